Source: an optimization exercise on an open RTL-to-GDS flow (aim: a short achievable clock period and few clock cycles). Production flows keep margins and buffers that such runs may drop. The RTL was checked by simulation tests, not by an equivalence proof against the original design. The runs stand in the order in which they began. Some may have run side by side, so a run need not build on the results above it, and the first need not be the original design. The series may have gaps, and a smaller design here may also do less where the tests do not look.

$ cat design/flow/config.mk
export PLATFORM = sky130hd
export DESIGN_NAME = col216_core
export DESIGN_NICKNAME = col216_core
export VERILOG_FILES = /design/flow/design.v
export SDC_FILE = /design/flow/constraint.sdc
export NUM_CORES = 4
export LEC_CHECK = 0
export CAP_MARGIN = 20
export CORE_MARGIN = 2
export CORE_UTILIZATION = 40
export SLEW_MARGIN = 20
$ cat design/flow/constraint.sdc
create_clock -name core_clock -period 11.0 [get_ports {clk}]
set_input_delay 2.2000 -clock core_clock [delete_from_list [all_inputs] [get_ports {clk}]]
set_output_delay 2.2000 -clock core_clock [all_outputs]
set_load 0.01 [all_outputs]
$ cat design/flow/design.v
module col216_core (
    input  wire        clk,
    input  wire        rst,           
    input  wire [15:0] prog_len,      
    output wire [15:0] imem_addr,
    input  wire [31:0] imem_rdata,
    output wire [17:0] dmem_addr,     
    output wire        dmem_we,
    output wire [31:0] dmem_wdata,
    input  wire [31:0] dmem_rdata,
    output wire        wb_valid,      
    output wire [4:0]  wb_rd,
    output wire [31:0] wb_data,
    output wire        halted,
    output wire        fault,
    output wire [2:0]  fault_code,
    output wire [15:0] fault_pc
);
    localparam OP_ADD  = 6'd1;
    localparam OP_SUB  = 6'd2;
    localparam OP_MUL  = 6'd3;
    localparam OP_SLT  = 6'd4;
    localparam OP_ADDI = 6'd5;
    localparam OP_LW   = 6'd6;
    localparam OP_SW   = 6'd7;
    localparam OP_BEQ  = 6'd8;
    localparam OP_BNE  = 6'd9;
    localparam OP_J    = 6'd10;
    localparam F_INVREG  = 3'd1;
    localparam F_INVLAB  = 3'd2;
    localparam F_MEMADDR = 3'd3;
    localparam F_SYNTAX  = 3'd4;
    reg [31:0] rf [1:31];             
    reg [31:1] sb;                    
    reg        started;               
    reg [15:0] front;                 
    reg        bp;                    
    reg        fault_r;
    reg [2:0]  fault_code_r;
    reg [15:0] fault_pc_r;
    reg        idex_v;
    reg [15:0] idex_pc;
    reg [5:0]  idex_op;
    reg [31:0] idex_d1;
    reg [31:0] idex_d2;
    reg [15:0] idex_imm;
    reg [4:0]  idex_dest;
    reg        idex_rw;
    reg [15:0] idex_tgt;
    reg        exmem_v;
    reg        exmem_rw;
    reg        exmem_mr;
    reg        exmem_mw;
    reg [4:0]  exmem_dest;
    reg [31:0] exmem_res;
    reg [31:0] exmem_sv;
    reg        exmem_taken;
    reg [15:0] exmem_tgt;
    reg        memwb_v;
    reg        memwb_rw;
    reg [4:0]  memwb_dest;
    reg [31:0] memwb_val;
    wire        wb_en   = memwb_v & memwb_rw;
    wire [31:0] wb_dec  = 32'd1 << memwb_dest;
    wire [31:1] sb_clr  = wb_en ? wb_dec[31:1] : 31'd0;
    wire [31:1] sb_now  = sb & ~sb_clr;      
    wire        mem_redirect = exmem_v & exmem_taken;
    wire [31:0] mem_wbval    = exmem_mr ? dmem_rdata : exmem_res;
    wire [31:0] imm_sx  = {{16{idex_imm[15]}}, idex_imm};
    wire [31:0] ex_add  = idex_d1 + idex_d2;
    wire [31:0] ex_sub  = idex_d1 - idex_d2;
    wire [31:0] ex_mul  = idex_d1 * idex_d2;
    wire        ex_slt  = $signed(idex_d1) < $signed(idex_d2);
    wire [31:0] ex_addi = idex_d1 + imm_sx;
    wire [32:0] ex_ea   = {idex_d1[31], idex_d1} + {imm_sx[31], imm_sx};
    wire        ex_is_mem  = (idex_op == OP_LW) | (idex_op == OP_SW);
    wire        ex_ea_bad  = (ex_ea[1:0] != 2'b00)           
                           | ex_ea[32]                       
                           | (ex_ea[31:20] != 12'd0)         
                           | (ex_ea[19:0] < {2'b00, prog_len, 2'b00});  
    wire        ex_fault   = idex_v & ex_is_mem & ex_ea_bad;
    wire        ex_eq      = (idex_d1 == idex_d2);
    wire        ex_is_br   = (idex_op == OP_BEQ) | (idex_op == OP_BNE);
    wire        ex_taken   = ((idex_op == OP_BEQ) & ex_eq) | ((idex_op == OP_BNE) & ~ex_eq);
    wire        ex_jump    = idex_v & (idex_op == OP_J);
    wire        ex_nottaken = idex_v & ex_is_br & ~ex_taken;
    reg [31:0] ex_res;
    always @(*) begin
        case (idex_op)
            OP_ADD:  ex_res = ex_add;
            OP_SUB:  ex_res = ex_sub;
            OP_MUL:  ex_res = ex_mul;
            OP_SLT:  ex_res = {31'd0, ex_slt};
            OP_ADDI: ex_res = ex_addi;
            OP_LW,
            OP_SW:   ex_res = {14'd0, ex_ea[19:2]};
            default: ex_res = 32'd0;
        endcase
    end
    wire        squash   = mem_redirect | ex_jump;
    wire        bp_now   = bp & ~ex_nottaken;
    wire        fq_avail = started & (front < prog_len) & ~squash;
    wire        inspect  = fq_avail & ~bp_now & ~ex_fault;
    wire [31:0] instr = imem_rdata;
    wire [5:0]  op    = instr[31:26];
    wire [4:0]  rs    = instr[25:21];
    wire [4:0]  rt    = instr[20:16];
    wire [4:0]  rd    = instr[15:11];
    wire is_r    = (op == OP_ADD) | (op == OP_SUB) | (op == OP_MUL) | (op == OP_SLT);
    wire is_addi = (op == OP_ADDI);
    wire is_lw   = (op == OP_LW);
    wire is_sw   = (op == OP_SW);
    wire is_br   = (op == OP_BEQ) | (op == OP_BNE);
    wire is_j    = (op == OP_J);
    wire op_ok   = (op >= 6'd1) & (op <= 6'd10);
    wire bad_syntax = ~op_ok | (is_r & (instr[10:0] != 11'd0));
    wire bad_reg    = (is_r & (rd == 5'd0)) | ((is_addi | is_lw) & (rt == 5'd0));
    wire bad_label  = (is_br & (instr[15] | (instr[15:0] > prog_len)))
                    | (is_j  & (instr[25] | (instr[24:16] != 9'd0) | (instr[15:0] > prog_len)));
    wire       dec_fault = inspect & (bad_syntax | bad_reg | bad_label);
    wire [2:0] dec_code  = bad_syntax ? F_SYNTAX : bad_reg ? F_INVREG : F_INVLAB;
    wire       use_rs   = is_r | is_addi | is_lw | is_sw | is_br;
    wire       use_rt   = is_r | is_sw | is_br;
    wire       writes   = is_r | is_addi | is_lw;
    wire [4:0] dest     = is_r ? rd : rt;
    wire [31:0] dest_dec = 32'd1 << dest;
    wire [31:0] sb_full  = {sb_now, 1'b0};
    wire hazard = (use_rs & sb_full[rs]) | (use_rt & sb_full[rt]) | (writes & sb_full[dest]);
    wire issue = inspect & ~bad_syntax & ~bad_reg & ~bad_label & ~hazard;
    wire [31:0] rdata1 = (rs == 5'd0) ? 32'd0 :
                         (wb_en && memwb_dest == rs) ? memwb_val : rf[rs];
    wire [31:0] rdata2 = (rt == 5'd0) ? 32'd0 :
                         (wb_en && memwb_dest == rt) ? memwb_val : rf[rt];
    wire [15:0] redirect_tgt = ex_jump ? idex_tgt : exmem_tgt;
    wire tick_fault = ex_fault | dec_fault;
    integer i;
    always @(posedge clk) begin
        if (rst) begin
            for (i = 1; i < 32; i = i + 1)
                rf[i] <= 32'd0;
            sb           <= 31'd0;
            started      <= 1'b0;
            front        <= 16'd0;
            bp           <= 1'b0;
            fault_r      <= 1'b0;
            fault_code_r <= 3'd0;
            fault_pc_r   <= 16'd0;
            idex_v       <= 1'b0;
            exmem_v      <= 1'b0;
            memwb_v      <= 1'b0;
        end else if (!fault_r) begin
            if (wb_en)
                rf[memwb_dest] <= memwb_val;
            memwb_v    <= exmem_v;
            memwb_rw   <= exmem_rw;
            memwb_dest <= exmem_dest;
            memwb_val  <= mem_wbval;
            if (tick_fault) begin
                fault_r      <= 1'b1;
                fault_code_r <= ex_fault ? F_MEMADDR : dec_code;
                fault_pc_r   <= ex_fault ? idex_pc : front;
            end else begin
                exmem_v     <= idex_v;
                exmem_rw    <= idex_rw;
                exmem_mr    <= idex_op == OP_LW;
                exmem_mw    <= idex_op == OP_SW;
                exmem_dest  <= idex_dest;
                exmem_res   <= ex_res;
                exmem_sv    <= idex_d2;
                exmem_taken <= idex_v & ex_is_br & ex_taken;
                exmem_tgt   <= idex_tgt;
                idex_v    <= issue;
                idex_pc   <= front;
                idex_op   <= op;
                idex_d1   <= rdata1;
                idex_d2   <= rdata2;
                idex_imm  <= instr[15:0];
                idex_dest <= dest;
                idex_rw   <= writes;
                idex_tgt  <= instr[15:0];
                sb <= sb_now | ((issue & writes) ? dest_dec[31:1] : 31'd0);
                started <= 1'b1;
                if (squash) begin
                    front <= redirect_tgt;
                    bp    <= 1'b0;
                end else begin
                    if (issue)
                        front <= front + 16'd1;
                    bp <= bp_now | (issue & is_br);
                end
            end
        end
    end
    assign imem_addr  = front;
    assign dmem_addr  = exmem_res[17:0];
    assign dmem_we    = exmem_v & exmem_mw & ~fault_r;
    assign dmem_wdata = exmem_sv;
    assign wb_valid   = wb_en & ~fault_r;
    assign wb_rd      = memwb_dest;
    assign wb_data    = memwb_val;
    assign halted     = started & ~fault_r & (front >= prog_len)
                      & ~idex_v & ~exmem_v & ~memwb_v;
    assign fault      = fault_r;
    assign fault_code = fault_code_r;
    assign fault_pc   = fault_pc_r;
endmodule
$ cat design/flow/run.sh
#!/bin/bash
# synth_recipe.tcl (not shown) runs the flow's synth.tcl, then flattens the netlist and writes it again
# the make line also repeats each setting of config.mk as NAME=value (left out here)
make -C /OpenROAD-flow-scripts/flow DESIGN_CONFIG=/design/flow/config.mk WORK_HOME=/design/flow/orfs CLKGATE_MAP_FILE= SYNTH_SCRIPT=/design/flow/synth_recipe.tcl finish
==> results of run 1 <==
-- flip-flops by register name, indices dropped and copies added, names as in the netlist, 3 cells and up --
register      count
rf             1024
exmem_res        32
exmem_sv         32
idex_d1          32
idex_d2          32
memwb_val        32
sb               31
exmem_tgt        16
fault_pc_r       16
front            16
idex_pc          16
idex_tgt         16
idex_op           6
exmem_dest        5
idex_dest         5
memwb_dest        5
fault_code_r      3
-- per-layer routing --
| metal | vias up | track usage [%] |
|---|---|---|
| met4 | 10 | 11.25 |
| met1 | 32340 | 36.35 |
| li1 | 25990 | - |
| met5 | - | 0 |
| met2 | 3270 | 45.13 |
| met3 | 756 | 6.103 |
-- per-stage QoR --
stage               hold WS, ps  cell area [um^2]  std cells
floorplan                 400.3             90120       7223
global placement          401.2             95670      10020
detailed placement        405.5             95700      10020
CTS                       397.9            100600      10310
global route              421.9            100600      10310
finish                    410.2            100600      10310
-- Yosys cell counts, types with 10 or more instances --
cell | count | area (um^2)
a21o_1 | 79 | 593.1
and2_1 | 1254 | 7845
and3_1 | 13 | 81.33
nand2_1 | 347 | 1303
a22oi_1 | 22 | 165.2
or3_1 | 29 | 181.4
mux2_2 | 65 | 732.0
o21bai_1 | 12 | 90.09
nand2b_1 | 28 | 175.2
edfxtp_1 | 1259 | 37810
nand3_1 | 51 | 255.2
o21a_1 | 20 | 150.1
a21oi_1 | 191 | 955.9
or2_2 | 22 | 137.6
o22ai_1 | 14 | 87.58
o211ai_1 | 29 | 217.7
o21ai_0 | 155 | 775.7
o221a_2 | 18 | 202.7
buf_1 | 81 | 304.0
nand4_1 | 26 | 162.7
a221oi_1 | 40 | 350.3
buf_2 | 10 | 50.05
ha_1 | 282 | 3528
a211oi_1 | 131 | 983.4
nor2_1 | 356 | 1336
nor2b_1 | 35 | 219.0
buf_4 | 19 | 142.6
clkbuf_1 | 468 | 1757
inv_1 | 487 | 1828
nor4_1 | 20 | 125.1
mux2i_1 | 176 | 1762
xor2_1 | 58 | 508.0
mux4_2 | 563 | 12680
xnor2_1 | 119 | 1042
o31ai_1 | 32 | 240.2
dfxtp_1 | 72 | 1441
fa_1 | 411 | 8228
o311ai_0 | 14 | 122.6
a31oi_1 | 26 | 162.7
nor3_1 | 70 | 350.3
-- logic make-up after synthesis --
kind of cell,synth area share [%]
XOR/XNOR,1.720
adder cells (fa/ha/maj),13.05
multiplexers,16.85
AO/OA/AOI/OAI,6.400
flip-flops,43.55
buffers and inverters,4.575
AND/OR/NAND/NOR,13.85
-- critical path, stage by stage (launching register included) --
cell and delay, ps:
edfxtp_1 1090, buf_4 400, and2_1 190, fa_1 430
inv_1 80, fa_1 430, fa_1 480, fa_1 550
inv_1 60, ha_1 270, ha_1 290, fa_1 500
fa_1 430, ha_1 330, a21oi_1 320, nand3_1 110
o21ai_0 140, o31ai_1 200, o41ai_1 600, o31a_1 280
nand2b_1 100, a31oi_1 210, xor2_1 170, nor2_1 60
a211o_1 260
-- cell type report --
cell class / instances / area, um^2 / area share (%)
Tap cell: 2992 / 3744 / 3.720
Clock inverter: 84 / 867.1 / 0.8615
Multi-Input combinational cell: 4820 / 47320 / 47.02
Timing Repair Buffer: 391 / 3571 / 3.548
Inverter: 492 / 1849 / 1.837
Antenna cell: 6 / 15.01 / 0.01492
Clock buffer: 198 / 4028 / 4.002
Sequential cell: 1331 / 39250 / 39.00
-- worst max path at each step --
stage	startpoint	slack [ps]	depth (start not counted)	end
floorplan	imem_rdata[17]	870	13	exmem_dest[0]
global placement	idex_d2[3]	2910	24	exmem_res[30]
detailed placement	idex_d2[3]	2870	24	exmem_res[30]
CTS	idex_d2[3]	2770	24	exmem_res[30]
global route	idex_d2[3]	2390	24	exmem_res[30]
finish	idex_d2[3]	2730	24	exmem_res[30]
==> flow_summary.json, run 1 <==
{
  "cts_root_buf": "clkbuf_16",
  "syn_area_per_cell_um2": 12.48,
  "antenna_found_initial": 23,
  "ys_warn_count": 1,
  "final.fill_count": 20050,
  "grt_max_degree": 97,
  "clkTransAtPathRegs_ps": 60,
  "netlist_instances": 7223,
  "syn_to_final_growth_pct": 11.69,
  "r2r_cells": 24,
  "core_um2": 224500,
  "period_share_pct": 75.15,
  "postCtsSetupRepairBufs": 0,
  "pre_cts_ws_ps": 2871,
  "cts_buffer_depth": 3,
  "synth_async_sr_flop_share_pct": 0,
  "postCtsHoldBufs": 0,
  "drt_iter0_drc": 7430,
  "end_kind": "flip-flop",
  "drive_above_1_share_pct": 16.01,
  "io_pins": 208,
  "setup_viol": 0,
  "overflow": 0,
  "dieArea_um2": 229100,
  "period_needed_ps": 8266,
  "ys_ff_latch": 1331,
  "via_count": 62360,
  "start_util_pct": 40.15,
  "drv_slew": 0,
  "fin_ws_ps": 2734,
  "dp_hpwl_um": 202300,
  "status": "timing/DRC/antenna clean",
  "fin_util_pct": 44.84,
  "hold_class": "reg -> reg",
  "clk_latency_ps": 830,
  "row_count": 174,
  "max-slew-margin-rel_pct": 23.75,
  "first_global_vias": 63660,
  "cap_violations": 0,
  "rsz0062_at_grt": "no",
  "drtPass1Iterations": 6,
  "synth_area_um2": 90110,
  "hold_viol_final": 0,
  "cts.sinks": 1331,
  "yosys_most_used_dff": "edfxtp_1",
  "place_congestion": 0.9360,
  "worst_pin_slew_ps": 1139,
  "ant_nets": 0,
  "startpoint_type": "flip-flop",
  "crit_type": "reg -> reg",
  "syn-num-nets": 7998,
  "crit_fanout": 18,
  "holdPathStages": 0,
  "met2_length_um": 151400,
  "cts_tree": "done",
  "fmax_mhz": 121.0,
  "viasPerCell": 6.046,
  "final_nets": 7964,
  "skew_ps": 48.72,
  "min_from": "exmem_dest[2]",
  "post_drt_wl_per_cell_um": 31.11,
  "met3WireLength_um": 31040,
  "m1WireLength_um": 123600,
  "cts_made_buffers": 153,
  "reg2reg_to": "exmem_res[30]",
  "required_ps": 11530,
  "hold_end": "memwb_dest[2]",
  "topRoutingLayerUsed": "met5",
  "r2r_start": "idex_d2[3]",
  "tns_ps": 0,
  "ys_types": 80,
  "die_w_um": 478.6,
  "cts_resized": 0,
  "portBuffers": 207,
  "die_h_um": 478.6,
  "cts_max_level": 4,
  "final_cell_mix": "edfxtp_1, and2_1, mux4_2",
  "grt_usage_pct": 27.86,
  "critPathArrivalTime_ps": 8800,
  "synth_edf_count": 1259,
  "final_common_cell": "edfxtp_1",
  "grt_pass1_wl_um": 461600,
  "drc_errors": 0,
  "regToRegSetupSlack_ps": 2730,
  "ys_seq_area_share_pct": 43.55,
  "wl_um": 320900
}
Testbench counts, summed over its fixed seeds: cycles 182,954.
Power of run 1 is not shown: the default activity estimate is doubtful for this run.
==> run 2: changes to the inputs <==
==> design/flow/design.v (replaced) <==
module col216_core (
    input  wire        clk,
    input  wire        rst,           
    input  wire [15:0] prog_len,      
    output wire [15:0] imem_addr,
    input  wire [31:0] imem_rdata,
    output wire [17:0] dmem_addr,     
    output wire        dmem_we,
    output wire [31:0] dmem_wdata,
    input  wire [31:0] dmem_rdata,
    output wire        wb_valid,      
    output wire [4:0]  wb_rd,
    output wire [31:0] wb_data,
    output wire        halted,
    output wire        fault,
    output wire [2:0]  fault_code,
    output wire [15:0] fault_pc
);
    localparam OP_ADD  = 6'd1;
    localparam OP_SUB  = 6'd2;
    localparam OP_MUL  = 6'd3;
    localparam OP_SLT  = 6'd4;
    localparam OP_ADDI = 6'd5;
    localparam OP_LW   = 6'd6;
    localparam OP_SW   = 6'd7;
    localparam OP_BEQ  = 6'd8;
    localparam OP_BNE  = 6'd9;
    localparam OP_J    = 6'd10;
    localparam F_INVREG  = 3'd1;
    localparam F_INVLAB  = 3'd2;
    localparam F_MEMADDR = 3'd3;
    localparam F_SYNTAX  = 3'd4;
    reg [31:0] rf [1:31];             
    reg [15:0] n_r;                   
    reg        fault_r;
    reg [2:0]  fault_code_r;
    reg [15:0] fault_pc_r;
    reg        halted_r;
    reg [15:0] pc;
    reg [1:0]  bht_c [0:63];          
    reg [63:0] bht_seen;              
    reg        ir_v;
    reg [31:0] ir;
    reg [15:0] ir_pc;
    reg        ir_pred;
    reg        idex_v;
    reg [15:0] idex_pc;
    reg [31:0] idex_d1;
    reg [31:0] idex_d2;
    reg [1:0]  idex_s1;               
    reg [1:0]  idex_s2;
    reg [31:0] idex_imm;
    reg [4:0]  idex_dest;
    reg        idex_rw;
    reg        idex_add, idex_sub, idex_mul, idex_slt, idex_addi;
    reg        idex_lw, idex_sw, idex_beq, idex_bne;
    reg        idex_pred;
    reg [15:0] idex_alt;              
    reg        idex_df;               
    reg [2:0]  idex_dcode;
    reg        exmem_v;
    reg        exmem_rw;
    reg        exmem_mr;
    reg        exmem_mw;
    reg        exmem_mul;
    reg [4:0]  exmem_dest;
    reg [31:0] exmem_res;
    reg [31:0] exmem_sv;
    reg  [31:0] exmem_mv0;
    reg  [31:0] exmem_mv1;
    reg  [31:0] exmem_mv2;
    reg  [31:0] exmem_mv3;
    reg  [31:0] exmem_mv4;
    reg        memwb_v;
    reg        memwb_rw;
    reg [4:0]  memwb_dest;
    reg [31:0] memwb_val;
    wire       run = ~fault_r & ~halted_r;
    wire [31:0] ex_a = idex_s1[0] ? exmem_res : idex_s1[1] ? memwb_val : idex_d1;
    wire [31:0] ex_b = idex_s2[0] ? exmem_res : idex_s2[1] ? memwb_val : idex_d2;
    wire [31:0] ex_add  = ex_a + ex_b;
    wire [31:0] ex_sub  = ex_a - ex_b;
    wire        ex_slt  = $signed(ex_a) < $signed(ex_b);
    wire [31:0] ex_addi = ex_a + idex_imm;
    wire [32:0] ex_ea   = {ex_a[31], ex_a} + {idex_imm[31], idex_imm};
    wire        ex_ea_bad = (ex_ea[1:0] != 2'b00)
                          | ex_ea[32]
                          | (ex_ea[31:20] != 12'd0)
                          | (ex_ea[19:0] < {2'b00, n_r, 2'b00});
    wire        ex_fault  = idex_v & (idex_df | ((idex_lw | idex_sw) & ex_ea_bad));
    wire [2:0]  ex_fcode  = idex_df ? idex_dcode : F_MEMADDR;
    wire        ex_eq    = (ex_a == ex_b);
    wire        ex_taken = (idex_beq & ex_eq) | (idex_bne & ~ex_eq);
    wire        ex_isbr  = idex_beq | idex_bne;
    wire        redir    = idex_v & ex_isbr & (ex_taken ^ idex_pred);
    wire [31:0] ex_res = ({32{idex_add}}  & ex_add)
                       | ({32{idex_sub}}  & ex_sub)
                       | ({32{idex_slt}}  & {31'd0, ex_slt})
                       | ({32{idex_addi}} & ex_addi)
                       | ({32{idex_lw | idex_sw}} & {14'd0, ex_ea[19:2]});
    wire [31:0] mul_a = ex_a;
    wire [31:0] mul_b = ex_b;
    wire [31:0] mpp0 = {32{mul_b[0]}} & (mul_a << 0);
    wire [31:0] mpp1 = {32{mul_b[1]}} & (mul_a << 1);
    wire [31:0] mpp2 = {32{mul_b[2]}} & (mul_a << 2);
    wire [31:0] mpp3 = {32{mul_b[3]}} & (mul_a << 3);
    wire [31:0] mpp4 = {32{mul_b[4]}} & (mul_a << 4);
    wire [31:0] mpp5 = {32{mul_b[5]}} & (mul_a << 5);
    wire [31:0] mpp6 = {32{mul_b[6]}} & (mul_a << 6);
    wire [31:0] mpp7 = {32{mul_b[7]}} & (mul_a << 7);
    wire [31:0] mpp8 = {32{mul_b[8]}} & (mul_a << 8);
    wire [31:0] mpp9 = {32{mul_b[9]}} & (mul_a << 9);
    wire [31:0] mpp10 = {32{mul_b[10]}} & (mul_a << 10);
    wire [31:0] mpp11 = {32{mul_b[11]}} & (mul_a << 11);
    wire [31:0] mpp12 = {32{mul_b[12]}} & (mul_a << 12);
    wire [31:0] mpp13 = {32{mul_b[13]}} & (mul_a << 13);
    wire [31:0] mpp14 = {32{mul_b[14]}} & (mul_a << 14);
    wire [31:0] mpp15 = {32{mul_b[15]}} & (mul_a << 15);
    wire [31:0] mpp16 = {32{mul_b[16]}} & (mul_a << 16);
    wire [31:0] mpp17 = {32{mul_b[17]}} & (mul_a << 17);
    wire [31:0] mpp18 = {32{mul_b[18]}} & (mul_a << 18);
    wire [31:0] mpp19 = {32{mul_b[19]}} & (mul_a << 19);
    wire [31:0] mpp20 = {32{mul_b[20]}} & (mul_a << 20);
    wire [31:0] mpp21 = {32{mul_b[21]}} & (mul_a << 21);
    wire [31:0] mpp22 = {32{mul_b[22]}} & (mul_a << 22);
    wire [31:0] mpp23 = {32{mul_b[23]}} & (mul_a << 23);
    wire [31:0] mpp24 = {32{mul_b[24]}} & (mul_a << 24);
    wire [31:0] mpp25 = {32{mul_b[25]}} & (mul_a << 25);
    wire [31:0] mpp26 = {32{mul_b[26]}} & (mul_a << 26);
    wire [31:0] mpp27 = {32{mul_b[27]}} & (mul_a << 27);
    wire [31:0] mpp28 = {32{mul_b[28]}} & (mul_a << 28);
    wire [31:0] mpp29 = {32{mul_b[29]}} & (mul_a << 29);
    wire [31:0] mpp30 = {32{mul_b[30]}} & (mul_a << 30);
    wire [31:0] mpp31 = {32{mul_b[31]}} & (mul_a << 31);
    wire [31:0] mts0_0 = mpp0 ^ mpp1 ^ mpp2;
    wire [31:0] mtc0_0 = {((mpp0[30:0] & mpp1[30:0]) | (mpp0[30:0] & mpp2[30:0]) | (mpp1[30:0] & mpp2[30:0])), 1'b0};
    wire [31:0] mts0_1 = mpp3 ^ mpp4 ^ mpp5;
    wire [31:0] mtc0_1 = {((mpp3[30:0] & mpp4[30:0]) | (mpp3[30:0] & mpp5[30:0]) | (mpp4[30:0] & mpp5[30:0])), 1'b0};
    wire [31:0] mts0_2 = mpp6 ^ mpp7 ^ mpp8;
    wire [31:0] mtc0_2 = {((mpp6[30:0] & mpp7[30:0]) | (mpp6[30:0] & mpp8[30:0]) | (mpp7[30:0] & mpp8[30:0])), 1'b0};
    wire [31:0] mts0_3 = mpp9 ^ mpp10 ^ mpp11;
    wire [31:0] mtc0_3 = {((mpp9[30:0] & mpp10[30:0]) | (mpp9[30:0] & mpp11[30:0]) | (mpp10[30:0] & mpp11[30:0])), 1'b0};
    wire [31:0] mts0_4 = mpp12 ^ mpp13 ^ mpp14;
    wire [31:0] mtc0_4 = {((mpp12[30:0] & mpp13[30:0]) | (mpp12[30:0] & mpp14[30:0]) | (mpp13[30:0] & mpp14[30:0])), 1'b0};
    wire [31:0] mts0_5 = mpp15 ^ mpp16 ^ mpp17;
    wire [31:0] mtc0_5 = {((mpp15[30:0] & mpp16[30:0]) | (mpp15[30:0] & mpp17[30:0]) | (mpp16[30:0] & mpp17[30:0])), 1'b0};
    wire [31:0] mts0_6 = mpp18 ^ mpp19 ^ mpp20;
    wire [31:0] mtc0_6 = {((mpp18[30:0] & mpp19[30:0]) | (mpp18[30:0] & mpp20[30:0]) | (mpp19[30:0] & mpp20[30:0])), 1'b0};
    wire [31:0] mts0_7 = mpp21 ^ mpp22 ^ mpp23;
    wire [31:0] mtc0_7 = {((mpp21[30:0] & mpp22[30:0]) | (mpp21[30:0] & mpp23[30:0]) | (mpp22[30:0] & mpp23[30:0])), 1'b0};
    wire [31:0] mts0_8 = mpp24 ^ mpp25 ^ mpp26;
    wire [31:0] mtc0_8 = {((mpp24[30:0] & mpp25[30:0]) | (mpp24[30:0] & mpp26[30:0]) | (mpp25[30:0] & mpp26[30:0])), 1'b0};
    wire [31:0] mts0_9 = mpp27 ^ mpp28 ^ mpp29;
    wire [31:0] mtc0_9 = {((mpp27[30:0] & mpp28[30:0]) | (mpp27[30:0] & mpp29[30:0]) | (mpp28[30:0] & mpp29[30:0])), 1'b0};
    wire [31:0] mts1_0 = mts0_0 ^ mtc0_0 ^ mts0_1;
    wire [31:0] mtc1_0 = {((mts0_0[30:0] & mtc0_0[30:0]) | (mts0_0[30:0] & mts0_1[30:0]) | (mtc0_0[30:0] & mts0_1[30:0])), 1'b0};
    wire [31:0] mts1_1 = mtc0_1 ^ mts0_2 ^ mtc0_2;
    wire [31:0] mtc1_1 = {((mtc0_1[30:0] & mts0_2[30:0]) | (mtc0_1[30:0] & mtc0_2[30:0]) | (mts0_2[30:0] & mtc0_2[30:0])), 1'b0};
    wire [31:0] mts1_2 = mts0_3 ^ mtc0_3 ^ mts0_4;
    wire [31:0] mtc1_2 = {((mts0_3[30:0] & mtc0_3[30:0]) | (mts0_3[30:0] & mts0_4[30:0]) | (mtc0_3[30:0] & mts0_4[30:0])), 1'b0};
    wire [31:0] mts1_3 = mtc0_4 ^ mts0_5 ^ mtc0_5;
    wire [31:0] mtc1_3 = {((mtc0_4[30:0] & mts0_5[30:0]) | (mtc0_4[30:0] & mtc0_5[30:0]) | (mts0_5[30:0] & mtc0_5[30:0])), 1'b0};
    wire [31:0] mts1_4 = mts0_6 ^ mtc0_6 ^ mts0_7;
    wire [31:0] mtc1_4 = {((mts0_6[30:0] & mtc0_6[30:0]) | (mts0_6[30:0] & mts0_7[30:0]) | (mtc0_6[30:0] & mts0_7[30:0])), 1'b0};
    wire [31:0] mts1_5 = mtc0_7 ^ mts0_8 ^ mtc0_8;
    wire [31:0] mtc1_5 = {((mtc0_7[30:0] & mts0_8[30:0]) | (mtc0_7[30:0] & mtc0_8[30:0]) | (mts0_8[30:0] & mtc0_8[30:0])), 1'b0};
    wire [31:0] mts1_6 = mts0_9 ^ mtc0_9 ^ mpp30;
    wire [31:0] mtc1_6 = {((mts0_9[30:0] & mtc0_9[30:0]) | (mts0_9[30:0] & mpp30[30:0]) | (mtc0_9[30:0] & mpp30[30:0])), 1'b0};
    wire [31:0] mts2_0 = mts1_0 ^ mtc1_0 ^ mts1_1;
    wire [31:0] mtc2_0 = {((mts1_0[30:0] & mtc1_0[30:0]) | (mts1_0[30:0] & mts1_1[30:0]) | (mtc1_0[30:0] & mts1_1[30:0])), 1'b0};
    wire [31:0] mts2_1 = mtc1_1 ^ mts1_2 ^ mtc1_2;
    wire [31:0] mtc2_1 = {((mtc1_1[30:0] & mts1_2[30:0]) | (mtc1_1[30:0] & mtc1_2[30:0]) | (mts1_2[30:0] & mtc1_2[30:0])), 1'b0};
    wire [31:0] mts2_2 = mts1_3 ^ mtc1_3 ^ mts1_4;
    wire [31:0] mtc2_2 = {((mts1_3[30:0] & mtc1_3[30:0]) | (mts1_3[30:0] & mts1_4[30:0]) | (mtc1_3[30:0] & mts1_4[30:0])), 1'b0};
    wire [31:0] mts2_3 = mtc1_4 ^ mts1_5 ^ mtc1_5;
    wire [31:0] mtc2_3 = {((mtc1_4[30:0] & mts1_5[30:0]) | (mtc1_4[30:0] & mtc1_5[30:0]) | (mts1_5[30:0] & mtc1_5[30:0])), 1'b0};
    wire [31:0] mts2_4 = mts1_6 ^ mtc1_6 ^ mpp31;
    wire [31:0] mtc2_4 = {((mts1_6[30:0] & mtc1_6[30:0]) | (mts1_6[30:0] & mpp31[30:0]) | (mtc1_6[30:0] & mpp31[30:0])), 1'b0};
    wire [31:0] mts3_0 = mts2_0 ^ mtc2_0 ^ mts2_1;
    wire [31:0] mtc3_0 = {((mts2_0[30:0] & mtc2_0[30:0]) | (mts2_0[30:0] & mts2_1[30:0]) | (mtc2_0[30:0] & mts2_1[30:0])), 1'b0};
    wire [31:0] mts3_1 = mtc2_1 ^ mts2_2 ^ mtc2_2;
    wire [31:0] mtc3_1 = {((mtc2_1[30:0] & mts2_2[30:0]) | (mtc2_1[30:0] & mtc2_2[30:0]) | (mts2_2[30:0] & mtc2_2[30:0])), 1'b0};
    wire [31:0] mts3_2 = mts2_3 ^ mtc2_3 ^ mts2_4;
    wire [31:0] mtc3_2 = {((mts2_3[30:0] & mtc2_3[30:0]) | (mts2_3[30:0] & mts2_4[30:0]) | (mtc2_3[30:0] & mts2_4[30:0])), 1'b0};
    wire [31:0] mts4_0 = mts3_0 ^ mtc3_0 ^ mts3_1;
    wire [31:0] mtc4_0 = {((mts3_0[30:0] & mtc3_0[30:0]) | (mts3_0[30:0] & mts3_1[30:0]) | (mtc3_0[30:0] & mts3_1[30:0])), 1'b0};
    wire [31:0] mts4_1 = mtc3_1 ^ mts3_2 ^ mtc3_2;
    wire [31:0] mtc4_1 = {((mtc3_1[30:0] & mts3_2[30:0]) | (mtc3_1[30:0] & mtc3_2[30:0]) | (mts3_2[30:0] & mtc3_2[30:0])), 1'b0};
    wire [5:0]  bu_idx  = idex_pc[5:0];
    wire [1:0]  bu_old  = bht_seen[bu_idx] ? bht_c[bu_idx] : (idex_bne ? 2'd2 : 2'd1);
    wire [1:0]  bu_new  = ex_taken ? ((bu_old == 2'd3) ? 2'd3 : bu_old + 2'd1)
                                   : ((bu_old == 2'd0) ? 2'd0 : bu_old - 2'd1);
    wire [31:0] mms5_0 = exmem_mv0 ^ exmem_mv1 ^ exmem_mv2;
    wire [31:0] mmc5_0 = {((exmem_mv0[30:0] & exmem_mv1[30:0]) | (exmem_mv0[30:0] & exmem_mv2[30:0]) | (exmem_mv1[30:0] & exmem_mv2[30:0])), 1'b0};
    wire [31:0] mms6_0 = mms5_0 ^ mmc5_0 ^ exmem_mv3;
    wire [31:0] mmc6_0 = {((mms5_0[30:0] & mmc5_0[30:0]) | (mms5_0[30:0] & exmem_mv3[30:0]) | (mmc5_0[30:0] & exmem_mv3[30:0])), 1'b0};
    wire [31:0] mms7_0 = mms6_0 ^ mmc6_0 ^ exmem_mv4;
    wire [31:0] mmc7_0 = {((mms6_0[30:0] & mmc6_0[30:0]) | (mms6_0[30:0] & exmem_mv4[30:0]) | (mmc6_0[30:0] & exmem_mv4[30:0])), 1'b0};
    wire [31:0] mul_final = mms7_0 + mmc7_0;
    wire [31:0] mem_val = exmem_mr ? dmem_rdata : exmem_mul ? mul_final : exmem_res;
    wire [5:0]  op    = ir[31:26];
    wire [4:0]  rs    = ir[25:21];
    wire [4:0]  rt    = ir[20:16];
    wire [4:0]  rd    = ir[15:11];
    wire d_add  = (op == OP_ADD);
    wire d_sub  = (op == OP_SUB);
    wire d_mul  = (op == OP_MUL);
    wire d_slt  = (op == OP_SLT);
    wire d_addi = (op == OP_ADDI);
    wire d_lw   = (op == OP_LW);
    wire d_sw   = (op == OP_SW);
    wire d_beq  = (op == OP_BEQ);
    wire d_bne  = (op == OP_BNE);
    wire d_j    = (op == OP_J);
    wire is_r   = d_add | d_sub | d_mul | d_slt;
    wire is_br  = d_beq | d_bne;
    wire op_ok  = (op >= 6'd1) & (op <= 6'd10);
    wire bad_syntax = ~op_ok | (is_r & (ir[10:0] != 11'd0));
    wire bad_reg    = (is_r & (rd == 5'd0)) | ((d_addi | d_lw) & (rt == 5'd0));
    wire bad_label  = (is_br & (ir[15] | (ir[15:0] > n_r)))
                    | (d_j  & (ir[25] | (ir[24:16] != 9'd0) | (ir[15:0] > n_r)));
    wire d_df       = bad_syntax | bad_reg | bad_label;
    wire [2:0] d_dcode = bad_syntax ? F_SYNTAX : bad_reg ? F_INVREG : F_INVLAB;
    wire       use_rs = (is_r | d_addi | d_lw | d_sw | is_br) & (rs != 5'd0);
    wire       use_rt = (is_r | d_sw | is_br) & (rt != 5'd0);
    wire       writes = is_r | d_addi | d_lw;
    wire [4:0] dest   = is_r ? rd : rt;
    wire ex_late  = idex_v & idex_rw & (idex_lw | idex_mul);
    wire hazard   = ex_late & ((use_rs & (rs == idex_dest)) | (use_rt & (rt == idex_dest)));
    wire stall    = ir_v & hazard;
    wire f1_ex  = use_rs & idex_v  & idex_rw  & (idex_dest  == rs);
    wire f1_mem = use_rs & exmem_v & exmem_rw & (exmem_dest == rs);
    wire f2_ex  = use_rt & idex_v  & idex_rw  & (idex_dest  == rt);
    wire f2_mem = use_rt & exmem_v & exmem_rw & (exmem_dest == rt);
    wire [31:0] rdata1 = (rs == 5'd0) ? 32'd0 : rf[rs];
    wire [31:0] rdata2 = (rt == 5'd0) ? 32'd0 : rf[rt];
    wire [15:0] ir_pc1 = ir_pc + 16'd1;
    wire        f_ok   = pc < n_r;
    wire [5:0]  f_op   = imem_rdata[31:26];
    wire        f_j    = (f_op == OP_J);
    wire        f_br   = (f_op == OP_BEQ) | (f_op == OP_BNE);
    wire [5:0]  f_idx  = pc[5:0];
    wire        f_hint = bht_seen[f_idx] ? bht_c[f_idx][1] : (f_op == OP_BNE);
    wire        f_pred = f_br & f_hint;
    wire        f_take = f_j | f_pred;
    integer i;
    always @(posedge clk) begin
        if (rst) begin
            for (i = 1; i < 32; i = i + 1)
                rf[i] <= 32'd0;
            n_r          <= prog_len;
            fault_r      <= 1'b0;
            fault_code_r <= 3'd0;
            fault_pc_r   <= 16'd0;
            halted_r     <= 1'b0;
            pc           <= 16'd0;
            bht_seen     <= 64'd0;
            ir_v         <= 1'b0;
            idex_v       <= 1'b0;
            exmem_v      <= 1'b0;
            memwb_v      <= 1'b0;
        end else if (run) begin
            halted_r <= halted;
            if (exmem_v & exmem_rw)
                rf[exmem_dest] <= mem_val;
            memwb_v    <= exmem_v;
            memwb_rw   <= exmem_rw;
            memwb_dest <= exmem_dest;
            memwb_val  <= mem_val;
            if (ex_fault) begin
                fault_r      <= 1'b1;
                fault_code_r <= ex_fcode;
                fault_pc_r   <= idex_pc;
            end
            exmem_v    <= idex_v & ~ex_fault;
            exmem_rw   <= idex_rw;
            exmem_mr   <= idex_lw;
            exmem_mw   <= idex_sw;
            exmem_mul  <= idex_mul;
            exmem_dest <= idex_dest;
            exmem_res  <= ex_res;
            exmem_sv   <= ex_b;
                exmem_mv0 <= mts4_0;
                exmem_mv1 <= mtc4_0;
                exmem_mv2 <= mts4_1;
                exmem_mv3 <= mtc4_1;
                exmem_mv4 <= mtc2_4;
            if (idex_v & ex_isbr) begin
                bht_c[bu_idx]    <= bu_new;
                bht_seen[bu_idx] <= 1'b1;
            end
            idex_v     <= ir_v & ~stall & ~redir;
            idex_pc    <= ir_pc;
            idex_d1    <= rdata1;
            idex_d2    <= rdata2;
            idex_s1    <= {f1_mem & ~f1_ex, f1_ex};
            idex_s2    <= {f2_mem & ~f2_ex, f2_ex};
            idex_imm   <= {{16{ir[15]}}, ir[15:0]};
            idex_dest  <= dest;
            idex_rw    <= writes;
            idex_add   <= d_add;
            idex_sub   <= d_sub;
            idex_mul   <= d_mul;
            idex_slt   <= d_slt;
            idex_addi  <= d_addi;
            idex_lw    <= d_lw;
            idex_sw    <= d_sw;
            idex_beq   <= d_beq;
            idex_bne   <= d_bne;
            idex_pred  <= ir_pred;
            idex_alt   <= ir_pred ? ir_pc1 : ir[15:0];
            idex_df    <= d_df;
            idex_dcode <= d_dcode;
            if (redir) begin
                ir_v <= 1'b0;
                pc   <= idex_alt;
            end else if (!stall) begin
                ir_v    <= f_ok;
                ir      <= imem_rdata;
                ir_pc   <= pc;
                ir_pred <= f_pred;
                if (f_ok)
                    pc <= f_take ? imem_rdata[15:0] : pc + 16'd1;
            end
        end
    end
    assign imem_addr  = pc;
    assign dmem_addr  = exmem_res[17:0];
    assign dmem_we    = exmem_v & exmem_mw & ~fault_r;
    assign dmem_wdata = exmem_sv;
    assign wb_valid   = memwb_v & memwb_rw & ~fault_r;
    assign wb_rd      = memwb_dest;
    assign wb_data    = memwb_val;
    assign halted     = halted_r | (~fault_r & ~f_ok & ~ir_v & ~idex_v & ~exmem_v & ~memwb_v);
    assign fault      = fault_r;
    assign fault_code = fault_code_r;
    assign fault_pc   = fault_pc_r;
endmodule
==> run 2 against run 1 <==
Still clean on timing, DRC and antenna. Fmax is 19% higher. Synthesized area is 11% higher. Via count is 8.2% higher. Final cell count is 9.0% higher. First-iteration DRC count is 17% higher. Critical path depth is 3 lower. Sequential share of layout area is 4.9 points higher. Critical endpoint is now fault_code_r[1].
==> flow_summary.json, run 2 <==
{
  "drive_above_1_share_pct": 16.72,
  "setup_viol": 0,
  "yosys.area.top_type": "edfxtp_1",
  "path_buf_inv": 3,
  "drtPass1Iterations": 7,
  "synth_async_sr_flop_share_pct": 0,
  "ys_seq_area_share_pct": 49.03,
  "syn_to_final_growth_pct": 11.67,
  "final_common_cell": "nor2_1",
  "cts_root_buf": "clkbuf_16",
  "cts.sinks": 1667,
  "postCtsSetupRepairBufs": 0,
  "viasPerCell": 6.000,
  "grt_pass1_wl_um": 483300,
  "cp_slowest_stage_delay_ps": 870,
  "end_kind": "flip-flop",
  "tns_ps": 0,
  "place_congestion": 0.9528,
  "path_delay_family": "compound AO/OA/AOI/OAI gates",
  "clkTransAtPathRegs_ps": 60,
  "cts_made_buffers": 179,
  "regMostFlops": "rf",
  "startpoint_type": "flip-flop",
  "antenna_found_initial": 23,
  "largest_reg_flops": 1024,
  "final_cell_mix": "nor2_1, edfxtp_1, mux4_2",
  "met2_length_um": 156300,
  "synth_edf_count": 1550,
  "cts_max_level": 4,
  "final_nets": 8519,
  "postCtsHoldBufs": 0,
  "largestRegisters": "rf: 1024 flops, bht_c: 128 flops, bht_seen: 64 flops",
  "clk_latency_ps": 900,
  "drc_errors": 0,
  "yosysTopAreaCellShare_pct": 46.68,
  "syn-num-nets": 8576,
  "cts_resized": 0,
  "yosys_most_used_dff": "edfxtp_1",
  "start_util_pct": 40.18,
  "syn_area_per_cell_um2": 12.76,
  "path_cells": "buf_4 -> mux2i_1 -> o21a_1 -> clkinv_1 -> ha_1 -> o21ai_0 -> nand2b_1 -> a31o_2 -> a21oi_1 -> xnor2_1 -> ha_1 -> nand4_1 -> a211oi_1 -> o21ai_0 -> a31oi_1 -> nor4_1 -> nor3_1 -> nand4b_1 -> o21a_1 -> buf_4 -> o221a_2",
  "skew_ps": 100.1,
  "rsz0062_at_grt": "no",
  "critPathArrivalTime_ps": 7680,
  "synth_area_um2": 99720,
  "status": "timing/DRC/antenna clean",
  "final.fill_count": 22320,
  "worst_pin_slew_ps": 1216,
  "cts_buffer_depth": 3,
  "core_um2": 248200,
  "wl_um": 336800,
  "crit_type": "reg -> reg",
  "max-slew-margin-rel_pct": 18.93,
  "grt_usage_pct": 26.55,
  "ys_warn_count": 1,
  "die_w_um": 503.3,
  "crit_fanout": 32,
  "ys_ff_latch": 1667,
  "ys_top_cells_by_count": "nor2_1, edfxtp_1, mux4_2, inv_1, clkbuf_1",
  "cap_violations": 0,
  "period_needed_ps": 6929,
  "required_ps": 11750,
  "hold_viol_final": 0,
  "cpMaxStageDelayCell": "o21a_1",
  "first_global_vias": 67440,
  "cts_tree": "done",
  "met3WireLength_um": 34400,
  "row_count": 183,
  "synth_area_leaders": "edfxtp_1, mux4_2, fa_1",
  "overflow": 0,
  "ys_types": 84,
  "netlist_instances": 7813,
  "m1WireLength_um": 127500,
  "grt_max_degree": 124,
  "drt_iter0_drc": 8700,
  "die_h_um": 503.3,
  "dieArea_um2": 253300,
  "via_count": 67480,
  "regArea_um2": 48890,
  "dp_hpwl_um": 236400,
  "post_drt_wl_per_cell_um": 29.95,
  "fmax_mhz": 144.3,
  "period_share_pct": 62.99,
  "yosysMostFrequentCell": "nor2_1",
  "ant_nets": 0,
  "drv_slew": 0,
  "io_pins": 208,
  "hold_class": "reg -> reg",
  "multi_input_area_um2": 46960,
  "portBuffers": 207,
  "topRoutingLayerUsed": "met5"
}
## run 2: cell count changes after synthesis, sizes merged, moves of 75 or more
cell,before,now
edfxtp,1259,1550
nor2,356,1742
a21oi,193,268
and2,1254,16
a211oi,131,31
mux4,563,727
## run 2: area by class of cell
cell class	count	area share (%)
well taps	3330	3.742
inverters	519	1.757
clock buffers	234	4.291
multi-input cells	5010	42.17
flip-flops and latches	1667	43.90
diodes	8	0.01798
repair buffers	379	3.135
clock inverters	100	0.9843
## run 2: cell families after synthesis
kind of cell / share of synthesized area (%)
AOI/OAI and AO/OA: 4.900
xor gates and xnor gates: 1.414
adders and majority gates: 11.68
buffers and inverters: 4.377
DFF: 49.03
muxes: 18.46
and+or+nand+nor: 10.14
## run 2: metrics by stage
stage / instances / hold WS, ps / worst slack (ps) / utilization [%] / cell area [um^2]
6_report: 11250 / 459.9 / 4071 / 44.86 / 111400
5_1_grt: 11240 / 469.8 / 3595 / 44.86 / 111300
4_1_cts: 11240 / 460.8 / 4118 / 44.82 / 111200
3_5_place_dp: 10900 / 452.2 / 3601 / 42.45 / 105400
3_3_place_gp: 10900 / 446.3 / 3763 / 42.45 / 105400
2_1_floorplan: 7813 / 424.4 / 1556 / - / 99720
## run 2: worst paths after layout
kind,depth (start not counted),start,end,slack [ps]
worst max-delay path,21,idex_s1[1],fault_code_r[1],4070
worst min-delay path,2,fault_pc_r[13],fault_pc_r[13],460
worst max register to register,21,idex_s1[1],fault_code_r[1],4070
worst min register to register,2,fault_pc_r[13],fault_pc_r[13],460
## run 2: routing by layer
layer,vias to the layer above,global-route usage (%)
met4,12,12.90
met2,3755,41.67
met1,34850,35.03
li1,28160,-
met3,706,5.820
met5,-,0
## run 2: tightest hold or removal path, stage by stage, from the launching register on
cell and delay, ps:
dfxtp_1 310, nand2_1 50, mux2i_1 50
Testbench counts for the RTL of run 2, summed over its fixed seeds: cycles 102,758.
Power of run 2 is left out: the tool's default activity adds up to more than one toggle a clock period on the data nets, which glitch-free logic cannot reach.
==> run 3: changes to the inputs <==
--- a/design/flow/design.v
+++ b/design/flow/design.v
@@ -58,4 +58,6 @@
     reg [15:0] idex_alt;              
     reg        idex_df;               
+    reg [33:0] idex_klo;              
+    reg [33:0] idex_khi;              
     reg [2:0]  idex_dcode;
     reg        exmem_v;
@@ -84,8 +86,9 @@
     wire [31:0] ex_addi = ex_a + idex_imm;
     wire [32:0] ex_ea   = {ex_a[31], ex_a} + {idex_imm[31], idex_imm};
-    wire        ex_ea_bad = (ex_ea[1:0] != 2'b00)
-                          | ex_ea[32]
-                          | (ex_ea[31:20] != 12'd0)
-                          | (ex_ea[19:0] < {2'b00, n_r, 2'b00});
+    wire [33:0] ex_elo  = {{2{ex_a[31]}}, ex_a} + idex_klo;
+    wire [33:0] ex_ehi  = {{2{ex_a[31]}}, ex_a} + idex_khi;
+    wire        ex_ea_bad = (ex_a[1:0] != idex_imm[1:0] * 2'd3)   
+                          | ex_elo[33]                           
+                          | ~ex_ehi[33];                         
     wire        ex_fault  = idex_v & (idex_df | ((idex_lw | idex_sw) & ex_ea_bad));
     wire [2:0]  ex_fcode  = idex_df ? idex_dcode : F_MEMADDR;
@@ -268,10 +271,8 @@
             memwb_dest <= exmem_dest;
             memwb_val  <= mem_val;
-            if (ex_fault) begin
-                fault_r      <= 1'b1;
-                fault_code_r <= ex_fcode;
-                fault_pc_r   <= idex_pc;
-            end
-            exmem_v    <= idex_v & ~ex_fault;
+            fault_r      <= ex_fault;
+            fault_code_r <= ex_fcode;
+            fault_pc_r   <= idex_pc;
+            exmem_v    <= idex_v;
             exmem_rw   <= idex_rw;
             exmem_mr   <= idex_lw;
@@ -311,4 +312,6 @@
             idex_alt   <= ir_pred ? ir_pc1 : ir[15:0];
             idex_df    <= d_df;
+            idex_klo   <= {{18{ir[15]}}, ir[15:0]} - {16'd0, n_r, 2'b00};
+            idex_khi   <= {{18{ir[15]}}, ir[15:0]} - 34'h100000;
             idex_dcode <= d_dcode;
             if (redir) begin
--- a/design/flow/config.mk
+++ b/design/flow/config.mk
@@ -6,6 +6,9 @@
 export NUM_CORES = 4
 export LEC_CHECK = 0
+export ABC_CLOCK_PERIOD_IN_PS = 4000
 export CAP_MARGIN = 20
 export CORE_MARGIN = 2
 export CORE_UTILIZATION = 40
+export SETUP_SLACK_MARGIN = 5
 export SLEW_MARGIN = 20
+export TNS_END_PERCENT = 100
==> run 3 against run 2 <==
Critical path depth is 6 lower. Critical endpoint is now exmem_mv2[31]. Sequential cell count is 19 higher. Final cell count is 1.7% higher.
==> flow_summary.json, run 3 <==
{
  "status": "timing/DRC/antenna clean",
  "hold_end": "exmem_mw",
  "required_ps": 11550,
  "postCtsHoldBufs": 0,
  "cts.sinks": 1686,
  "start_util_pct": 40.25,
  "yosysMostFrequentCell": "nor2_1",
  "wl_um": 377600,
  "holdPathStages": 0,
  "final_cell_area_um2": 113700,
  "ys_types": 85,
  "drive_above_1_share_pct": 16.50,
  "ys_seq_area_share_pct": 48.84,
  "io_pins": 208,
  "regMostFlops": "rf",
  "period_needed_ps": 5897,
  "crit_type": "reg -> reg",
  "synth_async_sr_flop_share_pct": 0,
  "final_cell_mix": "nor2_1, edfxtp_1, mux4_2",
  "fin_cells": 11430,
  "dp.cells": 11090,
  "core_um2": 251600,
  "ys_warn_count": 1,
  "drt_iter0_drc": 9232,
  "die_h_um": 507.2,
  "grt_pass1_wl_um": 530700,
  "ys_ff_latch": 1686,
  "fin_util_pct": 45.19,
  "end_kind": "flip-flop",
  "startpoint_type": "flip-flop",
  "first_global_vias": 70540,
  "hold_class": "reg -> reg",
  "drv_slew": 0,
  "critPathArrivalTime_ps": 6450,
  "setup_viol": 0,
  "min_from": "idex_sw",
  "syn-num-nets": 8738,
  "fmax_mhz": 169.6,
  "placed_area_um2": 107300,
  "largestRegisters": "rf: 1024 flops, bht_c: 128 flops, bht_seen: 64 flops",
  "tns_ps": 0,
  "final.fill_count": 22520,
  "clkTransAtPathRegs_ps": 60,
  "r2r_start": "idex_s2[1]",
  "r2r_cells": 15,
  "clk_latency_ps": 890,
  "post_drt_wl_per_cell_um": 33.02,
  "die_w_um": 507.2,
  "portBuffers": 207,
  "ys_top_cells_by_count": "nor2_1, edfxtp_1, mux4_2, inv_1, clkbuf_1",
  "cap_violations": 0,
  "dieArea_um2": 257200,
  "drtPass1Iterations": 6,
  "final_nets": 8722,
  "synth_area_um2": 101300,
  "ant_nets": 0,
  "cts_max_level": 4,
  "crit_fanout": 32,
  "cts_buffer_depth": 3,
  "synth_edf_count": 1569,
  "place_congestion": 1.013,
  "path_cells": "buf_4 -> mux2i_1 -> o21a_1 -> clkinvlp_4 -> nand2_1 -> fa_1 -> fa_1 -> fa_1 -> fa_1 -> xor2_1 -> xnor2_1 -> xnor2_1 -> xnor2_1 -> xnor2_1 -> xnor2_1",
  "regToRegSetupSlack_ps": 5100,
  "netlist_instances": 7943,
  "syn_to_final_growth_pct": 12.28,
  "synth_area_leaders": "edfxtp_1, mux4_2, fa_1",
  "skew_ps": 101.8,
  "largest_reg_flops": 1024,
  "final_common_cell": "nor2_1",
  "viasPerCell": 6.147,
  "rsz0062_at_grt": "no",
  "cts_made_buffers": 182,
  "hold_viol_final": 0,
  "syn_area_per_cell_um2": 12.75,
  "dp_hpwl_um": 255700,
  "worst_pin_slew_ps": 1213,
  "grt_usage_pct": 29.14,
  "grt_max_degree": 111,
  "reg2reg_to": "exmem_mv2[31]",
  "crit_top_cell": "xnor2_1",
  "cts_tree": "done",
  "max-slew-margin-rel_pct": 19.17,
  "period_share_pct": 53.61,
  "via_count": 70290,
  "cpMaxStageDelayCell": "o21a_1",
  "cts_root_buf": "clkbuf_16",
  "yosysTopAreaCellShare_pct": 46.52,
  "drc_errors": 0,
  "yosys_most_used_dff": "edfxtp_1",
  "yosys.area.top_type": "edfxtp_1",
  "antenna_found_initial": 16,
  "overflow": 0,
  "cp_slowest_stage_delay_ps": 800,
  "row_count": 184
}
run 3: changes by cell type after synthesis, moves of 15 or more:
cell      previous run  this run
inv_1              509       534
ha_1               264       295
edfxtp_1          1550      1569
mux4_2             727       712
nor2_1            1742      1724
and3_1              13        33
nor3_1              99        56
nand2_1            401       458
a21oi_1            268       251
clkbuf_1           483       465
run 3: area by class of cell:
type	instances	area [um^2]	area share [%]
repair buffers	385	3537	3.111
flip-flops and latches	1686	49460	43.50
clock buffers	215	4688	4.123
clock inverters	125	1588	1.396
multi-input cells	5116	48130	42.32
inverters	556	2115	1.860
diodes	3	7.507	0.006602
well taps	3348	4189	3.684
run 3: what timing repair did:
item / CTS / global route
setup buffers: 0 / 0
setup endpoints to repair: 20 / 24
gates cloned: 0 / 0
hold endpoints to repair: 0 / 0
resized for setup: 6 / 11
run 3: worst max-delay path: cells and delay by family, from the launching register on:
kind / cells / cell delay (ps)
fa+ha+maj: 4 / 1770
mux: 1 / 290
compound gates: 1 / 800
simple gates: 1 / 220
buf+inv: 2 / 1180
flops: 1 / 330
xor+xnor: 6 / 980
run 3: worst max-delay path by stage:
stage	startpoint	endpoint	slack (ps)	cells after the start
floorplan	rst	rf[16][0]	1530	7
global placement	idex_s1[1]	flip-flop	4770	14
detailed placement	idex_s1[1]	pc[7]	4510	13
CTS	idex_s1[1]	pc[7]	5010	14
global route	idex_s1[1]	pc[2]	5020	14
finish	idex_s2[1]	exmem_mv2[31]	5100	15
run 3: per-layer routing:
layer | GRT usage (%) | up-vias | part of all wire (%)
met1 | 38.17 | 36760 | 38
met5 | 0 | - | 0.015
li1 | - | 28720 | -
met3 | 6.588 | 785 | 10
met2 | 45.65 | 4009 | 46
met4 | 14.71 | 8 | 5.9
run 3: kinds of logic (layout without fill, tap and decap cells):
| logic type | after synthesis | in the layout | share of synthesized area, % |
|---|---|---|---|
| buffers and inverters | 1141 | 1281 | 4.316 |
| other | 0 | 3 | 0 |
| multiplexers | 921 | 921 | 18.10 |
| AND/OR/NAND/NOR | 2530 | 2530 | 10.17 |
| adder cells (fa/ha/maj) | 715 | 715 | 11.93 |
| AO/OA/AOI/OAI | 774 | 774 | 5.121 |
| flip-flops | 1686 | 1686 | 48.84 |
| XOR/XNOR | 176 | 176 | 1.522 |
run 3: through the flow:
stage,worst slack (ps),hold slack (ps)
floorplan,1526,417.4
global placement,4767,430.2
detailed placement,4507,430.5
CTS,5014,451.6
global route,5016,458.8
finish,5103,449.6
Testbench counts for the RTL of run 3, summed over its fixed seeds: cycles 102,758.
Power of run 3 is left out for the same reason.
==> run 4: changes to the inputs <==
==> design/flow/design.v (replaced) <==
module col216_core (
    input  wire        clk,
    input  wire        rst,           
    input  wire [15:0] prog_len,      
    output wire [15:0] imem_addr,
    input  wire [31:0] imem_rdata,
    output wire [17:0] dmem_addr,     
    output wire        dmem_we,
    output wire [31:0] dmem_wdata,
    input  wire [31:0] dmem_rdata,
    output wire        wb_valid,      
    output wire [4:0]  wb_rd,
    output wire [31:0] wb_data,
    output wire        halted,
    output wire        fault,
    output wire [2:0]  fault_code,
    output wire [15:0] fault_pc
);
    localparam OP_ADD  = 6'd1;
    localparam OP_SUB  = 6'd2;
    localparam OP_MUL  = 6'd3;
    localparam OP_SLT  = 6'd4;
    localparam OP_ADDI = 6'd5;
    localparam OP_LW   = 6'd6;
    localparam OP_SW   = 6'd7;
    localparam OP_BEQ  = 6'd8;
    localparam OP_BNE  = 6'd9;
    localparam OP_J    = 6'd10;
    localparam F_INVREG  = 3'd1;
    localparam F_INVLAB  = 3'd2;
    localparam F_MEMADDR = 3'd3;
    localparam F_SYNTAX  = 3'd4;
    reg [31:0] rf [1:31];             
    reg [31:1] rf_ok;                 
    reg [15:0] n_r;                   
    reg        fault_r;
    reg [2:0]  fault_code_r;
    reg [15:0] fault_pc_r;
    reg        halted_r;              
    reg        dmem_we_r;             
    reg        wb_valid_r;            
    reg [15:0] pc;
    reg        f_ok;                  
    reg [1:0]  bht_c [0:63];          
    reg [63:0] bht_seen;              
    reg [63:0] lp_tv;                 
    reg [3:0]  lp_trip [0:63];
    reg [3:0]  lp_cnt  [0:63];
    reg [63:0] lp_cv;                 
    reg        ir_v;
    reg [31:0] ir;
    reg [15:0] ir_pc;
    reg        ir_pred;
    reg        idex_v;
    reg [15:0] idex_pc;
    reg [31:0] idex_d1;
    reg [31:0] idex_d2;
    reg [1:0]  idex_s1;               
    reg [1:0]  idex_s2;
    reg [31:0] idex_md1;              
    reg [31:0] idex_md2;
    reg [1:0]  idex_ms1;              
    reg [1:0]  idex_ms2;
    reg [31:0] idex_imm;
    reg [4:0]  idex_dest;
    reg        idex_rw;
    reg        idex_add, idex_sub, idex_mul, idex_slt, idex_addi;
    reg        idex_lw, idex_sw, idex_beq, idex_bne;
    reg        idex_pred;
    reg        idex_r_eq;             
    reg        idex_r_ne;             
    reg [8:0]  idex_cmp;              
    reg        idex_eq_dd;            
    reg        idex_back;             
    reg [15:0] idex_alt;              
    reg        idex_alt_ok;           
    reg        idex_df;               
    reg [2:0]  idex_dcode;
    reg [33:0] idex_klo;              
    reg [33:0] idex_khi;              
    reg        exmem_v;
    reg        exmem_rw;
    reg        exmem_mr;
    reg        exmem_mw;
    reg        exmem_mul;
    reg [4:0]  exmem_dest;
    reg [31:0] exmem_res;
    reg [31:0] exmem_sv;
    reg        exmem_br;              
    reg        exmem_back;
    reg        exmem_bne;
    reg        exmem_taken;
    reg [5:0]  exmem_bidx;
    reg  [31:0] exmem_mv0;
    reg  [31:0] exmem_mv1;
    reg  [31:0] exmem_mv2;
    reg  [31:0] exmem_mv3;
    reg        memwb_v;
    reg        memwb_rw;
    reg [4:0]  memwb_dest;
    reg [31:0] memwb_val;
    wire [31:0] ex_a = idex_s1[0] ? exmem_res : idex_s1[1] ? memwb_val : idex_d1;
    wire [31:0] ex_b = idex_s2[0] ? exmem_res : idex_s2[1] ? memwb_val : idex_d2;
    wire [31:0] ex_add  = ex_a + ex_b;
    wire [31:0] ex_sub  = ex_a - ex_b;
    wire        ex_slt  = $signed(ex_a) < $signed(ex_b);
    wire [32:0] ex_ea   = {ex_a[31], ex_a} + {idex_imm[31], idex_imm};
    wire [31:0] ex_addi = ex_ea[31:0];
    wire [33:0] ex_elo  = {{2{ex_a[31]}}, ex_a} + idex_klo;
    wire [33:0] ex_ehi  = {{2{ex_a[31]}}, ex_a} + idex_khi;
    wire        ex_ea_bad = (ex_a[1:0] != idex_imm[1:0] * 2'd3)   
                          | ex_elo[33]                           
                          | ~ex_ehi[33];                         
    wire        ex_fault  = idex_v & (idex_df | ((idex_lw | idex_sw) & ex_ea_bad));
    wire [2:0]  ex_fcode  = idex_df ? idex_dcode : F_MEMADDR;
    wire        eq_em    = (exmem_res == memwb_val);
    wire        eq_ed    = (exmem_res == idex_d2);
    wire        eq_md    = (memwb_val == idex_d2);
    wire        eq_de    = (idex_d1 == exmem_res);
    wire        eq_dm    = (idex_d1 == memwb_val);
    wire        ex_eq    = idex_cmp[0] | idex_cmp[4]
                         | ((idex_cmp[1] | idex_cmp[3]) & eq_em)
                         | (idex_cmp[2] & eq_ed)
                         | (idex_cmp[5] & eq_md)
                         | (idex_cmp[6] & eq_de)
                         | (idex_cmp[7] & eq_dm)
                         | (idex_cmp[8] & idex_eq_dd);
    wire        ex_taken = (idex_beq & ex_eq) | (idex_bne & ~ex_eq);
    wire        ex_isbr  = idex_beq | idex_bne;
    wire        redir    = ex_eq ? idex_r_eq : idex_r_ne;
    wire [31:0] ex_res = ({32{idex_add}}  & ex_add)
                       | ({32{idex_sub}}  & ex_sub)
                       | ({32{idex_slt}}  & {31'd0, ex_slt})
                       | ({32{idex_addi}} & ex_addi)
                       | ({32{idex_lw | idex_sw}} & {14'd0, ex_ea[19:2]});
    wire [31:0] mul_a = idex_ms1[0] ? exmem_res : idex_ms1[1] ? memwb_val : idex_md1;
    wire [31:0] mul_b = idex_ms2[0] ? exmem_res : idex_ms2[1] ? memwb_val : idex_md2;
    wire [32:0] mbb = {mul_b, 1'b0};
    wire [31:0] mul_a2 = {mul_a[30:0], 1'b0};
    wire mb1_0 = mbb[1] ^ mbb[0];
    wire mb2_0 = (mbb[2] & ~mbb[1] & ~mbb[0]) | (~mbb[2] & mbb[1] & mbb[0]);
    wire mbn_0 = mbb[2];
    wire [31:0] mpp0 = ((({32{mb1_0}} & mul_a) | ({32{mb2_0}} & mul_a2)) ^ {32{mbn_0}}) << 0;
    wire mb1_1 = mbb[3] ^ mbb[2];
    wire mb2_1 = (mbb[4] & ~mbb[3] & ~mbb[2]) | (~mbb[4] & mbb[3] & mbb[2]);
    wire mbn_1 = mbb[4];
    wire [31:0] mpp1 = ((({32{mb1_1}} & mul_a) | ({32{mb2_1}} & mul_a2)) ^ {32{mbn_1}}) << 2;
    wire mb1_2 = mbb[5] ^ mbb[4];
    wire mb2_2 = (mbb[6] & ~mbb[5] & ~mbb[4]) | (~mbb[6] & mbb[5] & mbb[4]);
    wire mbn_2 = mbb[6];
    wire [31:0] mpp2 = ((({32{mb1_2}} & mul_a) | ({32{mb2_2}} & mul_a2)) ^ {32{mbn_2}}) << 4;
    wire mb1_3 = mbb[7] ^ mbb[6];
    wire mb2_3 = (mbb[8] & ~mbb[7] & ~mbb[6]) | (~mbb[8] & mbb[7] & mbb[6]);
    wire mbn_3 = mbb[8];
    wire [31:0] mpp3 = ((({32{mb1_3}} & mul_a) | ({32{mb2_3}} & mul_a2)) ^ {32{mbn_3}}) << 6;
    wire mb1_4 = mbb[9] ^ mbb[8];
    wire mb2_4 = (mbb[10] & ~mbb[9] & ~mbb[8]) | (~mbb[10] & mbb[9] & mbb[8]);
    wire mbn_4 = mbb[10];
    wire [31:0] mpp4 = ((({32{mb1_4}} & mul_a) | ({32{mb2_4}} & mul_a2)) ^ {32{mbn_4}}) << 8;
    wire mb1_5 = mbb[11] ^ mbb[10];
    wire mb2_5 = (mbb[12] & ~mbb[11] & ~mbb[10]) | (~mbb[12] & mbb[11] & mbb[10]);
    wire mbn_5 = mbb[12];
    wire [31:0] mpp5 = ((({32{mb1_5}} & mul_a) | ({32{mb2_5}} & mul_a2)) ^ {32{mbn_5}}) << 10;
    wire mb1_6 = mbb[13] ^ mbb[12];
    wire mb2_6 = (mbb[14] & ~mbb[13] & ~mbb[12]) | (~mbb[14] & mbb[13] & mbb[12]);
    wire mbn_6 = mbb[14];
    wire [31:0] mpp6 = ((({32{mb1_6}} & mul_a) | ({32{mb2_6}} & mul_a2)) ^ {32{mbn_6}}) << 12;
    wire mb1_7 = mbb[15] ^ mbb[14];
    wire mb2_7 = (mbb[16] & ~mbb[15] & ~mbb[14]) | (~mbb[16] & mbb[15] & mbb[14]);
    wire mbn_7 = mbb[16];
    wire [31:0] mpp7 = ((({32{mb1_7}} & mul_a) | ({32{mb2_7}} & mul_a2)) ^ {32{mbn_7}}) << 14;
    wire mb1_8 = mbb[17] ^ mbb[16];
    wire mb2_8 = (mbb[18] & ~mbb[17] & ~mbb[16]) | (~mbb[18] & mbb[17] & mbb[16]);
    wire mbn_8 = mbb[18];
    wire [31:0] mpp8 = ((({32{mb1_8}} & mul_a) | ({32{mb2_8}} & mul_a2)) ^ {32{mbn_8}}) << 16;
    wire mb1_9 = mbb[19] ^ mbb[18];
    wire mb2_9 = (mbb[20] & ~mbb[19] & ~mbb[18]) | (~mbb[20] & mbb[19] & mbb[18]);
    wire mbn_9 = mbb[20];
    wire [31:0] mpp9 = ((({32{mb1_9}} & mul_a) | ({32{mb2_9}} & mul_a2)) ^ {32{mbn_9}}) << 18;
    wire mb1_10 = mbb[21] ^ mbb[20];
    wire mb2_10 = (mbb[22] & ~mbb[21] & ~mbb[20]) | (~mbb[22] & mbb[21] & mbb[20]);
    wire mbn_10 = mbb[22];
    wire [31:0] mpp10 = ((({32{mb1_10}} & mul_a) | ({32{mb2_10}} & mul_a2)) ^ {32{mbn_10}}) << 20;
    wire mb1_11 = mbb[23] ^ mbb[22];
    wire mb2_11 = (mbb[24] & ~mbb[23] & ~mbb[22]) | (~mbb[24] & mbb[23] & mbb[22]);
    wire mbn_11 = mbb[24];
    wire [31:0] mpp11 = ((({32{mb1_11}} & mul_a) | ({32{mb2_11}} & mul_a2)) ^ {32{mbn_11}}) << 22;
    wire mb1_12 = mbb[25] ^ mbb[24];
    wire mb2_12 = (mbb[26] & ~mbb[25] & ~mbb[24]) | (~mbb[26] & mbb[25] & mbb[24]);
    wire mbn_12 = mbb[26];
    wire [31:0] mpp12 = ((({32{mb1_12}} & mul_a) | ({32{mb2_12}} & mul_a2)) ^ {32{mbn_12}}) << 24;
    wire mb1_13 = mbb[27] ^ mbb[26];
    wire mb2_13 = (mbb[28] & ~mbb[27] & ~mbb[26]) | (~mbb[28] & mbb[27] & mbb[26]);
    wire mbn_13 = mbb[28];
    wire [31:0] mpp13 = ((({32{mb1_13}} & mul_a) | ({32{mb2_13}} & mul_a2)) ^ {32{mbn_13}}) << 26;
    wire mb1_14 = mbb[29] ^ mbb[28];
    wire mb2_14 = (mbb[30] & ~mbb[29] & ~mbb[28]) | (~mbb[30] & mbb[29] & mbb[28]);
    wire mbn_14 = mbb[30];
    wire [31:0] mpp14 = ((({32{mb1_14}} & mul_a) | ({32{mb2_14}} & mul_a2)) ^ {32{mbn_14}}) << 28;
    wire mb1_15 = mbb[31] ^ mbb[30];
    wire mb2_15 = (mbb[32] & ~mbb[31] & ~mbb[30]) | (~mbb[32] & mbb[31] & mbb[30]);
    wire mbn_15 = mbb[32];
    wire [31:0] mpp15 = ((({32{mb1_15}} & mul_a) | ({32{mb2_15}} & mul_a2)) ^ {32{mbn_15}}) << 30;
    wire [31:0] mppc = {1'b0, mbn_15, 1'b0, mbn_14, 1'b0, mbn_13, 1'b0, mbn_12, 1'b0, mbn_11, 1'b0, mbn_10, 1'b0, mbn_9, 1'b0, mbn_8, 1'b0, mbn_7, 1'b0, mbn_6, 1'b0, mbn_5, 1'b0, mbn_4, 1'b0, mbn_3, 1'b0, mbn_2, 1'b0, mbn_1, 1'b0, mbn_0};
    wire [31:0] mts0_0 = mpp0 ^ mpp1 ^ mpp2;
    wire [31:0] mtc0_0 = {((mpp0[30:0] & mpp1[30:0]) | (mpp0[30:0] & mpp2[30:0]) | (mpp1[30:0] & mpp2[30:0])), 1'b0};
    wire [31:0] mts0_1 = mpp3 ^ mpp4 ^ mpp5;
    wire [31:0] mtc0_1 = {((mpp3[30:0] & mpp4[30:0]) | (mpp3[30:0] & mpp5[30:0]) | (mpp4[30:0] & mpp5[30:0])), 1'b0};
    wire [31:0] mts0_2 = mpp6 ^ mpp7 ^ mpp8;
    wire [31:0] mtc0_2 = {((mpp6[30:0] & mpp7[30:0]) | (mpp6[30:0] & mpp8[30:0]) | (mpp7[30:0] & mpp8[30:0])), 1'b0};
    wire [31:0] mts0_3 = mpp9 ^ mpp10 ^ mpp11;
    wire [31:0] mtc0_3 = {((mpp9[30:0] & mpp10[30:0]) | (mpp9[30:0] & mpp11[30:0]) | (mpp10[30:0] & mpp11[30:0])), 1'b0};
    wire [31:0] mts0_4 = mpp12 ^ mpp13 ^ mpp14;
    wire [31:0] mtc0_4 = {((mpp12[30:0] & mpp13[30:0]) | (mpp12[30:0] & mpp14[30:0]) | (mpp13[30:0] & mpp14[30:0])), 1'b0};
    wire [31:0] mts1_0 = mts0_0 ^ mtc0_0 ^ mts0_1;
    wire [31:0] mtc1_0 = {((mts0_0[30:0] & mtc0_0[30:0]) | (mts0_0[30:0] & mts0_1[30:0]) | (mtc0_0[30:0] & mts0_1[30:0])), 1'b0};
    wire [31:0] mts1_1 = mtc0_1 ^ mts0_2 ^ mtc0_2;
    wire [31:0] mtc1_1 = {((mtc0_1[30:0] & mts0_2[30:0]) | (mtc0_1[30:0] & mtc0_2[30:0]) | (mts0_2[30:0] & mtc0_2[30:0])), 1'b0};
    wire [31:0] mts1_2 = mts0_3 ^ mtc0_3 ^ mts0_4;
    wire [31:0] mtc1_2 = {((mts0_3[30:0] & mtc0_3[30:0]) | (mts0_3[30:0] & mts0_4[30:0]) | (mtc0_3[30:0] & mts0_4[30:0])), 1'b0};
    wire [31:0] mts1_3 = mtc0_4 ^ mpp15 ^ mppc;
    wire [31:0] mtc1_3 = {((mtc0_4[30:0] & mpp15[30:0]) | (mtc0_4[30:0] & mppc[30:0]) | (mpp15[30:0] & mppc[30:0])), 1'b0};
    wire [31:0] mts2_0 = mts1_0 ^ mtc1_0 ^ mts1_1;
    wire [31:0] mtc2_0 = {((mts1_0[30:0] & mtc1_0[30:0]) | (mts1_0[30:0] & mts1_1[30:0]) | (mtc1_0[30:0] & mts1_1[30:0])), 1'b0};
    wire [31:0] mts2_1 = mtc1_1 ^ mts1_2 ^ mtc1_2;
    wire [31:0] mtc2_1 = {((mtc1_1[30:0] & mts1_2[30:0]) | (mtc1_1[30:0] & mtc1_2[30:0]) | (mts1_2[30:0] & mtc1_2[30:0])), 1'b0};
    wire [31:0] mts3_0 = mts2_0 ^ mtc2_0 ^ mts2_1;
    wire [31:0] mtc3_0 = {((mts2_0[30:0] & mtc2_0[30:0]) | (mts2_0[30:0] & mts2_1[30:0]) | (mtc2_0[30:0] & mts2_1[30:0])), 1'b0};
    wire [31:0] mts3_1 = mtc2_1 ^ mts1_3 ^ mtc1_3;
    wire [31:0] mtc3_1 = {((mtc2_1[30:0] & mts1_3[30:0]) | (mtc2_1[30:0] & mtc1_3[30:0]) | (mts1_3[30:0] & mtc1_3[30:0])), 1'b0};
    wire [31:0] mms4_0 = exmem_mv0 ^ exmem_mv1 ^ exmem_mv2;
    wire [31:0] mmc4_0 = {((exmem_mv0[30:0] & exmem_mv1[30:0]) | (exmem_mv0[30:0] & exmem_mv2[30:0]) | (exmem_mv1[30:0] & exmem_mv2[30:0])), 1'b0};
    wire [31:0] mms5_0 = mms4_0 ^ mmc4_0 ^ exmem_mv3;
    wire [31:0] mmc5_0 = {((mms4_0[30:0] & mmc4_0[30:0]) | (mms4_0[30:0] & exmem_mv3[30:0]) | (mmc4_0[30:0] & exmem_mv3[30:0])), 1'b0};
    wire [31:0] mul_final = mms5_0 + mmc5_0;
    wire [31:0] mem_val = exmem_mr ? dmem_rdata : exmem_mul ? mul_final : exmem_res;
    wire [1:0]  bu_old  = bht_seen[exmem_bidx] ? bht_c[exmem_bidx] : (exmem_bne ? 2'd2 : 2'd1);
    wire [3:0]  bu_cnt  = lp_cv[exmem_bidx] ? lp_cnt[exmem_bidx] : 4'd0;
    wire [1:0]  bu_new  = exmem_taken ? ((bu_old == 2'd3) ? 2'd3 : bu_old + 2'd1)
                                      : ((bu_old == 2'd0) ? 2'd0 : bu_old - 2'd1);
    wire [5:0]  op    = ir[31:26];
    wire [4:0]  rs    = ir[25:21];
    wire [4:0]  rt    = ir[20:16];
    wire [4:0]  rd    = ir[15:11];
    wire d_add  = (op == OP_ADD);
    wire d_sub  = (op == OP_SUB);
    wire d_mul  = (op == OP_MUL);
    wire d_slt  = (op == OP_SLT);
    wire d_addi = (op == OP_ADDI);
    wire d_lw   = (op == OP_LW);
    wire d_sw   = (op == OP_SW);
    wire d_beq  = (op == OP_BEQ);
    wire d_bne  = (op == OP_BNE);
    wire d_j    = (op == OP_J);
    wire is_r   = d_add | d_sub | d_mul | d_slt;
    wire is_br  = d_beq | d_bne;
    wire op_ok  = (op >= 6'd1) & (op <= 6'd10);
    wire bad_syntax = ~op_ok | (is_r & (ir[10:0] != 11'd0));
    wire bad_reg    = (is_r & (rd == 5'd0)) | ((d_addi | d_lw) & (rt == 5'd0));
    wire bad_label  = (is_br & (ir[15] | (ir[15:0] > n_r)))
                    | (d_j  & (ir[25] | (ir[24:16] != 9'd0) | (ir[15:0] > n_r)));
    wire d_df       = bad_syntax | bad_reg | bad_label;
    wire [2:0] d_dcode = bad_syntax ? F_SYNTAX : bad_reg ? F_INVREG : F_INVLAB;
    wire       use_rs = (is_r | d_addi | d_lw | d_sw | is_br) & (rs != 5'd0);
    wire       use_rt = (is_r | d_sw | is_br) & (rt != 5'd0);
    wire       writes = is_r | d_addi | d_lw;
    wire [4:0] dest   = is_r ? rd : rt;
    wire ex_late  = idex_v & idex_rw & (idex_lw | idex_mul);
    wire hazard   = ex_late & ((use_rs & (rs == idex_dest)) | (use_rt & (rt == idex_dest)));
    wire stall    = ir_v & hazard;
    wire f1_ex  = use_rs & idex_v  & idex_rw  & (idex_dest  == rs);
    wire f1_mem = use_rs & exmem_v & exmem_rw & (exmem_dest == rs);
    wire f2_ex  = use_rt & idex_v  & idex_rw  & (idex_dest  == rt);
    wire f2_mem = use_rt & exmem_v & exmem_rw & (exmem_dest == rt);
    wire        wb_en  = memwb_v & memwb_rw;
    wire [31:0] wb_dec = 32'd1 << memwb_dest;
    wire [31:0] rf_ok0 = {rf_ok, 1'b0};
    wire [31:0] rdata1 = (wb_en && rs != 5'd0 && memwb_dest == rs) ? memwb_val :
                         rf_ok0[rs] ? rf[rs] : 32'd0;
    wire [31:0] rdata2 = (wb_en && rt != 5'd0 && memwb_dest == rt) ? memwb_val :
                         rf_ok0[rt] ? rf[rt] : 32'd0;
    wire [2:0]  src1   = f1_ex ? 3'b001 : f1_mem ? 3'b010 : 3'b100;    
    wire [2:0]  src2   = f2_ex ? 3'b001 : f2_mem ? 3'b010 : 3'b100;
    wire [15:0] ir_pc1 = ir_pc + 16'd1;
    wire [15:0] d_alt  = ir_pred ? ir_pc1 : ir[15:0];
    wire [15:0] f_pc1  = pc + 16'd1;
    wire [5:0]  f_op   = imem_rdata[31:26];
    wire        f_j    = (f_op == OP_J);
    wire        f_br   = (f_op == OP_BEQ) | (f_op == OP_BNE);
    wire [5:0]  f_idx  = pc[5:0];
    wire [3:0]  f_cnt  = lp_cv[f_idx] ? lp_cnt[f_idx] : 4'd0;
    wire        f_hint = lp_tv[f_idx]    ? (f_cnt != lp_trip[f_idx]) :
                         bht_seen[f_idx] ? bht_c[f_idx][1] : (f_op == OP_BNE);
    wire        f_pred = f_br & f_hint;
    wire        f_take = f_j | f_pred;
    integer i;
    always @(posedge clk) begin
        if (rst) begin
            n_r          <= prog_len;
            fault_r      <= 1'b0;
            fault_code_r <= 3'd0;
            fault_pc_r   <= 16'd0;
        end else if (!fault_r) begin
            fault_r      <= ex_fault;
            fault_code_r <= ex_fcode;
            fault_pc_r   <= idex_pc;
        end
    end
    always @(posedge clk) begin
        if (rst) begin
            halted_r   <= prog_len == 16'd0;
            dmem_we_r  <= 1'b0;
            wb_valid_r <= 1'b0;
        end else begin
            halted_r   <= ~fault_r & ~f_ok & ~ir_v & ~idex_v & ~exmem_v;
            dmem_we_r  <= idex_v & idex_sw & ~fault_r & ~ex_fault;
            wb_valid_r <= exmem_v & exmem_rw & ~fault_r & ~ex_fault;
        end
    end
    always @(posedge clk) begin
        if (rst) begin
            pc           <= 16'd0;
            f_ok         <= prog_len != 16'd0;
            ir_v         <= 1'b0;
            idex_v       <= 1'b0;
            idex_r_eq    <= 1'b0;
            idex_r_ne    <= 1'b0;
            exmem_v      <= 1'b0;
            memwb_v      <= 1'b0;
            bht_seen     <= 64'd0;
            lp_tv        <= 64'd0;
            lp_cv        <= 64'd0;
        end else begin
            memwb_v <= exmem_v;
            exmem_v <= idex_v;
            idex_v  <= ir_v & ~stall & ~redir;
            idex_r_eq <= ir_v & ~stall & ~redir & ((d_beq & ~ir_pred) | (d_bne & ir_pred));
            idex_r_ne <= ir_v & ~stall & ~redir & ((d_beq & ir_pred) | (d_bne & ~ir_pred));
            if (redir) begin
                ir_v <= 1'b0;
                pc   <= idex_alt;
                f_ok <= idex_alt_ok;
            end else if (!stall) begin
                ir_v <= f_ok;
                if (f_ok) begin
                    pc   <= f_take ? imem_rdata[15:0] : f_pc1;
                    f_ok <= f_take ? (imem_rdata[15:0] < n_r) : (f_pc1 < n_r);
                end
            end
            if (exmem_v & exmem_br) begin
                bht_seen[exmem_bidx] <= 1'b1;
                if (exmem_back) begin
                    lp_cv[exmem_bidx] <= 1'b1;
                    if (exmem_taken) begin
                        if (bu_cnt == 4'hf)
                            lp_tv[exmem_bidx] <= 1'b0;
                    end else begin
                        lp_tv[exmem_bidx] <= 1'b1;
                    end
                end
            end
        end
    end
    always @(posedge clk) begin
        if (rst)
            rf_ok <= 31'd0;
        else if (wb_en)
            rf_ok <= rf_ok | wb_dec[31:1];
    end
    always @(posedge clk) begin
        if (wb_en)
            rf[memwb_dest] <= memwb_val;
    end
    always @(posedge clk) begin
        if (exmem_br) begin
            bht_c[exmem_bidx] <= bu_new;
            if (exmem_back) begin
                lp_cnt[exmem_bidx] <= exmem_taken ? bu_cnt + 4'd1 : 4'd0;
                if (~exmem_taken)
                    lp_trip[exmem_bidx] <= bu_cnt;
            end
        end
        memwb_rw   <= exmem_rw;
        memwb_dest <= exmem_dest;
        memwb_val  <= mem_val;
        exmem_rw    <= idex_rw;
        exmem_mr    <= idex_lw;
        exmem_mw    <= idex_sw;
        exmem_mul   <= idex_mul;
        exmem_dest  <= idex_dest;
        exmem_res   <= ex_res;
        exmem_sv    <= ex_b;
        exmem_br    <= idex_v & ex_isbr;
        exmem_back  <= idex_back;
        exmem_bne   <= idex_bne;
        exmem_taken <= ex_taken;
        exmem_bidx  <= idex_pc[5:0];
        exmem_mv0 <= mts3_0;
        exmem_mv1 <= mtc3_0;
        exmem_mv2 <= mts3_1;
        exmem_mv3 <= mtc3_1;
        idex_pc     <= ir_pc;
        idex_d1     <= rdata1;
        idex_d2     <= rdata2;
        idex_s1     <= {f1_mem & ~f1_ex, f1_ex};
        idex_s2     <= {f2_mem & ~f2_ex, f2_ex};
        idex_md1    <= d_mul ? rdata1 : 32'd0;
        idex_md2    <= d_mul ? rdata2 : 32'd0;
        idex_ms1    <= {f1_mem & ~f1_ex & d_mul, f1_ex & d_mul};
        idex_ms2    <= {f2_mem & ~f2_ex & d_mul, f2_ex & d_mul};
        idex_imm    <= {{16{ir[15]}}, ir[15:0]};
        idex_dest   <= dest;
        idex_rw     <= writes;
        idex_add    <= d_add;
        idex_sub    <= d_sub;
        idex_mul    <= d_mul;
        idex_slt    <= d_slt;
        idex_addi   <= d_addi;
        idex_lw     <= d_lw;
        idex_sw     <= d_sw;
        idex_beq    <= d_beq;
        idex_bne    <= d_bne;
        idex_pred   <= ir_pred;
        idex_cmp    <= {src1[2] & src2[2], src1[2] & src2[1], src1[2] & src2[0],
                        src1[1] & src2[2], src1[1] & src2[1], src1[1] & src2[0],
                        src1[0] & src2[2], src1[0] & src2[1], src1[0] & src2[0]};
        idex_eq_dd  <= rdata1 == rdata2;
        idex_back   <= ir[15:0] <= ir_pc;
        idex_alt    <= d_alt;
        idex_alt_ok <= d_alt < n_r;
        idex_df     <= d_df;
        idex_dcode  <= d_dcode;
        idex_klo    <= {{18{ir[15]}}, ir[15:0]} - {16'd0, n_r, 2'b00};
        idex_khi    <= {{18{ir[15]}}, ir[15:0]} - 34'h100000;
        if (!stall) begin
            ir      <= imem_rdata;
            ir_pc   <= pc;
            ir_pred <= f_pred;
        end
    end
    assign imem_addr  = pc;
    assign dmem_addr  = exmem_res[17:0];
    assign dmem_we    = dmem_we_r;
    assign dmem_wdata = exmem_sv;
    assign wb_valid   = wb_valid_r;
    assign wb_rd      = memwb_dest;
    assign wb_data    = memwb_val;
    assign halted     = halted_r;
    assign fault      = fault_r;
    assign fault_code = fault_code_r;
    assign fault_pc   = fault_pc_r;
endmodule
==> design/flow/flow/run.sh (new file) <==
#!/bin/bash
# The standard layout, with timing repair aiming at a 4.0 ns period (7 ns of
# setup margin at the design's 11 ns clock). ORFS's own logs stay under orfs/logs.
set -euo pipefail
bash standard.sh SETUP_SLACK_MARGIN=7 finish > standard.log 2>&1
==> design/flow/standard.sh (new file) <==
#!/bin/bash
# synth_recipe.tcl (not shown) runs the flow's synth.tcl, then flattens the netlist and writes it again
# the make line also repeats each setting of config.mk as NAME=value (left out here)
make -C /OpenROAD-flow-scripts/flow DESIGN_CONFIG=/design/flow/config.mk WORK_HOME=/design/flow/orfs CLKGATE_MAP_FILE= SYNTH_SCRIPT=/design/flow/synth_recipe.tcl "${@:-finish}"
--- a/design/flow/config.mk
+++ b/design/flow/config.mk
@@ -6,9 +6,10 @@
 export NUM_CORES = 4
 export LEC_CHECK = 0
-export ABC_CLOCK_PERIOD_IN_PS = 4000
+export ABC_CLOCK_PERIOD_IN_PS = 3000
 export CAP_MARGIN = 20
+export CELL_PAD_IN_SITES_GLOBAL_PLACEMENT = 2
 export CORE_MARGIN = 2
-export CORE_UTILIZATION = 40
-export SETUP_SLACK_MARGIN = 5
+export CORE_UTILIZATION = 35
+export PLACE_DENSITY = 0.5
 export SLEW_MARGIN = 20
 export TNS_END_PERCENT = 100
removed: design/flow/run.sh
==> run 4 against run 3 <==
Clock skew decreased by 50 ps. Die area is 45% higher. Still clean on timing, DRC and antenna. Non-clock buffer count rose by 790. Global-route usage is 2.7 points higher. Sequential share of layout area fell by 2.6 points.
==> flow_summary.json, run 4 <==
{
  "status": "timing/DRC/antenna clean",
  "met2_length_um": 265900,
  "die_h_um": 610.7,
  "grt_pass1_wl_um": 821300,
  "portBuffers": 207,
  "met3WireLength_um": 50090,
  "row_count": 222,
  "fmax_mhz": 213.6,
  "netlist_instances": 10130,
  "end_kind": "flip-flop",
  "max-slew-margin-rel_pct": 23.75,
  "start_util_pct": 35.19,
  "tns_ps": 0,
  "yosysMostFrequentCell": "edfxtp_1",
  "synth_area_leaders": "edfxtp_1, mux4_2, dfxtp_1",
  "cts_tree": "done",
  "drtPass1Iterations": 6,
  "r2r_cells": 19,
  "drc_errors": 0,
  "post_drt_wl_per_cell_um": 38.57,
  "required_ps": 11790,
  "startpoint_type": "flip-flop",
  "synth_async_sr_flop_share_pct": 0,
  "cts_root_buf": "clkbuf_16",
  "viasPerCell": 6.135,
  "cts_max_level": 5,
  "wl_um": 609700,
  "syn_area_per_cell_um2": 12.72,
  "cts.sinks": 2425,
  "final_nets": 11350,
  "die_w_um": 610.7,
  "first_global_vias": 94650,
  "syn_to_final_growth_pct": 25.01,
  "crit_type": "reg -> reg",
  "ant_nets": 0,
  "grt_max_degree": 149,
  "largest_reg_flops": 992,
  "clkTransAtPathRegs_ps": 60,
  "drt_iter0_drc": 11440,
  "critPathArrivalTime_ps": 5470,
  "ys_types": 90,
  "startpoint": "idex_ms2[0]",
  "ys_warn_count": 1,
  "ys_ff_latch": 2425,
  "crit_end": "exmem_mv0[31]",
  "final_cell_mix": "edfxtp_1, mux4_2, nor2_1",
  "antenna_found_initial": 56,
  "synth_edf_count": 1698,
  "m1WireLength_um": 266900,
  "setup_viol": 0,
  "synth_area_um2": 128800,
  "drive_above_1_share_pct": 30.08,
  "skew_ps": 51.38,
  "dieArea_um2": 373000,
  "reg2reg_to": "exmem_mv0[31]",
  "ys_seq_area_share_pct": 50.87,
  "largestRegisters": "rf: 992 flops, lp_cnt: 256 flops, lp_trip: 256 flops",
  "final.fill_count": 33380,
  "yosys.area.top_type": "edfxtp_1",
  "worst_pin_slew_ps": 1144,
  "via_count": 96990,
  "drv_slew": 0,
  "regMostFlops": "rf",
  "final_common_cell": "edfxtp_1",
  "postCtsHoldBufs": 0,
  "yosysTopAreaCellShare_pct": 39.58,
  "syn-num-nets": 10740,
  "r2r_start": "idex_ms2[0]",
  "period_share_pct": 42.56,
  "cts_buffer_depth": 4,
  "cap_violations": 0,
  "io_pins": 208,
  "rsz0062_at_grt": "yes",
  "hold_viol_final": 0,
  "yosys_most_used_dff": "edfxtp_1",
  "period_needed_ps": 4682,
  "topRoutingLayerUsed": "met5",
  "ys_top_cells_by_count": "edfxtp_1, nor2_1, mux4_2, dfxtp_1, clkbuf_1",
  "crit_fanout": 37,
  "regToRegSetupSlack_ps": 6320,
  "overflow": 0,
  "core_um2": 366100,
  "dp_hpwl_um": 372300,
  "cts_made_buffers": 294,
  "place_congestion": 0.8798,
  "grt_usage_pct": 31.83,
  "hold_class": "reg -> reg",
  "clk_latency_ps": 940
}
==> run 4: cell types whose count changed in the layout (fill, tap and decap cells not counted), sizes merged, moves of 210 or more <==
cell and delta:
nor2 -890, buf +765, dfxtp +610, o21ai +443
a21oi +342, o22ai +230, fa -215, o221ai +210
==> run 4: layer usage <==
layer,global-route usage (%),vias up
li1,-,40410
met1,45.48,50970
met5,0,-
met2,47.71,4658
met4,11.70,10
met3,6.405,943
==> run 4: kinds of logic (layout without fill, tap and decap cells) <==
group | after synthesis | in the layout | synth area share (%)
AOI/OAI and AO/OA | 2436 | 2437 | 12.29
DFF | 2425 | 2425 | 50.87
buffers and inverters | 1213 | 2054 | 3.802
muxes | 1190 | 1190 | 17.18
and+or+nand+nor | 1915 | 1926 | 6.702
other | 0 | 15 | 0
xor gates and xnor gates | 419 | 419 | 2.848
adders and majority gates | 528 | 528 | 6.310
==> run 4: area by class of cell <==
cell class / count / area [um^2] / area share, %
Sequential cell: 2425 / 65840 / 40.88
Multi-Input combinational cell: 6500 / 63850 / 39.64
Timing Repair Buffer: 1175 / 14380 / 8.927
Clock buffer: 365 / 7971 / 4.949
Tap cell: 4816 / 6026 / 3.741
Clock inverter: 167 / 1496 / 0.9291
Inverter: 343 / 1414 / 0.8778
Timing Repair inverter: 4 / 48.80 / 0.03030
Antenna cell: 15 / 37.54 / 0.02331
==> run 4: through the flow <==
stage	area [um^2]	worst slack (ps)	utilization, %	std cells	hold WS (ps)
after CTS	157300	6338	42.98	15650	334.3
final	161100	6318	43.99	15810	335.6
after global routing	161000	6182	43.99	15800	347.0
after global placement	137600	4476	37.58	14660	312.8
after detailed placement	137600	4584	37.59	14660	313.5
after floorplan	130400	6482	-	10130	309.6
==> run 4: worst min-delay path by stage <==
stage	start	endpoint	slack, ps	cells past startpoint
detailed placement	idex_back	exmem_back	310	0
global route	idex_back	exmem_back	350	0
floorplan	idex_back	exmem_back	310	0
CTS	idex_back	exmem_back	330	0
global placement	idex_back	exmem_back	310	0
finish	idex_back	exmem_back	340	0
==> run 4: timing repair <==
item,4_1_cts,5_1_grt
cloned,88,10
gates resized for setup,1375,570
setup endpoints to repair,1071,523
setup buffers,371,136
pin swaps,152,215
==> run 4: worst max-delay path: stages, from the launching register on <==
cell and delay (ps):
dfxtp_2 450, buf_12 260, o21a_2 210, buf_12 160
inv_6 130, nand2_8 160, o22ai_1 110, o21ai_1 180
o221ai_2 130, fa_2 660, fa_2 480, fa_2 370
xnor2_2 150, xnor2_1 180, xnor2_1 160, xnor2_1 160
xnor2_1 160, xnor2_1 150, xnor2_1 150, xnor2_1 90
Testbench counts for the RTL of run 4, summed over its fixed seeds: cycles 100,756.
Power of run 4 is not shown: the default activity estimate is doubtful for this run.
==> run 5: changes to the inputs <==
==> design/flow/run.sh (new file) <==
#!/bin/bash
# synth_recipe.tcl (not shown) runs the flow's synth.tcl, then flattens the netlist and writes it again
# the make line also repeats each setting of config.mk as NAME=value (left out here)
make -C /OpenROAD-flow-scripts/flow DESIGN_CONFIG=/design/flow/config.mk WORK_HOME=/design/flow/orfs CLKGATE_MAP_FILE= SYNTH_SCRIPT=/design/flow/synth_recipe.tcl finish
--- a/design/flow/config.mk
+++ b/design/flow/config.mk
@@ -8,8 +8,7 @@
 export ABC_CLOCK_PERIOD_IN_PS = 3000
 export CAP_MARGIN = 20
-export CELL_PAD_IN_SITES_GLOBAL_PLACEMENT = 2
 export CORE_MARGIN = 2
-export CORE_UTILIZATION = 35
-export PLACE_DENSITY = 0.5
+export CORE_UTILIZATION = 40
+export SETUP_SLACK_MARGIN = 5
 export SLEW_MARGIN = 20
 export TNS_END_PERCENT = 100
removed: design/flow/flow/run.sh
removed: design/flow/standard.sh
==> run 5 against run 4 <==
Wire length is 22% lower. Die area shrank 12%. Fmax is 21% lower. Global-route usage down 3.5 points. Clock skew increased by 28 ps. Sequential cell count is the same. First-iteration DRC count increased by 18%. Critical path depth grew 2. Synthesized cell count is the same. Register-to-register slack got worse by 1200 ps. Non-clock buffer count is 658 lower. Via count decreased by 3.9%. Critical path type unchanged.
==> flow_summary.json, run 5 <==
{
  "synthSimpleGateAreaFrac_pct": 6.702,
  "grt_pass1_wl_um": 669400,
  "final.fill_count": 28470,
  "cts_buffer_depth": 4,
  "ys_ff_latch": 2425,
  "ys_types": 90,
  "largest_reg_flops": 992,
  "yosysMostFrequentCell": "edfxtp_1",
  "synth_area_leaders": "edfxtp_1, mux4_2, dfxtp_1",
  "io_pins": 208,
  "startpoint_type": "flip-flop",
  "final_common_cell": "edfxtp_1",
  "required_ps": 11790,
  "syn_area_per_cell_um2": 12.72,
  "path_delay_family": "XOR/XNOR gates",
  "yosysTopAreaCellShare_pct": 39.58,
  "portBuffers": 207,
  "rsz0062_at_grt": "yes",
  "yosys.area.top_type": "edfxtp_1",
  "final_nets": 10660,
  "core_um2": 320900,
  "die_w_um": 571.5,
  "setup_viol": 0,
  "regArea_um2": 65660,
  "ant_nets": 0,
  "largestRegisters": "rf: 992 flops, lp_cnt: 256 flops, lp_trip: 256 flops",
  "drive_above_1_share_pct": 17.61,
  "grt_max_degree": 122,
  "row_count": 208,
  "wl_um": 473300,
  "worst_pin_slew_ps": 1182,
  "final_cell_mix": "edfxtp_1, mux4_2, nor2_1",
  "first_global_vias": 90490,
  "holdPathStages": 0,
  "syn_to_final_growth_pct": 12.51,
  "syn-num-nets": 10740,
  "period_share_pct": 53.71,
  "netlist_instances": 10130,
  "path_cells": "buf_6 -> mux2i_1 -> o21a_1 -> buf_4 -> clkinvlp_4 -> xnor2_1 -> nand2_2 -> o221ai_1 -> fa_1 -> inv_1 -> fa_1 -> inv_1 -> fa_1 -> xnor2_1 -> xnor2_1 -> xnor2_1 -> xnor2_1 -> xnor2_1 -> xnor2_1 -> xnor2_1 -> xnor2_1",
  "skew_ps": 79.20,
  "multi_input_area_um2": 59030,
  "synth.area.mux_share_pct": 17.18,
  "cts_max_level": 5,
  "critPathArrivalTime_ps": 6700,
  "crit_fanout": 35,
  "ys_seq_area_share_pct": 50.87,
  "viasPerCell": 6.390,
  "crit_type": "reg -> reg",
  "r2r_cells": 21,
  "cts_root_buf": "clkbuf_16",
  "pre_cts_ws_ps": 4337,
  "start_util_pct": 40.15,
  "cts_tree": "done",
  "drt_iter0_drc": 13560,
  "period_needed_ps": 5908,
  "post_drt_wl_per_cell_um": 32.46,
  "die_h_um": 571.5,
  "synth_adder_area_share_pct": 6.310,
  "status": "timing/DRC/antenna clean",
  "dp_hpwl_um": 309000,
  "clkTransAtPathRegs_ps": 60,
  "drtPass1Iterations": 8,
  "end_kind": "flip-flop",
  "path_buf_inv": 5,
  "place_congestion": 0.9612,
  "synth_area_um2": 128800,
  "synth_async_sr_flop_share_pct": 0,
  "drv_slew": 0,
  "synth_edf_count": 1698,
  "cap_violations": 0,
  "crit_top_cell": "xnor2_1",
  "cp_num_cells": 21,
  "cts.sinks": 2425,
  "tns_ps": 0,
  "synth-compound-area-share_pct": 12.29,
  "cts_made_buffers": 274,
  "dieArea_um2": 326700,
  "ys_top_cells_by_count": "edfxtp_1, nor2_1, mux4_2, dfxtp_1, clkbuf_1",
  "fmax_mhz": 169.3,
  "fin_cells": 14580,
  "regMostFlops": "rf",
  "fin_ws_ps": 5092,
  "dp.cells": 14070,
  "synth_comb_area_leader": "multiplexers",
  "cpMaxStageDelayCell": "fa_1",
  "antenna_found_initial": 20,
  "yosys.area_share.xor_xnor_pct": 2.848,
  "overflow": 0,
  "yosys_most_used_dff": "edfxtp_1",
  "grt_usage_pct": 28.30,
  "max-slew-margin-rel_pct": 20.38,
  "drc_errors": 0,
  "hold_viol_final": 0,
  "hold_class": "reg -> reg",
  "clk_latency_ps": 930,
  "cp_slowest_stage_delay_ps": 590,
  "ys_warn_count": 1,
  "via_count": 93190
}
==> run 5: timing repair <==
action	4_1_cts	5_1_grt
setup endpoints to repair	64	98
hold buffers	0	0
setup buffers	0	5
cloned	1	2
resized for setup	17	18
==> run 5: logic make-up (layout without fill, tap and decap cells) <==
group | count (synthesis) | in the layout
other | 0 | 7
flip-flops | 2425 | 2425
multiplexers | 1190 | 1190
AO/OA/AOI/OAI | 2436 | 2436
XOR/XNOR | 419 | 419
adder cells (fa/ha/maj) | 528 | 528
buffers and inverters | 1213 | 1358
AND/OR/NAND/NOR | 1915 | 1915
==> run 5: routing by layer <==
layer / GRT usage, % / share of wire (%) / up-vias
met4: 15.56 / 6.4 / 8
met2: 42.02 / 44 / 5894
li1: - / - / 38900
met3: 6.660 / 11 / 1156
met5: 0 / 0.011 / -
met1: 38.23 / 39 / 47230
==> run 5: metrics by stage <==
stage	utilization, %	hold WS, ps	instance area (um^2)
6_report	45.17	339.7	145000
5_1_grt	45.17	342.9	144900
4_1_cts	45.12	341.1	144800
3_5_place_dp	42.30	312.7	135700
3_3_place_gp	42.30	319.3	135700
2_1_floorplan	-	309.6	128900
==> run 5: final cells by class <==
| class | count | share of cell area (%) |
|---|---|---|
| Sequential cell | 2425 | 45.29 |
| Multi-Input combinational cell | 6488 | 40.72 |
| Clock buffer | 347 | 5.091 |
| Tap cell | 4305 | 3.716 |
| Timing Repair Buffer | 517 | 3.140 |
| Clock inverter | 148 | 1.114 |
| Inverter | 343 | 0.8968 |
| Antenna cell | 7 | 0.01208 |
| Timing Repair inverter | 3 | 0.01036 |
==> run 5: path summary, 6_finish.rpt <==
kind                            slack (ps)             to        start
worst max-delay path                  5090  exmem_mv0[31]  idex_ms2[1]
worst min-delay path                   340     exmem_back    idex_back
worst min register to register         340     exmem_back    idex_back
worst max register to register        5090  exmem_mv0[31]  idex_ms2[1]
Power of run 5 is not shown: the default activity estimate is doubtful for this run.
==> run 6: changes to the inputs <==
--- a/design/flow/design.v
+++ b/design/flow/design.v
@@ -86,5 +86,6 @@
     reg [4:0]  exmem_dest;
     reg [31:0] exmem_res;
-    reg [31:0] exmem_sv;
+    reg [31:0] exmem_sv;              
+    reg [17:0] exmem_addr;            
     reg        exmem_br;              
     reg        exmem_back;
@@ -100,4 +101,6 @@
     reg [4:0]  memwb_dest;
     reg [31:0] memwb_val;
+    reg [4:0]  wb_rd_r;               
+    reg [31:0] wb_data_r;
     wire [31:0] ex_a = idex_s1[0] ? exmem_res : idex_s1[1] ? memwb_val : idex_d1;
     wire [31:0] ex_b = idex_s2[0] ? exmem_res : idex_s2[1] ? memwb_val : idex_d2;
@@ -132,6 +135,5 @@
                        | ({32{idex_sub}}  & ex_sub)
                        | ({32{idex_slt}}  & {31'd0, ex_slt})
-                       | ({32{idex_addi}} & ex_addi)
-                       | ({32{idex_lw | idex_sw}} & {14'd0, ex_ea[19:2]});
+                       | ({32{idex_addi}} & ex_addi);
     wire [31:0] mul_a = idex_ms1[0] ? exmem_res : idex_ms1[1] ? memwb_val : idex_md1;
     wire [31:0] mul_b = idex_ms2[0] ? exmem_res : idex_ms2[1] ? memwb_val : idex_md2;
@@ -384,4 +386,8 @@
         memwb_dest <= exmem_dest;
         memwb_val  <= mem_val;
+        if (exmem_rw) begin
+            wb_rd_r   <= exmem_dest;
+            wb_data_r <= mem_val;
+        end
         exmem_rw    <= idex_rw;
         exmem_mr    <= idex_lw;
@@ -390,5 +396,8 @@
         exmem_dest  <= idex_dest;
         exmem_res   <= ex_res;
-        exmem_sv    <= ex_b;
+        if (idex_sw)
+            exmem_sv <= ex_b;
+        if (idex_lw | idex_sw)
+            exmem_addr <= ex_ea[19:2];
         exmem_br    <= idex_v & ex_isbr;
         exmem_back  <= idex_back;
@@ -440,10 +449,10 @@
     end
     assign imem_addr  = pc;
-    assign dmem_addr  = exmem_res[17:0];
+    assign dmem_addr  = exmem_addr;
     assign dmem_we    = dmem_we_r;
     assign dmem_wdata = exmem_sv;
     assign wb_valid   = wb_valid_r;
-    assign wb_rd      = memwb_dest;
-    assign wb_data    = memwb_val;
+    assign wb_rd      = wb_rd_r;
+    assign wb_data    = wb_data_r;
     assign halted     = halted_r;
     assign fault      = fault_r;
==> design/flow/flow/run.sh (new file) <==
#!/bin/bash
set -euo pipefail
bash standard.sh SETUP_SLACK_MARGIN=7 \
  "BUFFER_PORTS_ARGS=-buffer_cell sky130_fd_sc_hd__buf_4" \
  finish > standard.log 2>&1
==> design/flow/standard.sh (new file) <==
#!/bin/bash
# synth_recipe.tcl (not shown) runs the flow's synth.tcl, then flattens the netlist and writes it again
# the make line also repeats each setting of config.mk as NAME=value (left out here)
make -C /OpenROAD-flow-scripts/flow DESIGN_CONFIG=/design/flow/config.mk WORK_HOME=/design/flow/orfs CLKGATE_MAP_FILE= SYNTH_SCRIPT=/design/flow/synth_recipe.tcl "${@:-finish}"
--- a/design/flow/config.mk
+++ b/design/flow/config.mk
@@ -8,7 +8,8 @@
 export ABC_CLOCK_PERIOD_IN_PS = 3000
 export CAP_MARGIN = 20
+export CELL_PAD_IN_SITES_GLOBAL_PLACEMENT = 2
 export CORE_MARGIN = 2
-export CORE_UTILIZATION = 40
-export SETUP_SLACK_MARGIN = 5
+export CORE_UTILIZATION = 35
+export PLACE_DENSITY = 0.5
 export SLEW_MARGIN = 20
 export TNS_END_PERCENT = 100
removed: design/flow/run.sh
==> run 6 against run 5 <==
Still clean on timing, DRC and antenna. Die area rose by 16%. Count of clock-buffer cells in the layout grew 43. Setup slack improved by 1200 ps. Non-clock buffer count rose by 570. Via count is 4.5% higher. Critical path type unchanged.
==> flow_summary.json, run 6 <==
{
  "grt.met3_usage_pct": 4.758,
  "cts_root_buf": "clkbuf_16",
  "max-slew-margin-rel_pct": 13.84,
  "cts_made_buffers": 297,
  "netlist_instances": 10160,
  "required_ps": 11760,
  "synth_area_um2": 130900,
  "cts.sinks": 2480,
  "io_pins": 208,
  "dp_hpwl_um": 384600,
  "cts_tree": "done",
  "antenna_found_initial": 45,
  "skew_ps": 92.60,
  "syn_area_per_cell_um2": 12.89,
  "yosys_most_used_dff": "edfxtp_1",
  "worst_pin_slew_ps": 1292,
  "drt_iter0_drc": 10900,
  "ys_top_cells_by_count": "edfxtp_1, mux4_2, nor2_1, dfxtp_1, clkbuf_1",
  "clk_latency_ps": 960,
  "setup_viol": 0,
  "cap_violations": 0,
  "period_share_pct": 43.25,
  "start_util_pct": 35.16,
  "met1_usage_pct": 42.24,
  "ys_warn_count": 1,
  "end_kind": "flip-flop",
  "row_count": 224,
  "cts_max_level": 5,
  "largestRegisters": "rf: 992 flops, lp_cnt: 256 flops, lp_trip: 256 flops",
  "crit_type": "reg -> reg",
  "fmax_mhz": 210.2,
  "overflow": 0,
  "syn_to_final_growth_pct": 23.14,
  "ys_types": 95,
  "postCtsHoldBufs": 0,
  "r2r_cells": 20,
  "critPathArrivalTime_ps": 5520,
  "via_count": 97380,
  "drtPass1Iterations": 6,
  "synth_area_leaders": "edfxtp_1, mux4_2, dfxtp_1",
  "crit_fanout": 8,
  "drive_above_1_share_pct": 29.75,
  "wl_um": 616800,
  "dieArea_um2": 378800,
  "hold_viol_final": 0,
  "busiest_layer": "met2",
  "ys_ff_latch": 2480,
  "final.fill_count": 34240,
  "rsz0062_at_grt": "yes",
  "multi_input_area_um2": 63510,
  "drv_slew": 0,
  "grt_use_met2_pct": 51.02,
  "portBuffers": 207,
  "holdPathStages": 0,
  "ant_nets": 0,
  "syn-num-nets": 10770,
  "final_common_cell": "edfxtp_1",
  "hold_class": "reg -> reg",
  "period_needed_ps": 4757,
  "startpoint_type": "flip-flop",
  "ys_seq_area_share_pct": 51.59,
  "tns_ps": 0,
  "regMostFlops": "rf",
  "drc_errors": 0,
  "largest_reg_flops": 992,
  "core_um2": 372200,
  "status": "timing/DRC/antenna clean",
  "grt_pass1_wl_um": 828500,
  "cts_buffer_depth": 4,
  "yosysMostFrequentCell": "edfxtp_1",
  "die_h_um": 615.5,
  "grt_usage_pct": 31.52,
  "clkTransAtPathRegs_ps": 50,
  "first_global_vias": 96160,
  "grt_max_degree": 78,
  "viasPerCell": 6.114,
  "synth_edf_count": 1785,
  "yosys.area.top_type": "edfxtp_1",
  "post_drt_wl_per_cell_um": 38.73,
  "die_w_um": 615.5,
  "regArea_um2": 67740,
  "final_cell_mix": "edfxtp_1, mux4_2, buf_4",
  "place_congestion": 0.8849,
  "final_nets": 11310,
  "yosysTopAreaCellShare_pct": 40.96,
  "synth_async_sr_flop_share_pct": 0
}
-- run 6: cell count changes in the layout (fill, tap and decap cells not counted), moves of 68 or more --
| cell | change |
|---|---|
| mux2i_1 | -68 |
| nor2_1 | -106 |
| buf_12 | +105 |
| o21ai_0 | -103 |
| buf_4 | +463 |
| a211oi_1 | -68 |
| clkdlybuf4s50_1 | -206 |
| edfxtp_1 | +87 |
-- run 6: cell type report --
type                            instances  share of cell area, %
Clock buffer                          390                  5.087
Antenna cell                           22                0.03416
Sequential cell                      2480                  42.04
Timing Repair Buffer                 1087                  7.635
Clock inverter                        142                  1.033
Tap cell                             4972                  3.860
Timing Repair inverter                  6                0.03572
Multi-Input combinational cell       6486                  39.41
Inverter                              343                 0.8650
-- run 6: logic make-up after synthesis --
group                    after synthesis  synth area share, %
flip-flops                          2480                51.59
AO/OA/AOI/OAI                       2467                12.20
AND/OR/NAND/NOR                     1831                6.374
multiplexers                        1215                17.19
buffers and inverters               1213                3.617
adder cells (fa/ha/maj)              529                6.220
XOR/XNOR                             420                2.811
-- run 6: repair_timing --
action | in CTS | in global routing
resized for setup | 857 | 389
setup buffers | 282 | 146
cloned | 72 | 21
setup endpoints to repair | 1123 | 412
pin swaps | 135 | 196
-- run 6: worst max-delay path: stages (launching register included) --
cell and delay [ps]:
dfxtp_4 390, buf_12 170, mux2i_2 220, o21a_2 170, buf_12 140, clkinvlp_4 200, xnor2_2 240, nand2_2 100
buf_4 140, buf_4 120, buf_4 120, buf_6 120, buf_16 130, o22ai_4 150, a21oi_2 70, fa_2 560
inv_1 50, fa_2 520, inv_2 40, fa_2 540, fa_2 420
-- run 6: final timing paths --
kind                     from             to  slack (ps)
setup / recovery  idex_ms2[1]  exmem_mv0[14]        6240
hold / removal      idex_back     exmem_back         340
setup reg to reg  idex_ms2[1]  exmem_mv0[14]        6240
hold reg to reg     idex_back     exmem_back         340
-- run 6: stage by stage --
step / hold WS [ps] / instances / worst slack (ps) / cell area [um^2] / utilization, %
after floorplan: 309.6 / 10160 / 6517 / 132200 / -
after global placement: 318.1 / 14850 / 4753 / 139300 / 37.43
after detailed placement: 317.1 / 14850 / 4813 / 139400 / 37.44
after CTS: 341.3 / 15740 / 6284 / 157800 / 42.39
after global routing: 351.1 / 15910 / 6057 / 161100 / 43.29
final: 339.3 / 15930 / 6243 / 161100 / 43.30
-- run 6: layer usage --
metal / up-vias / wire length [um]
met5: - / 137
met4: 20 / 30490
met3: 1020 / 40320
met2: 4361 / 287800
met1: 51460 / 258100
li1: 40520 / -
Testbench counts for the RTL of run 6, summed over its fixed seeds: cycles 100,756.
Power of run 6 is not shown: the default activity estimate is doubtful for this run.
==> run 7: changes to the inputs <==
--- a/design/flow/design.v
+++ b/design/flow/design.v
@@ -48,4 +48,5 @@
     reg [3:0]  lp_cnt  [0:63];
     reg [63:0] lp_cv;                 
+    reg [63:0] f_hv;                  
     reg        ir_v;
     reg [31:0] ir;
@@ -97,4 +98,6 @@
     reg  [31:0] exmem_mv2;
     reg  [31:0] exmem_mv3;
+    reg  [31:0] exmem_mv4;
+    reg  [31:0] exmem_mv5;
     reg        memwb_v;
     reg        memwb_rw;
@@ -227,12 +230,12 @@
     wire [31:0] mts2_1 = mtc1_1 ^ mts1_2 ^ mtc1_2;
     wire [31:0] mtc2_1 = {((mtc1_1[30:0] & mts1_2[30:0]) | (mtc1_1[30:0] & mtc1_2[30:0]) | (mts1_2[30:0] & mtc1_2[30:0])), 1'b0};
-    wire [31:0] mts3_0 = mts2_0 ^ mtc2_0 ^ mts2_1;
-    wire [31:0] mtc3_0 = {((mts2_0[30:0] & mtc2_0[30:0]) | (mts2_0[30:0] & mts2_1[30:0]) | (mtc2_0[30:0] & mts2_1[30:0])), 1'b0};
-    wire [31:0] mts3_1 = mtc2_1 ^ mts1_3 ^ mtc1_3;
-    wire [31:0] mtc3_1 = {((mtc2_1[30:0] & mts1_3[30:0]) | (mtc2_1[30:0] & mtc1_3[30:0]) | (mts1_3[30:0] & mtc1_3[30:0])), 1'b0};
-    wire [31:0] mms4_0 = exmem_mv0 ^ exmem_mv1 ^ exmem_mv2;
-    wire [31:0] mmc4_0 = {((exmem_mv0[30:0] & exmem_mv1[30:0]) | (exmem_mv0[30:0] & exmem_mv2[30:0]) | (exmem_mv1[30:0] & exmem_mv2[30:0])), 1'b0};
-    wire [31:0] mms5_0 = mms4_0 ^ mmc4_0 ^ exmem_mv3;
-    wire [31:0] mmc5_0 = {((mms4_0[30:0] & mmc4_0[30:0]) | (mms4_0[30:0] & exmem_mv3[30:0]) | (mmc4_0[30:0] & exmem_mv3[30:0])), 1'b0};
+    wire [31:0] mms3_0 = exmem_mv0 ^ exmem_mv1 ^ exmem_mv2;
+    wire [31:0] mmc3_0 = {((exmem_mv0[30:0] & exmem_mv1[30:0]) | (exmem_mv0[30:0] & exmem_mv2[30:0]) | (exmem_mv1[30:0] & exmem_mv2[30:0])), 1'b0};
+    wire [31:0] mms3_1 = exmem_mv3 ^ exmem_mv4 ^ exmem_mv5;
+    wire [31:0] mmc3_1 = {((exmem_mv3[30:0] & exmem_mv4[30:0]) | (exmem_mv3[30:0] & exmem_mv5[30:0]) | (exmem_mv4[30:0] & exmem_mv5[30:0])), 1'b0};
+    wire [31:0] mms4_0 = mms3_0 ^ mmc3_0 ^ mms3_1;
+    wire [31:0] mmc4_0 = {((mms3_0[30:0] & mmc3_0[30:0]) | (mms3_0[30:0] & mms3_1[30:0]) | (mmc3_0[30:0] & mms3_1[30:0])), 1'b0};
+    wire [31:0] mms5_0 = mms4_0 ^ mmc4_0 ^ mmc3_1;
+    wire [31:0] mmc5_0 = {((mms4_0[30:0] & mmc4_0[30:0]) | (mms4_0[30:0] & mmc3_1[30:0]) | (mmc4_0[30:0] & mmc3_1[30:0])), 1'b0};
     wire [31:0] mul_final = mms5_0 + mmc5_0;
     wire [31:0] mem_val = exmem_mr ? dmem_rdata : exmem_mul ? mul_final : exmem_res;
@@ -241,4 +244,11 @@
     wire [1:0]  bu_new  = exmem_taken ? ((bu_old == 2'd3) ? 2'd3 : bu_old + 2'd1)
                                       : ((bu_old == 2'd0) ? 2'd0 : bu_old - 2'd1);
+    wire        bu_tv_old   = lp_tv[exmem_bidx];
+    wire [3:0]  bu_trip_old = lp_trip[exmem_bidx];
+    wire        bu_tv_new   = exmem_back ? (exmem_taken ? (bu_tv_old & (bu_cnt != 4'hf)) : 1'b1)
+                                         : bu_tv_old;
+    wire [3:0]  bu_cnt_new  = exmem_back ? (exmem_taken ? bu_cnt + 4'd1 : 4'd0) : bu_cnt;
+    wire [3:0]  bu_trip_new = (exmem_back & ~exmem_taken) ? bu_cnt : bu_trip_old;
+    wire        bu_hv       = bu_tv_new ? (bu_cnt_new != bu_trip_new) : bu_new[1];
     wire [5:0]  op    = ir[31:26];
     wire [4:0]  rs    = ir[25:21];
@@ -291,7 +301,5 @@
     wire        f_br   = (f_op == OP_BEQ) | (f_op == OP_BNE);
     wire [5:0]  f_idx  = pc[5:0];
-    wire [3:0]  f_cnt  = lp_cv[f_idx] ? lp_cnt[f_idx] : 4'd0;
-    wire        f_hint = lp_tv[f_idx]    ? (f_cnt != lp_trip[f_idx]) :
-                         bht_seen[f_idx] ? bht_c[f_idx][1] : (f_op == OP_BNE);
+    wire        f_hint = bht_seen[f_idx] ? f_hv[f_idx] : (f_op == OP_BNE);
     wire        f_pred = f_br & f_hint;
     wire        f_take = f_j | f_pred;
@@ -377,4 +385,5 @@
         if (exmem_br) begin
             bht_c[exmem_bidx] <= bu_new;
+            f_hv[exmem_bidx]  <= bu_hv;
             if (exmem_back) begin
                 lp_cnt[exmem_bidx] <= exmem_taken ? bu_cnt + 4'd1 : 4'd0;
@@ -405,8 +414,10 @@
         exmem_taken <= ex_taken;
         exmem_bidx  <= idex_pc[5:0];
-        exmem_mv0 <= mts3_0;
-        exmem_mv1 <= mtc3_0;
-        exmem_mv2 <= mts3_1;
-        exmem_mv3 <= mtc3_1;
+        exmem_mv0 <= mts2_0;
+        exmem_mv1 <= mtc2_0;
+        exmem_mv2 <= mts2_1;
+        exmem_mv3 <= mtc2_1;
+        exmem_mv4 <= mts1_3;
+        exmem_mv5 <= mtc1_3;
         idex_pc     <= ir_pc;
         idex_d1     <= rdata1;
==> run 7 against run 6 <==
Core utilization increased by 0.52 points. Critical endpoint is now wb_data_r[29]. Via count increased by 2.2%. Die area increased by 1.3%. Synthesized area increased by 1.3%. Still clean. Sequential share of layout area increased by 0.21 points. Design area increased by 2.8%. Sequential cell count increased by 81.
==> flow_summary.json, run 7 <==
{
  "antenna_found_initial": 47,
  "ys_ff_latch": 2561,
  "hold_end": "exmem_rw",
  "syn_area_per_cell_um2": 12.59,
  "required_ps": 11650,
  "cts.sinks": 2561,
  "regToRegSetupSlack_ps": 6220,
  "post_drt_wl_per_cell_um": 37.51,
  "drc_errors": 0,
  "placed_area_um2": 141200,
  "postCtsHoldBufs": 0,
  "die_w_um": 619.5,
  "crit_type": "reg -> reg",
  "via_count": 99520,
  "yosys.area.top_type": "edfxtp_1",
  "drt_iter0_drc": 11640,
  "min_from": "idex_rw",
  "setup_viol": 0,
  "cts_made_buffers": 310,
  "cap_violations": 0,
  "start_util_pct": 35.08,
  "critPathArrivalTime_ps": 5430,
  "ant_nets": 0,
  "clk_latency_ps": 950,
  "wl_um": 616100,
  "status": "timing/DRC/antenna clean",
  "rsz0062_at_grt": "yes",
  "die_h_um": 619.5,
  "fin_util_pct": 43.81,
  "fmax_mhz": 209.1,
  "yosys_most_used_dff": "edfxtp_1",
  "synth_area_um2": 132600,
  "cts_max_level": 5,
  "period_share_pct": 43.47,
  "crit_fanout": 3,
  "max-slew-margin-rel_pct": 11.56,
  "place_congestion": 0.8707,
  "portBuffers": 207,
  "worst_pin_slew_ps": 1327,
  "startpoint_type": "flip-flop",
  "end_kind": "flip-flop",
  "hold_class": "reg -> reg",
  "viasPerCell": 6.060,
  "ys_types": 88,
  "grt_pass1_wl_um": 828300,
  "final_cell_mix": "edfxtp_1, nor2_1, buf_4",
  "overflow": 0,
  "dieArea_um2": 383800,
  "synth_area_leaders": "edfxtp_1, mux4_2, dfxtp_1",
  "drv_slew": 0,
  "ys_seq_area_share_pct": 52.62,
  "final_nets": 11750,
  "synth_edf_count": 1849,
  "final.fill_count": 34310,
  "row_count": 226,
  "grt_max_degree": 104,
  "cts_buffer_depth": 4,
  "yosysTopAreaCellShare_pct": 41.87,
  "cts_tree": "done",
  "reg2reg_to": "wb_data_r[29]",
  "period_needed_ps": 4781,
  "clkTransAtPathRegs_ps": 50,
  "cts_root_buf": "clkbuf_16",
  "first_global_vias": 96150,
  "largest_reg_flops": 992,
  "ys_top_cells_by_count": "edfxtp_1, nor2_1, a21oi_1, dfxtp_1, mux4_2",
  "drive_above_1_share_pct": 29.79,
  "tns_ps": 0,
  "hold_viol_final": 0,
  "io_pins": 208,
  "grt_usage_pct": 31.13,
  "skew_ps": 57.47,
  "core_um2": 378100,
  "final_common_cell": "edfxtp_1",
  "syn-num-nets": 11140,
  "ys_warn_count": 1,
  "regMostFlops": "rf",
  "r2r_start": "exmem_mv0[15]",
  "netlist_instances": 10530,
  "r2r_cells": 16,
  "synth_async_sr_flop_share_pct": 0,
  "drtPass1Iterations": 6,
  "holdPathStages": 0,
  "largestRegisters": "rf: 992 flops, lp_cnt: 256 flops, lp_trip: 256 flops",
  "syn_to_final_growth_pct": 24.91,
  "yosysMostFrequentCell": "edfxtp_1",
  "dp_hpwl_um": 370900,
  "final_cell_area_um2": 165600
}
==> run 7: timing repair <==
item | 4_1_cts | 5_1_grt
setup buffers | 331 | 139
resized for setup | 1045 | 598
gates cloned | 75 | 26
endpoints found under the setup margin | 1231 | 439
pin swaps | 238 | 307
==> run 7: metrics by stage <==
stage	hold WS [ps]	setup WS, ps	std cells
after floorplan	309.6	6382	10530
after global placement	318.6	4607	15270
after detailed placement	312.0	4630	15280
after CTS	339.4	6170	16240
after global routing	346.8	6164	16410
final	341.3	6219	16420
==> run 7: final cells by class <==
cell class / count / area (um^2) / share of cell area, %
Tap cell: 5016 / 6276 / 3.789
Clock buffer: 408 / 8668 / 5.233
Timing Repair Buffer: 1175 / 13710 / 8.279
Timing Repair inverter: 1 / 8.758 / 0.005287
Sequential cell: 2561 / 69980 / 42.25
Antenna cell: 19 / 47.55 / 0.02870
Clock inverter: 149 / 1531 / 0.9245
Multi-Input combinational cell: 6707 / 63800 / 38.52
Inverter: 387 / 1618 / 0.9767
==> run 7: layer usage <==
metal / GRT usage [%] / vias up / part of all wire [%] / wire [um]
met5: 0 / - / 0.0086 / 53
met4: 14.23 / 8 / 5.2 / 32160
met3: 4.654 / 945 / 7.3 / 44810
met2: 46.71 / 4531 / 44 / 269200
met1: 44.38 / 52450 / 44 / 269900
li1: - / 41580 / - / -
==> run 7: worst max-delay path by stage <==
stage,start,endpoint,slack (ps),cells after the start
2_1_floorplan,exmem_bidx[0],f_hv[35],6380,21
6_report,exmem_mv0[15],wb_data_r[29],6220,16
5_1_grt,exmem_mv2[18],wb_data_r[29],6160,16
3_5_place_dp,exmem_bidx[0],f_hv[45],4630,15
3_3_place_gp,exmem_bidx[0],f_hv[47],4610,14
4_1_cts,exmem_mv2[20],wb_data_r[29],6170,16
==> run 7: cells by family (layout without fill, tap and decap cells) <==
family	Yosys count	count (layout)	synth area share, %
multiplexers	1207	1207	15.85
XOR/XNOR	410	410	2.708
flip-flops	2561	2561	52.62
AND/OR/NAND/NOR	2008	2016	6.711
AO/OA/AOI/OAI	2541	2542	12.17
other	0	19	0
adder cells (fa/ha/maj)	532	532	6.161
buffers and inverters	1274	2120	3.776
==> run 7: critical path, stage by stage, from the launching register on <==
cell	delay, ps
dfxtp_1	320
fa_1	510
fa_1	430
ha_1	320
ha_1	240
a21o_1	200
a21oi_2	130
nor2b_2	70
a311oi_4	240
o31ai_4	160
a221o_2	510
a31oi_4	230
o21bai_4	90
a21o_1	210
xor2_4	200
mux2_4	340
mux2_4	290
Testbench counts for the RTL of run 7, summed over its fixed seeds: cycles 100,756.
Power of run 7 is not shown: the default activity estimate is doubtful for this run.
==> run 8: changes to the inputs <==
--- a/design/flow/design.v
+++ b/design/flow/design.v
@@ -48,5 +48,4 @@
     reg [3:0]  lp_cnt  [0:63];
     reg [63:0] lp_cv;                 
-    reg [63:0] f_hv;                  
     reg        ir_v;
     reg [31:0] ir;
@@ -61,6 +60,5 @@
     reg [31:0] idex_md1;              
     reg [31:0] idex_md2;
-    reg [1:0]  idex_ms1;              
-    reg [1:0]  idex_ms2;
+    reg [1:0]  idex_as1;              
     reg [31:0] idex_imm;
     reg [4:0]  idex_dest;
@@ -98,6 +96,4 @@
     reg  [31:0] exmem_mv2;
     reg  [31:0] exmem_mv3;
-    reg  [31:0] exmem_mv4;
-    reg  [31:0] exmem_mv5;
     reg        memwb_v;
     reg        memwb_rw;
@@ -111,9 +107,10 @@
     wire [31:0] ex_sub  = ex_a - ex_b;
     wire        ex_slt  = $signed(ex_a) < $signed(ex_b);
-    wire [32:0] ex_ea   = {ex_a[31], ex_a} + {idex_imm[31], idex_imm};
-    wire [31:0] ex_addi = ex_ea[31:0];
-    wire [33:0] ex_elo  = {{2{ex_a[31]}}, ex_a} + idex_klo;
-    wire [33:0] ex_ehi  = {{2{ex_a[31]}}, ex_a} + idex_khi;
-    wire        ex_ea_bad = (ex_a[1:0] != idex_imm[1:0] * 2'd3)   
+    wire [31:0] ex_addi = ex_a + idex_imm;
+    wire [31:0] ex_ab   = idex_as1[0] ? exmem_res : idex_as1[1] ? memwb_val : idex_d1;
+    wire [32:0] ex_ea   = {ex_ab[31], ex_ab} + {idex_imm[31], idex_imm};
+    wire [33:0] ex_elo  = {{2{ex_ab[31]}}, ex_ab} + idex_klo;
+    wire [33:0] ex_ehi  = {{2{ex_ab[31]}}, ex_ab} + idex_khi;
+    wire        ex_ea_bad = (ex_ab[1:0] != idex_imm[1:0] * 2'd3)  
                           | ex_elo[33]                           
                           | ~ex_ehi[33];                         
@@ -139,6 +136,6 @@
                        | ({32{idex_slt}}  & {31'd0, ex_slt})
                        | ({32{idex_addi}} & ex_addi);
-    wire [31:0] mul_a = idex_ms1[0] ? exmem_res : idex_ms1[1] ? memwb_val : idex_md1;
-    wire [31:0] mul_b = idex_ms2[0] ? exmem_res : idex_ms2[1] ? memwb_val : idex_md2;
+    wire [31:0] mul_a = idex_md1;
+    wire [31:0] mul_b = idex_md2;
     wire [32:0] mbb = {mul_b, 1'b0};
     wire [31:0] mul_a2 = {mul_a[30:0], 1'b0};
@@ -230,12 +227,12 @@
     wire [31:0] mts2_1 = mtc1_1 ^ mts1_2 ^ mtc1_2;
     wire [31:0] mtc2_1 = {((mtc1_1[30:0] & mts1_2[30:0]) | (mtc1_1[30:0] & mtc1_2[30:0]) | (mts1_2[30:0] & mtc1_2[30:0])), 1'b0};
-    wire [31:0] mms3_0 = exmem_mv0 ^ exmem_mv1 ^ exmem_mv2;
-    wire [31:0] mmc3_0 = {((exmem_mv0[30:0] & exmem_mv1[30:0]) | (exmem_mv0[30:0] & exmem_mv2[30:0]) | (exmem_mv1[30:0] & exmem_mv2[30:0])), 1'b0};
-    wire [31:0] mms3_1 = exmem_mv3 ^ exmem_mv4 ^ exmem_mv5;
-    wire [31:0] mmc3_1 = {((exmem_mv3[30:0] & exmem_mv4[30:0]) | (exmem_mv3[30:0] & exmem_mv5[30:0]) | (exmem_mv4[30:0] & exmem_mv5[30:0])), 1'b0};
-    wire [31:0] mms4_0 = mms3_0 ^ mmc3_0 ^ mms3_1;
-    wire [31:0] mmc4_0 = {((mms3_0[30:0] & mmc3_0[30:0]) | (mms3_0[30:0] & mms3_1[30:0]) | (mmc3_0[30:0] & mms3_1[30:0])), 1'b0};
-    wire [31:0] mms5_0 = mms4_0 ^ mmc4_0 ^ mmc3_1;
-    wire [31:0] mmc5_0 = {((mms4_0[30:0] & mmc4_0[30:0]) | (mms4_0[30:0] & mmc3_1[30:0]) | (mmc4_0[30:0] & mmc3_1[30:0])), 1'b0};
+    wire [31:0] mts3_0 = mts2_0 ^ mtc2_0 ^ mts2_1;
+    wire [31:0] mtc3_0 = {((mts2_0[30:0] & mtc2_0[30:0]) | (mts2_0[30:0] & mts2_1[30:0]) | (mtc2_0[30:0] & mts2_1[30:0])), 1'b0};
+    wire [31:0] mts3_1 = mtc2_1 ^ mts1_3 ^ mtc1_3;
+    wire [31:0] mtc3_1 = {((mtc2_1[30:0] & mts1_3[30:0]) | (mtc2_1[30:0] & mtc1_3[30:0]) | (mts1_3[30:0] & mtc1_3[30:0])), 1'b0};
+    wire [31:0] mms4_0 = exmem_mv0 ^ exmem_mv1 ^ exmem_mv2;
+    wire [31:0] mmc4_0 = {((exmem_mv0[30:0] & exmem_mv1[30:0]) | (exmem_mv0[30:0] & exmem_mv2[30:0]) | (exmem_mv1[30:0] & exmem_mv2[30:0])), 1'b0};
+    wire [31:0] mms5_0 = mms4_0 ^ mmc4_0 ^ exmem_mv3;
+    wire [31:0] mmc5_0 = {((mms4_0[30:0] & mmc4_0[30:0]) | (mms4_0[30:0] & exmem_mv3[30:0]) | (mmc4_0[30:0] & exmem_mv3[30:0])), 1'b0};
     wire [31:0] mul_final = mms5_0 + mmc5_0;
     wire [31:0] mem_val = exmem_mr ? dmem_rdata : exmem_mul ? mul_final : exmem_res;
@@ -244,11 +241,4 @@
     wire [1:0]  bu_new  = exmem_taken ? ((bu_old == 2'd3) ? 2'd3 : bu_old + 2'd1)
                                       : ((bu_old == 2'd0) ? 2'd0 : bu_old - 2'd1);
-    wire        bu_tv_old   = lp_tv[exmem_bidx];
-    wire [3:0]  bu_trip_old = lp_trip[exmem_bidx];
-    wire        bu_tv_new   = exmem_back ? (exmem_taken ? (bu_tv_old & (bu_cnt != 4'hf)) : 1'b1)
-                                         : bu_tv_old;
-    wire [3:0]  bu_cnt_new  = exmem_back ? (exmem_taken ? bu_cnt + 4'd1 : 4'd0) : bu_cnt;
-    wire [3:0]  bu_trip_new = (exmem_back & ~exmem_taken) ? bu_cnt : bu_trip_old;
-    wire        bu_hv       = bu_tv_new ? (bu_cnt_new != bu_trip_new) : bu_new[1];
     wire [5:0]  op    = ir[31:26];
     wire [4:0]  rs    = ir[25:21];
@@ -280,5 +270,9 @@
     wire ex_late  = idex_v & idex_rw & (idex_lw | idex_mul);
     wire hazard   = ex_late & ((use_rs & (rs == idex_dest)) | (use_rt & (rt == idex_dest)));
-    wire stall    = ir_v & hazard;
+    wire mul_haz  = d_mul & ((idex_v & idex_rw &
+                              ((use_rs & (rs == idex_dest)) | (use_rt & (rt == idex_dest))))
+                           | (exmem_v & exmem_rw & (exmem_mr | exmem_mul) &
+                              ((use_rs & (rs == exmem_dest)) | (use_rt & (rt == exmem_dest)))));
+    wire stall    = ir_v & (hazard | mul_haz);
     wire f1_ex  = use_rs & idex_v  & idex_rw  & (idex_dest  == rs);
     wire f1_mem = use_rs & exmem_v & exmem_rw & (exmem_dest == rs);
@@ -301,5 +295,7 @@
     wire        f_br   = (f_op == OP_BEQ) | (f_op == OP_BNE);
     wire [5:0]  f_idx  = pc[5:0];
-    wire        f_hint = bht_seen[f_idx] ? f_hv[f_idx] : (f_op == OP_BNE);
+    wire [3:0]  f_cnt  = lp_cv[f_idx] ? lp_cnt[f_idx] : 4'd0;
+    wire        f_hint = lp_tv[f_idx]    ? (f_cnt != lp_trip[f_idx]) :
+                         bht_seen[f_idx] ? bht_c[f_idx][1] : (f_op == OP_BNE);
     wire        f_pred = f_br & f_hint;
     wire        f_take = f_j | f_pred;
@@ -385,5 +381,4 @@
         if (exmem_br) begin
             bht_c[exmem_bidx] <= bu_new;
-            f_hv[exmem_bidx]  <= bu_hv;
             if (exmem_back) begin
                 lp_cnt[exmem_bidx] <= exmem_taken ? bu_cnt + 4'd1 : 4'd0;
@@ -414,10 +409,8 @@
         exmem_taken <= ex_taken;
         exmem_bidx  <= idex_pc[5:0];
-        exmem_mv0 <= mts2_0;
-        exmem_mv1 <= mtc2_0;
-        exmem_mv2 <= mts2_1;
-        exmem_mv3 <= mtc2_1;
-        exmem_mv4 <= mts1_3;
-        exmem_mv5 <= mtc1_3;
+        exmem_mv0 <= mts3_0;
+        exmem_mv1 <= mtc3_0;
+        exmem_mv2 <= mts3_1;
+        exmem_mv3 <= mtc3_1;
         idex_pc     <= ir_pc;
         idex_d1     <= rdata1;
@@ -425,8 +418,7 @@
         idex_s1     <= {f1_mem & ~f1_ex, f1_ex};
         idex_s2     <= {f2_mem & ~f2_ex, f2_ex};
-        idex_md1    <= d_mul ? rdata1 : 32'd0;
-        idex_md2    <= d_mul ? rdata2 : 32'd0;
-        idex_ms1    <= {f1_mem & ~f1_ex & d_mul, f1_ex & d_mul};
-        idex_ms2    <= {f2_mem & ~f2_ex & d_mul, f2_ex & d_mul};
+        idex_md1    <= ~d_mul ? 32'd0 : f1_mem ? exmem_res : rdata1;
+        idex_md2    <= ~d_mul ? 32'd0 : f2_mem ? exmem_res : rdata2;
+        idex_as1    <= {f1_mem & ~f1_ex & (d_lw | d_sw), f1_ex & (d_lw | d_sw)};
         idex_imm    <= {{16{ir[15]}}, ir[15:0]};
         idex_dest   <= dest;
==> run 8 against run 7 <==
Synthesized area increased by 0.56%. Clock skew increased by 8.0 ps. Non-clock buffer count decreased by 181. Fmax increased by 9.7%. Synthesized cell count increased by 2.1%. First-iteration DRC count decreased by 0.34%. Hold slack got worse by 14 ps. Setup slack improved by 420 ps.
==> flow_summary.json, run 8 <==
{
  "reg2reg_to": "pc[3]",
  "crit_fanout": 10,
  "via_count": 98810,
  "r2r_cells": 15,
  "grt_max_degree": 91,
  "cts_root_buf": "clkbuf_16",
  "cts_max_level": 5,
  "max-slew-margin-rel_pct": 16.40,
  "ys_warn_count": 1,
  "rsz0062_at_grt": "yes",
  "end_kind": "flip-flop",
  "final_common_cell": "edfxtp_1",
  "regToRegSetupSlack_ps": 6640,
  "portBuffers": 207,
  "startpoint_type": "flip-flop",
  "period_share_pct": 39.63,
  "grt_pass1_wl_um": 836800,
  "dp_hpwl_um": 391800,
  "cp_slowest_stage_delay_ps": 560,
  "worst_pin_slew_ps": 1254,
  "synth_area_um2": 133400,
  "setup_viol": 0,
  "clk_latency_ps": 950,
  "cts_tree": "done",
  "overflow": 0,
  "syn-num-nets": 11390,
  "first_global_vias": 96260,
  "io_pins": 208,
  "drive_above_1_share_pct": 26.77,
  "status": "timing/DRC/antenna clean",
  "final_nets": 11780,
  "netlist_instances": 10760,
  "wl_um": 620000,
  "cpMaxStageDelayCell": "mux4_1",
  "syn_to_final_growth_pct": 21.99,
  "pre_cts_ws_ps": 4156,
  "grt_usage_pct": 31.20,
  "viasPerCell": 6.015,
  "dieArea_um2": 386000,
  "start_util_pct": 35.17,
  "antenna_found_initial": 44,
  "die_w_um": 621.3,
  "ys_ff_latch": 2478,
  "final.fill_count": 34690,
  "fmax_mhz": 229.4,
  "synth_area_leaders": "edfxtp_1, mux4_2, dfxtp_1",
  "die_h_um": 621.3,
  "fin_ws_ps": 6641,
  "yosys.area.top_type": "edfxtp_1",
  "skew_ps": 65.52,
  "post_drt_wl_per_cell_um": 37.74,
  "drt_iter0_drc": 11600,
  "ys_types": 92,
  "cap_violations": 0,
  "drv_slew": 0,
  "row_count": 226,
  "cts.sinks": 2478,
  "yosys_most_used_dff": "edfxtp_1",
  "period_needed_ps": 4359,
  "path_cells": "buf_12 -> buf_4 -> mux4_1 -> mux2i_2 -> o32ai_2 -> a2111oi_4 -> nand2_1 -> xnor2_1 -> or4b_1 -> and3_4 -> nor3b_4 -> buf_12 -> mux2_2 -> mux2i_2 -> a211oi_1",
  "core_um2": 379200,
  "tns_ps": 0,
  "ys_seq_area_share_pct": 50.60,
  "hold_class": "reg -> reg",
  "synth_edf_count": 1785,
  "cts_made_buffers": 301,
  "required_ps": 11750,
  "place_congestion": 0.8671,
  "clkTransAtPathRegs_ps": 60,
  "hold_viol_final": 0,
  "regMostFlops": "rf",
  "multi_input_area_um2": 65090,
  "critPathArrivalTime_ps": 5110,
  "crit_type": "reg -> reg",
  "syn_area_per_cell_um2": 12.40,
  "drc_errors": 0,
  "crit_end": "pc[3]",
  "cts_buffer_depth": 4,
  "ys_top_cells_by_count": "edfxtp_1, nor2_1, nand2_1, mux4_2, dfxtp_1",
  "largest_reg_flops": 992,
  "drtPass1Iterations": 6,
  "yosysTopAreaCellShare_pct": 40.19,
  "regArea_um2": 67740,
  "largestRegisters": "rf: 992 flops, lp_cnt: 256 flops, lp_trip: 256 flops",
  "ant_nets": 0,
  "final_cell_mix": "edfxtp_1, nor2_1, nand2_1, mux4_2, buf_4",
  "synth_async_sr_flop_share_pct": 0,
  "yosysMostFrequentCell": "edfxtp_1"
}
==> run 8: worst min path at each step <==
stage                    from         end  slack, ps  cells past startpoint
floorplan           idex_back  exmem_back        310                      0
CTS                 idex_back  exmem_back        330                      0
global route        idex_back  exmem_back        330                      0
detailed placement  idex_back  exmem_back        320                      0
finish              idex_back  exmem_back        330                      0
global placement    idex_back  exmem_back        310                      0
==> run 8: area by class of cell <==
| cell class | instances | share of cell area, % |
|---|---|---|
| repair buffers | 994 | 7.570 |
| flip-flops and latches | 2478 | 41.64 |
| diodes | 18 | 0.02769 |
| well taps | 5016 | 3.858 |
| clock buffers | 398 | 5.088 |
| multi-input cells | 7052 | 40.01 |
| clock inverters | 148 | 1.034 |
| inverters | 325 | 0.7737 |
==> run 8: timing repair <==
item	in CTS	in global routing
resized for setup	968	336
hold buffers	0	0
hold endpoints to repair	0	0
pin swaps	143	196
setup buffers	267	90
setup endpoints to repair	1029	430
gates cloned	77	19
==> run 8: metrics by stage <==
step / util (%) / instance area, um^2 / hold slack [ps] / cells
3_5_place_dp: 37.19 / 141000 / 318.9 / 15410
6_report: 42.90 / 162700 / 327.0 / 16430
2_1_floorplan: - / 133900 / 309.6 / 10760
4_1_cts: 42.23 / 160100 / 328.0 / 16300
3_3_place_gp: 37.18 / 141000 / 314.8 / 15410
5_1_grt: 42.90 / 162700 / 333.6 / 16420
==> run 8: per-layer routing <==
metal / global-route usage [%] / part of all wire, % / up-vias
met4: 11.20 / 4.2 / 8
met5: 0 / 0.0092 / -
met3: 5.083 / 7.2 / 874
met1: 43.89 / 43 / 51860
met2: 48.60 / 45 / 4402
li1: - / - / 41670
==> run 8: cell families (layout without fill, tap and decap cells) <==
family | Yosys count | in the layout | synth area share, %
flip-flops | 2478 | 2478 | 50.60
AND/OR/NAND/NOR | 2459 | 2468 | 8.130
AO/OA/AOI/OAI | 2260 | 2261 | 10.71
multiplexers | 1264 | 1264 | 17.19
buffers and inverters | 1238 | 1865 | 3.649
adder cells (fa/ha/maj) | 644 | 644 | 7.005
XOR/XNOR | 415 | 415 | 2.725
other | 0 | 18 | 0
==> run 8: critical path, delay by kind of cell (launching register included) <==
family          cells  cell delay (ps)
simple gates        4             1160
buf+inv             3              500
compound gates      3              570
flops               1              350
mux                 4             1400
xor+xnor            1              160
Testbench counts for the RTL of run 8, summed over its fixed seeds: cycles 103,971.
Power of run 8 is not shown: the default activity estimate is doubtful for this run.
==> run 9: changes to the inputs <==
--- a/design/flow/design.v
+++ b/design/flow/design.v
@@ -60,4 +60,6 @@
     reg [31:0] idex_md1;              
     reg [31:0] idex_md2;
+    reg [1:0]  idex_ms1;              
+    reg [1:0]  idex_ms2;
     reg [1:0]  idex_as1;              
     reg [31:0] idex_imm;
@@ -92,4 +94,5 @@
     reg        exmem_taken;
     reg [5:0]  exmem_bidx;
+    reg  [47:0] idex_mdig;
     reg  [31:0] exmem_mv0;
     reg  [31:0] exmem_mv1;
@@ -136,71 +139,171 @@
                        | ({32{idex_slt}}  & {31'd0, ex_slt})
                        | ({32{idex_addi}} & ex_addi);
-    wire [31:0] mul_a = idex_md1;
-    wire [31:0] mul_b = idex_md2;
-    wire [32:0] mbb = {mul_b, 1'b0};
+    wire [31:0] mul_a = idex_ms1[0] ? exmem_res : idex_ms1[1] ? memwb_val : idex_md1;
+    wire [31:0] mul_b = idex_ms2[0] ? exmem_res : idex_ms2[1] ? memwb_val : idex_md2;
     wire [31:0] mul_a2 = {mul_a[30:0], 1'b0};
-    wire mb1_0 = mbb[1] ^ mbb[0];
-    wire mb2_0 = (mbb[2] & ~mbb[1] & ~mbb[0]) | (~mbb[2] & mbb[1] & mbb[0]);
-    wire mbn_0 = mbb[2];
+    wire [32:0] mbbE = {exmem_res, 1'b0};
+    wire mb1E_0 = mbbE[1] ^ mbbE[0];
+    wire mb2E_0 = (mbbE[2] & ~mbbE[1] & ~mbbE[0]) | (~mbbE[2] & mbbE[1] & mbbE[0]);
+    wire mbnE_0 = mbbE[2];
+    wire mb1E_1 = mbbE[3] ^ mbbE[2];
+    wire mb2E_1 = (mbbE[4] & ~mbbE[3] & ~mbbE[2]) | (~mbbE[4] & mbbE[3] & mbbE[2]);
+    wire mbnE_1 = mbbE[4];
+    wire mb1E_2 = mbbE[5] ^ mbbE[4];
+    wire mb2E_2 = (mbbE[6] & ~mbbE[5] & ~mbbE[4]) | (~mbbE[6] & mbbE[5] & mbbE[4]);
+    wire mbnE_2 = mbbE[6];
+    wire mb1E_3 = mbbE[7] ^ mbbE[6];
+    wire mb2E_3 = (mbbE[8] & ~mbbE[7] & ~mbbE[6]) | (~mbbE[8] & mbbE[7] & mbbE[6]);
+    wire mbnE_3 = mbbE[8];
+    wire mb1E_4 = mbbE[9] ^ mbbE[8];
+    wire mb2E_4 = (mbbE[10] & ~mbbE[9] & ~mbbE[8]) | (~mbbE[10] & mbbE[9] & mbbE[8]);
+    wire mbnE_4 = mbbE[10];
+    wire mb1E_5 = mbbE[11] ^ mbbE[10];
+    wire mb2E_5 = (mbbE[12] & ~mbbE[11] & ~mbbE[10]) | (~mbbE[12] & mbbE[11] & mbbE[10]);
+    wire mbnE_5 = mbbE[12];
+    wire mb1E_6 = mbbE[13] ^ mbbE[12];
+    wire mb2E_6 = (mbbE[14] & ~mbbE[13] & ~mbbE[12]) | (~mbbE[14] & mbbE[13] & mbbE[12]);
+    wire mbnE_6 = mbbE[14];
+    wire mb1E_7 = mbbE[15] ^ mbbE[14];
+    wire mb2E_7 = (mbbE[16] & ~mbbE[15] & ~mbbE[14]) | (~mbbE[16] & mbbE[15] & mbbE[14]);
+    wire mbnE_7 = mbbE[16];
+    wire mb1E_8 = mbbE[17] ^ mbbE[16];
+    wire mb2E_8 = (mbbE[18] & ~mbbE[17] & ~mbbE[16]) | (~mbbE[18] & mbbE[17] & mbbE[16]);
+    wire mbnE_8 = mbbE[18];
+    wire mb1E_9 = mbbE[19] ^ mbbE[18];
+    wire mb2E_9 = (mbbE[20] & ~mbbE[19] & ~mbbE[18]) | (~mbbE[20] & mbbE[19] & mbbE[18]);
+    wire mbnE_9 = mbbE[20];
+    wire mb1E_10 = mbbE[21] ^ mbbE[20];
+    wire mb2E_10 = (mbbE[22] & ~mbbE[21] & ~mbbE[20]) | (~mbbE[22] & mbbE[21] & mbbE[20]);
+    wire mbnE_10 = mbbE[22];
+    wire mb1E_11 = mbbE[23] ^ mbbE[22];
+    wire mb2E_11 = (mbbE[24] & ~mbbE[23] & ~mbbE[22]) | (~mbbE[24] & mbbE[23] & mbbE[22]);
+    wire mbnE_11 = mbbE[24];
+    wire mb1E_12 = mbbE[25] ^ mbbE[24];
+    wire mb2E_12 = (mbbE[26] & ~mbbE[25] & ~mbbE[24]) | (~mbbE[26] & mbbE[25] & mbbE[24]);
+    wire mbnE_12 = mbbE[26];
+    wire mb1E_13 = mbbE[27] ^ mbbE[26];
+    wire mb2E_13 = (mbbE[28] & ~mbbE[27] & ~mbbE[26]) | (~mbbE[28] & mbbE[27] & mbbE[26]);
+    wire mbnE_13 = mbbE[28];
+    wire mb1E_14 = mbbE[29] ^ mbbE[28];
+    wire mb2E_14 = (mbbE[30] & ~mbbE[29] & ~mbbE[28]) | (~mbbE[30] & mbbE[29] & mbbE[28]);
+    wire mbnE_14 = mbbE[30];
+    wire mb1E_15 = mbbE[31] ^ mbbE[30];
+    wire mb2E_15 = (mbbE[32] & ~mbbE[31] & ~mbbE[30]) | (~mbbE[32] & mbbE[31] & mbbE[30]);
+    wire mbnE_15 = mbbE[32];
+    wire [47:0] mdigE = {mbnE_15, mb2E_15, mb1E_15, mbnE_14, mb2E_14, mb1E_14, mbnE_13, mb2E_13, mb1E_13, mbnE_12, mb2E_12, mb1E_12, mbnE_11, mb2E_11, mb1E_11, mbnE_10, mb2E_10, mb1E_10, mbnE_9, mb2E_9, mb1E_9, mbnE_8, mb2E_8, mb1E_8, mbnE_7, mb2E_7, mb1E_7, mbnE_6, mb2E_6, mb1E_6, mbnE_5, mb2E_5, mb1E_5, mbnE_4, mb2E_4, mb1E_4, mbnE_3, mb2E_3, mb1E_3, mbnE_2, mb2E_2, mb1E_2, mbnE_1, mb2E_1, mb1E_1, mbnE_0, mb2E_0, mb1E_0};
+    wire [32:0] mbbM = {memwb_val, 1'b0};
+    wire mb1M_0 = mbbM[1] ^ mbbM[0];
+    wire mb2M_0 = (mbbM[2] & ~mbbM[1] & ~mbbM[0]) | (~mbbM[2] & mbbM[1] & mbbM[0]);
+    wire mbnM_0 = mbbM[2];
+    wire mb1M_1 = mbbM[3] ^ mbbM[2];
+    wire mb2M_1 = (mbbM[4] & ~mbbM[3] & ~mbbM[2]) | (~mbbM[4] & mbbM[3] & mbbM[2]);
+    wire mbnM_1 = mbbM[4];
+    wire mb1M_2 = mbbM[5] ^ mbbM[4];
+    wire mb2M_2 = (mbbM[6] & ~mbbM[5] & ~mbbM[4]) | (~mbbM[6] & mbbM[5] & mbbM[4]);
+    wire mbnM_2 = mbbM[6];
+    wire mb1M_3 = mbbM[7] ^ mbbM[6];
+    wire mb2M_3 = (mbbM[8] & ~mbbM[7] & ~mbbM[6]) | (~mbbM[8] & mbbM[7] & mbbM[6]);
+    wire mbnM_3 = mbbM[8];
+    wire mb1M_4 = mbbM[9] ^ mbbM[8];
+    wire mb2M_4 = (mbbM[10] & ~mbbM[9] & ~mbbM[8]) | (~mbbM[10] & mbbM[9] & mbbM[8]);
+    wire mbnM_4 = mbbM[10];
+    wire mb1M_5 = mbbM[11] ^ mbbM[10];
+    wire mb2M_5 = (mbbM[12] & ~mbbM[11] & ~mbbM[10]) | (~mbbM[12] & mbbM[11] & mbbM[10]);
+    wire mbnM_5 = mbbM[12];
+    wire mb1M_6 = mbbM[13] ^ mbbM[12];
+    wire mb2M_6 = (mbbM[14] & ~mbbM[13] & ~mbbM[12]) | (~mbbM[14] & mbbM[13] & mbbM[12]);
+    wire mbnM_6 = mbbM[14];
+    wire mb1M_7 = mbbM[15] ^ mbbM[14];
+    wire mb2M_7 = (mbbM[16] & ~mbbM[15] & ~mbbM[14]) | (~mbbM[16] & mbbM[15] & mbbM[14]);
+    wire mbnM_7 = mbbM[16];
+    wire mb1M_8 = mbbM[17] ^ mbbM[16];
+    wire mb2M_8 = (mbbM[18] & ~mbbM[17] & ~mbbM[16]) | (~mbbM[18] & mbbM[17] & mbbM[16]);
+    wire mbnM_8 = mbbM[18];
+    wire mb1M_9 = mbbM[19] ^ mbbM[18];
+    wire mb2M_9 = (mbbM[20] & ~mbbM[19] & ~mbbM[18]) | (~mbbM[20] & mbbM[19] & mbbM[18]);
+    wire mbnM_9 = mbbM[20];
+    wire mb1M_10 = mbbM[21] ^ mbbM[20];
+    wire mb2M_10 = (mbbM[22] & ~mbbM[21] & ~mbbM[20]) | (~mbbM[22] & mbbM[21] & mbbM[20]);
+    wire mbnM_10 = mbbM[22];
+    wire mb1M_11 = mbbM[23] ^ mbbM[22];
+    wire mb2M_11 = (mbbM[24] & ~mbbM[23] & ~mbbM[22]) | (~mbbM[24] & mbbM[23] & mbbM[22]);
+    wire mbnM_11 = mbbM[24];
+    wire mb1M_12 = mbbM[25] ^ mbbM[24];
+    wire mb2M_12 = (mbbM[26] & ~mbbM[25] & ~mbbM[24]) | (~mbbM[26] & mbbM[25] & mbbM[24]);
+    wire mbnM_12 = mbbM[26];
+    wire mb1M_13 = mbbM[27] ^ mbbM[26];
+    wire mb2M_13 = (mbbM[28] & ~mbbM[27] & ~mbbM[26]) | (~mbbM[28] & mbbM[27] & mbbM[26]);
+    wire mbnM_13 = mbbM[28];
+    wire mb1M_14 = mbbM[29] ^ mbbM[28];
+    wire mb2M_14 = (mbbM[30] & ~mbbM[29] & ~mbbM[28]) | (~mbbM[30] & mbbM[29] & mbbM[28]);
+    wire mbnM_14 = mbbM[30];
+    wire mb1M_15 = mbbM[31] ^ mbbM[30];
+    wire mb2M_15 = (mbbM[32] & ~mbbM[31] & ~mbbM[30]) | (~mbbM[32] & mbbM[31] & mbbM[30]);
+    wire mbnM_15 = mbbM[32];
+    wire [47:0] mdigM = {mbnM_15, mb2M_15, mb1M_15, mbnM_14, mb2M_14, mb1M_14, mbnM_13, mb2M_13, mb1M_13, mbnM_12, mb2M_12, mb1M_12, mbnM_11, mb2M_11, mb1M_11, mbnM_10, mb2M_10, mb1M_10, mbnM_9, mb2M_9, mb1M_9, mbnM_8, mb2M_8, mb1M_8, mbnM_7, mb2M_7, mb1M_7, mbnM_6, mb2M_6, mb1M_6, mbnM_5, mb2M_5, mb1M_5, mbnM_4, mb2M_4, mb1M_4, mbnM_3, mb2M_3, mb1M_3, mbnM_2, mb2M_2, mb1M_2, mbnM_1, mb2M_1, mb1M_1, mbnM_0, mb2M_0, mb1M_0};
+    wire [47:0] mdig = idex_ms2[0] ? mdigE : idex_ms2[1] ? mdigM : idex_mdig;
+    wire mb1_0 = mdig[0];
+    wire mb2_0 = mdig[1];
+    wire mbn_0 = mdig[2];
     wire [31:0] mpp0 = ((({32{mb1_0}} & mul_a) | ({32{mb2_0}} & mul_a2)) ^ {32{mbn_0}}) << 0;
-    wire mb1_1 = mbb[3] ^ mbb[2];
-    wire mb2_1 = (mbb[4] & ~mbb[3] & ~mbb[2]) | (~mbb[4] & mbb[3] & mbb[2]);
-    wire mbn_1 = mbb[4];
+    wire mb1_1 = mdig[3];
+    wire mb2_1 = mdig[4];
+    wire mbn_1 = mdig[5];
     wire [31:0] mpp1 = ((({32{mb1_1}} & mul_a) | ({32{mb2_1}} & mul_a2)) ^ {32{mbn_1}}) << 2;
-    wire mb1_2 = mbb[5] ^ mbb[4];
-    wire mb2_2 = (mbb[6] & ~mbb[5] & ~mbb[4]) | (~mbb[6] & mbb[5] & mbb[4]);
-    wire mbn_2 = mbb[6];
+    wire mb1_2 = mdig[6];
+    wire mb2_2 = mdig[7];
+    wire mbn_2 = mdig[8];
     wire [31:0] mpp2 = ((({32{mb1_2}} & mul_a) | ({32{mb2_2}} & mul_a2)) ^ {32{mbn_2}}) << 4;
-    wire mb1_3 = mbb[7] ^ mbb[6];
-    wire mb2_3 = (mbb[8] & ~mbb[7] & ~mbb[6]) | (~mbb[8] & mbb[7] & mbb[6]);
-    wire mbn_3 = mbb[8];
+    wire mb1_3 = mdig[9];
+    wire mb2_3 = mdig[10];
+    wire mbn_3 = mdig[11];
     wire [31:0] mpp3 = ((({32{mb1_3}} & mul_a) | ({32{mb2_3}} & mul_a2)) ^ {32{mbn_3}}) << 6;
-    wire mb1_4 = mbb[9] ^ mbb[8];
-    wire mb2_4 = (mbb[10] & ~mbb[9] & ~mbb[8]) | (~mbb[10] & mbb[9] & mbb[8]);
-    wire mbn_4 = mbb[10];
+    wire mb1_4 = mdig[12];
+    wire mb2_4 = mdig[13];
+    wire mbn_4 = mdig[14];
     wire [31:0] mpp4 = ((({32{mb1_4}} & mul_a) | ({32{mb2_4}} & mul_a2)) ^ {32{mbn_4}}) << 8;
-    wire mb1_5 = mbb[11] ^ mbb[10];
-    wire mb2_5 = (mbb[12] & ~mbb[11] & ~mbb[10]) | (~mbb[12] & mbb[11] & mbb[10]);
-    wire mbn_5 = mbb[12];
+    wire mb1_5 = mdig[15];
+    wire mb2_5 = mdig[16];
+    wire mbn_5 = mdig[17];
     wire [31:0] mpp5 = ((({32{mb1_5}} & mul_a) | ({32{mb2_5}} & mul_a2)) ^ {32{mbn_5}}) << 10;
-    wire mb1_6 = mbb[13] ^ mbb[12];
-    wire mb2_6 = (mbb[14] & ~mbb[13] & ~mbb[12]) | (~mbb[14] & mbb[13] & mbb[12]);
-    wire mbn_6 = mbb[14];
+    wire mb1_6 = mdig[18];
+    wire mb2_6 = mdig[19];
+    wire mbn_6 = mdig[20];
     wire [31:0] mpp6 = ((({32{mb1_6}} & mul_a) | ({32{mb2_6}} & mul_a2)) ^ {32{mbn_6}}) << 12;
-    wire mb1_7 = mbb[15] ^ mbb[14];
-    wire mb2_7 = (mbb[16] & ~mbb[15] & ~mbb[14]) | (~mbb[16] & mbb[15] & mbb[14]);
-    wire mbn_7 = mbb[16];
+    wire mb1_7 = mdig[21];
+    wire mb2_7 = mdig[22];
+    wire mbn_7 = mdig[23];
     wire [31:0] mpp7 = ((({32{mb1_7}} & mul_a) | ({32{mb2_7}} & mul_a2)) ^ {32{mbn_7}}) << 14;
-    wire mb1_8 = mbb[17] ^ mbb[16];
-    wire mb2_8 = (mbb[18] & ~mbb[17] & ~mbb[16]) | (~mbb[18] & mbb[17] & mbb[16]);
-    wire mbn_8 = mbb[18];
+    wire mb1_8 = mdig[24];
+    wire mb2_8 = mdig[25];
+    wire mbn_8 = mdig[26];
     wire [31:0] mpp8 = ((({32{mb1_8}} & mul_a) | ({32{mb2_8}} & mul_a2)) ^ {32{mbn_8}}) << 16;
-    wire mb1_9 = mbb[19] ^ mbb[18];
-    wire mb2_9 = (mbb[20] & ~mbb[19] & ~mbb[18]) | (~mbb[20] & mbb[19] & mbb[18]);
-    wire mbn_9 = mbb[20];
+    wire mb1_9 = mdig[27];
+    wire mb2_9 = mdig[28];
+    wire mbn_9 = mdig[29];
     wire [31:0] mpp9 = ((({32{mb1_9}} & mul_a) | ({32{mb2_9}} & mul_a2)) ^ {32{mbn_9}}) << 18;
-    wire mb1_10 = mbb[21] ^ mbb[20];
-    wire mb2_10 = (mbb[22] & ~mbb[21] & ~mbb[20]) | (~mbb[22] & mbb[21] & mbb[20]);
-    wire mbn_10 = mbb[22];
+    wire mb1_10 = mdig[30];
+    wire mb2_10 = mdig[31];
+    wire mbn_10 = mdig[32];
     wire [31:0] mpp10 = ((({32{mb1_10}} & mul_a) | ({32{mb2_10}} & mul_a2)) ^ {32{mbn_10}}) << 20;
-    wire mb1_11 = mbb[23] ^ mbb[22];
-    wire mb2_11 = (mbb[24] & ~mbb[23] & ~mbb[22]) | (~mbb[24] & mbb[23] & mbb[22]);
-    wire mbn_11 = mbb[24];
+    wire mb1_11 = mdig[33];
+    wire mb2_11 = mdig[34];
+    wire mbn_11 = mdig[35];
     wire [31:0] mpp11 = ((({32{mb1_11}} & mul_a) | ({32{mb2_11}} & mul_a2)) ^ {32{mbn_11}}) << 22;
-    wire mb1_12 = mbb[25] ^ mbb[24];
-    wire mb2_12 = (mbb[26] & ~mbb[25] & ~mbb[24]) | (~mbb[26] & mbb[25] & mbb[24]);
-    wire mbn_12 = mbb[26];
+    wire mb1_12 = mdig[36];
+    wire mb2_12 = mdig[37];
+    wire mbn_12 = mdig[38];
     wire [31:0] mpp12 = ((({32{mb1_12}} & mul_a) | ({32{mb2_12}} & mul_a2)) ^ {32{mbn_12}}) << 24;
-    wire mb1_13 = mbb[27] ^ mbb[26];
-    wire mb2_13 = (mbb[28] & ~mbb[27] & ~mbb[26]) | (~mbb[28] & mbb[27] & mbb[26]);
-    wire mbn_13 = mbb[28];
+    wire mb1_13 = mdig[39];
+    wire mb2_13 = mdig[40];
+    wire mbn_13 = mdig[41];
     wire [31:0] mpp13 = ((({32{mb1_13}} & mul_a) | ({32{mb2_13}} & mul_a2)) ^ {32{mbn_13}}) << 26;
-    wire mb1_14 = mbb[29] ^ mbb[28];
-    wire mb2_14 = (mbb[30] & ~mbb[29] & ~mbb[28]) | (~mbb[30] & mbb[29] & mbb[28]);
-    wire mbn_14 = mbb[30];
+    wire mb1_14 = mdig[42];
+    wire mb2_14 = mdig[43];
+    wire mbn_14 = mdig[44];
     wire [31:0] mpp14 = ((({32{mb1_14}} & mul_a) | ({32{mb2_14}} & mul_a2)) ^ {32{mbn_14}}) << 28;
-    wire mb1_15 = mbb[31] ^ mbb[30];
-    wire mb2_15 = (mbb[32] & ~mbb[31] & ~mbb[30]) | (~mbb[32] & mbb[31] & mbb[30]);
-    wire mbn_15 = mbb[32];
+    wire mb1_15 = mdig[45];
+    wire mb2_15 = mdig[46];
+    wire mbn_15 = mdig[47];
     wire [31:0] mpp15 = ((({32{mb1_15}} & mul_a) | ({32{mb2_15}} & mul_a2)) ^ {32{mbn_15}}) << 30;
     wire [31:0] mppc = {1'b0, mbn_15, 1'b0, mbn_14, 1'b0, mbn_13, 1'b0, mbn_12, 1'b0, mbn_11, 1'b0, mbn_10, 1'b0, mbn_9, 1'b0, mbn_8, 1'b0, mbn_7, 1'b0, mbn_6, 1'b0, mbn_5, 1'b0, mbn_4, 1'b0, mbn_3, 1'b0, mbn_2, 1'b0, mbn_1, 1'b0, mbn_0};
@@ -270,9 +373,5 @@
     wire ex_late  = idex_v & idex_rw & (idex_lw | idex_mul);
     wire hazard   = ex_late & ((use_rs & (rs == idex_dest)) | (use_rt & (rt == idex_dest)));
-    wire mul_haz  = d_mul & ((idex_v & idex_rw &
-                              ((use_rs & (rs == idex_dest)) | (use_rt & (rt == idex_dest))))
-                           | (exmem_v & exmem_rw & (exmem_mr | exmem_mul) &
-                              ((use_rs & (rs == exmem_dest)) | (use_rt & (rt == exmem_dest)))));
-    wire stall    = ir_v & (hazard | mul_haz);
+    wire stall    = ir_v & hazard;
     wire f1_ex  = use_rs & idex_v  & idex_rw  & (idex_dest  == rs);
     wire f1_mem = use_rs & exmem_v & exmem_rw & (exmem_dest == rs);
@@ -289,4 +388,55 @@
     wire [2:0]  src2   = f2_ex ? 3'b001 : f2_mem ? 3'b010 : 3'b100;
     wire [15:0] ir_pc1 = ir_pc + 16'd1;
+    wire [31:0] mul_bd = d_mul ? rdata2 : 32'd0;
+    wire [32:0] mbbD = {mul_bd, 1'b0};
+    wire mb1D_0 = mbbD[1] ^ mbbD[0];
+    wire mb2D_0 = (mbbD[2] & ~mbbD[1] & ~mbbD[0]) | (~mbbD[2] & mbbD[1] & mbbD[0]);
+    wire mbnD_0 = mbbD[2];
+    wire mb1D_1 = mbbD[3] ^ mbbD[2];
+    wire mb2D_1 = (mbbD[4] & ~mbbD[3] & ~mbbD[2]) | (~mbbD[4] & mbbD[3] & mbbD[2]);
+    wire mbnD_1 = mbbD[4];
+    wire mb1D_2 = mbbD[5] ^ mbbD[4];
+    wire mb2D_2 = (mbbD[6] & ~mbbD[5] & ~mbbD[4]) | (~mbbD[6] & mbbD[5] & mbbD[4]);
+    wire mbnD_2 = mbbD[6];
+    wire mb1D_3 = mbbD[7] ^ mbbD[6];
+    wire mb2D_3 = (mbbD[8] & ~mbbD[7] & ~mbbD[6]) | (~mbbD[8] & mbbD[7] & mbbD[6]);
+    wire mbnD_3 = mbbD[8];
+    wire mb1D_4 = mbbD[9] ^ mbbD[8];
+    wire mb2D_4 = (mbbD[10] & ~mbbD[9] & ~mbbD[8]) | (~mbbD[10] & mbbD[9] & mbbD[8]);
+    wire mbnD_4 = mbbD[10];
+    wire mb1D_5 = mbbD[11] ^ mbbD[10];
+    wire mb2D_5 = (mbbD[12] & ~mbbD[11] & ~mbbD[10]) | (~mbbD[12] & mbbD[11] & mbbD[10]);
+    wire mbnD_5 = mbbD[12];
+    wire mb1D_6 = mbbD[13] ^ mbbD[12];
+    wire mb2D_6 = (mbbD[14] & ~mbbD[13] & ~mbbD[12]) | (~mbbD[14] & mbbD[13] & mbbD[12]);
+    wire mbnD_6 = mbbD[14];
+    wire mb1D_7 = mbbD[15] ^ mbbD[14];
+    wire mb2D_7 = (mbbD[16] & ~mbbD[15] & ~mbbD[14]) | (~mbbD[16] & mbbD[15] & mbbD[14]);
+    wire mbnD_7 = mbbD[16];
+    wire mb1D_8 = mbbD[17] ^ mbbD[16];
+    wire mb2D_8 = (mbbD[18] & ~mbbD[17] & ~mbbD[16]) | (~mbbD[18] & mbbD[17] & mbbD[16]);
+    wire mbnD_8 = mbbD[18];
+    wire mb1D_9 = mbbD[19] ^ mbbD[18];
+    wire mb2D_9 = (mbbD[20] & ~mbbD[19] & ~mbbD[18]) | (~mbbD[20] & mbbD[19] & mbbD[18]);
+    wire mbnD_9 = mbbD[20];
+    wire mb1D_10 = mbbD[21] ^ mbbD[20];
+    wire mb2D_10 = (mbbD[22] & ~mbbD[21] & ~mbbD[20]) | (~mbbD[22] & mbbD[21] & mbbD[20]);
+    wire mbnD_10 = mbbD[22];
+    wire mb1D_11 = mbbD[23] ^ mbbD[22];
+    wire mb2D_11 = (mbbD[24] & ~mbbD[23] & ~mbbD[22]) | (~mbbD[24] & mbbD[23] & mbbD[22]);
+    wire mbnD_11 = mbbD[24];
+    wire mb1D_12 = mbbD[25] ^ mbbD[24];
+    wire mb2D_12 = (mbbD[26] & ~mbbD[25] & ~mbbD[24]) | (~mbbD[26] & mbbD[25] & mbbD[24]);
+    wire mbnD_12 = mbbD[26];
+    wire mb1D_13 = mbbD[27] ^ mbbD[26];
+    wire mb2D_13 = (mbbD[28] & ~mbbD[27] & ~mbbD[26]) | (~mbbD[28] & mbbD[27] & mbbD[26]);
+    wire mbnD_13 = mbbD[28];
+    wire mb1D_14 = mbbD[29] ^ mbbD[28];
+    wire mb2D_14 = (mbbD[30] & ~mbbD[29] & ~mbbD[28]) | (~mbbD[30] & mbbD[29] & mbbD[28]);
+    wire mbnD_14 = mbbD[30];
+    wire mb1D_15 = mbbD[31] ^ mbbD[30];
+    wire mb2D_15 = (mbbD[32] & ~mbbD[31] & ~mbbD[30]) | (~mbbD[32] & mbbD[31] & mbbD[30]);
+    wire mbnD_15 = mbbD[32];
+    wire [47:0] mdigD = {mbnD_15, mb2D_15, mb1D_15, mbnD_14, mb2D_14, mb1D_14, mbnD_13, mb2D_13, mb1D_13, mbnD_12, mb2D_12, mb1D_12, mbnD_11, mb2D_11, mb1D_11, mbnD_10, mb2D_10, mb1D_10, mbnD_9, mb2D_9, mb1D_9, mbnD_8, mb2D_8, mb1D_8, mbnD_7, mb2D_7, mb1D_7, mbnD_6, mb2D_6, mb1D_6, mbnD_5, mb2D_5, mb1D_5, mbnD_4, mb2D_4, mb1D_4, mbnD_3, mb2D_3, mb1D_3, mbnD_2, mb2D_2, mb1D_2, mbnD_1, mb2D_1, mb1D_1, mbnD_0, mb2D_0, mb1D_0};
     wire [15:0] d_alt  = ir_pred ? ir_pc1 : ir[15:0];
     wire [15:0] f_pc1  = pc + 16'd1;
@@ -409,4 +559,5 @@
         exmem_taken <= ex_taken;
         exmem_bidx  <= idex_pc[5:0];
+        idex_mdig <= mdigD;
         exmem_mv0 <= mts3_0;
         exmem_mv1 <= mtc3_0;
@@ -418,6 +569,8 @@
         idex_s1     <= {f1_mem & ~f1_ex, f1_ex};
         idex_s2     <= {f2_mem & ~f2_ex, f2_ex};
-        idex_md1    <= ~d_mul ? 32'd0 : f1_mem ? exmem_res : rdata1;
-        idex_md2    <= ~d_mul ? 32'd0 : f2_mem ? exmem_res : rdata2;
+        idex_md1    <= d_mul ? rdata1 : 32'd0;
+        idex_md2    <= d_mul ? rdata2 : 32'd0;
+        idex_ms1    <= {f1_mem & ~f1_ex & d_mul, f1_ex & d_mul};
+        idex_ms2    <= {f2_mem & ~f2_ex & d_mul, f2_ex & d_mul};
         idex_as1    <= {f1_mem & ~f1_ex & (d_lw | d_sw), f1_ex & (d_lw | d_sw)};
         idex_imm    <= {{16{ir[15]}}, ir[15:0]};
==> run 9 against run 8 <==
Critical endpoint is now exmem_mv0[14]. Via count down 5.1%. Design area down 0.52%. First-iteration DRC count down 3.1%. Setup slack worse by 80 ps.
==> flow_summary.json, run 9 <==
{
  "cts_root_buf": "clkbuf_16",
  "cts_buffer_depth": 4,
  "yosys_most_used_dff": "edfxtp_1",
  "cts_made_buffers": 304,
  "synth_comb_area_leader": "multiplexers",
  "place_congestion": 0.8765,
  "tns_ps": 0,
  "die_h_um": 613.5,
  "fmax_mhz": 225.3,
  "startpoint_type": "flip-flop",
  "final_cell_mix": "edfxtp_1, nor2_1, mux4_2",
  "grt_max_degree": 103,
  "largestRegisters": "rf: 992 flops, lp_cnt: 256 flops, lp_trip: 256 flops",
  "cts_max_level": 5,
  "drc_errors": 0,
  "dp_hpwl_um": 360000,
  "ys_top_cells_by_count": "edfxtp_1, nor2_1, mux4_2, dfxtp_1, a21oi_1",
  "drt_iter0_drc": 11230,
  "period_needed_ps": 4439,
  "synth-compound-area-share_pct": 9.581,
  "viasPerCell": 5.924,
  "clkTransAtPathRegs_ps": 60,
  "final_nets": 11240,
  "skew_ps": 72.07,
  "synth_area_leaders": "edfxtp_1, mux4_2, dfxtp_1",
  "postCtsHoldBufs": 0,
  "die_w_um": 613.5,
  "hold_class": "reg -> reg",
  "synthSimpleGateAreaFrac_pct": 6.688,
  "crit_type": "reg -> reg",
  "drive_above_1_share_pct": 30.17,
  "synth_async_sr_flop_share_pct": 0,
  "io_pins": 208,
  "period_share_pct": 40.36,
  "status": "timing/DRC/antenna clean",
  "grt_usage_pct": 30.43,
  "final_common_cell": "edfxtp_1",
  "yosys.area.top_type": "edfxtp_1",
  "cap_violations": 0,
  "syn-num-nets": 10520,
  "synth_area_um2": 130000,
  "critPathArrivalTime_ps": 5200,
  "multi_input_area_um2": 62430,
  "worst_pin_slew_ps": 1125,
  "yosysTopAreaCellShare_pct": 41.23,
  "setup_viol": 0,
  "synth_adder_area_share_pct": 6.446,
  "yosysMostFrequentCell": "edfxtp_1",
  "drtPass1Iterations": 6,
  "cts_tree": "done",
  "overflow": 0,
  "first_global_vias": 92500,
  "largest_reg_flops": 992,
  "netlist_instances": 9886,
  "crit_fanout": 8,
  "ant_nets": 0,
  "drv_slew": 0,
  "core_um2": 369400,
  "ys_warn_count": 1,
  "row_count": 223,
  "syn_to_final_growth_pct": 24.47,
  "final.fill_count": 33660,
  "rsz0062_at_grt": "yes",
  "regArea_um2": 68110,
  "clk_latency_ps": 960,
  "ys_types": 94,
  "regMostFlops": "rf",
  "portBuffers": 207,
  "ys_ff_latch": 2498,
  "max-slew-margin-rel_pct": 24.91,
  "post_drt_wl_per_cell_um": 37.32,
  "synth.area.mux_share_pct": 16.83,
  "grt_pass1_wl_um": 792300,
  "hold_viol_final": 0,
  "ys_seq_area_share_pct": 52.20,
  "start_util_pct": 35.20,
  "via_count": 93800,
  "yosys.area_share.xor_xnor_pct": 4.789,
  "wl_um": 590800,
  "antenna_found_initial": 42,
  "end_kind": "flip-flop",
  "dieArea_um2": 376400,
  "cts.sinks": 2498,
  "syn_area_per_cell_um2": 13.15,
  "synth_edf_count": 1785,
  "required_ps": 11760
}
run 9: metal layers:
metal  vias to the layer above  global-route usage (%)  wire length, um
li1                      39320                       -                -
met1                     49340                   42.47           250500
met2                      4212                   47.29           266100
met3                       919                   4.700            44560
met4                         6                   12.42            29610
met5                         -                       0               46
run 9: area by class of cell:
cell class | instances | area share (%)
Antenna cell | 23 | 0.03556
Clock buffer | 391 | 5.095
Clock inverter | 168 | 1.022
Inverter | 342 | 0.8388
Multi-Input combinational cell | 6300 | 38.57
Sequential cell | 2498 | 42.09
Tap cell | 4950 | 3.827
Timing Repair Buffer | 1160 | 8.524
run 9: stage by stage:
| step | hold WS, ps | worst slack [ps] | instances | utilization, % | area [um^2] |
|---|---|---|---|---|---|
| 5_1_grt | 334.0 | 6419 | 15820 | 43.80 | 161800 |
| 3_5_place_dp | 314.3 | 4065 | 14610 | 37.37 | 138100 |
| 2_1_floorplan | 309.6 | 6606 | 9886 | - | 131100 |
| 6_report | 325.7 | 6561 | 15830 | 43.81 | 161800 |
| 3_3_place_gp | 318.3 | 4119 | 14600 | 37.35 | 138000 |
| 4_1_cts | 327.5 | 6575 | 15580 | 42.54 | 157200 |
run 9: repair_timing:
| action | in CTS | in global routing |
|---|---|---|
| gates resized for setup | 895 | 507 |
| setup buffers | 342 | 203 |
| pin swaps | 161 | 236 |
| cloned | 68 | 30 |
| setup endpoints to repair | 1030 | 485 |
| hold endpoints to repair | 0 | 0 |
run 9: kinds of logic (layout without fill, tap and decap cells):
family | after synthesis | in the layout
AOI/OAI and AO/OA | 1933 | 1934
xor gates and xnor gates | 711 | 711
adders and majority gates | 548 | 548
buffers and inverters | 1099 | 2061
DFF | 2498 | 2498
muxes | 1183 | 1183
other | 0 | 23
and+or+nand+nor | 1914 | 1924
run 9: critical path, stage by stage, from the launching register on:
cell and delay, ps:
dfxtp_4 360, buf_6 110, buf_6 120, buf_12 130, buf_16 120, buf_6 110
mux2i_1 150, nor2_1 100, a21oi_4 170, buf_12 150, buf_6 90, buf_6 80
buf_12 130, o22ai_4 80, xnor2_2 170, fa_2 580, inv_2 40, fa_2 520
inv_2 40, fa_2 540, fa_2 440
run 9: path summary, 6_finish.rpt:
kind / depth (start not counted) / slack, ps / startpoint / to
min: 0 / 330 / idex_back / exmem_back
min reg2reg: 0 / 330 / idex_back / exmem_back
max: 20 / 6560 / memwb_val[8] / exmem_mv0[14]
max reg2reg: 20 / 6560 / memwb_val[8] / exmem_mv0[14]
Testbench counts for the RTL of run 9, summed over its fixed seeds: cycles 100,756.
Power of run 9 is not shown: the default activity estimate is doubtful for this run.
==> run 10: changes to the inputs <==
--- a/design/flow/design.v
+++ b/design/flow/design.v
@@ -48,4 +48,13 @@
     reg [3:0]  lp_cnt  [0:63];
     reg [63:0] lp_cv;                 
+    reg [63:0] f_hv;                  
+    reg        upd_v;
+    reg [5:0]  upd_idx;
+    reg        upd_taken;
+    reg        upd_back;
+    reg [1:0]  upd_old;               
+    reg [3:0]  upd_cnt;               
+    reg        upd_tv;
+    reg [3:0]  upd_trip;
     reg        ir_v;
     reg [31:0] ir;
@@ -60,6 +69,4 @@
     reg [31:0] idex_md1;              
     reg [31:0] idex_md2;
-    reg [1:0]  idex_ms1;              
-    reg [1:0]  idex_ms2;
     reg [1:0]  idex_as1;              
     reg [31:0] idex_imm;
@@ -94,5 +101,4 @@
     reg        exmem_taken;
     reg [5:0]  exmem_bidx;
-    reg  [47:0] idex_mdig;
     reg  [31:0] exmem_mv0;
     reg  [31:0] exmem_mv1;
@@ -139,171 +145,71 @@
                        | ({32{idex_slt}}  & {31'd0, ex_slt})
                        | ({32{idex_addi}} & ex_addi);
-    wire [31:0] mul_a = idex_ms1[0] ? exmem_res : idex_ms1[1] ? memwb_val : idex_md1;
-    wire [31:0] mul_b = idex_ms2[0] ? exmem_res : idex_ms2[1] ? memwb_val : idex_md2;
+    wire [31:0] mul_a = idex_md1;
+    wire [31:0] mul_b = idex_md2;
+    wire [32:0] mbb = {mul_b, 1'b0};
     wire [31:0] mul_a2 = {mul_a[30:0], 1'b0};
-    wire [32:0] mbbE = {exmem_res, 1'b0};
-    wire mb1E_0 = mbbE[1] ^ mbbE[0];
-    wire mb2E_0 = (mbbE[2] & ~mbbE[1] & ~mbbE[0]) | (~mbbE[2] & mbbE[1] & mbbE[0]);
-    wire mbnE_0 = mbbE[2];
-    wire mb1E_1 = mbbE[3] ^ mbbE[2];
-    wire mb2E_1 = (mbbE[4] & ~mbbE[3] & ~mbbE[2]) | (~mbbE[4] & mbbE[3] & mbbE[2]);
-    wire mbnE_1 = mbbE[4];
-    wire mb1E_2 = mbbE[5] ^ mbbE[4];
-    wire mb2E_2 = (mbbE[6] & ~mbbE[5] & ~mbbE[4]) | (~mbbE[6] & mbbE[5] & mbbE[4]);
-    wire mbnE_2 = mbbE[6];
-    wire mb1E_3 = mbbE[7] ^ mbbE[6];
-    wire mb2E_3 = (mbbE[8] & ~mbbE[7] & ~mbbE[6]) | (~mbbE[8] & mbbE[7] & mbbE[6]);
-    wire mbnE_3 = mbbE[8];
-    wire mb1E_4 = mbbE[9] ^ mbbE[8];
-    wire mb2E_4 = (mbbE[10] & ~mbbE[9] & ~mbbE[8]) | (~mbbE[10] & mbbE[9] & mbbE[8]);
-    wire mbnE_4 = mbbE[10];
-    wire mb1E_5 = mbbE[11] ^ mbbE[10];
-    wire mb2E_5 = (mbbE[12] & ~mbbE[11] & ~mbbE[10]) | (~mbbE[12] & mbbE[11] & mbbE[10]);
-    wire mbnE_5 = mbbE[12];
-    wire mb1E_6 = mbbE[13] ^ mbbE[12];
-    wire mb2E_6 = (mbbE[14] & ~mbbE[13] & ~mbbE[12]) | (~mbbE[14] & mbbE[13] & mbbE[12]);
-    wire mbnE_6 = mbbE[14];
-    wire mb1E_7 = mbbE[15] ^ mbbE[14];
-    wire mb2E_7 = (mbbE[16] & ~mbbE[15] & ~mbbE[14]) | (~mbbE[16] & mbbE[15] & mbbE[14]);
-    wire mbnE_7 = mbbE[16];
-    wire mb1E_8 = mbbE[17] ^ mbbE[16];
-    wire mb2E_8 = (mbbE[18] & ~mbbE[17] & ~mbbE[16]) | (~mbbE[18] & mbbE[17] & mbbE[16]);
-    wire mbnE_8 = mbbE[18];
-    wire mb1E_9 = mbbE[19] ^ mbbE[18];
-    wire mb2E_9 = (mbbE[20] & ~mbbE[19] & ~mbbE[18]) | (~mbbE[20] & mbbE[19] & mbbE[18]);
-    wire mbnE_9 = mbbE[20];
-    wire mb1E_10 = mbbE[21] ^ mbbE[20];
-    wire mb2E_10 = (mbbE[22] & ~mbbE[21] & ~mbbE[20]) | (~mbbE[22] & mbbE[21] & mbbE[20]);
-    wire mbnE_10 = mbbE[22];
-    wire mb1E_11 = mbbE[23] ^ mbbE[22];
-    wire mb2E_11 = (mbbE[24] & ~mbbE[23] & ~mbbE[22]) | (~mbbE[24] & mbbE[23] & mbbE[22]);
-    wire mbnE_11 = mbbE[24];
-    wire mb1E_12 = mbbE[25] ^ mbbE[24];
-    wire mb2E_12 = (mbbE[26] & ~mbbE[25] & ~mbbE[24]) | (~mbbE[26] & mbbE[25] & mbbE[24]);
-    wire mbnE_12 = mbbE[26];
-    wire mb1E_13 = mbbE[27] ^ mbbE[26];
-    wire mb2E_13 = (mbbE[28] & ~mbbE[27] & ~mbbE[26]) | (~mbbE[28] & mbbE[27] & mbbE[26]);
-    wire mbnE_13 = mbbE[28];
-    wire mb1E_14 = mbbE[29] ^ mbbE[28];
-    wire mb2E_14 = (mbbE[30] & ~mbbE[29] & ~mbbE[28]) | (~mbbE[30] & mbbE[29] & mbbE[28]);
-    wire mbnE_14 = mbbE[30];
-    wire mb1E_15 = mbbE[31] ^ mbbE[30];
-    wire mb2E_15 = (mbbE[32] & ~mbbE[31] & ~mbbE[30]) | (~mbbE[32] & mbbE[31] & mbbE[30]);
-    wire mbnE_15 = mbbE[32];
-    wire [47:0] mdigE = {mbnE_15, mb2E_15, mb1E_15, mbnE_14, mb2E_14, mb1E_14, mbnE_13, mb2E_13, mb1E_13, mbnE_12, mb2E_12, mb1E_12, mbnE_11, mb2E_11, mb1E_11, mbnE_10, mb2E_10, mb1E_10, mbnE_9, mb2E_9, mb1E_9, mbnE_8, mb2E_8, mb1E_8, mbnE_7, mb2E_7, mb1E_7, mbnE_6, mb2E_6, mb1E_6, mbnE_5, mb2E_5, mb1E_5, mbnE_4, mb2E_4, mb1E_4, mbnE_3, mb2E_3, mb1E_3, mbnE_2, mb2E_2, mb1E_2, mbnE_1, mb2E_1, mb1E_1, mbnE_0, mb2E_0, mb1E_0};
-    wire [32:0] mbbM = {memwb_val, 1'b0};
-    wire mb1M_0 = mbbM[1] ^ mbbM[0];
-    wire mb2M_0 = (mbbM[2] & ~mbbM[1] & ~mbbM[0]) | (~mbbM[2] & mbbM[1] & mbbM[0]);
-    wire mbnM_0 = mbbM[2];
-    wire mb1M_1 = mbbM[3] ^ mbbM[2];
-    wire mb2M_1 = (mbbM[4] & ~mbbM[3] & ~mbbM[2]) | (~mbbM[4] & mbbM[3] & mbbM[2]);
-    wire mbnM_1 = mbbM[4];
-    wire mb1M_2 = mbbM[5] ^ mbbM[4];
-    wire mb2M_2 = (mbbM[6] & ~mbbM[5] & ~mbbM[4]) | (~mbbM[6] & mbbM[5] & mbbM[4]);
-    wire mbnM_2 = mbbM[6];
-    wire mb1M_3 = mbbM[7] ^ mbbM[6];
-    wire mb2M_3 = (mbbM[8] & ~mbbM[7] & ~mbbM[6]) | (~mbbM[8] & mbbM[7] & mbbM[6]);
-    wire mbnM_3 = mbbM[8];
-    wire mb1M_4 = mbbM[9] ^ mbbM[8];
-    wire mb2M_4 = (mbbM[10] & ~mbbM[9] & ~mbbM[8]) | (~mbbM[10] & mbbM[9] & mbbM[8]);
-    wire mbnM_4 = mbbM[10];
-    wire mb1M_5 = mbbM[11] ^ mbbM[10];
-    wire mb2M_5 = (mbbM[12] & ~mbbM[11] & ~mbbM[10]) | (~mbbM[12] & mbbM[11] & mbbM[10]);
-    wire mbnM_5 = mbbM[12];
-    wire mb1M_6 = mbbM[13] ^ mbbM[12];
-    wire mb2M_6 = (mbbM[14] & ~mbbM[13] & ~mbbM[12]) | (~mbbM[14] & mbbM[13] & mbbM[12]);
-    wire mbnM_6 = mbbM[14];
-    wire mb1M_7 = mbbM[15] ^ mbbM[14];
-    wire mb2M_7 = (mbbM[16] & ~mbbM[15] & ~mbbM[14]) | (~mbbM[16] & mbbM[15] & mbbM[14]);
-    wire mbnM_7 = mbbM[16];
-    wire mb1M_8 = mbbM[17] ^ mbbM[16];
-    wire mb2M_8 = (mbbM[18] & ~mbbM[17] & ~mbbM[16]) | (~mbbM[18] & mbbM[17] & mbbM[16]);
-    wire mbnM_8 = mbbM[18];
-    wire mb1M_9 = mbbM[19] ^ mbbM[18];
-    wire mb2M_9 = (mbbM[20] & ~mbbM[19] & ~mbbM[18]) | (~mbbM[20] & mbbM[19] & mbbM[18]);
-    wire mbnM_9 = mbbM[20];
-    wire mb1M_10 = mbbM[21] ^ mbbM[20];
-    wire mb2M_10 = (mbbM[22] & ~mbbM[21] & ~mbbM[20]) | (~mbbM[22] & mbbM[21] & mbbM[20]);
-    wire mbnM_10 = mbbM[22];
-    wire mb1M_11 = mbbM[23] ^ mbbM[22];
-    wire mb2M_11 = (mbbM[24] & ~mbbM[23] & ~mbbM[22]) | (~mbbM[24] & mbbM[23] & mbbM[22]);
-    wire mbnM_11 = mbbM[24];
-    wire mb1M_12 = mbbM[25] ^ mbbM[24];
-    wire mb2M_12 = (mbbM[26] & ~mbbM[25] & ~mbbM[24]) | (~mbbM[26] & mbbM[25] & mbbM[24]);
-    wire mbnM_12 = mbbM[26];
-    wire mb1M_13 = mbbM[27] ^ mbbM[26];
-    wire mb2M_13 = (mbbM[28] & ~mbbM[27] & ~mbbM[26]) | (~mbbM[28] & mbbM[27] & mbbM[26]);
-    wire mbnM_13 = mbbM[28];
-    wire mb1M_14 = mbbM[29] ^ mbbM[28];
-    wire mb2M_14 = (mbbM[30] & ~mbbM[29] & ~mbbM[28]) | (~mbbM[30] & mbbM[29] & mbbM[28]);
-    wire mbnM_14 = mbbM[30];
-    wire mb1M_15 = mbbM[31] ^ mbbM[30];
-    wire mb2M_15 = (mbbM[32] & ~mbbM[31] & ~mbbM[30]) | (~mbbM[32] & mbbM[31] & mbbM[30]);
-    wire mbnM_15 = mbbM[32];
-    wire [47:0] mdigM = {mbnM_15, mb2M_15, mb1M_15, mbnM_14, mb2M_14, mb1M_14, mbnM_13, mb2M_13, mb1M_13, mbnM_12, mb2M_12, mb1M_12, mbnM_11, mb2M_11, mb1M_11, mbnM_10, mb2M_10, mb1M_10, mbnM_9, mb2M_9, mb1M_9, mbnM_8, mb2M_8, mb1M_8, mbnM_7, mb2M_7, mb1M_7, mbnM_6, mb2M_6, mb1M_6, mbnM_5, mb2M_5, mb1M_5, mbnM_4, mb2M_4, mb1M_4, mbnM_3, mb2M_3, mb1M_3, mbnM_2, mb2M_2, mb1M_2, mbnM_1, mb2M_1, mb1M_1, mbnM_0, mb2M_0, mb1M_0};
-    wire [47:0] mdig = idex_ms2[0] ? mdigE : idex_ms2[1] ? mdigM : idex_mdig;
-    wire mb1_0 = mdig[0];
-    wire mb2_0 = mdig[1];
-    wire mbn_0 = mdig[2];
+    wire mb1_0 = mbb[1] ^ mbb[0];
+    wire mb2_0 = (mbb[2] & ~mbb[1] & ~mbb[0]) | (~mbb[2] & mbb[1] & mbb[0]);
+    wire mbn_0 = mbb[2];
     wire [31:0] mpp0 = ((({32{mb1_0}} & mul_a) | ({32{mb2_0}} & mul_a2)) ^ {32{mbn_0}}) << 0;
-    wire mb1_1 = mdig[3];
-    wire mb2_1 = mdig[4];
-    wire mbn_1 = mdig[5];
+    wire mb1_1 = mbb[3] ^ mbb[2];
+    wire mb2_1 = (mbb[4] & ~mbb[3] & ~mbb[2]) | (~mbb[4] & mbb[3] & mbb[2]);
+    wire mbn_1 = mbb[4];
     wire [31:0] mpp1 = ((({32{mb1_1}} & mul_a) | ({32{mb2_1}} & mul_a2)) ^ {32{mbn_1}}) << 2;
-    wire mb1_2 = mdig[6];
-    wire mb2_2 = mdig[7];
-    wire mbn_2 = mdig[8];
+    wire mb1_2 = mbb[5] ^ mbb[4];
+    wire mb2_2 = (mbb[6] & ~mbb[5] & ~mbb[4]) | (~mbb[6] & mbb[5] & mbb[4]);
+    wire mbn_2 = mbb[6];
     wire [31:0] mpp2 = ((({32{mb1_2}} & mul_a) | ({32{mb2_2}} & mul_a2)) ^ {32{mbn_2}}) << 4;
-    wire mb1_3 = mdig[9];
-    wire mb2_3 = mdig[10];
-    wire mbn_3 = mdig[11];
+    wire mb1_3 = mbb[7] ^ mbb[6];
+    wire mb2_3 = (mbb[8] & ~mbb[7] & ~mbb[6]) | (~mbb[8] & mbb[7] & mbb[6]);
+    wire mbn_3 = mbb[8];
     wire [31:0] mpp3 = ((({32{mb1_3}} & mul_a) | ({32{mb2_3}} & mul_a2)) ^ {32{mbn_3}}) << 6;
-    wire mb1_4 = mdig[12];
-    wire mb2_4 = mdig[13];
-    wire mbn_4 = mdig[14];
+    wire mb1_4 = mbb[9] ^ mbb[8];
+    wire mb2_4 = (mbb[10] & ~mbb[9] & ~mbb[8]) | (~mbb[10] & mbb[9] & mbb[8]);
+    wire mbn_4 = mbb[10];
     wire [31:0] mpp4 = ((({32{mb1_4}} & mul_a) | ({32{mb2_4}} & mul_a2)) ^ {32{mbn_4}}) << 8;
-    wire mb1_5 = mdig[15];
-    wire mb2_5 = mdig[16];
-    wire mbn_5 = mdig[17];
+    wire mb1_5 = mbb[11] ^ mbb[10];
+    wire mb2_5 = (mbb[12] & ~mbb[11] & ~mbb[10]) | (~mbb[12] & mbb[11] & mbb[10]);
+    wire mbn_5 = mbb[12];
     wire [31:0] mpp5 = ((({32{mb1_5}} & mul_a) | ({32{mb2_5}} & mul_a2)) ^ {32{mbn_5}}) << 10;
-    wire mb1_6 = mdig[18];
-    wire mb2_6 = mdig[19];
-    wire mbn_6 = mdig[20];
+    wire mb1_6 = mbb[13] ^ mbb[12];
+    wire mb2_6 = (mbb[14] & ~mbb[13] & ~mbb[12]) | (~mbb[14] & mbb[13] & mbb[12]);
+    wire mbn_6 = mbb[14];
     wire [31:0] mpp6 = ((({32{mb1_6}} & mul_a) | ({32{mb2_6}} & mul_a2)) ^ {32{mbn_6}}) << 12;
-    wire mb1_7 = mdig[21];
-    wire mb2_7 = mdig[22];
-    wire mbn_7 = mdig[23];
+    wire mb1_7 = mbb[15] ^ mbb[14];
+    wire mb2_7 = (mbb[16] & ~mbb[15] & ~mbb[14]) | (~mbb[16] & mbb[15] & mbb[14]);
+    wire mbn_7 = mbb[16];
     wire [31:0] mpp7 = ((({32{mb1_7}} & mul_a) | ({32{mb2_7}} & mul_a2)) ^ {32{mbn_7}}) << 14;
-    wire mb1_8 = mdig[24];
-    wire mb2_8 = mdig[25];
-    wire mbn_8 = mdig[26];
+    wire mb1_8 = mbb[17] ^ mbb[16];
+    wire mb2_8 = (mbb[18] & ~mbb[17] & ~mbb[16]) | (~mbb[18] & mbb[17] & mbb[16]);
+    wire mbn_8 = mbb[18];
     wire [31:0] mpp8 = ((({32{mb1_8}} & mul_a) | ({32{mb2_8}} & mul_a2)) ^ {32{mbn_8}}) << 16;
-    wire mb1_9 = mdig[27];
-    wire mb2_9 = mdig[28];
-    wire mbn_9 = mdig[29];
+    wire mb1_9 = mbb[19] ^ mbb[18];
+    wire mb2_9 = (mbb[20] & ~mbb[19] & ~mbb[18]) | (~mbb[20] & mbb[19] & mbb[18]);
+    wire mbn_9 = mbb[20];
     wire [31:0] mpp9 = ((({32{mb1_9}} & mul_a) | ({32{mb2_9}} & mul_a2)) ^ {32{mbn_9}}) << 18;
-    wire mb1_10 = mdig[30];
-    wire mb2_10 = mdig[31];
-    wire mbn_10 = mdig[32];
+    wire mb1_10 = mbb[21] ^ mbb[20];
+    wire mb2_10 = (mbb[22] & ~mbb[21] & ~mbb[20]) | (~mbb[22] & mbb[21] & mbb[20]);
+    wire mbn_10 = mbb[22];
     wire [31:0] mpp10 = ((({32{mb1_10}} & mul_a) | ({32{mb2_10}} & mul_a2)) ^ {32{mbn_10}}) << 20;
-    wire mb1_11 = mdig[33];
-    wire mb2_11 = mdig[34];
-    wire mbn_11 = mdig[35];
+    wire mb1_11 = mbb[23] ^ mbb[22];
+    wire mb2_11 = (mbb[24] & ~mbb[23] & ~mbb[22]) | (~mbb[24] & mbb[23] & mbb[22]);
+    wire mbn_11 = mbb[24];
     wire [31:0] mpp11 = ((({32{mb1_11}} & mul_a) | ({32{mb2_11}} & mul_a2)) ^ {32{mbn_11}}) << 22;
-    wire mb1_12 = mdig[36];
-    wire mb2_12 = mdig[37];
-    wire mbn_12 = mdig[38];
+    wire mb1_12 = mbb[25] ^ mbb[24];
+    wire mb2_12 = (mbb[26] & ~mbb[25] & ~mbb[24]) | (~mbb[26] & mbb[25] & mbb[24]);
+    wire mbn_12 = mbb[26];
     wire [31:0] mpp12 = ((({32{mb1_12}} & mul_a) | ({32{mb2_12}} & mul_a2)) ^ {32{mbn_12}}) << 24;
-    wire mb1_13 = mdig[39];
-    wire mb2_13 = mdig[40];
-    wire mbn_13 = mdig[41];
+    wire mb1_13 = mbb[27] ^ mbb[26];
+    wire mb2_13 = (mbb[28] & ~mbb[27] & ~mbb[26]) | (~mbb[28] & mbb[27] & mbb[26]);
+    wire mbn_13 = mbb[28];
     wire [31:0] mpp13 = ((({32{mb1_13}} & mul_a) | ({32{mb2_13}} & mul_a2)) ^ {32{mbn_13}}) << 26;
-    wire mb1_14 = mdig[42];
-    wire mb2_14 = mdig[43];
-    wire mbn_14 = mdig[44];
+    wire mb1_14 = mbb[29] ^ mbb[28];
+    wire mb2_14 = (mbb[30] & ~mbb[29] & ~mbb[28]) | (~mbb[30] & mbb[29] & mbb[28]);
+    wire mbn_14 = mbb[30];
     wire [31:0] mpp14 = ((({32{mb1_14}} & mul_a) | ({32{mb2_14}} & mul_a2)) ^ {32{mbn_14}}) << 28;
-    wire mb1_15 = mdig[45];
-    wire mb2_15 = mdig[46];
-    wire mbn_15 = mdig[47];
+    wire mb1_15 = mbb[31] ^ mbb[30];
+    wire mb2_15 = (mbb[32] & ~mbb[31] & ~mbb[30]) | (~mbb[32] & mbb[31] & mbb[30]);
+    wire mbn_15 = mbb[32];
     wire [31:0] mpp15 = ((({32{mb1_15}} & mul_a) | ({32{mb2_15}} & mul_a2)) ^ {32{mbn_15}}) << 30;
     wire [31:0] mppc = {1'b0, mbn_15, 1'b0, mbn_14, 1'b0, mbn_13, 1'b0, mbn_12, 1'b0, mbn_11, 1'b0, mbn_10, 1'b0, mbn_9, 1'b0, mbn_8, 1'b0, mbn_7, 1'b0, mbn_6, 1'b0, mbn_5, 1'b0, mbn_4, 1'b0, mbn_3, 1'b0, mbn_2, 1'b0, mbn_1, 1'b0, mbn_0};
@@ -342,6 +248,10 @@
     wire [1:0]  bu_old  = bht_seen[exmem_bidx] ? bht_c[exmem_bidx] : (exmem_bne ? 2'd2 : 2'd1);
     wire [3:0]  bu_cnt  = lp_cv[exmem_bidx] ? lp_cnt[exmem_bidx] : 4'd0;
-    wire [1:0]  bu_new  = exmem_taken ? ((bu_old == 2'd3) ? 2'd3 : bu_old + 2'd1)
-                                      : ((bu_old == 2'd0) ? 2'd0 : bu_old - 2'd1);
+    wire [1:0]  up_ctr  = upd_taken ? ((upd_old == 2'd3) ? 2'd3 : upd_old + 2'd1)
+                                    : ((upd_old == 2'd0) ? 2'd0 : upd_old - 2'd1);
+    wire        up_tv   = upd_back ? (upd_taken ? (upd_tv & (upd_cnt != 4'hf)) : 1'b1) : upd_tv;
+    wire [3:0]  up_cnt  = upd_back ? (upd_taken ? upd_cnt + 4'd1 : 4'd0) : upd_cnt;
+    wire [3:0]  up_trip = (upd_back & ~upd_taken) ? upd_cnt : upd_trip;
+    wire        up_hv   = up_tv ? (up_cnt != up_trip) : up_ctr[1];
     wire [5:0]  op    = ir[31:26];
     wire [4:0]  rs    = ir[25:21];
@@ -373,5 +283,9 @@
     wire ex_late  = idex_v & idex_rw & (idex_lw | idex_mul);
     wire hazard   = ex_late & ((use_rs & (rs == idex_dest)) | (use_rt & (rt == idex_dest)));
-    wire stall    = ir_v & hazard;
+    wire mul_haz  = d_mul & ((idex_v & idex_rw &
+                              ((use_rs & (rs == idex_dest)) | (use_rt & (rt == idex_dest))))
+                           | (exmem_v & exmem_rw & (exmem_mr | exmem_mul) &
+                              ((use_rs & (rs == exmem_dest)) | (use_rt & (rt == exmem_dest)))));
+    wire stall    = ir_v & (hazard | mul_haz);
     wire f1_ex  = use_rs & idex_v  & idex_rw  & (idex_dest  == rs);
     wire f1_mem = use_rs & exmem_v & exmem_rw & (exmem_dest == rs);
@@ -388,55 +302,4 @@
     wire [2:0]  src2   = f2_ex ? 3'b001 : f2_mem ? 3'b010 : 3'b100;
     wire [15:0] ir_pc1 = ir_pc + 16'd1;
-    wire [31:0] mul_bd = d_mul ? rdata2 : 32'd0;
-    wire [32:0] mbbD = {mul_bd, 1'b0};
-    wire mb1D_0 = mbbD[1] ^ mbbD[0];
-    wire mb2D_0 = (mbbD[2] & ~mbbD[1] & ~mbbD[0]) | (~mbbD[2] & mbbD[1] & mbbD[0]);
-    wire mbnD_0 = mbbD[2];
-    wire mb1D_1 = mbbD[3] ^ mbbD[2];
-    wire mb2D_1 = (mbbD[4] & ~mbbD[3] & ~mbbD[2]) | (~mbbD[4] & mbbD[3] & mbbD[2]);
-    wire mbnD_1 = mbbD[4];
-    wire mb1D_2 = mbbD[5] ^ mbbD[4];
-    wire mb2D_2 = (mbbD[6] & ~mbbD[5] & ~mbbD[4]) | (~mbbD[6] & mbbD[5] & mbbD[4]);
-    wire mbnD_2 = mbbD[6];
-    wire mb1D_3 = mbbD[7] ^ mbbD[6];
-    wire mb2D_3 = (mbbD[8] & ~mbbD[7] & ~mbbD[6]) | (~mbbD[8] & mbbD[7] & mbbD[6]);
-    wire mbnD_3 = mbbD[8];
-    wire mb1D_4 = mbbD[9] ^ mbbD[8];
-    wire mb2D_4 = (mbbD[10] & ~mbbD[9] & ~mbbD[8]) | (~mbbD[10] & mbbD[9] & mbbD[8]);
-    wire mbnD_4 = mbbD[10];
-    wire mb1D_5 = mbbD[11] ^ mbbD[10];
-    wire mb2D_5 = (mbbD[12] & ~mbbD[11] & ~mbbD[10]) | (~mbbD[12] & mbbD[11] & mbbD[10]);
-    wire mbnD_5 = mbbD[12];
-    wire mb1D_6 = mbbD[13] ^ mbbD[12];
-    wire mb2D_6 = (mbbD[14] & ~mbbD[13] & ~mbbD[12]) | (~mbbD[14] & mbbD[13] & mbbD[12]);
-    wire mbnD_6 = mbbD[14];
-    wire mb1D_7 = mbbD[15] ^ mbbD[14];
-    wire mb2D_7 = (mbbD[16] & ~mbbD[15] & ~mbbD[14]) | (~mbbD[16] & mbbD[15] & mbbD[14]);
-    wire mbnD_7 = mbbD[16];
-    wire mb1D_8 = mbbD[17] ^ mbbD[16];
-    wire mb2D_8 = (mbbD[18] & ~mbbD[17] & ~mbbD[16]) | (~mbbD[18] & mbbD[17] & mbbD[16]);
-    wire mbnD_8 = mbbD[18];
-    wire mb1D_9 = mbbD[19] ^ mbbD[18];
-    wire mb2D_9 = (mbbD[20] & ~mbbD[19] & ~mbbD[18]) | (~mbbD[20] & mbbD[19] & mbbD[18]);
-    wire mbnD_9 = mbbD[20];
-    wire mb1D_10 = mbbD[21] ^ mbbD[20];
-    wire mb2D_10 = (mbbD[22] & ~mbbD[21] & ~mbbD[20]) | (~mbbD[22] & mbbD[21] & mbbD[20]);
-    wire mbnD_10 = mbbD[22];
-    wire mb1D_11 = mbbD[23] ^ mbbD[22];
-    wire mb2D_11 = (mbbD[24] & ~mbbD[23] & ~mbbD[22]) | (~mbbD[24] & mbbD[23] & mbbD[22]);
-    wire mbnD_11 = mbbD[24];
-    wire mb1D_12 = mbbD[25] ^ mbbD[24];
-    wire mb2D_12 = (mbbD[26] & ~mbbD[25] & ~mbbD[24]) | (~mbbD[26] & mbbD[25] & mbbD[24]);
-    wire mbnD_12 = mbbD[26];
-    wire mb1D_13 = mbbD[27] ^ mbbD[26];
-    wire mb2D_13 = (mbbD[28] & ~mbbD[27] & ~mbbD[26]) | (~mbbD[28] & mbbD[27] & mbbD[26]);
-    wire mbnD_13 = mbbD[28];
-    wire mb1D_14 = mbbD[29] ^ mbbD[28];
-    wire mb2D_14 = (mbbD[30] & ~mbbD[29] & ~mbbD[28]) | (~mbbD[30] & mbbD[29] & mbbD[28]);
-    wire mbnD_14 = mbbD[30];
-    wire mb1D_15 = mbbD[31] ^ mbbD[30];
-    wire mb2D_15 = (mbbD[32] & ~mbbD[31] & ~mbbD[30]) | (~mbbD[32] & mbbD[31] & mbbD[30]);
-    wire mbnD_15 = mbbD[32];
-    wire [47:0] mdigD = {mbnD_15, mb2D_15, mb1D_15, mbnD_14, mb2D_14, mb1D_14, mbnD_13, mb2D_13, mb1D_13, mbnD_12, mb2D_12, mb1D_12, mbnD_11, mb2D_11, mb1D_11, mbnD_10, mb2D_10, mb1D_10, mbnD_9, mb2D_9, mb1D_9, mbnD_8, mb2D_8, mb1D_8, mbnD_7, mb2D_7, mb1D_7, mbnD_6, mb2D_6, mb1D_6, mbnD_5, mb2D_5, mb1D_5, mbnD_4, mb2D_4, mb1D_4, mbnD_3, mb2D_3, mb1D_3, mbnD_2, mb2D_2, mb1D_2, mbnD_1, mb2D_1, mb1D_1, mbnD_0, mb2D_0, mb1D_0};
     wire [15:0] d_alt  = ir_pred ? ir_pc1 : ir[15:0];
     wire [15:0] f_pc1  = pc + 16'd1;
@@ -445,7 +308,5 @@
     wire        f_br   = (f_op == OP_BEQ) | (f_op == OP_BNE);
     wire [5:0]  f_idx  = pc[5:0];
-    wire [3:0]  f_cnt  = lp_cv[f_idx] ? lp_cnt[f_idx] : 4'd0;
-    wire        f_hint = lp_tv[f_idx]    ? (f_cnt != lp_trip[f_idx]) :
-                         bht_seen[f_idx] ? bht_c[f_idx][1] : (f_op == OP_BNE);
+    wire        f_hint = bht_seen[f_idx] ? f_hv[f_idx] : (f_op == OP_BNE);
     wire        f_pred = f_br & f_hint;
     wire        f_take = f_j | f_pred;
@@ -487,4 +348,5 @@
             lp_tv        <= 64'd0;
             lp_cv        <= 64'd0;
+            upd_v        <= 1'b0;
         end else begin
             memwb_v <= exmem_v;
@@ -504,15 +366,10 @@
                 end
             end
-            if (exmem_v & exmem_br) begin
-                bht_seen[exmem_bidx] <= 1'b1;
-                if (exmem_back) begin
-                    lp_cv[exmem_bidx] <= 1'b1;
-                    if (exmem_taken) begin
-                        if (bu_cnt == 4'hf)
-                            lp_tv[exmem_bidx] <= 1'b0;
-                    end else begin
-                        lp_tv[exmem_bidx] <= 1'b1;
-                    end
-                end
+            upd_v <= exmem_v & exmem_br;
+            if (upd_v) begin
+                bht_seen[upd_idx] <= 1'b1;
+                lp_tv[upd_idx]    <= up_tv;
+                if (upd_back)
+                    lp_cv[upd_idx] <= 1'b1;
             end
         end
@@ -529,11 +386,16 @@
     end
     always @(posedge clk) begin
-        if (exmem_br) begin
-            bht_c[exmem_bidx] <= bu_new;
-            if (exmem_back) begin
-                lp_cnt[exmem_bidx] <= exmem_taken ? bu_cnt + 4'd1 : 4'd0;
-                if (~exmem_taken)
-                    lp_trip[exmem_bidx] <= bu_cnt;
-            end
+        upd_idx   <= exmem_bidx;
+        upd_taken <= exmem_taken;
+        upd_back  <= exmem_back;
+        upd_old   <= bu_old;
+        upd_cnt   <= bu_cnt;
+        upd_tv    <= lp_tv[exmem_bidx];
+        upd_trip  <= lp_trip[exmem_bidx];
+        if (upd_v) begin
+            bht_c[upd_idx]   <= up_ctr;
+            lp_cnt[upd_idx]  <= up_cnt;
+            lp_trip[upd_idx] <= up_trip;
+            f_hv[upd_idx]    <= up_hv;
         end
         memwb_rw   <= exmem_rw;
@@ -559,5 +421,4 @@
         exmem_taken <= ex_taken;
         exmem_bidx  <= idex_pc[5:0];
-        idex_mdig <= mdigD;
         exmem_mv0 <= mts3_0;
         exmem_mv1 <= mtc3_0;
@@ -569,8 +430,6 @@
         idex_s1     <= {f1_mem & ~f1_ex, f1_ex};
         idex_s2     <= {f2_mem & ~f2_ex, f2_ex};
-        idex_md1    <= d_mul ? rdata1 : 32'd0;
-        idex_md2    <= d_mul ? rdata2 : 32'd0;
-        idex_ms1    <= {f1_mem & ~f1_ex & d_mul, f1_ex & d_mul};
-        idex_ms2    <= {f2_mem & ~f2_ex & d_mul, f2_ex & d_mul};
+        idex_md1    <= ~d_mul ? 32'd0 : f1_mem ? exmem_res : rdata1;
+        idex_md2    <= ~d_mul ? 32'd0 : f2_mem ? exmem_res : rdata2;
         idex_as1    <= {f1_mem & ~f1_ex & (d_lw | d_sw), f1_ex & (d_lw | d_sw)};
         idex_imm    <= {{16{ir[15]}}, ir[15:0]};
==> run 10 against run 9 <==
Setup slack better by 270 ps. Design area down 1.8%. Via count up 2.6%. Wire length down 4.9%. Fmax up 6.4%. First-iteration DRC count down 20%. Synthesized area up 3.3%. Register-to-register slack better by 270 ps.
==> flow_summary.json, run 10 <==
{
  "status": "timing/DRC/antenna clean",
  "first_global_vias": 95800,
  "grt_max_degree": 113,
  "drv_slew": 0,
  "setup_viol": 0,
  "grt_pass1_wl_um": 775000,
  "start_util_pct": 35.13,
  "synth_async_sr_flop_share_pct": 0,
  "regToRegSetupSlack_ps": 6830,
  "portBuffers": 207,
  "r2r_start": "exmem_mv0[10]",
  "period_needed_ps": 4172,
  "final.fill_count": 35540,
  "cts_root_buf": "clkbuf_16",
  "startpoint_type": "flip-flop",
  "min_from": "exmem_back",
  "fmax_mhz": 239.7,
  "hold_viol_final": 0,
  "path_buf_inv": 0,
  "period_share_pct": 37.93,
  "postCtsHoldBufs": 0,
  "yosysMostFrequentCell": "edfxtp_1",
  "end_kind": "flip-flop",
  "antenna_found_initial": 40,
  "ys_ff_latch": 2556,
  "largest_reg_flops": 992,
  "path_delay_family": "compound AO/OA/AOI/OAI gates",
  "ys_top_cells_by_count": "edfxtp_1, nand2_1, nor2_1, dfxtp_1, a21oi_1",
  "cts_buffer_depth": 4,
  "viasPerCell": 5.829,
  "worst_pin_slew_ps": 1140,
  "drtPass1Iterations": 7,
  "cap_violations": 0,
  "clkTransAtPathRegs_ps": 60,
  "required_ps": 11630,
  "row_count": 227,
  "ys_types": 81,
  "via_count": 96260,
  "cts_made_buffers": 310,
  "synth_edf_count": 1849,
  "cpMaxStageDelayCell": "a2111o_1",
  "drive_above_1_share_pct": 22.44,
  "cts.sinks": 2556,
  "netlist_instances": 10980,
  "grt_usage_pct": 28.08,
  "core_um2": 382300,
  "max-slew-margin-rel_pct": 23.23,
  "final_cell_mix": "edfxtp_1, nand2_1, nor2_1",
  "final_common_cell": "edfxtp_1",
  "die_w_um": 623.5,
  "largestRegisters": "rf: 992 flops, lp_cnt: 256 flops, lp_trip: 256 flops",
  "critPathArrivalTime_ps": 4800,
  "wl_um": 562100,
  "post_drt_wl_per_cell_um": 34.04,
  "io_pins": 208,
  "synth_area_leaders": "edfxtp_1, mux4_2, dfxtp_1",
  "crit_fanout": 4,
  "ys_seq_area_share_pct": 51.88,
  "regArea_um2": 69950,
  "final_cell_area_um2": 159000,
  "synth_area_um2": 134300,
  "crit_type": "reg -> reg",
  "clk_latency_ps": 950,
  "syn_to_final_growth_pct": 18.39,
  "reg2reg_to": "wb_data_r[29]",
  "ant_nets": 0,
  "multi_input_area_um2": 62620,
  "overflow": 0,
  "dieArea_um2": 388700,
  "rsz0062_at_grt": "yes",
  "final_nets": 11840,
  "drc_errors": 0,
  "place_congestion": 0.8653,
  "ys_warn_count": 1,
  "hold_class": "reg -> reg",
  "syn-num-nets": 11610,
  "yosys_most_used_dff": "edfxtp_1",
  "skew_ps": 70.09,
  "regMostFlops": "rf",
  "cts_max_level": 5,
  "yosysTopAreaCellShare_pct": 41.34,
  "r2r_cells": 14,
  "path_cells": "fa_1 -> ha_1 -> ha_4 -> and3_4 -> a221o_1 -> a21oi_2 -> o211ai_1 -> a31oi_2 -> o21bai_4 -> a2111o_1 -> a41oi_2 -> xnor2_2 -> mux2i_4 -> o21ai_2",
  "tns_ps": 0,
  "cts_tree": "done",
  "holdPathStages": 0,
  "die_h_um": 623.5,
  "drt_iter0_drc": 8996,
  "placed_area_um2": 141900,
  "hold_end": "upd_back",
  "cp_slowest_stage_delay_ps": 460,
  "yosys.area.top_type": "edfxtp_1",
  "dp_hpwl_um": 360200,
  "syn_area_per_cell_um2": 12.23
}
==> run 10: layer usage <==
metal | GRT usage [%] | wire length [um]
met3 | 3.469 | 31310
met4 | 8.393 | 19540
met2 | 46.47 | 266400
met1 | 38.52 | 244800
met5 | 0 | 76
==> run 10: logic make-up (layout without fill, tap and decap cells) <==
logic type / count (synthesis) / in the layout / synth area share [%]
other: 0 / 19 / 0
AO/OA/AOI/OAI: 2334 / 2335 / 10.86
multiplexers: 1313 / 1313 / 15.76
adder cells (fa/ha/maj): 647 / 647 / 6.978
flip-flops: 2556 / 2556 / 51.88
buffers and inverters: 1236 / 1714 / 3.602
XOR/XNOR: 446 / 446 / 2.908
AND/OR/NAND/NOR: 2446 / 2447 / 8.011
==> run 10: worst max path at each step <==
stage | to | startpoint | slack [ps] | cells past startpoint
after global placement | idex_md2[11] | ir[17] | 5240 | 10
after detailed placement | idex_md2[11] | ir[17] | 5130 | 10
after floorplan | exmem_res[30] | memwb_val[6] | 7000 | 15
final | wb_data_r[29] | exmem_mv0[10] | 6830 | 14
after global routing | wb_data_r[29] | exmem_mv0[8] | 6710 | 15
after CTS | wb_data_r[29] | exmem_mv0[10] | 6760 | 14
==> run 10: final cells by class <==
type	instances	share of cell area, %
clock buffers	427	5.402
diodes	19	0.02990
flip-flops and latches	2556	43.99
well taps	5038	3.964
multi-input cells	7188	39.38
repair inverters	1	0.004721
clock inverters	133	0.8475
inverters	341	0.8129
repair buffers	812	5.563
==> run 10: metrics by stage <==
stage,setup slack [ps],cells,util (%),hold slack (ps)
after global placement,5238,15660,37.11,312.8
final,6828,16520,41.59,328.6
after CTS,6760,16400,40.97,332.4
after global routing,6712,16500,41.59,343.3
after detailed placement,5129,15670,37.13,318.6
after floorplan,7001,10980,-,309.6
==> run 10: repair_timing <==
action,4_1_cts,5_1_grt
endpoints found under the hold margin,0,0
pin swaps,52,101
gates cloned,35,11
setup endpoints to repair,375,137
gates resized for setup,620,315
setup buffers,132,86
Testbench counts for the RTL of run 10, summed over its fixed seeds: cycles 103,971.
Power of run 10 is not shown: the default activity estimate is doubtful for this run.
==> run 11: changes to the inputs <==
--- a/design/flow/design.v
+++ b/design/flow/design.v
@@ -245,5 +245,5 @@
     wire [31:0] mmc5_0 = {((mms4_0[30:0] & mmc4_0[30:0]) | (mms4_0[30:0] & exmem_mv3[30:0]) | (mmc4_0[30:0] & exmem_mv3[30:0])), 1'b0};
     wire [31:0] mul_final = mms5_0 + mmc5_0;
-    wire [31:0] mem_val = exmem_mr ? dmem_rdata : exmem_mul ? mul_final : exmem_res;
+    wire [31:0] mem_val = exmem_mul ? mul_final : exmem_mr ? dmem_rdata : exmem_res;
     wire [1:0]  bu_old  = bht_seen[exmem_bidx] ? bht_c[exmem_bidx] : (exmem_bne ? 2'd2 : 2'd1);
     wire [3:0]  bu_cnt  = lp_cv[exmem_bidx] ? lp_cnt[exmem_bidx] : 4'd0;
@@ -402,8 +402,6 @@
         memwb_dest <= exmem_dest;
         memwb_val  <= mem_val;
-        if (exmem_rw) begin
-            wb_rd_r   <= exmem_dest;
-            wb_data_r <= mem_val;
-        end
+        wb_rd_r   <= exmem_dest & {5{exmem_rw}};
+        wb_data_r <= mem_val & {32{exmem_rw}};
         exmem_rw    <= idex_rw;
         exmem_mr    <= idex_lw;
@@ -412,8 +410,6 @@
         exmem_dest  <= idex_dest;
         exmem_res   <= ex_res;
-        if (idex_sw)
-            exmem_sv <= ex_b;
-        if (idex_lw | idex_sw)
-            exmem_addr <= ex_ea[19:2];
+        exmem_sv    <= ex_b & {32{idex_sw}};
+        exmem_addr  <= ex_ea[19:2] & {18{idex_lw | idex_sw}};
         exmem_br    <= idex_v & ex_isbr;
         exmem_back  <= idex_back;
==> run 11 against run 10 <==
Synthesized area fell by 0.25%. Sequential cell count did not move. Global-route usage rose by 0.31 points. Clock skew rose by 12 ps. Largest cell class unchanged.
==> flow_summary.json, run 11 <==
{
  "dp_hpwl_um": 365600,
  "hold_viol_final": 0,
  "ys_seq_area_share_pct": 51.36,
  "cap_violations": 0,
  "drive_above_1_share_pct": 21.78,
  "skew_ps": 82.38,
  "die_h_um": 622.7,
  "ant_nets": 0,
  "core_um2": 381700,
  "final_common_cell": "edfxtp_1",
  "required_ps": 11750,
  "max-slew-margin-rel_pct": 21.25,
  "period_share_pct": 38.29,
  "drtPass1Iterations": 8,
  "overflow": 0,
  "largest_reg_flops": 992,
  "netlist_instances": 10930,
  "cts_buffer_depth": 4,
  "period_needed_ps": 4212,
  "post_drt_wl_per_cell_um": 34.46,
  "cts.sinks": 2556,
  "regMostFlops": "rf",
  "final_cell_mix": "edfxtp_1, nor2_1, nand2_1",
  "setup_viol": 0,
  "cp_slowest_stage_delay_ps": 560,
  "antenna_found_initial": 40,
  "hold_class": "reg -> reg",
  "cts_tree": "done",
  "crit_type": "reg -> reg",
  "worst_pin_slew_ps": 1175,
  "syn_area_per_cell_um2": 12.26,
  "syn_to_final_growth_pct": 17.44,
  "cpMaxStageDelayCell": "fa_2",
  "cts_made_buffers": 312,
  "ys_top_cells_by_count": "edfxtp_1, nor2_1, nand2_1, dfxtp_1, mux4_2",
  "synth_area_leaders": "edfxtp_1, mux4_2, dfxtp_1",
  "synth_edf_count": 1762,
  "drt_iter0_drc": 9141,
  "end_kind": "flip-flop",
  "critPathArrivalTime_ps": 4970,
  "synth_async_sr_flop_share_pct": 0,
  "final_nets": 11740,
  "synth_area_um2": 134000,
  "portBuffers": 207,
  "grt_pass1_wl_um": 778600,
  "wl_um": 565700,
  "io_pins": 208,
  "status": "timing/DRC/antenna clean",
  "drc_errors": 0,
  "path_delay_family": "adder cells",
  "crit_fanout": 6,
  "final_cell_area_um2": 157300,
  "startpoint_type": "flip-flop",
  "clkTransAtPathRegs_ps": 60,
  "viasPerCell": 5.845,
  "cts_root_buf": "clkbuf_16",
  "via_count": 95950,
  "path_cells": "buf_4 -> nand2b_4 -> o21ai_0 -> nand2_1 -> o221ai_2 -> fa_2 -> fa_1 -> inv_2 -> fa_2 -> xnor2_2 -> xnor2_1 -> xnor2_1 -> xnor2_1 -> xnor2_1 -> xnor2_1 -> xnor2_1 -> xnor2_1 -> xnor2_1",
  "postCtsHoldBufs": 0,
  "yosys_most_used_dff": "edfxtp_1",
  "yosysMostFrequentCell": "edfxtp_1",
  "fmax_mhz": 237.4,
  "tns_ps": 0,
  "ys_warn_count": 1,
  "cts_max_level": 5,
  "ys_types": 87,
  "die_w_um": 622.7,
  "largestRegisters": "rf: 992 flops, lp_cnt: 256 flops, lp_trip: 256 flops",
  "place_congestion": 0.8573,
  "grt_max_degree": 116,
  "final.fill_count": 35650,
  "row_count": 227,
  "grt_usage_pct": 28.38,
  "first_global_vias": 95490,
  "path_buf_inv": 2,
  "dieArea_um2": 387800,
  "placed_area_um2": 141500,
  "syn-num-nets": 11560,
  "start_util_pct": 35.10,
  "crit_top_cell": "xnor2_1",
  "rsz0062_at_grt": "yes",
  "drv_slew": 0,
  "clk_latency_ps": 980,
  "yosysTopAreaCellShare_pct": 39.49,
  "yosys.area.top_type": "edfxtp_1",
  "ys_ff_latch": 2556
}
## run 11: cell types whose count changed in the layout (fill, tap and decap cells not counted), sizes merged, moves of 98 or more
cell / before / now
nor2: 807 / 975
nand2: 952 / 800
mux2i: 598 / 457
o21ai: 655 / 537
a211oi: 72 / 170
## run 11: routing by layer
metal | wire length, um | GRT usage [%] | up-vias
met5 | 148 | 0 | -
met2 | 267800 | 46.68 | 3341
met4 | 20670 | 8.928 | 24
met3 | 32000 | 3.953 | 786
met1 | 245100 | 38.74 | 50320
li1 | - | - | 41490
## run 11: cell families (layout without fill, tap and decap cells)
| group | count (synthesis) | in the layout | synth area share [%] |
|---|---|---|---|
| adder cells (fa/ha/maj) | 648 | 648 | 7.002 |
| buffers and inverters | 1236 | 1672 | 3.715 |
| AO/OA/AOI/OAI | 2254 | 2254 | 10.68 |
| XOR/XNOR | 443 | 444 | 2.896 |
| other | 0 | 14 | 0 |
| AND/OR/NAND/NOR | 2576 | 2577 | 8.591 |
| multiplexers | 1213 | 1214 | 15.76 |
| flip-flops | 2556 | 2556 | 51.36 |
## run 11: final cells by class
| cell class | count | area, um^2 | area share [%] |
|---|---|---|---|
| sequential | 2556 | 69040 | 43.87 |
| multi-input combinational | 7137 | 62460 | 39.70 |
| clock buffer | 401 | 8442 | 5.365 |
| timing repair buffer | 742 | 7995 | 5.081 |
| tap | 5038 | 6304 | 4.006 |
| clock inverter | 171 | 1717 | 1.091 |
| inverter | 357 | 1350 | 0.8580 |
| antenna | 14 | 35.03 | 0.02227 |
| timing repair inverter | 1 | 5.005 | 0.003181 |
## run 11: repair_timing
action | 4_1_cts | 5_1_grt
setup buffers | 130 | 34
pin swaps | 45 | 42
endpoints found under the setup margin | 404 | 173
cloned | 36 | 8
gates resized for setup | 516 | 164
## run 11: stage by stage
| step | hold WS [ps] | setup WS (ps) | util (%) | instances |
|---|---|---|---|---|
| final | 338.0 | 6788 | 41.22 | 16420 |
| after floorplan | 309.6 | 6859 | - | 10930 |
| after CTS | 343.8 | 6780 | 40.88 | 16360 |
| after global placement | 315.2 | 5375 | 37.04 | 15620 |
| after detailed placement | 312.1 | 5479 | 37.07 | 15620 |
| after global routing | 348.2 | 6582 | 41.21 | 16410 |
## run 11: final timing paths
check | to | from | depth (start not counted) | slack (ps)
worst max-delay path | exmem_mv0[31] | idex_md2[11] | 18 | 6790
worst min register to register | upd_taken | exmem_taken | 0 | 340
worst max register to register | exmem_mv0[31] | idex_md2[11] | 18 | 6790
worst min-delay path | upd_taken | exmem_taken | 0 | 340
Testbench counts for the RTL of run 11, summed over its fixed seeds: cycles 103,971.
Power of run 11 is not shown: the default activity estimate is doubtful for this run.
==> run 12: changes to the inputs <==
--- a/design/flow/design.v
+++ b/design/flow/design.v
@@ -69,4 +69,6 @@
     reg [31:0] idex_md1;              
     reg [31:0] idex_md2;
+    reg [1:0]  idex_ms1;              
+    reg [1:0]  idex_ms2;
     reg [1:0]  idex_as1;              
     reg [31:0] idex_imm;
@@ -101,4 +103,5 @@
     reg        exmem_taken;
     reg [5:0]  exmem_bidx;
+    reg  [47:0] idex_mdig;
     reg  [31:0] exmem_mv0;
     reg  [31:0] exmem_mv1;
@@ -145,71 +148,171 @@
                        | ({32{idex_slt}}  & {31'd0, ex_slt})
                        | ({32{idex_addi}} & ex_addi);
-    wire [31:0] mul_a = idex_md1;
-    wire [31:0] mul_b = idex_md2;
-    wire [32:0] mbb = {mul_b, 1'b0};
+    wire [31:0] mul_a = idex_ms1[0] ? exmem_res : idex_ms1[1] ? memwb_val : idex_md1;
+    wire [31:0] mul_b = idex_ms2[0] ? exmem_res : idex_ms2[1] ? memwb_val : idex_md2;
     wire [31:0] mul_a2 = {mul_a[30:0], 1'b0};
-    wire mb1_0 = mbb[1] ^ mbb[0];
-    wire mb2_0 = (mbb[2] & ~mbb[1] & ~mbb[0]) | (~mbb[2] & mbb[1] & mbb[0]);
-    wire mbn_0 = mbb[2];
+    wire [32:0] mbbE = {exmem_res, 1'b0};
+    wire mb1E_0 = mbbE[1] ^ mbbE[0];
+    wire mb2E_0 = (mbbE[2] & ~mbbE[1] & ~mbbE[0]) | (~mbbE[2] & mbbE[1] & mbbE[0]);
+    wire mbnE_0 = mbbE[2];
+    wire mb1E_1 = mbbE[3] ^ mbbE[2];
+    wire mb2E_1 = (mbbE[4] & ~mbbE[3] & ~mbbE[2]) | (~mbbE[4] & mbbE[3] & mbbE[2]);
+    wire mbnE_1 = mbbE[4];
+    wire mb1E_2 = mbbE[5] ^ mbbE[4];
+    wire mb2E_2 = (mbbE[6] & ~mbbE[5] & ~mbbE[4]) | (~mbbE[6] & mbbE[5] & mbbE[4]);
+    wire mbnE_2 = mbbE[6];
+    wire mb1E_3 = mbbE[7] ^ mbbE[6];
+    wire mb2E_3 = (mbbE[8] & ~mbbE[7] & ~mbbE[6]) | (~mbbE[8] & mbbE[7] & mbbE[6]);
+    wire mbnE_3 = mbbE[8];
+    wire mb1E_4 = mbbE[9] ^ mbbE[8];
+    wire mb2E_4 = (mbbE[10] & ~mbbE[9] & ~mbbE[8]) | (~mbbE[10] & mbbE[9] & mbbE[8]);
+    wire mbnE_4 = mbbE[10];
+    wire mb1E_5 = mbbE[11] ^ mbbE[10];
+    wire mb2E_5 = (mbbE[12] & ~mbbE[11] & ~mbbE[10]) | (~mbbE[12] & mbbE[11] & mbbE[10]);
+    wire mbnE_5 = mbbE[12];
+    wire mb1E_6 = mbbE[13] ^ mbbE[12];
+    wire mb2E_6 = (mbbE[14] & ~mbbE[13] & ~mbbE[12]) | (~mbbE[14] & mbbE[13] & mbbE[12]);
+    wire mbnE_6 = mbbE[14];
+    wire mb1E_7 = mbbE[15] ^ mbbE[14];
+    wire mb2E_7 = (mbbE[16] & ~mbbE[15] & ~mbbE[14]) | (~mbbE[16] & mbbE[15] & mbbE[14]);
+    wire mbnE_7 = mbbE[16];
+    wire mb1E_8 = mbbE[17] ^ mbbE[16];
+    wire mb2E_8 = (mbbE[18] & ~mbbE[17] & ~mbbE[16]) | (~mbbE[18] & mbbE[17] & mbbE[16]);
+    wire mbnE_8 = mbbE[18];
+    wire mb1E_9 = mbbE[19] ^ mbbE[18];
+    wire mb2E_9 = (mbbE[20] & ~mbbE[19] & ~mbbE[18]) | (~mbbE[20] & mbbE[19] & mbbE[18]);
+    wire mbnE_9 = mbbE[20];
+    wire mb1E_10 = mbbE[21] ^ mbbE[20];
+    wire mb2E_10 = (mbbE[22] & ~mbbE[21] & ~mbbE[20]) | (~mbbE[22] & mbbE[21] & mbbE[20]);
+    wire mbnE_10 = mbbE[22];
+    wire mb1E_11 = mbbE[23] ^ mbbE[22];
+    wire mb2E_11 = (mbbE[24] & ~mbbE[23] & ~mbbE[22]) | (~mbbE[24] & mbbE[23] & mbbE[22]);
+    wire mbnE_11 = mbbE[24];
+    wire mb1E_12 = mbbE[25] ^ mbbE[24];
+    wire mb2E_12 = (mbbE[26] & ~mbbE[25] & ~mbbE[24]) | (~mbbE[26] & mbbE[25] & mbbE[24]);
+    wire mbnE_12 = mbbE[26];
+    wire mb1E_13 = mbbE[27] ^ mbbE[26];
+    wire mb2E_13 = (mbbE[28] & ~mbbE[27] & ~mbbE[26]) | (~mbbE[28] & mbbE[27] & mbbE[26]);
+    wire mbnE_13 = mbbE[28];
+    wire mb1E_14 = mbbE[29] ^ mbbE[28];
+    wire mb2E_14 = (mbbE[30] & ~mbbE[29] & ~mbbE[28]) | (~mbbE[30] & mbbE[29] & mbbE[28]);
+    wire mbnE_14 = mbbE[30];
+    wire mb1E_15 = mbbE[31] ^ mbbE[30];
+    wire mb2E_15 = (mbbE[32] & ~mbbE[31] & ~mbbE[30]) | (~mbbE[32] & mbbE[31] & mbbE[30]);
+    wire mbnE_15 = mbbE[32];
+    wire [47:0] mdigE = {mbnE_15, mb2E_15, mb1E_15, mbnE_14, mb2E_14, mb1E_14, mbnE_13, mb2E_13, mb1E_13, mbnE_12, mb2E_12, mb1E_12, mbnE_11, mb2E_11, mb1E_11, mbnE_10, mb2E_10, mb1E_10, mbnE_9, mb2E_9, mb1E_9, mbnE_8, mb2E_8, mb1E_8, mbnE_7, mb2E_7, mb1E_7, mbnE_6, mb2E_6, mb1E_6, mbnE_5, mb2E_5, mb1E_5, mbnE_4, mb2E_4, mb1E_4, mbnE_3, mb2E_3, mb1E_3, mbnE_2, mb2E_2, mb1E_2, mbnE_1, mb2E_1, mb1E_1, mbnE_0, mb2E_0, mb1E_0};
+    wire [32:0] mbbM = {memwb_val, 1'b0};
+    wire mb1M_0 = mbbM[1] ^ mbbM[0];
+    wire mb2M_0 = (mbbM[2] & ~mbbM[1] & ~mbbM[0]) | (~mbbM[2] & mbbM[1] & mbbM[0]);
+    wire mbnM_0 = mbbM[2];
+    wire mb1M_1 = mbbM[3] ^ mbbM[2];
+    wire mb2M_1 = (mbbM[4] & ~mbbM[3] & ~mbbM[2]) | (~mbbM[4] & mbbM[3] & mbbM[2]);
+    wire mbnM_1 = mbbM[4];
+    wire mb1M_2 = mbbM[5] ^ mbbM[4];
+    wire mb2M_2 = (mbbM[6] & ~mbbM[5] & ~mbbM[4]) | (~mbbM[6] & mbbM[5] & mbbM[4]);
+    wire mbnM_2 = mbbM[6];
+    wire mb1M_3 = mbbM[7] ^ mbbM[6];
+    wire mb2M_3 = (mbbM[8] & ~mbbM[7] & ~mbbM[6]) | (~mbbM[8] & mbbM[7] & mbbM[6]);
+    wire mbnM_3 = mbbM[8];
+    wire mb1M_4 = mbbM[9] ^ mbbM[8];
+    wire mb2M_4 = (mbbM[10] & ~mbbM[9] & ~mbbM[8]) | (~mbbM[10] & mbbM[9] & mbbM[8]);
+    wire mbnM_4 = mbbM[10];
+    wire mb1M_5 = mbbM[11] ^ mbbM[10];
+    wire mb2M_5 = (mbbM[12] & ~mbbM[11] & ~mbbM[10]) | (~mbbM[12] & mbbM[11] & mbbM[10]);
+    wire mbnM_5 = mbbM[12];
+    wire mb1M_6 = mbbM[13] ^ mbbM[12];
+    wire mb2M_6 = (mbbM[14] & ~mbbM[13] & ~mbbM[12]) | (~mbbM[14] & mbbM[13] & mbbM[12]);
+    wire mbnM_6 = mbbM[14];
+    wire mb1M_7 = mbbM[15] ^ mbbM[14];
+    wire mb2M_7 = (mbbM[16] & ~mbbM[15] & ~mbbM[14]) | (~mbbM[16] & mbbM[15] & mbbM[14]);
+    wire mbnM_7 = mbbM[16];
+    wire mb1M_8 = mbbM[17] ^ mbbM[16];
+    wire mb2M_8 = (mbbM[18] & ~mbbM[17] & ~mbbM[16]) | (~mbbM[18] & mbbM[17] & mbbM[16]);
+    wire mbnM_8 = mbbM[18];
+    wire mb1M_9 = mbbM[19] ^ mbbM[18];
+    wire mb2M_9 = (mbbM[20] & ~mbbM[19] & ~mbbM[18]) | (~mbbM[20] & mbbM[19] & mbbM[18]);
+    wire mbnM_9 = mbbM[20];
+    wire mb1M_10 = mbbM[21] ^ mbbM[20];
+    wire mb2M_10 = (mbbM[22] & ~mbbM[21] & ~mbbM[20]) | (~mbbM[22] & mbbM[21] & mbbM[20]);
+    wire mbnM_10 = mbbM[22];
+    wire mb1M_11 = mbbM[23] ^ mbbM[22];
+    wire mb2M_11 = (mbbM[24] & ~mbbM[23] & ~mbbM[22]) | (~mbbM[24] & mbbM[23] & mbbM[22]);
+    wire mbnM_11 = mbbM[24];
+    wire mb1M_12 = mbbM[25] ^ mbbM[24];
+    wire mb2M_12 = (mbbM[26] & ~mbbM[25] & ~mbbM[24]) | (~mbbM[26] & mbbM[25] & mbbM[24]);
+    wire mbnM_12 = mbbM[26];
+    wire mb1M_13 = mbbM[27] ^ mbbM[26];
+    wire mb2M_13 = (mbbM[28] & ~mbbM[27] & ~mbbM[26]) | (~mbbM[28] & mbbM[27] & mbbM[26]);
+    wire mbnM_13 = mbbM[28];
+    wire mb1M_14 = mbbM[29] ^ mbbM[28];
+    wire mb2M_14 = (mbbM[30] & ~mbbM[29] & ~mbbM[28]) | (~mbbM[30] & mbbM[29] & mbbM[28]);
+    wire mbnM_14 = mbbM[30];
+    wire mb1M_15 = mbbM[31] ^ mbbM[30];
+    wire mb2M_15 = (mbbM[32] & ~mbbM[31] & ~mbbM[30]) | (~mbbM[32] & mbbM[31] & mbbM[30]);
+    wire mbnM_15 = mbbM[32];
+    wire [47:0] mdigM = {mbnM_15, mb2M_15, mb1M_15, mbnM_14, mb2M_14, mb1M_14, mbnM_13, mb2M_13, mb1M_13, mbnM_12, mb2M_12, mb1M_12, mbnM_11, mb2M_11, mb1M_11, mbnM_10, mb2M_10, mb1M_10, mbnM_9, mb2M_9, mb1M_9, mbnM_8, mb2M_8, mb1M_8, mbnM_7, mb2M_7, mb1M_7, mbnM_6, mb2M_6, mb1M_6, mbnM_5, mb2M_5, mb1M_5, mbnM_4, mb2M_4, mb1M_4, mbnM_3, mb2M_3, mb1M_3, mbnM_2, mb2M_2, mb1M_2, mbnM_1, mb2M_1, mb1M_1, mbnM_0, mb2M_0, mb1M_0};
+    wire [47:0] mdig = idex_ms2[0] ? mdigE : idex_ms2[1] ? mdigM : idex_mdig;
+    wire mb1_0 = mdig[0];
+    wire mb2_0 = mdig[1];
+    wire mbn_0 = mdig[2];
     wire [31:0] mpp0 = ((({32{mb1_0}} & mul_a) | ({32{mb2_0}} & mul_a2)) ^ {32{mbn_0}}) << 0;
-    wire mb1_1 = mbb[3] ^ mbb[2];
-    wire mb2_1 = (mbb[4] & ~mbb[3] & ~mbb[2]) | (~mbb[4] & mbb[3] & mbb[2]);
-    wire mbn_1 = mbb[4];
+    wire mb1_1 = mdig[3];
+    wire mb2_1 = mdig[4];
+    wire mbn_1 = mdig[5];
     wire [31:0] mpp1 = ((({32{mb1_1}} & mul_a) | ({32{mb2_1}} & mul_a2)) ^ {32{mbn_1}}) << 2;
-    wire mb1_2 = mbb[5] ^ mbb[4];
-    wire mb2_2 = (mbb[6] & ~mbb[5] & ~mbb[4]) | (~mbb[6] & mbb[5] & mbb[4]);
-    wire mbn_2 = mbb[6];
+    wire mb1_2 = mdig[6];
+    wire mb2_2 = mdig[7];
+    wire mbn_2 = mdig[8];
     wire [31:0] mpp2 = ((({32{mb1_2}} & mul_a) | ({32{mb2_2}} & mul_a2)) ^ {32{mbn_2}}) << 4;
-    wire mb1_3 = mbb[7] ^ mbb[6];
-    wire mb2_3 = (mbb[8] & ~mbb[7] & ~mbb[6]) | (~mbb[8] & mbb[7] & mbb[6]);
-    wire mbn_3 = mbb[8];
+    wire mb1_3 = mdig[9];
+    wire mb2_3 = mdig[10];
+    wire mbn_3 = mdig[11];
     wire [31:0] mpp3 = ((({32{mb1_3}} & mul_a) | ({32{mb2_3}} & mul_a2)) ^ {32{mbn_3}}) << 6;
-    wire mb1_4 = mbb[9] ^ mbb[8];
-    wire mb2_4 = (mbb[10] & ~mbb[9] & ~mbb[8]) | (~mbb[10] & mbb[9] & mbb[8]);
-    wire mbn_4 = mbb[10];
+    wire mb1_4 = mdig[12];
+    wire mb2_4 = mdig[13];
+    wire mbn_4 = mdig[14];
     wire [31:0] mpp4 = ((({32{mb1_4}} & mul_a) | ({32{mb2_4}} & mul_a2)) ^ {32{mbn_4}}) << 8;
-    wire mb1_5 = mbb[11] ^ mbb[10];
-    wire mb2_5 = (mbb[12] & ~mbb[11] & ~mbb[10]) | (~mbb[12] & mbb[11] & mbb[10]);
-    wire mbn_5 = mbb[12];
+    wire mb1_5 = mdig[15];
+    wire mb2_5 = mdig[16];
+    wire mbn_5 = mdig[17];
     wire [31:0] mpp5 = ((({32{mb1_5}} & mul_a) | ({32{mb2_5}} & mul_a2)) ^ {32{mbn_5}}) << 10;
-    wire mb1_6 = mbb[13] ^ mbb[12];
-    wire mb2_6 = (mbb[14] & ~mbb[13] & ~mbb[12]) | (~mbb[14] & mbb[13] & mbb[12]);
-    wire mbn_6 = mbb[14];
+    wire mb1_6 = mdig[18];
+    wire mb2_6 = mdig[19];
+    wire mbn_6 = mdig[20];
     wire [31:0] mpp6 = ((({32{mb1_6}} & mul_a) | ({32{mb2_6}} & mul_a2)) ^ {32{mbn_6}}) << 12;
-    wire mb1_7 = mbb[15] ^ mbb[14];
-    wire mb2_7 = (mbb[16] & ~mbb[15] & ~mbb[14]) | (~mbb[16] & mbb[15] & mbb[14]);
-    wire mbn_7 = mbb[16];
+    wire mb1_7 = mdig[21];
+    wire mb2_7 = mdig[22];
+    wire mbn_7 = mdig[23];
     wire [31:0] mpp7 = ((({32{mb1_7}} & mul_a) | ({32{mb2_7}} & mul_a2)) ^ {32{mbn_7}}) << 14;
-    wire mb1_8 = mbb[17] ^ mbb[16];
-    wire mb2_8 = (mbb[18] & ~mbb[17] & ~mbb[16]) | (~mbb[18] & mbb[17] & mbb[16]);
-    wire mbn_8 = mbb[18];
+    wire mb1_8 = mdig[24];
+    wire mb2_8 = mdig[25];
+    wire mbn_8 = mdig[26];
     wire [31:0] mpp8 = ((({32{mb1_8}} & mul_a) | ({32{mb2_8}} & mul_a2)) ^ {32{mbn_8}}) << 16;
-    wire mb1_9 = mbb[19] ^ mbb[18];
-    wire mb2_9 = (mbb[20] & ~mbb[19] & ~mbb[18]) | (~mbb[20] & mbb[19] & mbb[18]);
-    wire mbn_9 = mbb[20];
+    wire mb1_9 = mdig[27];
+    wire mb2_9 = mdig[28];
+    wire mbn_9 = mdig[29];
     wire [31:0] mpp9 = ((({32{mb1_9}} & mul_a) | ({32{mb2_9}} & mul_a2)) ^ {32{mbn_9}}) << 18;
-    wire mb1_10 = mbb[21] ^ mbb[20];
-    wire mb2_10 = (mbb[22] & ~mbb[21] & ~mbb[20]) | (~mbb[22] & mbb[21] & mbb[20]);
-    wire mbn_10 = mbb[22];
+    wire mb1_10 = mdig[30];
+    wire mb2_10 = mdig[31];
+    wire mbn_10 = mdig[32];
     wire [31:0] mpp10 = ((({32{mb1_10}} & mul_a) | ({32{mb2_10}} & mul_a2)) ^ {32{mbn_10}}) << 20;
-    wire mb1_11 = mbb[23] ^ mbb[22];
-    wire mb2_11 = (mbb[24] & ~mbb[23] & ~mbb[22]) | (~mbb[24] & mbb[23] & mbb[22]);
-    wire mbn_11 = mbb[24];
+    wire mb1_11 = mdig[33];
+    wire mb2_11 = mdig[34];
+    wire mbn_11 = mdig[35];
     wire [31:0] mpp11 = ((({32{mb1_11}} & mul_a) | ({32{mb2_11}} & mul_a2)) ^ {32{mbn_11}}) << 22;
-    wire mb1_12 = mbb[25] ^ mbb[24];
-    wire mb2_12 = (mbb[26] & ~mbb[25] & ~mbb[24]) | (~mbb[26] & mbb[25] & mbb[24]);
-    wire mbn_12 = mbb[26];
+    wire mb1_12 = mdig[36];
+    wire mb2_12 = mdig[37];
+    wire mbn_12 = mdig[38];
     wire [31:0] mpp12 = ((({32{mb1_12}} & mul_a) | ({32{mb2_12}} & mul_a2)) ^ {32{mbn_12}}) << 24;
-    wire mb1_13 = mbb[27] ^ mbb[26];
-    wire mb2_13 = (mbb[28] & ~mbb[27] & ~mbb[26]) | (~mbb[28] & mbb[27] & mbb[26]);
-    wire mbn_13 = mbb[28];
+    wire mb1_13 = mdig[39];
+    wire mb2_13 = mdig[40];
+    wire mbn_13 = mdig[41];
     wire [31:0] mpp13 = ((({32{mb1_13}} & mul_a) | ({32{mb2_13}} & mul_a2)) ^ {32{mbn_13}}) << 26;
-    wire mb1_14 = mbb[29] ^ mbb[28];
-    wire mb2_14 = (mbb[30] & ~mbb[29] & ~mbb[28]) | (~mbb[30] & mbb[29] & mbb[28]);
-    wire mbn_14 = mbb[30];
+    wire mb1_14 = mdig[42];
+    wire mb2_14 = mdig[43];
+    wire mbn_14 = mdig[44];
     wire [31:0] mpp14 = ((({32{mb1_14}} & mul_a) | ({32{mb2_14}} & mul_a2)) ^ {32{mbn_14}}) << 28;
-    wire mb1_15 = mbb[31] ^ mbb[30];
-    wire mb2_15 = (mbb[32] & ~mbb[31] & ~mbb[30]) | (~mbb[32] & mbb[31] & mbb[30]);
-    wire mbn_15 = mbb[32];
+    wire mb1_15 = mdig[45];
+    wire mb2_15 = mdig[46];
+    wire mbn_15 = mdig[47];
     wire [31:0] mpp15 = ((({32{mb1_15}} & mul_a) | ({32{mb2_15}} & mul_a2)) ^ {32{mbn_15}}) << 30;
     wire [31:0] mppc = {1'b0, mbn_15, 1'b0, mbn_14, 1'b0, mbn_13, 1'b0, mbn_12, 1'b0, mbn_11, 1'b0, mbn_10, 1'b0, mbn_9, 1'b0, mbn_8, 1'b0, mbn_7, 1'b0, mbn_6, 1'b0, mbn_5, 1'b0, mbn_4, 1'b0, mbn_3, 1'b0, mbn_2, 1'b0, mbn_1, 1'b0, mbn_0};
@@ -283,9 +386,5 @@
     wire ex_late  = idex_v & idex_rw & (idex_lw | idex_mul);
     wire hazard   = ex_late & ((use_rs & (rs == idex_dest)) | (use_rt & (rt == idex_dest)));
-    wire mul_haz  = d_mul & ((idex_v & idex_rw &
-                              ((use_rs & (rs == idex_dest)) | (use_rt & (rt == idex_dest))))
-                           | (exmem_v & exmem_rw & (exmem_mr | exmem_mul) &
-                              ((use_rs & (rs == exmem_dest)) | (use_rt & (rt == exmem_dest)))));
-    wire stall    = ir_v & (hazard | mul_haz);
+    wire stall    = ir_v & hazard;
     wire f1_ex  = use_rs & idex_v  & idex_rw  & (idex_dest  == rs);
     wire f1_mem = use_rs & exmem_v & exmem_rw & (exmem_dest == rs);
@@ -302,4 +401,55 @@
     wire [2:0]  src2   = f2_ex ? 3'b001 : f2_mem ? 3'b010 : 3'b100;
     wire [15:0] ir_pc1 = ir_pc + 16'd1;
+    wire [31:0] mul_bd = d_mul ? rdata2 : 32'd0;
+    wire [32:0] mbbD = {mul_bd, 1'b0};
+    wire mb1D_0 = mbbD[1] ^ mbbD[0];
+    wire mb2D_0 = (mbbD[2] & ~mbbD[1] & ~mbbD[0]) | (~mbbD[2] & mbbD[1] & mbbD[0]);
+    wire mbnD_0 = mbbD[2];
+    wire mb1D_1 = mbbD[3] ^ mbbD[2];
+    wire mb2D_1 = (mbbD[4] & ~mbbD[3] & ~mbbD[2]) | (~mbbD[4] & mbbD[3] & mbbD[2]);
+    wire mbnD_1 = mbbD[4];
+    wire mb1D_2 = mbbD[5] ^ mbbD[4];
+    wire mb2D_2 = (mbbD[6] & ~mbbD[5] & ~mbbD[4]) | (~mbbD[6] & mbbD[5] & mbbD[4]);
+    wire mbnD_2 = mbbD[6];
+    wire mb1D_3 = mbbD[7] ^ mbbD[6];
+    wire mb2D_3 = (mbbD[8] & ~mbbD[7] & ~mbbD[6]) | (~mbbD[8] & mbbD[7] & mbbD[6]);
+    wire mbnD_3 = mbbD[8];
+    wire mb1D_4 = mbbD[9] ^ mbbD[8];
+    wire mb2D_4 = (mbbD[10] & ~mbbD[9] & ~mbbD[8]) | (~mbbD[10] & mbbD[9] & mbbD[8]);
+    wire mbnD_4 = mbbD[10];
+    wire mb1D_5 = mbbD[11] ^ mbbD[10];
+    wire mb2D_5 = (mbbD[12] & ~mbbD[11] & ~mbbD[10]) | (~mbbD[12] & mbbD[11] & mbbD[10]);
+    wire mbnD_5 = mbbD[12];
+    wire mb1D_6 = mbbD[13] ^ mbbD[12];
+    wire mb2D_6 = (mbbD[14] & ~mbbD[13] & ~mbbD[12]) | (~mbbD[14] & mbbD[13] & mbbD[12]);
+    wire mbnD_6 = mbbD[14];
+    wire mb1D_7 = mbbD[15] ^ mbbD[14];
+    wire mb2D_7 = (mbbD[16] & ~mbbD[15] & ~mbbD[14]) | (~mbbD[16] & mbbD[15] & mbbD[14]);
+    wire mbnD_7 = mbbD[16];
+    wire mb1D_8 = mbbD[17] ^ mbbD[16];
+    wire mb2D_8 = (mbbD[18] & ~mbbD[17] & ~mbbD[16]) | (~mbbD[18] & mbbD[17] & mbbD[16]);
+    wire mbnD_8 = mbbD[18];
+    wire mb1D_9 = mbbD[19] ^ mbbD[18];
+    wire mb2D_9 = (mbbD[20] & ~mbbD[19] & ~mbbD[18]) | (~mbbD[20] & mbbD[19] & mbbD[18]);
+    wire mbnD_9 = mbbD[20];
+    wire mb1D_10 = mbbD[21] ^ mbbD[20];
+    wire mb2D_10 = (mbbD[22] & ~mbbD[21] & ~mbbD[20]) | (~mbbD[22] & mbbD[21] & mbbD[20]);
+    wire mbnD_10 = mbbD[22];
+    wire mb1D_11 = mbbD[23] ^ mbbD[22];
+    wire mb2D_11 = (mbbD[24] & ~mbbD[23] & ~mbbD[22]) | (~mbbD[24] & mbbD[23] & mbbD[22]);
+    wire mbnD_11 = mbbD[24];
+    wire mb1D_12 = mbbD[25] ^ mbbD[24];
+    wire mb2D_12 = (mbbD[26] & ~mbbD[25] & ~mbbD[24]) | (~mbbD[26] & mbbD[25] & mbbD[24]);
+    wire mbnD_12 = mbbD[26];
+    wire mb1D_13 = mbbD[27] ^ mbbD[26];
+    wire mb2D_13 = (mbbD[28] & ~mbbD[27] & ~mbbD[26]) | (~mbbD[28] & mbbD[27] & mbbD[26]);
+    wire mbnD_13 = mbbD[28];
+    wire mb1D_14 = mbbD[29] ^ mbbD[28];
+    wire mb2D_14 = (mbbD[30] & ~mbbD[29] & ~mbbD[28]) | (~mbbD[30] & mbbD[29] & mbbD[28]);
+    wire mbnD_14 = mbbD[30];
+    wire mb1D_15 = mbbD[31] ^ mbbD[30];
+    wire mb2D_15 = (mbbD[32] & ~mbbD[31] & ~mbbD[30]) | (~mbbD[32] & mbbD[31] & mbbD[30]);
+    wire mbnD_15 = mbbD[32];
+    wire [47:0] mdigD = {mbnD_15, mb2D_15, mb1D_15, mbnD_14, mb2D_14, mb1D_14, mbnD_13, mb2D_13, mb1D_13, mbnD_12, mb2D_12, mb1D_12, mbnD_11, mb2D_11, mb1D_11, mbnD_10, mb2D_10, mb1D_10, mbnD_9, mb2D_9, mb1D_9, mbnD_8, mb2D_8, mb1D_8, mbnD_7, mb2D_7, mb1D_7, mbnD_6, mb2D_6, mb1D_6, mbnD_5, mb2D_5, mb1D_5, mbnD_4, mb2D_4, mb1D_4, mbnD_3, mb2D_3, mb1D_3, mbnD_2, mb2D_2, mb1D_2, mbnD_1, mb2D_1, mb1D_1, mbnD_0, mb2D_0, mb1D_0};
     wire [15:0] d_alt  = ir_pred ? ir_pc1 : ir[15:0];
     wire [15:0] f_pc1  = pc + 16'd1;
@@ -417,4 +567,5 @@
         exmem_taken <= ex_taken;
         exmem_bidx  <= idex_pc[5:0];
+        idex_mdig <= mdigD;
         exmem_mv0 <= mts3_0;
         exmem_mv1 <= mtc3_0;
@@ -426,6 +577,8 @@
         idex_s1     <= {f1_mem & ~f1_ex, f1_ex};
         idex_s2     <= {f2_mem & ~f2_ex, f2_ex};
-        idex_md1    <= ~d_mul ? 32'd0 : f1_mem ? exmem_res : rdata1;
-        idex_md2    <= ~d_mul ? 32'd0 : f2_mem ? exmem_res : rdata2;
+        idex_md1    <= d_mul ? rdata1 : 32'd0;
+        idex_md2    <= d_mul ? rdata2 : 32'd0;
+        idex_ms1    <= {f1_mem & ~f1_ex & d_mul, f1_ex & d_mul};
+        idex_ms2    <= {f2_mem & ~f2_ex & d_mul, f2_ex & d_mul};
         idex_as1    <= {f1_mem & ~f1_ex & (d_lw | d_sw), f1_ex & (d_lw | d_sw)};
         idex_imm    <= {{16{ir[15]}}, ir[15:0]};
==> run 12 against run 11 <==
Fmax shrank 4.1%. Register-to-register slack lost 180 ps. First-iteration DRC count grew 0.72%. Critical path depth grew 1. Core utilization grew 1.0 points. Clock skew shrank 20 ps. Die area shrank 2.9%. Wire length shrank 7.5%. Sequential cell count grew 20. Sequential share of layout area grew 0.61 points. Critical endpoint unchanged. Largest cell class unchanged.
==> flow_summary.json, run 12 <==
{
  "status": "timing/DRC/antenna clean",
  "setup_viol": 0,
  "drt_iter0_drc": 9207,
  "drv_slew": 0,
  "grt_usage_pct": 27.29,
  "largest_reg_flops": 992,
  "overflow": 0,
  "cts_buffer_depth": 4,
  "period_share_pct": 39.95,
  "cts_root_buf": "clkbuf_16",
  "final_nets": 10690,
  "die_w_um": 613.6,
  "yosysMostFrequentCell": "edfxtp_1",
  "largestRegisters": "rf: 992 flops, lp_cnt: 256 flops, lp_trip: 256 flops",
  "cpMaxStageDelayCell": "fa_1",
  "die_h_um": 613.6,
  "synth_area_um2": 130100,
  "ys_warn_count": 1,
  "synth_edf_count": 1762,
  "viasPerCell": 5.705,
  "path_buf_inv": 4,
  "dieArea_um2": 376500,
  "ys_seq_area_share_pct": 53.21,
  "place_congestion": 0.8438,
  "yosysTopAreaCellShare_pct": 40.68,
  "cts.sinks": 2576,
  "syn_to_final_growth_pct": 19.95,
  "portBuffers": 207,
  "hold_class": "reg -> reg",
  "critPathArrivalTime_ps": 5220,
  "final_cell_mix": "edfxtp_1, mux4_2, nor2_1",
  "cap_violations": 0,
  "cp_slowest_stage_delay_ps": 540,
  "start_util_pct": 35.21,
  "cts_tree": "done",
  "yosys_most_used_dff": "edfxtp_1",
  "regMostFlops": "rf",
  "drtPass1Iterations": 8,
  "max-slew-margin-rel_pct": 24.13,
  "final_common_cell": "edfxtp_1",
  "cts_made_buffers": 307,
  "post_drt_wl_per_cell_um": 34.27,
  "io_pins": 208,
  "row_count": 223,
  "dp_hpwl_um": 329600,
  "via_count": 87140,
  "rsz0062_at_grt": "yes",
  "ant_nets": 0,
  "core_um2": 369400,
  "fmax_mhz": 227.6,
  "first_global_vias": 86920,
  "grt_pass1_wl_um": 719800,
  "crit_top_cell": "xnor2_1",
  "crit_fanout": 6,
  "synth_async_sr_flop_share_pct": 0,
  "grt_max_degree": 93,
  "ys_ff_latch": 2576,
  "period_needed_ps": 4394,
  "clk_latency_ps": 940,
  "yosys.area.top_type": "edfxtp_1",
  "path_delay_family": "XOR/XNOR gates",
  "synth_area_leaders": "edfxtp_1, mux4_2, dfxtp_1",
  "clkTransAtPathRegs_ps": 60,
  "end_kind": "flip-flop",
  "worst_pin_slew_ps": 1134,
  "startpoint_type": "flip-flop",
  "drive_above_1_share_pct": 27.08,
  "syn_area_per_cell_um2": 13.50,
  "wl_um": 523500,
  "postCtsHoldBufs": 0,
  "syn-num-nets": 10260,
  "ys_types": 85,
  "skew_ps": 62.23,
  "antenna_found_initial": 45,
  "hold_viol_final": 0,
  "required_ps": 11830,
  "tns_ps": 0,
  "cts_max_level": 5,
  "drc_errors": 0,
  "netlist_instances": 9633,
  "path_cells": "buf_6 -> buf_4 -> mux2i_4 -> nor2_1 -> a21oi_4 -> inv_6 -> xnor2_1 -> fa_1 -> inv_1 -> fa_1 -> fa_2 -> xor2_2 -> xnor2_1 -> xnor2_1 -> xnor2_1 -> xnor2_1 -> xnor2_1 -> xnor2_1 -> xnor2_1",
  "ys_top_cells_by_count": "edfxtp_1, mux4_2, nor2_1, dfxtp_1, xnor2_1",
  "pre_cts_ws_ps": 5350,
  "fin_ws_ps": 6606,
  "crit_type": "reg -> reg"
}
## run 12: cell type report
| cell class | count | area, um^2 |
|---|---|---|
| Fill cell | 34010 | 213400 |
| Sequential cell | 2576 | 69400 |
| Multi-Input combinational cell | 6031 | 60030 |
| Timing Repair Buffer | 792 | 8995 |
| Clock buffer | 402 | 8449 |
| Tap cell | 4950 | 6193 |
| Clock inverter | 158 | 1551 |
| Inverter | 348 | 1345 |
| Antenna cell | 17 | 42.54 |
## run 12: logic make-up after synthesis
logic type               count (synthesis)  synth area share (%)
XOR/XNOR                               693                 4.677
buffers and inverters                 1029                 3.045
adder cells (fa/ha/maj)                550                 6.459
multiplexers                          1298                 18.77
AND/OR/NAND/NOR                       1923                 6.659
AO/OA/AOI/OAI                         1564                 7.180
flip-flops                            2576                 53.21
## run 12: repair_timing
item	4_1_cts	5_1_grt
setup buffers	187	42
gates resized for setup	637	196
hold endpoints to repair	0	0
setup endpoints to repair	430	117
gates cloned	46	8
pin swaps	62	71
## run 12: metrics by stage
step / hold slack, ps / utilization (%) / instance area [um^2] / std cells
global route: 314.4 / 42.22 / 156000 / 15260
floorplan: 309.6 / - / 130500 / 9633
detailed placement: 315.4 / 37.46 / 138400 / 14410
global placement: 319.7 / 37.45 / 138300 / 14410
CTS: 325.1 / 41.79 / 154400 / 15210
finish: 307.3 / 42.23 / 156000 / 15270
## run 12: routing by layer
| metal | vias to the layer above | part of all wire (%) | global-route usage, % |
|---|---|---|---|
| met4 | 2 | 3.0 | 7.236 |
| met1 | 46000 | 46 | 40.27 |
| li1 | 37330 | - | - |
| met2 | 3122 | 45 | 42.21 |
| met5 | - | 0.0025 | 0 |
| met3 | 694 | 6.0 | 3.532 |
## run 12: path summary, 6_finish.rpt
| check | from | end | slack [ps] | cells after the start |
|---|---|---|---|---|
| worst max register to register | idex_ms2[1] | exmem_mv0[31] | 6610 | 19 |
| worst max-delay path | idex_ms2[1] | exmem_mv0[31] | 6610 | 19 |
| worst min register to register | exmem_taken | upd_taken | 310 | 0 |
| worst min-delay path | exmem_taken | upd_taken | 310 | 0 |
## run 12: worst reg2reg max path, cell delays in order, from the launching register on
cell     delay (ps)
dfxtp_4         440
buf_6           160
buf_4           130
mux2i_4         280
nor2_1          110
a21oi_4         230
inv_6            70
xnor2_1         160
fa_1            540
inv_1            60
fa_1            490
fa_2            370
xor2_2          160
xnor2_1         190
xnor2_1         160
xnor2_1         120
xnor2_1         220
xnor2_1         170
xnor2_1         150
xnor2_1         130
Testbench counts for the RTL of run 12, summed over its fixed seeds: cycles 100,756.
Power of run 12 is not shown: the default activity estimate is doubtful for this run.
==> run 13: changes to the inputs <==
--- a/design/flow/design.v
+++ b/design/flow/design.v
@@ -69,6 +69,4 @@
     reg [31:0] idex_md1;              
     reg [31:0] idex_md2;
-    reg [1:0]  idex_ms1;              
-    reg [1:0]  idex_ms2;
     reg [1:0]  idex_as1;              
     reg [31:0] idex_imm;
@@ -103,9 +101,10 @@
     reg        exmem_taken;
     reg [5:0]  exmem_bidx;
-    reg  [47:0] idex_mdig;
     reg  [31:0] exmem_mv0;
     reg  [31:0] exmem_mv1;
     reg  [31:0] exmem_mv2;
     reg  [31:0] exmem_mv3;
+    reg  [31:0] exmem_mv4;
+    reg  [31:0] exmem_mv5;
     reg        memwb_v;
     reg        memwb_rw;
@@ -148,171 +147,71 @@
                        | ({32{idex_slt}}  & {31'd0, ex_slt})
                        | ({32{idex_addi}} & ex_addi);
-    wire [31:0] mul_a = idex_ms1[0] ? exmem_res : idex_ms1[1] ? memwb_val : idex_md1;
-    wire [31:0] mul_b = idex_ms2[0] ? exmem_res : idex_ms2[1] ? memwb_val : idex_md2;
+    wire [31:0] mul_a = idex_md1;
+    wire [31:0] mul_b = idex_md2;
+    wire [32:0] mbb = {mul_b, 1'b0};
     wire [31:0] mul_a2 = {mul_a[30:0], 1'b0};
-    wire [32:0] mbbE = {exmem_res, 1'b0};
-    wire mb1E_0 = mbbE[1] ^ mbbE[0];
-    wire mb2E_0 = (mbbE[2] & ~mbbE[1] & ~mbbE[0]) | (~mbbE[2] & mbbE[1] & mbbE[0]);
-    wire mbnE_0 = mbbE[2];
-    wire mb1E_1 = mbbE[3] ^ mbbE[2];
-    wire mb2E_1 = (mbbE[4] & ~mbbE[3] & ~mbbE[2]) | (~mbbE[4] & mbbE[3] & mbbE[2]);
-    wire mbnE_1 = mbbE[4];
-    wire mb1E_2 = mbbE[5] ^ mbbE[4];
-    wire mb2E_2 = (mbbE[6] & ~mbbE[5] & ~mbbE[4]) | (~mbbE[6] & mbbE[5] & mbbE[4]);
-    wire mbnE_2 = mbbE[6];
-    wire mb1E_3 = mbbE[7] ^ mbbE[6];
-    wire mb2E_3 = (mbbE[8] & ~mbbE[7] & ~mbbE[6]) | (~mbbE[8] & mbbE[7] & mbbE[6]);
-    wire mbnE_3 = mbbE[8];
-    wire mb1E_4 = mbbE[9] ^ mbbE[8];
-    wire mb2E_4 = (mbbE[10] & ~mbbE[9] & ~mbbE[8]) | (~mbbE[10] & mbbE[9] & mbbE[8]);
-    wire mbnE_4 = mbbE[10];
-    wire mb1E_5 = mbbE[11] ^ mbbE[10];
-    wire mb2E_5 = (mbbE[12] & ~mbbE[11] & ~mbbE[10]) | (~mbbE[12] & mbbE[11] & mbbE[10]);
-    wire mbnE_5 = mbbE[12];
-    wire mb1E_6 = mbbE[13] ^ mbbE[12];
-    wire mb2E_6 = (mbbE[14] & ~mbbE[13] & ~mbbE[12]) | (~mbbE[14] & mbbE[13] & mbbE[12]);
-    wire mbnE_6 = mbbE[14];
-    wire mb1E_7 = mbbE[15] ^ mbbE[14];
-    wire mb2E_7 = (mbbE[16] & ~mbbE[15] & ~mbbE[14]) | (~mbbE[16] & mbbE[15] & mbbE[14]);
-    wire mbnE_7 = mbbE[16];
-    wire mb1E_8 = mbbE[17] ^ mbbE[16];
-    wire mb2E_8 = (mbbE[18] & ~mbbE[17] & ~mbbE[16]) | (~mbbE[18] & mbbE[17] & mbbE[16]);
-    wire mbnE_8 = mbbE[18];
-    wire mb1E_9 = mbbE[19] ^ mbbE[18];
-    wire mb2E_9 = (mbbE[20] & ~mbbE[19] & ~mbbE[18]) | (~mbbE[20] & mbbE[19] & mbbE[18]);
-    wire mbnE_9 = mbbE[20];
-    wire mb1E_10 = mbbE[21] ^ mbbE[20];
-    wire mb2E_10 = (mbbE[22] & ~mbbE[21] & ~mbbE[20]) | (~mbbE[22] & mbbE[21] & mbbE[20]);
-    wire mbnE_10 = mbbE[22];
-    wire mb1E_11 = mbbE[23] ^ mbbE[22];
-    wire mb2E_11 = (mbbE[24] & ~mbbE[23] & ~mbbE[22]) | (~mbbE[24] & mbbE[23] & mbbE[22]);
-    wire mbnE_11 = mbbE[24];
-    wire mb1E_12 = mbbE[25] ^ mbbE[24];
-    wire mb2E_12 = (mbbE[26] & ~mbbE[25] & ~mbbE[24]) | (~mbbE[26] & mbbE[25] & mbbE[24]);
-    wire mbnE_12 = mbbE[26];
-    wire mb1E_13 = mbbE[27] ^ mbbE[26];
-    wire mb2E_13 = (mbbE[28] & ~mbbE[27] & ~mbbE[26]) | (~mbbE[28] & mbbE[27] & mbbE[26]);
-    wire mbnE_13 = mbbE[28];
-    wire mb1E_14 = mbbE[29] ^ mbbE[28];
-    wire mb2E_14 = (mbbE[30] & ~mbbE[29] & ~mbbE[28]) | (~mbbE[30] & mbbE[29] & mbbE[28]);
-    wire mbnE_14 = mbbE[30];
-    wire mb1E_15 = mbbE[31] ^ mbbE[30];
-    wire mb2E_15 = (mbbE[32] & ~mbbE[31] & ~mbbE[30]) | (~mbbE[32] & mbbE[31] & mbbE[30]);
-    wire mbnE_15 = mbbE[32];
-    wire [47:0] mdigE = {mbnE_15, mb2E_15, mb1E_15, mbnE_14, mb2E_14, mb1E_14, mbnE_13, mb2E_13, mb1E_13, mbnE_12, mb2E_12, mb1E_12, mbnE_11, mb2E_11, mb1E_11, mbnE_10, mb2E_10, mb1E_10, mbnE_9, mb2E_9, mb1E_9, mbnE_8, mb2E_8, mb1E_8, mbnE_7, mb2E_7, mb1E_7, mbnE_6, mb2E_6, mb1E_6, mbnE_5, mb2E_5, mb1E_5, mbnE_4, mb2E_4, mb1E_4, mbnE_3, mb2E_3, mb1E_3, mbnE_2, mb2E_2, mb1E_2, mbnE_1, mb2E_1, mb1E_1, mbnE_0, mb2E_0, mb1E_0};
-    wire [32:0] mbbM = {memwb_val, 1'b0};
-    wire mb1M_0 = mbbM[1] ^ mbbM[0];
-    wire mb2M_0 = (mbbM[2] & ~mbbM[1] & ~mbbM[0]) | (~mbbM[2] & mbbM[1] & mbbM[0]);
-    wire mbnM_0 = mbbM[2];
-    wire mb1M_1 = mbbM[3] ^ mbbM[2];
-    wire mb2M_1 = (mbbM[4] & ~mbbM[3] & ~mbbM[2]) | (~mbbM[4] & mbbM[3] & mbbM[2]);
-    wire mbnM_1 = mbbM[4];
-    wire mb1M_2 = mbbM[5] ^ mbbM[4];
-    wire mb2M_2 = (mbbM[6] & ~mbbM[5] & ~mbbM[4]) | (~mbbM[6] & mbbM[5] & mbbM[4]);
-    wire mbnM_2 = mbbM[6];
-    wire mb1M_3 = mbbM[7] ^ mbbM[6];
-    wire mb2M_3 = (mbbM[8] & ~mbbM[7] & ~mbbM[6]) | (~mbbM[8] & mbbM[7] & mbbM[6]);
-    wire mbnM_3 = mbbM[8];
-    wire mb1M_4 = mbbM[9] ^ mbbM[8];
-    wire mb2M_4 = (mbbM[10] & ~mbbM[9] & ~mbbM[8]) | (~mbbM[10] & mbbM[9] & mbbM[8]);
-    wire mbnM_4 = mbbM[10];
-    wire mb1M_5 = mbbM[11] ^ mbbM[10];
-    wire mb2M_5 = (mbbM[12] & ~mbbM[11] & ~mbbM[10]) | (~mbbM[12] & mbbM[11] & mbbM[10]);
-    wire mbnM_5 = mbbM[12];
-    wire mb1M_6 = mbbM[13] ^ mbbM[12];
-    wire mb2M_6 = (mbbM[14] & ~mbbM[13] & ~mbbM[12]) | (~mbbM[14] & mbbM[13] & mbbM[12]);
-    wire mbnM_6 = mbbM[14];
-    wire mb1M_7 = mbbM[15] ^ mbbM[14];
-    wire mb2M_7 = (mbbM[16] & ~mbbM[15] & ~mbbM[14]) | (~mbbM[16] & mbbM[15] & mbbM[14]);
-    wire mbnM_7 = mbbM[16];
-    wire mb1M_8 = mbbM[17] ^ mbbM[16];
-    wire mb2M_8 = (mbbM[18] & ~mbbM[17] & ~mbbM[16]) | (~mbbM[18] & mbbM[17] & mbbM[16]);
-    wire mbnM_8 = mbbM[18];
-    wire mb1M_9 = mbbM[19] ^ mbbM[18];
-    wire mb2M_9 = (mbbM[20] & ~mbbM[19] & ~mbbM[18]) | (~mbbM[20] & mbbM[19] & mbbM[18]);
-    wire mbnM_9 = mbbM[20];
-    wire mb1M_10 = mbbM[21] ^ mbbM[20];
-    wire mb2M_10 = (mbbM[22] & ~mbbM[21] & ~mbbM[20]) | (~mbbM[22] & mbbM[21] & mbbM[20]);
-    wire mbnM_10 = mbbM[22];
-    wire mb1M_11 = mbbM[23] ^ mbbM[22];
-    wire mb2M_11 = (mbbM[24] & ~mbbM[23] & ~mbbM[22]) | (~mbbM[24] & mbbM[23] & mbbM[22]);
-    wire mbnM_11 = mbbM[24];
-    wire mb1M_12 = mbbM[25] ^ mbbM[24];
-    wire mb2M_12 = (mbbM[26] & ~mbbM[25] & ~mbbM[24]) | (~mbbM[26] & mbbM[25] & mbbM[24]);
-    wire mbnM_12 = mbbM[26];
-    wire mb1M_13 = mbbM[27] ^ mbbM[26];
-    wire mb2M_13 = (mbbM[28] & ~mbbM[27] & ~mbbM[26]) | (~mbbM[28] & mbbM[27] & mbbM[26]);
-    wire mbnM_13 = mbbM[28];
-    wire mb1M_14 = mbbM[29] ^ mbbM[28];
-    wire mb2M_14 = (mbbM[30] & ~mbbM[29] & ~mbbM[28]) | (~mbbM[30] & mbbM[29] & mbbM[28]);
-    wire mbnM_14 = mbbM[30];
-    wire mb1M_15 = mbbM[31] ^ mbbM[30];
-    wire mb2M_15 = (mbbM[32] & ~mbbM[31] & ~mbbM[30]) | (~mbbM[32] & mbbM[31] & mbbM[30]);
-    wire mbnM_15 = mbbM[32];
-    wire [47:0] mdigM = {mbnM_15, mb2M_15, mb1M_15, mbnM_14, mb2M_14, mb1M_14, mbnM_13, mb2M_13, mb1M_13, mbnM_12, mb2M_12, mb1M_12, mbnM_11, mb2M_11, mb1M_11, mbnM_10, mb2M_10, mb1M_10, mbnM_9, mb2M_9, mb1M_9, mbnM_8, mb2M_8, mb1M_8, mbnM_7, mb2M_7, mb1M_7, mbnM_6, mb2M_6, mb1M_6, mbnM_5, mb2M_5, mb1M_5, mbnM_4, mb2M_4, mb1M_4, mbnM_3, mb2M_3, mb1M_3, mbnM_2, mb2M_2, mb1M_2, mbnM_1, mb2M_1, mb1M_1, mbnM_0, mb2M_0, mb1M_0};
-    wire [47:0] mdig = idex_ms2[0] ? mdigE : idex_ms2[1] ? mdigM : idex_mdig;
-    wire mb1_0 = mdig[0];
-    wire mb2_0 = mdig[1];
-    wire mbn_0 = mdig[2];
+    wire mb1_0 = mbb[1] ^ mbb[0];
+    wire mb2_0 = (mbb[2] & ~mbb[1] & ~mbb[0]) | (~mbb[2] & mbb[1] & mbb[0]);
+    wire mbn_0 = mbb[2];
     wire [31:0] mpp0 = ((({32{mb1_0}} & mul_a) | ({32{mb2_0}} & mul_a2)) ^ {32{mbn_0}}) << 0;
-    wire mb1_1 = mdig[3];
-    wire mb2_1 = mdig[4];
-    wire mbn_1 = mdig[5];
+    wire mb1_1 = mbb[3] ^ mbb[2];
+    wire mb2_1 = (mbb[4] & ~mbb[3] & ~mbb[2]) | (~mbb[4] & mbb[3] & mbb[2]);
+    wire mbn_1 = mbb[4];
     wire [31:0] mpp1 = ((({32{mb1_1}} & mul_a) | ({32{mb2_1}} & mul_a2)) ^ {32{mbn_1}}) << 2;
-    wire mb1_2 = mdig[6];
-    wire mb2_2 = mdig[7];
-    wire mbn_2 = mdig[8];
+    wire mb1_2 = mbb[5] ^ mbb[4];
+    wire mb2_2 = (mbb[6] & ~mbb[5] & ~mbb[4]) | (~mbb[6] & mbb[5] & mbb[4]);
+    wire mbn_2 = mbb[6];
     wire [31:0] mpp2 = ((({32{mb1_2}} & mul_a) | ({32{mb2_2}} & mul_a2)) ^ {32{mbn_2}}) << 4;
-    wire mb1_3 = mdig[9];
-    wire mb2_3 = mdig[10];
-    wire mbn_3 = mdig[11];
+    wire mb1_3 = mbb[7] ^ mbb[6];
+    wire mb2_3 = (mbb[8] & ~mbb[7] & ~mbb[6]) | (~mbb[8] & mbb[7] & mbb[6]);
+    wire mbn_3 = mbb[8];
     wire [31:0] mpp3 = ((({32{mb1_3}} & mul_a) | ({32{mb2_3}} & mul_a2)) ^ {32{mbn_3}}) << 6;
-    wire mb1_4 = mdig[12];
-    wire mb2_4 = mdig[13];
-    wire mbn_4 = mdig[14];
+    wire mb1_4 = mbb[9] ^ mbb[8];
+    wire mb2_4 = (mbb[10] & ~mbb[9] & ~mbb[8]) | (~mbb[10] & mbb[9] & mbb[8]);
+    wire mbn_4 = mbb[10];
     wire [31:0] mpp4 = ((({32{mb1_4}} & mul_a) | ({32{mb2_4}} & mul_a2)) ^ {32{mbn_4}}) << 8;
-    wire mb1_5 = mdig[15];
-    wire mb2_5 = mdig[16];
-    wire mbn_5 = mdig[17];
+    wire mb1_5 = mbb[11] ^ mbb[10];
+    wire mb2_5 = (mbb[12] & ~mbb[11] & ~mbb[10]) | (~mbb[12] & mbb[11] & mbb[10]);
+    wire mbn_5 = mbb[12];
     wire [31:0] mpp5 = ((({32{mb1_5}} & mul_a) | ({32{mb2_5}} & mul_a2)) ^ {32{mbn_5}}) << 10;
-    wire mb1_6 = mdig[18];
-    wire mb2_6 = mdig[19];
-    wire mbn_6 = mdig[20];
+    wire mb1_6 = mbb[13] ^ mbb[12];
+    wire mb2_6 = (mbb[14] & ~mbb[13] & ~mbb[12]) | (~mbb[14] & mbb[13] & mbb[12]);
+    wire mbn_6 = mbb[14];
     wire [31:0] mpp6 = ((({32{mb1_6}} & mul_a) | ({32{mb2_6}} & mul_a2)) ^ {32{mbn_6}}) << 12;
-    wire mb1_7 = mdig[21];
-    wire mb2_7 = mdig[22];
-    wire mbn_7 = mdig[23];
+    wire mb1_7 = mbb[15] ^ mbb[14];
+    wire mb2_7 = (mbb[16] & ~mbb[15] & ~mbb[14]) | (~mbb[16] & mbb[15] & mbb[14]);
+    wire mbn_7 = mbb[16];
     wire [31:0] mpp7 = ((({32{mb1_7}} & mul_a) | ({32{mb2_7}} & mul_a2)) ^ {32{mbn_7}}) << 14;
-    wire mb1_8 = mdig[24];
-    wire mb2_8 = mdig[25];
-    wire mbn_8 = mdig[26];
+    wire mb1_8 = mbb[17] ^ mbb[16];
+    wire mb2_8 = (mbb[18] & ~mbb[17] & ~mbb[16]) | (~mbb[18] & mbb[17] & mbb[16]);
+    wire mbn_8 = mbb[18];
     wire [31:0] mpp8 = ((({32{mb1_8}} & mul_a) | ({32{mb2_8}} & mul_a2)) ^ {32{mbn_8}}) << 16;
-    wire mb1_9 = mdig[27];
-    wire mb2_9 = mdig[28];
-    wire mbn_9 = mdig[29];
+    wire mb1_9 = mbb[19] ^ mbb[18];
+    wire mb2_9 = (mbb[20] & ~mbb[19] & ~mbb[18]) | (~mbb[20] & mbb[19] & mbb[18]);
+    wire mbn_9 = mbb[20];
     wire [31:0] mpp9 = ((({32{mb1_9}} & mul_a) | ({32{mb2_9}} & mul_a2)) ^ {32{mbn_9}}) << 18;
-    wire mb1_10 = mdig[30];
-    wire mb2_10 = mdig[31];
-    wire mbn_10 = mdig[32];
+    wire mb1_10 = mbb[21] ^ mbb[20];
+    wire mb2_10 = (mbb[22] & ~mbb[21] & ~mbb[20]) | (~mbb[22] & mbb[21] & mbb[20]);
+    wire mbn_10 = mbb[22];
     wire [31:0] mpp10 = ((({32{mb1_10}} & mul_a) | ({32{mb2_10}} & mul_a2)) ^ {32{mbn_10}}) << 20;
-    wire mb1_11 = mdig[33];
-    wire mb2_11 = mdig[34];
-    wire mbn_11 = mdig[35];
+    wire mb1_11 = mbb[23] ^ mbb[22];
+    wire mb2_11 = (mbb[24] & ~mbb[23] & ~mbb[22]) | (~mbb[24] & mbb[23] & mbb[22]);
+    wire mbn_11 = mbb[24];
     wire [31:0] mpp11 = ((({32{mb1_11}} & mul_a) | ({32{mb2_11}} & mul_a2)) ^ {32{mbn_11}}) << 22;
-    wire mb1_12 = mdig[36];
-    wire mb2_12 = mdig[37];
-    wire mbn_12 = mdig[38];
+    wire mb1_12 = mbb[25] ^ mbb[24];
+    wire mb2_12 = (mbb[26] & ~mbb[25] & ~mbb[24]) | (~mbb[26] & mbb[25] & mbb[24]);
+    wire mbn_12 = mbb[26];
     wire [31:0] mpp12 = ((({32{mb1_12}} & mul_a) | ({32{mb2_12}} & mul_a2)) ^ {32{mbn_12}}) << 24;
-    wire mb1_13 = mdig[39];
-    wire mb2_13 = mdig[40];
-    wire mbn_13 = mdig[41];
+    wire mb1_13 = mbb[27] ^ mbb[26];
+    wire mb2_13 = (mbb[28] & ~mbb[27] & ~mbb[26]) | (~mbb[28] & mbb[27] & mbb[26]);
+    wire mbn_13 = mbb[28];
     wire [31:0] mpp13 = ((({32{mb1_13}} & mul_a) | ({32{mb2_13}} & mul_a2)) ^ {32{mbn_13}}) << 26;
-    wire mb1_14 = mdig[42];
-    wire mb2_14 = mdig[43];
-    wire mbn_14 = mdig[44];
+    wire mb1_14 = mbb[29] ^ mbb[28];
+    wire mb2_14 = (mbb[30] & ~mbb[29] & ~mbb[28]) | (~mbb[30] & mbb[29] & mbb[28]);
+    wire mbn_14 = mbb[30];
     wire [31:0] mpp14 = ((({32{mb1_14}} & mul_a) | ({32{mb2_14}} & mul_a2)) ^ {32{mbn_14}}) << 28;
-    wire mb1_15 = mdig[45];
-    wire mb2_15 = mdig[46];
-    wire mbn_15 = mdig[47];
+    wire mb1_15 = mbb[31] ^ mbb[30];
+    wire mb2_15 = (mbb[32] & ~mbb[31] & ~mbb[30]) | (~mbb[32] & mbb[31] & mbb[30]);
+    wire mbn_15 = mbb[32];
     wire [31:0] mpp15 = ((({32{mb1_15}} & mul_a) | ({32{mb2_15}} & mul_a2)) ^ {32{mbn_15}}) << 30;
     wire [31:0] mppc = {1'b0, mbn_15, 1'b0, mbn_14, 1'b0, mbn_13, 1'b0, mbn_12, 1'b0, mbn_11, 1'b0, mbn_10, 1'b0, mbn_9, 1'b0, mbn_8, 1'b0, mbn_7, 1'b0, mbn_6, 1'b0, mbn_5, 1'b0, mbn_4, 1'b0, mbn_3, 1'b0, mbn_2, 1'b0, mbn_1, 1'b0, mbn_0};
@@ -339,12 +238,12 @@
     wire [31:0] mts2_1 = mtc1_1 ^ mts1_2 ^ mtc1_2;
     wire [31:0] mtc2_1 = {((mtc1_1[30:0] & mts1_2[30:0]) | (mtc1_1[30:0] & mtc1_2[30:0]) | (mts1_2[30:0] & mtc1_2[30:0])), 1'b0};
-    wire [31:0] mts3_0 = mts2_0 ^ mtc2_0 ^ mts2_1;
-    wire [31:0] mtc3_0 = {((mts2_0[30:0] & mtc2_0[30:0]) | (mts2_0[30:0] & mts2_1[30:0]) | (mtc2_0[30:0] & mts2_1[30:0])), 1'b0};
-    wire [31:0] mts3_1 = mtc2_1 ^ mts1_3 ^ mtc1_3;
-    wire [31:0] mtc3_1 = {((mtc2_1[30:0] & mts1_3[30:0]) | (mtc2_1[30:0] & mtc1_3[30:0]) | (mts1_3[30:0] & mtc1_3[30:0])), 1'b0};
-    wire [31:0] mms4_0 = exmem_mv0 ^ exmem_mv1 ^ exmem_mv2;
-    wire [31:0] mmc4_0 = {((exmem_mv0[30:0] & exmem_mv1[30:0]) | (exmem_mv0[30:0] & exmem_mv2[30:0]) | (exmem_mv1[30:0] & exmem_mv2[30:0])), 1'b0};
-    wire [31:0] mms5_0 = mms4_0 ^ mmc4_0 ^ exmem_mv3;
-    wire [31:0] mmc5_0 = {((mms4_0[30:0] & mmc4_0[30:0]) | (mms4_0[30:0] & exmem_mv3[30:0]) | (mmc4_0[30:0] & exmem_mv3[30:0])), 1'b0};
+    wire [31:0] mms3_0 = exmem_mv0 ^ exmem_mv1 ^ exmem_mv2;
+    wire [31:0] mmc3_0 = {((exmem_mv0[30:0] & exmem_mv1[30:0]) | (exmem_mv0[30:0] & exmem_mv2[30:0]) | (exmem_mv1[30:0] & exmem_mv2[30:0])), 1'b0};
+    wire [31:0] mms3_1 = exmem_mv3 ^ exmem_mv4 ^ exmem_mv5;
+    wire [31:0] mmc3_1 = {((exmem_mv3[30:0] & exmem_mv4[30:0]) | (exmem_mv3[30:0] & exmem_mv5[30:0]) | (exmem_mv4[30:0] & exmem_mv5[30:0])), 1'b0};
+    wire [31:0] mms4_0 = mms3_0 ^ mmc3_0 ^ mms3_1;
+    wire [31:0] mmc4_0 = {((mms3_0[30:0] & mmc3_0[30:0]) | (mms3_0[30:0] & mms3_1[30:0]) | (mmc3_0[30:0] & mms3_1[30:0])), 1'b0};
+    wire [31:0] mms5_0 = mms4_0 ^ mmc4_0 ^ mmc3_1;
+    wire [31:0] mmc5_0 = {((mms4_0[30:0] & mmc4_0[30:0]) | (mms4_0[30:0] & mmc3_1[30:0]) | (mmc4_0[30:0] & mmc3_1[30:0])), 1'b0};
     wire [31:0] mul_final = mms5_0 + mmc5_0;
     wire [31:0] mem_val = exmem_mul ? mul_final : exmem_mr ? dmem_rdata : exmem_res;
@@ -386,5 +285,9 @@
     wire ex_late  = idex_v & idex_rw & (idex_lw | idex_mul);
     wire hazard   = ex_late & ((use_rs & (rs == idex_dest)) | (use_rt & (rt == idex_dest)));
-    wire stall    = ir_v & hazard;
+    wire mul_haz  = d_mul & ((idex_v & idex_rw &
+                              ((use_rs & (rs == idex_dest)) | (use_rt & (rt == idex_dest))))
+                           | (exmem_v & exmem_rw & (exmem_mr | exmem_mul) &
+                              ((use_rs & (rs == exmem_dest)) | (use_rt & (rt == exmem_dest)))));
+    wire stall    = ir_v & (hazard | mul_haz);
     wire f1_ex  = use_rs & idex_v  & idex_rw  & (idex_dest  == rs);
     wire f1_mem = use_rs & exmem_v & exmem_rw & (exmem_dest == rs);
@@ -401,55 +304,4 @@
     wire [2:0]  src2   = f2_ex ? 3'b001 : f2_mem ? 3'b010 : 3'b100;
     wire [15:0] ir_pc1 = ir_pc + 16'd1;
-    wire [31:0] mul_bd = d_mul ? rdata2 : 32'd0;
-    wire [32:0] mbbD = {mul_bd, 1'b0};
-    wire mb1D_0 = mbbD[1] ^ mbbD[0];
-    wire mb2D_0 = (mbbD[2] & ~mbbD[1] & ~mbbD[0]) | (~mbbD[2] & mbbD[1] & mbbD[0]);
-    wire mbnD_0 = mbbD[2];
-    wire mb1D_1 = mbbD[3] ^ mbbD[2];
-    wire mb2D_1 = (mbbD[4] & ~mbbD[3] & ~mbbD[2]) | (~mbbD[4] & mbbD[3] & mbbD[2]);
-    wire mbnD_1 = mbbD[4];
-    wire mb1D_2 = mbbD[5] ^ mbbD[4];
-    wire mb2D_2 = (mbbD[6] & ~mbbD[5] & ~mbbD[4]) | (~mbbD[6] & mbbD[5] & mbbD[4]);
-    wire mbnD_2 = mbbD[6];
-    wire mb1D_3 = mbbD[7] ^ mbbD[6];
-    wire mb2D_3 = (mbbD[8] & ~mbbD[7] & ~mbbD[6]) | (~mbbD[8] & mbbD[7] & mbbD[6]);
-    wire mbnD_3 = mbbD[8];
-    wire mb1D_4 = mbbD[9] ^ mbbD[8];
-    wire mb2D_4 = (mbbD[10] & ~mbbD[9] & ~mbbD[8]) | (~mbbD[10] & mbbD[9] & mbbD[8]);
-    wire mbnD_4 = mbbD[10];
-    wire mb1D_5 = mbbD[11] ^ mbbD[10];
-    wire mb2D_5 = (mbbD[12] & ~mbbD[11] & ~mbbD[10]) | (~mbbD[12] & mbbD[11] & mbbD[10]);
-    wire mbnD_5 = mbbD[12];
-    wire mb1D_6 = mbbD[13] ^ mbbD[12];
-    wire mb2D_6 = (mbbD[14] & ~mbbD[13] & ~mbbD[12]) | (~mbbD[14] & mbbD[13] & mbbD[12]);
-    wire mbnD_6 = mbbD[14];
-    wire mb1D_7 = mbbD[15] ^ mbbD[14];
-    wire mb2D_7 = (mbbD[16] & ~mbbD[15] & ~mbbD[14]) | (~mbbD[16] & mbbD[15] & mbbD[14]);
-    wire mbnD_7 = mbbD[16];
-    wire mb1D_8 = mbbD[17] ^ mbbD[16];
-    wire mb2D_8 = (mbbD[18] & ~mbbD[17] & ~mbbD[16]) | (~mbbD[18] & mbbD[17] & mbbD[16]);
-    wire mbnD_8 = mbbD[18];
-    wire mb1D_9 = mbbD[19] ^ mbbD[18];
-    wire mb2D_9 = (mbbD[20] & ~mbbD[19] & ~mbbD[18]) | (~mbbD[20] & mbbD[19] & mbbD[18]);
-    wire mbnD_9 = mbbD[20];
-    wire mb1D_10 = mbbD[21] ^ mbbD[20];
-    wire mb2D_10 = (mbbD[22] & ~mbbD[21] & ~mbbD[20]) | (~mbbD[22] & mbbD[21] & mbbD[20]);
-    wire mbnD_10 = mbbD[22];
-    wire mb1D_11 = mbbD[23] ^ mbbD[22];
-    wire mb2D_11 = (mbbD[24] & ~mbbD[23] & ~mbbD[22]) | (~mbbD[24] & mbbD[23] & mbbD[22]);
-    wire mbnD_11 = mbbD[24];
-    wire mb1D_12 = mbbD[25] ^ mbbD[24];
-    wire mb2D_12 = (mbbD[26] & ~mbbD[25] & ~mbbD[24]) | (~mbbD[26] & mbbD[25] & mbbD[24]);
-    wire mbnD_12 = mbbD[26];
-    wire mb1D_13 = mbbD[27] ^ mbbD[26];
-    wire mb2D_13 = (mbbD[28] & ~mbbD[27] & ~mbbD[26]) | (~mbbD[28] & mbbD[27] & mbbD[26]);
-    wire mbnD_13 = mbbD[28];
-    wire mb1D_14 = mbbD[29] ^ mbbD[28];
-    wire mb2D_14 = (mbbD[30] & ~mbbD[29] & ~mbbD[28]) | (~mbbD[30] & mbbD[29] & mbbD[28]);
-    wire mbnD_14 = mbbD[30];
-    wire mb1D_15 = mbbD[31] ^ mbbD[30];
-    wire mb2D_15 = (mbbD[32] & ~mbbD[31] & ~mbbD[30]) | (~mbbD[32] & mbbD[31] & mbbD[30]);
-    wire mbnD_15 = mbbD[32];
-    wire [47:0] mdigD = {mbnD_15, mb2D_15, mb1D_15, mbnD_14, mb2D_14, mb1D_14, mbnD_13, mb2D_13, mb1D_13, mbnD_12, mb2D_12, mb1D_12, mbnD_11, mb2D_11, mb1D_11, mbnD_10, mb2D_10, mb1D_10, mbnD_9, mb2D_9, mb1D_9, mbnD_8, mb2D_8, mb1D_8, mbnD_7, mb2D_7, mb1D_7, mbnD_6, mb2D_6, mb1D_6, mbnD_5, mb2D_5, mb1D_5, mbnD_4, mb2D_4, mb1D_4, mbnD_3, mb2D_3, mb1D_3, mbnD_2, mb2D_2, mb1D_2, mbnD_1, mb2D_1, mb1D_1, mbnD_0, mb2D_0, mb1D_0};
     wire [15:0] d_alt  = ir_pred ? ir_pc1 : ir[15:0];
     wire [15:0] f_pc1  = pc + 16'd1;
@@ -567,9 +419,10 @@
         exmem_taken <= ex_taken;
         exmem_bidx  <= idex_pc[5:0];
-        idex_mdig <= mdigD;
-        exmem_mv0 <= mts3_0;
-        exmem_mv1 <= mtc3_0;
-        exmem_mv2 <= mts3_1;
-        exmem_mv3 <= mtc3_1;
+        exmem_mv0 <= mts2_0;
+        exmem_mv1 <= mtc2_0;
+        exmem_mv2 <= mts2_1;
+        exmem_mv3 <= mtc2_1;
+        exmem_mv4 <= mts1_3;
+        exmem_mv5 <= mtc1_3;
         idex_pc     <= ir_pc;
         idex_d1     <= rdata1;
@@ -577,8 +430,6 @@
         idex_s1     <= {f1_mem & ~f1_ex, f1_ex};
         idex_s2     <= {f2_mem & ~f2_ex, f2_ex};
-        idex_md1    <= d_mul ? rdata1 : 32'd0;
-        idex_md2    <= d_mul ? rdata2 : 32'd0;
-        idex_ms1    <= {f1_mem & ~f1_ex & d_mul, f1_ex & d_mul};
-        idex_ms2    <= {f2_mem & ~f2_ex & d_mul, f2_ex & d_mul};
+        idex_md1    <= ~d_mul ? 32'd0 : f1_mem ? exmem_res : rdata1;
+        idex_md2    <= ~d_mul ? 32'd0 : f2_mem ? exmem_res : rdata2;
         idex_as1    <= {f1_mem & ~f1_ex & (d_lw | d_sw), f1_ex & (d_lw | d_sw)};
         idex_imm    <= {{16{ir[15]}}, ir[15:0]};
==> run 13 against run 12 <==
Design area up 1.0%. Hold slack improved by 28 ps. Fmax grew 8.7%. Count of clock-buffer cells in the layout up 28. Final cell count is 8.8% higher. Sequential share of layout area fell by 0.39 points. Global-route usage increased by 1.1 points. Wire length up 9.0%. Critical endpoint is now exmem_res[31].
==> flow_summary.json, run 13 <==
{
  "clkTransAtPathRegs_ps": 60,
  "cap_violations": 0,
  "grt_usage_pct": 28.37,
  "netlist_instances": 11110,
  "tns_ps": 0,
  "ys_ff_latch": 2579,
  "clk_latency_ps": 950,
  "end_kind": "flip-flop",
  "first_global_vias": 96630,
  "ant_nets": 0,
  "cpMaxStageDelayCell": "dfxtp_4",
  "placed_area_um2": 142500,
  "via_count": 96910,
  "final_common_cell": "edfxtp_1",
  "die_w_um": 625.7,
  "cts_buffer_depth": 4,
  "syn_area_per_cell_um2": 12.17,
  "final.fill_count": 36110,
  "core_um2": 385100,
  "regArea_um2": 69500,
  "required_ps": 11790,
  "drt_iter0_drc": 9749,
  "worst_pin_slew_ps": 1301,
  "grt_pass1_wl_um": 782000,
  "cts_max_level": 5,
  "ys_types": 98,
  "max-slew-margin-rel_pct": 12.35,
  "synth_async_sr_flop_share_pct": 0,
  "die_h_um": 625.7,
  "synth_edf_count": 1762,
  "hold_class": "reg -> reg",
  "critPathArrivalTime_ps": 4830,
  "dieArea_um2": 391400,
  "status": "timing/DRC/antenna clean",
  "drv_slew": 0,
  "crit_fanout": 7,
  "ys_warn_count": 1,
  "rsz0062_at_grt": "yes",
  "drc_errors": 0,
  "multi_input_area_um2": 62760,
  "final_nets": 11860,
  "grt_max_degree": 94,
  "final_cell_area_um2": 157600,
  "place_congestion": 0.8748,
  "drtPass1Iterations": 8,
  "start_util_pct": 35.12,
  "path_buf_inv": 7,
  "syn-num-nets": 11740,
  "cts_root_buf": "clkbuf_16",
  "yosysMostFrequentCell": "edfxtp_1",
  "portBuffers": 207,
  "crit_type": "reg -> reg",
  "ys_seq_area_share_pct": 51.21,
  "final_cell_mix": "edfxtp_1, nand2_1, nor2_1",
  "hold_viol_final": 0,
  "period_needed_ps": 4041,
  "yosys.area.top_type": "edfxtp_1",
  "regMostFlops": "rf",
  "setup_viol": 0,
  "fmax_mhz": 247.5,
  "path_cells": "buf_6 -> buf_16 -> mux2i_4 -> nor2_1 -> a21oi_2 -> buf_4 -> buf_4 -> inv_1 -> ha_1 -> a21oi_4 -> a21oi_2 -> o311ai_2 -> buf_4 -> a211oi_2 -> a211oi_2 -> a311oi_2 -> buf_4 -> a211oi_2 -> mux2i_1 -> or4_1",
  "viasPerCell": 5.834,
  "largest_reg_flops": 992,
  "largestRegisters": "rf: 992 flops, lp_cnt: 256 flops, lp_trip: 256 flops",
  "cts.sinks": 2579,
  "synth_area_um2": 135300,
  "hold_slack_ps": 335.4,
  "syn_to_final_growth_pct": 16.53,
  "yosysTopAreaCellShare_pct": 39.12,
  "antenna_found_initial": 39,
  "yosys_most_used_dff": "edfxtp_1",
  "overflow": 0,
  "wl_um": 570700,
  "startpoint_type": "flip-flop",
  "ys_top_cells_by_count": "edfxtp_1, nand2_1, dfxtp_1, nor2_1, a21oi_1",
  "path_delay_family": "compound AO/OA/AOI/OAI gates",
  "row_count": 228,
  "skew_ps": 79.44,
  "cts_made_buffers": 314,
  "post_drt_wl_per_cell_um": 34.35,
  "io_pins": 208,
  "crit_top_cell": "buf_4",
  "period_share_pct": 36.73,
  "dp_hpwl_um": 371400,
  "drive_above_1_share_pct": 21.10,
  "synth_area_leaders": "edfxtp_1, dfxtp_1, mux4_2",
  "cts_tree": "done",
  "cp_slowest_stage_delay_ps": 400
}
-- run 13: changes by cell type after synthesis, moves of 77 or more --
cell and delta:
nor2b_1 +86, o22ai_1 -143, inv_1 +77, mux4_2 -245, a22oi_1 +96, xnor2_1 -305, mux2i_1 +183, nand2_1 +381
clkbuf_1 +150, o21ai_1 -79, a221oi_1 +115, a21oi_1 +170, maj3_1 +111, o21ai_0 +342
-- run 13: cell type report --
class	count	share of cell area [%]
Antenna cell	58	0.09208
Clock buffer	430	5.540
Clock inverter	148	0.9946
Inverter	413	0.9915
Multi-Input combinational cell	7216	39.82
Sequential cell	2579	44.09
Tap cell	5060	4.017
Timing Repair Buffer	709	4.452
-- run 13: worst paths after layout --
check / from / end / slack, ps / cells past startpoint
setup reg to reg: idex_s2[1] / exmem_res[31] / 6960 / 20
hold reg to reg: idex_pc[5] / exmem_bidx[5] / 340 / 0
hold / removal: idex_pc[5] / exmem_bidx[5] / 340 / 0
setup / recovery: idex_s2[1] / exmem_res[31] / 6960 / 20
-- run 13: worst reg2reg max path, stage by stage (launching register included) --
cell and delay [ps]:
dfxtp_4 400, buf_6 150, buf_16 160, mux2i_4 250
nor2_1 70, a21oi_2 110, buf_4 150, buf_4 120
inv_1 40, ha_1 220, a21oi_4 190, a21oi_2 120
o311ai_2 250, buf_4 200, a211oi_2 80, a211oi_2 360
a311oi_2 140, buf_4 180, a211oi_2 200, mux2i_1 90
or4_1 400
-- run 13: per-stage QoR --
stage          utilization (%)  cells  worst slack, ps
3_3_place_gp             36.97  15790             5599
2_1_floorplan                -  11110             7002
6_report                 40.93  16610             6959
5_1_grt                  40.92  16600             6867
4_1_cts                  40.42  16490             6814
3_5_place_dp             37.00  15800             5695
-- run 13: repair_timing --
| action | in CTS | in global routing |
|---|---|---|
| setup buffers | 98 | 61 |
| cloned | 13 | 6 |
| pin swaps | 50 | 67 |
| setup endpoints to repair | 327 | 121 |
| hold buffers | 0 | 0 |
| gates resized for setup | 389 | 245 |
-- run 13: kinds of logic (layout without fill, tap and decap cells) --
logic type                 count (synthesis)  count (layout)  synth area share [%]
adders and majority gates                661             661                 7.032
muxes                                   1260            1260                 15.55
and+or+nand+nor                         2450            2450                 8.183
xor gates and xnor gates                 409             409                 2.648
AOI/OAI and AO/OA                       2435            2436                 11.41
DFF                                     2579            2579                 51.21
other                                      0              58                     0
buffers and inverters                   1320            1700                 3.968
-- run 13: routing by layer --
metal  routed length, um  GRT usage (%)  share of wire (%)  vias to the layer above
met2              266300          45.82                 47                     3279
li1                    -              -                  -                    42120
met5                  26              0             0.0046                        -
met1              250000          39.05                 44                    50730
met3               32260          3.768                5.7                      776
met4               22180          10.10                3.9                        4
Testbench counts for the RTL of run 13, summed over its fixed seeds: cycles 103,971.
Power of run 13 is not shown: the default activity estimate is doubtful for this run.
==> run 14: changes to the inputs <==
==> design/flow/design.v: back to that of run 10 <==
==> design/flow/flow/run.sh (replaced) <==
#!/bin/bash
set -euo pipefail
bash standard.sh SETUP_SLACK_MARGIN=7.5 \
  "BUFFER_PORTS_ARGS=-buffer_cell sky130_fd_sc_hd__buf_4" \
  finish > standard.log 2>&1
==> run 14 against run 13 <==
Count of clock-buffer cells in the layout decreased by 22. Core utilization is 2.8 points higher. Wire length rose by 8.8%. Highest routed layer unchanged.
==> flow_summary.json, run 14 <==
{
  "start_util_pct": 35.13,
  "core_um2": 382300,
  "r2r_cells": 15,
  "yosys_most_used_dff": "edfxtp_1",
  "final.fill_count": 35040,
  "dieArea_um2": 388700,
  "syn-num-nets": 11610,
  "wl_um": 620800,
  "crit_fanout": 36,
  "regToRegSetupSlack_ps": 6870,
  "clkTransAtPathRegs_ps": 60,
  "first_global_vias": 96780,
  "cap_violations": 0,
  "reg2reg_to": "exmem_mv0[31]",
  "min_from": "exmem_back",
  "cts_made_buffers": 306,
  "die_h_um": 623.5,
  "path_cells": "buf_12 -> maj3_2 -> o221ai_4 -> fa_2 -> fa_1 -> inv_1 -> fa_2 -> xnor2_2 -> xnor2_1 -> xnor2_1 -> xnor2_1 -> xnor2_1 -> xnor2_1 -> xnor2_1 -> xnor2_1",
  "cp_slowest_stage_delay_ps": 520,
  "final_common_cell": "edfxtp_1",
  "regMostFlops": "rf",
  "ys_top_cells_by_count": "edfxtp_1, nand2_1, nor2_1, dfxtp_1, a21oi_1",
  "dp_hpwl_um": 378600,
  "final_cell_mix": "edfxtp_1, nand2_1, nor2_1",
  "worst_pin_slew_ps": 1196,
  "status": "timing/DRC/antenna clean",
  "netlist_instances": 10980,
  "crit_type": "reg -> reg",
  "io_pins": 208,
  "syn_to_final_growth_pct": 24.56,
  "ys_seq_area_share_pct": 51.88,
  "max-slew-margin-rel_pct": 19.63,
  "portBuffers": 207,
  "cts_max_level": 5,
  "drt_iter0_drc": 10770,
  "postCtsHoldBufs": 0,
  "largest_reg_flops": 992,
  "tns_ps": 0,
  "cts.sinks": 2556,
  "hold_end": "upd_back",
  "fmax_mhz": 242.3,
  "synth_area_um2": 134300,
  "antenna_found_initial": 47,
  "end_kind": "flip-flop",
  "synth_edf_count": 1849,
  "fin_cells": 16870,
  "largestRegisters": "rf: 992 flops, lp_cnt: 256 flops, lp_trip: 256 flops",
  "crit_top_cell": "xnor2_1",
  "place_congestion": 0.8672,
  "clk_latency_ps": 960,
  "syn_area_per_cell_um2": 12.23,
  "rsz0062_at_grt": "yes",
  "period_share_pct": 37.52,
  "synth_async_sr_flop_share_pct": 0,
  "grt_max_degree": 207,
  "yosysMostFrequentCell": "edfxtp_1",
  "path_buf_inv": 2,
  "drive_above_1_share_pct": 28.52,
  "yosys.area.top_type": "edfxtp_1",
  "setup_viol": 0,
  "via_count": 99450,
  "cpMaxStageDelayCell": "fa_2",
  "hold_class": "reg -> reg",
  "ant_nets": 0,
  "startpoint": "idex_md1[14]",
  "cts_root_buf": "clkbuf_16",
  "die_w_um": 623.5,
  "period_needed_ps": 4127,
  "path_delay_family": "adder cells",
  "ys_ff_latch": 2556,
  "ys_warn_count": 1,
  "post_drt_wl_per_cell_um": 36.79,
  "r2r_start": "idex_md1[14]",
  "row_count": 227,
  "cts_tree": "done",
  "yosysTopAreaCellShare_pct": 41.34,
  "critPathArrivalTime_ps": 4940,
  "grt_pass1_wl_um": 823100,
  "required_ps": 11810,
  "skew_ps": 89.05,
  "dp.cells": 15640,
  "viasPerCell": 5.894,
  "overflow": 0,
  "final_nets": 12190,
  "hold_viol_final": 0,
  "startpoint_type": "flip-flop",
  "synth_area_leaders": "edfxtp_1, mux4_2, dfxtp_1",
  "drv_slew": 0,
  "cts_buffer_depth": 4,
  "ys_types": 81,
  "drc_errors": 0,
  "drtPass1Iterations": 8,
  "holdPathStages": 0,
  "grt_usage_pct": 30.35
}
[run 14: cell types whose count changed after synthesis, moves of 50 or more]
cell      before   now
nand2_1      843   952
edfxtp_1    1762  1849
mux2i_1      534   598
inv_1        408   340
dfxtp_1      817   707
o22ai_1      125    75
[run 14: logic make-up (layout without fill, tap and decap cells)]
group / after synthesis / count (layout) / synth area share [%]
AOI/OAI and AO/OA: 2334 / 2334 / 10.86
xor gates and xnor gates: 446 / 446 / 2.908
adders and majority gates: 647 / 647 / 6.978
buffers and inverters: 1236 / 2066 / 3.602
DFF: 2556 / 2556 / 51.88
muxes: 1313 / 1314 / 15.76
other: 0 / 22 / 0
and+or+nand+nor: 2446 / 2449 / 8.011
[run 14: worst max path at each step]
stage / endpoint / slack (ps) / depth (start not counted)
floorplan: exmem_mv0[31] / 7100 / 19
global placement: idex_eq_dd / 5440 / 14
detailed placement: idex_eq_dd / 5360 / 13
CTS: wb_data[27] / 6870 / 1
global route: exmem_mv0[31] / 6760 / 15
finish: exmem_mv0[31] / 6870 / 15
[run 14: area by class of cell]
| type | instances | area [um^2] | share of cell area, % |
|---|---|---|---|
| flip-flops and latches | 2556 | 70150 | 41.93 |
| multi-input cells | 7190 | 64930 | 38.81 |
| repair buffers | 1161 | 14650 | 8.756 |
| clock buffers | 408 | 8493 | 5.077 |
| well taps | 5038 | 6304 | 3.768 |
| clock inverters | 155 | 1406 | 0.8406 |
| inverters | 341 | 1305 | 0.7800 |
| diodes | 22 | 55.05 | 0.03291 |
| repair inverters | 1 | 7.507 | 0.004487 |
[run 14: per-stage QoR]
stage | setup WS [ps] | instance area, um^2 | hold slack [ps] | utilization (%)
finish | 6873 | 167300 | 332.3 | 43.76
global route | 6761 | 167300 | 343.3 | 43.76
CTS | 6869 | 162300 | 340.8 | 42.47
detailed placement | 5358 | 142000 | 319.7 | 37.16
global placement | 5443 | 142000 | 318.0 | 37.13
floorplan | 7104 | 135000 | 309.6 | -
[run 14: what timing repair did]
| action | in CTS | in global routing |
|---|---|---|
| pin swaps | 257 | 181 |
| resized for setup | 1388 | 493 |
| setup endpoints to repair | 708 | 405 |
| cloned | 75 | 43 |
| hold endpoints to repair | 0 | 0 |
| setup buffers | 340 | 187 |
[run 14: per-layer routing]
layer	vias up	wire (um)	track usage (%)
met1	52040	264300	41.77
met3	840	47610	5.422
met4	14	23370	9.387
met2	4077	285400	48.66
li1	42480	-	-
met5	-	96	0
Testbench counts for the RTL of run 14, summed over its fixed seeds: cycles 103,971.
Power of run 14 is not shown: the default activity estimate is doubtful for this run.
==> run 15: changes to the inputs <==
==> design/flow/design.v: back to that of run 13 <==
==> run 15 against run 14 <==
Setup slack improved by 31 ps. Count of clock-buffer cells in the layout increased by 7. Via count increased by 1.9%. Wire length up 0.54%. Synthesized cell count rose by 1.2%. Final cell count increased by 0.22%. Core utilization down 0.92 points. Critical path type unchanged. Largest cell class unchanged.
==> flow_summary.json, run 15 <==
{
  "path_cells": "fa_1 -> fa_1 -> ha_1 -> ha_4 -> a21o_1 -> a21oi_2 -> o21ai_4 -> or3b_4 -> o21ai_4 -> a21oi_2 -> o21a_1 -> o211ai_1 -> o31ai_4 -> nor3b_2",
  "period_needed_ps": 4096,
  "required_ps": 11800,
  "fmax_mhz": 244.1,
  "multi_input_area_um2": 64810,
  "place_congestion": 0.8815,
  "syn_area_per_cell_um2": 12.17,
  "cpMaxStageDelayCell": "fa_1",
  "end_kind": "flip-flop",
  "final_common_cell": "edfxtp_1",
  "placed_area_um2": 142700,
  "regArea_um2": 69820,
  "die_h_um": 625.7,
  "min_from": "idex_back",
  "syn-num-nets": 11740,
  "drt_iter0_drc": 10800,
  "hold_end": "exmem_back",
  "cts.sinks": 2579,
  "drv_slew": 0,
  "ys_ff_latch": 2579,
  "ys_seq_area_share_pct": 51.21,
  "drtPass1Iterations": 8,
  "row_count": 228,
  "r2r_cells": 14,
  "grt_max_degree": 121,
  "final_cell_area_um2": 165000,
  "critPathArrivalTime_ps": 4900,
  "rsz0062_at_grt": "yes",
  "fin_cells": 16910,
  "dp_hpwl_um": 375200,
  "post_drt_wl_per_cell_um": 36.91,
  "hold_class": "reg -> reg",
  "final_cell_mix": "edfxtp_1, nand2_1, nor2_1",
  "synth_area_leaders": "edfxtp_1, dfxtp_1, mux4_2",
  "max-slew-margin-rel_pct": 8.283,
  "synth_edf_count": 1762,
  "synth_area_um2": 135300,
  "cts_root_buf": "clkbuf_16",
  "cts_buffer_depth": 4,
  "crit_type": "reg -> reg",
  "skew_ps": 102.4,
  "drive_above_1_share_pct": 26.53,
  "overflow": 0,
  "hold_slack_ps": 333.9,
  "period_share_pct": 37.24,
  "cts_tree": "done",
  "hold_viol_final": 0,
  "ant_nets": 0,
  "first_global_vias": 99240,
  "clkTransAtPathRegs_ps": 60,
  "final.fill_count": 35650,
  "die_w_um": 625.7,
  "clk_latency_ps": 980,
  "yosysMostFrequentCell": "edfxtp_1",
  "largestRegisters": "rf: 992 flops, lp_cnt: 256 flops, lp_trip: 256 flops",
  "tns_ps": 0,
  "cp_slowest_stage_delay_ps": 510,
  "regToRegSetupSlack_ps": 6900,
  "synth_async_sr_flop_share_pct": 0,
  "wl_um": 624100,
  "dieArea_um2": 391400,
  "dp.cells": 15770,
  "drc_errors": 0,
  "crit_fanout": 5,
  "final_nets": 12180,
  "status": "timing/DRC/antenna clean",
  "yosysTopAreaCellShare_pct": 39.12,
  "netlist_instances": 11110,
  "cap_violations": 0,
  "grt_pass1_wl_um": 833000,
  "ys_warn_count": 1,
  "io_pins": 208,
  "ys_top_cells_by_count": "edfxtp_1, nand2_1, dfxtp_1, nor2_1, a21oi_1",
  "viasPerCell": 5.994,
  "cts_made_buffers": 315,
  "via_count": 101400,
  "cts_max_level": 5,
  "holdPathStages": 0,
  "worst_pin_slew_ps": 1372,
  "r2r_start": "exmem_mv0[16]",
  "reg2reg_to": "wb_data_r[25]",
  "regMostFlops": "rf",
  "largest_reg_flops": 992,
  "start_util_pct": 35.12,
  "antenna_found_initial": 56,
  "setup_viol": 0,
  "syn_to_final_growth_pct": 21.99,
  "grt_usage_pct": 30.55,
  "yosys.area.top_type": "edfxtp_1",
  "core_um2": 385100,
  "startpoint_type": "flip-flop",
  "yosys_most_used_dff": "edfxtp_1",
  "portBuffers": 207,
  "ys_types": 98
}
## run 15: per-stage QoR
step / utilization, % / worst slack (ps)
floorplan: - / 7261
global route: 42.83 / 6820
CTS: 41.80 / 6911
finish: 42.84 / 6904
detailed placement: 37.04 / 5616
global placement: 37.01 / 5533
## run 15: layer usage
metal,wire (um),vias to the layer above,track usage (%),share of wire (%)
met5,54,-,0,0.0087
li1,-,42770,-,-
met2,284200,4478,48.74,46
met4,29980,8,11.59,4.8
met1,265900,53090,41.88,43
met3,44070,1011,4.674,7.1
## run 15: worst max-delay path, delay by kind of cell, from the launching register on
| family | cells | cell delay, ps |
|---|---|---|
| AO/OA/AOI/OAI | 8 | 1540 |
| adder cells (fa/ha/maj) | 4 | 1530 |
| flip-flops | 1 | 310 |
| AND/OR/NAND/NOR | 2 | 630 |
## run 15: cell type report
class | count | share of cell area (%)
Inverter | 413 | 0.9585
Multi-Input combinational cell | 7220 | 39.28
Tap cell | 5060 | 3.837
Clock buffer | 415 | 5.287
Antenna cell | 35 | 0.05308
Timing Repair Buffer | 1023 | 7.332
Sequential cell | 2579 | 42.32
Clock inverter | 164 | 0.9373
## run 15: cells by family after synthesis
logic type / synth area share [%]
flip-flops: 51.21
AND/OR/NAND/NOR: 8.183
AO/OA/AOI/OAI: 11.41
buffers and inverters: 3.968
multiplexers: 15.55
adder cells (fa/ha/maj): 7.032
XOR/XNOR: 2.648
## run 15: worst max-delay path by stage
stage | to | startpoint
global placement | idex_eq_dd | flip-flop
detailed placement | idex_eq_dd | flip-flop
floorplan | f_ok | imem_rdata[1]
CTS | exmem_res[31] | idex_s2[1]
finish | wb_data_r[25] | exmem_mv0[16]
global route | exmem_res[31] | idex_s2[1]
## run 15: timing repair
action / in CTS / in global routing
setup buffers: 296 / 156
cloned: 39 / 29
hold buffers: 0 / 0
pin swaps: 102 / 161
endpoints found under the setup margin: 726 / 441
gates resized for setup: 1074 / 399
Testbench counts for the RTL of run 15, summed over its fixed seeds: cycles 103,971.
Power of run 15 is not shown: the default activity estimate is doubtful for this run.
==> run 16: changes to the inputs <==
--- a/design/flow/design.v
+++ b/design/flow/design.v
@@ -69,4 +69,6 @@
     reg [31:0] idex_md1;              
     reg [31:0] idex_md2;
+    reg [1:0]  idex_ms1;              
+    reg [1:0]  idex_ms2;
     reg [1:0]  idex_as1;              
     reg [31:0] idex_imm;
@@ -101,4 +103,5 @@
     reg        exmem_taken;
     reg [5:0]  exmem_bidx;
+    reg  [47:0] idex_mdig;
     reg  [31:0] exmem_mv0;
     reg  [31:0] exmem_mv1;
@@ -147,71 +150,171 @@
                        | ({32{idex_slt}}  & {31'd0, ex_slt})
                        | ({32{idex_addi}} & ex_addi);
-    wire [31:0] mul_a = idex_md1;
-    wire [31:0] mul_b = idex_md2;
-    wire [32:0] mbb = {mul_b, 1'b0};
+    wire [31:0] mul_a = idex_ms1[0] ? exmem_res : idex_ms1[1] ? memwb_val : idex_md1;
+    wire [31:0] mul_b = idex_ms2[0] ? exmem_res : idex_ms2[1] ? memwb_val : idex_md2;
     wire [31:0] mul_a2 = {mul_a[30:0], 1'b0};
-    wire mb1_0 = mbb[1] ^ mbb[0];
-    wire mb2_0 = (mbb[2] & ~mbb[1] & ~mbb[0]) | (~mbb[2] & mbb[1] & mbb[0]);
-    wire mbn_0 = mbb[2];
+    wire [32:0] mbbE = {exmem_res, 1'b0};
+    wire mb1E_0 = mbbE[1] ^ mbbE[0];
+    wire mb2E_0 = (mbbE[2] & ~mbbE[1] & ~mbbE[0]) | (~mbbE[2] & mbbE[1] & mbbE[0]);
+    wire mbnE_0 = mbbE[2];
+    wire mb1E_1 = mbbE[3] ^ mbbE[2];
+    wire mb2E_1 = (mbbE[4] & ~mbbE[3] & ~mbbE[2]) | (~mbbE[4] & mbbE[3] & mbbE[2]);
+    wire mbnE_1 = mbbE[4];
+    wire mb1E_2 = mbbE[5] ^ mbbE[4];
+    wire mb2E_2 = (mbbE[6] & ~mbbE[5] & ~mbbE[4]) | (~mbbE[6] & mbbE[5] & mbbE[4]);
+    wire mbnE_2 = mbbE[6];
+    wire mb1E_3 = mbbE[7] ^ mbbE[6];
+    wire mb2E_3 = (mbbE[8] & ~mbbE[7] & ~mbbE[6]) | (~mbbE[8] & mbbE[7] & mbbE[6]);
+    wire mbnE_3 = mbbE[8];
+    wire mb1E_4 = mbbE[9] ^ mbbE[8];
+    wire mb2E_4 = (mbbE[10] & ~mbbE[9] & ~mbbE[8]) | (~mbbE[10] & mbbE[9] & mbbE[8]);
+    wire mbnE_4 = mbbE[10];
+    wire mb1E_5 = mbbE[11] ^ mbbE[10];
+    wire mb2E_5 = (mbbE[12] & ~mbbE[11] & ~mbbE[10]) | (~mbbE[12] & mbbE[11] & mbbE[10]);
+    wire mbnE_5 = mbbE[12];
+    wire mb1E_6 = mbbE[13] ^ mbbE[12];
+    wire mb2E_6 = (mbbE[14] & ~mbbE[13] & ~mbbE[12]) | (~mbbE[14] & mbbE[13] & mbbE[12]);
+    wire mbnE_6 = mbbE[14];
+    wire mb1E_7 = mbbE[15] ^ mbbE[14];
+    wire mb2E_7 = (mbbE[16] & ~mbbE[15] & ~mbbE[14]) | (~mbbE[16] & mbbE[15] & mbbE[14]);
+    wire mbnE_7 = mbbE[16];
+    wire mb1E_8 = mbbE[17] ^ mbbE[16];
+    wire mb2E_8 = (mbbE[18] & ~mbbE[17] & ~mbbE[16]) | (~mbbE[18] & mbbE[17] & mbbE[16]);
+    wire mbnE_8 = mbbE[18];
+    wire mb1E_9 = mbbE[19] ^ mbbE[18];
+    wire mb2E_9 = (mbbE[20] & ~mbbE[19] & ~mbbE[18]) | (~mbbE[20] & mbbE[19] & mbbE[18]);
+    wire mbnE_9 = mbbE[20];
+    wire mb1E_10 = mbbE[21] ^ mbbE[20];
+    wire mb2E_10 = (mbbE[22] & ~mbbE[21] & ~mbbE[20]) | (~mbbE[22] & mbbE[21] & mbbE[20]);
+    wire mbnE_10 = mbbE[22];
+    wire mb1E_11 = mbbE[23] ^ mbbE[22];
+    wire mb2E_11 = (mbbE[24] & ~mbbE[23] & ~mbbE[22]) | (~mbbE[24] & mbbE[23] & mbbE[22]);
+    wire mbnE_11 = mbbE[24];
+    wire mb1E_12 = mbbE[25] ^ mbbE[24];
+    wire mb2E_12 = (mbbE[26] & ~mbbE[25] & ~mbbE[24]) | (~mbbE[26] & mbbE[25] & mbbE[24]);
+    wire mbnE_12 = mbbE[26];
+    wire mb1E_13 = mbbE[27] ^ mbbE[26];
+    wire mb2E_13 = (mbbE[28] & ~mbbE[27] & ~mbbE[26]) | (~mbbE[28] & mbbE[27] & mbbE[26]);
+    wire mbnE_13 = mbbE[28];
+    wire mb1E_14 = mbbE[29] ^ mbbE[28];
+    wire mb2E_14 = (mbbE[30] & ~mbbE[29] & ~mbbE[28]) | (~mbbE[30] & mbbE[29] & mbbE[28]);
+    wire mbnE_14 = mbbE[30];
+    wire mb1E_15 = mbbE[31] ^ mbbE[30];
+    wire mb2E_15 = (mbbE[32] & ~mbbE[31] & ~mbbE[30]) | (~mbbE[32] & mbbE[31] & mbbE[30]);
+    wire mbnE_15 = mbbE[32];
+    wire [47:0] mdigE = {mbnE_15, mb2E_15, mb1E_15, mbnE_14, mb2E_14, mb1E_14, mbnE_13, mb2E_13, mb1E_13, mbnE_12, mb2E_12, mb1E_12, mbnE_11, mb2E_11, mb1E_11, mbnE_10, mb2E_10, mb1E_10, mbnE_9, mb2E_9, mb1E_9, mbnE_8, mb2E_8, mb1E_8, mbnE_7, mb2E_7, mb1E_7, mbnE_6, mb2E_6, mb1E_6, mbnE_5, mb2E_5, mb1E_5, mbnE_4, mb2E_4, mb1E_4, mbnE_3, mb2E_3, mb1E_3, mbnE_2, mb2E_2, mb1E_2, mbnE_1, mb2E_1, mb1E_1, mbnE_0, mb2E_0, mb1E_0};
+    wire [32:0] mbbM = {memwb_val, 1'b0};
+    wire mb1M_0 = mbbM[1] ^ mbbM[0];
+    wire mb2M_0 = (mbbM[2] & ~mbbM[1] & ~mbbM[0]) | (~mbbM[2] & mbbM[1] & mbbM[0]);
+    wire mbnM_0 = mbbM[2];
+    wire mb1M_1 = mbbM[3] ^ mbbM[2];
+    wire mb2M_1 = (mbbM[4] & ~mbbM[3] & ~mbbM[2]) | (~mbbM[4] & mbbM[3] & mbbM[2]);
+    wire mbnM_1 = mbbM[4];
+    wire mb1M_2 = mbbM[5] ^ mbbM[4];
+    wire mb2M_2 = (mbbM[6] & ~mbbM[5] & ~mbbM[4]) | (~mbbM[6] & mbbM[5] & mbbM[4]);
+    wire mbnM_2 = mbbM[6];
+    wire mb1M_3 = mbbM[7] ^ mbbM[6];
+    wire mb2M_3 = (mbbM[8] & ~mbbM[7] & ~mbbM[6]) | (~mbbM[8] & mbbM[7] & mbbM[6]);
+    wire mbnM_3 = mbbM[8];
+    wire mb1M_4 = mbbM[9] ^ mbbM[8];
+    wire mb2M_4 = (mbbM[10] & ~mbbM[9] & ~mbbM[8]) | (~mbbM[10] & mbbM[9] & mbbM[8]);
+    wire mbnM_4 = mbbM[10];
+    wire mb1M_5 = mbbM[11] ^ mbbM[10];
+    wire mb2M_5 = (mbbM[12] & ~mbbM[11] & ~mbbM[10]) | (~mbbM[12] & mbbM[11] & mbbM[10]);
+    wire mbnM_5 = mbbM[12];
+    wire mb1M_6 = mbbM[13] ^ mbbM[12];
+    wire mb2M_6 = (mbbM[14] & ~mbbM[13] & ~mbbM[12]) | (~mbbM[14] & mbbM[13] & mbbM[12]);
+    wire mbnM_6 = mbbM[14];
+    wire mb1M_7 = mbbM[15] ^ mbbM[14];
+    wire mb2M_7 = (mbbM[16] & ~mbbM[15] & ~mbbM[14]) | (~mbbM[16] & mbbM[15] & mbbM[14]);
+    wire mbnM_7 = mbbM[16];
+    wire mb1M_8 = mbbM[17] ^ mbbM[16];
+    wire mb2M_8 = (mbbM[18] & ~mbbM[17] & ~mbbM[16]) | (~mbbM[18] & mbbM[17] & mbbM[16]);
+    wire mbnM_8 = mbbM[18];
+    wire mb1M_9 = mbbM[19] ^ mbbM[18];
+    wire mb2M_9 = (mbbM[20] & ~mbbM[19] & ~mbbM[18]) | (~mbbM[20] & mbbM[19] & mbbM[18]);
+    wire mbnM_9 = mbbM[20];
+    wire mb1M_10 = mbbM[21] ^ mbbM[20];
+    wire mb2M_10 = (mbbM[22] & ~mbbM[21] & ~mbbM[20]) | (~mbbM[22] & mbbM[21] & mbbM[20]);
+    wire mbnM_10 = mbbM[22];
+    wire mb1M_11 = mbbM[23] ^ mbbM[22];
+    wire mb2M_11 = (mbbM[24] & ~mbbM[23] & ~mbbM[22]) | (~mbbM[24] & mbbM[23] & mbbM[22]);
+    wire mbnM_11 = mbbM[24];
+    wire mb1M_12 = mbbM[25] ^ mbbM[24];
+    wire mb2M_12 = (mbbM[26] & ~mbbM[25] & ~mbbM[24]) | (~mbbM[26] & mbbM[25] & mbbM[24]);
+    wire mbnM_12 = mbbM[26];
+    wire mb1M_13 = mbbM[27] ^ mbbM[26];
+    wire mb2M_13 = (mbbM[28] & ~mbbM[27] & ~mbbM[26]) | (~mbbM[28] & mbbM[27] & mbbM[26]);
+    wire mbnM_13 = mbbM[28];
+    wire mb1M_14 = mbbM[29] ^ mbbM[28];
+    wire mb2M_14 = (mbbM[30] & ~mbbM[29] & ~mbbM[28]) | (~mbbM[30] & mbbM[29] & mbbM[28]);
+    wire mbnM_14 = mbbM[30];
+    wire mb1M_15 = mbbM[31] ^ mbbM[30];
+    wire mb2M_15 = (mbbM[32] & ~mbbM[31] & ~mbbM[30]) | (~mbbM[32] & mbbM[31] & mbbM[30]);
+    wire mbnM_15 = mbbM[32];
+    wire [47:0] mdigM = {mbnM_15, mb2M_15, mb1M_15, mbnM_14, mb2M_14, mb1M_14, mbnM_13, mb2M_13, mb1M_13, mbnM_12, mb2M_12, mb1M_12, mbnM_11, mb2M_11, mb1M_11, mbnM_10, mb2M_10, mb1M_10, mbnM_9, mb2M_9, mb1M_9, mbnM_8, mb2M_8, mb1M_8, mbnM_7, mb2M_7, mb1M_7, mbnM_6, mb2M_6, mb1M_6, mbnM_5, mb2M_5, mb1M_5, mbnM_4, mb2M_4, mb1M_4, mbnM_3, mb2M_3, mb1M_3, mbnM_2, mb2M_2, mb1M_2, mbnM_1, mb2M_1, mb1M_1, mbnM_0, mb2M_0, mb1M_0};
+    wire [47:0] mdig = idex_ms2[0] ? mdigE : idex_ms2[1] ? mdigM : idex_mdig;
+    wire mb1_0 = mdig[0];
+    wire mb2_0 = mdig[1];
+    wire mbn_0 = mdig[2];
     wire [31:0] mpp0 = ((({32{mb1_0}} & mul_a) | ({32{mb2_0}} & mul_a2)) ^ {32{mbn_0}}) << 0;
-    wire mb1_1 = mbb[3] ^ mbb[2];
-    wire mb2_1 = (mbb[4] & ~mbb[3] & ~mbb[2]) | (~mbb[4] & mbb[3] & mbb[2]);
-    wire mbn_1 = mbb[4];
+    wire mb1_1 = mdig[3];
+    wire mb2_1 = mdig[4];
+    wire mbn_1 = mdig[5];
     wire [31:0] mpp1 = ((({32{mb1_1}} & mul_a) | ({32{mb2_1}} & mul_a2)) ^ {32{mbn_1}}) << 2;
-    wire mb1_2 = mbb[5] ^ mbb[4];
-    wire mb2_2 = (mbb[6] & ~mbb[5] & ~mbb[4]) | (~mbb[6] & mbb[5] & mbb[4]);
-    wire mbn_2 = mbb[6];
+    wire mb1_2 = mdig[6];
+    wire mb2_2 = mdig[7];
+    wire mbn_2 = mdig[8];
     wire [31:0] mpp2 = ((({32{mb1_2}} & mul_a) | ({32{mb2_2}} & mul_a2)) ^ {32{mbn_2}}) << 4;
-    wire mb1_3 = mbb[7] ^ mbb[6];
-    wire mb2_3 = (mbb[8] & ~mbb[7] & ~mbb[6]) | (~mbb[8] & mbb[7] & mbb[6]);
-    wire mbn_3 = mbb[8];
+    wire mb1_3 = mdig[9];
+    wire mb2_3 = mdig[10];
+    wire mbn_3 = mdig[11];
     wire [31:0] mpp3 = ((({32{mb1_3}} & mul_a) | ({32{mb2_3}} & mul_a2)) ^ {32{mbn_3}}) << 6;
-    wire mb1_4 = mbb[9] ^ mbb[8];
-    wire mb2_4 = (mbb[10] & ~mbb[9] & ~mbb[8]) | (~mbb[10] & mbb[9] & mbb[8]);
-    wire mbn_4 = mbb[10];
+    wire mb1_4 = mdig[12];
+    wire mb2_4 = mdig[13];
+    wire mbn_4 = mdig[14];
     wire [31:0] mpp4 = ((({32{mb1_4}} & mul_a) | ({32{mb2_4}} & mul_a2)) ^ {32{mbn_4}}) << 8;
-    wire mb1_5 = mbb[11] ^ mbb[10];
-    wire mb2_5 = (mbb[12] & ~mbb[11] & ~mbb[10]) | (~mbb[12] & mbb[11] & mbb[10]);
-    wire mbn_5 = mbb[12];
+    wire mb1_5 = mdig[15];
+    wire mb2_5 = mdig[16];
+    wire mbn_5 = mdig[17];
     wire [31:0] mpp5 = ((({32{mb1_5}} & mul_a) | ({32{mb2_5}} & mul_a2)) ^ {32{mbn_5}}) << 10;
-    wire mb1_6 = mbb[13] ^ mbb[12];
-    wire mb2_6 = (mbb[14] & ~mbb[13] & ~mbb[12]) | (~mbb[14] & mbb[13] & mbb[12]);
-    wire mbn_6 = mbb[14];
+    wire mb1_6 = mdig[18];
+    wire mb2_6 = mdig[19];
+    wire mbn_6 = mdig[20];
     wire [31:0] mpp6 = ((({32{mb1_6}} & mul_a) | ({32{mb2_6}} & mul_a2)) ^ {32{mbn_6}}) << 12;
-    wire mb1_7 = mbb[15] ^ mbb[14];
-    wire mb2_7 = (mbb[16] & ~mbb[15] & ~mbb[14]) | (~mbb[16] & mbb[15] & mbb[14]);
-    wire mbn_7 = mbb[16];
+    wire mb1_7 = mdig[21];
+    wire mb2_7 = mdig[22];
+    wire mbn_7 = mdig[23];
     wire [31:0] mpp7 = ((({32{mb1_7}} & mul_a) | ({32{mb2_7}} & mul_a2)) ^ {32{mbn_7}}) << 14;
-    wire mb1_8 = mbb[17] ^ mbb[16];
-    wire mb2_8 = (mbb[18] & ~mbb[17] & ~mbb[16]) | (~mbb[18] & mbb[17] & mbb[16]);
-    wire mbn_8 = mbb[18];
+    wire mb1_8 = mdig[24];
+    wire mb2_8 = mdig[25];
+    wire mbn_8 = mdig[26];
     wire [31:0] mpp8 = ((({32{mb1_8}} & mul_a) | ({32{mb2_8}} & mul_a2)) ^ {32{mbn_8}}) << 16;
-    wire mb1_9 = mbb[19] ^ mbb[18];
-    wire mb2_9 = (mbb[20] & ~mbb[19] & ~mbb[18]) | (~mbb[20] & mbb[19] & mbb[18]);
-    wire mbn_9 = mbb[20];
+    wire mb1_9 = mdig[27];
+    wire mb2_9 = mdig[28];
+    wire mbn_9 = mdig[29];
     wire [31:0] mpp9 = ((({32{mb1_9}} & mul_a) | ({32{mb2_9}} & mul_a2)) ^ {32{mbn_9}}) << 18;
-    wire mb1_10 = mbb[21] ^ mbb[20];
-    wire mb2_10 = (mbb[22] & ~mbb[21] & ~mbb[20]) | (~mbb[22] & mbb[21] & mbb[20]);
-    wire mbn_10 = mbb[22];
+    wire mb1_10 = mdig[30];
+    wire mb2_10 = mdig[31];
+    wire mbn_10 = mdig[32];
     wire [31:0] mpp10 = ((({32{mb1_10}} & mul_a) | ({32{mb2_10}} & mul_a2)) ^ {32{mbn_10}}) << 20;
-    wire mb1_11 = mbb[23] ^ mbb[22];
-    wire mb2_11 = (mbb[24] & ~mbb[23] & ~mbb[22]) | (~mbb[24] & mbb[23] & mbb[22]);
-    wire mbn_11 = mbb[24];
+    wire mb1_11 = mdig[33];
+    wire mb2_11 = mdig[34];
+    wire mbn_11 = mdig[35];
     wire [31:0] mpp11 = ((({32{mb1_11}} & mul_a) | ({32{mb2_11}} & mul_a2)) ^ {32{mbn_11}}) << 22;
-    wire mb1_12 = mbb[25] ^ mbb[24];
-    wire mb2_12 = (mbb[26] & ~mbb[25] & ~mbb[24]) | (~mbb[26] & mbb[25] & mbb[24]);
-    wire mbn_12 = mbb[26];
+    wire mb1_12 = mdig[36];
+    wire mb2_12 = mdig[37];
+    wire mbn_12 = mdig[38];
     wire [31:0] mpp12 = ((({32{mb1_12}} & mul_a) | ({32{mb2_12}} & mul_a2)) ^ {32{mbn_12}}) << 24;
-    wire mb1_13 = mbb[27] ^ mbb[26];
-    wire mb2_13 = (mbb[28] & ~mbb[27] & ~mbb[26]) | (~mbb[28] & mbb[27] & mbb[26]);
-    wire mbn_13 = mbb[28];
+    wire mb1_13 = mdig[39];
+    wire mb2_13 = mdig[40];
+    wire mbn_13 = mdig[41];
     wire [31:0] mpp13 = ((({32{mb1_13}} & mul_a) | ({32{mb2_13}} & mul_a2)) ^ {32{mbn_13}}) << 26;
-    wire mb1_14 = mbb[29] ^ mbb[28];
-    wire mb2_14 = (mbb[30] & ~mbb[29] & ~mbb[28]) | (~mbb[30] & mbb[29] & mbb[28]);
-    wire mbn_14 = mbb[30];
+    wire mb1_14 = mdig[42];
+    wire mb2_14 = mdig[43];
+    wire mbn_14 = mdig[44];
     wire [31:0] mpp14 = ((({32{mb1_14}} & mul_a) | ({32{mb2_14}} & mul_a2)) ^ {32{mbn_14}}) << 28;
-    wire mb1_15 = mbb[31] ^ mbb[30];
-    wire mb2_15 = (mbb[32] & ~mbb[31] & ~mbb[30]) | (~mbb[32] & mbb[31] & mbb[30]);
-    wire mbn_15 = mbb[32];
+    wire mb1_15 = mdig[45];
+    wire mb2_15 = mdig[46];
+    wire mbn_15 = mdig[47];
     wire [31:0] mpp15 = ((({32{mb1_15}} & mul_a) | ({32{mb2_15}} & mul_a2)) ^ {32{mbn_15}}) << 30;
     wire [31:0] mppc = {1'b0, mbn_15, 1'b0, mbn_14, 1'b0, mbn_13, 1'b0, mbn_12, 1'b0, mbn_11, 1'b0, mbn_10, 1'b0, mbn_9, 1'b0, mbn_8, 1'b0, mbn_7, 1'b0, mbn_6, 1'b0, mbn_5, 1'b0, mbn_4, 1'b0, mbn_3, 1'b0, mbn_2, 1'b0, mbn_1, 1'b0, mbn_0};
@@ -285,9 +388,5 @@
     wire ex_late  = idex_v & idex_rw & (idex_lw | idex_mul);
     wire hazard   = ex_late & ((use_rs & (rs == idex_dest)) | (use_rt & (rt == idex_dest)));
-    wire mul_haz  = d_mul & ((idex_v & idex_rw &
-                              ((use_rs & (rs == idex_dest)) | (use_rt & (rt == idex_dest))))
-                           | (exmem_v & exmem_rw & (exmem_mr | exmem_mul) &
-                              ((use_rs & (rs == exmem_dest)) | (use_rt & (rt == exmem_dest)))));
-    wire stall    = ir_v & (hazard | mul_haz);
+    wire stall    = ir_v & hazard;
     wire f1_ex  = use_rs & idex_v  & idex_rw  & (idex_dest  == rs);
     wire f1_mem = use_rs & exmem_v & exmem_rw & (exmem_dest == rs);
@@ -304,4 +403,55 @@
     wire [2:0]  src2   = f2_ex ? 3'b001 : f2_mem ? 3'b010 : 3'b100;
     wire [15:0] ir_pc1 = ir_pc + 16'd1;
+    wire [31:0] mul_bd = d_mul ? rdata2 : 32'd0;
+    wire [32:0] mbbD = {mul_bd, 1'b0};
+    wire mb1D_0 = mbbD[1] ^ mbbD[0];
+    wire mb2D_0 = (mbbD[2] & ~mbbD[1] & ~mbbD[0]) | (~mbbD[2] & mbbD[1] & mbbD[0]);
+    wire mbnD_0 = mbbD[2];
+    wire mb1D_1 = mbbD[3] ^ mbbD[2];
+    wire mb2D_1 = (mbbD[4] & ~mbbD[3] & ~mbbD[2]) | (~mbbD[4] & mbbD[3] & mbbD[2]);
+    wire mbnD_1 = mbbD[4];
+    wire mb1D_2 = mbbD[5] ^ mbbD[4];
+    wire mb2D_2 = (mbbD[6] & ~mbbD[5] & ~mbbD[4]) | (~mbbD[6] & mbbD[5] & mbbD[4]);
+    wire mbnD_2 = mbbD[6];
+    wire mb1D_3 = mbbD[7] ^ mbbD[6];
+    wire mb2D_3 = (mbbD[8] & ~mbbD[7] & ~mbbD[6]) | (~mbbD[8] & mbbD[7] & mbbD[6]);
+    wire mbnD_3 = mbbD[8];
+    wire mb1D_4 = mbbD[9] ^ mbbD[8];
+    wire mb2D_4 = (mbbD[10] & ~mbbD[9] & ~mbbD[8]) | (~mbbD[10] & mbbD[9] & mbbD[8]);
+    wire mbnD_4 = mbbD[10];
+    wire mb1D_5 = mbbD[11] ^ mbbD[10];
+    wire mb2D_5 = (mbbD[12] & ~mbbD[11] & ~mbbD[10]) | (~mbbD[12] & mbbD[11] & mbbD[10]);
+    wire mbnD_5 = mbbD[12];
+    wire mb1D_6 = mbbD[13] ^ mbbD[12];
+    wire mb2D_6 = (mbbD[14] & ~mbbD[13] & ~mbbD[12]) | (~mbbD[14] & mbbD[13] & mbbD[12]);
+    wire mbnD_6 = mbbD[14];
+    wire mb1D_7 = mbbD[15] ^ mbbD[14];
+    wire mb2D_7 = (mbbD[16] & ~mbbD[15] & ~mbbD[14]) | (~mbbD[16] & mbbD[15] & mbbD[14]);
+    wire mbnD_7 = mbbD[16];
+    wire mb1D_8 = mbbD[17] ^ mbbD[16];
+    wire mb2D_8 = (mbbD[18] & ~mbbD[17] & ~mbbD[16]) | (~mbbD[18] & mbbD[17] & mbbD[16]);
+    wire mbnD_8 = mbbD[18];
+    wire mb1D_9 = mbbD[19] ^ mbbD[18];
+    wire mb2D_9 = (mbbD[20] & ~mbbD[19] & ~mbbD[18]) | (~mbbD[20] & mbbD[19] & mbbD[18]);
+    wire mbnD_9 = mbbD[20];
+    wire mb1D_10 = mbbD[21] ^ mbbD[20];
+    wire mb2D_10 = (mbbD[22] & ~mbbD[21] & ~mbbD[20]) | (~mbbD[22] & mbbD[21] & mbbD[20]);
+    wire mbnD_10 = mbbD[22];
+    wire mb1D_11 = mbbD[23] ^ mbbD[22];
+    wire mb2D_11 = (mbbD[24] & ~mbbD[23] & ~mbbD[22]) | (~mbbD[24] & mbbD[23] & mbbD[22]);
+    wire mbnD_11 = mbbD[24];
+    wire mb1D_12 = mbbD[25] ^ mbbD[24];
+    wire mb2D_12 = (mbbD[26] & ~mbbD[25] & ~mbbD[24]) | (~mbbD[26] & mbbD[25] & mbbD[24]);
+    wire mbnD_12 = mbbD[26];
+    wire mb1D_13 = mbbD[27] ^ mbbD[26];
+    wire mb2D_13 = (mbbD[28] & ~mbbD[27] & ~mbbD[26]) | (~mbbD[28] & mbbD[27] & mbbD[26]);
+    wire mbnD_13 = mbbD[28];
+    wire mb1D_14 = mbbD[29] ^ mbbD[28];
+    wire mb2D_14 = (mbbD[30] & ~mbbD[29] & ~mbbD[28]) | (~mbbD[30] & mbbD[29] & mbbD[28]);
+    wire mbnD_14 = mbbD[30];
+    wire mb1D_15 = mbbD[31] ^ mbbD[30];
+    wire mb2D_15 = (mbbD[32] & ~mbbD[31] & ~mbbD[30]) | (~mbbD[32] & mbbD[31] & mbbD[30]);
+    wire mbnD_15 = mbbD[32];
+    wire [47:0] mdigD = {mbnD_15, mb2D_15, mb1D_15, mbnD_14, mb2D_14, mb1D_14, mbnD_13, mb2D_13, mb1D_13, mbnD_12, mb2D_12, mb1D_12, mbnD_11, mb2D_11, mb1D_11, mbnD_10, mb2D_10, mb1D_10, mbnD_9, mb2D_9, mb1D_9, mbnD_8, mb2D_8, mb1D_8, mbnD_7, mb2D_7, mb1D_7, mbnD_6, mb2D_6, mb1D_6, mbnD_5, mb2D_5, mb1D_5, mbnD_4, mb2D_4, mb1D_4, mbnD_3, mb2D_3, mb1D_3, mbnD_2, mb2D_2, mb1D_2, mbnD_1, mb2D_1, mb1D_1, mbnD_0, mb2D_0, mb1D_0};
     wire [15:0] d_alt  = ir_pred ? ir_pc1 : ir[15:0];
     wire [15:0] f_pc1  = pc + 16'd1;
@@ -419,4 +569,5 @@
         exmem_taken <= ex_taken;
         exmem_bidx  <= idex_pc[5:0];
+        idex_mdig <= mdigD;
         exmem_mv0 <= mts2_0;
         exmem_mv1 <= mtc2_0;
@@ -430,6 +581,8 @@
         idex_s1     <= {f1_mem & ~f1_ex, f1_ex};
         idex_s2     <= {f2_mem & ~f2_ex, f2_ex};
-        idex_md1    <= ~d_mul ? 32'd0 : f1_mem ? exmem_res : rdata1;
-        idex_md2    <= ~d_mul ? 32'd0 : f2_mem ? exmem_res : rdata2;
+        idex_md1    <= d_mul ? rdata1 : 32'd0;
+        idex_md2    <= d_mul ? rdata2 : 32'd0;
+        idex_ms1    <= {f1_mem & ~f1_ex & d_mul, f1_ex & d_mul};
+        idex_ms2    <= {f2_mem & ~f2_ex & d_mul, f2_ex & d_mul};
         idex_as1    <= {f1_mem & ~f1_ex & (d_lw | d_sw), f1_ex & (d_lw | d_sw)};
         idex_imm    <= {{16{ir[15]}}, ir[15:0]};
==> design/flow/flow/run.sh (replaced) <==
#!/bin/bash
set -euo pipefail
bash standard.sh SETUP_SLACK_MARGIN=7 \
  "BUFFER_PORTS_ARGS=-buffer_cell sky130_fd_sc_hd__buf_4" \
  finish > standard.log 2>&1
==> run 16 against run 15 <==
Still clean on timing, DRC and antenna. Final cell count decreased by 5.1%. Setup slack improved by 65 ps. Synthesized area decreased by 2.7%. Register-to-register slack improved by 60 ps. Core utilization decreased by 0.50 points. Synthesized cell count decreased by 6.9%. Largest cell class unchanged. Highest routed layer unchanged.
==> flow_summary.json, run 16 <==
{
  "yosys_most_used_dff": "edfxtp_1",
  "netlist_instances": 10350,
  "hold_class": "reg -> reg",
  "via_count": 92320,
  "regToRegSetupSlack_ps": 6970,
  "core_um2": 375000,
  "min_from": "exmem_taken",
  "crit_type": "reg -> reg",
  "ys_seq_area_share_pct": 52.92,
  "r2r_cells": 11,
  "dp.cells": 15100,
  "period_share_pct": 36.65,
  "first_global_vias": 93110,
  "regMostFlops": "rf",
  "met2_length_um": 265200,
  "hold_end": "upd_taken",
  "skew_ps": 67.45,
  "drtPass1Iterations": 6,
  "setup_viol": 0,
  "cts.sinks": 2599,
  "antenna_found_initial": 30,
  "portBuffers": 207,
  "synth_edf_count": 1762,
  "synth_area_leaders": "edfxtp_1, dfxtp_1, mux4_2",
  "viasPerCell": 5.750,
  "synth_async_sr_flop_share_pct": 0,
  "final_cell_mix": "edfxtp_1, dfxtp_1, nor2_1",
  "grt_usage_pct": 28.04,
  "drive_above_1_share_pct": 23.87,
  "hold_viol_final": 0,
  "yosysMostFrequentCell": "edfxtp_1",
  "topRoutingLayerUsed": "met5",
  "crit_fanout": 43,
  "drc_errors": 0,
  "synth_area_um2": 131600,
  "worst_pin_slew_ps": 1187,
  "ys_ff_latch": 2599,
  "r2r_start": "memwb_val[31]",
  "grt_max_degree": 110,
  "cts_max_level": 5,
  "syn_area_per_cell_um2": 12.72,
  "grt_pass1_wl_um": 755000,
  "end_kind": "flip-flop",
  "ant_nets": 0,
  "cts_tree": "done",
  "ys_top_cells_by_count": "edfxtp_1, dfxtp_1, nor2_1, mux2i_1, mux4_2",
  "cts_buffer_depth": 4,
  "io_pins": 208,
  "drt_iter0_drc": 8348,
  "required_ps": 11690,
  "drv_slew": 0,
  "largest_reg_flops": 992,
  "start_util_pct": 35.10,
  "die_h_um": 617.3,
  "fin_cells": 16060,
  "clk_latency_ps": 940,
  "m1WireLength_um": 240100,
  "row_count": 225,
  "cts_root_buf": "clkbuf_16",
  "fmax_mhz": 248.0,
  "dieArea_um2": 381000,
  "met3WireLength_um": 30220,
  "reg2reg_to": "f_ok",
  "period_needed_ps": 4031,
  "startpoint_type": "flip-flop",
  "rsz0062_at_grt": "yes",
  "final_common_cell": "edfxtp_1",
  "yosys.area.top_type": "edfxtp_1",
  "clkTransAtPathRegs_ps": 60,
  "status": "timing/DRC/antenna clean",
  "cap_violations": 0,
  "holdPathStages": 0,
  "wl_um": 559000,
  "max-slew-margin-rel_pct": 20.00,
  "ys_types": 85,
  "overflow": 0,
  "cts_made_buffers": 315,
  "die_w_um": 617.3,
  "final_nets": 11430,
  "post_drt_wl_per_cell_um": 34.82,
  "syn_to_final_growth_pct": 20.62,
  "syn-num-nets": 10980,
  "ys_warn_count": 1,
  "critPathArrivalTime_ps": 4720,
  "postCtsHoldBufs": 0,
  "place_congestion": 0.8525,
  "largestRegisters": "rf: 992 flops, lp_cnt: 256 flops, lp_trip: 256 flops",
  "tns_ps": 0,
  "dp_hpwl_um": 346000,
  "yosysTopAreaCellShare_pct": 40.19
}
run 16: changes by cell type in the layout (fill, tap and decap cells not counted), moves of 76 or more:
cell     previous run  this run
nand2_1           830       538
xnor2_1           246       538
a21oi_1           607       407
dfxtp_1           573       764
o22ai_1           112       278
o21ai_0           486       321
buf_6             205        49
dfxtp_2           144        25
maj3_1            107         0
mux2i_1           516       617
a22oi_1           138        59
nor2b_1           144        68
run 16: how the worst max path moves through the flow:
stage	from	endpoint	slack [ps]	cells after the start
finish	memwb_val[31]	f_ok	6970	11
global route	idex_s2[1]	exmem_res[31]	6860	15
CTS	idex_d1[8]	exmem_res[31]	6690	13
detailed placement	idex_s1[1]	exmem_res[31]	5410	13
global placement	flip-flop	idex_eq_dd	5410	12
floorplan	idex_ms2[0]	exmem_mv0[31]	7000	20
run 16: area by class of cell:
type                       instances  area [um^2]
antenna                            5        12.51
sequential                      2599        69880
clock inverter                   162         1769
tap                             4994         6248
multi-input combinational       6600        60690
fill                           34840       216200
inverter                         402         1543
clock buffer                     415         8579
timing repair buffer             878        10060
run 16: what timing repair did:
action	CTS	global route
pin swaps	59	74
cloned	37	39
setup buffers	161	136
resized for setup	575	337
setup endpoints to repair	322	142
run 16: metrics by stage:
step	setup slack, ps	utilization, %	hold WS, ps	instance area, um^2
after detailed placement	5409	37.24	317.2	139600
after global placement	5415	37.21	313.6	139500
after CTS	6689	41.38	340.0	155200
final	6969	42.34	337.2	158800
after global routing	6858	42.34	342.9	158800
after floorplan	7003	-	309.6	131900
run 16: cells by family after synthesis:
| group | synth area share (%) |
|---|---|
| muxes | 15.95 |
| buffers and inverters | 3.455 |
| DFF | 52.92 |
| xor gates and xnor gates | 4.511 |
| AOI/OAI and AO/OA | 9.859 |
| and+or+nand+nor | 6.923 |
| adders and majority gates | 6.382 |
run 16: metal layers:
metal,track usage (%),vias to the layer above
li1,-,39910
met5,0,-
met2,46.68,3103
met1,37.88,48470
met3,3.344,826
met4,9.530,12
run 16: worst max-delay path: stages (launching register included):
cell and delay (ps):
dfxtp_2 320, buf_6 430, xnor2_1 190, nand4_1 140, nor4_1 560, nand4_1 180, nor4_1 480, nor4_2 190
buf_4 190, mux2_4 470, and2_1 260, o31a_1 230
Testbench counts for the RTL of run 16, summed over its fixed seeds: cycles 100,756.
Power of run 16 is not shown: the default activity estimate is doubtful for this run.

## port drivers added, routing unchanged
No port has a modelled driver above. Below, the same layouts with a new extraction and two added sets of constraints.
Step 1 sets driving cells, clkbuf_16 on the clock port and buf_2 on the other inputs (assumed; they add their load-dependent delay and slew).
Step 2 moves the port delays by t, midway between the first and last clock arrival at a register: inputs arrive t later, outputs are due t later. That takes back most of the time a late clock gives input paths.
a / b / c = ideal ports / drivers / drivers and shift; a / b = the first two.
run	t (ns)	setup WS [ns]	hold slack, ns
run 1	0.899	2.734 / 2.734 / 2.734	0.410 / 0.410 / 0.410
run 2	0.933	4.071 / 4.071 / 3.504	0.460 / 0.460 / 0.460
run 3	0.935	5.103 / 5.103 / 4.658	0.450 / 0.450 / 0.450
run 4	1.024	6.318 / 6.318 / 5.542	0.336 / 0.336 / 0.336
run 5	0.999	5.092 / 5.092 / 4.956	0.340 / 0.340 / 0.340
run 6	1.017	6.243 / 6.243 / 6.149	0.339 / 0.339 / 0.339
run 7	1.046	6.219 / 6.219 / 6.080	0.341 / 0.341 / 0.341
run 8	1.042	6.641 / 6.641 / 5.962	0.327 / 0.327 / 0.327
run 9	1.025	6.561 / 6.561 / 5.981	0.326 / 0.326 / 0.326
run 10	1.028	6.828 / 6.828 / 6.375	0.329 / 0.329 / 0.329
run 11	1.038	6.788 / 6.788 / 6.332	0.338 / 0.338 / 0.338
run 12	1.010	6.606 / 6.606 / 6.210	0.307 / 0.307 / 0.307
run 13	1.023	6.959 / 6.959 / 6.368	0.335 / 0.335 / 0.335
run 14	1.034	6.873 / 6.819 / 6.478	0.332 / 0.332 / 0.332
run 15	1.050	6.904 / 6.904 / 6.717	0.334 / 0.334 / 0.334
run 16	1.023	6.969 / 6.969 / 6.524	0.337 / 0.337 / 0.337
After both steps every run listed still meets setup and hold. For run 4, which loses most, drivers alone change the setup slack by 0.000 ns; drivers and shift together by -0.776 ns.
